This is an optimization exercise on Yosys and OpenROAD, whose aim is small area, not a production implementation. Where RTL was checked, it was by simulation tests only, not by an equivalence proof against the original. Runs are listed by start time; runs that overlapped did not see each other's results, and the first one shown may already differ from the original design. The series may have gaps, and a smaller design here may also do less where the tests do not look. Only the layout flow was run in runs 4 to 11, 14 to 17 and 34; the RTL was not checked for function there. The flow treats the clock pin as an ideal source, which a real chip does not have.

`flow/constraint.sdc`:
```
create_clock -name core_clock -period 14.0 [get_ports {clk}]
set_input_delay 2.8000 -clock core_clock [delete_from_list [all_inputs] [get_ports {clk}]]
set_output_delay 2.8000 -clock core_clock [all_outputs]
set_load 0.01 [all_outputs]
```
`flow/run.sh`:
```
#!/bin/bash
# synth_recipe.tcl (not shown) runs the flow's synth.tcl, then flattens the netlist and writes it again
# the make line also repeats each setting of config.mk as NAME=value (left out here)
make -C /OpenROAD-flow-scripts/flow DESIGN_CONFIG=/design/flow/config.mk WORK_HOME=/design/flow/orfs CLKGATE_MAP_FILE= SYNTH_SCRIPT=/design/flow/synth_recipe.tcl finish
```
`flow/design.v`:
```
module kbd_scan_react (
    input  wire        clk,
    input  wire        rst,
    input  wire        cmd_valid,
    input  wire [7:0]  cmd,
    output wire        cmd_ready,
    output wire [7:0]  row_n,
    input  wire [7:0]  col_n,
    input  wire [31:0] rnd_data,
    output wire        rnd_take,
    output wire [17:0] ev,
    output wire        led_valid,
    output wire [23:0] led_data,
    output wire        draw_valid,
    output wire [1:0]  draw_sprite,
    output wire [2:0]  fault
);
    localparam [3:0] S_IDLE = 4'd0,  S_INIT = 4'd1,  S_SCAN = 4'd2,  S_DB   = 4'd3,
                     S_EP   = 4'd4,  S_LKM  = 4'd5,  S_LKS  = 4'd6,  S_CK   = 4'd7,
                     S_LR   = 4'd8,  S_LC   = 4'd9,  S_L0   = 4'd10, S_L1   = 4'd11,
                     S_LP   = 4'd12, S_LF   = 4'd13, S_LM   = 4'd14, S_DT   = 4'd15;
    reg [3:0]  st;
    reg        run;       
    reg        h;         
    reg        t;         
    reg [5:0]  p;         
    reg [3:0]  q;         
    reg [1:0]  mode;
    reg [7:0]  ph;        
    reg [3:0]  cidx;      
    reg [6:0]  lcnt;
    reg        seeded;
    reg [1:0]  sprite;
    reg        dz;
    reg        dv;
    reg        evq_any;
    reg        ev_v, ev_k;
    reg [2:0]  ev_r, ev_c;
    reg [1:0]  flt;       
    reg [63:0] r_s, r_b, r_c0, r_c1, r_c2, r_c3;
    reg [167:0] lr;
    reg [31:0] dr;
    wire halted = |flt;
    wire accept = cmd_valid && (st == S_IDLE);
    wire p_last  = (p == 6'd63);
    wire p5_last = (p[4:0] == 5'd31);
    wire q_last  = (q == 4'd11);
    reg  al_last;
    always @* begin
        case (st)
        S_INIT, S_SCAN, S_DB, S_EP: al_last = p_last;
        S_LKM, S_L0, S_L1, S_DT:    al_last = p5_last;
        default:                    al_last = q_last;
        endcase
    end
    wire       hs = r_s[0];
    wire       hb = r_b[0];
    wire [3:0] hc = {r_c3[0], r_c2[0], r_c1[0], r_c0[0]};
    wire       sel_rot = (p[3] == h);
    wire       smp = ~col_n[p[2:0]];
    reg        ns, nb;
    reg [3:0]  nc;
    reg        fired, pop_now, more;
    always @* begin
        ns = hs; nb = hb; nc = hc;
        fired = 1'b0; pop_now = 1'b0; more = 1'b0;
        if (st == S_INIT) begin
            ns = 1'b0; nb = 1'b0; nc = 4'd0;
        end else if (run) begin
            if (st == S_SCAN) begin
                if (sel_rot) ns = smp;
            end else if (st == S_DB) begin
                if (hs == hb) nc = 4'd0;
                else if (hc == 4'd14) begin
                    nb = hs; nc = 4'd15; fired = 1'b1;
                end else nc = hc + 4'd1;
            end else if (st == S_EP) begin
                if (sel_rot && hc == 4'd15) begin
                    if (!ev_v) begin nc = 4'd0; pop_now = 1'b1; end
                    else more = 1'b1;
                end
            end
        end
    end
    wire [4:0] lf_  = lr[4:0];
    wire [8:0] lsrc = lr[13:5];
    wire [7:0] pw   = lsrc[7:0];
    wire       rg0  = pw < 8'd85;
    wire       rg1  = !rg0 && pw < 8'd170;
    wire       rg2  = !rg0 && !rg1;
    wire [7:0] x3   = pw + {pw[6:0], 1'b0} + {6'd0, rg2, rg1};
    wire [7:0] va   = lsrc[8] ? (lsrc[0] ? 8'd128 : 8'd255) : x3;
    wire [7:0] vb   = lsrc[8] ? 8'd255 : ~x3;
    wire [8:0] f10  = {lf_, 3'b000} + {3'b000, lf_, 1'b0};
    wire [9:0] da   = {2'b00, va} - {1'b0, f10};
    wire [9:0] db   = {2'b00, vb} - {1'b0, f10};
    wire [7:0] sa   = da[9] ? 8'd0 : da[7:0];
    wire [7:0] sb   = db[9] ? 8'd0 : db[7:0];
    reg  [7:0] cr, cg, cb;
    always @* begin
        if (lsrc[8])  begin cr = sa;   cg = sa;   cb = sb;   end
        else if (rg0) begin cr = sb;   cg = 8'd0; cb = sa;   end
        else if (rg1) begin cr = 8'd0; cg = sa;   cb = sb;   end
        else          begin cr = sa;   cg = sb;   cb = 8'd0; end
    end
    wire dim = cr < 8'd100;
    reg [7:0] seed;
    always @* begin
        case (q)
        4'd0: seed = 8'd0;    4'd1: seed = 8'd21;   4'd2: seed = 8'd42;
        4'd3: seed = 8'd64;   4'd4: seed = 8'd85;   4'd5: seed = 8'd106;
        4'd6: seed = 8'd128;  4'd7: seed = 8'd149;  4'd8: seed = 8'd170;
        4'd9: seed = 8'd192;  4'd10: seed = 8'd213; default: seed = 8'd234;
        endcase
    end
    wire [3:0] twin  = (cidx < 4'd6) ? cidx + 4'd6 : cidx - 4'd6;
    wire       at_j  = (q == cidx);
    wire [4:0] f_inc = (&lf_) ? lf_ : lf_ + 5'd1;
    reg [13:0] lin;
    reg        take_led;
    always @* begin
        lin = lr[13:0];
        take_led = 1'b0;
        case (st)
        S_INIT: lin = {lsrc, 5'd31};
        S_LM:   if (run) lin = {lsrc, 5'd31};
        S_LR:   if (run) lin = {1'b0, ph + (seeded ? seed : 8'd0), 5'd0};
        S_LC:   if (run) begin
                    if (at_j || (mode[0] && q == twin)) lin = {1'b0, ph, 5'd1};
                    else lin = {lsrc, f_inc};
                end
        S_LP:   if (run) begin
                    if (h && at_j && dim) begin
                        lin = {1'b1, 7'd0, rnd_data[0], 5'd1};
                        take_led = 1'b1;
                    end else lin = {lsrc, f_inc};
                end
        S_LKS:  if (at_j) begin
                    lin = {1'b1, 7'd0, rnd_data[0], 5'd0};
                    take_led = 1'b1;
                end
        S_CK:   if (at_j) lin = {1'b0, ph, 5'd0};
        default: ;
        endcase
    end
    wire       rbit = rnd_data[~p[4:0]];
    wire [3:0] m5x  = {ph[2:0], rbit};
    reg  [2:0] m5n;
    always @* begin
        case (m5x)
        4'd0, 4'd5:  m5n = 3'd0;
        4'd1, 4'd6:  m5n = 3'd1;
        4'd2, 4'd7:  m5n = 3'd2;
        4'd3, 4'd8:  m5n = 3'd3;
        4'd4, 4'd9:  m5n = 3'd4;
        default:     m5n = 3'bxxx;
        endcase
    end
    wire [4:0] m12x = {cidx, rbit};
    wire [3:0] m12n = (m12x >= 5'd12) ? m12x - 5'd12 : m12x[3:0];
    wire       dbit = dz ? 1'b0 : dr[0];
    wire       dsum = dbit ^ h;
    wire [31:0] k400 = 32'd400;
    wire       deq  = t && (dsum == k400[p[4:0]]);
    assign cmd_ready   = (st == S_IDLE);
    assign rnd_take    = ((st == S_LKM || st == S_L0 || st == S_L1) && run && p5_last) || take_led;
    assign ev          = {ev_v, ev_k, 5'd0, ev_r, 5'd0, ev_c};
    assign fault       = {flt, 1'b0};
    assign draw_valid  = dv;
    assign draw_sprite = sprite;
    assign led_valid   = (st == S_LF) && run;
    assign led_data    = {cg, cr, cb};
    wire   row_on      = (st == S_SCAN) && run && sel_rot;
    wire [2:0] row_idx = {h, p[5:4]};
    assign row_n       = ~({7'd0, row_on} << row_idx);
    wire [3:0] cidx_next = (cidx == 4'd11) ? 4'd0 : cidx + 4'd1;
    wire [6:0] lcnt_max  = (mode == 2'd3) ? 7'd99 : 7'd9;
    wire [1:0] sp_tog    = (sprite == 2'd1) ? 2'd2 : 2'd1;
    always @(posedge clk) begin
        r_s  <= {ns,    r_s[63:1]};
        r_b  <= {nb,    r_b[63:1]};
        r_c0 <= {nc[0], r_c0[63:1]};
        r_c1 <= {nc[1], r_c1[63:1]};
        r_c2 <= {nc[2], r_c2[63:1]};
        r_c3 <= {nc[3], r_c3[63:1]};
        lr   <= {lin, lr[167:14]};
        dr   <= {(st == S_DT && run) ? dsum : dr[0], dr[31:1]};
    end
    task led_key;
        begin
            if (mode == 2'd1) begin
                cidx <= 4'd0;
                run  <= 1'b0;
                st   <= S_LKM;
            end else if (mode == 2'd2) begin
                cidx <= cidx_next;
                st   <= S_CK;
            end else
                st <= S_IDLE;
        end
    endtask
    always @(posedge clk) begin
        if (rst) begin
            st <= S_INIT; run <= 1'b0; h <= 1'b0; t <= 1'b0;
            p <= 6'd0; q <= 4'd0;
            mode <= 2'd0; ph <= 8'd0; cidx <= 4'd0; lcnt <= 7'd0; seeded <= 1'b0;
            sprite <= 2'd0; dz <= 1'b1; dv <= 1'b0; evq_any <= 1'b0;
            ev_v <= 1'b0; ev_k <= 1'b0; ev_r <= 3'd0; ev_c <= 3'd0; flt <= 2'd0;
        end else begin
            p  <= p + 6'd1;
            q  <= q_last ? 4'd0 : q + 4'd1;
            dv <= 1'b0;
            if (!run && al_last && st != S_IDLE) run <= 1'b1;
            case (st)
            S_INIT: if (p_last) st <= S_IDLE;
            S_IDLE: if (accept && !halted) begin
                run <= 1'b0;
                case (cmd)
                8'h10: begin st <= S_SCAN; h <= 1'b0; end
                8'h20: if (evq_any) flt[1] <= 1'b1;
                       else st <= S_DB;
                8'h21: if (!evq_any) begin
                           ev_v <= 1'b0; ev_k <= 1'b0; ev_r <= 3'd0; ev_c <= 3'd0;
                       end else begin
                           ev_v <= 1'b0; evq_any <= 1'b0; h <= 1'b0; st <= S_EP;
                       end
                8'h30: if (lcnt == lcnt_max) begin
                           lcnt <= 7'd0;
                           case (mode)
                           2'd0: st <= S_LR;
                           2'd1: begin ph[2:0] <= 3'd0; st <= S_L0; end
                           default: begin cidx <= cidx_next; st <= S_LC; end
                           endcase
                       end else lcnt <= lcnt + 7'd1;
                8'h31: led_key;
                8'h32: st <= S_LF;
                8'h34, 8'h35, 8'h36, 8'h37: begin
                    mode <= cmd[1:0]; lcnt <= 7'd0; cidx <= 4'd0; ph <= 8'd0;
                    if (cmd[1:0] == 2'd0) seeded <= 1'b1;
                    else st <= S_LM;
                end
                8'h40: begin h <= 1'b1; t <= 1'b1; st <= S_DT; end
                8'h41: begin sprite <= sp_tog; dz <= 1'b1; dv <= 1'b1; end
                default: flt[0] <= 1'b1;
                endcase
            end
            S_SCAN: if (run && p_last) begin
                if (!h) h <= 1'b1;
                else begin run <= 1'b0; st <= S_IDLE; end
            end
            S_DB: if (run) begin
                if (fired) evq_any <= 1'b1;
                if (p_last) begin run <= 1'b0; st <= S_IDLE; end
            end
            S_EP: if (run) begin
                if (pop_now) begin
                    ev_v <= 1'b1; ev_k <= hb; ev_r <= {p[3], p[5:4]}; ev_c <= p[2:0];
                end
                if (more) evq_any <= 1'b1;
                if (p_last) begin
                    if (!h) h <= 1'b1;
                    else begin
                        run <= 1'b0;
                        if (pop_now ? hb : ev_k) begin
                            sprite <= sp_tog; dz <= 1'b1; dv <= 1'b1;
                            led_key;
                        end else st <= S_IDLE;
                    end
                end
            end
            S_LKM: if (run) begin
                cidx <= m12n;
                if (p5_last) begin run <= 1'b0; st <= S_LKS; end
            end
            S_LKS: if (at_j) st <= S_IDLE;
            S_CK: if (at_j) begin ph <= ph + 8'd1; st <= S_IDLE; end
            S_LR: if (run && q_last) begin
                ph <= ph + 8'd1; run <= 1'b0; st <= S_IDLE;
            end
            S_LC: if (run && q_last) begin
                ph <= ph + 8'd1; run <= 1'b0; st <= S_IDLE;
            end
            S_L0: if (run) begin
                ph[2:0] <= m5n;
                if (p5_last) begin
                    run <= 1'b0;
                    if (m5n == 3'd0 && rnd_data[1:0] == 2'd0) begin
                        cidx <= 4'd0; st <= S_L1;
                    end else begin
                        h <= 1'b0; st <= S_LP;
                    end
                end
            end
            S_L1: if (run) begin
                cidx <= m12n;
                if (p5_last) begin run <= 1'b0; h <= 1'b1; st <= S_LP; end
            end
            S_LP, S_LF, S_LM: if (run && q_last) begin
                run <= 1'b0; st <= S_IDLE;
            end
            S_DT: if (run) begin
                h <= dbit & h;
                t <= deq;
                if (p5_last) begin
                    run <= 1'b0; dz <= 1'b0; st <= S_IDLE;
                    if (deq) begin sprite <= 2'd0; dv <= 1'b1; end
                end
            end
            default: st <= S_IDLE;
            endcase
        end
    end
endmodule
```
`flow/config.mk`:
```
export PLATFORM = sky130hd
export DESIGN_NAME = kbd_scan_react
export DESIGN_NICKNAME = kbd_scan_react
export VERILOG_FILES = /design/flow/design.v
export SDC_FILE = /design/flow/constraint.sdc
export NUM_CORES = 8
export LEC_CHECK = 0
export CAP_MARGIN = 20
export CORE_MARGIN = 2
export CORE_UTILIZATION = 40
export PLACE_DENSITY = 0.6
export SLEW_MARGIN = 20
```
==> run notes, run 1 <==
- H-tree level count: 2
- Non-filler instance count after layout: 2416
- Endpoint class of the critical path: primary output
- Post-CTS Setup Repair Bufs: 0
- WL final: 38.49 mm
- Compound-cell area share of the yosys netlist: 0.1078
- Area leader, netlist: sky130_fd_sc_hd__dfxtp_1
- CP Launch Type: flip-flop
- Number of hold violations in the final report: 0
- Basic-gate share of the synthesized area counting and, or, nand and nor cells: 0.1125
- Worst min-delay path class: reg2reg
- Vias in the first global route: 11.52k
- Beginning of the worst hold path: r_s[34]$_DFF_P_
- Number of buffers inserted by hold repair at cts: 0
- Number of distinct standard cells referenced by the synthesized netlist: just under 90
- Cells along the critical path: inv_1 > ha_1 > nor2b_1 > o31a_1 > o22ai_1 > fa_1 > inv_1 > ha_1 > inv_1 > fa_1 > nor2b_1 > o21ai_0 > nand2b_1 > a21o_1 > a21oi_1 > xnor2_1 > or2_2 > ha_1 > o41ai_1 > nor3_1 > a32oi_1 > o2111ai_1 > o221ai_1 > clkdlybuf4s50_1
- Final Wtd Congestion: 0.9080
- Period utilization: 0.6955
- Global-route wire length before repair: 62.09 mm
- Clock sinks: approximately 640
- Crit-path slowest cell: sky130_fd_sc_hd__clkdlybuf4s50_1
- Predominant post-synthesis flop cell: sky130_fd_sc_hd__dfxtp_1
- Placeable core region: approximately 48000 sq um
- Post-detailed-route via-to-cell ratio: around 5
- Mean area per synthesized cell: around 12 sq um
- I/O pin total: 110
- Xor and xnor area share after synthesis: 0.01908
- Main combinational cell family by area after synthesis: simple AND/OR/NAND/NOR gates
- Worst Path Arrival: between 6 and 7 ns
- Portion of the post-synthesis area used by sequential elements: 0.6667
- Share of the synthesized area in the top cell type: 0.6667
- Count of state elements after synthesis: about 640
- Dominant cells by area after synthesis: sky130_fd_sc_hd__dfxtp_1, sky130_fd_sc_hd__ha_1, sky130_fd_sc_hd__nand2_1
- Gate Count Post-Synth: ~1.6k
- Overall die height: 223.5 um
- Clock Pin Slew Worst Setup and Hold Paths: 0.06 ns
- Final clock skew: 0.04263 ns
- Post-DR wirelength/cell: ~16 um
- Insertion delay of the later-clocked pin in the worst-skew pair: 0.63 ns
- Yosys warning count: 1
- Clock Path Buffers: 3
- Routed vias: 11.99k
- CTS tree: built
- Detailed Routing Iterations Pass 1: 6
- Slew at the pin closest to its max-slew limit: 1.029 ns
- Area growth, synth to finish: 17.99%
- Placed wire-length estimate after detailed placement: 26.41 mm
- Maximum clock rate: 102.7 MHz
- Antenna violations before repair: 1
- Most common cell after layout, fill and taps aside: sky130_fd_sc_hd__dfxtp_1
- Post-detailed-route count of antenna-violating nets: 0
- Launching instance or port of the critical path: lr[8]$_DFF_P_
- Fraction of layout cells with a size suffix above 1: 0.07440
- Num rows: 80
- Number of I/O port buffers: 98
- Cts bufs inserted: 58
- Number of synthesized flops with an enable pin: 0
- RSZ-0062 raised after global routing: no
- GRT Resource Usage Total: 0.1553
- Post-Place Cells: approximately 2.3k
- Run status: no timing/DRC/antenna violations
- Final period demand of the worst path: 9.738 ns
- Synth Cell Area: 19280 sq um
- Setup_tns: 0 ns
- Worst reg2reg path startpoint: lr[8]$_DFF_P_
- Final setup violation count: 0
- Overflow after GRT: 0
- Worst path max stage delay: 0.62 ns
- Area share of fa/ha/maj cells after synthesis: 0.04842
- Number of DRC markers in iteration 0: 915
- Async set-reset flop share out of synthesis: 0
- Pin count of the biggest net entering global routing: 49
- Commonest non-fill, non-tap cells in the layout: sky130_fd_sc_hd__dfxtp_1, sky130_fd_sc_hd__nand2_1, sky130_fd_sc_hd__nor2_1, sky130_fd_sc_hd__clkdlybuf4s50_1, sky130_fd_sc_hd__a21oi_1
- Worst slew slack as a fraction of its limit: 0.3045
- Initial Utilization: 0.4046
- Number of gates given a new drive strength after cts: 0
- Buffer and inverter count on the worst path: 4
- Residual DRC count: 0
- Count of nets after finishing: 1874
- MaxCap Viol Count: 0
- Floorplan die area: 49970 sq um
- Family with the most delay on the worst path: compound AO/OA/AOI/OAI gates
- Library cell used as clock root buffer: sky130_fd_sc_hd__clkbuf_16
- Number of slew-limit violations in the final report: 0
- Worst endpoint required time: 11.20 ns
- Width of the chip: 223.5 um
- Final antenna diode count: 0
- Proportion of synthesized area in mux cells: 0.01798
- Worst Path Max Fanout: 6
- Classification of the worst setup path: reg2out
[per-layer routing]
| layer | wire length [um] | up-vias | GRT usage |
|---|---|---|---|
| li1 | - | 5906 | - |
| met1 | 18690 | 5690 | 0.2228 |
| met2 | 16650 | 320 | 0.2319 |
| met3 | 2144 | 70 | 0.02951 |
| met4 | 1010 | 0 | 0.05914 |
| met5 | 0 | - | 0 |
[cells in the mapped netlist (all sizes together) (25+ instances only)]
cell      n
dfxtp   642
nand2   109
nor2     98
a21oi    73
ha       65
o21ai    64
inv      53
nand3    38
nor3     37
buf      34
clkbuf   34
nor2b    25
[through the flow]
| stage | worst slack, ns | utilization | area [sq um] | hold slack (ns) |
|---|---|---|---|---|
| 3_3_place_gp | 4.888 | 0.4365 | 20800 | 0.3097 |
| 6_report | 4.262 | 0.4774 | 22750 | 0.2970 |
| 4_1_cts | 4.144 | 0.4774 | 22750 | 0.2926 |
| 3_5_place_dp | 4.836 | 0.4365 | 20800 | 0.3121 |
| 2_1_floorplan | 6.355 | - | 19310 | 0.3096 |
| 5_1_grt | 3.690 | 0.4774 | 22750 | 0.2998 |
[worst reg2reg max path, cell delays in order (launching register included)]
cell and delay [ns]:
sky130_fd_sc_hd__dfxtp_1 0.44, sky130_fd_sc_hd__inv_1 0.10, sky130_fd_sc_hd__ha_1 0.18, sky130_fd_sc_hd__nor2b_1 0.14, sky130_fd_sc_hd__o31a_1 0.27, sky130_fd_sc_hd__o22ai_1 0.48, sky130_fd_sc_hd__fa_1 0.52, sky130_fd_sc_hd__inv_1 0.07
sky130_fd_sc_hd__ha_1 0.17, sky130_fd_sc_hd__inv_1 0.06, sky130_fd_sc_hd__fa_1 0.41, sky130_fd_sc_hd__nor2b_1 0.12, sky130_fd_sc_hd__o21ai_0 0.08, sky130_fd_sc_hd__nand2b_1 0.11, sky130_fd_sc_hd__a21o_1 0.13, sky130_fd_sc_hd__a21oi_1 0.07
sky130_fd_sc_hd__xnor2_1 0.15, sky130_fd_sc_hd__or2_2 0.28, sky130_fd_sc_hd__ha_1 0.24, sky130_fd_sc_hd__o41ai_1 0.60, sky130_fd_sc_hd__nor3_1 0.13, sky130_fd_sc_hd__a32oi_1 0.32, sky130_fd_sc_hd__o2111ai_1 0.36, sky130_fd_sc_hd__a21oi_1 0.65
sky130_fd_sc_hd__o221ai_1 0.24
[logic make-up after synthesis]
logic type,after synthesis
compound gates,314
other cells,1
mux,27
fa+ha+maj,71
xor+xnor,42
buf+inv,122
flops,642
simple gates,425
[sequential cells by signal, indices dropped and copies added, names as in the netlist, 6 cells and up]
| signal | flops |
|---|---|
| r_c0 | 64 |
| r_b | 64 |
| lr | 168 |
| r_c2 | 64 |
| dr | 32 |
| ph | 8 |
| r_c3 | 64 |
| r_c1 | 64 |
| r_s | 64 |
| lcnt | 7 |
| p | 6 |
[layout make-up]
class,instances,area (sq um)
fillers,4339,24900
flip-flops and latches,642,12850
multi-input cells,890,5936
clock buffers,79,1620
repair buffers,106,1036
well taps,615,769.5
clock inverters,30,329.1
inverters,54,202.7
[final timing paths]
path,to,slack [ns],cells past startpoint
worst min register to register,r_s[33]$_DFF_P_,0.30,0
worst max register to register,lr[166]$_DFF_P_,7.51,24
worst max-delay path,rnd_take,4.26,24
worst min-delay path,r_s[33]$_DFF_P_,0.30,0
Power of run 1 is not shown: the default activity estimate is doubtful for this run.
==> inputs of run 2 (changes only) <==
--- a/flow/config.mk
+++ b/flow/config.mk
@@ -10,2 +10,3 @@
 export CORE_UTILIZATION = 40
+export CTS_BUF_LIST = sky130_fd_sc_hd__clkbuf_4
 export PLACE_DENSITY = 0.6
==> run 2 against run 1 <==
Design area up 0.16%. First-iteration DRC count decreased by 4.6%. Utilization increased by 0.079 points. Final cell count is 6.8% higher. Critical path depth did not move. Sequential cell count stayed put. Clock skew is 0.030 ns higher. Die area unchanged. Largest cell class unchanged.
==> run notes, run 2 <==
- Final clock skew: 0.07250 ns
- Async set-reset flop share out of synthesis: 0
- Count of nets after finishing: 1969
- Clock sinks: 642
- R2r setup slk: 7.57 ns
- Placeable core region: around 48000 sq um
- Worst path max stage delay: 0.62 ns
- Mean area per synthesized cell: 11.73 sq um
- Period utilization: 0.7162
- Yosys warning count: 1
- Top cells by count, synth: sky130_fd_sc_hd__dfxtp_1, sky130_fd_sc_hd__nand2_1, sky130_fd_sc_hd__nor2_1, sky130_fd_sc_hd__a21oi_1, sky130_fd_sc_hd__ha_1
- Routed vias: between 10k and 15k
- Clock Path Buffers: 3
- I/O pin total: 110
- Maximum clock rate: ~100 MHz
- Family with the most delay on the worst path: compound AO/OA/AOI/OAI gates
- Number of synthesized flops with an enable pin: 0
- RSZ-0062 raised after global routing: no
- Area leader, netlist: sky130_fd_sc_hd__dfxtp_1
- FILL cells: 4427
- Detailed Routing Iterations Pass 1: 5
- WL final: 39.37 mm
- Worst Path Max Fanout: 6
- Final Wtd Congestion: about 0.9
- Area growth, synth to finish: 18.19%
- Share of the synthesized area in the top cell type: 0.6667
- CP Launch Type: flip-flop
- Non-filler instance count after layout: 2581
- Count of state elements after synthesis: 642
- Worst min-delay path class: reg2reg
- Post-Place Cells: 2307
- Final period demand of the worst path: 10.03 ns
- Post-CTS Setup Repair Bufs: 0
- MaxCap Viol Count: 0
- Cts bufs inserted: roughly 150
- Number of distinct standard cells referenced by the synthesized netlist: 88
- Worst Path Arrival: 7.23 ns
- Number of slew-limit violations in the final report: 0
- Most common cell after layout, fill and taps aside: sky130_fd_sc_hd__dfxtp_1
- Antenna violations before repair: 3
- Largest register FFs: 168
- Post-detailed-route count of antenna-violating nets: 0
- Beginning of the worst hold path: r_c0[5]$_DFF_P_
- Clock Pin Slew Worst Setup and Hold Paths: around 0.070 ns
- Endpoint class of the critical path: primary output
- Library cell used as clock root buffer: sky130_fd_sc_hd__clkbuf_4
- Hold slack final: around 0.28 ns
- Register ranked first by flip-flop count: lr
- Reg-to-reg endpoint: lr[163]$_DFF_P_
- Placed wire-length estimate after detailed placement: 26.41 mm
- Floorplan die area: 49970 sq um
- Run status: no timing/DRC/antenna violations
- Worst slew slack as a fraction of its limit: 0.2645
- Number of I/O port buffers: 98
- Gate Count Post-Synth: 1644
- Global-route wire length before repair: 63.73 mm
- Insertion delay of the later-clocked pin in the worst-skew pair: 0.95 ns
- Post-DR wirelength/cell: 15.25 um
- Dominant cells by area after synthesis: sky130_fd_sc_hd__dfxtp_1, sky130_fd_sc_hd__ha_1, sky130_fd_sc_hd__nand2_1
- Overall die height: between 200 and 250 um
- Initial Utilization: 0.4046
- Final setup violation count: 0
- Num rows: 80
- Number of buffers inserted by hold repair at cts: 0
- Worst Hold Path Cells: 0
- Fraction of layout cells with a size suffix above 1: 0.1451
- Worst reg2reg path startpoint: lr[8]$_DFF_P_
- Buffer and inverter count on the worst path: 4
- Vias in the first global route: 12.39k
- Synth Cell Area: 19280 sq um
- Pin count of the biggest net entering global routing: 49
- Number of hold violations in the final report: 0
- Number of DRC markers in iteration 0: 873
- Worst endpoint required time: 11.20 ns
- Slew at the pin closest to its max-slew limit: 1.088 ns
- Width of the chip: 223.5 um
- Predominant post-synthesis flop cell: sky130_fd_sc_hd__dfxtp_1
- Register-to-Register Path Depth: 24
- Commonest non-fill, non-tap cells in the layout: sky130_fd_sc_hd__dfxtp_1, sky130_fd_sc_hd__clkbuf_4, sky130_fd_sc_hd__nand2_1, sky130_fd_sc_hd__nor2_1, sky130_fd_sc_hd__clkdlybuf4s50_1
- Classification of the worst setup path: reg2out
- Cells along the critical path: inv_1 > ha_1 > nor2b_1 > o31a_1 > o22ai_1 > fa_1 > inv_1 > ha_1 > inv_1 > fa_1 > nor2b_1 > o21ai_0 > nand2b_1 > a21o_1 > a21oi_1 > xnor2_1 > or2_2 > ha_1 > o41ai_1 > nor3_1 > a32oi_1 > o2111ai_1 > o221ai_1 > clkdlybuf4s50_1
- H-tree level count: 4
- Portion of the post-synthesis area used by sequential elements: 0.6667
- Number of gates given a new drive strength after cts: 0
- End point of the most critical hold path: r_c0[4]$_DFF_P_
- Setup_tns: 0 ns
- Overflow after GRT: 0
- Crit-path slowest cell: sky130_fd_sc_hd__clkdlybuf4s50_1
- CTS tree: built
- Most frequent cell after synthesis: sky130_fd_sc_hd__dfxtp_1
- Post-detailed-route via-to-cell ratio: 4.888
- GRT Resource Usage Total: 0.1619
- Residual DRC count: 0
run 2: worst max-delay path by stage:
stage	cells past startpoint	from	to
2_1_floorplan	24	lr[8]$_DFF_P_	rnd_take
3_3_place_gp	24	lr[8]$_DFF_P_	rnd_take
3_5_place_dp	24	lr[8]$_DFF_P_	rnd_take
4_1_cts	24	lr[5]$_DFF_P_	rnd_take
5_1_grt	26	lr[8]$_DFF_P_	rnd_take
6_report	24	lr[8]$_DFF_P_	rnd_take
run 2: logic make-up (layout without fill, tap and decap cells):
family | after synthesis | in the layout | share of synthesized area
flops | 642 | 642 | 0.6667
compound gates | 314 | 314 | 0.1078
simple gates | 425 | 425 | 0.1125
xor+xnor | 42 | 42 | 0.01908
mux | 27 | 27 | 0.01798
fa+ha+maj | 71 | 71 | 0.04842
buf+inv | 122 | 432 | 0.02732
other cells | 1 | 13 | 0.0001945
run 2: through the flow:
step                      utilization  area [sq um]  worst slack [ns]
after global routing           0.4782         22780             3.336
final                          0.4782         22780             3.973
after CTS                      0.4781         22780             3.761
after global placement         0.4365         20800             4.888
after detailed placement       0.4365         20800             4.836
after floorplan                     -         19310             6.355
run 2: area by class of cell:
cell class / count / area [sq um] / share of cell area
flip-flops and latches: 642 / 12850 / 0.5641
multi-input cells: 890 / 5936 / 0.2605
clock buffers: 224 / 1682 / 0.07381
repair buffers: 106 / 1036 / 0.04547
well taps: 615 / 769.5 / 0.03377
clock inverters: 48 / 300.3 / 0.01318
inverters: 54 / 202.7 / 0.008897
diodes: 2 / 5.005 / 0.0002197
run 2: worst register-to-register path, stage by stage, from the launching register on:
cell and delay (ns):
sky130_fd_sc_hd__dfxtp_1 0.44, sky130_fd_sc_hd__inv_1 0.09, sky130_fd_sc_hd__ha_1 0.18, sky130_fd_sc_hd__nor2b_1 0.14, sky130_fd_sc_hd__o31a_1 0.27, sky130_fd_sc_hd__o22ai_1 0.50
sky130_fd_sc_hd__fa_1 0.52, sky130_fd_sc_hd__inv_1 0.07, sky130_fd_sc_hd__ha_1 0.17, sky130_fd_sc_hd__inv_1 0.06, sky130_fd_sc_hd__fa_1 0.41, sky130_fd_sc_hd__nor2b_1 0.12
sky130_fd_sc_hd__o21ai_0 0.08, sky130_fd_sc_hd__nand2b_1 0.11, sky130_fd_sc_hd__a21o_1 0.13, sky130_fd_sc_hd__a21oi_1 0.07, sky130_fd_sc_hd__xnor2_1 0.15, sky130_fd_sc_hd__or2_2 0.28
sky130_fd_sc_hd__ha_1 0.24, sky130_fd_sc_hd__o41ai_1 0.58, sky130_fd_sc_hd__nor3_1 0.13, sky130_fd_sc_hd__a32oi_1 0.31, sky130_fd_sc_hd__o2111ai_1 0.36, sky130_fd_sc_hd__a21oi_1 0.62
sky130_fd_sc_hd__o221ai_1 0.24
run 2: routing by layer:
| layer | GRT usage | wire length (um) | share of wire | up-vias |
|---|---|---|---|---|
| met5 | 0 | 0 | 0 | - |
| met4 | 0.08817 | 1236 | 0.031 | 0 |
| met3 | 0.05220 | 2387 | 0.061 | 80 |
| met2 | 0.2317 | 16880 | 0.43 | 357 |
| met1 | 0.2166 | 18870 | 0.48 | 5972 |
| li1 | - | - | - | 6207 |
Power of run 2 is not shown: the default activity estimate is doubtful for this run.
==> inputs of run 3 (changes only) <==
--- a/flow/config.mk
+++ b/flow/config.mk
@@ -10,3 +10,4 @@
 export CORE_UTILIZATION = 40
-export CTS_BUF_LIST = sky130_fd_sc_hd__clkbuf_4
+export CTS_BUF_LIST = sky130_fd_sc_hd__clkbuf_8
+export CTS_CLUSTER_SIZE = 30
 export PLACE_DENSITY = 0.6
==> run 3 against run 2 <==
Still clean. Non-clock buffer count stayed put. Routed wire length down 0.92%. First-iteration DRC count shrank 2.9%. Critical endpoint unchanged. Register-to-register slack worse by 0.05 ns. Clock-buffer cell count decreased by 110. Critical path type unchanged. Sequential share of layout area is 0.11 points higher. Area after synthesis stayed put. Global-route usage fell by 0.30 points. Critical path depth stayed put. Hold slack better by 0.020 ns. Die area unchanged.
==> run notes, run 3 <==
- Gate Count Post-Synth: 1644
- Largest register FFs: 168
- Library cell used as clock root buffer: sky130_fd_sc_hd__clkbuf_8
- Async set-reset flop share out of synthesis: 0
- Top cells by count, synth: sky130_fd_sc_hd__dfxtp_1, sky130_fd_sc_hd__nand2_1, sky130_fd_sc_hd__nor2_1, sky130_fd_sc_hd__a21oi_1, sky130_fd_sc_hd__ha_1
- Mean area per synthesized cell: 11.73 sq um
- Initial Utilization: 0.4046
- Number of DRC markers in iteration 0: 848
- Predominant post-synthesis flop cell: sky130_fd_sc_hd__dfxtp_1
- Post-detailed-route count of antenna-violating nets: 0
- GRT Resource Usage Total: 0.1589
- Synth Cell Area: 19280 sq um
- Worst reg2reg path startpoint: lr[8]$_DFF_P_
- CTS tree: built
- Number of gates given a new drive strength after cts: 0
- Fraction of layout cells with a size suffix above 1: 0.09409
- WL final: 39.01 mm
- I/O pin total: 110
- Final setup violation count: 0
- Antenna violations before repair: 2
- Area growth, synth to finish: 17.95%
- Classification of the worst setup path: reg2out
- Worst slew slack as a fraction of its limit: 0.2560
- Pin count of the biggest net entering global routing: 49
- Run status: no timing/DRC/antenna violations
- Clock Pin Slew Worst Setup and Hold Paths: 0.07 ns
- Count of nets after finishing: between 1.5k and 2k
- Global-route wire length before repair: approximately 63 mm
- Final clock skew: approximately 0.044 ns
- Final period demand of the worst path: about 9.8 ns
- Number of I/O port buffers: 98
- Launching instance or port of the critical path: lr[8]$_DFF_P_
- Placeable core region: about 48000 sq um
- Detailed Routing Iterations Pass 1: 5
- Most frequent cell after synthesis: sky130_fd_sc_hd__dfxtp_1
- Most common cell after layout, fill and taps aside: sky130_fd_sc_hd__dfxtp_1
- Number of slew-limit violations in the final report: 0
- Slew at the pin closest to its max-slew limit: 1.100 ns
- Post-detailed-route via-to-cell ratio: 4.930
- Number of synthesized flops with an enable pin: 0
- Worst endpoint required time: 11.20 ns
- Number of hold violations in the final report: 0
- Maximum clock rate: 102.1 MHz
- Post-DR wirelength/cell: 15.76 um
- RSZ-0062 raised after global routing: no
- Yosys warning count: 1
- Overflow after GRT: 0
- Clock sinks: ~640
- Clock Path Buffers: 3
- Residual DRC count: 0
- Routed vias: 12.21k
- Insertion delay of the later-clocked pin in the worst-skew pair: ~0.70 ns
- Beginning of the worst hold path: r_c0[5]$_DFF_P_
- Placed wire-length estimate after detailed placement: 26.41 mm
- Register ranked first by flip-flop count: lr
- Setup_tns: 0 ns
- Portion of the post-synthesis area used by sequential elements: 0.6667
- Post-CTS Setup Repair Bufs: 0
- Period utilization: 0.6997
- Final Wtd Congestion: 0.9080
- Area leader, netlist: sky130_fd_sc_hd__dfxtp_1
- Floorplan die area: 49970 sq um
- Worst Path Max Fanout: 6
- MaxCap Viol Count: 0
- Share of the synthesized area in the top cell type: 0.6667
- Number of distinct standard cells referenced by the synthesized netlist: 88
- Width of the chip: 223.5 um
- Cts bufs inserted: 94
- FILL cells: about 4.4k
- Count of state elements after synthesis: around 640
- H-tree level count: 3
- Vias in the first global route: about 12k
- CP Launch Type: flip-flop
- Num rows: 80
- Commonest non-fill, non-tap cells in the layout: sky130_fd_sc_hd__dfxtp_1, sky130_fd_sc_hd__clkbuf_8, sky130_fd_sc_hd__nand2_1, sky130_fd_sc_hd__nor2_1, sky130_fd_sc_hd__clkdlybuf4s50_1
- Worst min-delay path class: reg2reg
- Overall die height: 223.5 um
- Endpoint class of the critical path: primary output
- Worst Path Arrival: 7.00 ns
- Number of buffers inserted by hold repair at cts: 0
- Dominant cells by area after synthesis: sky130_fd_sc_hd__dfxtp_1, sky130_fd_sc_hd__ha_1, sky130_fd_sc_hd__nand2_1
[run 3: final timing paths]
path	slack [ns]	endpoint	depth (start not counted)
setup reg to reg	7.52	lr[161]$_DFF_P_	24
hold / removal	0.30	r_c0[4]$_DFF_P_	0
hold reg to reg	0.30	r_c0[4]$_DFF_P_	0
setup / recovery	4.20	rnd_take	24
[run 3: cell families (layout without fill, tap and decap cells)]
group	Yosys count	count (layout)	synth area share
flip-flops	642	642	0.6667
AND/OR/NAND/NOR	425	425	0.1125
AO/OA/AOI/OAI	314	314	0.1078
buffers and inverters	122	328	0.02732
adder cells (fa/ha/maj)	71	71	0.04842
XOR/XNOR	42	42	0.01908
multiplexers	27	27	0.01798
other	1	12	0.0001945
[run 3: area by class of cell]
type,count,area [sq um],share of cell area
Sequential cell,642,12850,0.5652
Multi-Input combinational cell,890,5936,0.2610
Clock buffer,114,1569,0.06900
Timing Repair Buffer,106,1036,0.04556
Tap cell,615,769.5,0.03384
Clock inverter,54,370.4,0.01629
Inverter,54,202.7,0.008914
Antenna cell,1,2.502,0.0001101
[run 3: routing by layer]
layer / share of wire / global-route usage / up-vias
met2: 0.42 / 0.2291 / 330
met3: 0.059 / 0.03935 / 88
met1: 0.49 / 0.2230 / 5792
li1: - / - / 5997
met5: 0 / 0 / -
met4: 0.032 / 0.07570 / 0
[run 3: worst max-delay path, cell delays in order, from the launching register on]
cell	delay (ns)
sky130_fd_sc_hd__dfxtp_1	0.44
sky130_fd_sc_hd__inv_1	0.09
sky130_fd_sc_hd__ha_1	0.18
sky130_fd_sc_hd__nor2b_1	0.14
sky130_fd_sc_hd__o31a_1	0.27
sky130_fd_sc_hd__o22ai_1	0.52
sky130_fd_sc_hd__fa_1	0.53
sky130_fd_sc_hd__inv_1	0.07
sky130_fd_sc_hd__ha_1	0.17
sky130_fd_sc_hd__inv_1	0.06
sky130_fd_sc_hd__fa_1	0.41
sky130_fd_sc_hd__nor2b_1	0.12
sky130_fd_sc_hd__o21ai_0	0.08
sky130_fd_sc_hd__nand2b_1	0.11
sky130_fd_sc_hd__a21o_1	0.13
sky130_fd_sc_hd__a21oi_1	0.07
sky130_fd_sc_hd__xnor2_1	0.15
sky130_fd_sc_hd__or2_2	0.28
sky130_fd_sc_hd__ha_1	0.24
sky130_fd_sc_hd__o41ai_1	0.58
sky130_fd_sc_hd__nor3_1	0.13
sky130_fd_sc_hd__a32oi_1	0.31
sky130_fd_sc_hd__o2111ai_1	0.35
sky130_fd_sc_hd__o221ai_1	0.29
sky130_fd_sc_hd__clkdlybuf4s50_1	0.62
[run 3: stage by stage]
| stage | instances | setup WS, ns | cell area, sq um | hold WS, ns | util |
|---|---|---|---|---|---|
| 6_report | 2476 | 4.204 | 22740 | 0.3011 | 0.4772 |
| 3_5_place_dp | 2307 | 4.836 | 20800 | 0.3121 | 0.4365 |
| 5_1_grt | 2476 | 3.627 | 22740 | 0.3241 | 0.4772 |
| 3_3_place_gp | 2307 | 4.888 | 20800 | 0.3097 | 0.4365 |
| 2_1_floorplan | 1654 | 6.355 | 19310 | 0.3096 | - |
| 4_1_cts | 2475 | 4.078 | 22740 | 0.3126 | 0.4772 |
Power of run 3 is not shown: the default activity estimate is doubtful for this run.
==> inputs of run 4 (changes only) <==
--- a/flow/design.v
+++ b/flow/design.v
@@ -18,5 +18,5 @@
     localparam [3:0] S_IDLE = 4'd0,  S_INIT = 4'd1,  S_SCAN = 4'd2,  S_DB   = 4'd3,
-                     S_EP   = 4'd4,  S_LKM  = 4'd5,  S_LKS  = 4'd6,  S_CK   = 4'd7,
-                     S_LR   = 4'd8,  S_LC   = 4'd9,  S_L0   = 4'd10, S_L1   = 4'd11,
-                     S_LP   = 4'd12, S_LF   = 4'd13, S_LM   = 4'd14, S_DT   = 4'd15;
+                     S_EP   = 4'd4,  S_LKM  = 4'd5,  S_KS   = 4'd6,  S_LT   = 4'd7,
+                     S_LU   = 4'd8,  S_L0   = 4'd9,  S_L1   = 4'd10, S_LF   = 4'd11,
+                     S_LM   = 4'd12, S_DT   = 4'd13;
     reg [3:0]  st;
@@ -26,8 +26,11 @@
     reg [5:0]  p;         
-    reg [3:0]  q;         
+    reg        q_hi;      
+    reg [2:0]  q_lo;
     reg [1:0]  mode;
-    reg [7:0]  ph;        
-    reg [3:0]  cidx;      
-    reg [6:0]  lcnt;
+    reg        c_hi;      
+    reg [2:0]  c_lo;
     reg        seeded;
+    reg        fresh;     
+    reg        ftype;     
+    reg        lz;
     reg [1:0]  sprite;
@@ -39,5 +42,6 @@
     reg [1:0]  flt;       
-    reg [63:0] r_s, r_b, r_c0, r_c1, r_c2, r_c3;
-    reg [167:0] lr;
-    reg [31:0] dr;
+    reg [63:0]  r_s, r_b, r_c0, r_c1, r_c2, r_c3;
+    reg [155:0] lr;
+    reg [31:0]  dr;
+    reg [7:0]   lc;
     wire halted = |flt;
@@ -46,3 +50,4 @@
     wire p5_last = (p[4:0] == 5'd31);
-    wire q_last  = (q == 4'd11);
+    wire p3_last = (p[2:0] == 3'd7);
+    wire q_last  = q_hi && (q_lo == 3'd5);
     reg  al_last;
@@ -52,2 +57,3 @@
         S_LKM, S_L0, S_L1, S_DT:    al_last = p5_last;
+        S_LT:                       al_last = p3_last;
         default:                    al_last = q_last;
@@ -85,4 +91,4 @@
     wire [4:0] lf_  = lr[4:0];
-    wire [8:0] lsrc = lr[13:5];
-    wire [7:0] pw   = lsrc[7:0];
+    wire [7:0] pw   = lr[12:5];
+    wire [7:0] tsrc = lr[155:148];    
     wire       rg0  = pw < 8'd85;
@@ -91,4 +97,4 @@
     wire [7:0] x3   = pw + {pw[6:0], 1'b0} + {6'd0, rg2, rg1};
-    wire [7:0] va   = lsrc[8] ? (lsrc[0] ? 8'd128 : 8'd255) : x3;
-    wire [7:0] vb   = lsrc[8] ? 8'd255 : ~x3;
+    wire [7:0] va   = ftype ? (pw[0] ? 8'd128 : 8'd255) : x3;
+    wire [7:0] vb   = ftype ? 8'd255 : ~x3;
     wire [8:0] f10  = {lf_, 3'b000} + {3'b000, lf_, 1'b0};
@@ -100,3 +106,3 @@
     always @* begin
-        if (lsrc[8])  begin cr = sa;   cg = sa;   cb = sb;   end
+        if (ftype)    begin cr = sa;   cg = sa;   cb = sb;   end
         else if (rg0) begin cr = sb;   cg = 8'd0; cb = sa;   end
@@ -108,36 +114,41 @@
     always @* begin
-        case (q)
-        4'd0: seed = 8'd0;    4'd1: seed = 8'd21;   4'd2: seed = 8'd42;
-        4'd3: seed = 8'd64;   4'd4: seed = 8'd85;   4'd5: seed = 8'd106;
-        4'd6: seed = 8'd128;  4'd7: seed = 8'd149;  4'd8: seed = 8'd170;
-        4'd9: seed = 8'd192;  4'd10: seed = 8'd213; default: seed = 8'd234;
+        case ({q_hi, q_lo})
+        4'h0: seed = 8'd0;    4'h1: seed = 8'd21;   4'h2: seed = 8'd42;
+        4'h3: seed = 8'd64;   4'h4: seed = 8'd85;   4'h5: seed = 8'd106;
+        4'h8: seed = 8'd128;  4'h9: seed = 8'd149;  4'ha: seed = 8'd170;
+        4'hb: seed = 8'd192;  4'hc: seed = 8'd213;  default: seed = 8'd234;
         endcase
     end
-    wire [3:0] twin  = (cidx < 4'd6) ? cidx + 4'd6 : cidx - 4'd6;
-    wire       at_j  = (q == cidx);
-    wire [4:0] f_inc = (&lf_) ? lf_ : lf_ + 5'd1;
-    reg [13:0] lin;
+    wire       at_j   = (q_hi == c_hi) && (q_lo == c_lo);
+    wire       at_tw  = (q_hi != c_hi) && (q_lo == c_lo);
+    wire [4:0] f_inc  = (&lf_) ? lf_ : lf_ + 5'd1;
+    wire [7:0] inc_in = (mode == 2'd0) ? pw : tsrc;
+    wire [7:0] src_up = fresh ? ((mode == 2'd0 && seeded) ? seed : 8'd0) : inc_in + 8'd1;
+    wire [7:0] flash  = {7'd0, rnd_data[0]};
+    reg [12:0] lin;
     reg        take_led;
     always @* begin
-        lin = lr[13:0];
+        lin = lr[12:0];
         take_led = 1'b0;
         case (st)
-        S_INIT: lin = {lsrc, 5'd31};
-        S_LM:   if (run) lin = {lsrc, 5'd31};
-        S_LR:   if (run) lin = {1'b0, ph + (seeded ? seed : 8'd0), 5'd0};
-        S_LC:   if (run) begin
-                    if (at_j || (mode[0] && q == twin)) lin = {1'b0, ph, 5'd1};
-                    else lin = {lsrc, f_inc};
+        S_INIT: lin = {pw, 5'd31};
+        S_LM:   if (run) lin = {pw, 5'd31};
+        S_LU:   if (run) begin
+                    if (mode == 2'd0) lin = {src_up, 5'd0};
+                    else if (mode == 2'd1) begin
+                        if (h && at_j && dim) begin
+                            lin = {flash, 5'd1};
+                            take_led = 1'b1;
+                        end else lin = {pw, f_inc};
+                    end else begin
+                        if (at_j || (mode[0] && at_tw)) lin = {src_up, 5'd1};
+                        else lin = {pw, f_inc};
+                    end
                 end
-        S_LP:   if (run) begin
-                    if (h && at_j && dim) begin
-                        lin = {1'b1, 7'd0, rnd_data[0], 5'd1};
+        S_KS:   if (at_j) begin
+                    if (mode == 2'd1) begin
+                        lin = {flash, 5'd0};
                         take_led = 1'b1;
-                    end else lin = {lsrc, f_inc};
+                    end else lin = {src_up, 5'd0};
                 end
-        S_LKS:  if (at_j) begin
-                    lin = {1'b1, 7'd0, rnd_data[0], 5'd0};
-                    take_led = 1'b1;
-                end
-        S_CK:   if (at_j) lin = {1'b0, ph, 5'd0};
         default: ;
@@ -146,3 +157,3 @@
     wire       rbit = rnd_data[~p[4:0]];
-    wire [3:0] m5x  = {ph[2:0], rbit};
+    wire [3:0] m5x  = {c_lo, rbit};
     reg  [2:0] m5n;
@@ -158,4 +169,5 @@
     end
-    wire [4:0] m12x = {cidx, rbit};
-    wire [3:0] m12n = (m12x >= 5'd12) ? m12x - 5'd12 : m12x[3:0];
+    wire [3:0] m12x   = {c_lo, rbit};             
+    wire       m12_hi = m12x >= 4'd6;
+    wire [2:0] m12_lo = m12_hi ? m12x[2:0] - 3'd6 : m12x[2:0];
     wire       dbit = dz ? 1'b0 : dr[0];
@@ -164,2 +176,6 @@
     wire       deq  = t && (dsum == k400[p[4:0]]);
+    wire       lbit = lz ? 1'b0 : lc[0];
+    wire       lsum = lbit ^ h;
+    wire [7:0] kk   = (mode == 2'd3) ? 8'd100 : 8'd10;
+    wire       leq  = t && (lsum == kk[p[2:0]]);
     assign cmd_ready   = (st == S_IDLE);
@@ -175,5 +191,4 @@
     assign row_n       = ~({7'd0, row_on} << row_idx);
-    wire [3:0] cidx_next = (cidx == 4'd11) ? 4'd0 : cidx + 4'd1;
-    wire [6:0] lcnt_max  = (mode == 2'd3) ? 7'd99 : 7'd9;
-    wire [1:0] sp_tog    = (sprite == 2'd1) ? 2'd2 : 2'd1;
+    wire       cn_wrap = (c_lo == 3'd5);
+    wire [1:0] sp_tog  = (sprite == 2'd1) ? 2'd2 : 2'd1;
     always @(posedge clk) begin
@@ -185,4 +200,5 @@
         r_c3 <= {nc[3], r_c3[63:1]};
-        lr   <= {lin, lr[167:14]};
+        lr   <= {lin, lr[155:13]};
         dr   <= {(st == S_DT && run) ? dsum : dr[0], dr[31:1]};
+        lc   <= {(st == S_LT && run) ? lsum : lc[0], lc[7:1]};
     end
@@ -191,3 +207,3 @@
             if (mode == 2'd1) begin
-                cidx <= 4'd0;
+                c_lo <= 3'd0;
                 run  <= 1'b0;
@@ -195,4 +211,5 @@
             end else if (mode == 2'd2) begin
-                cidx <= cidx_next;
-                st   <= S_CK;
+                c_lo <= cn_wrap ? 3'd0 : c_lo + 3'd1;
+                c_hi <= c_hi ^ cn_wrap;
+                st   <= S_KS;
             end else
@@ -204,4 +221,5 @@
             st <= S_INIT; run <= 1'b0; h <= 1'b0; t <= 1'b0;
-            p <= 6'd0; q <= 4'd0;
-            mode <= 2'd0; ph <= 8'd0; cidx <= 4'd0; lcnt <= 7'd0; seeded <= 1'b0;
+            p <= 6'd0; q_hi <= 1'b0; q_lo <= 3'd0;
+            mode <= 2'd0; c_hi <= 1'b0; c_lo <= 3'd0; lz <= 1'b1;
+            seeded <= 1'b0; fresh <= 1'b1; ftype <= 1'b0;
             sprite <= 2'd0; dz <= 1'b1; dv <= 1'b0; evq_any <= 1'b0;
@@ -210,3 +228,4 @@
             p  <= p + 6'd1;
-            q  <= q_last ? 4'd0 : q + 4'd1;
+            q_lo <= (q_lo == 3'd5) ? 3'd0 : q_lo + 3'd1;
+            if (q_lo == 3'd5) q_hi <= !q_hi;
             dv <= 1'b0;
@@ -226,10 +245,3 @@
                        end
-                8'h30: if (lcnt == lcnt_max) begin
-                           lcnt <= 7'd0;
-                           case (mode)
-                           2'd0: st <= S_LR;
-                           2'd1: begin ph[2:0] <= 3'd0; st <= S_L0; end
-                           default: begin cidx <= cidx_next; st <= S_LC; end
-                           endcase
-                       end else lcnt <= lcnt + 7'd1;
+                8'h30: begin h <= 1'b1; t <= 1'b1; st <= S_LT; end
                 8'h31: led_key;
@@ -237,5 +249,5 @@
                 8'h34, 8'h35, 8'h36, 8'h37: begin
-                    mode <= cmd[1:0]; lcnt <= 7'd0; cidx <= 4'd0; ph <= 8'd0;
+                    mode <= cmd[1:0]; lz <= 1'b1; c_hi <= 1'b0; c_lo <= 3'd0; fresh <= 1'b1;
                     if (cmd[1:0] == 2'd0) seeded <= 1'b1;
-                    else st <= S_LM;
+                    else begin ftype <= (cmd[1:0] == 2'd1); st <= S_LM; end
                 end
@@ -270,23 +282,35 @@
             end
-            S_LKM: if (run) begin
-                cidx <= m12n;
-                if (p5_last) begin run <= 1'b0; st <= S_LKS; end
+            S_LT: if (run) begin
+                h <= lbit & h;
+                t <= leq;
+                if (p3_last) begin
+                    run <= 1'b0;
+                    lz  <= leq;
+                    if (!leq) st <= S_IDLE;
+                    else if (mode == 2'd1) begin
+                        c_lo <= 3'd0; st <= S_L0;
+                    end else begin
+                        if (mode[1]) begin
+                            c_lo <= cn_wrap ? 3'd0 : c_lo + 3'd1;
+                            c_hi <= c_hi ^ cn_wrap;
+                        end
+                        st <= S_LU;
+                    end
+                end
             end
-            S_LKS: if (at_j) st <= S_IDLE;
-            S_CK: if (at_j) begin ph <= ph + 8'd1; st <= S_IDLE; end
-            S_LR: if (run && q_last) begin
-                ph <= ph + 8'd1; run <= 1'b0; st <= S_IDLE;
+            S_LKM: if (run) begin
+                c_hi <= m12_hi; c_lo <= m12_lo;
+                if (p5_last) begin run <= 1'b0; st <= S_KS; end
             end
-            S_LC: if (run && q_last) begin
-                ph <= ph + 8'd1; run <= 1'b0; st <= S_IDLE;
+            S_KS: if (at_j) begin
+                fresh <= 1'b0; st <= S_IDLE;
             end
             S_L0: if (run) begin
-                ph[2:0] <= m5n;
+                c_lo <= m5n;
                 if (p5_last) begin
                     run <= 1'b0;
+                    st  <= S_LU;
                     if (m5n == 3'd0 && rnd_data[1:0] == 2'd0) begin
-                        cidx <= 4'd0; st <= S_L1;
-                    end else begin
-                        h <= 1'b0; st <= S_LP;
-                    end
+                        c_hi <= 1'b0; c_lo <= 3'd0; st <= S_L1;
+                    end else h <= 1'b0;
                 end
@@ -294,6 +318,11 @@
             S_L1: if (run) begin
-                cidx <= m12n;
-                if (p5_last) begin run <= 1'b0; h <= 1'b1; st <= S_LP; end
+                c_hi <= m12_hi; c_lo <= m12_lo;
+                if (p5_last) begin run <= 1'b0; h <= 1'b1; st <= S_LU; end
+            end
+            S_LU: if (run && q_last) begin
+                run <= 1'b0; st <= S_IDLE;
+                if (mode != 2'd1) fresh <= 1'b0;
+                if (mode == 2'd0) ftype <= 1'b0;
             end
-            S_LP, S_LF, S_LM: if (run && q_last) begin
+            S_LF, S_LM: if (run && q_last) begin
                 run <= 1'b0; st <= S_IDLE;
--- a/flow/config.mk
+++ b/flow/config.mk
@@ -10,4 +10,2 @@
 export CORE_UTILIZATION = 40
-export CTS_BUF_LIST = sky130_fd_sc_hd__clkbuf_8
-export CTS_CLUSTER_SIZE = 30
 export PLACE_DENSITY = 0.6
==> run 4 against run 3 <==
Still clean on timing, DRC and antenna. Setup slack worse by 0.067 ns. Sequential share of layout area is 0.90 points higher. Clock-buffer cell count is 36 lower. Die area is 5.3% lower. Routed wire length is 7.1% lower. Design area is 4.6% lower. Final cell count is 8.6% lower. Critical path depth is 1 higher. Register-to-register slack better by 0.46 ns. Synthesized cell count is 8.6% lower. Global-route usage is 0.31 points lower. Highest routed layer unchanged.
==> run notes, run 4 <==
- Run status: no timing/DRC/antenna violations
- Final clock skew: 0.01957 ns
- Maximum clock rate: 101.4 MHz
- Area share of fa/ha/maj cells after synthesis: 0.04597
- Number of hold violations in the final report: 0
- Final period demand of the worst path: 9.863 ns
- Count of state elements after synthesis: 622
- Clock Pin Slew Worst Setup and Hold Paths: roughly 0.070 ns
- Number of I/O port buffers: 98
- Global-route wire length before repair: 58.84 mm
- Largest register FFs: 156
- Floorplan die area: 47320 sq um
- Async set-reset flop share out of synthesis: 0
- Library cell used as clock root buffer: sky130_fd_sc_hd__clkbuf_16
- Detailed Routing Iterations Pass 1: 5
- Worst Setup EP: rnd_take
- Compound-cell area share of the yosys netlist: 0.1059
- Num rows: a little under 80
- Worst path max stage delay: 0.64 ns
- Yosys warning count: 1
- Xor and xnor area share after synthesis: 0.01489
- Most frequent cell after synthesis: sky130_fd_sc_hd__dfxtp_1
- Final standard cell area without fillers: 21680 sq um
- Insertion delay of the later-clocked pin in the worst-skew pair: ~0.62 ns
- Synth Cell Area: approximately 18000 sq um
- Post-DR wirelength/cell: 16.00 um
- Clock Path Buffers: 3
- RSZ-0062 raised after global routing: no
- Count of nets after finishing: 1733
- Fraction of layout cells with a size suffix above 1: 0.08714
- Setup_tns: 0 ns
- Register-to-Register Path Depth: 24
- Slew at the pin closest to its max-slew limit: a little under 0.9 ns
- Period utilization: 0.7045
- Total stage count of the critical path: 25
- Overflow after GRT: 0
- Gate Count Post-Synth: around 1.5k
- WL final: 36.23 mm
- Number of slew-limit violations in the final report: 0
- Classification of the worst setup path: reg2out
- Worst min-delay path class: reg2reg
- Overall die height: 217.5 um
- Initial Utilization: 0.4036
- CP Launch Type: flip-flop
- Post-detailed-route count of antenna-violating nets: 0
- Buffer and inverter count on the worst path: 4
- Proportion of synthesized area in mux cells: 0.02401
- FILL cells: 4100
- Dominant cells by area after synthesis: sky130_fd_sc_hd__dfxtp_1, sky130_fd_sc_hd__ha_1, sky130_fd_sc_hd__a21oi_1
- Number of DRC markers in iteration 0: approximately 690
- Share of the synthesized area in the top cell type: 0.6828
- Worst Path Max Fanout: 8
- Placed wire-length estimate after detailed placement: 24.40 mm
- Main combinational cell family by area after synthesis: compound AO/OA/AOI/OAI gates
- Area growth, synth to finish: 18.89%
- H-tree level count: 2
- Most common cell after layout, fill and taps aside: sky130_fd_sc_hd__dfxtp_1
- R2r setup slk: 7.98 ns
- Worst endpoint required time: 11.20 ns
- Post-CTS Setup Repair Bufs: 0
- Predominant post-synthesis flop cell: sky130_fd_sc_hd__dfxtp_1
- Worst slew slack as a fraction of its limit: 0.3997
- Number of synthesized flops with an enable pin: 0
- Mean area per synthesized cell: roughly 12 sq um
- Clock sinks: 622
- Number of gates given a new drive strength after cts: 0
- Post-detailed-route via-to-cell ratio: about 4.9
- Launching instance or port of the critical path: lr[8]$_DFF_P_
- Cell area after placement: 19770 sq um
- Pin count of the biggest net entering global routing: 42
- Antenna violations before repair: 0
- Family with the most delay on the worst path: compound AO/OA/AOI/OAI gates
- Final setup violation count: 0
- Cts bufs inserted: 57
- CTS tree: built
- Worst reg2reg path startpoint: lr[8]$_DFF_P_
- GRT Resource Usage Total: 0.1558
- Register ranked first by flip-flop count: lr
- I/O pin total: 110
- Reg-to-reg endpoint: lr[148]$_DFF_P_
- MaxCap Viol Count: 0
- Endpoint class of the critical path: primary output
- Width of the chip: around 220 um
- Vias in the first global route: 11.14k
- Number of distinct standard cells referenced by the synthesized netlist: 92
- Final WS setup: 4.137 ns
- Final antenna diode count: 0
- Residual DRC count: 0
- Post-Place Setup Slack: 4.735 ns
- Portion of the post-synthesis area used by sequential elements: 0.6828
- Crit-path slowest cell: sky130_fd_sc_hd__a2111oi_2
- Basic-gate share of the synthesized area counting and, or, nand and nor cells: 0.09886
- Utilization of the core after routing: 0.4799
- Routed vias: 11.09k
- Worst Path Arrival: 7.06 ns
- Final Wtd Congestion: a little under 0.9
- Top cells by count, synth: sky130_fd_sc_hd__dfxtp_1, sky130_fd_sc_hd__nor2_1, sky130_fd_sc_hd__nand2_1, sky130_fd_sc_hd__a21oi_1, sky130_fd_sc_hd__ha_1
- Number of buffers inserted by hold repair at cts: 0
- Commonest non-fill, non-tap cells in the layout: sky130_fd_sc_hd__dfxtp_1, sky130_fd_sc_hd__clkdlybuf4s50_1, sky130_fd_sc_hd__nor2_1, sky130_fd_sc_hd__nand2_1, sky130_fd_sc_hd__a21oi_1
- Area leader, netlist: sky130_fd_sc_hd__dfxtp_1
- Placeable core region: 45190 sq um
[run 4: layout make-up]
| type | count | area [sq um] | area share |
|---|---|---|---|
| Clock inverter | 27 | 291.5 | 0.01344 |
| Tap cell | 600 | 750.7 | 0.03462 |
| Multi-Input combinational cell | 778 | 5323 | 0.2455 |
| Inverter | 53 | 198.9 | 0.009175 |
| Clock buffer | 78 | 1627 | 0.07501 |
| Sequential cell | 622 | 12450 | 0.5743 |
| Timing Repair Buffer | 106 | 1041 | 0.04801 |
[run 4: worst register-to-register path, stage by stage (launching register included)]
cell and delay [ns]:
sky130_fd_sc_hd__dfxtp_1 0.48, sky130_fd_sc_hd__inv_1 0.11, sky130_fd_sc_hd__ha_1 0.18, sky130_fd_sc_hd__nor2b_1 0.14
sky130_fd_sc_hd__o31a_1 0.27, sky130_fd_sc_hd__o22ai_1 0.37, sky130_fd_sc_hd__inv_1 0.13, sky130_fd_sc_hd__fa_1 0.53
sky130_fd_sc_hd__ha_1 0.18, sky130_fd_sc_hd__inv_1 0.06, sky130_fd_sc_hd__fa_1 0.38, sky130_fd_sc_hd__nor2b_1 0.16
sky130_fd_sc_hd__o21ai_0 0.11, sky130_fd_sc_hd__nand2b_1 0.11, sky130_fd_sc_hd__a21o_1 0.12, sky130_fd_sc_hd__a21oi_1 0.07
sky130_fd_sc_hd__xnor2_1 0.16, sky130_fd_sc_hd__or2_2 0.29, sky130_fd_sc_hd__ha_1 0.23, sky130_fd_sc_hd__o311a_4 0.43
sky130_fd_sc_hd__nor3b_1 0.15, sky130_fd_sc_hd__o2bb2ai_1 0.21, sky130_fd_sc_hd__a2111oi_2 0.64, sky130_fd_sc_hd__nor4b_1 0.31
sky130_fd_sc_hd__nor3_1 0.08
[run 4: worst min path at each step]
stage                           from               end  slack [ns]  cells after the start
CTS                 r_c3[60]$_DFF_P_  r_c3[59]$_DFF_P_        0.31                      0
floorplan              dr[1]$_DFF_P_     dr[0]$_DFF_P_        0.31                      0
detailed placement    lr[38]$_DFF_P_    lr[25]$_DFF_P_        0.31                      0
finish              r_c3[60]$_DFF_P_  r_c3[59]$_DFF_P_        0.31                      0
global route        r_c3[54]$_DFF_P_  r_c3[53]$_DFF_P_        0.32                      0
global placement      lr[65]$_DFF_P_    lr[52]$_DFF_P_        0.31                      0
[run 4: metrics by stage]
step                      hold slack [ns]  cells
after floorplan                    0.3096   1513
after global placement             0.3101   2159
after detailed placement           0.3121   2159
after CTS                          0.3146   2264
after global routing               0.3236   2264
final                              0.3119   2264
[run 4: metal layers]
layer | wire, um | part of all wire | global-route usage
met2 | 15110 | 0.42 | 0.2314
met3 | 2529 | 0.070 | 0.04407
met5 | 0 | 0 | 0
met4 | 1244 | 0.034 | 0.06621
met1 | 17340 | 0.48 | 0.2122
[run 4: logic make-up after synthesis]
kind of cell | Yosys count
XOR/XNOR | 31
flip-flops | 622
buffers and inverters | 113
multiplexers | 32
adder cells (fa/ha/maj) | 64
AND/OR/NAND/NOR | 352
other | 1
AO/OA/AOI/OAI | 288
Power of run 4 is not shown: the default activity estimate is doubtful for this run.
==> inputs of run 5 (changes only) <==
==> flow/flow/run.sh (new file) <==
#!/bin/bash
# Standard layout, with CTS dummy loads off and port buffers of the smallest buffer cell.
set -euo pipefail
export CTS_ARGS="-sink_clustering_enable -repair_clock_nets -dont_use_dummy_load"
export BUFFER_PORTS_ARGS="-buffer_cell sky130_fd_sc_hd__buf_1"
bash standard.sh > standard.log 2>&1
==> flow/standard.sh (new file) <==
#!/bin/bash
# synth_recipe.tcl (not shown) runs the flow's synth.tcl, then flattens the netlist and writes it again
# the make line also repeats each setting of config.mk as NAME=value (left out here)
make -C /OpenROAD-flow-scripts/flow DESIGN_CONFIG=/design/flow/config.mk WORK_HOME=/design/flow/orfs CLKGATE_MAP_FILE= SYNTH_SCRIPT=/design/flow/synth_recipe.tcl "${@:-finish}"
removed: flow/run.sh
==> run 5 against run 4 <==
Routed wire length shrank 3.1%. Via count shrank 1.2%. Still clean. Synthesized cell count is the same.
==> run notes, run 5 <==
- Run status: no timing/DRC/antenna violations
- Most common cell after layout, fill and taps aside: sky130_fd_sc_hd__dfxtp_1
- Worst path max stage delay: 0.68 ns
- Worst endpoint required time: 11.20 ns
- Predominant post-synthesis flop cell: sky130_fd_sc_hd__dfxtp_1
- R2r setup slk: 8.01 ns
- Buffer and inverter count on the worst path: 4
- Share of the synthesized area in the top cell type: 0.6828
- Async set-reset flop share out of synthesis: 0
- Endpoint class of the critical path: primary output
- Number of gates given a new drive strength after cts: 0
- Area growth, synth to finish: 12.66%
- Worst Hold Path Cells: 0
- Count of state elements after synthesis: 622
- Worst slew slack as a fraction of its limit: 0.3561
- Period utilization: 0.6741
- CP Launch Type: flip-flop
- Residual DRC count: 0
- Count of nets after finishing: 1731
- CTS tree: built
- Family with the most delay on the worst path: compound AO/OA/AOI/OAI gates
- Overall die height: 217.5 um
- Vias in the first global route: 10.67k
- Hold slack final: 0.2883 ns
- Commonest non-fill, non-tap cells in the layout: sky130_fd_sc_hd__dfxtp_1, sky130_fd_sc_hd__buf_1, sky130_fd_sc_hd__nor2_1, sky130_fd_sc_hd__nand2_1, sky130_fd_sc_hd__a21oi_1
- Initial Utilization: 0.4036
- Yosys warning count: 1
- Number of synthesized flops with an enable pin: 0
- Mean area per synthesized cell: about 12 sq um
- Number of hold violations in the final report: 0
- Final setup violation count: 0
- Detailed Routing Iterations Pass 1: 5
- Antenna violations before repair: 0
- Final standard cell area without fillers: 20550 sq um
- H-tree level count: 2
- Total stage count of the critical path: 25
- WL final: 35.11 mm
- Final antenna diode count: 0
- Utilization of the core after routing: 0.4547
- Largest register FFs: 156
- Global-route wire length before repair: between 50 and 60 mm
- Width of the chip: around 220 um
- Register ranked first by flip-flop count: lr
- Insertion delay of the later-clocked pin in the worst-skew pair: 0.58 ns
- Area share of fa/ha/maj cells after synthesis: 0.04597
- RSZ-0062 raised after global routing: no
- Top cells by count, synth: sky130_fd_sc_hd__dfxtp_1, sky130_fd_sc_hd__nor2_1, sky130_fd_sc_hd__nand2_1, sky130_fd_sc_hd__a21oi_1, sky130_fd_sc_hd__ha_1
- Routed vias: around 11k
- Placed wire-length estimate after detailed placement: 23.56 mm
- Overflow after GRT: 0
- Portion of the post-synthesis area used by sequential elements: 0.6828
- Placeable core region: 45190 sq um
- Number of I/O port buffers: 98
- Num rows: 78
- Dominant cells by area after synthesis: sky130_fd_sc_hd__dfxtp_1, sky130_fd_sc_hd__ha_1, sky130_fd_sc_hd__a21oi_1
- Post-DR wirelength/cell: 15.86 um
- Wl on met1: between 15 and 20 mm
- Worst Path Max Fanout: 8
- MaxCap Viol Count: 0
- Maximum clock rate: 106.0 MHz
- Gate Count Post-Synth: 1503
- Most frequent cell after synthesis: sky130_fd_sc_hd__dfxtp_1
- Final period demand of the worst path: 9.438 ns
- Total length of routed met3 wires: 2.558 mm
- Library cell used as clock root buffer: sky130_fd_sc_hd__clkbuf_16
- Final Wtd Congestion: 0.8980
- Setup_tns: 0 ns
- Post-detailed-route via-to-cell ratio: 4.953
- Number of buffers inserted by hold repair at cts: 0
- Slew at the pin closest to its max-slew limit: 0.9659 ns
- Worst Setup EP: rnd_take
- Final clock skew: 0.05497 ns
- Floorplan die area: 47320 sq um
- Main combinational cell family by area after synthesis: compound AO/OA/AOI/OAI gates
- Xor and xnor area share after synthesis: 0.01489
- Number of slew-limit violations in the final report: 0
- Area leader, netlist: sky130_fd_sc_hd__dfxtp_1
- Basic-gate share of the synthesized area counting and, or, nand and nor cells: 0.09886
- Cts bufs inserted: 56
- Crit-path slowest cell: sky130_fd_sc_hd__a2111oi_2
- GRT Resource Usage Total: 0.1503
- Clock sinks: 622
- Pin count of the biggest net entering global routing: 42
- Post-detailed-route count of antenna-violating nets: 0
- Reg-to-reg endpoint: lr[148]$_DFF_P_
- Met2 wirelength from detailed routing: 14.49 mm
- Cell area after placement: 19150 sq um
- Compound-cell area share of the yosys netlist: 0.1059
- Launching instance or port of the critical path: lr[8]$_DFF_P_
- Clock Pin Slew Worst Setup and Hold Paths: 0.06 ns
- Proportion of synthesized area in mux cells: 0.02401
- Classification of the worst setup path: reg2out
- Fraction of layout cells with a size suffix above 1: 0.06568
- Synth Cell Area: around 18000 sq um
- Post-CTS Setup Repair Bufs: 0
- Number of distinct standard cells referenced by the synthesized netlist: 92
- Clock Path Buffers: 3
- I/O pin total: 110
- Worst min-delay path class: reg2reg
- Worst reg2reg path startpoint: lr[8]$_DFF_P_
- Max layer used: met4
- Number of DRC markers in iteration 0: between 600 and 700
- Worst Path Arrival: 6.64 ns
- Register-to-Register Path Depth: 24
run 5: worst min-delay path by stage:
stage | from | endpoint | slack [ns]
after floorplan | dr[1]$_DFF_P_ | dr[0]$_DFF_P_ | 0.31
after global placement | lr[104]$_DFF_P_ | lr[91]$_DFF_P_ | 0.31
after detailed placement | lr[120]$_DFF_P_ | lr[107]$_DFF_P_ | 0.31
after CTS | r_c0[57]$_DFF_P_ | r_c0[56]$_DFF_P_ | 0.28
after global routing | r_c2[53]$_DFF_P_ | r_c2[52]$_DFF_P_ | 0.29
final | r_c0[57]$_DFF_P_ | r_c0[56]$_DFF_P_ | 0.29
run 5: final cells by class:
cell class / instances / area (sq um)
Sequential cell: 622 / 12450
Timing Repair Buffer: 105 / 421.7
Tap cell: 600 / 750.7
Fill cell: 4141 / 24640
Multi-Input combinational cell: 778 / 5323
Clock buffer: 56 / 1401
Inverter: 53 / 198.9
run 5: stage by stage:
step	instances	worst slack, ns
4_1_cts	2214	4.538
2_1_floorplan	1513	6.231
3_3_place_gp	2158	5.283
5_1_grt	2214	4.031
6_report	2214	4.562
3_5_place_dp	2158	5.166
run 5: logic make-up (layout without fill, tap and decap cells):
kind of cell             after synthesis  count (layout)
adder cells (fa/ha/maj)               64              64
other                                  1              11
AO/OA/AOI/OAI                        288             288
XOR/XNOR                              31              31
buffers and inverters                113             214
flip-flops                           622             622
multiplexers                          32              32
AND/OR/NAND/NOR                      352             352
run 5: metal layers:
| metal | vias to the layer above | track usage |
|---|---|---|
| met3 | 79 | 0.03919 |
| li1 | 5362 | - |
| met2 | 383 | 0.2190 |
| met4 | 0 | 0.05274 |
| met1 | 5141 | 0.2148 |
| met5 | - | 0 |
Power of run 5 is not shown: the default activity estimate is doubtful for this run.
==> inputs of run 6 (changes only) <==
==> flow/flow/run.sh (replaced) <==
#!/bin/bash
set -euo pipefail
export CTS_ARGS="-sink_clustering_enable -repair_clock_nets -dont_use_dummy_load -buf_list {sky130_fd_sc_hd__clkbuf_2 sky130_fd_sc_hd__clkbuf_4 sky130_fd_sc_hd__clkbuf_8}"
export BUFFER_PORTS_ARGS="-buffer_cell sky130_fd_sc_hd__buf_1"
bash standard.sh > standard.log 2>&1
--- a/flow/config.mk
+++ b/flow/config.mk
@@ -7,2 +7,3 @@
 export LEC_CHECK = 0
+export ABC_AREA = 1
 export CAP_MARGIN = 20
==> run 6 against run 5 <==
Still clean. Critical path depth up 8. Design area grew 1.6%. Clock skew rose by 0.0049 ns. Die area is 2.3% higher. First-iteration DRC count rose by 19%. Fmax grew 7.9%. Largest cell class unchanged.
==> run notes, run 6 <==
- Run status: no timing/DRC/antenna violations
- Crit-path slowest cell: sky130_fd_sc_hd__fa_1
- Async set-reset flop share out of synthesis: 0
- Global-route wire length before repair: 62.23 mm
- Register-to-Register Path Depth: 35
- Most common cell after layout, fill and taps aside: sky130_fd_sc_hd__dfxtp_1
- Compound-cell area share of the yosys netlist: 0.08440
- MaxCap Viol Count: 0
- Clock sinks: slightly above 600
- Cts bufs inserted: 93
- Final period demand of the worst path: 8.744 ns
- CTS tree: built
- Commonest non-fill, non-tap cells in the layout: sky130_fd_sc_hd__dfxtp_1, sky130_fd_sc_hd__nand2_1, sky130_fd_sc_hd__inv_1, sky130_fd_sc_hd__nor2_1, sky130_fd_sc_hd__buf_1
- Worst Path Arrival: 5.94 ns
- Period utilization: 0.6246
- Library cell used as clock root buffer: sky130_fd_sc_hd__clkbuf_8
- Placeable core region: 46260 sq um
- Number of hold violations in the final report: 0
- Fraction of layout cells with a size suffix above 1: 0.08830
- Final setup violation count: 0
- Main combinational cell family by area after synthesis: simple AND/OR/NAND/NOR gates
- Antenna violations before repair: 2
- Area leader, netlist: sky130_fd_sc_hd__dfxtp_1
- Post-DR wirelength/cell: 15.07 um
- Final clock skew: 0.05984 ns
- Worst min-delay path class: reg2reg
- Gate Count Post-Synth: 1789
- Classification of the worst setup path: reg2out
- Setup_tns: 0 ns
- Count of nets after finishing: 2065
- Register ranked first by flip-flop count: lr
- Num rows: 79
- Number of DRC markers in iteration 0: approximately 800
- Area growth, synth to finish: 11.86%
- Slew at the pin closest to its max-slew limit: 1.001 ns
- Worst Path Max Fanout: 14
- WL final: 38.53 mm
- Top cells by count, synth: sky130_fd_sc_hd__dfxtp_1, sky130_fd_sc_hd__nand2_1, sky130_fd_sc_hd__inv_1, sky130_fd_sc_hd__nor2_1, sky130_fd_sc_hd__a21oi_1
- Proportion of synthesized area in mux cells: 0
- H-tree level count: 3
- Final WS setup: 5.256 ns
- Worst path max stage delay: roughly 0.49 ns
- Post-Place Setup Slack: 5.886 ns
- Vias in the first global route: roughly 12k
- Number of distinct standard cells referenced by the synthesized netlist: between 50 and 60
- Portion of the post-synthesis area used by sequential elements: 0.6672
- Pin count of the biggest net entering global routing: 33
- Largest register FFs: between 150 and 200
- Width of the chip: about 220 um
- Post-detailed-route count of antenna-violating nets: 0
- Worst reg2reg path startpoint: lr[12]$_DFF_P_
- Clock Pin Slew Worst Setup and Hold Paths: 0.06 ns
- Yosys warning count: 1
- Number of synthesized flops with an enable pin: 0
- Xor and xnor area share after synthesis: 0.01260
- CP Launch Type: flip-flop
- Detailed Routing Iterations Pass 1: 5
- Final Wtd Congestion: 0.8850
- Post-detailed-route via-to-cell ratio: 4.728
- Post-CTS Setup Repair Bufs: 0
- Predominant post-synthesis flop cell: sky130_fd_sc_hd__dfxtp_1
- Clock Path Buffers: 3
- GRT Resource Usage Total: 0.1647
- Endpoint class of the critical path: primary output
- Number of gates given a new drive strength after cts: 0
- Area share of fa/ha/maj cells after synthesis: 0.04492
- Dominant cells by area after synthesis: sky130_fd_sc_hd__dfxtp_1, sky130_fd_sc_hd__nand2_1, sky130_fd_sc_hd__ha_1
- Share of the synthesized area in the top cell type: 0.6672
- Residual DRC count: 0
- Overall die height: 220.0 um
- Mean area per synthesized cell: between 10 and 15 sq um
- Overflow after GRT: 0
- Basic-gate share of the synthesized area counting and, or, nand and nor cells: 0.1372
- Insertion delay of the later-clocked pin in the worst-skew pair: 0.65 ns
- Initial Utilization: 0.4035
- Floorplan die area: about 48000 sq um
- R2r setup slk: 8.51 ns
- Synth Cell Area: between 15000 and 20000 sq um
- Placed wire-length estimate after detailed placement: approximately 26 mm
- Number of I/O port buffers: between 90 and 100
- Reg-to-reg endpoint: lr[155]$_DFF_P_
- Most frequent cell after synthesis: sky130_fd_sc_hd__dfxtp_1
- Worst endpoint required time: 11.20 ns
- Count of state elements after synthesis: between 600 and 700
- Dominant cell type by count on the critical path: sky130_fd_sc_hd__nor2_1
- Launching instance or port of the critical path: lr[12]$_DFF_P_
- I/O pin total: 110
- Worst Hold Path Cells: 0
- Routed vias: 12.09k
- RSZ-0062 raised after global routing: no
- Number of slew-limit violations in the final report: 0
- Worst Setup EP: rnd_take
- Maximum clock rate: 114.4 MHz
- Worst slew slack as a fraction of its limit: 0.3317
- Hold slack final: 0.2853 ns
- Number of buffers inserted by hold repair at cts: 0
run 6: critical path: cells and delay by family (launching register included):
kind	cells	cell delay, ns
compound gates	4	0.65
xor+xnor	1	0.13
fa+ha+maj	5	1.54
buf+inv	6	0.63
flops	1	0.43
simple gates	17	1.92
run 6: final cells by class:
cell class | instances | area, sq um
sequential | 622 | 12450
fill | 4424 | 25380
antenna | 1 | 2.502
timing repair buffer | 104 | 412.9
multi-input combinational | 937 | 5250
tap | 607 | 759.5
inverter | 192 | 720.7
clock buffer | 93 | 1280
run 6: cell families after synthesis:
| logic type | count (synthesis) |
|---|---|
| other | 1 |
| flip-flops | 622 |
| AO/OA/AOI/OAI | 270 |
| adder cells (fa/ha/maj) | 64 |
| buffers and inverters | 240 |
| AND/OR/NAND/NOR | 566 |
| XOR/XNOR | 26 |
run 6: worst min-delay path by stage:
stage	to	start	slack, ns
floorplan	dr[0]$_DFF_P_	dr[1]$_DFF_P_	0.31
global placement	lr[78]$_DFF_P_	lr[91]$_DFF_P_	0.31
detailed placement	dr[8]$_DFF_P_	dr[9]$_DFF_P_	0.31
CTS	lr[126]$_DFF_P_	lr[139]$_DFF_P_	0.28
global route	lr[126]$_DFF_P_	lr[139]$_DFF_P_	0.28
finish	lr[126]$_DFF_P_	lr[139]$_DFF_P_	0.29
run 6: layer usage:
metal  track usage  up-vias  routed length, um
li1              -     6054                  -
met1        0.2309     5579              19050
met2        0.2399      381              15920
met3       0.04155       70               2652
met4       0.07025        2                892
met5             0        -                 17
run 6: per-stage QoR:
stage	area, sq um	instances	util
6_report	20880	2556	0.4513
3_5_place_dp	19600	2462	0.4236
4_1_cts	20880	2555	0.4513
5_1_grt	20880	2555	0.4513
2_1_floorplan	18700	1799	-
3_3_place_gp	19600	2462	0.4236
Power of run 6 is not shown: the default activity estimate is doubtful for this run.
==> inputs of run 7 (changes only) <==
==> flow/flow/run.sh (replaced) <==
#!/bin/bash
set -euo pipefail
export CTS_ARGS="-sink_clustering_enable -repair_clock_nets -dont_use_dummy_load -buf_list sky130_fd_sc_hd__clkbuf_4"
export BUFFER_PORTS_ARGS="-buffer_cell sky130_fd_sc_hd__buf_1"
bash standard.sh > standard.log 2>&1
==> run 7 against run 6 <==
Still clean. First-iteration DRC count is 11% lower. Die area stayed put. Clock-buffer cell count is 57 higher. Fmax is 2.2% lower. Non-clock buffer count stayed put. Sequential share of layout area is 0.44 points higher. Register-to-register slack better by 0.02 ns. Routed wire length is 1.4% higher. Sequential cell count stayed put. Global-route usage is 0.42 points higher. Via count is 1.4% higher. Critical path type unchanged. Critical endpoint unchanged. Highest routed layer unchanged.
==> run notes, run 7 <==
- Run status: no timing/DRC/antenna violations
- MaxCap Viol Count: 0
- Register ranked first by flip-flop count: lr
- GRT Resource Usage Total: 0.1689
- Vias in the first global route: 12.40k
- Final Wtd Congestion: 0.8850
- RSZ-0062 raised after global routing: no
- Cell area after placement: 19600 sq um
- Share of the synthesized area in the top cell type: 0.6672
- Worst Path Max Fanout: 14
- Top cells by count, synth: sky130_fd_sc_hd__dfxtp_1, sky130_fd_sc_hd__nand2_1, sky130_fd_sc_hd__inv_1, sky130_fd_sc_hd__nor2_1, sky130_fd_sc_hd__a21oi_1
- Worst slew slack as a fraction of its limit: 0.3083
- Post-DR wirelength/cell: 14.94 um
- FILL cells: approximately 4.5k
- Worst endpoint required time: roughly 11 ns
- Final setup violation count: 0
- Number of DRC markers in iteration 0: 712
- Most frequent cell after synthesis: sky130_fd_sc_hd__dfxtp_1
- Portion of the post-synthesis area used by sequential elements: 0.6672
- Width of the chip: 220.0 um
- Worst reg2reg path startpoint: lr[7]$_DFF_P_
- Placed wire-length estimate after detailed placement: 26.33 mm
- Most common cell after layout, fill and taps aside: sky130_fd_sc_hd__dfxtp_1
- Number of buffers inserted by hold repair at cts: 0
- Clock sinks: slightly above 600
- Number of gates given a new drive strength after cts: 0
- Number of I/O port buffers: 98
- Family with the most delay on the worst path: simple AND/OR/NAND/NOR gates
- Floorplan die area: ~48000 sq um
- Global-route wire length before repair: 63.46 mm
- Maximum clock rate: 111.8 MHz
- Dominant cells by area after synthesis: sky130_fd_sc_hd__dfxtp_1, sky130_fd_sc_hd__nand2_1, sky130_fd_sc_hd__ha_1
- Fraction of layout cells with a size suffix above 1: 0.1142
- Detailed Routing Iterations Pass 1: 5
- Worst Path Arrival: 6.14 ns
- Post-detailed-route count of antenna-violating nets: 0
- Pin count of the biggest net entering global routing: 33
- Residual DRC count: 0
- Non-filler instance count after layout: roughly 2.6k
- R2r setup slk: 8.53 ns
- Initial Utilization: 0.4035
- Launching instance or port of the critical path: lr[7]$_DFF_P_
- Yosys warning count: 1
- Overflow after GRT: 0
- Num rows: 79
- Clock Pin Slew Worst Setup and Hold Paths: 0.05 ns
- Overall die height: 220.0 um
- Worst path max stage delay: 0.49 ns
- Number of slew-limit violations in the final report: 0
- Register-to-Register Path Depth: 35
- Largest register FFs: between 150 and 200
- Classification of the worst setup path: reg2out
- Period utilization: 0.6388
- Post-CTS Setup Repair Bufs: 0
- Count of state elements after synthesis: 622
- Antenna violations before repair: 3
- Number of distinct standard cells referenced by the synthesized netlist: 57
- Combined area of the multi-input logic cells: 5250 sq um
- Dominant cell type by count on the critical path: sky130_fd_sc_hd__nor2_1
- Crit-path slowest cell: sky130_fd_sc_hd__fa_1
- Clock Path Buffers: 3
- Number of synthesized flops with an enable pin: 0
- Buffer and inverter count on the worst path: 6
- H-tree level count: 4
- I/O pin total: 110
- Count of nets after finishing: roughly 2.1k
- Worst Hold Path Cells: 0
- Mean area per synthesized cell: 10.43 sq um
- Post-detailed-route via-to-cell ratio: between 4 and 5
- Number of hold violations in the final report: 0
- Cts bufs inserted: 150
- WL final: 39.05 mm
- CP Launch Type: flip-flop
- Synth Cell Area: 18660 sq um
- Reg area: 12450 sq um
- Area leader, netlist: sky130_fd_sc_hd__dfxtp_1
- Final standard cell area without fillers: 20730 sq um
- Predominant post-synthesis flop cell: sky130_fd_sc_hd__dfxtp_1
- Total stage count of the critical path: 33
- Gate Count Post-Synth: between 1.5k and 2k
- Area growth, synth to finish: 11.05%
- Worst min-delay path class: reg2reg
- Placeable core region: 46260 sq um
- CTS tree: built
- Async set-reset flop share out of synthesis: 0
- Slew at the pin closest to its max-slew limit: 1.036 ns
- Final period demand of the worst path: 8.943 ns
- Worst Setup EP: rnd_take
- Routed vias: 12.25k
- Commonest non-fill, non-tap cells in the layout: sky130_fd_sc_hd__dfxtp_1, sky130_fd_sc_hd__nand2_1, sky130_fd_sc_hd__inv_1, sky130_fd_sc_hd__clkbuf_4, sky130_fd_sc_hd__nor2_1
- Reg-to-reg endpoint: lr[154]$_DFF_P_
- Post-Place Cells: between 2k and 2.5k
- Final clock skew: 0.09453 ns
- Setup_tns: 0 ns
- Insertion delay of the later-clocked pin in the worst-skew pair: 0.86 ns
- Endpoint class of the critical path: primary output
- Library cell used as clock root buffer: sky130_fd_sc_hd__clkbuf_4
## run 7: cell counts after synthesis
Identical to the previous run, type by type.
## run 7: logic make-up (layout without fill, tap and decap cells)
logic type	Yosys count	in the layout	synth area share
AOI/OAI and AO/OA	270	270	0.08440
xor gates and xnor gates	26	26	0.01260
adders and majority gates	64	64	0.04492
buffers and inverters	240	446	0.05356
DFF	622	622	0.6672
other	1	13	0.0002009
and+or+nand+nor	566	566	0.1372
## run 7: worst min-delay path by stage
| stage | to | from | slack (ns) |
|---|---|---|---|
| final | lr[74]$_DFF_P_ | lr[87]$_DFF_P_ | 0.28 |
| after global routing | lr[74]$_DFF_P_ | lr[87]$_DFF_P_ | 0.28 |
| after CTS | lr[74]$_DFF_P_ | lr[87]$_DFF_P_ | 0.25 |
| after detailed placement | dr[8]$_DFF_P_ | dr[9]$_DFF_P_ | 0.31 |
| after global placement | lr[78]$_DFF_P_ | lr[91]$_DFF_P_ | 0.31 |
| after floorplan | dr[0]$_DFF_P_ | dr[1]$_DFF_P_ | 0.31 |
## run 7: cell type report
| cell class | instances | area share |
|---|---|---|
| inverter | 192 | 0.03477 |
| clock buffer | 150 | 0.05433 |
| timing repair buffer | 104 | 0.01992 |
| sequential | 622 | 0.6008 |
| antenna | 2 | 0.0002415 |
| tap | 607 | 0.03664 |
| multi-input combinational | 937 | 0.2533 |
## run 7: stage by stage
stage / setup slack [ns] / hold slack, ns / utilization
3_5_place_dp: 5.886 / 0.3121 / 0.4236
5_1_grt: 4.441 / 0.2842 / 0.4480
2_1_floorplan: 6.680 / 0.3096 / -
3_3_place_gp: 6.006 / 0.3103 / 0.4236
4_1_cts: 4.892 / 0.2541 / 0.4479
6_report: 5.057 / 0.2769 / 0.4480
## run 7: per-layer routing
metal | GRT usage | up-vias | part of all wire
met3 | 0.06032 | 69 | 0.072
met2 | 0.2416 | 368 | 0.42
met4 | 0.07383 | 2 | 0.019
met5 | 0 | - | 0.00038
li1 | - | 6207 | -
met1 | 0.2285 | 5608 | 0.49
Power of run 7 is not shown: the default activity estimate is doubtful for this run.
==> inputs of run 8 (changes only) <==
==> flow/flow/run.sh (replaced) <==
#!/bin/bash
set -euo pipefail
export CTS_ARGS="-sink_clustering_enable -repair_clock_nets -dont_use_dummy_load -buf_list sky130_fd_sc_hd__clkbuf_16 -sink_clustering_size 30 -sink_clustering_max_diameter 60"
export BUFFER_PORTS_ARGS="-buffer_cell sky130_fd_sc_hd__buf_1"
bash standard.sh > standard.log 2>&1
--- a/flow/config.mk
+++ b/flow/config.mk
@@ -7,3 +7,2 @@
 export LEC_CHECK = 0
-export ABC_AREA = 1
 export CAP_MARGIN = 20
==> run 8 against run 7 <==
Critical path type unchanged. Sequential cell count unchanged. First-iteration DRC count fell by 0.98%. Critical path depth decreased by 10. Sequential share of layout area increased by 2.0 points. Design area decreased by 3.3%. Still clean on timing, DRC and antenna.
==> run notes, run 8 <==
- Placeable core region: 45190 sq um
- Setup_tns: 0 ns
- Pin count of the biggest net entering global routing: 42
- Residual DRC count: 0
- Utilization of the core after routing: 0.4437
- Initial Utilization: 0.4036
- Post-detailed-route via-to-cell ratio: just under 5
- Classification of the worst setup path: reg2out
- Final standard cell area without fillers: 20050 sq um
- Count of nets after finishing: 1711
- Gate Count Post-Synth: 1503
- Cts bufs inserted: 36
- Library cell used as clock root buffer: sky130_fd_sc_hd__clkbuf_16
- I/O pin total: 110
- Number of buffers inserted by hold repair at cts: 0
- Worst path max stage delay: 0.68 ns
- Post-detailed-route count of antenna-violating nets: 0
- Yosys warning count: 1
- Final clock skew: 0.08889 ns
- Number of synthesized flops with an enable pin: 0
- Run status: no timing/DRC/antenna violations
- Final Wtd Congestion: 0.8980
- Mean area per synthesized cell: approximately 12 sq um
- GRT Resource Usage Total: 0.1476
- Post-DR wirelength/cell: 15.70 um
- Largest register FFs: around 160
- Overflow after GRT: 0
- Number of distinct standard cells referenced by the synthesized netlist: 92
- Area growth, synth to finish: 9.920%
- Top cells by count, synth: sky130_fd_sc_hd__dfxtp_1, sky130_fd_sc_hd__nor2_1, sky130_fd_sc_hd__nand2_1, sky130_fd_sc_hd__a21oi_1, sky130_fd_sc_hd__ha_1
- Num rows: 78
- Insertion delay of the later-clocked pin in the worst-skew pair: 0.55 ns
- Cells along the critical path: inv_1 > ha_1 > nor2b_1 > o31a_1 > o22ai_1 > inv_1 > fa_1 > ha_1 > inv_1 > fa_1 > nor2b_1 > or3_1 > nand2_1 > ha_1 > a211oi_2 > o21bai_1 > o311a_4 > nor3b_1 > o2bb2ai_1 > a2111oi_2 > a21oi_1 > o22ai_1 > buf_1
- Portion of the post-synthesis area used by sequential elements: 0.6828
- Async set-reset flop share out of synthesis: 0
- Worst endpoint required time: between 10 and 15 ns
- Detailed Routing Iterations Pass 1: 5
- Worst Path Max Fanout: 8
- Number of I/O port buffers: 98
- MaxCap Viol Count: 0
- Routed vias: about 11k
- Worst Path Arrival: 6.60 ns
- Slew at the pin closest to its max-slew limit: 0.9743 ns
- Vias in the first global route: 10.52k
- RSZ-0062 raised after global routing: no
- Clock Path Buffers: 3
- Hold slack final: 0.2425 ns
- Final antenna diode count: 0
- Placed wire-length estimate after detailed placement: 23.56 mm
- Final setup violation count: 0
- Antenna violations before repair: 0
- H-tree level count: 2
- Worst min-delay path class: reg2reg
- WL final: 34.45 mm
- Count of state elements after synthesis: 622
- Dominant cells by area after synthesis: sky130_fd_sc_hd__dfxtp_1, sky130_fd_sc_hd__ha_1, sky130_fd_sc_hd__a21oi_1
- Synth Cell Area: 18240 sq um
- Cell area after placement: 19150 sq um
- Final period demand of the worst path: ~9.4 ns
- Number of hold violations in the final report: 0
- Width of the chip: 217.5 um
- Maximum clock rate: 106.3 MHz
- Clock Pin Slew Worst Setup and Hold Paths: 0.07 ns
- CTS tree: built
- Post-CTS Setup Repair Bufs: 0
- Area leader, netlist: sky130_fd_sc_hd__dfxtp_1
- Period utilization: 0.6718
- Number of gates given a new drive strength after cts: 0
- Register ranked first by flip-flop count: lr
- Most frequent cell after synthesis: sky130_fd_sc_hd__dfxtp_1
- Endpoint class of the critical path: primary output
- Overall die height: between 200 and 250 um
- Global-route wire length before repair: 56.26 mm
- Fraction of layout cells with a size suffix above 1: 0.05395
- Floorplan die area: 47320 sq um
- Number of DRC markers in iteration 0: ~710
- Predominant post-synthesis flop cell: sky130_fd_sc_hd__dfxtp_1
- Crit-path slowest cell: sky130_fd_sc_hd__a2111oi_2
- Most common cell after layout, fill and taps aside: sky130_fd_sc_hd__dfxtp_1
- Clock sinks: 622
- Share of the synthesized area in the top cell type: 0.6828
- Worst slew slack as a fraction of its limit: 0.3505
- CP Launch Type: flip-flop
- Commonest non-fill, non-tap cells in the layout: sky130_fd_sc_hd__dfxtp_1, sky130_fd_sc_hd__buf_1, sky130_fd_sc_hd__nor2_1, sky130_fd_sc_hd__nand2_1, sky130_fd_sc_hd__a21oi_1
- Number of slew-limit violations in the final report: 0
-- run 8: cell count changes after synthesis, moves of 24 or more --
cell,before,now
sky130_fd_sc_hd__nor2_1,137,85
sky130_fd_sc_hd__nand2_1,260,74
sky130_fd_sc_hd__nand3_1,69,45
sky130_fd_sc_hd__inv_1,170,50
sky130_fd_sc_hd__o21ai_0,82,50
-- run 8: cell type report --
class	count	area (sq um)
fill	4183	25140
sequential	622	12450
multi-input combinational	778	5323
clock buffer	36	900.9
tap	600	750.7
timing repair buffer	105	421.7
inverter	53	198.9
-- run 8: worst max-delay path, delay by kind of cell (launching register included) --
kind	cells	cell delay, ns
AOI/OAI and AO/OA	9	2.68
adders and majority gates	5	1.54
buffers and inverters	4	0.50
DFF	1	0.46
and+or+nand+nor	5	0.87
-- run 8: logic make-up (layout without fill, tap and decap cells) --
family / after synthesis / count (layout) / synth area share
xor gates and xnor gates: 31 / 31 / 0.01489
other: 1 / 11 / 0.0002056
AOI/OAI and AO/OA: 288 / 288 / 0.1059
and+or+nand+nor: 352 / 352 / 0.09886
muxes: 32 / 32 / 0.02401
adders and majority gates: 64 / 64 / 0.04597
buffers and inverters: 113 / 194 / 0.02744
DFF: 622 / 622 / 0.6828
-- run 8: final timing paths --
path / from / depth (start not counted) / slack (ns) / to
max: lr[8]$_DFF_P_ / 23 / 4.60 / rnd_take
min: lr[64]$_DFF_P_ / 0 / 0.24 / lr[51]$_DFF_P_
min reg2reg: lr[64]$_DFF_P_ / 0 / 0.24 / lr[51]$_DFF_P_
max reg2reg: lr[8]$_DFF_P_ / 22 / 7.95 / lr[148]$_DFF_P_
-- run 8: through the flow --
stage          worst slack, ns  cells
2_1_floorplan            6.231   1513
3_3_place_gp             5.283   2158
3_5_place_dp             5.166   2158
4_1_cts                  4.544   2194
5_1_grt                  4.031   2194
6_report                 4.595   2194
-- run 8: layer usage --
metal	vias up	GRT usage	share of wire
met1	5108	0.2151	0.50
met2	316	0.2172	0.42
met5	-	0	0
met4	0	0.04909	0.025
met3	62	0.03096	0.062
li1	5339	-	-
Power of run 8 is not shown: the default activity estimate is doubtful for this run.
==> inputs of run 9 (changes only) <==
==> flow/flow/run.sh (replaced) <==
#!/bin/bash
set -euo pipefail
export CTS_ARGS="-sink_clustering_enable -repair_clock_nets -dont_use_dummy_load -buf_list sky130_fd_sc_hd__clkbuf_16 -sink_clustering_size 40 -sink_clustering_max_diameter 80"
export BUFFER_PORTS_ARGS="-buffer_cell sky130_fd_sc_hd__buf_1"
bash standard.sh > standard.log 2>&1
==> run 9 against run 8 <==
Sequential cell count did not move. Area after synthesis did not move. Utilization fell by 0.66 points. Via count fell by 1.1%. Synthesized cell count did not move. Routed wire length fell by 0.46%. Fmax rose by 0.47%. Hold slack improved by 0.0063 ns. Design area fell by 1.5%. Register-to-register slack improved by 0.10 ns. Clock skew rose by 0.0026 ns. Highest routed layer unchanged.
==> run notes, run 9 <==
- Worst reg2reg path startpoint: lr[10]$_DFF_P_
- Worst Path Max Fanout: 8
- Predominant post-synthesis flop cell: sky130_fd_sc_hd__dfxtp_1
- Maximum clock rate: 106.8 MHz
- Worst slew slack as a fraction of its limit: 0.3481
- Number of DRC markers in iteration 0: 716
- H-tree level count: 1
- Overall die height: 217.5 um
- Fraction of layout cells with a size suffix above 1: 0.04678
- Number of buffers inserted by hold repair at cts: 0
- Crit-path slowest cell: sky130_fd_sc_hd__a2111oi_2
- Final clock skew: 0.09146 ns
- Final antenna diode count: 0
- Placeable core region: 45190 sq um
- Mean area per synthesized cell: 12.13 sq um
- Beginning of the worst hold path: lr[46]$_DFF_P_
- Routed vias: 10.71k
- Period utilization: 0.6687
- Final setup violation count: 0
- Most common cell after layout, fill and taps aside: sky130_fd_sc_hd__dfxtp_1
- Post-detailed-route count of antenna-violating nets: 0
- Count of nets after finishing: approximately 1.7k
- Run status: no timing/DRC/antenna violations
- Placed wire-length estimate after detailed placement: 23.56 mm
- CTS tree: built
- Worst Hold Path Cells: 0
- Worst endpoint required time: 11.20 ns
- Global-route wire length before repair: 55.76 mm
- Register ranked first by flip-flop count: lr
- MaxCap Viol Count: 0
- Synth Cell Area: 18240 sq um
- Setup_tns: 0 ns
- Portion of the post-synthesis area used by sequential elements: 0.6828
- R2r setup slk: between 8 and 9 ns
- Classification of the worst setup path: reg2out
- Post-detailed-route via-to-cell ratio: a little under 5
- Gate Count Post-Synth: 1503
- Number of distinct standard cells referenced by the synthesized netlist: 92
- Area leader, netlist: sky130_fd_sc_hd__dfxtp_1
- Overflow after GRT: 0
- Largest register FFs: 156
- Detailed Routing Iterations Pass 1: 5
- Post-DR wirelength/cell: between 15 and 20 um
- Floorplan die area: ~47000 sq um
- Initial Utilization: 0.4036
- Reg-to-reg endpoint: lr[155]$_DFF_P_
- Final period demand of the worst path: 9.361 ns
- I/O pin total: 110
- Clock sinks: 622
- Async set-reset flop share out of synthesis: 0
- Yosys warning count: 1
- Top cells by count, synth: sky130_fd_sc_hd__dfxtp_1, sky130_fd_sc_hd__nor2_1, sky130_fd_sc_hd__nand2_1, sky130_fd_sc_hd__a21oi_1, sky130_fd_sc_hd__ha_1
- Register-to-Register Path Depth: 24
- Endpoint class of the critical path: primary output
- Number of gates given a new drive strength after cts: 0
- Clock Path Buffers: 3
- Slew at the pin closest to its max-slew limit: 0.9778 ns
- Worst path max stage delay: 0.68 ns
- Width of the chip: 217.5 um
- Num rows: around 80
- Vias in the first global route: about 10k
- GRT Resource Usage Total: 0.1456
- Worst Path Arrival: 6.56 ns
- Number of synthesized flops with an enable pin: 0
- Family with the most delay on the worst path: compound AO/OA/AOI/OAI gates
- Cts bufs inserted: 24
- End point of the most critical hold path: lr[33]$_DFF_P_
- Number of I/O port buffers: 98
- Insertion delay of the later-clocked pin in the worst-skew pair: 0.59 ns
- Library cell used as clock root buffer: sky130_fd_sc_hd__clkbuf_16
- Most frequent cell after synthesis: sky130_fd_sc_hd__dfxtp_1
- Number of hold violations in the final report: 0
- Residual DRC count: 0
- Post-CTS Setup Repair Bufs: 0
- Final Wtd Congestion: 0.8980
- Commonest non-fill, non-tap cells in the layout: sky130_fd_sc_hd__dfxtp_1, sky130_fd_sc_hd__buf_1, sky130_fd_sc_hd__nor2_1, sky130_fd_sc_hd__nand2_1, sky130_fd_sc_hd__a21oi_1
- Clock Pin Slew Worst Setup and Hold Paths: 0.12 ns
- Buffer and inverter count on the worst path: 4
- FILL cells: 4205
- Worst min-delay path class: reg2reg
- CP Launch Type: flip-flop
- Area growth, synth to finish: 8.274%
- RSZ-0062 raised after global routing: no
- Dominant cells by area after synthesis: sky130_fd_sc_hd__dfxtp_1, sky130_fd_sc_hd__ha_1, sky130_fd_sc_hd__a21oi_1
- Count of state elements after synthesis: approximately 620
- Antenna violations before repair: 0
- WL final: about 34 mm
- Pin count of the biggest net entering global routing: 42
- Share of the synthesized area in the top cell type: 0.6828
- Number of slew-limit violations in the final report: 0
[run 9: cell count changes in the layout (fill, tap and decap cells not counted)]
cell,before,now
sky130_fd_sc_hd__clkbuf_16,36,24
[run 9: layer usage]
layer	global-route usage	part of all wire	up-vias
met3	0.02469	0.062	49
met1	0.2162	0.50	5041
li1	-	-	5306
met5	0	0	-
met2	0.2168	0.42	312
met4	0.04269	0.022	0
[run 9: worst max-delay path by stage]
stage                   startpoint        to  slack (ns)  depth (start not counted)
floorplan            lr[8]$_DFF_P_  rnd_take        6.23                         24
global placement     lr[8]$_DFF_P_  rnd_take        5.28                         25
detailed placement   lr[8]$_DFF_P_  rnd_take        5.17                         25
CTS                 lr[10]$_DFF_P_  rnd_take        4.57                         25
global route        lr[10]$_DFF_P_  rnd_take        4.06                         26
finish              lr[10]$_DFF_P_  rnd_take        4.64                         25
[run 9: through the flow]
step | hold WS (ns) | instance area (sq um) | setup WS [ns] | utilization | std cells
2_1_floorplan | 0.3096 | 18280 | 6.231 | - | 1513
3_3_place_gp | 0.3097 | 19150 | 5.283 | 0.4237 | 2158
3_5_place_dp | 0.3121 | 19150 | 5.166 | 0.4237 | 2158
4_1_cts | 0.2408 | 19750 | 4.572 | 0.4370 | 2182
5_1_grt | 0.2366 | 19750 | 4.055 | 0.4370 | 2182
6_report | 0.2488 | 19750 | 4.639 | 0.4370 | 2182
[run 9: logic make-up after synthesis]
| logic type | count (synthesis) | synth area share |
|---|---|---|
| muxes | 32 | 0.02401 |
| adders and majority gates | 64 | 0.04597 |
| DFF | 622 | 0.6828 |
| other | 1 | 0.0002056 |
| xor gates and xnor gates | 31 | 0.01489 |
| buffers and inverters | 113 | 0.02744 |
| AOI/OAI and AO/OA | 288 | 0.1059 |
| and+or+nand+nor | 352 | 0.09886 |
[run 9: area by class of cell]
| cell class | count | area, sq um | share of cell area |
|---|---|---|---|
| repair buffers | 105 | 421.7 | 0.02135 |
| well taps | 600 | 750.7 | 0.03802 |
| inverters | 53 | 198.9 | 0.01007 |
| multi-input cells | 778 | 5323 | 0.2695 |
| clock buffers | 24 | 600.6 | 0.03041 |
| flip-flops and latches | 622 | 12450 | 0.6306 |
Power of run 9 is not shown: the default activity estimate is doubtful for this run.
==> inputs of run 10 (changes only) <==
==> flow/flow/run.sh (replaced) <==
#!/bin/bash
set -euo pipefail
export CTS_ARGS="-sink_clustering_enable -repair_clock_nets -dont_use_dummy_load -buf_list sky130_fd_sc_hd__clkbuf_8 -sink_clustering_size 20 -sink_clustering_max_diameter 50"
export BUFFER_PORTS_ARGS="-buffer_cell sky130_fd_sc_hd__buf_1"
bash standard.sh > standard.log 2>&1
==> run 10 against run 9 <==
First-iteration DRC count increased by 6.4%. Design area increased by 0.17%. Still clean on timing, DRC and antenna. Area after synthesis unchanged. Critical path type unchanged.
==> run notes, run 10 <==
- Worst Path Max Fanout: 8
- Post-CTS Setup Repair Bufs: 0
- Family with the most delay on the worst path: compound AO/OA/AOI/OAI gates
- Insertion delay of the later-clocked pin in the worst-skew pair: 0.62 ns
- Async set-reset flop share out of synthesis: 0
- Placeable core region: 45190 sq um
- Worst slew slack as a fraction of its limit: 0.3522
- Number of hold violations in the final report: 0
- Residual DRC count: 0
- Number of distinct standard cells referenced by the synthesized netlist: 92
- Cells along the critical path: inv_1 > ha_1 > nor2b_1 > o31a_1 > o22ai_1 > inv_1 > fa_1 > ha_1 > inv_1 > fa_1 > nor2b_1 > or3_1 > nand2_1 > ha_1 > a211oi_2 > o21bai_1 > o311a_4 > nor3b_1 > o2bb2ai_1 > a2111oi_2 > a21oi_1 > o22ai_1 > buf_1
- Dominant cells by area after synthesis: sky130_fd_sc_hd__dfxtp_1, sky130_fd_sc_hd__ha_1, sky130_fd_sc_hd__a21oi_1
- Layer with the highest usage: met2
- Area leader, netlist: sky130_fd_sc_hd__dfxtp_1
- Number of I/O port buffers: 98
- Final antenna diode count: 0
- Mean area per synthesized cell: 12.13 sq um
- Post-detailed-route count of antenna-violating nets: 0
- Initial Utilization: 0.4036
- Floorplan die area: 47320 sq um
- Endpoint class of the critical path: primary output
- Fraction of layout cells with a size suffix above 1: 0.05985
- H-tree level count: 2
- RSZ-0062 raised after global routing: no
- Hold slack final: ~0.23 ns
- Number of buffers inserted by hold repair at cts: 0
- Most common cell after layout, fill and taps aside: sky130_fd_sc_hd__dfxtp_1
- Worst path max stage delay: 0.70 ns
- Final clock skew: 0.08544 ns
- GRT Resource Usage Total: 0.1487
- Crit-path slowest cell: sky130_fd_sc_hd__a2111oi_2
- MaxCap Viol Count: 0
- Width of the chip: around 220 um
- Overall die height: 217.5 um
- Routed vias: 10.92k
- Vias in the first global route: 10.51k
- Overflow after GRT: 0
- Period utilization: 0.6777
- Worst min-delay path class: reg2reg
- Largest register FFs: 156
- Global Route met3 Usage: 0.03347
- Classification of the worst setup path: reg2out
- Number of gates given a new drive strength after cts: 0
- Post-DR wirelength/cell: approximately 16 um
- Worst Path Arrival: 6.69 ns
- Pin count of the biggest net entering global routing: 42
- Clock Pin Slew Worst Setup and Hold Paths: around 0.10 ns
- Count of state elements after synthesis: 622
- Portion of the post-synthesis area used by sequential elements: 0.6828
- Detailed Routing Iterations Pass 1: 5
- Number of slew-limit violations in the final report: 0
- Setup_tns: 0 ns
- Number of DRC markers in iteration 0: 762
- Placed wire-length estimate after detailed placement: 23.56 mm
- Final period demand of the worst path: 9.488 ns
- Buffer and inverter count on the worst path: 4
- Final Wtd Congestion: 0.8980
- Antenna violations before repair: 0
- Count of nets after finishing: between 1.5k and 2k
- Final setup violation count: 0
- Most frequent cell after synthesis: sky130_fd_sc_hd__dfxtp_1
- Cts bufs inserted: 46
- Clock sinks: ~620
- Worst endpoint required time: 11.20 ns
- Number of synthesized flops with an enable pin: 0
- Post-detailed-route via-to-cell ratio: 4.956
- Top cells by count, synth: sky130_fd_sc_hd__dfxtp_1, sky130_fd_sc_hd__nor2_1, sky130_fd_sc_hd__nand2_1, sky130_fd_sc_hd__a21oi_1, sky130_fd_sc_hd__ha_1
- I/O pin total: 110
- Run status: no timing/DRC/antenna violations
- Yosys warning count: 1
- Library cell used as clock root buffer: sky130_fd_sc_hd__clkbuf_8
- Share of the synthesized area in the top cell type: 0.6828
- Synth Cell Area: 18240 sq um
- Met1 track utilization from global routing: 0.2158
- CTS tree: built
- Slew at the pin closest to its max-slew limit: a little under 1 ns
- Predominant post-synthesis flop cell: sky130_fd_sc_hd__dfxtp_1
- Met2 capacity usage during global routing: 0.2159
- Maximum clock rate: 105.4 MHz
- Area growth, synth to finish: 8.452%
- CP Launch Type: flip-flop
- Global-route wire length before repair: roughly 56 mm
- Num rows: 78
- WL final: approximately 35 mm
- Commonest non-fill, non-tap cells in the layout: sky130_fd_sc_hd__dfxtp_1, sky130_fd_sc_hd__buf_1, sky130_fd_sc_hd__nor2_1, sky130_fd_sc_hd__nand2_1, sky130_fd_sc_hd__a21oi_1
- Clock Path Buffers: 3
- Register ranked first by flip-flop count: lr
- Gate Count Post-Synth: 1503
run 10: cell counts after synthesis:
Identical to the previous run, type by type.
run 10: final timing paths:
| kind | startpoint | endpoint | slack, ns | cells after the start |
|---|---|---|---|---|
| setup / recovery | lr[8]$_DFF_P_ | rnd_take | 4.51 | 23 |
| hold / removal | lr[64]$_DFF_P_ | lr[51]$_DFF_P_ | 0.23 | 0 |
| setup reg to reg | lr[8]$_DFF_P_ | lr[148]$_DFF_P_ | 7.93 | 22 |
| hold reg to reg | lr[64]$_DFF_P_ | lr[51]$_DFF_P_ | 0.23 | 0 |
run 10: worst reg2reg max path, delay by kind of cell (launching register included):
family	cells	cell delay [ns]
compound gates	7	2.32
fa+ha+maj	5	1.54
buf+inv	3	0.32
flops	1	0.47
simple gates	7	1.26
run 10: logic make-up (layout without fill, tap and decap cells):
family,after synthesis,after routing,share of synthesized area
AOI/OAI and AO/OA,288,288,0.1059
xor gates and xnor gates,31,31,0.01489
adders and majority gates,64,64,0.04597
buffers and inverters,113,204,0.02744
DFF,622,622,0.6828
muxes,32,32,0.02401
other,1,11,0.0002056
and+or+nand+nor,352,352,0.09886
run 10: area by class of cell:
class                      instances  area, sq um
clock buffer                      46        633.1
fill                            4216        25410
inverter                          53        198.9
multi-input combinational        778         5323
sequential                       622        12450
tap                              600        750.7
timing repair buffer             105        421.7
run 10: metrics by stage:
step           area, sq um    util  std cells  setup slack [ns]
5_1_grt              19780  0.4377       2204             3.962
6_report             19780  0.4377       2204             4.512
3_3_place_gp         19150  0.4237       2158             5.283
4_1_cts              19780  0.4377       2204             4.478
3_5_place_dp         19150  0.4237       2158             5.166
2_1_floorplan        18280       -       1513             6.231
run 10: routing by layer:
layer	up-vias	wire length [um]
li1	5343	-
met1	5161	17070
met3	80	2294
met5	-	0
met2	339	14260
met4	0	1022
Power of run 10 is not shown: the default activity estimate is doubtful for this run.
==> inputs of run 11 (changes only) <==
--- a/flow/design.v
+++ b/flow/design.v
@@ -111,12 +111,3 @@
     end
-    wire dim = cr < 8'd100;
-    reg [7:0] seed;
-    always @* begin
-        case ({q_hi, q_lo})
-        4'h0: seed = 8'd0;    4'h1: seed = 8'd21;   4'h2: seed = 8'd42;
-        4'h3: seed = 8'd64;   4'h4: seed = 8'd85;   4'h5: seed = 8'd106;
-        4'h8: seed = 8'd128;  4'h9: seed = 8'd149;  4'ha: seed = 8'd170;
-        4'hb: seed = 8'd192;  4'hc: seed = 8'd213;  default: seed = 8'd234;
-        endcase
-    end
+    wire dim = pw[0] ? (lf_[4] | lf_[3] | lf_[2] | (lf_[1] & lf_[0])) : lf_[4];
     wire       at_j   = (q_hi == c_hi) && (q_lo == c_lo);
@@ -124,4 +115,13 @@
     wire [4:0] f_inc  = (&lf_) ? lf_ : lf_ + 5'd1;
-    wire [7:0] inc_in = (mode == 2'd0) ? pw : tsrc;
-    wire [7:0] src_up = fresh ? ((mode == 2'd0 && seeded) ? seed : 8'd0) : inc_in + 8'd1;
+    wire       q0     = !q_hi && (q_lo == 3'd0);
+    wire       rbow   = (mode == 2'd0);
+    reg  [4:0] delta;
+    always @* begin
+        if (!rbow || (q0 && !seeded)) delta = 5'd1;
+        else if (!seeded)             delta = 5'd0;
+        else if (q0)                  delta = 5'd23;
+        else if (q_lo == 3'd0 || q_lo == 3'd3) delta = 5'd22;
+        else                          delta = 5'd21;
+    end
+    wire [7:0] src_up = (fresh && (!rbow || q0)) ? 8'd0 : tsrc + {3'd0, delta};
     wire [7:0] flash  = {7'd0, rnd_data[0]};
==> flow/flow/run.sh (replaced) <==
#!/bin/bash
# Layout flow: the standard synthesis, then an area-oriented re-mapping of
# its combinational logic (flip-flops untouched, equivalence proven with Yosys;
# the standard netlist is used if anything fails), then the standard layout
# steps with these changes: port buffers use buf_1, and clock tree synthesis
# uses clkbuf_8 with smaller sink clusters and no dummy loads.
set -euo pipefail
HERE=$(pwd)
R=$HERE/orfs/results/$FLOW_PLATFORM/kbd_scan_react/base
LIB=$FLOW_HOME/platforms/$FLOW_PLATFORM/lib/sky130_fd_sc_hd__tt_025C_1v80.lib
YOSYS=$FLOW_HOME/../tools/install/yosys/bin/yosys
[ -x "$YOSYS" ] || YOSYS=yosys
export CTS_ARGS="-sink_clustering_enable -repair_clock_nets -dont_use_dummy_load -buf_list sky130_fd_sc_hd__clkbuf_8 -sink_clustering_size 20 -sink_clustering_max_diameter 50"
export BUFFER_PORTS_ARGS="-buffer_cell sky130_fd_sc_hd__buf_1"

bash standard.sh synth > standard_synth.log 2>&1
cp "$R/1_2_yosys.v" "$HERE/std_1_2_yosys.v"

DU=$(sed -n '/^export DONT_USE_CELLS/,/^#/p' "$FLOW_HOME/platforms/$FLOW_PLATFORM/config.mk" \
     | grep -o 'sky130_fd_sc_hd__[a-z0-9_]*' | sed 's/^/-dont_use /' | tr '\n' ' ')
sed -e "s#@LIB@#$LIB#g" -e "s#@IN@#$HERE/std_1_2_yosys.v#" -e "s#@OUT@#$HERE/resynth.v#" \
    -e "s#@ABC@#$HERE/flow/area.abc#" -e "s#@TOP@#$FLOW_TOP#g" -e "s#@DONTUSE@#$DU#" \
    -e "s#@STAT@#$HERE/resynth_stat.txt#" flow/resynth.ys > resynth.ys
sed -e "s#@LIB@#$LIB#g" -e "s#@GOLD@#$HERE/std_1_2_yosys.v#" -e "s#@GATE@#$HERE/resynth.v#" \
    -e "s#@TOP@#$FLOW_TOP#g" flow/equiv.ys > equiv.ys
sed -e "s#@LIB@#$LIB#g" -e "s#@GATE@#$HERE/resynth.v#" -e "s#@TOP@#$FLOW_TOP#g" flow/check.ys > check.ys
if "$YOSYS" -q -l resynth.log resynth.ys > /dev/null 2>&1 && \
   "$YOSYS" -q -l check.log check.ys > /dev/null 2>&1 && \
   "$YOSYS" -q -l equiv.log equiv.ys > /dev/null 2>&1; then
  cp "$HERE/resynth.v" "$R/1_2_yosys.v"
  rm -f "$R/1_synth.odb" "$R/1_synth.sdc"
  echo "using the re-mapped netlist" > netlist_choice.txt
else
  echo "re-mapping failed; using the standard netlist" > netlist_choice.txt
fi

bash standard.sh > standard.log 2>&1
==> flow/flow/area.abc (new file) <==
strash
dch -f
amap
strash
dch -f
amap
topo
==> flow/flow/check.ys (new file) <==
# The re-mapped netlist holds only library cells, each pin driven once.
read_liberty -lib @LIB@
read_verilog @GATE@
hierarchy -check -top @TOP@
check -assert -mapped
==> flow/flow/equiv.ys (new file) <==
# Prove the re-mapped netlist equivalent to the standard synthesis.
read_liberty -ignore_miss_func @LIB@
read_verilog @GOLD@
rename @TOP@ gold
read_verilog @GATE@
rename @TOP@ gate
flatten gold gate
opt_clean
equiv_make gold gate equiv
hierarchy -top equiv
equiv_simple
equiv_induct
equiv_status -assert
==> flow/flow/resynth.ys (new file) <==
# Re-map the combinational logic of the standard synthesis for area. The
# flip-flops are kept as black boxes, so each keeps its name and cell type.
read_liberty -ignore_miss_func @LIB@
blackbox sky130_fd_sc_hd__df* sky130_fd_sc_hd__sdf* sky130_fd_sc_hd__edf* sky130_fd_sc_hd__dl* sky130_fd_sc_hd__conb_1
read_verilog @IN@
hierarchy -top @TOP@
flatten
opt -purge
abc -liberty @LIB@ @DONTUSE@ -script @ABC@
opt_clean -purge
setundef -zero
hilomap -singleton -hicell sky130_fd_sc_hd__conb_1 HI -locell sky130_fd_sc_hd__conb_1 LO
insbuf -buf sky130_fd_sc_hd__buf_4 A X
splitnets
opt_clean -purge

tee -o @STAT@ stat -liberty @LIB@
write_verilog -noattr -nohex -nodec @OUT@
==> run 11 against run 10 <==
Via count shrank 7.8%. Clock-buffer cell count is 5 lower. Clock skew decreased by 0.0098 ns. Global-route usage is 0.52 points lower. Register-to-register slack better by 0.87 ns. Non-clock buffer count fell by 4. Fmax is 9.1% higher. Routed wire length fell by 10%. Die area fell by 9.1%.
==> run notes, run 11 <==
- Run status: no timing/DRC/antenna violations
- Residual DRC count: 0
- Area growth, synth to finish: 8.985%
- Register ranked first by flip-flop count: lr
- CTS tree: built
- Library cell used as clock root buffer: sky130_fd_sc_hd__clkbuf_8
- MaxCap Viol Count: 0
- Most common cell after layout, fill and taps aside: sky130_fd_sc_hd__dfxtp_1
- Number of gates given a new drive strength after cts: 0
- Post-Place Cells: 2035
- Cts bufs inserted: 41
- Utilization of the core after routing: 0.4416
- GRT Resource Usage Total: 0.1434
- Final antenna diode count: 0
- Endpoint class of the critical path: primary output
- Clock Path Buffers: 3
- Width of the chip: 207.4 um
- Placed wire-length estimate after detailed placement: 21.82 mm
- Insertion delay of the later-clocked pin in the worst-skew pair: 0.60 ns
- Routed vias: 10.08k
- Pin count of the biggest net entering global routing: 35
- Gate Count Post-Synth: ~1.4k
- Combined area of the multi-input logic cells: 3577 sq um
- Synth Cell Area: between 15000 and 20000 sq um
- Initial Utilization: 0.4052
- Post-detailed-route count of antenna-violating nets: 0
- Count of nets after finishing: 1597
- Number of I/O port buffers: 98
- Global-route wire length before repair: around 50 mm
- Detailed Routing Iterations Pass 1: 5
- Commonest non-fill, non-tap cells in the layout: sky130_fd_sc_hd__dfxtp_1, sky130_fd_sc_hd__nor2_1, sky130_fd_sc_hd__clkinv_1, sky130_fd_sc_hd__buf_1, sky130_fd_sc_hd__o21ai_0
- Number of DRC markers in iteration 0: approximately 720
- FILL cells: 3799
- H-tree level count: 2
- Worst endpoint required time: ~11 ns
- Number of hold violations in the final report: 0
- Setup_tns: 0 ns
- I/O pin total: 110
- CP Launch Type: flip-flop
- Classification of the worst setup path: reg2out
- Final period demand of the worst path: between 8 and 9 ns
- Clock Pin Slew Worst Setup and Hold Paths: 0.11 ns
- Overflow after GRT: 0
- Worst Path Arrival: roughly 6 ns
- Maximum clock rate: approximately 110 MHz
- Register-to-Register Path Depth: 17
- Number of buffers inserted by hold repair at cts: 0
- Placeable core region: 40830 sq um
- Post-DR wirelength/cell: approximately 15 um
- Vias in the first global route: 9539
- Overall die height: 207.4 um
- Fraction of layout cells with a size suffix above 1: 0.02915
- Hold slack final: 0.2553 ns
- Worst min-delay path class: reg2reg
- WL final: 31.16 mm
- Worst Path Max Fanout: 8
- Mean area per synthesized cell: 11.69 sq um
- Worst Hold Path Cells: 0
- Period utilization: 0.6212
- Post-CTS Setup Repair Bufs: 0
- Yosys warning count: 1
- Number of slew-limit violations in the final report: 0
- Slew at the pin closest to its max-slew limit: 0.8561 ns
- Non-filler instance count after layout: about 2.1k
- Post-detailed-route via-to-cell ratio: about 4.9
- Antenna violations before repair: 0
- Clock sinks: 622
- Final setup violation count: 0
- Num rows: 74
- Final clock skew: 0.07562 ns
- RSZ-0062 raised after global routing: no
- Final Wtd Congestion: 0.9031
- Worst slew slack as a fraction of its limit: 0.4272
- Reg area: 12450 sq um
- Floorplan die area: 43000 sq um
- Largest register FFs: ~160
-- run 11: layer usage --
layer	vias up	track usage	wire length, um
met5	-	0	0
met4	0	0.05074	813
met1	4691	0.1938	14720
met2	278	0.2277	13890
li1	5042	-	-
met3	64	0.03086	1734
-- run 11: final timing paths --
path	end	slack (ns)	start
worst min register to register	lr[54]$_DFF_P_	0.26	lr[67]$_DFF_P_
worst max-delay path	led_data[19]	5.30	lr[8]$_DFF_P_
worst max register to register	st[1]$_SDFFE_PP0P_	8.80	p[0]$_SDFF_PP0_
worst min-delay path	lr[54]$_DFF_P_	0.26	lr[67]$_DFF_P_
-- run 11: through the flow --
stage	worst slack, ns	cell area [sq um]
after floorplan	7.008	16580
after global placement	6.189	17470
after detailed placement	6.006	17470
after CTS	5.341	18030
after global routing	4.580	18030
final	5.304	18030
-- run 11: area by class of cell --
type | count | area share
well taps | 532 | 0.03692
inverters | 101 | 0.02103
multi-input cells | 679 | 0.1984
repair buffers | 101 | 0.02172
clock buffers | 41 | 0.03130
flip-flops and latches | 622 | 0.6906
-- run 11: worst max-delay path, stage by stage, from the launching register on --
cell	delay (ns)
sky130_fd_sc_hd__dfxtp_1	0.42
sky130_fd_sc_hd__clkinv_1	0.24
sky130_fd_sc_hd__nor2_1	0.18
sky130_fd_sc_hd__o21ai_0	0.10
sky130_fd_sc_hd__a31oi_1	0.52
sky130_fd_sc_hd__nor2b_1	0.17
sky130_fd_sc_hd__nand2_1	0.16
sky130_fd_sc_hd__nor2_1	0.07
sky130_fd_sc_hd__a221o_1	0.29
sky130_fd_sc_hd__nand2_1	0.10
sky130_fd_sc_hd__nor2_1	0.06
sky130_fd_sc_hd__a21oi_1	0.17
sky130_fd_sc_hd__nor2_1	0.09
sky130_fd_sc_hd__a31oi_1	0.19
sky130_fd_sc_hd__nor2_1	0.09
sky130_fd_sc_hd__a31oi_1	0.20
sky130_fd_sc_hd__nor2_1	0.09
sky130_fd_sc_hd__a211oi_1	0.39
sky130_fd_sc_hd__nor2_1	0.13
sky130_fd_sc_hd__nor2_1	0.19
sky130_fd_sc_hd__a21oi_1	0.08
sky130_fd_sc_hd__o21a_1	0.14
sky130_fd_sc_hd__o31ai_1	0.62
sky130_fd_sc_hd__or2_0	0.36
sky130_fd_sc_hd__o22ai_1	0.14
sky130_fd_sc_hd__buf_1	0.15
Power of run 11 is not shown: the default activity estimate is doubtful for this run.
==> inputs of run 12 (changes only) <==
--- a/flow/design.v
+++ b/flow/design.v
@@ -38,3 +38,2 @@
     reg        dv;
-    reg        evq_any;
     reg        ev_v, ev_k;
@@ -46,17 +45,7 @@
     reg [7:0]   lc;
-    wire halted = |flt;
-    wire accept = cmd_valid && (st == S_IDLE);
+    wire halted  = |flt;
     wire p_last  = (p == 6'd63);
-    wire p5_last = (p[4:0] == 5'd31);
-    wire p3_last = (p[2:0] == 3'd7);
+    wire p_half  = (p[4:0] == 5'd31);
     wire q_last  = q_hi && (q_lo == 3'd5);
-    reg  al_last;
-    always @* begin
-        case (st)
-        S_INIT, S_SCAN, S_DB, S_EP: al_last = p_last;
-        S_LKM, S_L0, S_L1, S_DT:    al_last = p5_last;
-        S_LT:                       al_last = p3_last;
-        default:                    al_last = q_last;
-        endcase
-    end
+    wire accept  = cmd_valid && (st == S_IDLE) && p_last;
     wire       hs = r_s[0];
@@ -64,2 +53,3 @@
     wire [3:0] hc = {r_c3[0], r_c2[0], r_c1[0], r_c0[0]};
+    wire       evk = (hc == 4'd15);
     wire       sel_rot = (p[3] == h);
@@ -68,23 +58,17 @@
     reg [3:0]  nc;
-    reg        fired, pop_now, more;
+    reg        pop_now;
     always @* begin
         ns = hs; nb = hb; nc = hc;
-        fired = 1'b0; pop_now = 1'b0; more = 1'b0;
-        if (st == S_INIT) begin
-            ns = 1'b0; nb = 1'b0; nc = 4'd0;
-        end else if (run) begin
-            if (st == S_SCAN) begin
-                if (sel_rot) ns = smp;
-            end else if (st == S_DB) begin
-                if (hs == hb) nc = 4'd0;
-                else if (hc == 4'd14) begin
-                    nb = hs; nc = 4'd15; fired = 1'b1;
-                end else nc = hc + 4'd1;
-            end else if (st == S_EP) begin
-                if (sel_rot && hc == 4'd15) begin
-                    if (!ev_v) begin nc = 4'd0; pop_now = 1'b1; end
-                    else more = 1'b1;
+        pop_now = 1'b0;
+        case (st)
+        S_INIT: begin ns = 1'b0; nb = 1'b0; nc = 4'd0; end
+        S_SCAN: if (sel_rot) ns = smp;
+        S_DB:   if (h) begin
+                    if (hs == hb) nc = 4'd0;
+                    else if (hc == 4'd14) begin nb = hs; nc = 4'd15; end
+                    else nc = hc + 4'd1;
                 end
-            end
-        end
+        S_EP:   if (sel_rot && evk && !ev_v) begin nc = 4'd0; pop_now = 1'b1; end
+        default: ;
+        endcase
     end
@@ -136,3 +120,3 @@
         S_LU:   if (run) begin
-                    if (mode == 2'd0) lin = {src_up, 5'd0};
+                    if (rbow) lin = {src_up, 5'd0};
                     else if (mode == 2'd1) begin
@@ -180,4 +164,6 @@
     wire       leq  = t && (lsum == kk[p[2:0]]);
-    assign cmd_ready   = (st == S_IDLE);
-    assign rnd_take    = ((st == S_LKM || st == S_L0 || st == S_L1) && run && p5_last) || take_led;
+    wire       lt_on = (p[5:3] == 3'd0);
+    wire m12_on = (st == S_LKM || st == S_L1);
+    assign cmd_ready   = (st == S_IDLE) && p_last;
+    assign rnd_take    = (m12_on && p == 6'd31) || (st == S_L0 && p_last) || take_led;
     assign ev          = {ev_v, ev_k, 5'd0, ev_r, 5'd0, ev_c};
@@ -188,3 +174,3 @@
     assign led_data    = {cg, cr, cb};
-    wire   row_on      = (st == S_SCAN) && run && sel_rot;
+    wire   row_on      = (st == S_SCAN) && sel_rot;
     wire [2:0] row_idx = {h, p[5:4]};
@@ -201,4 +187,4 @@
         lr   <= {lin, lr[155:13]};
-        dr   <= {(st == S_DT && run) ? dsum : dr[0], dr[31:1]};
-        lc   <= {(st == S_LT && run) ? lsum : lc[0], lc[7:1]};
+        dr   <= {(st == S_DT) ? dsum : dr[0], dr[31:1]};
+        lc   <= {(st == S_LT && lt_on) ? lsum : lc[0], lc[7:1]};
     end
@@ -208,3 +194,2 @@
                 c_lo <= 3'd0;
-                run  <= 1'b0;
                 st   <= S_LKM;
@@ -224,3 +209,3 @@
             seeded <= 1'b0; fresh <= 1'b1; ftype <= 1'b0;
-            sprite <= 2'd0; dz <= 1'b1; dv <= 1'b0; evq_any <= 1'b0;
+            sprite <= 2'd0; dz <= 1'b1; dv <= 1'b0;
             ev_v <= 1'b0; ev_k <= 1'b0; ev_r <= 3'd0; ev_c <= 3'd0; flt <= 2'd0;
@@ -231,3 +216,2 @@
             dv <= 1'b0;
-            if (!run && al_last && st != S_IDLE) run <= 1'b1;
             case (st)
@@ -236,11 +220,8 @@
                 run <= 1'b0;
+                h   <= 1'b0;
+                t   <= 1'b0;
                 case (cmd)
-                8'h10: begin st <= S_SCAN; h <= 1'b0; end
-                8'h20: if (evq_any) flt[1] <= 1'b1;
-                       else st <= S_DB;
-                8'h21: if (!evq_any) begin
-                           ev_v <= 1'b0; ev_k <= 1'b0; ev_r <= 3'd0; ev_c <= 3'd0;
-                       end else begin
-                           ev_v <= 1'b0; evq_any <= 1'b0; h <= 1'b0; st <= S_EP;
-                       end
+                8'h10: st <= S_SCAN;
+                8'h20: st <= S_DB;
+                8'h21: begin ev_v <= 1'b0; st <= S_EP; end
                 8'h30: begin h <= 1'b1; t <= 1'b1; st <= S_LT; end
@@ -258,20 +239,27 @@
             end
-            S_SCAN: if (run && p_last) begin
-                if (!h) h <= 1'b1;
-                else begin run <= 1'b0; st <= S_IDLE; end
+            S_SCAN: if (p_last) begin
+                h <= 1'b1;
+                if (h) st <= S_IDLE;
             end
-            S_DB: if (run) begin
-                if (fired) evq_any <= 1'b1;
-                if (p_last) begin run <= 1'b0; st <= S_IDLE; end
+            S_DB: begin
+                if (evk) t <= 1'b1;
+                if (p_last) begin
+                    h <= 1'b1;
+                    if (h) st <= S_IDLE;
+                    else if (t || evk) begin flt[1] <= 1'b1; st <= S_IDLE; end
+                end
             end
-            S_EP: if (run) begin
-                if (pop_now) begin
-                    ev_v <= 1'b1; ev_k <= hb; ev_r <= {p[3], p[5:4]}; ev_c <= p[2:0];
+            S_EP: begin
+                if (!ev_v) begin
+                    if (p_last && h && !pop_now) begin
+                        ev_k <= 1'b0; ev_r <= 3'd0; ev_c <= 3'd0;
+                    end else begin
+                        ev_k <= hb; ev_r <= {p[3], p[5:4]}; ev_c <= p[2:0];
+                    end
                 end
-                if (more) evq_any <= 1'b1;
+                if (pop_now) ev_v <= 1'b1;
                 if (p_last) begin
-                    if (!h) h <= 1'b1;
-                    else begin
-                        run <= 1'b0;
-                        if (pop_now ? hb : ev_k) begin
+                    h <= 1'b1;
+                    if (h) begin
+                        if (pop_now ? hb : (ev_v && ev_k)) begin
                             sprite <= sp_tog; dz <= 1'b1; dv <= 1'b1;
@@ -282,8 +270,9 @@
             end
-            S_LT: if (run) begin
-                h <= lbit & h;
-                t <= leq;
-                if (p3_last) begin
-                    run <= 1'b0;
-                    lz  <= leq;
+            S_LT: begin
+                if (lt_on) begin
+                    h <= lbit & h;
+                    t <= leq;
+                end
+                if (p == 6'd7) begin
+                    lz <= leq;
                     if (!leq) st <= S_IDLE;
@@ -300,14 +289,6 @@
             end
-            S_LKM: if (run) begin
-                c_hi <= m12_hi; c_lo <= m12_lo;
-                if (p5_last) begin run <= 1'b0; st <= S_KS; end
-            end
-            S_KS: if (at_j) begin
-                fresh <= 1'b0; st <= S_IDLE;
-            end
-            S_L0: if (run) begin
+            S_L0: if (p[5]) begin
                 c_lo <= m5n;
-                if (p5_last) begin
-                    run <= 1'b0;
-                    st  <= S_LU;
+                if (p_last) begin
+                    st <= S_LU;
                     if (m5n == 3'd0 && rnd_data[1:0] == 2'd0) begin
@@ -317,19 +298,29 @@
             end
-            S_L1: if (run) begin
+            S_LKM, S_L1: begin
                 c_hi <= m12_hi; c_lo <= m12_lo;
-                if (p5_last) begin run <= 1'b0; h <= 1'b1; st <= S_LU; end
+                if (p == 6'd31) begin
+                    h  <= 1'b1;
+                    st <= (st == S_LKM) ? S_KS : S_LU;
+                end
             end
-            S_LU: if (run && q_last) begin
-                run <= 1'b0; st <= S_IDLE;
-                if (mode != 2'd1) fresh <= 1'b0;
-                if (mode == 2'd0) ftype <= 1'b0;
+            S_KS: if (at_j) begin
+                fresh <= 1'b0; st <= S_IDLE;
             end
-            S_LF, S_LM: if (run && q_last) begin
-                run <= 1'b0; st <= S_IDLE;
+            S_LU, S_LF, S_LM: begin
+                if (q_last) begin
+                    run <= 1'b1;
+                    if (run) begin
+                        run <= 1'b0; st <= S_IDLE;
+                        if (st == S_LU) begin
+                            if (mode != 2'd1) fresh <= 1'b0;
+                            if (rbow) ftype <= 1'b0;
+                        end
+                    end
+                end
             end
-            S_DT: if (run) begin
+            S_DT: begin
                 h <= dbit & h;
                 t <= deq;
-                if (p5_last) begin
-                    run <= 1'b0; dz <= 1'b0; st <= S_IDLE;
+                if (p_half) begin
+                    dz <= 1'b0; st <= S_IDLE;
                     if (deq) begin sprite <= 2'd0; dv <= 1'b1; end
==> run 12 against run 11 <==
Global-route usage rose by 0.51 points. Final cell count fell by 0.58%. Synthesized cell count fell by 1.1%. Sequential share of layout area rose by 0.22 points. Clock skew rose by 0.020 ns. Clock-buffer cell count rose by 3. Utilization barely moved. Design area fell by 0.48%. Routed wire length rose by 0.45%. Fmax fell by 1.8%. Critical path type unchanged.
==> run notes, run 12 <==
- Run status: no timing/DRC/antenna violations
- Total stage count of the critical path: 27
- Cts bufs inserted: 44
- Num rows: 74
- Number of buffers inserted by hold repair at cts: 0
- Number of I/O port buffers: 98
- Count of nets after finishing: 1585
- Global-route wire length before repair: between 40 and 50 mm
- Pin count of the biggest net entering global routing: 36
- Mean area per synthesized cell: 11.73 sq um
- Clock Path Buffers: 3
- RSZ-0062 raised after global routing: no
- Area growth, synth to finish: 9.357%
- Gate Count Post-Synth: 1399
- Yosys warning count: 1
- Antenna violations before repair: 0
- Worst Path Arrival: around 6.1 ns
- Dominant cell type by count on the critical path: sky130_fd_sc_hd__nor2_1
- Number of slew-limit violations in the final report: 0
- Post-DR wirelength/cell: 15.16 um
- Reg area: 12430 sq um
- Slew at the pin closest to its max-slew limit: 0.9235 ns
- Endpoint class of the critical path: primary output
- CTS tree: built
- Final setup violation count: 0
- Register-to-Register Path Depth: 15
- Residual DRC count: 0
- Detailed Routing Iterations Pass 1: 5
- Worst slew slack as a fraction of its limit: 0.3779
- Setup_tns: 0 ns
- Worst endpoint required time: ~11 ns
- Overall die height: 206.5 um
- Library cell used as clock root buffer: sky130_fd_sc_hd__clkbuf_8
- Largest register FFs: 156
- Post-CTS Setup Repair Bufs: 0
- Worst Path Max Fanout: 7
- Fraction of layout cells with a size suffix above 1: 0.03198
- Commonest non-fill, non-tap cells in the layout: sky130_fd_sc_hd__dfxtp_1, sky130_fd_sc_hd__nor2_1, sky130_fd_sc_hd__buf_1, sky130_fd_sc_hd__clkinv_1, sky130_fd_sc_hd__a21oi_1
- Period utilization: 0.6324
- Final Wtd Congestion: between 0.8 and 0.9
- GRT Resource Usage Total: 0.1486
- Classification of the worst setup path: reg2out
- Post-detailed-route via-to-cell ratio: about 4.8
- Insertion delay of the later-clocked pin in the worst-skew pair: 0.63 ns
- Crit-path slowest cell: sky130_fd_sc_hd__a31oi_1
- Worst min-delay path class: reg2reg
- Buffer and inverter count on the worst path: 3
- Overflow after GRT: 0
- Vias in the first global route: about 9.4k
- Combined area of the multi-input logic cells: 3488 sq um
- Placeable core region: just over 40000 sq um
- I/O pin total: 110
- Number of DRC markers in iteration 0: 651
- Floorplan die area: 42660 sq um
- H-tree level count: 2
- Synth Cell Area: 16410 sq um
- WL final: approximately 31 mm
- Number of hold violations in the final report: 0
- Register ranked first by flip-flop count: lr
- Post-detailed-route count of antenna-violating nets: 0
- Final period demand of the worst path: 8.854 ns
- Width of the chip: around 210 um
- Worst path max stage delay: 0.46 ns
- Final clock skew: 0.09589 ns
- Number of gates given a new drive strength after cts: 0
- Placed wire-length estimate after detailed placement: approximately 22 mm
- Worst Hold Path Cells: 0
- FILL cells: 3805
- Maximum clock rate: roughly 110 MHz
- Final antenna diode count: 0
- CP Launch Type: flip-flop
- Initial Utilization: 0.4037
- Clock sinks: 621
- MaxCap Viol Count: 0
- Clock Pin Slew Worst Setup and Hold Paths: 0.11 ns
- Routed vias: 9928
- Family with the most delay on the worst path: compound AO/OA/AOI/OAI gates
- Most common cell after layout, fill and taps aside: sky130_fd_sc_hd__dfxtp_1
## run 12: per-layer routing
metal	global-route usage	up-vias	wire (um)
met1	0.2042	4637	14960
met2	0.2293	268	13680
li1	-	4967	-
met3	0.03375	56	1918
met4	0.05510	0	731
met5	0	-	0
## run 12: through the flow
stage	hold WS (ns)	utilization	setup slack [ns]	std cells	instance area [sq um]
floorplan	0.3096	-	6.684	1409	16450
global placement	0.3095	0.4266	5.837	2020	17340
detailed placement	0.3121	0.4266	5.754	2020	17340
CTS	0.2762	0.4415	5.067	2064	17940
global route	0.2762	0.4415	4.285	2064	17940
finish	0.2701	0.4415	5.146	2064	17940
## run 12: layout make-up
cell class	instances	area share
Sequential cell	621	0.6928
Multi-Input combinational cell	671	0.1944
Tap cell	532	0.03710
Clock buffer	44	0.03375
Timing Repair Buffer	102	0.02224
Inverter	94	0.01966
## run 12: worst reg2reg max path: stages, from the launching register on
cell                       delay, ns
sky130_fd_sc_hd__dfxtp_1        0.49
sky130_fd_sc_hd__clkinv_1       0.33
sky130_fd_sc_hd__nor2_1         0.38
sky130_fd_sc_hd__clkinv_1       0.24
sky130_fd_sc_hd__nor2_1         0.18
sky130_fd_sc_hd__clkinv_1       0.13
sky130_fd_sc_hd__nor3_1         0.59
sky130_fd_sc_hd__clkinv_1       0.39
sky130_fd_sc_hd__nor3_1         0.24
sky130_fd_sc_hd__o21ai_0        0.21
sky130_fd_sc_hd__nor4_1         0.44
sky130_fd_sc_hd__o221ai_1       0.36
sky130_fd_sc_hd__a31oi_1        0.35
sky130_fd_sc_hd__nor2_1         0.07
sky130_fd_sc_hd__nor4_1         0.19
sky130_fd_sc_hd__a211oi_1       0.07
## run 12: path summary, 6_finish.rpt
check	start	endpoint	slack, ns
worst min-delay path	r_b[46]$_DFF_P_	r_b[45]$_DFF_P_	0.27
worst min register to register	r_b[46]$_DFF_P_	r_b[45]$_DFF_P_	0.27
worst max-delay path	lr[8]$_DFF_P_	led_data[9]	5.15
worst max register to register	p[1]$_SDFF_PP0_	c_lo[0]$_SDFFE_PP0P_	9.25
Power of run 12 is not shown: the default activity estimate is doubtful for this run.
==> inputs of run 13 (changes only) <==
==> flow/flow/area.abc (replaced) <==
strash
&get -n
&deepsyn -J 1000 -T 900
&put
dch -f
amap
strash
dch -f
amap
topo
==> run 13 against run 12 <==
Clock skew shrank 0.020 ns. Non-clock buffer count shrank 2. Fmax grew 10%. Still clean on timing, DRC and antenna. Critical endpoint is now led_data[10]. Synthesized cell count shrank 7.6%. First-iteration DRC count shrank 6.6%. Setup slack gained 0.82 ns. Largest cell class unchanged.
==> run notes, run 13 <==
- Clock sinks: 621
- Crit-path slowest cell: sky130_fd_sc_hd__or2_0
- CTS tree: built
- R2r setup slk: 8.56 ns
- Final antenna diode count: 0
- Number of slew-limit violations in the final report: 0
- Final Wtd Congestion: 0.8616
- I/O pin total: 110
- Floorplan die area: 41160 sq um
- Post-DR wirelength/cell: between 10 and 15 um
- FILL cells: 3568
- Setup_tns: 0 ns
- Num rows: 72
- Number of hold violations in the final report: 0
- Number of buffers inserted by hold repair at cts: 0
- Dominant cell type by count on the critical path: sky130_fd_sc_hd__nor2_1
- Detailed Routing Iterations Pass 1: 5
- Placed wire-length estimate after detailed placement: 19.92 mm
- GRT Resource Usage Total: 0.1424
- WL final: 28.91 mm
- Cells along the critical path: clkinv_1 > a21oi_1 > nor2_1 > o21ai_0 > clkinv_1 > nor2_1 > nor2_1 > nor2_1 > nor2_1 > o21ai_0 > nor2_1 > a21oi_1 > nand2_1 > o22ai_1 > nand2_1 > o21ai_0 > o22ai_1 > o22ai_1 > nor2_1 > a21o_1 > o221ai_1 > or2_0 > o22ai_1 > buf_1
- Overall die height: 202.9 um
- Commonest non-fill, non-tap cells in the layout: sky130_fd_sc_hd__dfxtp_1, sky130_fd_sc_hd__nor2_1, sky130_fd_sc_hd__clkinv_1, sky130_fd_sc_hd__buf_1, sky130_fd_sc_hd__nand2_1
- Worst Path Arrival: 5.23 ns
- Insertion delay of the later-clocked pin in the worst-skew pair: 0.59 ns
- Worst Path Max Fanout: 7
- Number of gates given a new drive strength after cts: 0
- Endpoint class of the critical path: primary output
- Residual DRC count: 0
- Synth Cell Area: 15820 sq um
- Worst reg2reg path startpoint: p[0]$_SDFF_PP0_
- Slew at the pin closest to its max-slew limit: 1.073 ns
- Post-detailed-route count of antenna-violating nets: 0
- Reg-to-reg endpoint: c_lo[2]$_SDFFE_PP0P_
- Clock Path Buffers: 3
- Area growth, synth to finish: 9.317%
- Classification of the worst setup path: reg2out
- End point of the most critical hold path: r_c0[10]$_DFF_P_
- Mean area per synthesized cell: approximately 12 sq um
- Count of nets after finishing: about 1.5k
- Post-detailed-route via-to-cell ratio: 4.669
- Run status: no timing/DRC/antenna violations
- Global-route wire length before repair: 46.15 mm
- Maximum clock rate: 124.5 MHz
- Fraction of layout cells with a size suffix above 1: 0.03094
- Largest register FFs: 156
- Library cell used as clock root buffer: sky130_fd_sc_hd__clkbuf_8
- Worst slew slack as a fraction of its limit: 0.2731
- Number of DRC markers in iteration 0: 608
- Worst path max stage delay: roughly 0.48 ns
- CP Launch Type: flip-flop
- Pin count of the biggest net entering global routing: 28
- Worst min-delay path class: reg2reg
- Number of I/O port buffers: 98
- Width of the chip: slightly above 200 um
- Overflow after GRT: 0
- Final clock skew: 0.07584 ns
- Clock Pin Slew Worst Setup and Hold Paths: 0.10 ns
- Cts bufs inserted: 42
- Final period demand of the worst path: about 8 ns
- Antenna violations before repair: 0
- Gate Count Post-Synth: 1293
- Yosys warning count: 1
- Beginning of the worst hold path: r_c0[11]$_DFF_P_
- Post-CTS Setup Repair Bufs: 0
- Worst endpoint required time: 11.20 ns
- MaxCap Viol Count: 0
- Routed vias: between 9k and 10k
- Most common cell after layout, fill and taps aside: sky130_fd_sc_hd__dfxtp_1
- Register-to-Register Path Depth: 21
- H-tree level count: 2
- Worst Hold Path Cells: 0
- RSZ-0062 raised after global routing: no
- Final setup violation count: 0
- Vias in the first global route: 8692
- Placeable core region: 38830 sq um
- Initial Utilization: 0.4075
- Period utilization: 0.5739
- Register ranked first by flip-flop count: lr
run 13: metrics by stage:
step	instances	area [sq um]	hold WS (ns)	setup slack, ns	util
2_1_floorplan	1303	15860	0.3096	7.575	-
3_3_place_gp	1898	16720	0.3100	6.931	0.4305
3_5_place_dp	1898	16720	0.3121	6.654	0.4305
4_1_cts	1940	17290	0.2615	5.975	0.4454
5_1_grt	1940	17290	0.2503	5.397	0.4454
6_report	1940	17290	0.2619	5.965	0.4454
run 13: cell type report:
| cell class | instances | area (sq um) | share of cell area |
|---|---|---|---|
| multi-input cells | 545 | 2825 | 0.1634 |
| flip-flops and latches | 621 | 12430 | 0.7189 |
| clock buffers | 42 | 578.1 | 0.03342 |
| inverters | 114 | 427.9 | 0.02474 |
| well taps | 518 | 648.1 | 0.03748 |
| repair buffers | 100 | 382.9 | 0.02214 |
run 13: critical path, delay by kind of cell, from the launching register on:
family / cells / cell delay, ns
AO/OA/AOI/OAI: 11 / 2.38
buffers and inverters: 3 / 0.46
flip-flops: 1 / 0.41
AND/OR/NAND/NOR: 10 / 1.41
run 13: worst max-delay path by stage:
stage	cells after the start	slack [ns]	startpoint	endpoint
3_5_place_dp	24	6.65	lr[6]$_DFF_P_	led_data[10]
3_3_place_gp	27	6.93	lr[6]$_DFF_P_	led_data[2]
6_report	24	5.97	lr[6]$_DFF_P_	led_data[10]
4_1_cts	24	5.98	lr[6]$_DFF_P_	led_data[10]
2_1_floorplan	26	7.58	lr[6]$_DFF_P_	led_data[2]
5_1_grt	24	5.40	lr[7]$_DFF_P_	led_data[18]
run 13: per-layer routing:
| layer | vias up | global-route usage | routed length [um] |
|---|---|---|---|
| met2 | 298 | 0.2025 | 11540 |
| met4 | 0 | 0.05057 | 711 |
| met3 | 48 | 0.02697 | 1651 |
| li1 | 4538 | - | - |
| met1 | 4174 | 0.2147 | 15010 |
| met5 | - | 0 | 0 |
Power of run 13 is not shown: the default activity estimate is doubtful for this run.
==> inputs of run 14 (changes only) <==
--- a/flow/design.v
+++ b/flow/design.v
@@ -153,5 +153,14 @@
     end
-    wire [3:0] m12x   = {c_lo, rbit};             
-    wire       m12_hi = m12x >= 4'd6;
-    wire [2:0] m12_lo = m12_hi ? m12x[2:0] - 3'd6 : m12x[2:0];
+    wire [2:0] m3x  = {c_lo[1:0], rbit};          
+    wire [1:0] m3n  = (m3x >= 3'd3) ? m3x[1:0] - 2'd3 : m3x[1:0];
+    reg  [3:0] jx;
+    always @* begin
+        case ({m3n, rnd_data[1:0]})
+        4'b00_00: jx = 4'h0;  4'b01_01: jx = 4'h1;  4'b10_10: jx = 4'h2;
+        4'b00_11: jx = 4'h3;  4'b01_00: jx = 4'h4;  4'b10_01: jx = 4'h5;
+        4'b00_10: jx = 4'h8;  4'b01_11: jx = 4'h9;  4'b10_00: jx = 4'ha;
+        4'b00_01: jx = 4'hb;  4'b01_10: jx = 4'hc;  4'b10_11: jx = 4'hd;
+        default:  jx = 4'bxxxx;
+        endcase
+    end
     wire       dbit = dz ? 1'b0 : dr[0];
@@ -299,4 +308,5 @@
             S_LKM, S_L1: begin
-                c_hi <= m12_hi; c_lo <= m12_lo;
+                c_lo[1:0] <= m3n;
                 if (p == 6'd31) begin
+                    c_hi <= jx[3]; c_lo <= jx[2:0];
                     h  <= 1'b1;
--- a/flow/flow/run.sh
+++ b/flow/flow/run.sh
@@ -12,3 +12,3 @@
 [ -x "$YOSYS" ] || YOSYS=yosys
-export CTS_ARGS="-sink_clustering_enable -repair_clock_nets -dont_use_dummy_load -buf_list sky130_fd_sc_hd__clkbuf_8 -sink_clustering_size 20 -sink_clustering_max_diameter 50"
+export CTS_ARGS="-sink_clustering_enable -repair_clock_nets -dont_use_dummy_load -buf_list {sky130_fd_sc_hd__clkbuf_8 sky130_fd_sc_hd__clkbuf_16} -sink_clustering_size 30 -sink_clustering_max_diameter 60"
 export BUFFER_PORTS_ARGS="-buffer_cell sky130_fd_sc_hd__buf_1"
==> flow/flow/area.abc (replaced) <==
strash
dch -f
amap
strash
dch -f
amap
topo
==> run 14 against run 13 <==
Critical path type unchanged. Clock-buffer cell count decreased by 11. Routed wire length increased by 8.1%. Critical endpoint is now led_data[20]. Fmax is 11% lower. Critical path depth rose by 1. Highest routed layer unchanged. Register-to-register slack improved by 0.60 ns. Sequential share of layout area fell by 3.9 points. Area after synthesis grew 4.7%. Hold slack improved by 0.012 ns.
==> run notes, run 14 <==
- Most common cell after layout, fill and taps aside: sky130_fd_sc_hd__dfxtp_1
- Worst min-delay path class: reg2reg
- I/O pin total: 110
- WL final: between 30 and 40 mm
- Area growth, synth to finish: 10.37%
- CP Launch Type: flip-flop
- Overall die height: 207.5 um
- Register-to-Register Path Depth: 21
- Post-Place Cells: 2061
- Commonest non-fill, non-tap cells in the layout: sky130_fd_sc_hd__dfxtp_1, sky130_fd_sc_hd__nor2_1, sky130_fd_sc_hd__clkinv_1, sky130_fd_sc_hd__buf_1, sky130_fd_sc_hd__o21ai_0
- Library cell used as clock root buffer: sky130_fd_sc_hd__clkbuf_16
- Run status: no timing/DRC/antenna violations
- Post-DR wirelength/cell: roughly 15 um
- Worst Path Max Fanout: 8
- Placeable core region: 40830 sq um
- Placed wire-length estimate after detailed placement: 21.51 mm
- End point of the most critical hold path: lr[101]$_DFF_P_
- Final Wtd Congestion: 0.8889
- Final antenna diode count: 0
- Dominant cell type by count on the critical path: sky130_fd_sc_hd__nor2_1
- MaxCap Viol Count: 0
- Family with the most delay on the worst path: compound AO/OA/AOI/OAI gates
- Mean area per synthesized cell: 11.51 sq um
- Cell area after placement: 17500 sq um
- Final clock skew: about 0.054 ns
- Worst Path Arrival: 6.23 ns
- Crit-path slowest cell: sky130_fd_sc_hd__a221oi_1
- H-tree level count: 1
- Maximum clock rate: 110.8 MHz
- Slew at the pin closest to its max-slew limit: around 1.0 ns
- Worst path max stage delay: 0.55 ns
- Final period demand of the worst path: between 9 and 10 ns
- Overflow after GRT: 0
- Largest register FFs: 156
- Number of hold violations in the final report: 0
- Global-route wire length before repair: between 50 and 60 mm
- R2r setup slk: 9.16 ns
- RSZ-0062 raised after global routing: no
- Vias in the first global route: around 9.6k
- Residual DRC count: 0
- Wl on met1: 15.70 mm
- FILL cells: 3816
- Initial Utilization: 0.4057
- Yosys warning count: 1
- Clock Path Buffers: 3
- Num rows: 74
- Number of slew-limit violations in the final report: 0
- CTS tree: built
- Classification of the worst setup path: reg2out
- Insertion delay of the later-clocked pin in the worst-skew pair: 0.59 ns
- Worst endpoint required time: 11.20 ns
- Pin count of the biggest net entering global routing: 36
- Setup_tns: 0 ns
- Register ranked first by flip-flop count: lr
- Routed vias: 10.23k
- Met2 wirelength from detailed routing: 12.98 mm
- Antenna violations before repair: 0
- Final setup violation count: 0
- Gate Count Post-Synth: 1439
- Width of the chip: 207.5 um
- Post-CTS Setup Repair Bufs: 0
- Buffer and inverter count on the worst path: 4
- Cts bufs inserted: 31
- GRT Resource Usage Total: 0.1418
- Worst reg2reg path startpoint: p[1]$_SDFF_PP0_
- Beginning of the worst hold path: lr[114]$_DFF_P_
- Clock sinks: between 600 and 700
- Total length of routed met3 wires: 1.874 mm
- Clock Pin Slew Worst Setup and Hold Paths: 0.09 ns
- Count of nets after finishing: about 1.6k
- Final standard cell area without fillers: 18280 sq um
- Non-filler instance count after layout: 2092
- Number of I/O port buffers: slightly below 100
- Fraction of layout cells with a size suffix above 1: 0.02436
- Worst Hold Path Cells: 0
- Floorplan die area: 43050 sq um
- Reg-to-reg endpoint: st[1]$_SDFFE_PP0P_
- Period utilization: 0.6447
- Endpoint class of the critical path: primary output
- Detailed Routing Iterations Pass 1: 7
- Max layer used: met4
- Worst slew slack as a fraction of its limit: 0.2955
- Number of DRC markers in iteration 0: 649
- Synth Cell Area: 16560 sq um
- Post-detailed-route via-to-cell ratio: roughly 4.9
- Number of gates given a new drive strength after cts: 0
- Number of buffers inserted by hold repair at cts: 0
- Post-detailed-route count of antenna-violating nets: 0
## run 14: changes by cell type in the layout (fill, tap and decap cells not counted), sizes merged, moves of 6 or more
cell     delta
a2111oi     +7
a21oi      +29
a221oi     +11
a22oi       +7
clkbuf     -10
clkinv      -9
nand2       +7
nor2       +58
o21ai      +27
or3         +6
## run 14: metal layers
layer / GRT usage / vias up
met4: 0.03596 / 0
met3: 0.02526 / 53
met5: 0 / -
met1: 0.2108 / 4736
li1: - / 5107
met2: 0.2133 / 332
## run 14: worst reg2reg max path, stage by stage, from the launching register on
cell                        delay, ns
sky130_fd_sc_hd__dfxtp_1         0.52
sky130_fd_sc_hd__clkinv_1        0.38
sky130_fd_sc_hd__nor2_1          0.55
sky130_fd_sc_hd__clkinv_1        0.17
sky130_fd_sc_hd__nor2_1          0.25
sky130_fd_sc_hd__clkinv_1        0.19
sky130_fd_sc_hd__nor2_1          0.19
sky130_fd_sc_hd__nand2_1         0.16
sky130_fd_sc_hd__nor2_1          0.18
sky130_fd_sc_hd__buf_4           0.20
sky130_fd_sc_hd__nand3_1         0.24
sky130_fd_sc_hd__clkinv_1        0.13
sky130_fd_sc_hd__nor2_1          0.13
sky130_fd_sc_hd__clkinv_1        0.12
sky130_fd_sc_hd__o21ai_0         0.11
sky130_fd_sc_hd__clkinv_1        0.12
sky130_fd_sc_hd__nand4_1         0.14
sky130_fd_sc_hd__a2111oi_0       0.31
sky130_fd_sc_hd__buf_4           0.21
sky130_fd_sc_hd__clkinv_1        0.11
sky130_fd_sc_hd__nor3_1          0.18
sky130_fd_sc_hd__a221oi_1        0.11
## run 14: per-stage QoR
stage	util	hold slack [ns]	worst slack [ns]
after global placement	0.4286	0.3096	5.725
after global routing	0.4477	0.2680	4.287
final	0.4477	0.2735	4.974
after detailed placement	0.4286	0.3121	5.639
after floorplan	-	0.3096	6.756
after CTS	0.4476	0.2758	4.974
## run 14: how the worst max path moves through the flow
stage / from / to / slack (ns) / cells after the start
after floorplan: lr[10]$_DFF_P_ / led_data[11] / 6.76 / 25
after global placement: lr[5]$_DFF_P_ / led_data[22] / 5.72 / 24
after detailed placement: lr[5]$_DFF_P_ / led_data[6] / 5.64 / 25
after CTS: lr[5]$_DFF_P_ / led_data[6] / 4.97 / 25
after global routing: lr[5]$_DFF_P_ / led_data[6] / 4.29 / 24
final: lr[5]$_DFF_P_ / led_data[20] / 4.97 / 25
## run 14: final cells by class
type | count | area (sq um) | share of cell area
clock buffer | 31 | 775.7 | 0.04243
multi-input combinational | 700 | 3607 | 0.1973
inverter | 105 | 394.1 | 0.02156
sequential | 621 | 12430 | 0.6800
timing repair buffer | 103 | 406.6 | 0.02224
tap | 532 | 665.6 | 0.03641
Power of run 14 is not shown: the default activity estimate is doubtful for this run.
==> inputs of run 15 (changes only) <==
--- a/flow/flow/run.sh
+++ b/flow/flow/run.sh
@@ -12,3 +12,3 @@
 [ -x "$YOSYS" ] || YOSYS=yosys
-export CTS_ARGS="-sink_clustering_enable -repair_clock_nets -dont_use_dummy_load -buf_list {sky130_fd_sc_hd__clkbuf_8 sky130_fd_sc_hd__clkbuf_16} -sink_clustering_size 30 -sink_clustering_max_diameter 60"
+export CTS_ARGS="-sink_clustering_enable -repair_clock_nets -dont_use_dummy_load -buf_list sky130_fd_sc_hd__clkbuf_16 -sink_clustering_size 32 -sink_clustering_max_diameter 60"
 export BUFFER_PORTS_ARGS="-buffer_cell sky130_fd_sc_hd__buf_1"
==> run 15 against run 14 <==
Design area is the same. Non-clock buffer count is the same. Clock skew grew 0.034 ns. Synthesized cell count is the same. Clock-buffer cell count is the same. Utilization is the same. Setup slack gained 0.071 ns. First-iteration DRC count grew 0.31%. Register-to-register slack lost 0.03 ns. Hold slack lost 0.032 ns. Critical path depth is the same. Die area is the same.
==> run notes, run 15 <==
- FILL cells: 3817
- Commonest non-fill, non-tap cells in the layout: sky130_fd_sc_hd__dfxtp_1, sky130_fd_sc_hd__nor2_1, sky130_fd_sc_hd__clkinv_1, sky130_fd_sc_hd__buf_1, sky130_fd_sc_hd__o21ai_0
- Residual DRC count: 0
- Area growth, synth to finish: 10.37%
- Antenna violations before repair: 0
- Insertion delay of the later-clocked pin in the worst-skew pair: 0.61 ns
- Post-DR wirelength/cell: 14.93 um
- Worst Hold Path Cells: 0
- Overall die height: just over 200 um
- Worst endpoint required time: 11.20 ns
- MaxCap Viol Count: 0
- Worst Path Max Fanout: 8
- Number of gates given a new drive strength after cts: 0
- WL final: approximately 31 mm
- Worst reg2reg path startpoint: p[1]$_SDFF_PP0_
- Synth Cell Area: 16560 sq um
- Clock sinks: 621
- Post-CTS Setup Repair Bufs: 0
- Placed wire-length estimate after detailed placement: 21.51 mm
- Floorplan die area: 43050 sq um
- Fraction of layout cells with a size suffix above 1: 0.02436
- Dominant cell type by count on the critical path: sky130_fd_sc_hd__nor2_1
- Vias in the first global route: 9657
- Worst Path Arrival: 6.15 ns
- Number of hold violations in the final report: 0
- End point of the most critical hold path: lr[134]$_DFF_P_
- Most common cell after layout, fill and taps aside: sky130_fd_sc_hd__dfxtp_1
- I/O pin total: 110
- Clock Pin Slew Worst Setup and Hold Paths: 0.10 ns
- Crit-path slowest cell: sky130_fd_sc_hd__dfxtp_1
- Post-detailed-route count of antenna-violating nets: 0
- Post-detailed-route via-to-cell ratio: 4.915
- Period utilization: 0.6396
- Final antenna diode count: 0
- Global-route wire length before repair: 50.43 mm
- Count of nets after finishing: 1613
- Gate Count Post-Synth: 1439
- Final Wtd Congestion: 0.8889
- Width of the chip: 207.5 um
- Worst path max stage delay: 0.53 ns
- Slew at the pin closest to its max-slew limit: 1.042 ns
- Beginning of the worst hold path: lr[147]$_DFF_P_
- CTS tree: built
- Reg-to-reg endpoint: c_lo[0]$_SDFFE_PP0P_
- Final setup violation count: 0
- Cts bufs inserted: 31
- Final clock skew: 0.08805 ns
- R2r setup slk: 9.13 ns
- RSZ-0062 raised after global routing: no
- Register-to-Register Path Depth: 16
- Number of buffers inserted by hold repair at cts: 0
- Maximum clock rate: 111.7 MHz
- Final period demand of the worst path: between 8 and 9 ns
- Initial Utilization: 0.4057
- Utilization of the core after routing: 0.4477
- Num rows: 74
- Number of DRC markers in iteration 0: 651
- Endpoint class of the critical path: primary output
- Clock Path Buffers: 3
- GRT Resource Usage Total: 0.1418
- Worst slew slack as a fraction of its limit: 0.2996
- Cell area after placement: 17500 sq um
- Yosys warning count: 1
- Worst min-delay path class: reg2reg
- Final standard cell area without fillers: 18280 sq um
- Run status: no timing/DRC/antenna violations
- Pin count of the biggest net entering global routing: 36
- Final WS setup: approximately 5.0 ns
- Number of slew-limit violations in the final report: 0
- Routed vias: 10.28k
- Classification of the worst setup path: reg2out
- H-tree level count: 1
- CP Launch Type: flip-flop
- Overflow after GRT: 0
- Largest register FFs: 156
- Detailed Routing Iterations Pass 1: 5
- Placeable core region: 40830 sq um
- Number of I/O port buffers: 98
- Library cell used as clock root buffer: sky130_fd_sc_hd__clkbuf_16
- Mean area per synthesized cell: ~12 sq um
- Post-Place Setup Slack: 5.639 ns
- Setup_tns: 0 ns
- Register ranked first by flip-flop count: lr
[run 15: how the worst max path moves through the flow]
stage / slack, ns / to / startpoint / depth (start not counted)
after global placement: 5.72 / led_data[22] / lr[5]$_DFF_P_ / 24
after detailed placement: 5.64 / led_data[6] / lr[5]$_DFF_P_ / 25
after global routing: 4.33 / led_data[6] / lr[5]$_DFF_P_ / 24
final: 5.05 / led_data[6] / lr[5]$_DFF_P_ / 25
after floorplan: 6.76 / led_data[11] / lr[10]$_DFF_P_ / 25
after CTS: 5.01 / led_data[6] / lr[5]$_DFF_P_ / 25
[run 15: worst max-delay path, delay by kind of cell, from the launching register on]
| family | cells | cell delay (ns) |
|---|---|---|
| AO/OA/AOI/OAI | 11 | 2.27 |
| buffers and inverters | 4 | 0.87 |
| AND/OR/NAND/NOR | 10 | 1.90 |
| flip-flops | 1 | 0.53 |
[run 15: routing by layer]
metal  GRT usage  vias to the layer above  part of all wire
li1            -                     5109                 -
met1      0.2091                     4792              0.50
met2      0.2137                      320              0.42
met3     0.02572                       62             0.062
met4     0.03867                        0             0.020
met5           0                        -                 0
[run 15: final cells by class]
class	count	area [sq um]	share of cell area
multi-input cells	700	3607	0.1973
clock buffers	31	775.7	0.04243
flip-flops and latches	621	12430	0.6800
inverters	105	394.1	0.02156
repair buffers	103	406.6	0.02224
well taps	532	665.6	0.03641
[run 15: stage by stage]
step | hold WS (ns) | std cells
final | 0.2417 | 2092
after global routing | 0.2314 | 2092
after CTS | 0.2248 | 2092
after detailed placement | 0.3121 | 2061
after global placement | 0.3096 | 2061
after floorplan | 0.3096 | 1449
Power of run 15 is not shown: the default activity estimate is doubtful for this run.
==> inputs of run 16 (changes only) <==
--- a/flow/flow/run.sh
+++ b/flow/flow/run.sh
@@ -12,3 +12,3 @@
 [ -x "$YOSYS" ] || YOSYS=yosys
-export CTS_ARGS="-sink_clustering_enable -repair_clock_nets -dont_use_dummy_load -buf_list sky130_fd_sc_hd__clkbuf_16 -sink_clustering_size 32 -sink_clustering_max_diameter 60"
+export CTS_ARGS="-sink_clustering_enable -repair_clock_nets -dont_use_dummy_load -buf_list sky130_fd_sc_hd__clkbuf_4 -sink_clustering_size 12 -sink_clustering_max_diameter 30"
 export BUFFER_PORTS_ARGS="-buffer_cell sky130_fd_sc_hd__buf_1"
==> run 16 against run 15 <==
Routed wire length increased by 1.4%. Critical path depth stayed put. Hold slack gained 0.028 ns. Register-to-register slack worse by 0.10 ns. Utilization decreased by 0.32 points. Largest cell class unchanged. Highest routed layer unchanged.
==> run notes, run 16 <==
- Run status: no timing/DRC/antenna violations
- Number of slew-limit violations in the final report: 0
- Final Wtd Congestion: 0.8889
- Cts bufs inserted: 85
- R2r setup slk: 9.03 ns
- Most common cell after layout, fill and taps aside: sky130_fd_sc_hd__dfxtp_1
- Reg-to-reg endpoint: c_lo[0]$_SDFFE_PP0P_
- Number of buffers inserted by hold repair at cts: 0
- Worst slew slack as a fraction of its limit: 0.3383
- CP Launch Type: flip-flop
- Number of hold violations in the final report: 0
- Yosys warning count: 1
- Final clock skew: 0.09582 ns
- Placeable core region: 40830 sq um
- Post-detailed-route count of antenna-violating nets: 0
- Family with the most delay on the worst path: compound AO/OA/AOI/OAI gates
- Slew at the pin closest to its max-slew limit: roughly 0.98 ns
- GRT Resource Usage Total: 0.1475
- RSZ-0062 raised after global routing: no
- Vias in the first global route: 10.10k
- Largest register FFs: around 160
- Beginning of the worst hold path: r_s[20]$_DFF_P_
- Routed vias: ~11k
- Global-route wire length before repair: 51.59 mm
- Library cell used as clock root buffer: sky130_fd_sc_hd__clkbuf_4
- Clock sinks: 621
- Post-CTS Setup Repair Bufs: 0
- Utilization of the core after routing: 0.4445
- Dominant cell type by count on the critical path: sky130_fd_sc_hd__nor2_1
- Worst endpoint required time: 11.20 ns
- Crit-path slowest cell: sky130_fd_sc_hd__a221oi_1
- Detailed Routing Iterations Pass 1: 5
- Endpoint class of the critical path: primary output
- Number of gates given a new drive strength after cts: 0
- Pin count of the biggest net entering global routing: 36
- Number of I/O port buffers: 98
- Worst Path Arrival: roughly 6.4 ns
- Fraction of layout cells with a size suffix above 1: 0.05700
- Antenna violations before repair: 2
- Gate Count Post-Synth: 1439
- Number of DRC markers in iteration 0: about 700
- Worst reg2reg path startpoint: p[1]$_SDFF_PP0_
- Mean area per synthesized cell: 11.51 sq um
- Width of the chip: 207.5 um
- Worst min-delay path class: reg2reg
- Num rows: 74
- Post-DR wirelength/cell: 14.74 um
- End point of the most critical hold path: r_s[19]$_DFF_P_
- Final setup violation count: 0
- Area growth, synth to finish: 9.586%
- Commonest non-fill, non-tap cells in the layout: sky130_fd_sc_hd__dfxtp_1, sky130_fd_sc_hd__nor2_1, sky130_fd_sc_hd__clkinv_1, sky130_fd_sc_hd__buf_1, sky130_fd_sc_hd__clkbuf_4
- Placed wire-length estimate after detailed placement: 21.51 mm
- H-tree level count: 3
- Overall die height: roughly 210 um
- Synth Cell Area: 16560 sq um
- Count of nets after finishing: 1667
- WL final: 31.68 mm
- MaxCap Viol Count: 0
- CTS tree: built
- Worst path max stage delay: 0.55 ns
- Classification of the worst setup path: reg2out
- Final period demand of the worst path: about 9.2 ns
- Period utilization: 0.6559
- Post-detailed-route via-to-cell ratio: 4.912
- Residual DRC count: 0
- Buffer and inverter count on the worst path: 4
- Clock Pin Slew Worst Setup and Hold Paths: 0.11 ns
- Maximum clock rate: 108.9 MHz
- Register ranked first by flip-flop count: lr
- Floorplan die area: around 43000 sq um
- Register-to-Register Path Depth: 16
- Insertion delay of the later-clocked pin in the worst-skew pair: approximately 0.75 ns
- Initial Utilization: 0.4057
- I/O pin total: 110
- Clock Path Buffers: 3
- Worst Path Max Fanout: 8
- Setup_tns: 0 ns
- Worst Hold Path Cells: 0
- Overflow after GRT: 0
==> run 16: cell count changes in the layout (fill, tap and decap cells not counted) <==
cell / previous run / this run
sky130_fd_sc_hd__diode_2: 0 / 3
sky130_fd_sc_hd__clkbuf_16: 31 / 0
sky130_fd_sc_hd__clkbuf_4: 0 / 85
==> run 16: area by class of cell <==
type	count	area, sq um
Fill cell	3839	22680
Sequential cell	621	12430
Tap cell	532	665.6
Timing Repair Buffer	103	406.6
Clock buffer	85	638.1
Antenna cell	3	7.507
Multi-Input combinational cell	700	3607
Inverter	105	394.1
==> run 16: how the worst max path moves through the flow <==
stage	slack, ns	cells after the start	end	startpoint
6_report	4.82	25	led_data[8]	lr[5]$_DFF_P_
3_5_place_dp	5.64	25	led_data[6]	lr[5]$_DFF_P_
5_1_grt	4.11	24	led_data[6]	lr[5]$_DFF_P_
4_1_cts	4.79	25	led_data[6]	lr[5]$_DFF_P_
2_1_floorplan	6.76	25	led_data[11]	lr[10]$_DFF_P_
3_3_place_gp	5.72	24	led_data[22]	lr[5]$_DFF_P_
==> run 16: worst register-to-register path: cells and delay by family (launching register included) <==
family                 cells  cell delay [ns]
buffers and inverters      4             0.94
and+or+nand+nor            8             2.16
DFF                        1             0.52
AOI/OAI and AO/OA          4             1.17
==> run 16: per-stage QoR <==
| stage | cell area [sq um] | hold WS (ns) | instances | worst slack (ns) |
|---|---|---|---|---|
| after floorplan | 16600 | 0.3096 | 1449 | 6.756 |
| after global placement | 17500 | 0.3096 | 2061 | 5.725 |
| final | 18150 | 0.2693 | 2149 | 4.817 |
| after CTS | 18140 | 0.2539 | 2146 | 4.785 |
| after global routing | 18150 | 0.2479 | 2149 | 4.113 |
| after detailed placement | 17500 | 0.3121 | 2061 | 5.639 |
==> run 16: per-layer routing <==
layer,vias up,wire length [um],GRT usage
li1,5231,-,-
met1,4894,15670,0.2085
met2,354,13250,0.2145
met3,76,1941,0.03918
met4,0,814,0.05911
met5,-,0,0
Power of run 16 is not shown: the default activity estimate is doubtful for this run.
==> inputs of run 17 (changes only) <==
--- a/flow/flow/run.sh
+++ b/flow/flow/run.sh
@@ -12,3 +12,3 @@
 [ -x "$YOSYS" ] || YOSYS=yosys
-export CTS_ARGS="-sink_clustering_enable -repair_clock_nets -dont_use_dummy_load -buf_list sky130_fd_sc_hd__clkbuf_4 -sink_clustering_size 12 -sink_clustering_max_diameter 30"
+export CTS_ARGS="-sink_clustering_enable -repair_clock_nets -dont_use_dummy_load -buf_list sky130_fd_sc_hd__clkbuf_8 -sink_clustering_size 22 -sink_clustering_max_diameter 45"
 export BUFFER_PORTS_ARGS="-buffer_cell sky130_fd_sc_hd__buf_1"
==> run 17 against run 16 <==
Hold slack gained 0.0048 ns. Still clean on timing, DRC and antenna. Design area down 0.14%. Via count is 2.3% lower. Clock-buffer cell count shrank 40. Routed wire length shrank 0.63%. Largest cell class unchanged.
==> run notes, run 17 <==
- Setup_tns: 0 ns
- Mean area per synthesized cell: 11.51 sq um
- MaxCap Viol Count: 0
- Yosys warning count: 1
- Maximum clock rate: 110.8 MHz
- GRT Resource Usage Total: 0.1452
- Number of DRC markers in iteration 0: 747
- Num rows: 74
- WL final: approximately 31 mm
- Clock Path Buffers: 3
- Worst Setup EP: led_data[6]
- Post-detailed-route via-to-cell ratio: 4.896
- Register-to-Register Path Depth: 21
- Routed vias: 10.31k
- Register ranked first by flip-flop count: lr
- Clock Pin Slew Worst Setup and Hold Paths: 0.10 ns
- Worst endpoint required time: 11.20 ns
- Clock sinks: 621
- Slew at the pin closest to its max-slew limit: 0.9927 ns
- Area growth, synth to finish: 9.428%
- Worst Path Max Fanout: 8
- Fraction of layout cells with a size suffix above 1: 0.03304
- Placeable core region: 40830 sq um
- Final antenna diode count: 0
- Final standard cell area without fillers: 18120 sq um
- Cell area after placement: around 18000 sq um
- R2r setup slk: between 9 and 10 ns
- Width of the chip: 207.5 um
- Worst reg2reg path startpoint: p[1]$_SDFF_PP0_
- Classification of the worst setup path: reg2out
- Overall die height: 207.5 um
- Final period demand of the worst path: 9.028 ns
- Count of nets after finishing: 1627
- Insertion delay of the later-clocked pin in the worst-skew pair: approximately 0.61 ns
- Period utilization: 0.6449
- Post-detailed-route count of antenna-violating nets: 0
- Detailed Routing Iterations Pass 1: 5
- Number of gates given a new drive strength after cts: 0
- Final setup violation count: 0
- H-tree level count: 2
- Number of buffers inserted by hold repair at cts: 0
- Synth Cell Area: 16560 sq um
- Library cell used as clock root buffer: sky130_fd_sc_hd__clkbuf_8
- Post-DR wirelength/cell: ~15 um
- Residual DRC count: 0
- Commonest non-fill, non-tap cells in the layout: sky130_fd_sc_hd__dfxtp_1, sky130_fd_sc_hd__nor2_1, sky130_fd_sc_hd__clkinv_1, sky130_fd_sc_hd__buf_1, sky130_fd_sc_hd__o21ai_0
- Number of I/O port buffers: 98
- Number of slew-limit violations in the final report: 0
- Number of hold violations in the final report: 0
- Cts bufs inserted: 45
- Final clock skew: 0.06136 ns
- I/O pin total: 110
- FILL cells: 3852
- Initial Utilization: 0.4057
- Worst min-delay path class: reg2reg
- Vias in the first global route: around 10k
- Global-route wire length before repair: 50.83 mm
- Most common cell after layout, fill and taps aside: sky130_fd_sc_hd__dfxtp_1
- Worst slew slack as a fraction of its limit: 0.3325
- Floorplan die area: 43050 sq um
- CP Launch Type: flip-flop
- Worst Path Arrival: 6.23 ns
- Reg-to-reg endpoint: st[1]$_SDFFE_PP0P_
- Final Wtd Congestion: approximately 0.89
- Overflow after GRT: 0
- Run status: no timing/DRC/antenna violations
- Endpoint class of the critical path: primary output
- Pin count of the biggest net entering global routing: 36
- Launching instance or port of the critical path: lr[5]$_DFF_P_
- Placed wire-length estimate after detailed placement: 21.51 mm
- CTS tree: built
- Antenna violations before repair: 0
- RSZ-0062 raised after global routing: no
- Gate Count Post-Synth: roughly 1.4k
- Largest register FFs: 156
- Post-CTS Setup Repair Bufs: 0
-- run 17: metrics by stage --
stage	std cells	utilization	hold WS, ns	setup slack [ns]
after detailed placement	2061	0.4286	0.3121	5.639
after floorplan	1449	-	0.3096	6.756
final	2106	0.4439	0.2740	4.972
after global placement	2061	0.4286	0.3096	5.725
after global routing	2106	0.4439	0.2713	4.262
after CTS	2106	0.4438	0.2759	4.928
-- run 17: critical path, cell delays in order, from the launching register on --
cell	delay (ns)
sky130_fd_sc_hd__dfxtp_1	0.54
sky130_fd_sc_hd__clkinv_1	0.27
sky130_fd_sc_hd__nand2_1	0.16
sky130_fd_sc_hd__a211oi_1	0.07
sky130_fd_sc_hd__o21ai_0	0.37
sky130_fd_sc_hd__nor2b_1	0.33
sky130_fd_sc_hd__clkinv_1	0.17
sky130_fd_sc_hd__nor3_1	0.26
sky130_fd_sc_hd__a221o_1	0.19
sky130_fd_sc_hd__nand2_1	0.08
sky130_fd_sc_hd__nor2_1	0.16
sky130_fd_sc_hd__a21oi_1	0.08
sky130_fd_sc_hd__nor2_1	0.16
sky130_fd_sc_hd__a31oi_1	0.07
sky130_fd_sc_hd__nor2_1	0.16
sky130_fd_sc_hd__a21oi_1	0.07
sky130_fd_sc_hd__a211oi_1	0.38
sky130_fd_sc_hd__nor2_1	0.11
sky130_fd_sc_hd__a21oi_1	0.19
sky130_fd_sc_hd__o21a_1	0.18
sky130_fd_sc_hd__nor2_1	0.05
sky130_fd_sc_hd__a221oi_1	0.53
sky130_fd_sc_hd__clkinv_1	0.25
sky130_fd_sc_hd__or3_1	0.47
sky130_fd_sc_hd__o22ai_1	0.14
sky130_fd_sc_hd__buf_1	0.18
-- run 17: cell type report --
| cell class | count | area (sq um) | share of cell area |
|---|---|---|---|
| flip-flops and latches | 621 | 12430 | 0.6859 |
| well taps | 532 | 665.6 | 0.03673 |
| repair buffers | 103 | 406.6 | 0.02244 |
| inverters | 105 | 394.1 | 0.02175 |
| clock buffers | 45 | 619.3 | 0.03417 |
| multi-input cells | 700 | 3607 | 0.1990 |
-- run 17: worst min path at each step --
stage                                 end  depth (start not counted)             from  slack [ns]
after global placement     lr[57]$_DFF_P_                          0   lr[70]$_DFF_P_        0.31
after CTS                 lr[134]$_DFF_P_                          0  lr[147]$_DFF_P_        0.28
after floorplan             dr[0]$_DFF_P_                          0    dr[1]$_DFF_P_        0.31
final                     lr[134]$_DFF_P_                          0  lr[147]$_DFF_P_        0.27
after detailed placement   dr[27]$_DFF_P_                          0   dr[28]$_DFF_P_        0.31
after global routing      lr[134]$_DFF_P_                          0  lr[147]$_DFF_P_        0.27
-- run 17: routing by layer --
metal	up-vias	wire (um)	track usage
li1	5127	-	-
met1	4796	15500	0.2094
met2	336	13120	0.2131
met3	53	2106	0.03601
met4	0	754	0.04803
met5	-	0	0
Power of run 17 is not shown: the default activity estimate is doubtful for this run.
==> inputs of run 18 (changes only) <==
--- a/flow/design.v
+++ b/flow/design.v
@@ -32,2 +32,3 @@
     reg        seeded;
+    reg        scanned;   
     reg        fresh;     
@@ -41,3 +42,3 @@
     reg [1:0]  flt;       
-    reg [63:0]  r_s, r_b, r_c0, r_c1, r_c2, r_c3;
+    reg [63:0]  r_b, r_c0, r_c1, r_c2, r_c3;
     reg [155:0] lr;
@@ -50,3 +51,2 @@
     wire accept  = cmd_valid && (st == S_IDLE) && p_last;
-    wire       hs = r_s[0];
     wire       hb = r_b[0];
@@ -55,4 +55,5 @@
     wire       sel_rot = (p[3] == h);
-    wire       smp = ~col_n[p[2:0]];
-    reg        ns, nb;
+    wire       hs = scanned & ~col_n[p[2:0]];    
+    wire       db_on = h && (p[3] == t);         
+    reg        nb;
     reg [3:0]  nc;
@@ -60,8 +61,7 @@
     always @* begin
-        ns = hs; nb = hb; nc = hc;
+        nb = hb; nc = hc;
         pop_now = 1'b0;
         case (st)
-        S_INIT: begin ns = 1'b0; nb = 1'b0; nc = 4'd0; end
-        S_SCAN: if (sel_rot) ns = smp;
-        S_DB:   if (h) begin
+        S_INIT: begin nb = 1'b0; nc = 4'd0; end
+        S_DB:   if (db_on) begin
                     if (hs == hb) nc = 4'd0;
@@ -183,4 +183,4 @@
     assign led_data    = {cg, cr, cb};
-    wire   row_on      = (st == S_SCAN) && sel_rot;
-    wire [2:0] row_idx = {h, p[5:4]};
+    wire   row_on      = (st == S_SCAN) ? sel_rot : (st == S_DB) && db_on;
+    wire [2:0] row_idx = {(st == S_SCAN) ? h : t, p[5:4]};
     assign row_n       = ~({7'd0, row_on} << row_idx);
@@ -189,3 +189,2 @@
     always @(posedge clk) begin
-        r_s  <= {ns,    r_s[63:1]};
         r_b  <= {nb,    r_b[63:1]};
@@ -217,3 +216,3 @@
             mode <= 2'd0; c_hi <= 1'b0; c_lo <= 3'd0; lz <= 1'b1;
-            seeded <= 1'b0; fresh <= 1'b1; ftype <= 1'b0;
+            seeded <= 1'b0; scanned <= 1'b0; fresh <= 1'b1; ftype <= 1'b0;
             sprite <= 2'd0; dz <= 1'b1; dv <= 1'b0;
@@ -232,3 +231,3 @@
                 case (cmd)
-                8'h10: st <= S_SCAN;
+                8'h10: begin scanned <= 1'b1; st <= S_SCAN; end
                 8'h20: st <= S_DB;
@@ -253,7 +252,10 @@
             S_DB: begin
-                if (evk) t <= 1'b1;
+                if (!h && evk) t <= 1'b1;
                 if (p_last) begin
                     h <= 1'b1;
-                    if (h) st <= S_IDLE;
-                    else if (t || evk) begin flt[1] <= 1'b1; st <= S_IDLE; end
+                    if (!h) begin
+                        if (t || evk) begin flt[1] <= 1'b1; st <= S_IDLE; end
+                        else t <= 1'b0;
+                    end else if (!t) t <= 1'b1;
+                    else st <= S_IDLE;
                 end
--- a/flow/flow/run.sh
+++ b/flow/flow/run.sh
@@ -12,3 +12,3 @@
 [ -x "$YOSYS" ] || YOSYS=yosys
-export CTS_ARGS="-sink_clustering_enable -repair_clock_nets -dont_use_dummy_load -buf_list sky130_fd_sc_hd__clkbuf_8 -sink_clustering_size 22 -sink_clustering_max_diameter 45"
+export CTS_ARGS="-sink_clustering_enable -repair_clock_nets -dont_use_dummy_load -buf_list sky130_fd_sc_hd__clkbuf_16 -sink_clustering_size 50 -sink_clustering_max_diameter 60"
 export BUFFER_PORTS_ARGS="-buffer_cell sky130_fd_sc_hd__buf_1"
--- a/flow/config.mk
+++ b/flow/config.mk
@@ -9,4 +9,4 @@
 export CORE_MARGIN = 2
-export CORE_UTILIZATION = 40
-export PLACE_DENSITY = 0.6
+export CORE_UTILIZATION = 70
+export PLACE_DENSITY = 0.85
 export SLEW_MARGIN = 20
==> run 18 against run 17 <==
Sequential share of layout area decreased by 1.5 points. First-iteration DRC count grew 43%. Routed wire length rose by 1.3%. Synthesized cell count fell by 4.0%. Sequential cell count is 63 lower. Highest routed layer unchanged. Register-to-register slack better by 0.26 ns. Critical path depth grew 3.
==> run notes, run 18 <==
- Final Wtd Congestion: 0.9237
- Post-detailed-route count of antenna-violating nets: 0
- CP Launch Type: flip-flop
- R2r setup slk: 9.36 ns
- Placed wire-length estimate after detailed placement: 21.42 mm
- Crit-path slowest cell: sky130_fd_sc_hd__a21oi_1
- Worst min-delay path class: reg2reg
- Num rows: 54
- Run status: no timing/DRC/antenna violations
- Global-route wire length before repair: 51.16 mm
- Period utilization: 0.6472
- Detailed Routing Iterations Pass 1: 6
- Met1 track utilization from global routing: 0.3628
- Routed vias: between 10k and 15k
- Commonest non-fill, non-tap cells in the layout: sky130_fd_sc_hd__dfxtp_1, sky130_fd_sc_hd__nor2_1, sky130_fd_sc_hd__clkinv_1, sky130_fd_sc_hd__buf_1, sky130_fd_sc_hd__nand2_1
- Register ranked first by flip-flop count: lr
- Synth Cell Area: 15420 sq um
- Layer with the highest usage: met2
- Maximum clock rate: 110.4 MHz
- Overflow after GRT: 0
- Classification of the worst setup path: reg2out
- I/O pin total: 110
- H-tree level count: 1
- Number of hold violations in the final report: 0
- Antenna violations before repair: 1
- Slew at the pin closest to its max-slew limit: 0.9801 ns
- Endpoint class of the critical path: primary output
- Setup_tns: 0 ns
- Pin count of the biggest net entering global routing: 44
- Residual DRC count: 0
- Clock sinks: 558
- Worst Path Arrival: 6.26 ns
- Number of buffers inserted by hold repair at cts: 0
- Worst endpoint required time: approximately 11 ns
- FILL cells: 1415
- CTS tree: built
- WL final: 31.87 mm
- Number of gates given a new drive strength after cts: 0
- Yosys warning count: 1
- Most common cell after layout, fill and taps aside: sky130_fd_sc_hd__dfxtp_1
- Initial Utilization: 0.7088
- Global Route met3 Usage: 0.04636
- Insertion delay of the later-clocked pin in the worst-skew pair: 0.56 ns
- Clock Path Buffers: 3
- Largest register FFs: 156
- Gate Count Post-Synth: 1381
- Count of nets after finishing: 1546
- Vias in the first global route: 9898
- Final period demand of the worst path: ~9.1 ns
- Fraction of layout cells with a size suffix above 1: 0.01808
- Floorplan die area: between 20000 and 25000 sq um
- Post-DR wirelength/cell: 17.97 um
- Clock Pin Slew Worst Setup and Hold Paths: 0.11 ns
- Library cell used as clock root buffer: sky130_fd_sc_hd__clkbuf_16
- Placeable core region: 21760 sq um
- Worst Path Max Fanout: 8
- Post-detailed-route via-to-cell ratio: 5.777
- Width of the chip: between 150 and 200 um
- GRT Resource Usage Total: 0.2698
- Post-CTS Setup Repair Bufs: 0
- Worst path max stage delay: 0.54 ns
- Mean area per synthesized cell: 11.17 sq um
- Met2 capacity usage during global routing: 0.4550
- Number of I/O port buffers: 98
- MaxCap Viol Count: 0
- Final clock skew: 0.05383 ns
- Number of slew-limit violations in the final report: 0
- Final setup violation count: 0
- Worst slew slack as a fraction of its limit: 0.3397
- Overall die height: 152.4 um
- Number of DRC markers in iteration 0: 1065
- RSZ-0062 raised after global routing: no
- Dominant cell type by count on the critical path: sky130_fd_sc_hd__nor2_1
- Area growth, synth to finish: 7.951%
- Cts bufs inserted: 25
## run 18: worst paths after layout
kind	startpoint	endpoint	cells after the start
worst max-delay path	lr[8]$_DFF_P_	led_data[21]	28
worst min-delay path	lr[93]$_DFF_P_	lr[80]$_DFF_P_	0
worst max register to register	p[1]$_SDFF_PP0_	st[1]$_SDFFE_PP0P_	13
worst min register to register	lr[93]$_DFF_P_	lr[80]$_DFF_P_	0
## run 18: layout make-up
cell class              count  area (sq um)  area share
diodes                      1         2.502   0.0001503
clock buffers              25         625.6     0.03758
inverters                 102         382.9     0.02300
multi-input cells         708          3732      0.2242
flip-flops and latches    558         11170      0.6710
well taps                 280         350.3     0.02104
repair buffers            100         382.9     0.02300
## run 18: worst max-delay path, delay by kind of cell (launching register included)
family	cells	cell delay, ns
compound gates	12	3.13
simple gates	14	1.87
flops	1	0.39
buf+inv	2	0.36
## run 18: routing by layer
| metal | vias up | wire length [um] | share of wire |
|---|---|---|---|
| li1 | 4932 | - | - |
| met1 | 4759 | 13330 | 0.42 |
| met2 | 471 | 15160 | 0.48 |
| met3 | 87 | 2413 | 0.076 |
| met4 | 0 | 968 | 0.030 |
| met5 | - | 0 | 0 |
## run 18: through the flow
stage	hold WS, ns	util	area (sq um)	std cells	worst slack, ns
2_1_floorplan	0.3096	-	15460	1391	6.638
4_1_cts	0.2747	0.7651	16640	1773	5.096
5_1_grt	0.2769	0.7651	16640	1773	4.172
6_report	0.2792	0.7652	16650	1774	4.940
3_5_place_dp	0.3121	0.7363	16020	1748	5.750
3_3_place_gp	0.3096	0.7363	16020	1748	6.049
Power of run 18 is not shown: the default activity estimate is doubtful for this run.
==> inputs of run 19 (changes only) <==
--- a/flow/flow/run.sh
+++ b/flow/flow/run.sh
@@ -12,3 +12,3 @@
 [ -x "$YOSYS" ] || YOSYS=yosys
-export CTS_ARGS="-sink_clustering_enable -repair_clock_nets -dont_use_dummy_load -buf_list sky130_fd_sc_hd__clkbuf_16 -sink_clustering_size 50 -sink_clustering_max_diameter 60"
+export CTS_ARGS="-sink_clustering_enable -repair_clock_nets -dont_use_dummy_load -buf_list sky130_fd_sc_hd__clkbuf_16 -sink_clustering_size 40 -sink_clustering_max_diameter 80"
 export BUFFER_PORTS_ARGS="-buffer_cell sky130_fd_sc_hd__buf_1"
--- a/flow/config.mk
+++ b/flow/config.mk
@@ -9,4 +9,4 @@
 export CORE_MARGIN = 2
-export CORE_UTILIZATION = 70
-export PLACE_DENSITY = 0.85
+export CORE_UTILIZATION = 60
+export PLACE_DENSITY = 0.75
 export SLEW_MARGIN = 20
==> run 19 against run 18 <==
Still clean on timing, DRC and antenna. Design area is 0.39% lower. Via count is 3.9% lower. Area after synthesis unchanged. Non-clock buffer count unchanged. First-iteration DRC count is 35% lower. Die area rose by 16%. Utilization decreased by 11 points. Final cell count grew 2.5%. Hold slack worse by 0.014 ns. Critical endpoint is now led_data[1].
==> run notes, run 19 <==
- Final setup violation count: 0
- Worst slew slack as a fraction of its limit: 0.4124
- Worst Path Arrival: 6.12 ns
- Maximum clock rate: around 110 MHz
- Largest register FFs: 156
- Placeable core region: between 20000 and 30000 sq um
- Pin count of the biggest net entering global routing: between 40 and 50
- Beginning of the worst hold path: r_c1[62]$_DFF_P_
- Number of I/O port buffers: between 90 and 100
- Final WS setup: 5.083 ns
- Post-detailed-route via-to-cell ratio: 5.419
- Antenna violations before repair: 0
- Fraction of layout cells with a size suffix above 1: 0.01478
- Post-CTS Setup Repair Bufs: 0
- Clock sinks: approximately 560
- GRT Resource Usage Total: 0.2209
- Number of DRC markers in iteration 0: slightly below 700
- RSZ-0062 raised after global routing: no
- Post-Place Setup Slack: 5.732 ns
- Library cell used as clock root buffer: sky130_fd_sc_hd__clkbuf_16
- Post-detailed-route count of antenna-violating nets: 0
- Worst reg2reg path startpoint: p[1]$_SDFF_PP0_
- Worst Path Max Fanout: 9
- Final Wtd Congestion: 0.9572
- Vias in the first global route: 9141
- Number of buffers inserted by hold repair at cts: 0
- Setup_tns: 0 ns
- Floorplan die area: roughly 27000 sq um
- H-tree level count: 1
- Register ranked first by flip-flop count: lr
- Worst endpoint required time: roughly 11 ns
- Slew at the pin closest to its max-slew limit: 0.8721 ns
- Overall die height: 164.3 um
- Initial Utilization: 0.6124
- Placed wire-length estimate after detailed placement: approximately 21 mm
- Residual DRC count: 0
- MaxCap Viol Count: 0
- Cts bufs inserted: 20
- Insertion delay of the later-clocked pin in the worst-skew pair: 0.57 ns
- Utilization of the core after routing: 0.6585
- Final antenna diode count: 0
- Width of the chip: 164.3 um
- Num rows: 58
- Synth Cell Area: 15420 sq um
- Launching instance or port of the critical path: lr[8]$_DFF_P_
- Clock Path Buffers: 3
- Number of hold violations in the final report: 0
- Clock Pin Slew Worst Setup and Hold Paths: 0.13 ns
- Number of slew-limit violations in the final report: 0
- Count of nets after finishing: 1541
- Worst min-delay path class: reg2reg
- WL final: around 30 mm
- Final period demand of the worst path: 8.917 ns
- Routed vias: 9851
- Commonest non-fill, non-tap cells in the layout: sky130_fd_sc_hd__dfxtp_1, sky130_fd_sc_hd__nor2_1, sky130_fd_sc_hd__clkinv_1, sky130_fd_sc_hd__buf_1, sky130_fd_sc_hd__nand2_1
- Classification of the worst setup path: reg2out
- I/O pin total: 110
- Mean area per synthesized cell: around 11 sq um
- Period utilization: 0.6369
- Run status: no timing/DRC/antenna violations
- CTS tree: built
- Number of gates given a new drive strength after cts: 0
- Gate Count Post-Synth: between 1k and 1.5k
- Yosys warning count: 1
- Detailed Routing Iterations Pass 1: 5
- Most common cell after layout, fill and taps aside: sky130_fd_sc_hd__dfxtp_1
- Global-route wire length before repair: 47.04 mm
- Final clock skew: 0.1169 ns
- CP Launch Type: flip-flop
- Post-DR wirelength/cell: 16.56 um
- Overflow after GRT: 0
- Endpoint class of the critical path: primary output
- Area growth, synth to finish: 7.530%
[run 19: path summary, 6_finish.rpt]
| kind | endpoint | slack (ns) | depth (start not counted) |
|---|---|---|---|
| min reg2reg | r_c1[61]$_DFF_P_ | 0.26 | 0 |
| max reg2reg | st[1]$_SDFFE_PP0P_ | 9.23 | 13 |
| min | r_c1[61]$_DFF_P_ | 0.26 | 0 |
| max | led_data[1] | 5.08 | 25 |
[run 19: cell type report]
cell class	count	area, sq um
Tap cell	330	412.9
Inverter	102	382.9
Sequential cell	558	11170
Multi-Input combinational cell	708	3732
Fill cell	1931	8600
Clock buffer	20	500.5
Timing Repair Buffer	100	382.9
[run 19: routing by layer]
metal,GRT usage,wire (um)
met5,0,0
met1,0.3099,14330
met2,0.3695,13540
met4,0.03668,439
met3,0.03460,1802
[run 19: stage by stage]
step	hold WS, ns	cells	instance area [sq um]
after detailed placement	0.3121	1798	16080
final	0.2650	1818	16580
after CTS	0.2717	1818	16580
after global routing	0.2715	1818	16580
after floorplan	0.3096	1391	15460
after global placement	0.3095	1798	16080
[run 19: worst max-delay path, cell delays in order (launching register included)]
cell,delay [ns]
sky130_fd_sc_hd__dfxtp_1,0.41
sky130_fd_sc_hd__clkinv_1,0.19
sky130_fd_sc_hd__nor2_1,0.22
sky130_fd_sc_hd__nor2_1,0.07
sky130_fd_sc_hd__or3_1,0.31
sky130_fd_sc_hd__a31oi_1,0.43
sky130_fd_sc_hd__nor2_1,0.12
sky130_fd_sc_hd__nand2_1,0.13
sky130_fd_sc_hd__nor2_1,0.07
sky130_fd_sc_hd__a221oi_1,0.29
sky130_fd_sc_hd__nor2_1,0.13
sky130_fd_sc_hd__and2_0,0.17
sky130_fd_sc_hd__a31oi_1,0.18
sky130_fd_sc_hd__nor2_1,0.08
sky130_fd_sc_hd__a211oi_1,0.43
sky130_fd_sc_hd__nor2_1,0.10
sky130_fd_sc_hd__nor2_1,0.20
sky130_fd_sc_hd__a21oi_1,0.07
sky130_fd_sc_hd__and2_0,0.18
sky130_fd_sc_hd__o21a_1,0.20
sky130_fd_sc_hd__o21a_1,0.18
sky130_fd_sc_hd__or2_0,0.22
sky130_fd_sc_hd__o221ai_1,0.53
sky130_fd_sc_hd__or2_0,0.32
sky130_fd_sc_hd__o22ai_1,0.15
sky130_fd_sc_hd__buf_1,0.15
Power of run 19 is not shown: the default activity estimate is doubtful for this run.
==> inputs of run 20 (changes only) <==
--- a/flow/flow/run.sh
+++ b/flow/flow/run.sh
@@ -12,3 +12,3 @@
 [ -x "$YOSYS" ] || YOSYS=yosys
-export CTS_ARGS="-sink_clustering_enable -repair_clock_nets -dont_use_dummy_load -buf_list sky130_fd_sc_hd__clkbuf_16 -sink_clustering_size 40 -sink_clustering_max_diameter 80"
+export CTS_ARGS="-sink_clustering_enable -repair_clock_nets -dont_use_dummy_load -buf_list sky130_fd_sc_hd__clkbuf_8 -sink_clustering_size 20 -sink_clustering_max_diameter 50"
 export BUFFER_PORTS_ARGS="-buffer_cell sky130_fd_sc_hd__buf_1"
==> run 20 against run 19 <==
Still clean. Hold slack worse by 0.0090 ns. Sequential cell count did not move. Area after synthesis is the same. Final cell count up 1.2%. Via count is 1.2% higher. First-iteration DRC count fell by 6.4%. Non-clock buffer count is the same. Clock skew down 0.050 ns. Highest routed layer unchanged.
==> run notes, run 20 <==
- Clock Path Buffers: 3
- Post-detailed-route count of antenna-violating nets: 0
- Initial Utilization: 0.6124
- Antenna violations before repair: 0
- Final Wtd Congestion: 0.9572
- Detailed Routing Iterations Pass 1: 5
- Slew at the pin closest to its max-slew limit: 0.8415 ns
- Worst min-delay path class: reg2reg
- Clock sinks: 558
- Period utilization: 0.6394
- Number of gates given a new drive strength after cts: 0
- Yosys warning count: 1
- Largest register FFs: 156
- Worst Path Max Fanout: 9
- Overall die height: 164.3 um
- Buffer and inverter count on the worst path: 2
- Final period demand of the worst path: 8.951 ns
- Most common cell after layout, fill and taps aside: sky130_fd_sc_hd__dfxtp_1
- Worst path max stage delay: roughly 0.54 ns
- Area growth, synth to finish: 7.943%
- Overflow after GRT: 0
- Routed vias: 9969
- Gate Count Post-Synth: 1381
- H-tree level count: 2
- Crit-path slowest cell: sky130_fd_sc_hd__o221ai_1
- Final WS setup: 5.049 ns
- Hold slack final: approximately 0.26 ns
- Number of buffers inserted by hold repair at cts: 0
- Setup_tns: 0 ns
- Family with the most delay on the worst path: compound AO/OA/AOI/OAI gates
- Register ranked first by flip-flop count: lr
- Width of the chip: 164.3 um
- Placeable core region: 25180 sq um
- Pin count of the biggest net entering global routing: 36
- Reg area: 11170 sq um
- Insertion delay of the later-clocked pin in the worst-skew pair: 0.57 ns
- Post-CTS Setup Repair Bufs: 0
- Combined area of the multi-input logic cells: 3732 sq um
- Cts bufs inserted: 41
- Utilization of the core after routing: 0.6610
- Post-DR wirelength/cell: 16.21 um
- Final clock skew: 0.06654 ns
- Number of DRC markers in iteration 0: 648
- Number of hold violations in the final report: 0
- CP Launch Type: flip-flop
- Post-Place Setup Slack: 5.732 ns
- Number of slew-limit violations in the final report: 0
- Final setup violation count: 0
- Synth Cell Area: between 15000 and 20000 sq um
- R2r setup slk: 9.27 ns
- RSZ-0062 raised after global routing: no
- Worst endpoint required time: 11.20 ns
- Global-route wire length before repair: roughly 47 mm
- Number of I/O port buffers: 98
- Vias in the first global route: roughly 9.3k
- GRT Resource Usage Total: 0.2215
- Mean area per synthesized cell: between 10 and 15 sq um
- Post-detailed-route via-to-cell ratio: ~5.4
- Final antenna diode count: 0
- CTS tree: built
- Num rows: 58
- Dominant cell type by count on the critical path: sky130_fd_sc_hd__nor2_1
- MaxCap Viol Count: 0
- Worst Path Arrival: 6.15 ns
- Count of nets after finishing: approximately 1.6k
- Endpoint class of the critical path: primary output
- Commonest non-fill, non-tap cells in the layout: sky130_fd_sc_hd__dfxtp_1, sky130_fd_sc_hd__nor2_1, sky130_fd_sc_hd__clkinv_1, sky130_fd_sc_hd__buf_1, sky130_fd_sc_hd__nand2_1
- Classification of the worst setup path: reg2out
- Library cell used as clock root buffer: sky130_fd_sc_hd__clkbuf_8
- Residual DRC count: 0
- FILL cells: 1937
- Run status: no timing/DRC/antenna violations
- Fraction of layout cells with a size suffix above 1: 0.02850
- Clock Pin Slew Worst Setup and Hold Paths: 0.11 ns
- I/O pin total: 110
- Floorplan die area: 27000 sq um
- Maximum clock rate: 111.7 MHz
- Worst slew slack as a fraction of its limit: 0.4331
- Placed wire-length estimate after detailed placement: approximately 21 mm
- WL final: 29.81 mm
-- run 20: worst paths after layout --
path,endpoint,depth (start not counted),start
setup / recovery,led_data[1],25,lr[8]$_DFF_P_
hold / removal,lr[132]$_DFF_P_,0,lr[145]$_DFF_P_
setup reg to reg,st[1]$_SDFFE_PP0P_,13,p[1]$_SDFF_PP0_
hold reg to reg,lr[132]$_DFF_P_,0,lr[145]$_DFF_P_
-- run 20: layout make-up --
type | instances | area share
repair buffers | 100 | 0.02300
well taps | 330 | 0.02480
multi-input cells | 708 | 0.2242
flip-flops and latches | 558 | 0.6711
clock buffers | 41 | 0.03390
inverters | 102 | 0.02300
-- run 20: routing by layer --
layer	wire length (um)	part of all wire	vias to the layer above	global-route usage
met4	548	0.018	0	0.05781
met2	13260	0.44	357	0.3623
met3	1961	0.066	51	0.04066
met1	14040	0.47	4597	0.3051
li1	-	-	4964	-
met5	0	0	-	0
-- run 20: through the flow --
stage	area, sq um	std cells
floorplan	15460	1391
global placement	16080	1798
detailed placement	16080	1798
CTS	16650	1839
global route	16650	1839
finish	16650	1839
Power of run 20 is not shown: the default activity estimate is doubtful for this run.
==> inputs of run 21 (changes only) <==
==> flow/flow/area.abc (replaced) <==
strash
&get -n
&deepsyn -J 1000 -T 900
&put
dch -f
amap
strash
dch -f
amap
topo
==> run 21 against run 20 <==
Hold slack improved by 0.0085 ns. Design area decreased by 5.2%. Register-to-register slack got worse by 0.56 ns. Setup slack improved by 0.37 ns. Highest routed layer unchanged. Clock skew increased by 0.00096 ns. Still clean. Fmax grew 4.3%. Utilization fell by 0.67 points. Sequential share of layout area increased by 3.7 points. Die area is 5.2% lower.
==> run notes, run 21 <==
- Mean area per synthesized cell: 11.81 sq um
- Beginning of the worst hold path: r_b[21]$_DFF_P_
- Yosys warning count: 1
- Clock sinks: between 500 and 600
- Worst endpoint required time: between 10 and 15 ns
- Post-detailed-route via-to-cell ratio: 5.119
- Utilization of the core after routing: 0.6543
- Register-to-Register Path Depth: 21
- Placeable core region: 24110 sq um
- Worst min-delay path class: reg2reg
- Endpoint class of the critical path: primary output
- Floorplan die area: 25600 sq um
- Insertion delay of the later-clocked pin in the worst-skew pair: 0.56 ns
- Worst path max stage delay: 0.41 ns
- Most common cell after layout, fill and taps aside: sky130_fd_sc_hd__dfxtp_1
- H-tree level count: 2
- Worst Path Arrival: a little under 6 ns
- Library cell used as clock root buffer: sky130_fd_sc_hd__clkbuf_8
- Vias in the first global route: 8262
- Residual DRC count: 0
- Global-route wire length before repair: 41.59 mm
- Antenna violations before repair: 0
- Width of the chip: 160.0 um
- Count of nets after finishing: 1414
- CP Launch Type: flip-flop
- Number of buffers inserted by hold repair at cts: 0
- Worst Setup EP: led_data[2]
- Number of hold violations in the final report: 0
- Number of gates given a new drive strength after cts: 0
- Post-detailed-route count of antenna-violating nets: 0
- Cts bufs inserted: 38
- Number of DRC markers in iteration 0: 595
- Pin count of the biggest net entering global routing: 29
- Maximum clock rate: 116.5 MHz
- R2r setup slk: 8.71 ns
- Final clock skew: 0.06751 ns
- Reg-to-reg endpoint: st[2]$_SDFFE_PP0P_
- Overflow after GRT: 0
- Post-DR wirelength/cell: 15.15 um
- Number of slew-limit violations in the final report: 0
- MaxCap Viol Count: 0
- Largest register FFs: 156
- Post-CTS Setup Repair Bufs: 0
- Slew at the pin closest to its max-slew limit: 0.9356 ns
- Final antenna diode count: 0
- Num rows: 57
- Synth Cell Area: 14600 sq um
- Worst slew slack as a fraction of its limit: 0.3705
- Overall die height: 160.0 um
- Detailed Routing Iterations Pass 1: 6
- GRT Resource Usage Total: 0.2024
- Setup_tns: 0 ns
- Final setup violation count: 0
- Commonest non-fill, non-tap cells in the layout: sky130_fd_sc_hd__dfxtp_1, sky130_fd_sc_hd__nor2_1, sky130_fd_sc_hd__clkinv_1, sky130_fd_sc_hd__buf_1, sky130_fd_sc_hd__o21ai_0
- Clock Path Buffers: 3
- Period utilization: 0.6132
- Final period demand of the worst path: 8.585 ns
- Register ranked first by flip-flop count: lr
- Dominant cell type by count on the critical path: sky130_fd_sc_hd__nor2_1
- Run status: no timing/DRC/antenna violations
- Crit-path slowest cell: sky130_fd_sc_hd__o21ai_0
- RSZ-0062 raised after global routing: no
- Clock Pin Slew Worst Setup and Hold Paths: 0.11 ns
- Launching instance or port of the critical path: lr[7]$_DFF_P_
- Classification of the worst setup path: reg2out
- Number of I/O port buffers: 98
- Worst Path Max Fanout: 8
- Worst reg2reg path startpoint: p[0]$_SDFF_PP0_
- Fraction of layout cells with a size suffix above 1: 0.02866
- Placed wire-length estimate after detailed placement: 17.82 mm
- Final Wtd Congestion: 0.9117
- Initial Utilization: 0.6058
- Area growth, synth to finish: 8.002%
- I/O pin total: 110
- CTS tree: built
- WL final: 25.53 mm
- Gate Count Post-Synth: 1237
- Routed vias: 8625
-- run 21: cell types whose count changed in the layout (fill, tap and decap cells not counted), moves of 7 or more --
cell / delta
sky130_fd_sc_hd__o22ai_1: -7
sky130_fd_sc_hd__nor2_1: -35
sky130_fd_sc_hd__or2_0: -11
sky130_fd_sc_hd__nand3_1: +9
sky130_fd_sc_hd__a21oi_1: -9
sky130_fd_sc_hd__nand2_1: -24
sky130_fd_sc_hd__o21ai_0: -8
sky130_fd_sc_hd__nor3_1: -8
sky130_fd_sc_hd__or3_1: -16
sky130_fd_sc_hd__clkinv_1: +9
sky130_fd_sc_hd__o21a_1: -9
sky130_fd_sc_hd__o211ai_1: -9
-- run 21: through the flow --
| stage | setup slack (ns) | hold WS, ns | std cells | area [sq um] |
|---|---|---|---|---|
| after floorplan | 7.105 | 0.3096 | 1247 | 14640 |
| after global placement | 6.430 | 0.3100 | 1647 | 15250 |
| after detailed placement | 6.108 | 0.3121 | 1647 | 15250 |
| after CTS | 5.464 | 0.2552 | 1685 | 15770 |
| after global routing | 4.746 | 0.2412 | 1685 | 15770 |
| final | 5.415 | 0.2645 | 1685 | 15770 |
-- run 21: worst min path at each step --
stage / end / slack, ns / cells after the start
after detailed placement: r_b[60]$_DFF_P_ / 0.31 / 0
after CTS: r_b[20]$_DFF_P_ / 0.26 / 0
after floorplan: dr[0]$_DFF_P_ / 0.31 / 0
after global placement: r_c3[59]$_DFF_P_ / 0.31 / 0
final: r_b[20]$_DFF_P_ / 0.26 / 0
after global routing: r_b[20]$_DFF_P_ / 0.24 / 0
-- run 21: area by class of cell --
type,instances,area (sq um)
Clock buffer,38,523.0
Fill cell,1898,8333
Sequential cell,558,11170
Inverter,111,416.7
Tap cell,324,405.4
Timing Repair Buffer,99,375.4
Multi-Input combinational cell,555,2882
-- run 21: per-layer routing --
layer	GRT usage	up-vias	wire length [um]
li1	-	4358	-
met1	0.2910	3927	12530
met2	0.3125	280	10780
met3	0.03610	60	1523
met4	0.06962	0	692
met5	0	-	0
-- run 21: worst max-delay path, delay by kind of cell (launching register included) --
family	cells	cell delay, ns
and+or+nand+nor	13	1.50
AOI/OAI and AO/OA	11	2.31
buffers and inverters	6	1.07
DFF	1	0.40
Power of run 21 is not shown: the default activity estimate is doubtful for this run.
==> inputs of run 22 (changes only) <==
--- a/flow/design.v
+++ b/flow/design.v
@@ -34,3 +34,5 @@
     reg        fresh;     
-    reg        ftype;     
+    reg [1:0]  dmode;     
+    reg        sd;        
+    reg [7:0]  ph;        
     reg        lz;
@@ -43,3 +45,3 @@
     reg [63:0]  r_b, r_c0, r_c1, r_c2, r_c3;
-    reg [155:0] lr;
+    reg [71:0]  lr;
     reg [31:0]  dr;
@@ -75,4 +77,19 @@
     wire [4:0] lf_  = lr[4:0];
-    wire [7:0] pw   = lr[12:5];
-    wire [7:0] tsrc = lr[155:148];    
+    wire       lfl  = lr[5];
+    wire       flsh = (dmode == 2'd1);
+    wire [3:0] dlx  = {1'b0, c_lo} - {1'b0, q_lo};
+    wire [2:0] dl   = dlx[3] ? dlx[2:0] + 3'd6 : dlx[2:0];
+    wire       dh   = c_hi ^ q_hi ^ dlx[3];
+    wire [3:0] cdist = (dmode == 2'd2 && dh) ? {1'b0, dl} + 4'd6 : {1'b0, dl};
+    reg [7:0] seed;
+    always @* begin
+        case ({q_hi, q_lo})
+        4'h0: seed = 8'd0;    4'h1: seed = 8'd21;   4'h2: seed = 8'd42;
+        4'h3: seed = 8'd64;   4'h4: seed = 8'd85;   4'h5: seed = 8'd106;
+        4'h8: seed = 8'd128;  4'h9: seed = 8'd149;  4'ha: seed = 8'd170;
+        4'hb: seed = 8'd192;  4'hc: seed = 8'd213;  default: seed = 8'd234;
+        endcase
+    end
+    wire [7:0] kofs = (dmode == 2'd0) ? (sd ? seed : 8'd0) : {4'hf, ~cdist};
+    wire [7:0] pw   = ph + kofs;
     wire       rg0  = pw < 8'd85;
@@ -81,4 +98,4 @@
     wire [7:0] x3   = pw + {pw[6:0], 1'b0} + {6'd0, rg2, rg1};
-    wire [7:0] va   = ftype ? (pw[0] ? 8'd128 : 8'd255) : x3;
-    wire [7:0] vb   = ftype ? 8'd255 : ~x3;
+    wire [7:0] va   = flsh ? (lfl ? 8'd128 : 8'd255) : x3;
+    wire [7:0] vb   = flsh ? 8'd255 : ~x3;
     wire [8:0] f10  = {lf_, 3'b000} + {3'b000, lf_, 1'b0};
@@ -90,3 +107,3 @@
     always @* begin
-        if (ftype)    begin cr = sa;   cg = sa;   cb = sb;   end
+        if (flsh)     begin cr = sa;   cg = sa;   cb = sb;   end
         else if (rg0) begin cr = sb;   cg = 8'd0; cb = sa;   end
@@ -95,3 +112,3 @@
     end
-    wire dim = pw[0] ? (lf_[4] | lf_[3] | lf_[2] | (lf_[1] & lf_[0])) : lf_[4];
+    wire dim = lfl ? (lf_[4] | lf_[3] | lf_[2] | (lf_[1] & lf_[0])) : lf_[4];
     wire       at_j   = (q_hi == c_hi) && (q_lo == c_lo);
@@ -99,32 +116,21 @@
     wire [4:0] f_inc  = (&lf_) ? lf_ : lf_ + 5'd1;
-    wire       q0     = !q_hi && (q_lo == 3'd0);
     wire       rbow   = (mode == 2'd0);
-    reg  [4:0] delta;
-    always @* begin
-        if (!rbow || (q0 && !seeded)) delta = 5'd1;
-        else if (!seeded)             delta = 5'd0;
-        else if (q0)                  delta = 5'd23;
-        else if (q_lo == 3'd0 || q_lo == 3'd3) delta = 5'd22;
-        else                          delta = 5'd21;
-    end
-    wire [7:0] src_up = (fresh && (!rbow || q0)) ? 8'd0 : tsrc + {3'd0, delta};
-    wire [7:0] flash  = {7'd0, rnd_data[0]};
-    reg [12:0] lin;
+    reg  [5:0] lin;
     reg        take_led;
     always @* begin
-        lin = lr[12:0];
+        lin = lr[5:0];
         take_led = 1'b0;
         case (st)
-        S_INIT: lin = {pw, 5'd31};
-        S_LM:   if (run) lin = {pw, 5'd31};
+        S_INIT: lin = {lfl, 5'd31};
+        S_LM:   if (run) lin = {lfl, 5'd31};
         S_LU:   if (run) begin
-                    if (rbow) lin = {src_up, 5'd0};
+                    if (rbow) lin = {lfl, 5'd0};
                     else if (mode == 2'd1) begin
                         if (h && at_j && dim) begin
-                            lin = {flash, 5'd1};
+                            lin = {rnd_data[0], 5'd1};
                             take_led = 1'b1;
-                        end else lin = {pw, f_inc};
+                        end else lin = {lfl, f_inc};
                     end else begin
-                        if (at_j || (mode[0] && at_tw)) lin = {src_up, 5'd1};
-                        else lin = {pw, f_inc};
+                        if (at_j || (mode[0] && at_tw)) lin = {lfl, 5'd1};
+                        else lin = {lfl, f_inc};
                     end
@@ -133,5 +139,5 @@
                     if (mode == 2'd1) begin
-                        lin = {flash, 5'd0};
+                        lin = {rnd_data[0], 5'd0};
                         take_led = 1'b1;
-                    end else lin = {src_up, 5'd0};
+                    end else lin = {lfl, 5'd0};
                 end
@@ -194,3 +200,3 @@
         r_c3 <= {nc[3], r_c3[63:1]};
-        lr   <= {lin, lr[155:13]};
+        lr   <= {lin, lr[71:6]};
         dr   <= {(st == S_DT) ? dsum : dr[0], dr[31:1]};
@@ -216,3 +222,3 @@
             mode <= 2'd0; c_hi <= 1'b0; c_lo <= 3'd0; lz <= 1'b1;
-            seeded <= 1'b0; scanned <= 1'b0; fresh <= 1'b1; ftype <= 1'b0;
+            seeded <= 1'b0; scanned <= 1'b0; fresh <= 1'b1; dmode <= 2'd0; sd <= 1'b0; ph <= 8'd0;
             sprite <= 2'd0; dz <= 1'b1; dv <= 1'b0;
@@ -238,5 +244,8 @@
                 8'h34, 8'h35, 8'h36, 8'h37: begin
-                    mode <= cmd[1:0]; lz <= 1'b1; c_hi <= 1'b0; c_lo <= 3'd0; fresh <= 1'b1;
-                    if (cmd[1:0] == 2'd0) seeded <= 1'b1;
-                    else begin ftype <= (cmd[1:0] == 2'd1); st <= S_LM; end
+                    mode <= cmd[1:0]; lz <= 1'b1;
+                    if (cmd[1:0] == 2'd0) begin seeded <= 1'b1; fresh <= 1'b1; end
+                    else begin
+                        c_hi <= 1'b0; c_lo <= 3'd0; ph <= 8'd0;
+                        dmode <= cmd[1:0]; st <= S_LM;
+                    end
                 end
@@ -318,3 +327,4 @@
             S_KS: if (at_j) begin
-                fresh <= 1'b0; st <= S_IDLE;
+                if (mode == 2'd2) ph <= ph + 8'd1;
+                st <= S_IDLE;
             end
@@ -326,4 +336,7 @@
                         if (st == S_LU) begin
-                            if (mode != 2'd1) fresh <= 1'b0;
-                            if (rbow) ftype <= 1'b0;
+                            if (rbow) begin
+                                fresh <= 1'b0; dmode <= 2'd0;
+                                if (fresh) begin ph <= 8'd0; sd <= seeded; end
+                                else ph <= ph + 8'd1;
+                            end else if (mode[1]) ph <= ph + 8'd1;
                         end
==> run 22 against run 21 <==
Synthesized cell count grew 0.89%. Critical path depth increased by 13. Highest routed layer unchanged. Area after synthesis decreased by 8.1%. Hold slack worse by 0.029 ns.
==> run notes, run 22 <==
- Pin count of the biggest net entering global routing: 25
- Residual DRC count: 0
- Run status: no timing/DRC/antenna violations
- Routed vias: 8609
- Placed wire-length estimate after detailed placement: ~18 mm
- Setup_tns: 0 ns
- H-tree level count: 2
- Met1 track utilization from global routing: 0.3036
- Fraction of layout cells with a size suffix above 1: 0.02701
- Antenna violations before repair: 0
- Final Wtd Congestion: 0.9462
- Global-route wire length before repair: 40.88 mm
- Non-filler instance count after layout: 1652
- Initial Utilization: 0.6131
- Placeable core region: 21890 sq um
- Worst Path Arrival: 7.70 ns
- Worst slew slack as a fraction of its limit: 0.3101
- Num rows: 54
- Overall die height: 153.6 um
- Classification of the worst setup path: reg2out
- Cts bufs inserted: 36
- Vias in the first global route: between 8k and 9k
- Number of hold violations in the final report: 0
- RSZ-0062 raised after global routing: no
- Most common cell after layout, fill and taps aside: sky130_fd_sc_hd__dfxtp_1
- Overflow after GRT: 0
- Number of buffers inserted by hold repair at cts: 0
- Post-detailed-route count of antenna-violating nets: 0
- Worst min-delay path class: reg2reg
- Slew at the pin closest to its max-slew limit: 1.024 ns
- Clock Pin Slew Worst Setup and Hold Paths: 0.11 ns
- GRT Resource Usage Total: 0.2123
- Detailed Routing Iterations Pass 1: 5
- Gate Count Post-Synth: about 1.2k
- Synth Cell Area: 13420 sq um
- Register ranked first by flip-flop count: lr
- Worst Path Max Fanout: 6
- Post-CTS Setup Repair Bufs: 0
- Worst endpoint required time: 11.20 ns
- Count of nets after finishing: ~1.4k
- MaxCap Viol Count: 0
- Met2 capacity usage during global routing: 0.3266
- Largest register FFs: 72
- Period utilization: 0.7498
- I/O pin total: 110
- Post-Place Cells: 1614
- Post-DR wirelength/cell: approximately 15 um
- Mean area per synthesized cell: around 11 sq um
- Area growth, synth to finish: 8.130%
- Final clock skew: between 0.09 and 0.1 ns
- Number of I/O port buffers: 98
- WL final: ~25 mm
- Post-detailed-route via-to-cell ratio: 5.211
- FILL cells: between 1.5k and 2k
- Clock sinks: 484
- Global Route met3 Usage: 0.04425
- Final period demand of the worst path: 10.50 ns
- Endpoint class of the critical path: primary output
- Width of the chip: 153.6 um
- Final setup violation count: 0
- CP Launch Type: flip-flop
- Number of DRC markers in iteration 0: 549
- Worst path max stage delay: between 0.4 and 0.5 ns
- Yosys warning count: 1
- Dominant cell type by count on the critical path: sky130_fd_sc_hd__nor2_1
- Number of slew-limit violations in the final report: 0
- Commonest non-fill, non-tap cells in the layout: sky130_fd_sc_hd__dfxtp_1, sky130_fd_sc_hd__nor2_1, sky130_fd_sc_hd__clkinv_1, sky130_fd_sc_hd__buf_1, sky130_fd_sc_hd__o21ai_0
- Floorplan die area: 23580 sq um
- Crit-path slowest cell: sky130_fd_sc_hd__dfxtp_1
- Library cell used as clock root buffer: sky130_fd_sc_hd__clkbuf_8
- Maximum clock rate: 95.27 MHz
- Number of gates given a new drive strength after cts: 0
- Insertion delay of the later-clocked pin in the worst-skew pair: 0.56 ns
- Clock Path Buffers: 3
- Layer with the highest usage: met2
- CTS tree: built
run 22: worst max-delay path, delay by kind of cell, from the launching register on:
family | cells | cell delay (ns)
compound gates | 19 | 3.69
simple gates | 20 | 2.34
buf+inv | 4 | 0.70
flops | 1 | 0.42
run 22: final cells by class:
type                            instances  area, sq um  area share
Clock buffer                           36        495.5     0.03414
Tap cell                              280        350.3     0.02414
Sequential cell                       484         9689      0.6677
Antenna cell                            2        5.005   0.0003449
Timing Repair Buffer                   99        375.4     0.02587
Multi-Input combinational cell        635         3161      0.2178
Inverter                              116        435.4     0.03001
run 22: worst paths after layout:
check	slack, ns	cells after the start	to	startpoint
worst min-delay path	0.24	0	lr[25]$_DFF_P_	lr[31]$_DFF_P_
worst min register to register	0.24	0	lr[25]$_DFF_P_	lr[31]$_DFF_P_
worst max register to register	9.46	15	ph[3]$_SDFFE_PP0P_	p[0]$_SDFF_PP0_
worst max-delay path	3.50	43	led_data[2]	q_lo[1]$_SDFF_PP0_
run 22: stage by stage:
| stage | instance area, sq um | util | hold WS [ns] | setup WS [ns] |
|---|---|---|---|---|
| after global routing | 14510 | 0.6627 | 0.2408 | 2.522 |
| after floorplan | 13460 | - | 0.3096 | 5.187 |
| after CTS | 14510 | 0.6627 | 0.2383 | 3.657 |
| after global placement | 14010 | 0.6400 | 0.3104 | 4.575 |
| final | 14510 | 0.6629 | 0.2352 | 3.503 |
| after detailed placement | 14010 | 0.6400 | 0.3121 | 4.255 |
run 22: routing by layer:
| metal | routed length (um) | share of wire |
|---|---|---|
| met2 | 10860 | 0.44 |
| met5 | 0 | 0 |
| met3 | 1535 | 0.062 |
| met4 | 536 | 0.022 |
| met1 | 11880 | 0.48 |
Power of run 22 is not shown: the default activity estimate is doubtful for this run.
==> inputs of run 23 (changes only) <==
--- a/flow/design.v
+++ b/flow/design.v
@@ -32,3 +32,2 @@
     reg        seeded;
-    reg        scanned;   
     reg        fresh;     
@@ -44,3 +43,3 @@
     reg [1:0]  flt;       
-    reg [63:0]  r_b, r_c0, r_c1, r_c2, r_c3;
+    reg [63:0]  r_s, r_b, r_c0, r_c1, r_c2, r_c3;
     reg [71:0]  lr;
@@ -53,2 +52,3 @@
     wire accept  = cmd_valid && (st == S_IDLE) && p_last;
+    wire       hs = r_s[0];
     wire       hb = r_b[0];
@@ -57,5 +57,4 @@
     wire       sel_rot = (p[3] == h);
-    wire       hs = scanned & ~col_n[p[2:0]];    
-    wire       db_on = h && (p[3] == t);         
-    reg        nb;
+    wire       smp = ~col_n[p[2:0]];
+    reg        ns, nb;
     reg [3:0]  nc;
@@ -63,7 +62,8 @@
     always @* begin
-        nb = hb; nc = hc;
+        ns = hs; nb = hb; nc = hc;
         pop_now = 1'b0;
         case (st)
-        S_INIT: begin nb = 1'b0; nc = 4'd0; end
-        S_DB:   if (db_on) begin
+        S_INIT: begin ns = 1'b0; nb = 1'b0; nc = 4'd0; end
+        S_SCAN: if (sel_rot) ns = smp;
+        S_DB:   if (h) begin
                     if (hs == hb) nc = 4'd0;
@@ -189,4 +189,4 @@
     assign led_data    = {cg, cr, cb};
-    wire   row_on      = (st == S_SCAN) ? sel_rot : (st == S_DB) && db_on;
-    wire [2:0] row_idx = {(st == S_SCAN) ? h : t, p[5:4]};
+    wire   row_on      = (st == S_SCAN) && sel_rot;
+    wire [2:0] row_idx = {h, p[5:4]};
     assign row_n       = ~({7'd0, row_on} << row_idx);
@@ -195,2 +195,3 @@
     always @(posedge clk) begin
+        r_s  <= {ns,    r_s[63:1]};
         r_b  <= {nb,    r_b[63:1]};
@@ -222,3 +223,3 @@
             mode <= 2'd0; c_hi <= 1'b0; c_lo <= 3'd0; lz <= 1'b1;
-            seeded <= 1'b0; scanned <= 1'b0; fresh <= 1'b1; dmode <= 2'd0; sd <= 1'b0; ph <= 8'd0;
+            seeded <= 1'b0; fresh <= 1'b1; dmode <= 2'd0; sd <= 1'b0; ph <= 8'd0;
             sprite <= 2'd0; dz <= 1'b1; dv <= 1'b0;
@@ -237,3 +238,3 @@
                 case (cmd)
-                8'h10: begin scanned <= 1'b1; st <= S_SCAN; end
+                8'h10: st <= S_SCAN;
                 8'h20: st <= S_DB;
@@ -261,10 +262,7 @@
             S_DB: begin
-                if (!h && evk) t <= 1'b1;
+                if (evk) t <= 1'b1;
                 if (p_last) begin
                     h <= 1'b1;
-                    if (!h) begin
-                        if (t || evk) begin flt[1] <= 1'b1; st <= S_IDLE; end
-                        else t <= 1'b0;
-                    end else if (!t) t <= 1'b1;
-                    else st <= S_IDLE;
+                    if (h) st <= S_IDLE;
+                    else if (t || evk) begin flt[1] <= 1'b1; st <= S_IDLE; end
                 end
==> run 23 against run 22 <==
Area after synthesis grew 9.5%. Sequential cell count grew 63. Synthesized cell count grew 4.1%. Critical path type unchanged. Design area grew 9.3%. Setup slack lost 0.24 ns. Still clean. Highest routed layer unchanged. Sequential share of layout area grew 2.2 points.
==> run notes, run 23 <==
- Mean area per synthesized cell: 11.31 sq um
- Number of gates given a new drive strength after cts: 0
- Num rows: 57
- H-tree level count: 2
- Commonest non-fill, non-tap cells in the layout: sky130_fd_sc_hd__dfxtp_1, sky130_fd_sc_hd__nor2_1, sky130_fd_sc_hd__clkinv_1, sky130_fd_sc_hd__buf_1, sky130_fd_sc_hd__o21ai_0
- Worst Path Max Fanout: 7
- CTS tree: built
- Launching instance or port of the critical path: c_lo[1]$_SDFFE_PP0P_
- Post-DR wirelength/cell: 15.10 um
- Insertion delay of the later-clocked pin in the worst-skew pair: 0.56 ns
- Final setup violation count: 0
- Fraction of layout cells with a size suffix above 1: 0.02741
- Number of I/O port buffers: 98
- Final Wtd Congestion: ~0.93
- Worst reg2reg path startpoint: p[0]$_SDFF_PP0_
- CP Launch Type: flip-flop
- Residual DRC count: 0
- Clock Pin Slew Worst Setup and Hold Paths: between 0.1 and 0.15 ns
- FILL cells: 1856
- WL final: 26.38 mm
- MaxCap Viol Count: 0
- Crit-path slowest cell: sky130_fd_sc_hd__or2_0
- Placed wire-length estimate after detailed placement: 18.40 mm
- Maximum clock rate: 93.14 MHz
- Dominant cell type by count on the critical path: sky130_fd_sc_hd__o21ai_0
- Yosys warning count: 1
- Global-route wire length before repair: roughly 43 mm
- Overflow after GRT: 0
- Largest register FFs: ~70
- Routed vias: 8964
- Floorplan die area: 25770 sq um
- Clock Path Buffers: 3
- I/O pin total: 110
- Synth Cell Area: 14700 sq um
- Period utilization: 0.7669
- Beginning of the worst hold path: r_c1[63]$_DFF_P_
- Detailed Routing Iterations Pass 1: 9
- Utilization of the core after routing: 0.6563
- GRT Resource Usage Total: 0.2081
- Worst Path Arrival: 7.94 ns
- Number of buffers inserted by hold repair at cts: 0
- Initial Utilization: 0.6079
- Non-filler instance count after layout: 1747
- Cts bufs inserted: 38
- Run status: no timing/DRC/antenna violations
- Clock sinks: 547
- Vias in the first global route: approximately 8.6k
- Post-detailed-route via-to-cell ratio: 5.131
- Classification of the worst setup path: reg2out
- Number of DRC markers in iteration 0: roughly 700
- Number of slew-limit violations in the final report: 0
- Worst min-delay path class: reg2reg
- Post-CTS Setup Repair Bufs: 0
- R2r setup slk: 8.43 ns
- Worst endpoint required time: roughly 11 ns
- Library cell used as clock root buffer: sky130_fd_sc_hd__clkbuf_8
- Final antenna diode count: 0
- Number of hold violations in the final report: 0
- Antenna violations before repair: 0
- Final period demand of the worst path: 10.74 ns
- Placeable core region: 24180 sq um
- Buffer and inverter count on the worst path: 3
- Register ranked first by flip-flop count: lr
- Count of nets after finishing: 1476
- Gate Count Post-Synth: 1299
- RSZ-0062 raised after global routing: no
- Family with the most delay on the worst path: compound AO/OA/AOI/OAI gates
- Final clock skew: 0.08207 ns
- Worst slew slack as a fraction of its limit: 0.3278
- Overall die height: 160.5 um
- Area growth, synth to finish: 7.951%
- Reg area: around 11000 sq um
- Combined area of the multi-input logic cells: between 3000 and 4000 sq um
- Most common cell after layout, fill and taps aside: sky130_fd_sc_hd__dfxtp_1
- Slew at the pin closest to its max-slew limit: 0.9977 ns
- Setup_tns: 0 ns
- Endpoint class of the critical path: primary output
- Post-Place Cells: approximately 1.7k
- Post-detailed-route count of antenna-violating nets: 0
- Pin count of the biggest net entering global routing: 32
- Width of the chip: 160.5 um
- Worst path max stage delay: between 0.4 and 0.5 ns
## run 23: cell types whose count changed in the layout (fill, tap and decap cells not counted), sizes merged, moves of 7 or more
cell	previous run	this run
a22oi	5	12
dfxtp	484	547
nand2	64	53
nor2	210	203
nor2b	3	10
nor4	13	4
o21ai	81	61
or3	12	5
## run 23: worst paths after layout
| path | endpoint | cells past startpoint |
|---|---|---|
| max | led_data[16] | 44 |
| min | r_c1[62]$_DFF_P_ | 0 |
| min reg2reg | r_c1[62]$_DFF_P_ | 0 |
| max reg2reg | ph[7]$_SDFFE_PP0P_ | 23 |
## run 23: cell type report
class | count | area share
tap | 324 | 0.02555
timing repair buffer | 99 | 0.02366
multi-input combinational | 618 | 0.1990
sequential | 547 | 0.6902
clock buffer | 38 | 0.03296
inverter | 121 | 0.02863
## run 23: through the flow
step           worst slack (ns)  instance area [sq um]  hold slack [ns]
5_1_grt                   2.121                  15870           0.2708
6_report                  3.263                  15870           0.2637
3_5_place_dp              4.097                  15340           0.3121
3_3_place_gp              4.445                  15340           0.3102
4_1_cts                   3.454                  15870           0.2690
2_1_floorplan             5.279                  14740           0.3096
## run 23: layer usage
layer / vias to the layer above / track usage / wire length [um]
li1: 4571 / - / -
met1: 4093 / 0.2989 / 12770
met2: 245 / 0.3270 / 11540
met3: 55 / 0.03487 / 1388
met4: 0 / 0.06265 / 688
met5: - / 0 / 0
Power of run 23 is not shown: the default activity estimate is doubtful for this run.
==> inputs of run 24 (changes only) <==
--- a/flow/design.v
+++ b/flow/design.v
@@ -32,2 +32,3 @@
     reg        seeded;
+    reg        scanned;   
     reg        fresh;     
@@ -43,3 +44,3 @@
     reg [1:0]  flt;       
-    reg [63:0]  r_s, r_b, r_c0, r_c1, r_c2, r_c3;
+    reg [63:0]  r_b, r_c0, r_c1, r_c2, r_c3;
     reg [71:0]  lr;
@@ -52,3 +53,2 @@
     wire accept  = cmd_valid && (st == S_IDLE) && p_last;
-    wire       hs = r_s[0];
     wire       hb = r_b[0];
@@ -57,4 +57,5 @@
     wire       sel_rot = (p[3] == h);
-    wire       smp = ~col_n[p[2:0]];
-    reg        ns, nb;
+    wire       hs = scanned & ~col_n[p[2:0]];    
+    wire       db_on = h && (p[3] == t);         
+    reg        nb;
     reg [3:0]  nc;
@@ -62,8 +63,7 @@
     always @* begin
-        ns = hs; nb = hb; nc = hc;
+        nb = hb; nc = hc;
         pop_now = 1'b0;
         case (st)
-        S_INIT: begin ns = 1'b0; nb = 1'b0; nc = 4'd0; end
-        S_SCAN: if (sel_rot) ns = smp;
-        S_DB:   if (h) begin
+        S_INIT: begin nb = 1'b0; nc = 4'd0; end
+        S_DB:   if (db_on) begin
                     if (hs == hb) nc = 4'd0;
@@ -79,17 +79,13 @@
     wire       flsh = (dmode == 2'd1);
-    wire [3:0] dlx  = {1'b0, c_lo} - {1'b0, q_lo};
-    wire [2:0] dl   = dlx[3] ? dlx[2:0] + 3'd6 : dlx[2:0];
-    wire       dh   = c_hi ^ q_hi ^ dlx[3];
-    wire [3:0] cdist = (dmode == 2'd2 && dh) ? {1'b0, dl} + 4'd6 : {1'b0, dl};
-    reg [7:0] seed;
+    wire [7:0] pw   = ph;
+    wire       at_j   = (q_hi == c_hi) && (q_lo == c_lo);
+    reg  [7:0] stepv;
     always @* begin
-        case ({q_hi, q_lo})
-        4'h0: seed = 8'd0;    4'h1: seed = 8'd21;   4'h2: seed = 8'd42;
-        4'h3: seed = 8'd64;   4'h4: seed = 8'd85;   4'h5: seed = 8'd106;
-        4'h8: seed = 8'd128;  4'h9: seed = 8'd149;  4'ha: seed = 8'd170;
-        4'hb: seed = 8'd192;  4'hc: seed = 8'd213;  default: seed = 8'd234;
+        case (dmode)
+        2'd0:    stepv = !sd ? 8'd0 : (q_lo == 3'd2 || q_lo == 3'd5) ? 8'd22 : 8'd21;
+        2'd2:    stepv = at_j ? 8'd245 : 8'd1;                   
+        2'd3:    stepv = (q_lo == c_lo) ? 8'd251 : 8'd1;         
+        default: stepv = 8'd0;
         endcase
     end
-    wire [7:0] kofs = (dmode == 2'd0) ? (sd ? seed : 8'd0) : {4'hf, ~cdist};
-    wire [7:0] pw   = ph + kofs;
     wire       rg0  = pw < 8'd85;
@@ -113,3 +109,2 @@
     wire dim = lfl ? (lf_[4] | lf_[3] | lf_[2] | (lf_[1] & lf_[0])) : lf_[4];
-    wire       at_j   = (q_hi == c_hi) && (q_lo == c_lo);
     wire       at_tw  = (q_hi != c_hi) && (q_lo == c_lo);
@@ -189,9 +184,8 @@
     assign led_data    = {cg, cr, cb};
-    wire   row_on      = (st == S_SCAN) && sel_rot;
-    wire [2:0] row_idx = {h, p[5:4]};
+    wire   row_on      = (st == S_SCAN) ? sel_rot : (st == S_DB) && db_on;
+    wire [2:0] row_idx = {(st == S_SCAN) ? h : t, p[5:4]};
     assign row_n       = ~({7'd0, row_on} << row_idx);
     wire       cn_wrap = (c_lo == 3'd5);
-    wire [1:0] sp_tog  = (sprite == 2'd1) ? 2'd2 : 2'd1;
+    wire [1:0] sp_tog  = {sprite[0], ~sprite[0]};    
     always @(posedge clk) begin
-        r_s  <= {ns,    r_s[63:1]};
         r_b  <= {nb,    r_b[63:1]};
@@ -213,2 +207,3 @@
                 c_hi <= c_hi ^ cn_wrap;
+                ph   <= ph;           
                 st   <= S_KS;
@@ -223,3 +218,3 @@
             mode <= 2'd0; c_hi <= 1'b0; c_lo <= 3'd0; lz <= 1'b1;
-            seeded <= 1'b0; fresh <= 1'b1; dmode <= 2'd0; sd <= 1'b0; ph <= 8'd0;
+            seeded <= 1'b0; scanned <= 1'b0; fresh <= 1'b1; dmode <= 2'd0; sd <= 1'b0; ph <= 8'd0;
             sprite <= 2'd0; dz <= 1'b1; dv <= 1'b0;
@@ -228,2 +223,3 @@
             p  <= p + 6'd1;
+            ph <= ph + stepv;
             q_lo <= (q_lo == 3'd5) ? 3'd0 : q_lo + 3'd1;
@@ -238,3 +234,3 @@
                 case (cmd)
-                8'h10: st <= S_SCAN;
+                8'h10: begin scanned <= 1'b1; st <= S_SCAN; end
                 8'h20: st <= S_DB;
@@ -248,3 +244,3 @@
                     else begin
-                        c_hi <= 1'b0; c_lo <= 3'd0; ph <= 8'd0;
+                        c_hi <= 1'b0; c_lo <= 3'd0;
                         dmode <= cmd[1:0]; st <= S_LM;
@@ -262,7 +258,10 @@
             S_DB: begin
-                if (evk) t <= 1'b1;
+                if (!h && evk) t <= 1'b1;
                 if (p_last) begin
                     h <= 1'b1;
-                    if (h) st <= S_IDLE;
-                    else if (t || evk) begin flt[1] <= 1'b1; st <= S_IDLE; end
+                    if (!h) begin
+                        if (t || evk) begin flt[1] <= 1'b1; st <= S_IDLE; end
+                        else t <= 1'b0;
+                    end else if (!t) t <= 1'b1;
+                    else st <= S_IDLE;
                 end
@@ -302,2 +301,3 @@
                             c_hi <= c_hi ^ cn_wrap;
+                            ph   <= ph;       
                         end
@@ -325,3 +325,3 @@
             S_KS: if (at_j) begin
-                if (mode == 2'd2) ph <= ph + 8'd1;
+                if (mode == 2'd2) ph <= ph + stepv + 8'd1;    
                 st <= S_IDLE;
@@ -337,5 +337,6 @@
                                 if (fresh) begin ph <= 8'd0; sd <= seeded; end
-                                else ph <= ph + 8'd1;
-                            end else if (mode[1]) ph <= ph + 8'd1;
+                                else ph <= ph + stepv + 8'd1;      
+                            end else if (mode[1]) ph <= ph + stepv + 8'd1;    
                         end
+                        if (st == S_LM) ph <= 8'd255;
                     end
==> flow/flow/area.abc (replaced) <==
strash
&get -n
&deepsyn -J 100 -T 1200
&put
dch -f
amap
strash
dch -f
amap
topo
==> run 24 against run 23 <==
Synthesized cell count decreased by 6.2%. First-iteration DRC count decreased by 7.1%. Via count decreased by 4.5%. Global-route usage decreased by 0.18 points. Fmax increased by 38%. Sequential cell count decreased by 63. Sequential share of layout area decreased by 1.4 points. Register-to-register slack about the same. Still clean on timing, DRC and antenna. Critical path depth decreased by 20. Hold slack improved by 0.022 ns. Clock skew increased by 0.011 ns. Setup slack improved by 2.9 ns.
==> run notes, run 24 <==
- RSZ-0062 raised after global routing: no
- Synth Cell Area: about 13000 sq um
- Yosys warning count: 1
- Register-to-Register Path Depth: 21
- Setup_tns: 0 ns
- Library cell used as clock root buffer: sky130_fd_sc_hd__clkbuf_8
- Placeable core region: 21820 sq um
- Number of slew-limit violations in the final report: 0
- Run status: no timing/DRC/antenna violations
- Overall die height: 152.9 um
- Final Wtd Congestion: 0.9380
- Residual DRC count: 0
- Worst Setup EP: led_data[4]
- Clock Path Buffers: 3
- CTS tree: built
- Area growth, synth to finish: 7.644%
- Endpoint class of the critical path: primary output
- Gate Count Post-Synth: 1218
- Worst Path Max Fanout: 8
- R2r setup slk: 8.44 ns
- WL final: 24.45 mm
- Maximum clock rate: between 100 and 150 MHz
- Post-detailed-route via-to-cell ratio: 5.298
- Classification of the worst setup path: reg2out
- Final setup violation count: 0
- FILL cells: 1745
- Launching instance or port of the critical path: ph[1]$_SDFFE_PP0P_
- Number of I/O port buffers: 98
- GRT Resource Usage Total: 0.2063
- Detailed Routing Iterations Pass 1: 5
- Number of gates given a new drive strength after cts: 0
- Vias in the first global route: 7842
- Clock sinks: 484
- Register ranked first by flip-flop count: lr
- Final antenna diode count: 0
- Global-route wire length before repair: 39.51 mm
- Worst slew slack as a fraction of its limit: 0.4647
- Post-CTS Setup Repair Bufs: 0
- Antenna violations before repair: 0
- Final period demand of the worst path: 7.802 ns
- Most common cell after layout, fill and taps aside: sky130_fd_sc_hd__dfxtp_1
- Cts bufs inserted: 31
- Insertion delay of the later-clocked pin in the worst-skew pair: 0.61 ns
- Pin count of the biggest net entering global routing: 28
- Worst min-delay path class: reg2reg
- Clock Pin Slew Worst Setup and Hold Paths: 0.11 ns
- Num rows: 54
- CP Launch Type: flip-flop
- MaxCap Viol Count: 0
- Post-detailed-route count of antenna-violating nets: 0
- Width of the chip: 152.9 um
- H-tree level count: 1
- Worst Path Arrival: 5.00 ns
- Mean area per synthesized cell: 10.92 sq um
- Final clock skew: approximately 0.093 ns
- Number of buffers inserted by hold repair at cts: 0
- Commonest non-fill, non-tap cells in the layout: sky130_fd_sc_hd__dfxtp_1, sky130_fd_sc_hd__nor2_1, sky130_fd_sc_hd__clkinv_1, sky130_fd_sc_hd__buf_1, sky130_fd_sc_hd__o21ai_0
- Slew at the pin closest to its max-slew limit: between 0.7 and 0.8 ns
- Floorplan die area: 23380 sq um
- Routed vias: 8557
- Number of hold violations in the final report: 0
- Worst endpoint required time: 11.20 ns
- Overflow after GRT: 0
- Worst reg2reg path startpoint: p[2]$_SDFF_PP0_
- Beginning of the worst hold path: r_c1[14]$_DFF_P_
- Initial Utilization: 0.6097
- Count of nets after finishing: 1388
- Largest register FFs: 72
- Number of DRC markers in iteration 0: 638
- Fraction of layout cells with a size suffix above 1: 0.02397
- Reg-to-reg endpoint: ph[3]$_SDFFE_PP0P_
- Post-DR wirelength/cell: 15.14 um
- Period utilization: 0.5573
- I/O pin total: between 100 and 150
- Placed wire-length estimate after detailed placement: 17.26 mm
## run 24: cell count changes in the layout (fill, tap and decap cells not counted), sizes merged, moves of 5 or more
cell / change
a21oi: -10
a311oi: -5
nor2b: -5
clkinv: -5
o221ai: +6
clkbuf: -7
o21ai: +5
nor4: +6
nor3: -8
a222oi: -5
nand4: +5
dfxtp: -63
a22oi: -8
## run 24: metrics by stage
stage	std cells	cell area, sq um	hold slack [ns]	utilization	setup WS, ns
after floorplan	1228	13340	0.3096	-	7.639
after global placement	1584	13900	0.3104	0.6368	7.055
after detailed placement	1584	13900	0.3121	0.6368	6.908
after CTS	1615	14320	0.2894	0.6563	6.236
after global routing	1615	14320	0.2824	0.6563	5.527
final	1615	14320	0.2859	0.6563	6.199
## run 24: how the worst min path moves through the flow
| stage | cells after the start | endpoint | slack (ns) |
|---|---|---|---|
| 3_5_place_dp | 0 | r_c0[53]$_DFF_P_ | 0.31 |
| 6_report | 0 | r_c1[13]$_DFF_P_ | 0.29 |
| 3_3_place_gp | 0 | r_c1[0]$_DFF_P_ | 0.31 |
| 4_1_cts | 0 | r_c1[13]$_DFF_P_ | 0.29 |
| 2_1_floorplan | 0 | dr[0]$_DFF_P_ | 0.31 |
| 5_1_grt | 0 | r_b[56]$_DFF_P_ | 0.28 |
## run 24: final cells by class
| type | count | area (sq um) | share of cell area |
|---|---|---|---|
| timing repair buffer | 99 | 375.4 | 0.02621 |
| tap | 280 | 350.3 | 0.02446 |
| sequential | 484 | 9689 | 0.6765 |
| inverter | 116 | 435.4 | 0.03040 |
| clock buffer | 31 | 426.7 | 0.02979 |
| multi-input combinational | 605 | 3047 | 0.2127 |
## run 24: routing by layer
| metal | up-vias | global-route usage | share of wire |
|---|---|---|---|
| met5 | - | 0 | 0 |
| li1 | 4301 | - | - |
| met1 | 3899 | 0.3175 | 0.50 |
| met3 | 42 | 0.02920 | 0.063 |
| met4 | 0 | 0.05556 | 0.020 |
| met2 | 315 | 0.3077 | 0.42 |
## run 24: worst max-delay path, cell delays in order, from the launching register on
cell and delay [ns]:
sky130_fd_sc_hd__dfxtp_1 0.47, sky130_fd_sc_hd__clkinv_1 0.17, sky130_fd_sc_hd__a21oi_1 0.19, sky130_fd_sc_hd__nor2_1 0.05, sky130_fd_sc_hd__nor2_1 0.10, sky130_fd_sc_hd__nor2_1 0.06, sky130_fd_sc_hd__nor2b_1 0.30, sky130_fd_sc_hd__nor2_1 0.10
sky130_fd_sc_hd__nor2_1 0.13, sky130_fd_sc_hd__nor2_1 0.07, sky130_fd_sc_hd__o21ai_0 0.32, sky130_fd_sc_hd__clkinv_1 0.14, sky130_fd_sc_hd__o22ai_1 0.23, sky130_fd_sc_hd__nand2_1 0.12, sky130_fd_sc_hd__o21ai_0 0.11, sky130_fd_sc_hd__nand2_1 0.09
sky130_fd_sc_hd__o21ai_0 0.15, sky130_fd_sc_hd__o22ai_1 0.18, sky130_fd_sc_hd__a22oi_1 0.26, sky130_fd_sc_hd__o22ai_1 0.16, sky130_fd_sc_hd__o21a_1 0.23, sky130_fd_sc_hd__nor2_1 0.20, sky130_fd_sc_hd__clkinv_1 0.20, sky130_fd_sc_hd__o22ai_1 0.21
sky130_fd_sc_hd__buf_1 0.18
Power of run 24 is not shown: the default activity estimate is doubtful for this run.
==> inputs of run 25 (changes only) <==
--- a/flow/design.v
+++ b/flow/design.v
@@ -32,3 +32,2 @@
     reg        seeded;
-    reg        scanned;   
     reg        fresh;     
@@ -44,3 +43,3 @@
     reg [1:0]  flt;       
-    reg [63:0]  r_b, r_c0, r_c1, r_c2, r_c3;
+    reg [63:0]  r_s, r_b, r_c0, r_c1, r_c2, r_c3;
     reg [71:0]  lr;
@@ -53,2 +52,3 @@
     wire accept  = cmd_valid && (st == S_IDLE) && p_last;
+    wire       hs = r_s[0];
     wire       hb = r_b[0];
@@ -57,5 +57,4 @@
     wire       sel_rot = (p[3] == h);
-    wire       hs = scanned & ~col_n[p[2:0]];    
-    wire       db_on = h && (p[3] == t);         
-    reg        nb;
+    wire       smp = ~col_n[p[2:0]];
+    reg        ns, nb;
     reg [3:0]  nc;
@@ -63,7 +62,8 @@
     always @* begin
-        nb = hb; nc = hc;
+        ns = hs; nb = hb; nc = hc;
         pop_now = 1'b0;
         case (st)
-        S_INIT: begin nb = 1'b0; nc = 4'd0; end
-        S_DB:   if (db_on) begin
+        S_INIT: begin ns = 1'b0; nb = 1'b0; nc = 4'd0; end
+        S_SCAN: if (sel_rot) ns = smp;
+        S_DB:   if (h) begin
                     if (hs == hb) nc = 4'd0;
@@ -184,4 +184,4 @@
     assign led_data    = {cg, cr, cb};
-    wire   row_on      = (st == S_SCAN) ? sel_rot : (st == S_DB) && db_on;
-    wire [2:0] row_idx = {(st == S_SCAN) ? h : t, p[5:4]};
+    wire   row_on      = (st == S_SCAN) && sel_rot;
+    wire [2:0] row_idx = {h, p[5:4]};
     assign row_n       = ~({7'd0, row_on} << row_idx);
@@ -190,2 +190,3 @@
     always @(posedge clk) begin
+        r_s  <= {ns,    r_s[63:1]};
         r_b  <= {nb,    r_b[63:1]};
@@ -206,4 +207,4 @@
                 c_lo <= cn_wrap ? 3'd0 : c_lo + 3'd1;
-                c_hi <= c_hi ^ cn_wrap;
                 ph   <= ph;           
+                c_hi <= c_hi ^ cn_wrap;
                 st   <= S_KS;
@@ -218,3 +219,3 @@
             mode <= 2'd0; c_hi <= 1'b0; c_lo <= 3'd0; lz <= 1'b1;
-            seeded <= 1'b0; scanned <= 1'b0; fresh <= 1'b1; dmode <= 2'd0; sd <= 1'b0; ph <= 8'd0;
+            seeded <= 1'b0; fresh <= 1'b1; dmode <= 2'd0; sd <= 1'b0; ph <= 8'd0;
             sprite <= 2'd0; dz <= 1'b1; dv <= 1'b0;
@@ -222,4 +223,4 @@
         end else begin
-            p  <= p + 6'd1;
             ph <= ph + stepv;
+            p  <= p + 6'd1;
             q_lo <= (q_lo == 3'd5) ? 3'd0 : q_lo + 3'd1;
@@ -234,3 +235,3 @@
                 case (cmd)
-                8'h10: begin scanned <= 1'b1; st <= S_SCAN; end
+                8'h10: st <= S_SCAN;
                 8'h20: st <= S_DB;
@@ -258,10 +259,7 @@
             S_DB: begin
-                if (!h && evk) t <= 1'b1;
+                if (evk) t <= 1'b1;
                 if (p_last) begin
                     h <= 1'b1;
-                    if (!h) begin
-                        if (t || evk) begin flt[1] <= 1'b1; st <= S_IDLE; end
-                        else t <= 1'b0;
-                    end else if (!t) t <= 1'b1;
-                    else st <= S_IDLE;
+                    if (h) st <= S_IDLE;
+                    else if (t || evk) begin flt[1] <= 1'b1; st <= S_IDLE; end
                 end
==> run 25 against run 24 <==
Still clean on timing, DRC and antenna. Via count rose by 4.2%. Design area rose by 10%. Register-to-register slack got worse by 0.69 ns. Global-route usage rose by 0.32 points. Die area rose by 9.6%. Routed wire length rose by 9.1%. Fmax fell by 3.1%. First-iteration DRC count rose by 13%. Sequential cell count rose by 63. Critical endpoint is now led_data[18]. Largest cell class unchanged.
==> run notes, run 25 <==
- Clock Pin Slew Worst Setup and Hold Paths: between 0.1 and 0.15 ns
- Final setup violation count: 0
- Final Wtd Congestion: between 0.9 and 1
- Global-route wire length before repair: 43.23 mm
- Worst slew slack as a fraction of its limit: 0.3942
- CTS tree: built
- Antenna violations before repair: 0
- Number of slew-limit violations in the final report: 0
- Number of buffers inserted by hold repair at cts: 0
- Fraction of layout cells with a size suffix above 1: 0.02865
- Post-detailed-route via-to-cell ratio: 5.183
- Commonest non-fill, non-tap cells in the layout: sky130_fd_sc_hd__dfxtp_1, sky130_fd_sc_hd__nor2_1, sky130_fd_sc_hd__clkinv_1, sky130_fd_sc_hd__buf_1, sky130_fd_sc_hd__nand2_1
- Number of gates given a new drive strength after cts: 0
- Register ranked first by flip-flop count: lr
- Slew at the pin closest to its max-slew limit: roughly 0.90 ns
- Width of the chip: 160.1 um
- Initial Utilization: 0.6066
- Residual DRC count: 0
- Placeable core region: 24110 sq um
- FILL cells: 1878
- Gate Count Post-Synth: 1271
- Number of I/O port buffers: 98
- Largest register FFs: 72
- Detailed Routing Iterations Pass 1: 5
- Worst endpoint required time: 11.20 ns
- Worst Path Arrival: 5.25 ns
- Vias in the first global route: approximately 8.4k
- H-tree level count: 2
- Post-detailed-route count of antenna-violating nets: 0
- Period utilization: 0.5753
- WL final: about 27 mm
- Floorplan die area: about 26000 sq um
- Overflow after GRT: 0
- CP Launch Type: flip-flop
- Post-CTS Setup Repair Bufs: 0
- Endpoint class of the critical path: primary output
- Clock Path Buffers: 3
- Count of nets after finishing: 1449
- Insertion delay of the later-clocked pin in the worst-skew pair: 0.57 ns
- I/O pin total: 110
- Number of DRC markers in iteration 0: slightly above 700
- Overall die height: 160.1 um
- Maximum clock rate: 124.2 MHz
- Library cell used as clock root buffer: sky130_fd_sc_hd__clkbuf_8
- Yosys warning count: 1
- Area growth, synth to finish: 8.060%
- Setup_tns: 0 ns
- Routed vias: between 8k and 9k
- MaxCap Viol Count: 0
- Worst Path Max Fanout: 7
- Final clock skew: 0.1056 ns
- Reg area: 10950 sq um
- Cts bufs inserted: 38
- Num rows: 57
- Synth Cell Area: 14620 sq um
- Final period demand of the worst path: 8.054 ns
- Number of hold violations in the final report: 0
- Run status: no timing/DRC/antenna violations
- RSZ-0062 raised after global routing: no
- Combined area of the multi-input logic cells: 3136 sq um
- Placed wire-length estimate after detailed placement: 18.62 mm
- Mean area per synthesized cell: between 10 and 15 sq um
- Worst min-delay path class: reg2reg
- Clock sinks: 547
- Most common cell after layout, fill and taps aside: sky130_fd_sc_hd__dfxtp_1
- Pin count of the biggest net entering global routing: 32
- Post-DR wirelength/cell: 15.50 um
- GRT Resource Usage Total: 0.2095
- Classification of the worst setup path: reg2out
-- run 25: cell types whose count changed in the layout (fill, tap and decap cells not counted), moves of 10 or more --
| cell | previous run | this run |
|---|---|---|
| sky130_fd_sc_hd__nor2_1 | 204 | 179 |
| sky130_fd_sc_hd__a21oi_1 | 48 | 38 |
| sky130_fd_sc_hd__or3_1 | 4 | 15 |
| sky130_fd_sc_hd__a31oi_1 | 9 | 20 |
| sky130_fd_sc_hd__o21a_1 | 10 | 22 |
| sky130_fd_sc_hd__dfxtp_1 | 484 | 547 |
-- run 25: path summary, 6_finish.rpt --
check	startpoint	cells after the start	slack [ns]	to
hold / removal	r_c2[32]$_DFF_P_	0	0.25	r_c2[31]$_DFF_P_
setup reg to reg	p[0]$_SDFF_PP0_	24	7.75	ph[6]$_SDFFE_PP0P_
setup / recovery	ph[4]$_SDFFE_PP0P_	27	5.95	led_data[18]
hold reg to reg	r_c2[32]$_DFF_P_	0	0.25	r_c2[31]$_DFF_P_
-- run 25: cell type report --
cell class / count / share of cell area
sequential: 547 / 0.6930
multi-input combinational: 604 / 0.1984
clock buffer: 38 / 0.03310
tap: 324 / 0.02566
inverter: 107 / 0.02542
timing repair buffer: 100 / 0.02423
antenna: 1 / 0.0001584
-- run 25: worst max-delay path, cell delays in order, from the launching register on --
cell,delay [ns]
sky130_fd_sc_hd__dfxtp_1,0.44
sky130_fd_sc_hd__clkinv_1,0.16
sky130_fd_sc_hd__nor2_1,0.13
sky130_fd_sc_hd__nor2_1,0.05
sky130_fd_sc_hd__o21ai_0,0.31
sky130_fd_sc_hd__nor2b_1,0.23
sky130_fd_sc_hd__nor2_1,0.08
sky130_fd_sc_hd__nor2_1,0.15
sky130_fd_sc_hd__nor2_1,0.06
sky130_fd_sc_hd__a211oi_1,0.46
sky130_fd_sc_hd__nor2_1,0.08
sky130_fd_sc_hd__a21oi_1,0.22
sky130_fd_sc_hd__clkinv_1,0.16
sky130_fd_sc_hd__nand2_1,0.10
sky130_fd_sc_hd__o21ai_0,0.12
sky130_fd_sc_hd__nand2_1,0.13
sky130_fd_sc_hd__o21ai_0,0.12
sky130_fd_sc_hd__nand2_1,0.13
sky130_fd_sc_hd__o21ai_0,0.12
sky130_fd_sc_hd__nand2_1,0.12
sky130_fd_sc_hd__o21ai_0,0.11
sky130_fd_sc_hd__nand2_1,0.14
sky130_fd_sc_hd__a21oi_1,0.09
sky130_fd_sc_hd__nor2_1,0.14
sky130_fd_sc_hd__a21oi_1,0.12
sky130_fd_sc_hd__or2_0,0.32
sky130_fd_sc_hd__o22ai_1,0.23
sky130_fd_sc_hd__buf_1,0.21
-- run 25: through the flow --
step / hold slack, ns / instance area, sq um / instances / util / worst slack, ns
after CTS: 0.2444 / 15800 / 1720 / 0.6554 / 6.113
final: 0.2529 / 15800 / 1721 / 0.6555 / 5.946
after detailed placement: 0.3121 / 15280 / 1682 / 0.6337 / 6.718
after floorplan: 0.3096 / 14660 / 1281 / - / 7.561
after global placement: 0.3102 / 15280 / 1682 / 0.6337 / 6.999
after global routing: 0.2329 / 15800 / 1720 / 0.6554 / 5.322
-- run 25: layer usage --
layer	vias up	routed length [um]	track usage
met3	47	1703	0.04338
met2	318	11320	0.3162
met1	4075	13150	0.3110
li1	4480	-	-
met5	-	0	0
met4	0	504	0.05283
Power of run 25 is not shown: the default activity estimate is doubtful for this run.
==> inputs of run 26 (changes only) <==
==> flow/design.v: back to that of run 24 <==
--- a/flow/flow/run.sh
+++ b/flow/flow/run.sh
@@ -12,3 +12,3 @@
 [ -x "$YOSYS" ] || YOSYS=yosys
-export CTS_ARGS="-sink_clustering_enable -repair_clock_nets -dont_use_dummy_load -buf_list sky130_fd_sc_hd__clkbuf_8 -sink_clustering_size 20 -sink_clustering_max_diameter 50"
+export CTS_ARGS="-sink_clustering_enable -repair_clock_nets -dont_use_dummy_load -buf_list sky130_fd_sc_hd__clkbuf_8 -sink_clustering_size 24 -sink_clustering_max_diameter 40"
 export BUFFER_PORTS_ARGS="-buffer_cell sky130_fd_sc_hd__buf_1"
==> flow/flow/area.abc (replaced) <==
strash
dch -f
amap
strash
dch -f
amap
topo
==> run 26 against run 25 <==
First-iteration DRC count increased by 3.3%. Highest routed layer unchanged. Non-clock buffer count is 3 higher. Critical path depth shrank 2. Global-route usage is 2.4 points higher. Utilization is 0.65 points higher. Clock-buffer cell count up 1. Final cell count up 8.1%. Fmax down 7.0%.
==> run notes, run 26 <==
- Worst Setup EP: led_data[2]
- Number of buffers inserted by hold repair at cts: 0
- Overall die height: 158.6 um
- RSZ-0062 raised after global routing: no
- H-tree level count: 2
- Number of gates given a new drive strength after cts: 0
- Detailed Routing Iterations Pass 1: 5
- Number of slew-limit violations in the final report: 0
- Commonest non-fill, non-tap cells in the layout: sky130_fd_sc_hd__dfxtp_1, sky130_fd_sc_hd__nor2_1, sky130_fd_sc_hd__clkinv_1, sky130_fd_sc_hd__buf_1, sky130_fd_sc_hd__o21ai_0
- Final period demand of the worst path: 8.658 ns
- Register-to-Register Path Depth: 21
- Initial Utilization: 0.6106
- Clock sinks: 484
- Library cell used as clock root buffer: sky130_fd_sc_hd__clkbuf_8
- Reg-to-reg endpoint: ph[5]$_SDFFE_PP0P_
- Largest register FFs: 72
- Width of the chip: about 160 um
- Final Wtd Congestion: 0.9454
- Run status: no timing/DRC/antenna violations
- Vias in the first global route: 9278
- Final antenna diode count: 0
- Max layer used: met4
- CTS tree: built
- Overflow after GRT: 0
- Post-detailed-route via-to-cell ratio: 5.422
- CP Launch Type: flip-flop
- Slew at the pin closest to its max-slew limit: 0.9446 ns
- Num rows: 56
- Routed vias: 10.09k
- Endpoint class of the critical path: primary output
- Setup_tns: 0 ns
- Post-DR wirelength/cell: 15.70 um
- Period utilization: 0.6184
- Mean area per synthesized cell: 10.14 sq um
- Antenna violations before repair: 0
- Number of I/O port buffers: 98
- Clock Pin Slew Worst Setup and Hold Paths: 0.12 ns
- Pin count of the biggest net entering global routing: 46
- Number of DRC markers in iteration 0: approximately 750
- Count of nets after finishing: 1595
- Gate Count Post-Synth: between 1k and 1.5k
- Wl on met1: between 10 and 15 mm
- Placed wire-length estimate after detailed placement: 20.75 mm
- Register ranked first by flip-flop count: lr
- Clock Path Buffers: 3
- Worst min-delay path class: reg2reg
- Most common cell after layout, fill and taps aside: sky130_fd_sc_hd__dfxtp_1
- Post-CTS Setup Repair Bufs: 0
- Insertion delay of the later-clocked pin in the worst-skew pair: 0.60 ns
- Yosys warning count: 1
- Fraction of layout cells with a size suffix above 1: 0.02918
- I/O pin total: 110
- Final clock skew: 0.1164 ns
- Floorplan die area: 25140 sq um
- Global-route wire length before repair: roughly 46 mm
- Classification of the worst setup path: reg2out
- Worst endpoint required time: 11.20 ns
- GRT Resource Usage Total: 0.2335
- Total length of routed met3 wires: 1.663 mm
- Met2 wirelength from detailed routing: 12.64 mm
- Worst Path Max Fanout: 9
- MaxCap Viol Count: 0
- WL final: 29.22 mm
- Post-detailed-route count of antenna-violating nets: 0
- Cts bufs inserted: 39
- Area growth, synth to finish: 8.424%
- Worst Path Arrival: 5.86 ns
- Residual DRC count: 0
- Worst reg2reg path startpoint: c_lo[0]$_SDFFE_PP0P_
- Placeable core region: ~23000 sq um
- Worst slew slack as a fraction of its limit: 0.3636
- Maximum clock rate: 115.5 MHz
- Final setup violation count: 0
- Number of hold violations in the final report: 0
- R2r setup slk: 8.83 ns
- Launching instance or port of the critical path: ph[5]$_SDFFE_PP0P_
- Synth Cell Area: 14330 sq um
[run 26: per-layer routing]
layer / GRT usage / vias to the layer above
li1: - / 5061
met1: 0.3262 / 4603
met2: 0.3711 / 361
met3: 0.03892 / 65
met4: 0.07851 / 0
met5: 0 / -
[run 26: how the worst min path moves through the flow]
stage | from | endpoint | slack, ns | cells past startpoint
floorplan | dr[1]$_DFF_P_ | dr[0]$_DFF_P_ | 0.31 | 0
CTS | lr[71]$_DFF_P_ | lr[65]$_DFF_P_ | 0.22 | 0
global route | lr[71]$_DFF_P_ | lr[65]$_DFF_P_ | 0.22 | 0
global placement | lr[6]$_DFF_P_ | lr[0]$_DFF_P_ | 0.31 | 0
detailed placement | r_c0[15]$_DFF_P_ | r_c0[14]$_DFF_P_ | 0.31 | 0
finish | lr[71]$_DFF_P_ | lr[65]$_DFF_P_ | 0.23 | 0
[run 26: critical path, cell delays in order (launching register included)]
cell and delay [ns]:
sky130_fd_sc_hd__dfxtp_1 0.40, sky130_fd_sc_hd__clkinv_1 0.25, sky130_fd_sc_hd__nor2_1 0.18, sky130_fd_sc_hd__o21ai_0 0.11
sky130_fd_sc_hd__a31oi_1 0.50, sky130_fd_sc_hd__nor2_1 0.16, sky130_fd_sc_hd__nand2_1 0.14, sky130_fd_sc_hd__nor2_1 0.06
sky130_fd_sc_hd__a221oi_1 0.30, sky130_fd_sc_hd__nor2_1 0.12, sky130_fd_sc_hd__a211oi_1 0.42, sky130_fd_sc_hd__nor2_1 0.13
sky130_fd_sc_hd__nor2_1 0.11, sky130_fd_sc_hd__a21oi_1 0.06, sky130_fd_sc_hd__nand2_1 0.10, sky130_fd_sc_hd__o21ai_0 0.10
sky130_fd_sc_hd__nand2_1 0.10, sky130_fd_sc_hd__o21ai_0 0.10, sky130_fd_sc_hd__and2_0 0.21, sky130_fd_sc_hd__o21a_1 0.21
sky130_fd_sc_hd__o21a_1 0.18, sky130_fd_sc_hd__or2_0 0.21, sky130_fd_sc_hd__o21ai_0 0.63, sky130_fd_sc_hd__or2_0 0.30
sky130_fd_sc_hd__o22ai_1 0.13, sky130_fd_sc_hd__buf_1 0.15
[run 26: through the flow]
| stage | worst slack (ns) | area [sq um] | util | hold WS, ns | cells |
|---|---|---|---|---|---|
| 2_1_floorplan | 7.042 | 14370 | - | 0.3096 | 1423 |
| 3_3_place_gp | 6.151 | 15000 | 0.6392 | 0.3096 | 1822 |
| 3_5_place_dp | 5.927 | 15000 | 0.6392 | 0.3121 | 1822 |
| 4_1_cts | 5.362 | 15540 | 0.6620 | 0.2204 | 1861 |
| 5_1_grt | 4.674 | 15540 | 0.6620 | 0.2221 | 1861 |
| 6_report | 5.342 | 15540 | 0.6620 | 0.2301 | 1861 |
[run 26: area by class of cell]
type / count / area (sq um)
multi-input cells: 797 / 4061
flip-flops and latches: 484 / 9689
repair buffers: 103 / 406.6
clock buffers: 39 / 536.8
well taps: 319 / 399.1
fillers: 1857 / 7933
inverters: 119 / 446.7
Power of run 26 is not shown: the default activity estimate is doubtful for this run.
==> inputs of run 27 (changes only) <==
--- a/flow/flow/run.sh
+++ b/flow/flow/run.sh
@@ -12,3 +12,3 @@
 [ -x "$YOSYS" ] || YOSYS=yosys
-export CTS_ARGS="-sink_clustering_enable -repair_clock_nets -dont_use_dummy_load -buf_list sky130_fd_sc_hd__clkbuf_8 -sink_clustering_size 24 -sink_clustering_max_diameter 40"
+export CTS_ARGS="-sink_clustering_enable -repair_clock_nets -dont_use_dummy_load -buf_list sky130_fd_sc_hd__clkbuf_8 -sink_clustering_size 20 -sink_clustering_max_diameter 50"
 export BUFFER_PORTS_ARGS="-buffer_cell sky130_fd_sc_hd__buf_1"
==> run 27 against run 26 <==
Still clean on timing, DRC and antenna. Utilization fell by 0.29 points. Final cell count decreased by 0.27%. Setup slack worse by 0.015 ns. Global-route usage hardly changed. Area after synthesis unchanged. Non-clock buffer count unchanged. Sequential share of layout area increased by 0.28 points.
==> run notes, run 27 <==
- I/O pin total: 110
- Post-DR wirelength/cell: 15.67 um
- Family with the most delay on the worst path: compound AO/OA/AOI/OAI gates
- Final setup violation count: 0
- Slew at the pin closest to its max-slew limit: 0.9495 ns
- Worst path max stage delay: approximately 0.63 ns
- Routed vias: between 10k and 15k
- Worst Path Max Fanout: 9
- Count of nets after finishing: 1590
- Yosys warning count: 1
- Worst slew slack as a fraction of its limit: 0.3603
- Number of buffers inserted by hold repair at cts: 0
- Largest register FFs: 72
- Setup_tns: 0 ns
- Detailed Routing Iterations Pass 1: 5
- Period utilization: 0.6194
- Final standard cell area without fillers: 15470 sq um
- WL final: a little under 30 mm
- Width of the chip: ~160 um
- Number of hold violations in the final report: 0
- Floorplan die area: 25140 sq um
- Num rows: 56
- Insertion delay of the later-clocked pin in the worst-skew pair: 0.55 ns
- Library cell used as clock root buffer: sky130_fd_sc_hd__clkbuf_8
- Number of I/O port buffers: 98
- Final clock skew: between 0.08 and 0.09 ns
- Number of DRC markers in iteration 0: about 790
- Number of gates given a new drive strength after cts: 0
- Cts bufs inserted: 34
- CTS tree: built
- Run status: no timing/DRC/antenna violations
- Gate Count Post-Synth: 1413
- Post-detailed-route count of antenna-violating nets: 0
- Maximum clock rate: approximately 120 MHz
- Final period demand of the worst path: approximately 8.7 ns
- Hold slack final: 0.2688 ns
- Number of slew-limit violations in the final report: 0
- MaxCap Viol Count: 0
- Overall die height: 158.6 um
- Classification of the worst setup path: reg2out
- Fraction of layout cells with a size suffix above 1: 0.02602
- Clock Path Buffers: 3
- Post-detailed-route via-to-cell ratio: 5.433
- RSZ-0062 raised after global routing: no
- Endpoint class of the critical path: primary output
- Vias in the first global route: 9193
- Most common cell after layout, fill and taps aside: sky130_fd_sc_hd__dfxtp_1
- Worst Path Arrival: 5.87 ns
- Worst endpoint required time: 11.20 ns
- Antenna violations before repair: 0
- Dominant cell type by count on the critical path: sky130_fd_sc_hd__nor2_1
- Register ranked first by flip-flop count: lr
- Clock sinks: 484
- Buffer and inverter count on the worst path: 2
- Overflow after GRT: 0
- Clock Pin Slew Worst Setup and Hold Paths: 0.10 ns
- Global-route wire length before repair: 46.37 mm
- Crit-path slowest cell: sky130_fd_sc_hd__o21ai_0
- Residual DRC count: 0
- Final antenna diode count: 0
- H-tree level count: 2
- Area growth, synth to finish: 7.944%
- Placed wire-length estimate after detailed placement: 20.75 mm
- Pin count of the biggest net entering global routing: 46
- Commonest non-fill, non-tap cells in the layout: sky130_fd_sc_hd__dfxtp_1, sky130_fd_sc_hd__nor2_1, sky130_fd_sc_hd__clkinv_1, sky130_fd_sc_hd__buf_1, sky130_fd_sc_hd__o21ai_0
- Initial Utilization: 0.6106
- CP Launch Type: flip-flop
- Placeable core region: 23470 sq um
- Final Wtd Congestion: 0.9454
- Synth Cell Area: roughly 14000 sq um
- Cell area after placement: 15000 sq um
- Mean area per synthesized cell: slightly above 10 sq um
- Post-CTS Setup Repair Bufs: 0
- GRT Resource Usage Total: 0.2330
- Worst min-delay path class: reg2reg
## run 27: layout make-up
| class | count | area [sq um] |
|---|---|---|
| Tap cell | 319 | 399.1 |
| Sequential cell | 484 | 9689 |
| Inverter | 119 | 446.7 |
| Clock buffer | 34 | 467.9 |
| Multi-Input combinational cell | 797 | 4061 |
| Timing Repair Buffer | 103 | 406.6 |
| Fill cell | 1870 | 8001 |
## run 27: path summary, 6_finish.rpt
path	slack [ns]	end	cells past startpoint	start
max reg2reg	8.88	ph[5]$_SDFFE_PP0P_	21	c_lo[0]$_SDFFE_PP0P_
min	0.27	lr[65]$_DFF_P_	0	lr[71]$_DFF_P_
max	5.33	led_data[2]	25	ph[5]$_SDFFE_PP0P_
min reg2reg	0.27	lr[65]$_DFF_P_	0	lr[71]$_DFF_P_
## run 27: per-layer routing
metal  up-vias  part of all wire  global-route usage
met1      4615              0.48              0.3291
li1       5054                 -                   -
met2       359              0.43              0.3686
met5         -                 0                   0
met4         0             0.028             0.07465
met3        56             0.064             0.03811
## run 27: stage by stage
stage	setup WS [ns]	util	std cells
2_1_floorplan	7.042	-	1423
3_3_place_gp	6.151	0.6392	1822
3_5_place_dp	5.927	0.6392	1822
4_1_cts	5.350	0.6591	1856
5_1_grt	4.667	0.6591	1856
6_report	5.328	0.6591	1856
Power of run 27 is not shown: the default activity estimate is doubtful for this run.
==> inputs of run 28 (changes only) <==
--- a/flow/flow/run.sh
+++ b/flow/flow/run.sh
@@ -12,3 +12,3 @@
 [ -x "$YOSYS" ] || YOSYS=yosys
-export CTS_ARGS="-sink_clustering_enable -repair_clock_nets -dont_use_dummy_load -buf_list sky130_fd_sc_hd__clkbuf_8 -sink_clustering_size 20 -sink_clustering_max_diameter 50"
+export CTS_ARGS="-sink_clustering_enable -repair_clock_nets -dont_use_dummy_load -buf_list {sky130_fd_sc_hd__clkbuf_8 sky130_fd_sc_hd__clkbuf_16} -root_buf sky130_fd_sc_hd__clkbuf_16 -sink_clustering_buffer sky130_fd_sc_hd__clkbuf_8 -sink_clustering_size 24 -sink_clustering_max_diameter 40"
 export BUFFER_PORTS_ARGS="-buffer_cell sky130_fd_sc_hd__buf_1"
==> run 28 against run 27 <==
Area after synthesis unchanged. Design area up 0.81%. Still clean on timing, DRC and antenna. Largest cell class unchanged. Critical path type unchanged. Global-route usage up 0.19 points.
==> run notes, run 28 <==
- Run status: no timing/DRC/antenna violations
- Endpoint class of the critical path: primary output
- H-tree level count: 2
- Number of hold violations in the final report: 0
- Post-detailed-route via-to-cell ratio: approximately 5.4
- Final period demand of the worst path: 8.605 ns
- RSZ-0062 raised after global routing: no
- Commonest non-fill, non-tap cells in the layout: sky130_fd_sc_hd__dfxtp_1, sky130_fd_sc_hd__nor2_1, sky130_fd_sc_hd__clkinv_1, sky130_fd_sc_hd__buf_1, sky130_fd_sc_hd__o21ai_0
- Area growth, synth to finish: 8.817%
- Final Wtd Congestion: 0.9454
- Width of the chip: 158.6 um
- Met2 capacity usage during global routing: 0.3739
- Count of nets after finishing: approximately 1.6k
- Cts bufs inserted: 39
- Clock sinks: 484
- Routed vias: 10.10k
- Maximum clock rate: about 120 MHz
- Setup_tns: 0 ns
- Final antenna diode count: 0
- Placeable core region: between 20000 and 25000 sq um
- Insertion delay of the later-clocked pin in the worst-skew pair: 0.53 ns
- Number of I/O port buffers: 98
- I/O pin total: 110
- Placed wire-length estimate after detailed placement: slightly above 20 mm
- Overall die height: 158.6 um
- Classification of the worst setup path: reg2out
- Crit-path slowest cell: sky130_fd_sc_hd__o21ai_0
- Number of gates given a new drive strength after cts: 0
- Antenna violations before repair: 0
- WL final: roughly 29 mm
- Period utilization: 0.6146
- Worst min-delay path class: reg2reg
- Gate Count Post-Synth: about 1.4k
- Mean area per synthesized cell: ~10 sq um
- Post-CTS Setup Repair Bufs: 0
- Worst slew slack as a fraction of its limit: 0.3525
- Layer with the highest usage: met2
- Global Route met3 Usage: 0.03321
- Yosys warning count: 1
- Register ranked first by flip-flop count: lr
- Post-detailed-route count of antenna-violating nets: 0
- Slew at the pin closest to its max-slew limit: 0.9610 ns
- MaxCap Viol Count: 0
- Final clock skew: 0.1013 ns
- Number of slew-limit violations in the final report: 0
- CP Launch Type: flip-flop
- Buffer and inverter count on the worst path: 2
- Num rows: 56
- Worst Path Arrival: 5.80 ns
- Clock Pin Slew Worst Setup and Hold Paths: roughly 0.12 ns
- CTS tree: built
- GRT Resource Usage Total: 0.2349
- Post-DR wirelength/cell: 15.80 um
- Worst endpoint required time: about 11 ns
- Family with the most delay on the worst path: compound AO/OA/AOI/OAI gates
- Met1 track utilization from global routing: 0.3300
- Number of DRC markers in iteration 0: 784
- Worst path max stage delay: 0.63 ns
- Library cell used as clock root buffer: sky130_fd_sc_hd__clkbuf_16
- Initial Utilization: 0.6106
- Final setup violation count: 0
- Largest register FFs: 72
- Synth Cell Area: approximately 14000 sq um
- Most common cell after layout, fill and taps aside: sky130_fd_sc_hd__dfxtp_1
- Dominant cell type by count on the critical path: sky130_fd_sc_hd__nor2_1
- Overflow after GRT: 0
- Fraction of layout cells with a size suffix above 1: 0.02918
- Residual DRC count: 0
- Floorplan die area: 25140 sq um
- Global-route wire length before repair: approximately 47 mm
- Detailed Routing Iterations Pass 1: 5
- Vias in the first global route: about 9.3k
- Pin count of the biggest net entering global routing: 46
- Clock Path Buffers: 3
- Number of buffers inserted by hold repair at cts: 0
- Worst Path Max Fanout: 9
==> run 28: path summary, 6_finish.rpt <==
path | to | slack, ns | cells past startpoint | from
max | led_data[2] | 5.40 | 25 | ph[5]$_SDFFE_PP0P_
min | lr[65]$_DFF_P_ | 0.24 | 0 | lr[71]$_DFF_P_
max reg2reg | ph[5]$_SDFFE_PP0P_ | 8.84 | 21 | c_lo[0]$_SDFFE_PP0P_
min reg2reg | lr[65]$_DFF_P_ | 0.24 | 0 | lr[71]$_DFF_P_
==> run 28: layer usage <==
| layer | vias up | wire length (um) |
|---|---|---|
| li1 | 5070 | - |
| met1 | 4605 | 13970 |
| met2 | 371 | 12810 |
| met3 | 57 | 1756 |
| met4 | 0 | 880 |
| met5 | - | 0 |
==> run 28: cell type report <==
class                      instances  area (sq um)
inverter                         119         446.7
sequential                       484          9689
timing repair buffer             103         406.6
multi-input combinational        797          4061
tap                              319         399.1
fill                            1856          7876
clock buffer                      39         593.1
==> run 28: metrics by stage <==
step | cells | hold WS (ns) | cell area (sq um) | worst slack (ns) | utilization
after floorplan | 1423 | 0.3096 | 14370 | 7.042 | -
after global placement | 1822 | 0.3096 | 15000 | 6.151 | 0.6392
after detailed placement | 1822 | 0.3121 | 15000 | 5.927 | 0.6392
after CTS | 1861 | 0.2295 | 15600 | 5.422 | 0.6644
after global routing | 1861 | 0.2292 | 15600 | 4.734 | 0.6644
final | 1861 | 0.2377 | 15600 | 5.395 | 0.6644
Power of run 28 is not shown: the default activity estimate is doubtful for this run.
==> inputs of run 29 (changes only) <==
--- a/flow/design.v
+++ b/flow/design.v
@@ -215,3 +215,3 @@
         if (rst) begin
-            st <= S_INIT; run <= 1'b0; h <= 1'b0; t <= 1'b0;
+            st <= S_INIT;
             p <= 6'd0; q_hi <= 1'b0; q_lo <= 3'd0;
--- a/flow/flow/run.sh
+++ b/flow/flow/run.sh
@@ -12,3 +12,3 @@
 [ -x "$YOSYS" ] || YOSYS=yosys
-export CTS_ARGS="-sink_clustering_enable -repair_clock_nets -dont_use_dummy_load -buf_list {sky130_fd_sc_hd__clkbuf_8 sky130_fd_sc_hd__clkbuf_16} -root_buf sky130_fd_sc_hd__clkbuf_16 -sink_clustering_buffer sky130_fd_sc_hd__clkbuf_8 -sink_clustering_size 24 -sink_clustering_max_diameter 40"
+export CTS_ARGS="-sink_clustering_enable -repair_clock_nets -dont_use_dummy_load -buf_list sky130_fd_sc_hd__clkbuf_8 -sink_clustering_size 20 -sink_clustering_max_diameter 70"
 export BUFFER_PORTS_ARGS="-buffer_cell sky130_fd_sc_hd__buf_1"
==> run 29 against run 28 <==
Still clean on timing, DRC and antenna. Synthesized cell count about the same. Area after synthesis grew 0.17%. Clock-buffer cell count is 10 lower. Largest cell class unchanged.
==> run notes, run 29 <==
- Run status: no timing/DRC/antenna violations
- Final period demand of the worst path: 8.612 ns
- Fraction of layout cells with a size suffix above 1: 0.02158
- Worst endpoint required time: 11.20 ns
- Buffer and inverter count on the worst path: 3
- Insertion delay of the later-clocked pin in the worst-skew pair: 0.59 ns
- Initial Utilization: 0.6117
- Final antenna diode count: 0
- Post-CTS Setup Repair Bufs: 0
- WL final: approximately 30 mm
- Library cell used as clock root buffer: sky130_fd_sc_hd__clkbuf_8
- Crit-path slowest cell: sky130_fd_sc_hd__a211oi_1
- Number of gates given a new drive strength after cts: 0
- Residual DRC count: 0
- Area growth, synth to finish: 7.347%
- Worst reg2reg path startpoint: p[0]$_SDFF_PP0_
- Combined area of the multi-input logic cells: 4026 sq um
- Width of the chip: roughly 160 um
- Worst Path Max Fanout: 10
- Reg area: 9719 sq um
- Floorplan die area: 25180 sq um
- Number of hold violations in the final report: 0
- Register-to-Register Path Depth: 20
- Clock Pin Slew Worst Setup and Hold Paths: 0.11 ns
- MaxCap Viol Count: 0
- Antenna violations before repair: 0
- Synth Cell Area: 14360 sq um
- I/O pin total: 110
- Final Wtd Congestion: between 0.9 and 1
- Global-route wire length before repair: 46.32 mm
- End point of the most critical hold path: r_b[58]$_DFF_P_
- Classification of the worst setup path: reg2out
- CP Launch Type: flip-flop
- Family with the most delay on the worst path: compound AO/OA/AOI/OAI gates
- RSZ-0062 raised after global routing: no
- Number of DRC markers in iteration 0: 863
- Reg-to-reg endpoint: ph[2]$_SDFFE_PP0P_
- Worst min-delay path class: reg2reg
- Routed vias: about 10k
- FILL cells: 1869
- Overflow after GRT: 0
- Dominant cell type by count on the critical path: sky130_fd_sc_hd__nor2_1
- Vias in the first global route: 9050
- Endpoint class of the critical path: primary output
- Cts bufs inserted: 29
- Commonest non-fill, non-tap cells in the layout: sky130_fd_sc_hd__dfxtp_1, sky130_fd_sc_hd__nor2_1, sky130_fd_sc_hd__clkinv_1, sky130_fd_sc_hd__buf_1, sky130_fd_sc_hd__o21ai_0
- H-tree level count: 1
- Beginning of the worst hold path: r_b[59]$_DFF_P_
- Period utilization: 0.6151
- CTS tree: built
- Setup_tns: 0 ns
- Number of buffers inserted by hold repair at cts: 0
- Post-DR wirelength/cell: 16.10 um
- Count of nets after finishing: between 1.5k and 2k
- Post-detailed-route via-to-cell ratio: 5.470
- Largest register FFs: 72
- Post-Place Setup Slack: approximately 6 ns
- Post-Place Cells: 1819
- Overall die height: approximately 160 um
- Utilization of the core after routing: 0.6566
- Worst slew slack as a fraction of its limit: 0.3469
- Mean area per synthesized cell: a little over 10 sq um
- Maximum clock rate: 116.1 MHz
- R2r setup slk: between 8 and 9 ns
- Pin count of the biggest net entering global routing: 45
- Placeable core region: between 20000 and 25000 sq um
- Yosys warning count: 1
- Final setup violation count: 0
- Worst path max stage delay: 0.47 ns
- Worst Hold Path Cells: 0
- Detailed Routing Iterations Pass 1: 5
- Slew at the pin closest to its max-slew limit: approximately 0.97 ns
- Non-filler instance count after layout: about 1.8k
- Worst Path Arrival: 5.81 ns
- Number of I/O port buffers: 98
- Final clock skew: just over 0.07 ns
- Register ranked first by flip-flop count: lr
- Gate Count Post-Synth: 1412
- Most common cell after layout, fill and taps aside: sky130_fd_sc_hd__dfxtp_1
- GRT Resource Usage Total: 0.2324
- Num rows: 56
- Post-detailed-route count of antenna-violating nets: 0
- Number of slew-limit violations in the final report: 0
- Final WS setup: 5.388 ns
- Clock sinks: 484
- Clock Path Buffers: 3
- Placed wire-length estimate after detailed placement: 20.81 mm
[run 29: changes by cell type in the layout (fill, tap and decap cells not counted), sizes merged, moves of 9 or more]
cell    previous run  this run
clkbuf            40        30
a31oi             16        25
nor3              37        50
nor2             257       248
o22ai             42        51
nand2             82        72
a21oi             71        82
[run 29: cell type report]
class                      count  share of cell area
sequential                   484              0.6306
multi-input combinational    788              0.2612
inverter                     127             0.03093
clock buffer                  29             0.02590
tap                          319             0.02590
timing repair buffer         101             0.02541
[run 29: worst max path at each step]
stage                       startpoint  slack, ns  cells after the start      endpoint
global placement    ph[3]$_SDFFE_PP0P_       6.34                     27   led_data[4]
floorplan           ph[3]$_SDFFE_PP0P_       7.06                     26  led_data[16]
finish              ph[5]$_SDFFE_PP0P_       5.39                     27   led_data[1]
global route        ph[5]$_SDFFE_PP0P_       4.65                     27   led_data[3]
CTS                 ph[5]$_SDFFE_PP0P_       5.49                     27   led_data[1]
detailed placement  ph[3]$_SDFFE_PP0P_       6.10                     27   led_data[1]
[run 29: worst register-to-register path: cells and delay by family (launching register included)]
family	cells	cell delay [ns]
and+or+nand+nor	10	2.18
DFF	1	0.61
buffers and inverters	5	1.26
AOI/OAI and AO/OA	5	1.28
[run 29: metal layers]
| metal | wire [um] | up-vias | GRT usage |
|---|---|---|---|
| met5 | 0 | - | 0 |
| met1 | 13570 | 4588 | 0.3205 |
| met2 | 13300 | 391 | 0.3766 |
| met3 | 2068 | 68 | 0.03892 |
| li1 | - | 5061 | - |
| met4 | 806 | 0 | 0.07079 |
[run 29: through the flow]
stage	instance area (sq um)	hold slack [ns]
6_report	15410	0.3284
5_1_grt	15410	0.3269
4_1_cts	15410	0.3212
3_5_place_dp	15010	0.3121
3_3_place_gp	15010	0.3108
2_1_floorplan	14400	0.3096
Power of run 29 is not shown: the default activity estimate is doubtful for this run.
==> inputs of run 30 (changes only) <==
==> flow/flow/run.sh (replaced) <==
#!/bin/bash
# Layout flow: the standard synthesis, then an area-oriented re-mapping of
# its combinational logic with ABC (four random seeds of &deepsyn, the
# smallest result kept; flip-flops untouched; the result is proven equivalent
# to the standard netlist with Yosys, and the standard netlist is used if
# anything fails), then the standard layout steps with these changes:
# port buffers use buf_1, and clock tree synthesis uses clkbuf_8 with sink
# clusters of at most 20 flip-flops and no dummy loads.
set -euo pipefail
HERE=$(pwd)
R=$HERE/orfs/results/$FLOW_PLATFORM/kbd_scan_react/base
LIB=$FLOW_HOME/platforms/$FLOW_PLATFORM/lib/sky130_fd_sc_hd__tt_025C_1v80.lib
YOSYS=$FLOW_HOME/../tools/install/yosys/bin/yosys
[ -x "$YOSYS" ] || YOSYS=yosys
export CTS_ARGS="-sink_clustering_enable -repair_clock_nets -dont_use_dummy_load -buf_list sky130_fd_sc_hd__clkbuf_8 -sink_clustering_size 20 -sink_clustering_max_diameter 70"
export BUFFER_PORTS_ARGS="-buffer_cell sky130_fd_sc_hd__buf_1"

bash standard.sh synth > standard_synth.log 2>&1
cp "$R/1_2_yosys.v" "$HERE/std_1_2_yosys.v"

DU=$(sed -n '/^export DONT_USE_CELLS/,/^#/p' "$FLOW_HOME/platforms/$FLOW_PLATFORM/config.mk" \
     | grep -o 'sky130_fd_sc_hd__[a-z0-9_]*' | sed 's/^/-dont_use /' | tr '\n' ' ')
best=""; best_area=""
for S in 0 1 2 3; do
  sed -e "s#@SEED@#$S#" flow/area.abc > "area$S.abc"
  sed -e "s#@LIB@#$LIB#g" -e "s#@IN@#$HERE/std_1_2_yosys.v#" -e "s#@OUT@#$HERE/resynth$S.v#" \
      -e "s#@ABC@#$HERE/area$S.abc#" -e "s#@TOP@#$FLOW_TOP#g" -e "s#@DONTUSE@#$DU#" \
      -e "s#@STAT@#$HERE/resynth_stat$S.txt#" flow/resynth.ys > "resynth$S.ys"
  "$YOSYS" -q -l "resynth$S.log" "resynth$S.ys" > /dev/null 2>&1 &
done
wait || true
for S in 0 1 2 3; do
  a=$(grep -o "Chip area for module .*: [0-9.]*" "resynth_stat$S.txt" 2>/dev/null | awk '{print $NF}' || true)
  [ -n "$a" ] || continue
  if [ -z "$best" ] || awk "BEGIN{exit !($a < $best_area)}"; then best=$S; best_area=$a; fi
done
echo "seed areas:" $(grep -ho "Chip area for module .*: [0-9.]*" resynth_stat*.txt | awk '{print $NF}') "kept seed $best" > resynth_choice.txt

ok=0
if [ -n "$best" ]; then
  cp "resynth$best.v" resynth.v
  sed -e "s#@LIB@#$LIB#g" -e "s#@GOLD@#$HERE/std_1_2_yosys.v#" -e "s#@GATE@#$HERE/resynth.v#" \
      -e "s#@TOP@#$FLOW_TOP#g" flow/equiv.ys > equiv.ys
  sed -e "s#@LIB@#$LIB#g" -e "s#@GATE@#$HERE/resynth.v#" -e "s#@TOP@#$FLOW_TOP#g" flow/check.ys > check.ys
  if "$YOSYS" -q -l check.log check.ys > /dev/null 2>&1 && \
     "$YOSYS" -q -l equiv.log equiv.ys > /dev/null 2>&1; then ok=1; fi
fi
if [ $ok = 1 ]; then
  cp "$HERE/resynth.v" "$R/1_2_yosys.v"
  rm -f "$R/1_synth.odb" "$R/1_synth.sdc"
  echo "using the re-mapped netlist" > netlist_choice.txt
else
  echo "re-mapping failed; using the standard netlist" > netlist_choice.txt
fi

bash standard.sh > standard.log 2>&1
==> flow/flow/area.abc (replaced) <==
strash
&get -n
&deepsyn -J 100 -T 1200 -S @SEED@
&put
dch -f
amap
strash
dch -f
amap
topo
==> run 30 against run 29 <==
Still clean. Synthesized cell count decreased by 16%. Global-route usage decreased by 2.8 points. Clock skew decreased by 0.019 ns. Hold slack got worse by 0.023 ns. Clock-buffer cell count decreased by 1. Critical endpoint is now led_data[20]. Largest cell class unchanged.
==> run notes, run 30 <==
- Dominant cell type by count on the critical path: sky130_fd_sc_hd__nor2_1
- Vias in the first global route: 7630
- Utilization of the core after routing: 0.6555
- Worst endpoint required time: 11.20 ns
- Period utilization: 0.5738
- Setup_tns: 0 ns
- Number of slew-limit violations in the final report: 0
- WL final: 24.21 mm
- Number of I/O port buffers: between 90 and 100
- Cells along the critical path: clkinv_1 > nor2_1 > nor2_1 > o21ai_0 > and2_0 > nor2_1 > nor2_1 > nor2_1 > o21ai_0 > nor2_1 > a21oi_1 > clkinv_1 > a22oi_1 > nor2_1 > nor2_1 > nand2_1 > o21ai_0 > nand2_1 > nand2_1 > nand2_1 > a31oi_1 > or2_0 > o22ai_1 > buf_1
- Synth Cell Area: between 10000 and 15000 sq um
- Area growth, synth to finish: 7.407%
- Largest register FFs: between 70 and 80
- Worst min-delay path class: reg2reg
- Yosys warning count: 1
- Routed vias: 8309
- Library cell used as clock root buffer: sky130_fd_sc_hd__clkbuf_8
- Most common cell after layout, fill and taps aside: sky130_fd_sc_hd__dfxtp_1
- Classification of the worst setup path: reg2out
- Number of hold violations in the final report: 0
- Final antenna diode count: 0
- Worst path max stage delay: 0.47 ns
- Register ranked first by flip-flop count: lr
- Post-CTS Setup Repair Bufs: 0
- Initial Utilization: 0.6102
- Endpoint class of the critical path: primary output
- Overall die height: ~150 um
- CTS tree: built
- Residual DRC count: 0
- Cts bufs inserted: 28
- Number of gates given a new drive strength after cts: 0
- Detailed Routing Iterations Pass 1: 5
- Num rows: 54
- Placeable core region: ~22000 sq um
- Crit-path slowest cell: sky130_fd_sc_hd__or2_0
- Overflow after GRT: 0
- MaxCap Viol Count: 0
- Maximum clock rate: 124.5 MHz
- Slew at the pin closest to its max-slew limit: 1.081 ns
- Post-detailed-route via-to-cell ratio: about 5.2
- CP Launch Type: flip-flop
- Worst slew slack as a fraction of its limit: 0.2606
- Clock sinks: 484
- RSZ-0062 raised after global routing: no
- Worst Path Max Fanout: 8
- Number of DRC markers in iteration 0: 503
- Width of the chip: 152.8 um
- Post-DR wirelength/cell: about 15 um
- Insertion delay of the later-clocked pin in the worst-skew pair: between 0.5 and 0.6 ns
- Run status: no timing/DRC/antenna violations
- Pin count of the biggest net entering global routing: 28
- Worst Path Arrival: 5.23 ns
- I/O pin total: 110
- Post-detailed-route count of antenna-violating nets: 0
- Gate Count Post-Synth: roughly 1.2k
- Fraction of layout cells with a size suffix above 1: 0.02299
- Number of buffers inserted by hold repair at cts: 0
- GRT Resource Usage Total: 0.2041
- Final period demand of the worst path: 8.033 ns
- Count of nets after finishing: between 1k and 1.5k
- Clock Path Buffers: 3
- Floorplan die area: 23330 sq um
- Final Wtd Congestion: 0.8802
- H-tree level count: 1
- Commonest non-fill, non-tap cells in the layout: sky130_fd_sc_hd__dfxtp_1, sky130_fd_sc_hd__nor2_1, sky130_fd_sc_hd__clkinv_1, sky130_fd_sc_hd__buf_1, sky130_fd_sc_hd__o21ai_0
- Antenna violations before repair: 0
- Global-route wire length before repair: between 30 and 40 mm
- Final setup violation count: 0
- Clock Pin Slew Worst Setup and Hold Paths: 0.12 ns
- Mean area per synthesized cell: around 11 sq um
- Placed wire-length estimate after detailed placement: 17.28 mm
- Final clock skew: 0.05160 ns
[run 30: cell types whose count changed in the layout (fill, tap and decap cells not counted), moves of 7 or more]
cell                       change
sky130_fd_sc_hd__nor2_1       -79
sky130_fd_sc_hd__a21oi_1      -28
sky130_fd_sc_hd__clkinv_1     -22
sky130_fd_sc_hd__nand2_1      -19
sky130_fd_sc_hd__o21ai_0      -15
sky130_fd_sc_hd__a31oi_1      -11
sky130_fd_sc_hd__o22ai_1       -8
sky130_fd_sc_hd__a211oi_1      -7
sky130_fd_sc_hd__nor3_1        -7
[run 30: final cells by class]
| cell class | instances | area (sq um) |
|---|---|---|
| sequential | 484 | 9719 |
| fill | 1732 | 7496 |
| multi-input combinational | 588 | 3028 |
| inverter | 105 | 394.1 |
| clock buffer | 28 | 385.4 |
| timing repair buffer | 100 | 382.9 |
| tap | 280 | 350.3 |
[run 30: critical path, delay by kind of cell, from the launching register on]
family | cells | cell delay [ns]
AOI/OAI and AO/OA | 7 | 1.79
buffers and inverters | 3 | 0.50
DFF | 1 | 0.46
and+or+nand+nor | 14 | 1.93
[run 30: per-stage QoR]
step                      hold slack, ns  cells  setup WS (ns)  cell area, sq um
after CTS                         0.3058   1585          6.032             14260
after global routing              0.3133   1585          5.227             14260
final                             0.3054   1585          5.967             14260
after floorplan                   0.3096   1200          7.585             13310
after detailed placement          0.3121   1557          6.712             13870
after global placement            0.3098   1557          6.898             13870
[run 30: final timing paths]
path / cells after the start / end / startpoint / slack (ns)
max: 24 / led_data[20] / ph[4]$_SDFFE_PP0P_ / 5.97
min: 0 / dr[1]$_DFF_P_ / dr[2]$_DFF_P_ / 0.31
max reg2reg: 22 / ph[5]$_SDFFE_PP0P_ / p[1]$_SDFF_PP0_ / 8.58
min reg2reg: 0 / dr[1]$_DFF_P_ / dr[2]$_DFF_P_ / 0.31
[run 30: metal layers]
layer / global-route usage / part of all wire / vias up
met2: 0.3197 / 0.45 / 209
met1: 0.2987 / 0.48 / 3849
met4: 0.05511 / 0.022 / 0
met3: 0.03157 / 0.048 / 36
met5: 0 / 0 / -
li1: - / - / 4215
Power of run 30 is not shown: the default activity estimate is doubtful for this run.
==> inputs of run 31 (changes only) <==
--- a/flow/flow/run.sh
+++ b/flow/flow/run.sh
@@ -2,3 +2,3 @@
 # Layout flow: the standard synthesis, then an area-oriented re-mapping of
-# its combinational logic with ABC (four random seeds of &deepsyn, the
+# its combinational logic with ABC (eight random seeds of &deepsyn, the
 # smallest result kept; flip-flops untouched; the result is proven equivalent
@@ -23,3 +23,3 @@
 best=""; best_area=""
-for S in 0 1 2 3; do
+for S in 0 1 2 3 4 5 6 7; do
   sed -e "s#@SEED@#$S#" flow/area.abc > "area$S.abc"
@@ -31,3 +31,3 @@
 wait || true
-for S in 0 1 2 3; do
+for S in 0 1 2 3 4 5 6 7; do
   a=$(grep -o "Chip area for module .*: [0-9.]*" "resynth_stat$S.txt" 2>/dev/null | awk '{print $NF}' || true)
==> run 31 against run 30 <==
Sequential share of layout area fell by 0.060 points. Sequential cell count is the same. Via count grew 0.87%. Design area hardly changed. Final cell count grew 0.82%. Register-to-register slack worse by 0.11 ns. Non-clock buffer count did not move. Clock skew increased by 0.026 ns. Setup slack got worse by 0.29 ns. Hold slack worse by 0.027 ns.
==> run notes, run 31 <==
- Crit-path slowest cell: sky130_fd_sc_hd__dfxtp_1
- Vias in the first global route: 7676
- Worst slew slack as a fraction of its limit: 0.2974
- Post-detailed-route via-to-cell ratio: 5.245
- Slew at the pin closest to its max-slew limit: 1.044 ns
- Antenna violations before repair: 1
- Clock Pin Slew Worst Setup and Hold Paths: 0.10 ns
- Hold slack final: 0.2780 ns
- Routed vias: 8381
- Worst endpoint required time: 11.20 ns
- Final period demand of the worst path: 8.321 ns
- Width of the chip: 152.7 um
- Insertion delay of the later-clocked pin in the worst-skew pair: ~0.6 ns
- Post-DR wirelength/cell: 14.84 um
- Overflow after GRT: 0
- Cts bufs inserted: 29
- Classification of the worst setup path: reg2out
- Count of nets after finishing: 1371
- Worst min-delay path class: reg2reg
- Fraction of layout cells with a size suffix above 1: 0.02352
- FILL cells: 1692
- Reg-to-reg endpoint: ph[7]$_SDFFE_PP0P_
- Final Wtd Congestion: 0.9632
- Final setup violation count: 0
- Commonest non-fill, non-tap cells in the layout: sky130_fd_sc_hd__dfxtp_1, sky130_fd_sc_hd__nor2_1, sky130_fd_sc_hd__clkinv_1, sky130_fd_sc_hd__buf_1
- Maximum clock rate: 120.2 MHz
- WL final: 23.72 mm
- Final WS setup: 5.679 ns
- Register-to-Register Path Depth: 23
- Yosys warning count: 1
- Post-CTS Setup Repair Bufs: 0
- Post-detailed-route count of antenna-violating nets: 0
- Most common cell after layout, fill and taps aside: sky130_fd_sc_hd__dfxtp_1
- Dominant cell type by count on the critical path: sky130_fd_sc_hd__clkinv_1
- Mean area per synthesized cell: 11.04 sq um
- Worst Path Max Fanout: 7
- Library cell used as clock root buffer: sky130_fd_sc_hd__clkbuf_8
- Clock Path Buffers: 3
- Placeable core region: between 20000 and 25000 sq um
- Worst Setup EP: led_data[2]
- MaxCap Viol Count: 0
- Gate Count Post-Synth: between 1k and 1.5k
- Worst Path Arrival: 5.52 ns
- Initial Utilization: 0.6102
- Clock sinks: 484
- Placed wire-length estimate after detailed placement: 16.82 mm
- RSZ-0062 raised after global routing: no
- Residual DRC count: 0
- Number of hold violations in the final report: 0
- Global-route wire length before repair: 38.24 mm
- Number of slew-limit violations in the final report: 0
- Endpoint class of the critical path: primary output
- Worst reg2reg path startpoint: p[0]$_SDFF_PP0_
- Detailed Routing Iterations Pass 1: 6
- Number of DRC markers in iteration 0: 623
- Overall die height: 152.7 um
- Worst path max stage delay: 0.44 ns
- Period utilization: 0.5944
- Largest register FFs: 72
- Setup_tns: 0 ns
- Launching instance or port of the critical path: ph[3]$_SDFFE_PP0P_
- H-tree level count: 1
- Final antenna diode count: 0
- Floorplan die area: 23330 sq um
- Number of buffers inserted by hold repair at cts: 0
- R2r setup slk: about 8.5 ns
- CP Launch Type: flip-flop
- Number of gates given a new drive strength after cts: 0
- Post-Place Setup Slack: 6.341 ns
- Pin count of the biggest net entering global routing: 30
- Final clock skew: 0.07731 ns
- Num rows: 54
- Register ranked first by flip-flop count: lr
- I/O pin total: 110
- GRT Resource Usage Total: 0.1987
- Synth Cell Area: 13280 sq um
- Run status: no timing/DRC/antenna violations
- CTS tree: built
- Area growth, synth to finish: 7.511%
- Number of I/O port buffers: 98
run 31: worst min-delay path by stage:
stage                 endpoint  depth (start not counted)  slack [ns]       startpoint
2_1_floorplan    dr[0]$_DFF_P_                          0        0.31    dr[1]$_DFF_P_
3_3_place_gp     lc[0]$_DFF_P_                          0        0.31    lc[1]$_DFF_P_
3_5_place_dp   r_c0[6]$_DFF_P_                          0        0.31  r_c0[7]$_DFF_P_
4_1_cts        r_c3[8]$_DFF_P_                          0        0.28  r_c3[9]$_DFF_P_
5_1_grt        r_c3[8]$_DFF_P_                          0        0.28  r_c3[9]$_DFF_P_
6_report       r_c3[8]$_DFF_P_                          0        0.28  r_c3[9]$_DFF_P_
run 31: cell type report:
type / instances / area (sq um) / share of cell area
flip-flops and latches: 484 / 9719 / 0.6810
multi-input cells: 581 / 2955 / 0.2071
inverters: 124 / 465.4 / 0.03261
clock buffers: 29 / 399.1 / 0.02797
repair buffers: 100 / 382.9 / 0.02683
well taps: 280 / 350.3 / 0.02455
run 31: through the flow:
step | instances | util | instance area [sq um]
floorplan | 1212 | - | 13310
global placement | 1569 | 0.6377 | 13870
detailed placement | 1569 | 0.6377 | 13870
CTS | 1598 | 0.6560 | 14270
global route | 1598 | 0.6560 | 14270
finish | 1598 | 0.6560 | 14270
run 31: critical path, delay by kind of cell, from the launching register on:
| family | cells | cell delay (ns) |
|---|---|---|
| compound gates | 9 | 1.60 |
| buf+inv | 11 | 1.48 |
| simple gates | 11 | 1.47 |
| flops | 1 | 0.44 |
run 31: layer usage:
metal	vias to the layer above	GRT usage	part of all wire
li1	4247	-	-
met1	3814	0.2924	0.49
met2	274	0.2979	0.43
met3	46	0.04209	0.062
met4	0	0.05908	0.026
met5	-	0	0
Power of run 31 is not shown: the default activity estimate is doubtful for this run.
==> inputs of run 32 (changes only) <==
--- a/flow/design.v
+++ b/flow/design.v
@@ -32,3 +32,2 @@
     reg        seeded;
-    reg        scanned;   
     reg        fresh;     
@@ -44,3 +43,3 @@
     reg [1:0]  flt;       
-    reg [63:0]  r_b, r_c0, r_c1, r_c2, r_c3;
+    reg [63:0]  r_s, r_b, r_c0, r_c1, r_c2, r_c3;
     reg [71:0]  lr;
@@ -53,2 +52,3 @@
     wire accept  = cmd_valid && (st == S_IDLE) && p_last;
+    wire       hs = r_s[0];
     wire       hb = r_b[0];
@@ -57,5 +57,4 @@
     wire       sel_rot = (p[3] == h);
-    wire       hs = scanned & ~col_n[p[2:0]];    
-    wire       db_on = h && (p[3] == t);         
-    reg        nb;
+    wire       smp = ~col_n[p[2:0]];
+    reg        ns, nb;
     reg [3:0]  nc;
@@ -63,7 +62,8 @@
     always @* begin
-        nb = hb; nc = hc;
+        ns = hs; nb = hb; nc = hc;
         pop_now = 1'b0;
         case (st)
-        S_INIT: begin nb = 1'b0; nc = 4'd0; end
-        S_DB:   if (db_on) begin
+        S_INIT: begin ns = 1'b0; nb = 1'b0; nc = 4'd0; end
+        S_SCAN: if (sel_rot) ns = smp;
+        S_DB:   if (h) begin
                     if (hs == hb) nc = 4'd0;
@@ -184,4 +184,4 @@
     assign led_data    = {cg, cr, cb};
-    wire   row_on      = (st == S_SCAN) ? sel_rot : (st == S_DB) && db_on;
-    wire [2:0] row_idx = {(st == S_SCAN) ? h : t, p[5:4]};
+    wire   row_on      = (st == S_SCAN) && sel_rot;
+    wire [2:0] row_idx = {h, p[5:4]};
     assign row_n       = ~({7'd0, row_on} << row_idx);
@@ -190,2 +190,3 @@
     always @(posedge clk) begin
+        r_s  <= {ns,    r_s[63:1]};
         r_b  <= {nb,    r_b[63:1]};
@@ -206,4 +207,4 @@
                 c_lo <= cn_wrap ? 3'd0 : c_lo + 3'd1;
-                c_hi <= c_hi ^ cn_wrap;
                 ph   <= ph;           
+                c_hi <= c_hi ^ cn_wrap;
                 st   <= S_KS;
@@ -218,3 +219,3 @@
             mode <= 2'd0; c_hi <= 1'b0; c_lo <= 3'd0; lz <= 1'b1;
-            seeded <= 1'b0; scanned <= 1'b0; fresh <= 1'b1; dmode <= 2'd0; sd <= 1'b0; ph <= 8'd0;
+            seeded <= 1'b0; fresh <= 1'b1; dmode <= 2'd0; sd <= 1'b0; ph <= 8'd0;
             sprite <= 2'd0; dz <= 1'b1; dv <= 1'b0;
@@ -222,4 +223,4 @@
         end else begin
-            p  <= p + 6'd1;
             ph <= ph + stepv;
+            p  <= p + 6'd1;
             q_lo <= (q_lo == 3'd5) ? 3'd0 : q_lo + 3'd1;
@@ -234,3 +235,3 @@
                 case (cmd)
-                8'h10: begin scanned <= 1'b1; st <= S_SCAN; end
+                8'h10: st <= S_SCAN;
                 8'h20: st <= S_DB;
@@ -258,10 +259,7 @@
             S_DB: begin
-                if (!h && evk) t <= 1'b1;
+                if (evk) t <= 1'b1;
                 if (p_last) begin
                     h <= 1'b1;
-                    if (!h) begin
-                        if (t || evk) begin flt[1] <= 1'b1; st <= S_IDLE; end
-                        else t <= 1'b0;
-                    end else if (!t) t <= 1'b1;
-                    else st <= S_IDLE;
+                    if (h) st <= S_IDLE;
+                    else if (t || evk) begin flt[1] <= 1'b1; st <= S_IDLE; end
                 end
==> run 32 against run 31 <==
Clock skew decreased by 0.018 ns. Area after synthesis increased by 9.6%. Via count increased by 5.4%.
==> run notes, run 32 <==
- Placed wire-length estimate after detailed placement: 18.25 mm
- Gate Count Post-Synth: 1265
- Overall die height: 159.8 um
- Detailed Routing Iterations Pass 1: 5
- Endpoint class of the critical path: primary output
- Library cell used as clock root buffer: sky130_fd_sc_hd__clkbuf_8
- Pin count of the biggest net entering global routing: 28
- Width of the chip: 159.8 um
- FILL cells: 1854
- Overflow after GRT: 0
- Count of nets after finishing: 1440
- Largest register FFs: 72
- Non-filler instance count after layout: 1706
- Commonest non-fill, non-tap cells in the layout: sky130_fd_sc_hd__dfxtp_1, sky130_fd_sc_hd__nor2_1, sky130_fd_sc_hd__clkinv_1, sky130_fd_sc_hd__buf_1, sky130_fd_sc_hd__o21ai_0
- Area growth, synth to finish: 7.711%
- Mean area per synthesized cell: 11.51 sq um
- Worst min-delay path class: reg2reg
- Initial Utilization: 0.6164
- Placeable core region: 23610 sq um
- Final period demand of the worst path: a little under 9 ns
- RSZ-0062 raised after global routing: no
- Register ranked first by flip-flop count: lr
- Worst endpoint required time: roughly 11 ns
- Clock Path Buffers: 3
- Number of I/O port buffers: 98
- Routed vias: 8831
- Slew at the pin closest to its max-slew limit: roughly 1.1 ns
- Number of slew-limit violations in the final report: 0
- Number of hold violations in the final report: 0
- Insertion delay of the later-clocked pin in the worst-skew pair: around 0.56 ns
- Number of gates given a new drive strength after cts: 0
- Final Wtd Congestion: 0.8927
- Residual DRC count: 0
- Post-Place Setup Slack: 5.673 ns
- Dominant cell type by count on the critical path: sky130_fd_sc_hd__nor2_1
- Period utilization: 0.6391
- Post-Place Cells: 1672
- Maximum clock rate: 111.8 MHz
- Yosys warning count: 1
- Post-DR wirelength/cell: 15.23 um
- Final setup violation count: 0
- CTS tree: built
- Cts bufs inserted: 34
- Final clock skew: 0.05977 ns
- Synth Cell Area: 14560 sq um
- CP Launch Type: flip-flop
- Buffer and inverter count on the worst path: 5
- Worst slew slack as a fraction of its limit: 0.2762
- Worst Path Arrival: 6.15 ns
- I/O pin total: between 100 and 150
- Final antenna diode count: 0
- Antenna violations before repair: 0
- H-tree level count: 2
- Clock Pin Slew Worst Setup and Hold Paths: 0.10 ns
- Floorplan die area: 25520 sq um
- Utilization of the core after routing: 0.6639
- Worst path max stage delay: 0.56 ns
- Clock sinks: 547
- WL final: approximately 26 mm
- Post-detailed-route count of antenna-violating nets: 0
- Combined area of the multi-input logic cells: 3015 sq um
- Fraction of layout cells with a size suffix above 1: 0.02668
- Number of buffers inserted by hold repair at cts: 0
- MaxCap Viol Count: 0
- Final WS setup: 5.052 ns
- Reg area: 10980 sq um
- Vias in the first global route: ~8.3k
- Family with the most delay on the worst path: compound AO/OA/AOI/OAI gates
- Crit-path slowest cell: sky130_fd_sc_hd__o21ai_0
- Post-CTS Setup Repair Bufs: 0
- Global-route wire length before repair: 41.86 mm
- Number of DRC markers in iteration 0: 556
- GRT Resource Usage Total: 0.2028
- Run status: no timing/DRC/antenna violations
- Most common cell after layout, fill and taps aside: sky130_fd_sc_hd__dfxtp_1
- Post-detailed-route via-to-cell ratio: ~5.2
- Classification of the worst setup path: reg2out
- Num rows: 56
- Worst Path Max Fanout: 8
- Setup_tns: 0 ns
-- run 32: worst reg2reg max path, stage by stage, from the launching register on --
cell,delay (ns)
sky130_fd_sc_hd__dfxtp_1,0.40
sky130_fd_sc_hd__clkinv_1,0.20
sky130_fd_sc_hd__nor2_1,0.40
sky130_fd_sc_hd__clkinv_1,0.39
sky130_fd_sc_hd__nor2_1,0.24
sky130_fd_sc_hd__clkinv_1,0.16
sky130_fd_sc_hd__nor2_1,0.19
sky130_fd_sc_hd__nand2_1,0.20
sky130_fd_sc_hd__nor2_1,0.33
sky130_fd_sc_hd__clkinv_1,0.19
sky130_fd_sc_hd__nor2_1,0.22
sky130_fd_sc_hd__nand3_1,0.23
sky130_fd_sc_hd__nand2_1,0.19
sky130_fd_sc_hd__o32ai_1,0.11
sky130_fd_sc_hd__a311oi_1,0.28
sky130_fd_sc_hd__o311ai_0,0.38
sky130_fd_sc_hd__or2_0,0.36
sky130_fd_sc_hd__a221oi_1,0.30
sky130_fd_sc_hd__nor2_1,0.06
-- run 32: worst paths after layout --
check	start	endpoint	slack, ns	depth (start not counted)
setup reg to reg	p[0]$_SDFF_PP0_	c_lo[2]$_SDFFE_PP0P_	9.09	18
setup / recovery	ph[2]$_SDFFE_PP0P_	led_data[18]	5.05	28
hold reg to reg	r_s[33]$_DFF_P_	r_s[32]$_DFF_P_	0.30	0
hold / removal	r_s[33]$_DFF_P_	r_s[32]$_DFF_P_	0.30	0
-- run 32: through the flow --
step           hold WS [ns]  cell area, sq um
3_5_place_dp         0.3121             15210
3_3_place_gp         0.3097             15210
4_1_cts              0.3010             15680
2_1_floorplan        0.3096             14590
5_1_grt              0.2907             15680
6_report             0.3043             15680
-- run 32: routing by layer --
layer	up-vias	wire (um)	GRT usage
met5	-	0	0
met4	0	471	0.05083
met3	43	1460	0.03974
met2	253	11290	0.3152
met1	4093	12770	0.2941
li1	4442	-	-
-- run 32: cell type report --
cell class / instances / area share
sequential: 547 / 0.7004
multi-input combinational: 592 / 0.1923
clock buffer: 34 / 0.02985
inverter: 113 / 0.02706
tap: 319 / 0.02546
timing repair buffer: 101 / 0.02490
Power of run 32 is not shown: the default activity estimate is doubtful for this run.
==> inputs of run 33 (changes only) <==
==> flow/design.v: back to that of run 29 <==
--- a/flow/flow/run.sh
+++ b/flow/flow/run.sh
@@ -14,3 +14,3 @@
 [ -x "$YOSYS" ] || YOSYS=yosys
-export CTS_ARGS="-sink_clustering_enable -repair_clock_nets -dont_use_dummy_load -buf_list sky130_fd_sc_hd__clkbuf_8 -sink_clustering_size 20 -sink_clustering_max_diameter 70"
+export CTS_ARGS="-sink_clustering_enable -repair_clock_nets -dont_use_dummy_load -buf_list sky130_fd_sc_hd__clkbuf_8 -sink_clustering_size 20 -sink_clustering_max_diameter 60"
 export BUFFER_PORTS_ARGS="-buffer_cell sky130_fd_sc_hd__buf_1"
==> run 33 against run 32 <==
Hold slack got worse by 0.018 ns. Die area down 8.6%. Register-to-register slack worse by 0.63 ns. Largest cell class unchanged. Critical path depth up 3. Global-route usage shrank 0.29 points. First-iteration DRC count grew 6.5%. Sequential cell count is 63 lower. Non-clock buffer count fell by 1. Via count down 4.9%. Area after synthesis decreased by 8.8%.
==> run notes, run 33 <==
- Library cell used as clock root buffer: sky130_fd_sc_hd__clkbuf_8
- Routed vias: approximately 8.4k
- CP Launch Type: flip-flop
- Period utilization: 0.5934
- Final Wtd Congestion: 0.9632
- Placed wire-length estimate after detailed placement: 16.82 mm
- Crit-path slowest cell: sky130_fd_sc_hd__dfxtp_1
- Cts bufs inserted: 31
- Register-to-Register Path Depth: 23
- MaxCap Viol Count: 0
- Placeable core region: 21760 sq um
- Met2 capacity usage during global routing: 0.2953
- Final antenna diode count: 0
- Met1 track utilization from global routing: 0.2931
- Worst min-delay path class: reg2reg
- Beginning of the worst hold path: r_c2[50]$_DFF_P_
- Run status: no timing/DRC/antenna violations
- Maximum clock rate: 120.4 MHz
- Post-detailed-route count of antenna-violating nets: 0
- Clock Pin Slew Worst Setup and Hold Paths: around 0.11 ns
- Worst reg2reg path startpoint: p[0]$_SDFF_PP0_
- Final setup violation count: 0
- Width of the chip: 152.7 um
- CTS tree: built
- Number of hold violations in the final report: 0
- Post-CTS Setup Repair Bufs: 0
- Setup_tns: 0 ns
- Final period demand of the worst path: 8.307 ns
- Global Route met3 Usage: 0.04152
- Mean area per synthesized cell: around 11 sq um
- Cell area after placement: roughly 14000 sq um
- Antenna violations before repair: 0
- Post-detailed-route via-to-cell ratio: 5.246
- End point of the most critical hold path: r_c2[49]$_DFF_P_
- Register ranked first by flip-flop count: lr
- Synth Cell Area: between 10000 and 15000 sq um
- Worst Hold Path Cells: 0
- R2r setup slk: roughly 8.5 ns
- Dominant cell type by count on the critical path: sky130_fd_sc_hd__clkinv_1
- Pin count of the biggest net entering global routing: 30
- H-tree level count: 1
- Initial Utilization: 0.6102
- I/O pin total: 110
- Slew at the pin closest to its max-slew limit: 1.072 ns
- Floorplan die area: between 20000 and 25000 sq um
- Detailed Routing Iterations Pass 1: 5
- Worst Path Max Fanout: 7
- Worst Path Arrival: 5.51 ns
- Vias in the first global route: between 7k and 8k
- GRT Resource Usage Total: 0.1999
- Commonest non-fill, non-tap cells in the layout: sky130_fd_sc_hd__dfxtp_1, sky130_fd_sc_hd__nor2_1, sky130_fd_sc_hd__clkinv_1, sky130_fd_sc_hd__buf_1
- Final standard cell area without fillers: ~14000 sq um
- RSZ-0062 raised after global routing: no
- Worst endpoint required time: 11.20 ns
- Gate Count Post-Synth: 1202
- Clock Path Buffers: 3
- Count of nets after finishing: between 1k and 1.5k
- Worst slew slack as a fraction of its limit: 0.2786
- Global-route wire length before repair: 38.38 mm
- Number of DRC markers in iteration 0: between 500 and 600
- Classification of the worst setup path: reg2out
- Endpoint class of the critical path: primary output
- Number of I/O port buffers: 98
- Reg-to-reg endpoint: ph[7]$_SDFFE_PP0P_
- Num rows: 54
- WL final: around 24 mm
- Most common cell after layout, fill and taps aside: sky130_fd_sc_hd__dfxtp_1
- Yosys warning count: 1
- Largest register FFs: 72
- Overall die height: between 150 and 200 um
- Number of buffers inserted by hold repair at cts: 0
- Layer with the highest usage: met2
- Area growth, synth to finish: 7.719%
- Final clock skew: roughly 0.069 ns
- Overflow after GRT: 0
- Post-DR wirelength/cell: 14.86 um
- Worst path max stage delay: around 0.44 ns
- Number of gates given a new drive strength after cts: 0
- Fraction of layout cells with a size suffix above 1: 0.02500
- Final WS setup: around 5.7 ns
- Insertion delay of the later-clocked pin in the worst-skew pair: 0.61 ns
- Residual DRC count: 0
- Number of slew-limit violations in the final report: 0
- Clock sinks: 484
- Post-Place Setup Slack: 6.341 ns
## run 33: final cells by class
cell class	instances	area (sq um)
clock buffer	31	426.7
tap	280	350.3
sequential	484	9719
inverter	124	465.4
fill	1689	7456
multi-input combinational	581	2955
timing repair buffer	100	382.9
## run 33: how the worst max path moves through the flow
stage / startpoint / endpoint / slack [ns]
after floorplan: ph[3]$_SDFFE_PP0P_ / led_data[2] / 7.11
after global placement: ph[3]$_SDFFE_PP0P_ / led_data[2] / 6.53
after detailed placement: ph[3]$_SDFFE_PP0P_ / led_data[2] / 6.34
after CTS: ph[3]$_SDFFE_PP0P_ / led_data[2] / 5.66
after global routing: ph[3]$_SDFFE_PP0P_ / led_data[2] / 4.95
final: ph[3]$_SDFFE_PP0P_ / led_data[2] / 5.69
## run 33: stage by stage
stage | cells | hold slack, ns | utilization
after floorplan | 1212 | 0.3096 | -
after global placement | 1569 | 0.3099 | 0.6377
after detailed placement | 1569 | 0.3121 | 0.6377
after CTS | 1600 | 0.2755 | 0.6573
after global routing | 1600 | 0.2835 | 0.6573
final | 1600 | 0.2859 | 0.6573
## run 33: worst max-delay path, delay by kind of cell, from the launching register on
family | cells | cell delay, ns
compound gates | 9 | 1.52
buf+inv | 11 | 1.47
simple gates | 11 | 1.48
flops | 1 | 0.44
## run 33: routing by layer
| layer | up-vias | share of wire |
|---|---|---|
| met1 | 3831 | 0.49 |
| met4 | 0 | 0.035 |
| met3 | 63 | 0.060 |
| li1 | 4239 | - |
| met2 | 261 | 0.42 |
| met5 | - | 0 |
Power of run 33 is not shown: the default activity estimate is doubtful for this run.
==> inputs of run 34 (changes only) <==
--- a/flow/design.v
+++ b/flow/design.v
@@ -207,3 +207,2 @@
                 c_hi <= c_hi ^ cn_wrap;
-                ph   <= ph;           
                 st   <= S_KS;
@@ -223,3 +222,3 @@
             p  <= p + 6'd1;
-            ph <= ph + stepv;
+            if (st == S_LF && run) ph <= ph + stepv;
             q_lo <= (q_lo == 3'd5) ? 3'd0 : q_lo + 3'd1;
@@ -301,3 +300,2 @@
                             c_hi <= c_hi ^ cn_wrap;
-                            ph   <= ph;       
                         end
@@ -325,3 +323,3 @@
             S_KS: if (at_j) begin
-                if (mode == 2'd2) ph <= ph + stepv + 8'd1;    
+                if (mode == 2'd2 && !c_hi && c_lo == 3'd0) ph <= ph + 8'd12;
                 st <= S_IDLE;
@@ -337,4 +335,8 @@
                                 if (fresh) begin ph <= 8'd0; sd <= seeded; end
-                                else ph <= ph + stepv + 8'd1;      
-                            end else if (mode[1]) ph <= ph + stepv + 8'd1;    
+                                else ph <= ph + 8'd1;              
+                            end else if (mode == 2'd2) begin
+                                if (!c_hi && c_lo == 3'd0) ph <= ph + 8'd12;
+                            end else if (mode == 2'd3) begin
+                                if (c_lo == 3'd0) ph <= ph + 8'd6;
+                            end
                         end
--- a/flow/flow/run.sh
+++ b/flow/flow/run.sh
@@ -14,3 +14,3 @@
 [ -x "$YOSYS" ] || YOSYS=yosys
-export CTS_ARGS="-sink_clustering_enable -repair_clock_nets -dont_use_dummy_load -buf_list sky130_fd_sc_hd__clkbuf_8 -sink_clustering_size 20 -sink_clustering_max_diameter 60"
+export CTS_ARGS="-sink_clustering_enable -repair_clock_nets -dont_use_dummy_load -buf_list sky130_fd_sc_hd__clkbuf_8 -sink_clustering_size 20 -sink_clustering_max_diameter 70"
 export BUFFER_PORTS_ARGS="-buffer_cell sky130_fd_sc_hd__buf_1"
==> run 34 against run 33 <==
Still clean. Hold slack gained 0.0090 ns. Routed wire length grew 6.6%. Global-route usage grew 1.3 points. Setup slack lost 0.26 ns. Clock skew grew 0.0038 ns. Design area grew 0.46%. Synthesized cell count is essentially flat. Clock-buffer cell count shrank 3. Sequential share of layout area shrank 0.31 points. Critical path type unchanged. Critical endpoint unchanged. Highest routed layer unchanged.
==> run notes, run 34 <==
- Run status: no timing/DRC/antenna violations
- Number of gates given a new drive strength after cts: 0
- Clock Path Buffers: 3
- Most common cell after layout, fill and taps aside: sky130_fd_sc_hd__dfxtp_1
- Global-route wire length before repair: 40.67 mm
- Antenna violations before repair: 0
- Synth Cell Area: 13380 sq um
- GRT Resource Usage Total: 0.2130
- Setup_tns: 0 ns
- Final clock skew: between 0.07 and 0.08 ns
- Final antenna diode count: 0
- Period utilization: 0.6122
- Worst endpoint required time: roughly 11 ns
- Count of nets after finishing: around 1.4k
- CP Launch Type: flip-flop
- Fraction of layout cells with a size suffix above 1: 0.02276
- Post-Place Setup Slack: 6.127 ns
- Residual DRC count: 0
- Number of hold violations in the final report: 0
- Post-DR wirelength/cell: approximately 16 um
- Register ranked first by flip-flop count: lr
- Largest register FFs: 72
- Gate Count Post-Synth: 1203
- CTS tree: built
- Floorplan die area: 23510 sq um
- Yosys warning count: 1
- Num rows: 54
- Routed vias: 8586
- Final WS setup: ~5.4 ns
- Crit-path slowest cell: sky130_fd_sc_hd__o311ai_0
- H-tree level count: 1
- Post-detailed-route count of antenna-violating nets: 0
- Buffer and inverter count on the worst path: 6
- Vias in the first global route: ~8.1k
- Number of I/O port buffers: 98
- Endpoint class of the critical path: primary output
- Width of the chip: 153.3 um
- Number of buffers inserted by hold repair at cts: 0
- Clock Pin Slew Worst Setup and Hold Paths: 0.11 ns
- Maximum clock rate: around 120 MHz
- RSZ-0062 raised after global routing: no
- Worst Path Max Fanout: 10
- Worst min-delay path class: reg2reg
- Commonest non-fill, non-tap cells in the layout: sky130_fd_sc_hd__dfxtp_1, sky130_fd_sc_hd__nor2_1, sky130_fd_sc_hd__clkinv_1, sky130_fd_sc_hd__buf_1, sky130_fd_sc_hd__o21ai_0
- Library cell used as clock root buffer: sky130_fd_sc_hd__clkbuf_8
- Overflow after GRT: 0
- Final setup violation count: 0
- FILL cells: 1724
- Worst Path Arrival: 5.77 ns
- Number of slew-limit violations in the final report: 0
- MaxCap Viol Count: 0
- Number of DRC markers in iteration 0: between 600 and 700
- Family with the most delay on the worst path: compound AO/OA/AOI/OAI gates
- Worst slew slack as a fraction of its limit: 0.3194
- Post-detailed-route via-to-cell ratio: 5.373
- Overall die height: 153.3 um
- Slew at the pin closest to its max-slew limit: just over 1 ns
- Final period demand of the worst path: 8.571 ns
- Cts bufs inserted: 28
- I/O pin total: 110
- Insertion delay of the later-clocked pin in the worst-skew pair: 0.60 ns
- WL final: about 25 mm
- Placed wire-length estimate after detailed placement: 17.96 mm
- Mean area per synthesized cell: 11.12 sq um
- Worst path max stage delay: 0.64 ns
- Initial Utilization: 0.6113
- Detailed Routing Iterations Pass 1: 6
- Placeable core region: 21890 sq um
- Post-CTS Setup Repair Bufs: 0
- Clock sinks: 484
- Pin count of the biggest net entering global routing: 29
- Area growth, synth to finish: 7.349%
- Combined area of the multi-input logic cells: 3112 sq um
- Final Wtd Congestion: 0.9273
- Classification of the worst setup path: reg2out
- Reg area: a little under 10000 sq um
-- run 34: stage by stage --
stage / util / std cells / area (sq um) / hold WS [ns]
2_1_floorplan: - / 1213 / 13420 / 0.3096
3_3_place_gp: 0.6387 / 1570 / 13980 / 0.3103
3_5_place_dp: 0.6387 / 1570 / 13980 / 0.3121
4_1_cts: 0.6563 / 1598 / 14370 / 0.2909
5_1_grt: 0.6563 / 1598 / 14370 / 0.3018
6_report: 0.6563 / 1598 / 14370 / 0.2949
-- run 34: final timing paths --
check / start / cells after the start / end / slack [ns]
min reg2reg: lr[30]$_DFF_P_ / 0 / lr[24]$_DFF_P_ / 0.29
max reg2reg: p[0]$_SDFF_PP0_ / 19 / st[1]$_SDFFE_PP0P_ / 8.93
max: ph[2]$_SDFF_PP0_ / 28 / led_data[2] / 5.43
min: lr[30]$_DFF_P_ / 0 / lr[24]$_DFF_P_ / 0.29
-- run 34: cell type report --
class | instances | area share
Timing Repair Buffer | 100 | 0.02665
Tap cell | 280 | 0.02439
Inverter | 111 | 0.02900
Multi-Input combinational cell | 595 | 0.2166
Clock buffer | 28 | 0.02682
Sequential cell | 484 | 0.6765
-- run 34: worst reg2reg max path, cell delays in order (launching register included) --
cell,delay [ns]
sky130_fd_sc_hd__dfxtp_1,0.40
sky130_fd_sc_hd__clkinv_1,0.15
sky130_fd_sc_hd__nor2_1,0.50
sky130_fd_sc_hd__clkinv_1,0.31
sky130_fd_sc_hd__nor2_1,0.26
sky130_fd_sc_hd__nand2_1,0.23
sky130_fd_sc_hd__nor2_1,0.23
sky130_fd_sc_hd__clkinv_1,0.20
sky130_fd_sc_hd__nor3_1,0.41
sky130_fd_sc_hd__nand3b_1,0.19
sky130_fd_sc_hd__nor2_1,0.44
sky130_fd_sc_hd__o22ai_1,0.19
sky130_fd_sc_hd__nor2_1,0.21
sky130_fd_sc_hd__o21ai_0,0.16
sky130_fd_sc_hd__nor2_1,0.12
sky130_fd_sc_hd__o21ai_0,0.12
sky130_fd_sc_hd__nor3_1,0.40
sky130_fd_sc_hd__nand2_1,0.12
sky130_fd_sc_hd__nor4_1,0.20
sky130_fd_sc_hd__a211oi_1,0.08
-- run 34: per-layer routing --
metal,share of wire,vias to the layer above,track usage
met5,0,-,0
met4,0.024,0,0.06291
met3,0.058,53,0.03261
met2,0.47,274,0.3546
met1,0.45,3996,0.2909
li1,-,4263,-
Power of run 34 is not shown: the default activity estimate is doubtful for this run.
==> inputs of run 35 (changes only) <==
--- a/flow/design.v
+++ b/flow/design.v
@@ -207,2 +207,3 @@
                 c_hi <= c_hi ^ cn_wrap;
+                ph   <= ph;           
                 st   <= S_KS;
@@ -222,3 +223,3 @@
             p  <= p + 6'd1;
-            if (st == S_LF && run) ph <= ph + stepv;
+            ph <= ph + stepv;
             q_lo <= (q_lo == 3'd5) ? 3'd0 : q_lo + 3'd1;
@@ -300,2 +301,3 @@
                             c_hi <= c_hi ^ cn_wrap;
+                            ph   <= ph;       
                         end
@@ -323,3 +325,3 @@
             S_KS: if (at_j) begin
-                if (mode == 2'd2 && !c_hi && c_lo == 3'd0) ph <= ph + 8'd12;
+                if (mode == 2'd2) ph <= ph + stepv + 8'd1;    
                 st <= S_IDLE;
@@ -335,8 +337,4 @@
                                 if (fresh) begin ph <= 8'd0; sd <= seeded; end
-                                else ph <= ph + 8'd1;              
-                            end else if (mode == 2'd2) begin
-                                if (!c_hi && c_lo == 3'd0) ph <= ph + 8'd12;
-                            end else if (mode == 2'd3) begin
-                                if (c_lo == 3'd0) ph <= ph + 8'd6;
-                            end
+                                else ph <= ph + stepv + 8'd1;      
+                            end else if (mode[1]) ph <= ph + stepv + 8'd1;    
                         end
--- a/flow/flow/run.sh
+++ b/flow/flow/run.sh
@@ -23,3 +23,3 @@
 best=""; best_area=""
-for S in 0 1 2 3 4 5 6 7; do
+for S in 0 1 2 3 4 5 6 7 8 9 10 11 12 13 14 15; do
   sed -e "s#@SEED@#$S#" flow/area.abc > "area$S.abc"
@@ -31,3 +31,3 @@
 wait || true
-for S in 0 1 2 3 4 5 6 7; do
+for S in 0 1 2 3 4 5 6 7 8 9 10 11 12 13 14 15; do
   a=$(grep -o "Chip area for module .*: [0-9.]*" "resynth_stat$S.txt" 2>/dev/null | awk '{print $NF}' || true)
==> run 35 against run 34 <==
Still clean on timing, DRC and antenna. Die area decreased by 0.78%. Non-clock buffer count unchanged. Via count decreased by 2.4%. Setup slack improved by 0.25 ns. Critical endpoint unchanged.
==> run notes, run 35 <==
- Run status: no timing/DRC/antenna violations
- Final Wtd Congestion: 0.9632
- Slew at the pin closest to its max-slew limit: about 1.0 ns
- Worst Path Arrival: 5.52 ns
- Initial Utilization: 0.6102
- Final WS setup: ~5.7 ns
- Synth Cell Area: 13280 sq um
- Final setup violation count: 0
- Crit-path slowest cell: sky130_fd_sc_hd__dfxtp_1
- Yosys warning count: 1
- Hold slack final: 0.2780 ns
- R2r setup slk: 8.47 ns
- Number of gates given a new drive strength after cts: 0
- Insertion delay of the later-clocked pin in the worst-skew pair: 0.60 ns
- Register-to-Register Path Depth: 23
- Floorplan die area: 23330 sq um
- Commonest non-fill, non-tap cells in the layout: sky130_fd_sc_hd__dfxtp_1, sky130_fd_sc_hd__nor2_1, sky130_fd_sc_hd__clkinv_1, sky130_fd_sc_hd__buf_1
- Count of nets after finishing: 1371
- Number of I/O port buffers: 98
- Detailed Routing Iterations Pass 1: 6
- RSZ-0062 raised after global routing: no
- Combined area of the multi-input logic cells: 2955 sq um
- Worst endpoint required time: approximately 11 ns
- Global-route wire length before repair: 38.24 mm
- CP Launch Type: flip-flop
- Most common cell after layout, fill and taps aside: sky130_fd_sc_hd__dfxtp_1
- MaxCap Viol Count: 0
- Period utilization: 0.5944
- Worst path max stage delay: 0.44 ns
- Post-Place Setup Slack: 6.341 ns
- Post-detailed-route via-to-cell ratio: 5.245
- Worst reg2reg path startpoint: p[0]$_SDFF_PP0_
- Endpoint class of the critical path: primary output
- H-tree level count: 1
- Vias in the first global route: 7676
- Residual DRC count: 0
- Number of slew-limit violations in the final report: 0
- Post-CTS Setup Repair Bufs: 0
- Largest register FFs: about 70
- Placed wire-length estimate after detailed placement: roughly 17 mm
- Area growth, synth to finish: 7.511%
- Routed vias: 8381
- Setup_tns: 0 ns
- Cts bufs inserted: 29
- Number of hold violations in the final report: 0
- Clock Path Buffers: 3
- Reg area: 9719 sq um
- Fraction of layout cells with a size suffix above 1: 0.02352
- Worst min-delay path class: reg2reg
- Clock sinks: between 400 and 500
- Worst Path Max Fanout: 7
- Number of buffers inserted by hold repair at cts: 0
- Worst slew slack as a fraction of its limit: 0.2974
- CTS tree: built
- Classification of the worst setup path: reg2out
- Family with the most delay on the worst path: compound AO/OA/AOI/OAI gates
- Maximum clock rate: 120.2 MHz
- Post-detailed-route count of antenna-violating nets: 0
- Number of DRC markers in iteration 0: 623
- End point of the most critical hold path: r_c3[8]$_DFF_P_
- Beginning of the worst hold path: r_c3[9]$_DFF_P_
- FILL cells: 1692
- Placeable core region: 21760 sq um
- Final clock skew: 0.07731 ns
- WL final: 23.72 mm
- Final period demand of the worst path: 8.321 ns
- Antenna violations before repair: 1
- GRT Resource Usage Total: 0.1987
- Num rows: 54
- Pin count of the biggest net entering global routing: 30
- Reg-to-reg endpoint: ph[7]$_SDFFE_PP0P_
- I/O pin total: 110
- Clock Pin Slew Worst Setup and Hold Paths: 0.10 ns
- Final antenna diode count: 0
- Mean area per synthesized cell: 11.04 sq um
- Buffer and inverter count on the worst path: 11
- Register ranked first by flip-flop count: lr
- Post-DR wirelength/cell: 14.84 um
- Dominant cell type by count on the critical path: sky130_fd_sc_hd__clkinv_1
- Gate Count Post-Synth: 1202
- Worst Hold Path Cells: 0
- Overall die height: 152.7 um
- Width of the chip: 152.7 um
- Library cell used as clock root buffer: sky130_fd_sc_hd__clkbuf_8
- Overflow after GRT: 0
run 35: worst max-delay path by stage:
stage,cells past startpoint,endpoint,start,slack [ns]
after CTS,31,led_data[2],ph[3]$_SDFFE_PP0P_,5.71
final,31,led_data[2],ph[3]$_SDFFE_PP0P_,5.68
after detailed placement,31,led_data[2],ph[3]$_SDFFE_PP0P_,6.34
after global placement,31,led_data[2],ph[3]$_SDFFE_PP0P_,6.53
after global routing,31,led_data[2],ph[3]$_SDFFE_PP0P_,4.99
after floorplan,28,led_data[2],ph[3]$_SDFFE_PP0P_,7.11
run 35: through the flow:
| step | area, sq um | cells | utilization |
|---|---|---|---|
| after global routing | 14270 | 1598 | 0.6560 |
| after CTS | 14270 | 1598 | 0.6560 |
| final | 14270 | 1598 | 0.6560 |
| after floorplan | 13310 | 1212 | - |
| after global placement | 13870 | 1569 | 0.6377 |
| after detailed placement | 13870 | 1569 | 0.6377 |
run 35: routing by layer:
metal | global-route usage | vias up | share of wire
met5 | 0 | - | 0
met4 | 0.05908 | 0 | 0.026
li1 | - | 4247 | -
met3 | 0.04209 | 46 | 0.062
met1 | 0.2924 | 3814 | 0.49
met2 | 0.2979 | 274 | 0.43
run 35: layout make-up:
class / instances / area share
Tap cell: 280 / 0.02455
Timing Repair Buffer: 100 / 0.02683
Multi-Input combinational cell: 581 / 0.2071
Sequential cell: 484 / 0.6810
Inverter: 124 / 0.03261
Clock buffer: 29 / 0.02797
Power of run 35 is not shown: the default activity estimate is doubtful for this run.
==> inputs of run 36 (changes only) <==
--- a/flow/flow/run.sh
+++ b/flow/flow/run.sh
@@ -14,3 +14,3 @@
 [ -x "$YOSYS" ] || YOSYS=yosys
-export CTS_ARGS="-sink_clustering_enable -repair_clock_nets -dont_use_dummy_load -buf_list sky130_fd_sc_hd__clkbuf_8 -sink_clustering_size 20 -sink_clustering_max_diameter 70"
+export CTS_ARGS="-sink_clustering_enable -repair_clock_nets -dont_use_dummy_load -buf_list sky130_fd_sc_hd__clkbuf_8 -sink_clustering_size 20 -sink_clustering_max_diameter 70 -sink_clustering_levels 1"
 export BUFFER_PORTS_ARGS="-buffer_cell sky130_fd_sc_hd__buf_1"
@@ -23,3 +23,3 @@
 best=""; best_area=""
-for S in 0 1 2 3 4 5 6 7 8 9 10 11 12 13 14 15; do
+for S in 0 1 2 3 4 5 6 7; do
   sed -e "s#@SEED@#$S#" flow/area.abc > "area$S.abc"
@@ -31,3 +31,3 @@
 wait || true
-for S in 0 1 2 3 4 5 6 7 8 9 10 11 12 13 14 15; do
+for S in 0 1 2 3 4 5 6 7; do
   a=$(grep -o "Chip area for module .*: [0-9.]*" "resynth_stat$S.txt" 2>/dev/null | awk '{print $NF}' || true)
==> run 36 against run 35 <==
Area after synthesis did not move. Via count unchanged. Fmax unchanged. Sequential cell count unchanged. Utilization did not move. Clock-buffer cell count did not move. Hold slack unchanged. Synthesized cell count stayed put. Critical endpoint unchanged. Critical path depth did not move. Design area unchanged.
==> run notes, run 36 <==
- Number of I/O port buffers: 98
- Final setup violation count: 0
- Worst Path Max Fanout: 7
- Count of nets after finishing: ~1.4k
- Antenna violations before repair: 1
- Mean area per synthesized cell: around 11 sq um
- Maximum clock rate: roughly 120 MHz
- Crit-path slowest cell: sky130_fd_sc_hd__dfxtp_1
- Residual DRC count: 0
- Period utilization: 0.5944
- Synth Cell Area: 13280 sq um
- Layer with the highest usage: met2
- Worst slew slack as a fraction of its limit: 0.2974
- Number of DRC markers in iteration 0: 623
- WL final: 23.72 mm
- Floorplan die area: 23330 sq um
- Routed vias: between 8k and 9k
- Commonest non-fill, non-tap cells in the layout: sky130_fd_sc_hd__dfxtp_1, sky130_fd_sc_hd__nor2_1, sky130_fd_sc_hd__clkinv_1, sky130_fd_sc_hd__buf_1
- Run status: no timing/DRC/antenna violations
- Number of slew-limit violations in the final report: 0
- Worst endpoint required time: 11.20 ns
- Post-detailed-route count of antenna-violating nets: 0
- MaxCap Viol Count: 0
- Post-detailed-route via-to-cell ratio: 5.245
- Pin count of the biggest net entering global routing: 30
- Combined area of the multi-input logic cells: 2955 sq um
- Final antenna diode count: 0
- Worst min-delay path class: reg2reg
- Classification of the worst setup path: reg2out
- Num rows: 54
- Endpoint class of the critical path: primary output
- Clock sinks: 484
- Library cell used as clock root buffer: sky130_fd_sc_hd__clkbuf_8
- Setup_tns: 0 ns
- Post-DR wirelength/cell: 14.84 um
- Final Wtd Congestion: 0.9632
- Global Route met3 Usage: 0.04209
- Met2 capacity usage during global routing: 0.2979
- Yosys warning count: 1
- Register ranked first by flip-flop count: lr
- Worst path max stage delay: 0.44 ns
- Insertion delay of the later-clocked pin in the worst-skew pair: 0.60 ns
- FILL cells: between 1.5k and 2k
- Hold slack final: 0.2780 ns
- Final clock skew: about 0.077 ns
- Number of hold violations in the final report: 0
- H-tree level count: 1
- Post-CTS Setup Repair Bufs: 0
- Non-filler instance count after layout: 1598
- Placeable core region: about 22000 sq um
- Width of the chip: 152.7 um
- CP Launch Type: flip-flop
- Clock Pin Slew Worst Setup and Hold Paths: 0.10 ns
- Area growth, synth to finish: 7.511%
- Clock Path Buffers: 3
- Dominant cell type by count on the critical path: sky130_fd_sc_hd__clkinv_1
- Overflow after GRT: 0
- Cts bufs inserted: 29
- Placed wire-length estimate after detailed placement: between 15 and 20 mm
- Met1 track utilization from global routing: 0.2924
- Post-Place Cells: about 1.6k
- Gate Count Post-Synth: 1202
- Final period demand of the worst path: 8.321 ns
- Slew at the pin closest to its max-slew limit: 1.044 ns
- Reg area: ~9700 sq um
- Initial Utilization: 0.6102
- GRT Resource Usage Total: 0.1987
- Vias in the first global route: around 7.7k
- Largest register FFs: 72
- Fraction of layout cells with a size suffix above 1: 0.02352
- I/O pin total: 110
- Most common cell after layout, fill and taps aside: sky130_fd_sc_hd__dfxtp_1
- Number of gates given a new drive strength after cts: 0
- Detailed Routing Iterations Pass 1: 6
- Global-route wire length before repair: 38.24 mm
- CTS tree: built
- Number of buffers inserted by hold repair at cts: 0
- Worst Path Arrival: 5.52 ns
- RSZ-0062 raised after global routing: no
- Overall die height: 152.7 um
==> run 36: layer usage <==
layer	part of all wire	wire length [um]
met5	0	0
met4	0.026	608
met3	0.062	1480
met2	0.43	10100
met1	0.49	11530
==> run 36: final timing paths <==
check,start,endpoint,slack [ns],cells after the start
max,ph[3]$_SDFFE_PP0P_,led_data[2],5.68,31
min,r_c3[9]$_DFF_P_,r_c3[8]$_DFF_P_,0.28,0
max reg2reg,p[0]$_SDFF_PP0_,ph[7]$_SDFFE_PP0P_,8.47,23
min reg2reg,r_c3[9]$_DFF_P_,r_c3[8]$_DFF_P_,0.28,0
==> run 36: area by class of cell <==
class,instances,share of cell area
Clock buffer,29,0.02797
Inverter,124,0.03261
Timing Repair Buffer,100,0.02683
Multi-Input combinational cell,581,0.2071
Sequential cell,484,0.6810
Tap cell,280,0.02455
==> run 36: worst max-delay path, delay by kind of cell (launching register included) <==
| family | cells | cell delay [ns] |
|---|---|---|
| AO/OA/AOI/OAI | 9 | 1.60 |
| buffers and inverters | 11 | 1.48 |
| flip-flops | 1 | 0.44 |
| AND/OR/NAND/NOR | 11 | 1.47 |
==> run 36: through the flow <==
stage	instance area, sq um	worst slack [ns]	util
2_1_floorplan	13310	7.113	-
3_3_place_gp	13870	6.535	0.6377
3_5_place_dp	13870	6.341	0.6377
4_1_cts	14270	5.707	0.6560
5_1_grt	14270	4.993	0.6560
6_report	14270	5.679	0.6560
Power of run 36 is not shown: the default activity estimate is doubtful for this run.
==> inputs of run 37 (changes only) <==
--- a/flow/flow/run.sh
+++ b/flow/flow/run.sh
@@ -14,3 +14,3 @@
 [ -x "$YOSYS" ] || YOSYS=yosys
-export CTS_ARGS="-sink_clustering_enable -repair_clock_nets -dont_use_dummy_load -buf_list sky130_fd_sc_hd__clkbuf_8 -sink_clustering_size 20 -sink_clustering_max_diameter 70 -sink_clustering_levels 1"
+export CTS_ARGS="-sink_clustering_enable -repair_clock_nets -dont_use_dummy_load -buf_list sky130_fd_sc_hd__clkbuf_8 -root_buf sky130_fd_sc_hd__clkbuf_16 -tree_buf sky130_fd_sc_hd__clkbuf_16 -sink_clustering_size 20 -sink_clustering_max_diameter 70"
 export BUFFER_PORTS_ARGS="-buffer_cell sky130_fd_sc_hd__buf_1"
==> run 37 against run 36 <==
Still clean on timing, DRC and antenna. Synthesized cell count is the same. Critical path type unchanged. Sequential share of layout area shrank 0.16 points. First-iteration DRC count increased by 0.64%. Clock-buffer cell count did not move.
==> run notes, run 37 <==
- Global-route wire length before repair: approximately 38 mm
- Total stage count of the critical path: 31
- MaxCap Viol Count: 0
- WL final: 23.77 mm
- Overflow after GRT: 0
- Run status: no timing/DRC/antenna violations
- I/O pin total: 110
- Placed wire-length estimate after detailed placement: 16.82 mm
- Worst endpoint required time: 11.20 ns
- Worst slew slack as a fraction of its limit: 0.2705
- Register-to-Register Path Depth: 23
- Number of slew-limit violations in the final report: 0
- Worst min-delay path class: reg2reg
- Endpoint class of the critical path: primary output
- Reg-to-reg endpoint: ph[7]$_SDFFE_PP0P_
- Clock sinks: 484
- Commonest non-fill, non-tap cells in the layout: sky130_fd_sc_hd__dfxtp_1, sky130_fd_sc_hd__nor2_1, sky130_fd_sc_hd__clkinv_1, sky130_fd_sc_hd__buf_1
- Clock Path Buffers: 3
- Routed vias: approximately 8.4k
- Final setup violation count: 0
- Antenna violations before repair: 1
- Post-Place Cells: 1569
- Register ranked first by flip-flop count: lr
- Area growth, synth to finish: 7.766%
- Dominant cell type by count on the critical path: sky130_fd_sc_hd__clkinv_1
- Number of gates given a new drive strength after cts: 0
- Initial Utilization: 0.6102
- Vias in the first global route: 7681
- Worst Setup EP: led_data[2]
- Setup_tns: 0 ns
- GRT Resource Usage Total: 0.1992
- Overall die height: 152.7 um
- Post-detailed-route via-to-cell ratio: 5.252
- Number of hold violations in the final report: 0
- Insertion delay of the later-clocked pin in the worst-skew pair: 0.53 ns
- Pin count of the biggest net entering global routing: 30
- Worst Path Arrival: ~5.4 ns
- Worst path max stage delay: 0.44 ns
- Worst reg2reg path startpoint: p[0]$_SDFF_PP0_
- Post-CTS Setup Repair Bufs: 0
- Cts bufs inserted: 29
- Num rows: 54
- Post-detailed-route count of antenna-violating nets: 0
- FILL cells: 1693
- Classification of the worst setup path: reg2out
- Maximum clock rate: 121.7 MHz
- Worst Hold Path Cells: 0
- Slew at the pin closest to its max-slew limit: 1.084 ns
- Largest register FFs: 72
- Non-filler instance count after layout: 1598
- Synth Cell Area: roughly 13000 sq um
- Most common cell after layout, fill and taps aside: sky130_fd_sc_hd__dfxtp_1
- Residual DRC count: 0
- RSZ-0062 raised after global routing: no
- Yosys warning count: 1
- Width of the chip: between 150 and 200 um
- Number of I/O port buffers: 98
- Buffer and inverter count on the worst path: 11
- CP Launch Type: flip-flop
- Number of buffers inserted by hold repair at cts: 0
- Count of nets after finishing: about 1.4k
- Post-DR wirelength/cell: 14.87 um
- Library cell used as clock root buffer: sky130_fd_sc_hd__clkbuf_16
- Period utilization: 0.5868
- Hold slack final: 0.2756 ns
- Clock Pin Slew Worst Setup and Hold Paths: about 0.11 ns
- Family with the most delay on the worst path: compound AO/OA/AOI/OAI gates
- Final period demand of the worst path: 8.215 ns
- Crit-path slowest cell: sky130_fd_sc_hd__dfxtp_1
- Floorplan die area: 23330 sq um
- Final Wtd Congestion: 0.9632
- Final antenna diode count: 0
- H-tree level count: 1
- Final clock skew: 0.06915 ns
- Detailed Routing Iterations Pass 1: 5
- Number of DRC markers in iteration 0: 627
- Mean area per synthesized cell: 11.04 sq um
- Gate Count Post-Synth: 1202
- CTS tree: built
- R2r setup slk: 8.46 ns
- Placeable core region: 21760 sq um
- Worst Path Max Fanout: 7
- Launching instance or port of the critical path: ph[3]$_SDFFE_PP0P_
- Fraction of layout cells with a size suffix above 1: 0.02352
==> run 37: layer usage <==
layer / track usage / vias to the layer above / part of all wire
li1: - / 4243 / -
met1: 0.2925 / 3834 / 0.48
met2: 0.2994 / 272 / 0.43
met3: 0.04067 / 44 / 0.063
met4: 0.06173 / 0 / 0.025
met5: 0 / - / 0
==> run 37: layout make-up <==
type | instances | area [sq um] | share of cell area
inverters | 124 | 465.4 | 0.03253
multi-input cells | 581 | 2955 | 0.2066
clock buffers | 29 | 432.9 | 0.03026
flip-flops and latches | 484 | 9719 | 0.6794
repair buffers | 100 | 382.9 | 0.02676
well taps | 280 | 350.3 | 0.02449
==> run 37: worst min-delay path by stage <==
| stage | startpoint | to | slack, ns |
|---|---|---|---|
| final | r_c3[9]$_DFF_P_ | r_c3[8]$_DFF_P_ | 0.28 |
| after global routing | r_c3[9]$_DFF_P_ | r_c3[8]$_DFF_P_ | 0.28 |
| after CTS | r_c3[9]$_DFF_P_ | r_c3[8]$_DFF_P_ | 0.27 |
| after detailed placement | r_c0[7]$_DFF_P_ | r_c0[6]$_DFF_P_ | 0.31 |
| after global placement | lc[1]$_DFF_P_ | lc[0]$_DFF_P_ | 0.31 |
| after floorplan | dr[1]$_DFF_P_ | dr[0]$_DFF_P_ | 0.31 |
==> run 37: through the flow <==
stage	util	setup slack, ns	instance area [sq um]
6_report	0.6576	5.785	14310
5_1_grt	0.6576	5.058	14310
4_1_cts	0.6576	5.777	14310
3_5_place_dp	0.6377	6.341	13870
3_3_place_gp	0.6377	6.535	13870
2_1_floorplan	-	7.113	13310
Power of run 37 is not shown: the default activity estimate is doubtful for this run.
==> inputs of run 38 (changes only) <==
--- a/flow/flow/run.sh
+++ b/flow/flow/run.sh
@@ -14,3 +14,3 @@
 [ -x "$YOSYS" ] || YOSYS=yosys
-export CTS_ARGS="-sink_clustering_enable -repair_clock_nets -dont_use_dummy_load -buf_list sky130_fd_sc_hd__clkbuf_8 -root_buf sky130_fd_sc_hd__clkbuf_16 -tree_buf sky130_fd_sc_hd__clkbuf_16 -sink_clustering_size 20 -sink_clustering_max_diameter 70"
+export CTS_ARGS="-sink_clustering_enable -repair_clock_nets -dont_use_dummy_load -buf_list sky130_fd_sc_hd__clkbuf_8 -sink_clustering_size 18 -sink_clustering_max_diameter 80"
 export BUFFER_PORTS_ARGS="-buffer_cell sky130_fd_sc_hd__buf_1"
==> run 38 against run 37 <==
Register-to-register slack better by 0.03 ns. Sequential share of layout area increased by 0.095 points. Synthesized cell count did not move. Critical path depth unchanged. Design area down 0.14%. Area after synthesis is the same. Fmax down 0.69%. First-iteration DRC count is 15% lower. Non-clock buffer count did not move. Critical path type unchanged. Highest routed layer unchanged.
==> run notes, run 38 <==
- Worst endpoint required time: about 11 ns
- WL final: 23.60 mm
- Yosys warning count: 1
- Final WS setup: between 5 and 6 ns
- CTS tree: built
- Commonest non-fill, non-tap cells in the layout: sky130_fd_sc_hd__dfxtp_1, sky130_fd_sc_hd__nor2_1, sky130_fd_sc_hd__clkinv_1, sky130_fd_sc_hd__buf_1
- Final clock skew: 0.04050 ns
- Reg area: 9719 sq um
- Number of gates given a new drive strength after cts: 0
- Slew at the pin closest to its max-slew limit: 1.022 ns
- FILL cells: approximately 1.7k
- Run status: no timing/DRC/antenna violations
- Final antenna diode count: 0
- Placed wire-length estimate after detailed placement: between 15 and 20 mm
- Num rows: 54
- CP Launch Type: flip-flop
- Register-to-Register Path Depth: 23
- Worst min-delay path class: reg2reg
- End point of the most critical hold path: r_c3[48]$_DFF_P_
- Vias in the first global route: 7680
- Residual DRC count: 0
- I/O pin total: 110
- Floorplan die area: 23330 sq um
- Initial Utilization: 0.6102
- R2r setup slk: 8.49 ns
- Clock sinks: 484
- Number of hold violations in the final report: 0
- Post-detailed-route via-to-cell ratio: 5.229
- Worst path max stage delay: 0.44 ns
- Period utilization: 0.5909
- Post-DR wirelength/cell: roughly 15 um
- Synth Cell Area: roughly 13000 sq um
- Most common cell after layout, fill and taps aside: sky130_fd_sc_hd__dfxtp_1
- Endpoint class of the critical path: primary output
- Count of nets after finishing: 1372
- Clock Path Buffers: 3
- Post-Place Setup Slack: 6.341 ns
- Number of slew-limit violations in the final report: 0
- Clock Pin Slew Worst Setup and Hold Paths: approximately 0.11 ns
- Insertion delay of the later-clocked pin in the worst-skew pair: 0.60 ns
- Worst reg2reg path startpoint: p[0]$_SDFF_PP0_
- H-tree level count: 1
- Area growth, synth to finish: 7.615%
- Overflow after GRT: 0
- Pin count of the biggest net entering global routing: 30
- Beginning of the worst hold path: r_c3[49]$_DFF_P_
- Placeable core region: approximately 22000 sq um
- MaxCap Viol Count: 0
- Final Wtd Congestion: 0.9632
- Worst slew slack as a fraction of its limit: 0.3127
- Gate Count Post-Synth: 1202
- Dominant cell type by count on the critical path: sky130_fd_sc_hd__clkinv_1
- Final period demand of the worst path: roughly 8.3 ns
- Register ranked first by flip-flop count: lr
- Width of the chip: 152.7 um
- Worst Path Arrival: 5.47 ns
- Largest register FFs: approximately 70
- Crit-path slowest cell: sky130_fd_sc_hd__dfxtp_1
- Combined area of the multi-input logic cells: roughly 3000 sq um
- Post-detailed-route count of antenna-violating nets: 0
- Reg-to-reg endpoint: ph[7]$_SDFFE_PP0P_
- Post-CTS Setup Repair Bufs: 0
- Classification of the worst setup path: reg2out
- Setup_tns: 0 ns
- RSZ-0062 raised after global routing: no
- Cts bufs inserted: 30
- Overall die height: ~150 um
- Worst Hold Path Cells: 0
- Mean area per synthesized cell: around 11 sq um
- Final setup violation count: 0
- Number of I/O port buffers: 98
- Antenna violations before repair: 1
- Global-route wire length before repair: 38.27 mm
- Maximum clock rate: 120.9 MHz
- Fraction of layout cells with a size suffix above 1: 0.02426
- GRT Resource Usage Total: 0.1990
- Worst Path Max Fanout: 7
- Number of buffers inserted by hold repair at cts: 0
- Number of DRC markers in iteration 0: approximately 530
- Routed vias: 8361
- Detailed Routing Iterations Pass 1: 5
- Library cell used as clock root buffer: sky130_fd_sc_hd__clkbuf_8
## run 38: changes by cell type in the layout (fill, tap and decap cells not counted)
cell / previous run / this run
sky130_fd_sc_hd__clkbuf_8: 26 / 30
sky130_fd_sc_hd__clkbuf_16: 3 / 0
## run 38: area by class of cell
cell class,instances,share of cell area
sequential,484,0.6803
inverter,124,0.03258
tap,280,0.02452
multi-input combinational,581,0.2069
timing repair buffer,100,0.02680
clock buffer,30,0.02890
## run 38: how the worst max path moves through the flow
stage	start	endpoint	slack, ns
6_report	ph[3]$_SDFFE_PP0P_	led_data[2]	5.73
5_1_grt	ph[3]$_SDFFE_PP0P_	led_data[2]	5.00
4_1_cts	ph[3]$_SDFFE_PP0P_	led_data[2]	5.72
3_5_place_dp	ph[3]$_SDFFE_PP0P_	led_data[2]	6.34
3_3_place_gp	ph[3]$_SDFFE_PP0P_	led_data[2]	6.53
2_1_floorplan	ph[3]$_SDFFE_PP0P_	led_data[2]	7.11
## run 38: metal layers
metal | GRT usage | part of all wire
met1 | 0.2930 | 0.49
met2 | 0.2981 | 0.43
met3 | 0.04067 | 0.059
met4 | 0.06129 | 0.026
met5 | 0 | 0
## run 38: stage by stage
step	instances	utilization	hold WS, ns	area, sq um
after floorplan	1212	-	0.3096	13310
after global placement	1569	0.6377	0.3099	13870
after detailed placement	1569	0.6377	0.3121	13870
after CTS	1599	0.6567	0.3226	14290
after global routing	1599	0.6567	0.3218	14290
final	1599	0.6567	0.3162	14290
## run 38: worst max-delay path: cells and delay by family (launching register included)
| kind | cells | cell delay [ns] |
|---|---|---|
| compound gates | 9 | 1.52 |
| buf+inv | 11 | 1.49 |
| flops | 1 | 0.44 |
| simple gates | 11 | 1.48 |
Power of run 38 is not shown: the default activity estimate is doubtful for this run.

## what the ideal ports hide
In the flow no input, the clock included, has a driving cell. The finished layouts below were timed again as built, in two steps.
Step 1, drivers: a clkbuf_16 drives clk and a buf_2 each remaining input, both assumed.
Step 2 times the ports against the registers' clock, not the clock port: input delays grow and output delays shrink by t, the midpoint of the rising clock arrivals with the driver on.
a / b / c = ideal ports / drivers / drivers and shift; a / b = the first two.
run	t (ns)	slack for setup (ns)	latest minus earliest clock arrival (ns)
run 1	0.663	4.262 / 4.206 / 4.870	0.042 / 0.043
run 2	0.963	3.973 / 3.920 / 4.883	0.078 / 0.078
run 3	0.733	4.204 / 4.152 / 4.885	0.044 / 0.044
run 4	0.659	4.137 / 4.085 / 4.743	0.025 / 0.025
run 5	0.609	4.562 / 4.511 / 5.119	0.063 / 0.063
run 6	0.669	5.256 / 5.203 / 5.872	0.077 / 0.077
run 7	0.863	5.057 / 5.008 / 5.871	0.095 / 0.094
run 8	0.560	4.595 / 4.544 / 5.104	0.101 / 0.101
run 9	0.591	4.639 / 4.589 / 5.179	0.091 / 0.091
run 10	0.625	4.512 / 4.466 / 5.091	0.091 / 0.091
run 11	0.609	5.304 / 5.256 / 5.865	0.077 / 0.077
run 12	0.627	5.146 / 5.098 / 5.725	0.096 / 0.097
run 13	0.598	5.965 / 5.921 / 6.519	0.076 / 0.076
run 14	0.607	4.974 / 4.922 / 5.529	0.081 / 0.082
run 15	0.613	5.045 / 4.992 / 5.606	0.095 / 0.095
run 16	0.750	4.817 / 4.767 / 5.517	0.095 / 0.096
run 17	0.641	4.972 / 4.922 / 5.563	0.079 / 0.079
run 18	0.587	4.940 / 4.889 / 5.475	0.057 / 0.057
run 19	0.559	5.083 / 5.033 / 5.593	0.117 / 0.117
run 20	0.579	5.049 / 5.003 / 5.581	0.074 / 0.075
run 21	0.570	5.415 / 5.371 / 5.941	0.068 / 0.068
run 22	0.561	3.503 / 3.461 / 4.023	0.093 / 0.093
run 23	0.558	3.263 / 3.221 / 3.779	0.082 / 0.083
run 24	0.609	6.198 / 6.155 / 6.764	0.093 / 0.093
run 25	0.564	5.946 / 5.900 / 6.464	0.106 / 0.105
run 26	0.580	5.342 / 5.302 / 5.882	0.116 / 0.116
run 27	0.551	5.328 / 5.284 / 5.835	0.083 / 0.083
run 28	0.528	5.395 / 5.348 / 5.877	0.101 / 0.101
run 29	0.596	5.388 / 5.342 / 5.938	0.071 / 0.072
run 30	0.596	5.967 / 5.925 / 6.521	0.058 / 0.058
run 31	0.595	5.679 / 5.641 / 6.235	0.077 / 0.077
run 32	0.572	5.052 / 5.008 / 5.580	0.062 / 0.062
run 33	0.613	5.693 / 5.655 / 6.268	0.077 / 0.078
run 34	0.607	5.429 / 5.387 / 5.993	0.076 / 0.075
run 35	0.595	5.679 / 5.641 / 6.235	0.077 / 0.077
run 36	0.595	5.679 / 5.641 / 6.235	0.077 / 0.077
run 37	0.542	5.785 / 5.742 / 6.284	0.070 / 0.070
run 38	0.621	5.728 / 5.685 / 6.306	0.042 / 0.042
After both steps every run listed still meets setup and hold.
